What follows belongs to an exercise in optimizing a design on an open flow for small area, a short achievable clock period and few clock cycles per item; a production flow would make more cautious choices. Where RTL was checked, it was by simulation tests only, not by an equivalence proof against the original. The runs stand in the order in which they began. Some may have run side by side, so a run need not build on the results above it, and the first need not be the original design. Not every run is shown, and edits may drop behaviour that the tests do not exercise. No functional check of the RTL was part of runs 2 to 8, 20, 21, 25 and 27. Power figures rest on the tool's default switching activity, not on a simulated workload.

==> flow/design.v <==
module wib_expander (
    input  wire        clk,
    input  wire        rst,         
    input  wire        in_valid,
    output wire        in_ready,
    input  wire [63:0] in_data,
    output wire        out_valid,
    input  wire        out_ready,
    output wire [63:0] out_data,
    output wire        out_last     
);
    localparam S_LOAD = 1'b0;
    localparam S_EMIT = 1'b1;
    reg         state;
    reg [4:0]   wcnt;       
    reg [1:0]   gcnt;       
    reg [1:0]   ocnt;       
    reg [191:0] group;      
    wire is_hdr = (wcnt <= 5'd3) || (wcnt == 5'd16) || (wcnt == 5'd17);
    wire in_fire  = in_valid  && in_ready;
    wire out_fire = out_valid && out_ready;
    assign in_ready  = (state == S_LOAD);
    assign out_valid = (state == S_EMIT);
    wire [47:0] adcs = group[48*ocnt +: 48];
    assign out_data = {4'h0, adcs[47:36], 4'h0, adcs[35:24],
                       4'h0, adcs[23:12], 4'h0, adcs[11:0]};
    assign out_last = (state == S_EMIT) && (ocnt == 2'd3) && (wcnt == 5'd0);
    always @(posedge clk) begin
        if (rst) begin
            state <= S_LOAD;
            wcnt  <= 5'd0;
            gcnt  <= 2'd0;
            ocnt  <= 2'd0;
        end else begin
            case (state)
                S_LOAD: begin
                    if (in_fire) begin
                        wcnt <= (wcnt == 5'd29) ? 5'd0 : wcnt + 5'd1;
                        if (!is_hdr) begin
                            group[64*gcnt +: 64] <= in_data;
                            if (gcnt == 2'd2) begin
                                gcnt  <= 2'd0;
                                state <= S_EMIT;
                            end else begin
                                gcnt <= gcnt + 2'd1;
                            end
                        end
                    end
                end
                S_EMIT: begin
                    if (out_fire) begin
                        ocnt <= ocnt + 2'd1;
                        if (ocnt == 2'd3)
                            state <= S_LOAD;
                    end
                end
            endcase
        end
    end
endmodule
==> flow/run.sh <==
#!/bin/bash
# synth_recipe.tcl (not shown) runs the flow's synth.tcl, then flattens the netlist and writes it again
# the make line also repeats each setting of config.mk as NAME=value (left out here)
make -C /OpenROAD-flow-scripts/flow DESIGN_CONFIG=/design/flow/config.mk WORK_HOME=/design/flow/orfs CLKGATE_MAP_FILE= SYNTH_SCRIPT=/design/flow/synth_recipe.tcl finish
==> flow/config.mk <==
export PLATFORM = sky130hd
export DESIGN_NAME = wib_expander
export DESIGN_NICKNAME = wib_expander
export VERILOG_FILES = /design/flow/design.v
export SDC_FILE = /design/flow/constraint.sdc
export NUM_CORES = 4
export LEC_CHECK = 0
export CAP_MARGIN = 20
export CORE_MARGIN = 2
export CORE_UTILIZATION = 40
export SLEW_MARGIN = 20
==> flow/constraint.sdc <==
create_clock -name core_clock -period 4.0 [get_ports {clk}]
set_input_delay 0.8000 -clock core_clock [delete_from_list [all_inputs] [get_ports {clk}]]
set_output_delay 0.8000 -clock core_clock [all_outputs]
set_load 0.01 [all_outputs]
==> summary.txt, run 1 <==
* # port buffers at 118
* Number of buffers created by CTS at 24
* Number of remaining DRC errors at 0
* Actual slew at the worst max-slew pin at 0.8388 ns
* Cell Count, Final, Fillers Out at 1410
* GRT Util Overall at about a fifth
* Yosys warning count at 1
* Max-cap violation count at 0
* Critical path class: flop to output port
* Fraction of layout cells with a size suffix above 1 at 10.56%
* Tcrit/Tclk final at 84.60%
* Buffer depth of the longest clock path at 3
* First-pass GRT wire length at 39610 µm
* Detailed Route WL at 25100 µm
* Leakage power at 4.802 nW
* Nature of the critical path endpoint: output port
* Startpoint of the most critical setup path: ocnt[0]
* Post-CTS resize count at 0
* Count of flip-flops with a built-in enable after synthesis at approximately 190
* Antenna Violating Nets Remaining at 0
* Placed Instances at 1366
* Fin worst setup slack at 0.6161 ns
* Pin count of the biggest net entering global routing at 81
* Count of clock tree sinks at 202
* Area added between synthesis and finish at 21.99%
* Die Width at approximately 160 µm
* Routed WL per cell at ~18 µm
* Main area contributors after synthesis: sky130_fd_sc_hd__edfxtp_1 (56%), sky130_fd_sc_hd__mux4_2 (10%), sky130_fd_sc_hd__o21ai_0 (8.8%)
* Number of hold-repair buffers added at the cts stage at 0
* Gpl congestion at approximately 0.76
* Netlist area before placement at 10310 µm²
* Buffer count from post-CTS setup fixing at 0
* Vertical die dimension at 164.5 µm
* Fraction of registers with async set or reset after synthesis at 0%
* Netlist cell types at approximately 40
* Final-stage net count at roughly 1100
* Worst min-delay path startpoint: wcnt[1]
* Run status: finished clean
* Setup repair after global routing missed its margin: no
* Layout Skew at 0.01070 ns
* Vias in the first global route at about 7200
* Antenna diodes at 0
* Shortest period the worst path allows at 3.384 ns
* Register bit total from synthesis at between 200 and 250
* Top flip-flop cell by instance count after synthesis: sky130_fd_sc_hd__edfxtp_1
* Count of H-tree levels built during CTS at 1
* Worst-Skew Late Latency at just over 0.5 ns
* Total number of vias at 7124
* Iteration-0 DRC Markers at 656
* CP Data Required Time at about 3.2 ns
* Cell taking the most area after synthesis: sky130_fd_sc_hd__edfxtp_1
* Global-route congestion overflow total at 0
* Die area at 27080 µm²
* Type of the most critical hold path: flop to flop
* Max-slew violations at 0
* Per-instance average area after synthesis at 10.73 µm²
* Setup Viol. Count Final at 0
* Standard-cell rows at 58
* Relative slew margins at approximately 44%
* Worst voltage drop across the vdd grid at 0.2492 mV
* Critical Path AT at around 2.6 ns
* Yosys top cell area share at 55.92%
* RR Startpoint: gcnt[0]
* Sequential area share after synthesis at just under 60%
* Initial antenna violation count at 0
* Count of mapped cells out of synthesis at 961
* Avg Vias per Cell at 5.052
* Power density cells at 388.5 nW/µm²
* Achievable Freq at 295.5 MHz
* Crit path max fanout at 26
* Setup Total Neg Slack at 0 ns
* Setup Slack @ Placement at 1.024 ns
* Initial Utilization at 40.82%
* Total half-perimeter wirelength after legalization and detailed placement at around 16000 µm
* CTS tree: built
* Nature of the critical path startpoint: flop
* Number of detailed-routing iterations run before antenna repair at 7
* Hold slack final at 0.5690 ns
* Clock slew seen by the registers of the worst setup and hold paths at roughly 0.06 ns
* Final hold viol count at 0
* Most frequent cells in the layout: sky130_fd_sc_hd__inv_1 (195), sky130_fd_sc_hd__nand2_1 (195), sky130_fd_sc_hd__edfxtp_1 (192)
* Clk Tree Root Cell: sky130_fd_sc_hd__clkbuf_16
* Core Area at around 25000 µm²
* Count of boundary I/O pins at 135
-- stage by stage --
| stage | area (µm²) | power (mW) | util [%] |
|---|---|---|---|
| floorplan | 10400 | 2.598 | - |
| global placement | 11790 | 2.741 | 46.69 |
| detailed placement | 11790 | 2.751 | 46.69 |
| CTS | 12580 | 4.939 | 49.80 |
| global route | 12580 | 5.066 | 49.80 |
| finish | 12580 | 4.886 | 49.80 |
-- routing by layer --
| layer | track usage [%] | wire length, µm |
|---|---|---|
| met3 | 3.265 | 1490 |
| met5 | 0 | 0 |
| met4 | 3.715 | 323 |
| met2 | 29.99 | 11620 |
| met1 | 26.78 | 11670 |
-- sequential cells by signal (all words and copies together) (netlist names) --
name and cells:
gcnt 2, state 1, group 192, ocnt 2, wcnt 5
-- synthesized netlist by cell type, drive strengths merged (2+ instances only) --
master  instances
a21oi           3
a22oi           2
buf            47
clkbuf         25
dfxtp          10
edfxtp        192
ha              8
inv           197
mux4           48
nand2         195
nand3           3
nand3b          2
nand4           2
nor2            5
nor2b           2
nor3            2
nor3b           3
nor4bb          2
o21ai         193
o31ai           2
xor2            2
-- worst paths after layout --
path | to | slack, ns | cells after the start
worst max register to register | group[36] | 1.51 | 7
worst max-delay path | out_data[58] | 0.62 | 3
worst min register to register | wcnt[1] | 0.57 | 2
worst min-delay path | wcnt[1] | 0.57 | 2
-- kinds of logic (layout without fill, tap and decap cells) --
kind of cell,count (synthesis),after routing,synth area share (%)
AO/OA/AOI/OAI,205,205,10.28
XOR/XNOR,3,3,0.2549
adder cells (fa/ha/maj),8,8,0.9709
buffers and inverters,269,373,10.96
flip-flops,202,202,57.86
multiplexers,49,49,10.58
other,1,16,0.03637
AND/OR/NAND/NOR,224,224,9.053
-- final cells by class --
| cell class | instances | area [µm²] |
|---|---|---|
| clock inverter | 16 | 150.1 |
| tap | 330 | 412.9 |
| timing repair buffer | 132 | 1349 |
| fill | 2286 | 12680 |
| sequential | 202 | 5973 |
| multi-input combinational | 505 | 3316 |
| inverter | 197 | 739.5 |
| clock buffer | 28 | 636.9 |
-- power by group --
part,total [mW],leakage [nW],switching (mW),internal (mW)
clock network,2.18,0.389,0.855,1.33
registers,2.36,1.81,0.0141,2.35
logic,0.341,2.60,0.201,0.139
total,4.89,4.80,1.07,3.82
-- critical path: stages, from the launching register on --
cell and delay [ns]:
sky130_fd_sc_hd__dfxtp_4 0.74, sky130_fd_sc_hd__buf_12 0.28, sky130_fd_sc_hd__mux4_2 0.53, sky130_fd_sc_hd__clkdlybuf4s50_1 0.50
Testbench counts, summed over its fixed seeds: cycles 31,744, frames 512.
==> run 2, diff against run 1 <==
==> flow/design.v (replaced) <==
module wib_expander (
    input  wire        clk,
    input  wire        rst,         
    input  wire        in_valid,
    output wire        in_ready,
    input  wire [63:0] in_data,
    output wire        out_valid,
    input  wire        out_ready,
    output wire [63:0] out_data,
    output wire        out_last     
);
    reg  [4:0]  wcnt;       
    reg  [1:0]  ph;         
    reg         hdr;        
    reg  [15:0] x, y;       
    wire [15:0] c0 = in_data[15:0];
    wire [15:0] c1 = in_data[31:16];
    wire [15:0] c2 = in_data[47:32];
    wire [15:0] c3 = in_data[63:48];
    assign out_valid = in_valid & ~hdr;
    assign in_ready  = hdr | (out_ready & (ph != 2'd2));
    assign out_last  = (ph == 2'd3) & (wcnt == 5'd29);
    reg [15:0] s0, s1, s2;
    always @(*) begin
        case (ph)
            2'd0: begin s0 = c0; s1 = c1; s2 = c2; end
            2'd1: begin s0 = x;  s1 = c0; s2 = c1; end
            2'd2: begin s0 = y;  s1 = x;  s2 = c0; end
            default: begin s0 = c1; s1 = c2; s2 = c3; end
        endcase
    end
    wire [47:0] d = {s2, s1, s0};
    assign out_data = {4'h0, d[47:36], 4'h0, d[35:24], 4'h0, d[23:12], 4'h0, d[11:0]};
    wire in_fire  = in_valid & in_ready;
    wire out_fire = in_valid & ~hdr & out_ready;
    wire [4:0] wnext = (wcnt == 5'd29) ? 5'd0 : wcnt + 5'd1;
    always @(posedge clk) begin
        if (in_valid & out_ready) begin
            x <= c3;
            y <= c2;
        end
    end
    always @(posedge clk) begin
        if (rst) begin
            wcnt <= 5'd0;
            ph   <= 2'd0;
            hdr  <= 1'b1;
        end else begin
            if (in_fire) begin
                wcnt <= wnext;
                hdr  <= (wnext <= 5'd3) | (wnext == 5'd16) | (wnext == 5'd17);
            end
            if (out_fire)
                ph <= ph + 2'd1;
        end
    end
endmodule
==> summary.txt, run 2 <==
* Actual slew at the worst max-slew pin at 0.6854 ns (was 0.8388 ns)
* Total number of vias at 2664 (was 7124)
* Number of detailed-routing iterations run before antenna repair at 9 (was 7)
* Final hold viol count at 0 (unchanged)
* Fraction of power consumed by sequential logic at 44.9% (was 48.4%)
* Final-stage net count at 470 (was 1138)
* Sequential area share after synthesis at 38.47% (was 57.86%)
* Core Area at 7137 µm² (was 25250 µm²)
* Per-instance average area after synthesis at 10.15 µm² (was 10.73 µm²)
* Worst R2R Setup Slack at 2.04 ns (was 1.51 ns)
* CP Data Required Time at 3.20 ns (about the same)
* Die area at 7983 µm² (was 27080 µm²)
* # port buffers at 118 (unchanged)
* Layout Skew at 0.007208 ns (was 0.01070 ns)
* Fraction of registers with async set or reset after synthesis at 0% (unchanged)
* Gpl congestion at 0.7957 (was 0.7648)
* Count of clock tree sinks at 40 (was 202)
* First-pass GRT wire length at 11890 µm (was 39610 µm)
* Initial antenna violation count at 0 (unchanged)
* Clock slew seen by the registers of the worst setup and hold paths at 0.08 ns (was 0.06 ns)
* Logic gate share of total power at 29.4% (was 7.0%)
* Count of mapped cells out of synthesis at 287 (was 961)
* Most frequent cells in the layout: sky130_fd_sc_hd__clkdlybuf4s50_1 (118), sky130_fd_sc_hd__inv_1 (56), sky130_fd_sc_hd__mux2i_1 (50) (was sky130_fd_sc_hd__inv_1 (195), sky130_fd_sc_hd__nand2_1 (195), sky130_fd_sc_hd__edfxtp_1 (192))
* Capture point of the worst reg-to-reg path: wcnt[3] (was group[36])
* Number of cells traversed by the worst hold path at 2 (unchanged)
* Count of boundary I/O pins at 135 (unchanged)
* Portion of total power attributed to the clock network at 25.6% (was 44.7%)
* Setup Slack @ Placement at 0.8811 ns (was 1.024 ns)
* Cell Int Power at 0.8018 mW (was 3.816 mW)
* Number of remaining DRC errors at 0 (unchanged)
* Shortest period the worst path allows at 3.404 ns (was 3.384 ns)
* Post-CTS resize count at 0 (unchanged)
* Netlist area before placement at 2914 µm² (was 10310 µm²)
* Setup Total Neg Slack at 0 ns (unchanged)
* Achievable Freq at 293.8 MHz (was 295.5 MHz)
* Routed WL per cell at 16.06 µm (was 17.80 µm)
* Tcrit/Tclk final at 85.09% (was 84.60%)
* Antenna Violating Nets Remaining at 0 (unchanged)
* Max-cap violation count at 0 (unchanged)
* Fin worst setup slack at 0.5965 ns (was 0.6161 ns)
* GRT Util Overall at 19.28% (was 18.64%)
* Fraction of layout cells with a size suffix above 1 at 5.076% (was 10.56%)
* Count of H-tree levels built during CTS at 2 (was 1)
* Number of cells traversed by the worst register-to-register path at 6 (was 7)
* Most frequently used cell type in the post-synthesis netlist: sky130_fd_sc_hd__inv_1 (unchanged)
* Total half-perimeter wirelength after legalization and detailed placement at 5658 µm (was 15590 µm)
* Type of the most critical hold path: flop to flop (unchanged)
* Worst min-delay path startpoint: wcnt[3] (was wcnt[1])
* Buffer count from post-CTS setup fixing at 0 (unchanged)
* Max-slew violations at 0 (unchanged)
* Top flip-flop cell by instance count after synthesis: sky130_fd_sc_hd__edfxtp_1 (unchanged)
* Number of hold-repair buffers added at the cts stage at 0 (unchanged)
* Largest registers ranked by flip-flop count: x (16), y (16), wcnt (5) (was group (192), wcnt (5))
* Die Width at 89.35 µm (was 164.5 µm)
* Register bit total from synthesis at 40 (was 202)
* Global-route congestion overflow total at 0 (unchanged)
* Crit path max fanout at 35 (was 26)
* Sw power at 0.2972 mW (was 1.070 mW)
* Yosys warning count at 1 (unchanged)
* Leading cell type in the layout, fill and taps excluded: sky130_fd_sc_hd__clkdlybuf4s50_1
* Number of buffers created by CTS at 5 (was 24)
* Relative slew margins at 54.31% (was 44.08%)
* Critical Path AT at 2.60 ns (was 2.58 ns)
* Power density cells at 261.3 nW/µm² (was 388.5 nW/µm²)
* Yosys top cell area share at 32.98% (was 55.92%)
* WHS Endpoint: wcnt[3] (was wcnt[1])
* Standard-cell rows at 31 (was 58)
* Switching power as a share of total power at 27.05% (was 21.91%)
* Nature of the critical path endpoint: output port (unchanged)
* Setup Viol. Count Final at 0 (unchanged)
* Count of flip-flops with a built-in enable after synthesis at 32 (was 192)
* Worst voltage drop across the vdd grid at 0.1196 mV (was 0.2492 mV)
* Pin count of the biggest net entering global routing at 40 (was 81)
* Cell taking the most area after synthesis: sky130_fd_sc_hd__edfxtp_1 (unchanged)
* Worst-Skew Late Latency at 0.30 ns (was 0.51 ns)
* Avg Vias per Cell at 5.404 (was 5.052)
* Most common library cells after synthesis: sky130_fd_sc_hd__inv_1 (56), sky130_fd_sc_hd__mux2i_1 (50), sky130_fd_sc_hd__a222oi_1 (48) (was sky130_fd_sc_hd__inv_1 (197), sky130_fd_sc_hd__nand2_1 (195), sky130_fd_sc_hd__edfxtp_1 (192))
* Detailed Route WL at 7918 µm (was 25100 µm)
* CTS tree: built (unchanged)
* Buffer depth of the longest clock path at 2 (was 3)
* Critical path class: flop to output port (unchanged)
* Run status: finished clean (unchanged)
* Vertical die dimension at 89.35 µm (was 164.5 µm)
* Antenna diodes at 0 (unchanged)
* Netlist cell types at 38 (was 41)
* Clk Tree Root Cell: sky130_fd_sc_hd__clkbuf_8 (was sky130_fd_sc_hd__clkbuf_16)
* Area added between synthesis and finish at 44.35% (was 21.99%)
* Setup repair after global routing missed its margin: no (unchanged)
* Iteration-0 DRC Markers at 268 (was 656)
* Nature of the critical path startpoint: flop (unchanged)
* Leakage power at 1.556 nW (was 4.802 nW)
* Main area contributors after synthesis: sky130_fd_sc_hd__edfxtp_1 (33%), sky130_fd_sc_hd__mux2i_1 (17%), sky130_fd_sc_hd__a222oi_1 (16%) (was sky130_fd_sc_hd__edfxtp_1 (56%), sky130_fd_sc_hd__mux4_2 (10%), sky130_fd_sc_hd__o21ai_0 (8.8%))
* RR Startpoint: ph[0] (was gcnt[0])
* Initial Utilization at 40.83% (was 40.82%)
* Vias in the first global route at 2384 (was 7198)
run 2: area by class of cell:
class	instances	area, µm²
clock buffers	7	86.33
clock inverters	1	3.754
fillers	657	2930
inverters	56	210.2
multi-input cells	166	1423
flip-flops and latches	40	1121
well taps	99	123.9
repair buffers	124	1239
run 2: worst max-delay path by stage:
stage | from | to | cells after the start
2_1_floorplan | ph[1] | out_data[17] | 5
6_report | ph[0] | out_data[8] | 6
3_5_place_dp | in_data[14] | out_data[58] | 4
5_1_grt | ph[0] | out_data[11] | 6
4_1_cts | ph[0] | out_data[11] | 6
3_3_place_gp | in_data[14] | out_data[58] | 4
run 2: critical path, cell delays in order, from the launching register on:
cell and delay [ns]:
sky130_fd_sc_hd__dfxtp_1 0.35, sky130_fd_sc_hd__inv_1 0.13, sky130_fd_sc_hd__ha_2 0.65, sky130_fd_sc_hd__buf_4 0.32, sky130_fd_sc_hd__a222oi_1 0.12, sky130_fd_sc_hd__mux2i_1 0.17, sky130_fd_sc_hd__clkdlybuf4s50_1 0.56
run 2: kinds of logic after synthesis:
group | after synthesis | share of synthesized area, %
AOI/OAI and AO/OA | 63 | 20.10
xor gates and xnor gates | 2 | 0.6012
adders and majority gates | 9 | 3.864
buffers and inverters | 96 | 15.03
DFF | 40 | 38.47
muxes | 50 | 17.17
other | 1 | 0.1287
and+or+nand+nor | 26 | 4.638
run 2: through the flow:
stage | area [µm²] | hold WS (ns) | utilization [%] | instances | power [mW]
after global placement | 4116 | 0.5530 | 57.68 | 485 | 0.8245
final | 4207 | 0.5679 | 58.94 | 493 | 1.099
after global routing | 4207 | 0.6023 | 58.94 | 493 | 1.162
after floorplan | 2970 | 0.5132 | - | 302 | 0.6466
after detailed placement | 4116 | 0.5547 | 57.68 | 485 | 0.8263
after CTS | 4207 | 0.5678 | 58.94 | 493 | 1.112
run 2: layer usage:
| metal | GRT usage [%] | wire, µm | up-vias |
|---|---|---|---|
| met3 | 3.509 | 664 | 10 |
| met4 | 7.327 | 103 | 0 |
| met1 | 26.85 | 3588 | 1230 |
| met5 | 0 | 0 | - |
| met2 | 29.83 | 3562 | 141 |
| li1 | - | - | 1283 |
run 2: power groups by stage:
stage          logic, mW  registers (mW)  clock network, mW
3_3_place_gp       0.323           0.502                  0
4_1_cts            0.325           0.493              0.294
2_1_floorplan      0.149           0.498                  0
6_report           0.324           0.494              0.282
3_5_place_dp       0.323           0.503                  0
5_1_grt            0.355           0.497              0.310
==> run 3, diff against run 2 <==
--- a/flow/config.mk
+++ b/flow/config.mk
@@ -8,4 +8,5 @@
 export CAP_MARGIN = 20
 export CORE_MARGIN = 2
 export CORE_UTILIZATION = 40
+export SETUP_SLACK_MARGIN = 2.0
 export SLEW_MARGIN = 20
==> summary.txt, run 3 <==
* Run status: finished clean (unchanged)
* Placed Instances at 483 (was 485)
* Leakage power at 1.972 nW (was 1.556 nW)
* Critical path class: flop to output port (unchanged)
* Number of remaining DRC errors at 0 (unchanged)
* Crit path max fanout at 6 (was 35)
* Pin count of the biggest net entering global routing at 25 (was 40)
* Worst-Skew Late Latency at 0.30 ns (about the same)
* Post-layout total power at 1.165 mW (was 1.099 mW)
* Power density cells at 250.9 nW/µm² (was 261.3 nW/µm²)
* Logic gate share of total power at 29.1% (was 29.4%)
* Setup Total Neg Slack at 0 ns (unchanged)
* Per-instance average area after synthesis at 10.15 µm² (unchanged)
* Die area at 7983 µm² (unchanged)
* Fraction of layout cells with a size suffix above 1 at 32.09% (was 5.076%)
* Top flip-flop cell by instance count after synthesis: sky130_fd_sc_hd__edfxtp_1 (unchanged)
* Antenna Violating Nets Remaining at 0 (unchanged)
* Type of the most critical hold path: flop to flop (unchanged)
* Most common library cells after synthesis: sky130_fd_sc_hd__inv_1 (56), sky130_fd_sc_hd__mux2i_1 (50), sky130_fd_sc_hd__a222oi_1 (48) (unchanged)
* Portion of total power attributed to the clock network at 28.6% (was 25.6%)
* Sequential area share after synthesis at 38.47% (unchanged)
* Number of buffers created by CTS at 5 (unchanged)
* Cell Count, Final, Fillers Out at 530 (was 493)
* Die Width at 89.35 µm (unchanged)
* Max-cap violation count at 0 (unchanged)
* Achievable Freq at 379.8 MHz (was 293.8 MHz)
* Cells traversed along the worst timing path: inv_4, ha_4, buf_12, buf_16, a222oi_1, mux2i_1, buf_2 (was inv_1, ha_2, buf_4, a222oi_1, mux2i_1, clkdlybuf4s50_1)
* Count of boundary I/O pins at 135 (unchanged)
* Yosys top cell area share at 32.98% (unchanged)
* # port buffers at 118 (unchanged)
* End point of the critical path: out_data[25] (was out_data[8])
* Initial Utilization at 40.83% (unchanged)
* Count of clock tree sinks at 40 (unchanged)
* Shortest period the worst path allows at 2.633 ns (was 3.404 ns)
* Most frequently used cell type in the post-synthesis netlist: sky130_fd_sc_hd__inv_1 (unchanged)
* Setup Viol. Count Final at 0 (unchanged)
* Gpl congestion at 0.7512 (was 0.7957)
* Clock slew seen by the registers of the worst setup and hold paths at 0.07 ns (was 0.08 ns)
* Routed WL per cell at 20.40 µm (was 16.06 µm)
* CP Data Required Time at 3.20 ns (about the same)
* First-pass GRT wire length at 14770 µm (was 11890 µm)
* Final-stage net count at 506 (was 470)
* Fraction of registers with async set or reset after synthesis at 0% (unchanged)
* Startpoint of the most critical setup path: ph[1] (was ph[0])
* GRT Util Overall at 25.18% (was 19.28%)
* Area of combinational cells with multiple inputs at 1579 µm² (was 1423 µm²)
* Final hold viol count at 0 (unchanged)
* Largest incremental delay on the critical path at 0.39 ns (was 0.65 ns)
* Count of mapped cells out of synthesis at 287 (unchanged)
* Cell taking the most area after synthesis: sky130_fd_sc_hd__edfxtp_1 (unchanged)
* Register bit total from synthesis at 40 (unchanged)
* Global-route congestion overflow total at 0 (unchanged)
* Worst voltage drop across the vdd grid at 0.2046 mV (was 0.1196 mV)
* Largest registers ranked by flip-flop count: x (16), y (16), wcnt (5) (unchanged)
* Layout Skew at 0.005758 ns (was 0.007208 ns)
* Setup repair after global routing missed its margin: yes (was no)
* RR Startpoint: wcnt[1] (was ph[0])
* Total half-perimeter wirelength after legalization and detailed placement at 5757 µm (was 5658 µm)
* Avg Vias per Cell at 5.581 (was 5.404)
* Standard-cell rows at 31 (unchanged)
* CTS tree: built (unchanged)
* Nature of the critical path startpoint: flop (unchanged)
* Core Area at 7137 µm² (unchanged)
* Initial antenna violation count at 1 (was 0)
* Total number of vias at 2958 (was 2664)
* Netlist area before placement at 2914 µm² (unchanged)
* Switching power as a share of total power at 28.58% (was 27.05%)
* Vertical die dimension at 89.35 µm (unchanged)
* Cell Int Power at 0.8321 mW (was 0.8018 mW)
* Tcrit/Tclk final at 65.82% (was 85.09%)
* Number of cells traversed by the worst register-to-register path at 13 (was 6)
* Number of detailed-routing iterations run before antenna repair at 8 (was 9)
* Critical Path AT at 1.83 ns (was 2.60 ns)
* Vias in the first global route at 2727 (was 2384)
* Iteration-0 DRC Markers at 478 (was 268)
* Clk Tree Root Cell: sky130_fd_sc_hd__clkbuf_8 (unchanged)
* Hold slack final at 0.5622 ns (was 0.5679 ns)
* Area added between synthesis and finish at 59.34% (was 44.35%)
* Netlist cell types at 38 (unchanged)
* Area taken by flip-flops and latches at 1136 µm² (was 1121 µm²)
* Most frequent cells in the layout: sky130_fd_sc_hd__inv_1 (52), sky130_fd_sc_hd__dlygate4sd2_1 (49), sky130_fd_sc_hd__buf_2 (49) (was sky130_fd_sc_hd__clkdlybuf4s50_1 (118), sky130_fd_sc_hd__inv_1 (56), sky130_fd_sc_hd__mux2i_1 (50))
* Filler Cells Inserted at 648 (was 657)
* Count of H-tree levels built during CTS at 2 (unchanged)
* Nature of the critical path endpoint: output port (unchanged)
* Number of hold-repair buffers added at the cts stage at 0 (unchanged)
* Capture point of the worst reg-to-reg path: hdr (was wcnt[3])
* Main area contributors after synthesis: sky130_fd_sc_hd__edfxtp_1 (33%), sky130_fd_sc_hd__mux2i_1 (17%), sky130_fd_sc_hd__a222oi_1 (16%) (unchanged)
* Setup Slack @ Placement at 0.9092 ns (was 0.8811 ns)
* Fin worst setup slack at 1.367 ns (was 0.5965 ns)
* Fraction of power consumed by sequential logic at 42.3% (was 44.9%)
* Worst R2R Setup Slack at 1.97 ns (was 2.04 ns)
* Count of flip-flops with a built-in enable after synthesis at 32 (unchanged)
* Max-slew violations at 0 (unchanged)
* Slowest CP cell: sky130_fd_sc_hd__dfxtp_4 (was sky130_fd_sc_hd__ha_2)
* Detailed Route WL at 10810 µm (was 7918 µm)
* Leading cell type in the layout, fill and taps excluded: sky130_fd_sc_hd__inv_1 (was sky130_fd_sc_hd__clkdlybuf4s50_1)
* Buffer depth of the longest clock path at 2 (unchanged)
* Yosys warning count at 1 (unchanged)
* Sw power at 0.3329 mW (was 0.2972 mW)
run 3: worst max-delay path: cells and delay by family, from the launching register on:
kind	cells	cell delay [ns]
compound gates	1	0.33
fa+ha+maj	1	0.23
buf+inv	4	0.48
flops	1	0.39
mux	1	0.11
run 3: layout make-up:
type / instances / share of cell area (%)
Clock buffer: 6 / 1.563
Tap cell: 99 / 2.668
Clock inverter: 2 / 0.7545
Inverter: 56 / 4.689
Sequential cell: 40 / 24.47
Antenna cell: 1 / 0.05389
Timing Repair Buffer: 160 / 31.80
Multi-Input combinational cell: 166 / 34.01
run 3: cell families after synthesis:
| logic type | after synthesis | share of synthesized area, % |
|---|---|---|
| buffers and inverters | 96 | 15.03 |
| adder cells (fa/ha/maj) | 9 | 3.864 |
| AND/OR/NAND/NOR | 26 | 4.638 |
| flip-flops | 40 | 38.47 |
| multiplexers | 50 | 17.17 |
| AO/OA/AOI/OAI | 63 | 20.10 |
| XOR/XNOR | 2 | 0.6012 |
| other | 1 | 0.1287 |
run 3: worst min path at each step:
stage                     cells past startpoint  slack, ns       to    start
after CTS                                     2       0.57    ph[1]    ph[1]
after global routing                          2       0.61    ph[1]    ph[1]
after floorplan                               2       0.51  wcnt[3]  wcnt[3]
after detailed placement                      2       0.56  wcnt[3]  wcnt[3]
after global placement                        2       0.55  wcnt[3]  wcnt[3]
final                                         2       0.56    ph[1]    ph[1]
run 3: routing by layer:
metal / up-vias / wire length (µm) / global-route usage [%]
li1: 1368 / - / -
met1: 1430 / 4767 / 34.06
met2: 146 / 5022 / 38.92
met3: 14 / 803 / 5.448
met4: 0 / 217 / 10.85
met5: - / 0 / 0
run 3: stage by stage:
| stage | instance area, µm² | utilization (%) |
|---|---|---|
| floorplan | 3149 | - |
| global placement | 4203 | 58.89 |
| detailed placement | 4203 | 58.89 |
| CTS | 4447 | 62.31 |
| global route | 4643 | 65.06 |
| finish | 4643 | 65.06 |
run 3: repair_timing:
action                                  in CTS  in global routing
setup buffers                               26                  5
gates cloned                                 3                  4
gates resized for setup                    276                 18
endpoints found under the setup margin      69                 53
pin swaps                                   52                 44
run 3: power groups by stage:
stage | logic (mW) | clock network, mW | registers, mW
floorplan | 0.165 | 0 | 0.497
global placement | 0.333 | 0 | 0.502
detailed placement | 0.335 | 0 | 0.502
CTS | 0.312 | 0.339 | 0.491
global route | 0.365 | 0.353 | 0.496
finish | 0.339 | 0.333 | 0.493
==> run 4, diff against run 3 <==
--- a/flow/config.mk
+++ b/flow/config.mk
@@ -8,5 +8,5 @@
 export CAP_MARGIN = 20
 export CORE_MARGIN = 2
 export CORE_UTILIZATION = 40
-export SETUP_SLACK_MARGIN = 2.0
+export SETUP_SLACK_MARGIN = 1.4
 export SLEW_MARGIN = 20
==> summary.txt, run 4 <==
* Run status: finished clean (unchanged)
* Final hold viol count at 0 (unchanged)
* Achievable Freq at 390.6 MHz (was 379.8 MHz)
* Core Area at 7137 µm² (unchanged)
* Finished Cell Area at 4197 µm² (was 4643 µm²)
* Shortest period the worst path allows at 2.560 ns (was 2.633 ns)
* Post-layout total power at 1.060 mW (was 1.165 mW)
* Fraction of registers with async set or reset after synthesis at 0% (unchanged)
* GRT Util Overall at 20.95% (was 25.18%)
* Clock slew seen by the registers of the worst setup and hold paths at 0.08 ns (was 0.07 ns)
* Final-stage net count at 490 (was 506)
* Global-route congestion overflow total at 0 (unchanged)
* Setup Total Neg Slack at 0 ns (unchanged)
* Register bit total from synthesis at 40 (unchanged)
* Actual slew at the worst max-slew pin at 0.5297 ns
* Sequential area share after synthesis at 38.47% (unchanged)
* Met3 Usage GRT at 3.601% (was 5.448%)
* Layer with the highest usage: met2 (unchanged)
* Count of clock tree sinks at 40 (unchanged)
* Top flip-flop cell by instance count after synthesis: sky130_fd_sc_hd__edfxtp_1 (unchanged)
* Vias in the first global route at 2529 (was 2727)
* Fraction of layout cells with a size suffix above 1 at 22.95% (was 32.09%)
* Setup repair after global routing missed its margin: yes (unchanged)
* Initial antenna violation count at 0 (was 1)
* Max-slew violations at 0 (unchanged)
* Area of combinational cells with multiple inputs at 1470 µm² (was 1579 µm²)
* Fin worst setup slack at 1.440 ns (was 1.367 ns)
* Most frequently used cell type in the post-synthesis netlist: sky130_fd_sc_hd__inv_1 (unchanged)
* Leading cell type in the layout, fill and taps excluded: sky130_fd_sc_hd__inv_1 (unchanged)
* Critical path class: flop to output port (unchanged)
* Routed WL per cell at 16.76 µm (was 20.40 µm)
* Total half-perimeter wirelength after legalization and detailed placement at 5658 µm (was 5757 µm)
* Count of flip-flops with a built-in enable after synthesis at 32 (unchanged)
* Relative slew margins at approximately 65%
* CP Data Required Time at 3.20 ns (about the same)
* Vertical die dimension at 89.35 µm (unchanged)
* First-pass GRT wire length at 12740 µm (was 14770 µm)
* Filler Cells Inserted at 708 (was 648)
* Number of remaining DRC errors at 0 (unchanged)
* Count of H-tree levels built during CTS at 2 (unchanged)
* Number of detailed-routing iterations run before antenna repair at 9 (was 8)
* Most frequent cells in the layout: sky130_fd_sc_hd__inv_1 (54), sky130_fd_sc_hd__mux2i_1 (50), sky130_fd_sc_hd__dlygate4sd2_1 (50) (was sky130_fd_sc_hd__inv_1 (52), sky130_fd_sc_hd__dlygate4sd2_1 (49), sky130_fd_sc_hd__buf_2 (49))
* Area taken by flip-flops and latches at 1130 µm² (was 1136 µm²)
* Buffer depth of the longest clock path at 2 (unchanged)
* Gpl congestion at 0.7957 (was 0.7512)
* Standard-cell rows at 31 (unchanged)
* Tcrit/Tclk final at 64.00% (was 65.82%)
* Yosys warning count at 1 (unchanged)
* Setup Viol. Count Final at 0 (unchanged)
* Count of mapped cells out of synthesis at 287 (unchanged)
* Cell taking the most area after synthesis: sky130_fd_sc_hd__edfxtp_1 (unchanged)
* Most common library cells after synthesis: sky130_fd_sc_hd__inv_1 (56), sky130_fd_sc_hd__mux2i_1 (50), sky130_fd_sc_hd__a222oi_1 (48) (unchanged)
* Total number of vias at 2764 (was 2958)
* # port buffers at 118 (unchanged)
* Iteration-0 DRC Markers at 282 (was 478)
* Count of boundary I/O pins at 135 (unchanged)
* Placed cell area at 4116 µm² (was 4203 µm²)
* Setup Slack @ Placement at 0.8811 ns (was 0.9092 ns)
* Avg Vias per Cell at 5.388 (was 5.581)
* Detailed Route WL at 8599 µm (was 10810 µm)
* Nature of the critical path startpoint: flop (unchanged)
* Worst-Skew Late Latency at 0.30 ns (about the same)
* Crit path max fanout at 8 (was 6)
* Clk Tree Root Cell: sky130_fd_sc_hd__clkbuf_8 (unchanged)
* Antenna diodes at 0 (was 1)
* Die area at 7983 µm² (unchanged)
* Critical Path AT at 1.76 ns (was 1.83 ns)
* Nature of the critical path endpoint: output port (unchanged)
* Power density cells at 252.6 nW/µm² (was 250.9 nW/µm²)
* Per-instance average area after synthesis at 10.15 µm² (unchanged)
* Layout Skew at 0.002541 ns (was 0.005758 ns)
* Initial Utilization at 40.83% (unchanged)
* Antenna Violating Nets Remaining at 0 (unchanged)
* Die Width at 89.35 µm (unchanged)
* CTS tree: built (unchanged)
* Max-cap violation count at 0 (unchanged)
* Netlist area before placement at 2914 µm² (unchanged)
* Main area contributors after synthesis: sky130_fd_sc_hd__edfxtp_1 (33%), sky130_fd_sc_hd__mux2i_1 (17%), sky130_fd_sc_hd__a222oi_1 (16%) (unchanged)
* Worst voltage drop across the vdd grid at 0.1180 mV (was 0.2046 mV)
* Netlist cell types at 38 (unchanged)
* Leakage power at 1.772 nW (was 1.972 nW)
* Type of the most critical hold path: flop to flop (unchanged)
* Met2 capacity usage during global routing at 34.48% (was 38.92%)
* Hold slack final at 0.5410 ns (was 0.5622 ns)
* Pin count of the biggest net entering global routing at 22 (was 25)
* Met1 capacity usage during global routing at 27.79% (was 34.06%)
* Yosys top cell area share at 32.98% (unchanged)
* Area added between synthesis and finish at 44.01% (was 59.34%)
* Largest registers ranked by flip-flop count: x (16), y (16), wcnt (5) (unchanged)
* Number of buffers created by CTS at 5 (unchanged)
## run 4: changes by cell type in the layout (fill, tap and decap cells not counted), sizes merged
cell           before  now
buf                91   70
bufinv              1    0
dlygate4sd2        49   50
diode               1    0
clkdlybuf4s50      17   19
clkbuf              9   12
## run 4: final cells by class
type | instances | share of cell area (%)
Clock buffer | 7 | 2.057
Clock inverter | 1 | 0.08945
Inverter | 56 | 5.128
Multi-Input combinational cell | 166 | 35.03
Sequential cell | 40 | 26.92
Tap cell | 99 | 2.952
Timing Repair Buffer | 144 | 27.82
## run 4: kinds of logic (layout without fill, tap and decap cells)
family                     Yosys count  after routing  share of synthesized area (%)
other                                1             16                         0.1287
buffers and inverters               96            208                          15.03
adders and majority gates            9              9                          3.864
AOI/OAI and AO/OA                   63             63                          20.10
muxes                               50             50                          17.17
and+or+nand+nor                     26             26                          4.638
xor gates and xnor gates             2              2                         0.6012
DFF                                 40             40                          38.47
## run 4: worst paths after layout
kind	depth (start not counted)	slack, ns	from	to
setup / recovery	6	1.44	ph[0]	out_data[58]
setup reg to reg	8	2.16	ph[0]	wcnt[3]
hold reg to reg	2	0.54	wcnt[0]	wcnt[0]
hold / removal	2	0.54	wcnt[0]	wcnt[0]
## run 4: metrics by stage
step | utilization [%] | std cells
floorplan | - | 302
global route | 58.80 | 513
detailed placement | 57.68 | 485
global placement | 57.68 | 485
CTS | 59.15 | 511
finish | 58.80 | 513
## run 4: repair_timing
action,4_1_cts,5_1_grt
resized for setup,254,22
hold buffers,0,0
setup buffers,17,2
endpoints found under the setup margin,51,28
pin swaps,47,20
gates cloned,1,0
## run 4: routing by layer
metal / up-vias / wire (µm)
met5: - / 0
met4: 0 / 144
met3: 9 / 674
met2: 133 / 4020
met1: 1290 / 3759
li1: 1332 / -
## run 4: critical path, cell delays in order (launching register included)
cell,delay (ns)
sky130_fd_sc_hd__dfxtp_4,0.38
sky130_fd_sc_hd__inv_4,0.05
sky130_fd_sc_hd__ha_4,0.20
sky130_fd_sc_hd__buf_6,0.12
sky130_fd_sc_hd__a222oi_1,0.40
sky130_fd_sc_hd__mux2i_1,0.14
sky130_fd_sc_hd__buf_2,0.17
## run 4: power breakdown
part / total [mW] / internal [mW] / leakage (nW) / switching [mW]
clock: 0.287 / 0.138 / 0.0459 / 0.148
combinational: 0.279 / 0.138 / 1.36 / 0.142
sequential: 0.494 / 0.477 / 0.368 / 0.0165
==> run 5, diff against run 4 <==
--- a/flow/config.mk
+++ b/flow/config.mk
@@ -8,5 +8,5 @@
 export CAP_MARGIN = 20
 export CORE_MARGIN = 2
 export CORE_UTILIZATION = 40
-export SETUP_SLACK_MARGIN = 1.4
+export SETUP_SLACK_MARGIN = 1.6
 export SLEW_MARGIN = 20
==> summary.txt, run 5 <==
* Run status: finished clean (unchanged)
* Netlist cell types at 38 (unchanged)
* Vertical die dimension at 89.35 µm (unchanged)
* Die Width at 89.35 µm (unchanged)
* Largest incremental delay on the critical path at 0.48 ns (was 0.40 ns)
* Setup Viol. Count Final at 0 (unchanged)
* Netlist area before placement at 2914 µm² (unchanged)
* Critical path buffer and inverter count at 2 (was 3)
* Setup Total Neg Slack at 0 ns (unchanged)
* Fraction of power consumed by sequential logic at 45.4% (was 46.6%)
* Initial antenna violation count at 0 (unchanged)
* Gpl congestion at 0.7957 (unchanged)
* Detailed Route WL at 9398 µm (was 8599 µm)
* Pin count of the biggest net entering global routing at 22 (unchanged)
* Clock slew seen by the registers of the worst setup and hold paths at 0.08 ns (about the same)
* Most common library cells after synthesis: sky130_fd_sc_hd__inv_1 (56), sky130_fd_sc_hd__mux2i_1 (50), sky130_fd_sc_hd__a222oi_1 (48) (unchanged)
* Shortest period the worst path allows at 2.688 ns (was 2.560 ns)
* Met3 Usage GRT at 4.340% (was 3.601%)
* Vias in the first global route at 2633 (was 2529)
* Count of clock tree sinks at 40 (unchanged)
* Critical path class: primary input to output port (was flop to output port)
* Nature of the critical path endpoint: output port (unchanged)
* Hold slack final at 0.5624 ns (was 0.5410 ns)
* Fraction of layout cells with a size suffix above 1 at 25.87% (was 22.95%)
* CTS tree: built (unchanged)
* Routed WL per cell at 17.80 µm (was 16.76 µm)
* Cell Int Power at 0.7719 mW (was 0.7532 mW)
* Filler Cells Inserted at 668 (was 708)
* Max-cap violation count at 0 (unchanged)
* Standard-cell rows at 31 (unchanged)
* Achievable Freq at 372.0 MHz (was 390.6 MHz)
* Cell class contributing the biggest share of worst-path delay: compound AO/OA/AOI/OAI gates (unchanged)
* Antenna diodes at 0 (unchanged)
* Setup repair after global routing missed its margin: yes (unchanged)
* Tcrit/Tclk final at 67.20% (was 64.00%)
* Nature of the critical path startpoint: primary input (was flop)
* Final hold viol count at 0 (unchanged)
* Worst-Skew Late Latency at 0.31 ns (was 0.30 ns)
* Die area at 7983 µm² (unchanged)
* Total half-perimeter wirelength after legalization and detailed placement at 5658 µm (unchanged)
* First-pass GRT wire length at 13410 µm (was 12740 µm)
* Max-slew violations at 0 (unchanged)
* Number of detailed-routing iterations run before antenna repair at 9 (unchanged)
* Met1 capacity usage during global routing at 28.14% (was 27.79%)
* Leakage power at 1.918 nW (was 1.772 nW)
* Most frequent cells in the layout: sky130_fd_sc_hd__inv_1 (54), sky130_fd_sc_hd__mux2i_1 (50), sky130_fd_sc_hd__a222oi_1 (48), sky130_fd_sc_hd__dlygate4sd2_1 (48), sky130_fd_sc_hd__buf_2 (48) (was sky130_fd_sc_hd__inv_1 (54), sky130_fd_sc_hd__mux2i_1 (50), sky130_fd_sc_hd__dlygate4sd2_1 (50))
* Cells traversed along the worst timing path: dlygate4sd2_1, a222oi_1, mux2i_1, buf_2 (was inv_4, ha_4, buf_6, a222oi_1, mux2i_1, buf_2)
* Count of flip-flops with a built-in enable after synthesis at 32 (unchanged)
* Worst R2R Setup Slack at 2.15 ns (was 2.16 ns)
* Number of buffers created by CTS at 5 (unchanged)
* Global-route congestion overflow total at 0 (unchanged)
* Slowest CP cell: sky130_fd_sc_hd__a222oi_1 (unchanged)
* Buffer depth of the longest clock path at 2 (unchanged)
* Actual slew at the worst max-slew pin at 0.5438 ns (was 0.5297 ns)
* Portion of total power attributed to the clock network at 26.6% (was 27.1%)
* Layout Skew at 0.01066 ns (was 0.002541 ns)
* Yosys top cell area share at 32.98% (unchanged)
* Sw power at 0.3183 mW (was 0.3066 mW)
* Antenna Violating Nets Remaining at 0 (unchanged)
* Cell taking the most area after synthesis: sky130_fd_sc_hd__edfxtp_1 (unchanged)
* Relative slew margins at 63.75% (was 64.69%)
* Layer with the highest usage: met2 (unchanged)
* Count of H-tree levels built during CTS at 2 (unchanged)
* Count of mapped cells out of synthesis at 287 (unchanged)
* Per-instance average area after synthesis at 10.15 µm² (unchanged)
* Largest registers ranked by flip-flop count: x (16), y (16), wcnt (5) (unchanged)
* Count of boundary I/O pins at 135 (unchanged)
* Most frequently used cell type in the post-synthesis netlist: sky130_fd_sc_hd__inv_1 (unchanged)
* Worst voltage drop across the vdd grid at 0.1233 mV (was 0.1180 mV)
* Number of remaining DRC errors at 0 (unchanged)
* Total number of vias at 2878 (was 2764)
* Type of the most critical hold path: flop to flop (unchanged)
* Switching power as a share of total power at 29.20% (was 28.93%)
* Main area contributors after synthesis: sky130_fd_sc_hd__edfxtp_1 (33%), sky130_fd_sc_hd__mux2i_1 (17%), sky130_fd_sc_hd__a222oi_1 (16%) (unchanged)
* Met2 capacity usage during global routing at 37.04% (was 34.48%)
* GRT Util Overall at 22.11% (was 20.95%)
* Avg Vias per Cell at 5.451 (was 5.388)
* Register bit total from synthesis at 40 (unchanged)
* Critical Path AT at 1.89 ns (was 1.76 ns)
* Logic gate share of total power at 28.0% (was 26.4%)
* Crit path max fanout at 3 (was 8)
* Final-stage net count at 505 (was 490)
* Power density cells at 242.0 nW/µm² (was 252.6 nW/µm²)
* Initial Utilization at 40.83% (unchanged)
* Sequential area share after synthesis at 38.47% (unchanged)
* Yosys warning count at 1 (unchanged)
* # port buffers at 118 (unchanged)
* Clk Tree Root Cell: sky130_fd_sc_hd__clkbuf_8 (unchanged)
* Iteration-0 DRC Markers at 299 (was 282)
* Top flip-flop cell by instance count after synthesis: sky130_fd_sc_hd__edfxtp_1 (unchanged)
* Leading cell type in the layout, fill and taps excluded: sky130_fd_sc_hd__inv_1 (unchanged)
* Number of hold-repair buffers added at the cts stage at 0 (unchanged)
* CP Data Required Time at 3.20 ns (about the same)
* Area added between synthesis and finish at 54.57% (was 44.01%)
* Core Area at 7137 µm² (unchanged)
* Fraction of registers with async set or reset after synthesis at 0% (unchanged)
[run 5: what timing repair did]
| action | 4_1_cts | 5_1_grt |
|---|---|---|
| cloned | 5 | 2 |
| resized for setup | 297 | 8 |
| setup buffers | 21 | 7 |
| setup endpoints to repair | 51 | 50 |
| pin swaps | 51 | 40 |
[run 5: worst paths after layout]
path | startpoint | to | depth (start not counted)
setup / recovery | in_data[14] | out_data[58] | 4
hold / removal | wcnt[0] | wcnt[0] | 2
setup reg to reg | ph[0] | wcnt[3] | 8
hold reg to reg | wcnt[0] | wcnt[0] | 2
[run 5: metal layers]
metal | share of wire [%] | up-vias
li1 | - | 1365
met1 | 42 | 1366
met2 | 48 | 135
met3 | 8.2 | 12
met4 | 1.9 | 0
met5 | 0 | -
[run 5: layout make-up]
class                      instances  area [µm²]  area share (%)
inverter                          56       215.2           4.778
timing repair buffer             159        1464           32.50
sequential                        40        1131           25.11
clock buffer                       7       86.33           1.917
multi-input combinational        166        1480           32.86
clock inverter                     1       3.754         0.08333
tap                               99       123.9           2.750
[run 5: tightest hold or removal path, delay by kind of cell, from the launching register on]
kind	cells	cell delay (ns)
compound gates	1	0.06
simple gates	1	0.08
flops	1	0.38
[run 5: through the flow]
step                      area (µm²)  instances  utilization (%)  setup WS (ns)  total power [mW]
after floorplan                 2970        302                -          1.742            0.6466
after global placement          4116        485            57.68         0.8740            0.8245
after detailed placement        4116        485            57.68         0.8811            0.8263
after CTS                       4347        519            60.90          1.397             1.081
after global routing            4504        528            63.11          1.260             1.143
final                           4504        528            63.11          1.312             1.090
[run 5: cell families after synthesis]
logic type / count (synthesis) / share of synthesized area [%]
AO/OA/AOI/OAI: 63 / 20.10
XOR/XNOR: 2 / 0.6012
adder cells (fa/ha/maj): 9 / 3.864
buffers and inverters: 96 / 15.03
flip-flops: 40 / 38.47
multiplexers: 50 / 17.17
other: 1 / 0.1287
AND/OR/NAND/NOR: 26 / 4.638
[run 5: power by group through the flow]
stage                     logic [mW]  registers (mW)  clock network [mW]
after global routing           0.335           0.498               0.311
after floorplan                0.149           0.498                   0
final                          0.305           0.495               0.290
after CTS                      0.295           0.493               0.294
after global placement         0.323           0.502                   0
after detailed placement       0.323           0.503                   0
==> run 6, diff against run 5 <==
--- a/flow/config.mk
+++ b/flow/config.mk
@@ -8,5 +8,5 @@
 export CAP_MARGIN = 20
 export CORE_MARGIN = 2
 export CORE_UTILIZATION = 40
-export SETUP_SLACK_MARGIN = 1.6
+export SETUP_SLACK_MARGIN = 1.8
 export SLEW_MARGIN = 20
==> summary.txt, run 6 <==
* Run status: finished clean (unchanged)
* CTS tree: built (unchanged)
* Most frequently used cell type in the post-synthesis netlist: sky130_fd_sc_hd__inv_1 (unchanged)
* Total number of vias at 2904 (was 2878)
* Count of mapped cells out of synthesis at 287 (unchanged)
* Tcrit/Tclk final at 66.45% (was 67.20%)
* GRT Util Overall at 22.07% (was 22.11%)
* Cells traversed along the worst timing path: inv_4, ha_4, buf_6, buf_6, a222oi_1, mux2i_1, buf_2 (was dlygate4sd2_1, a222oi_1, mux2i_1, buf_2)
* Setup repair after global routing missed its margin: yes (unchanged)
* Total half-perimeter wirelength after legalization and detailed placement at 5658 µm (unchanged)
* Global-route congestion overflow total at 0 (unchanged)
* Iteration-0 DRC Markers at 335 (was 299)
* Clk Tree Root Cell: sky130_fd_sc_hd__clkbuf_8 (unchanged)
* Antenna diodes at 0 (unchanged)
* Worst-Skew Late Latency at 0.30 ns (was 0.31 ns)
* Netlist cell types at 38 (unchanged)
* Setup Total Neg Slack at 0 ns (unchanged)
* Shortest period the worst path allows at 2.658 ns (was 2.688 ns)
* Critical path class: flop to output port (was primary input to output port)
* Count of clock tree sinks at 40 (unchanged)
* First-pass GRT wire length at 13380 µm (was 13410 µm)
* Vias in the first global route at 2605 (was 2633)
* Setup Viol. Count Final at 0 (unchanged)
* Actual slew at the worst max-slew pin at 0.5423 ns (was 0.5438 ns)
* Vertical die dimension at 89.35 µm (unchanged)
* Relative slew margins at 63.84% (was 63.75%)
* Count of flip-flops with a built-in enable after synthesis at 32 (unchanged)
* Main area contributors after synthesis: sky130_fd_sc_hd__edfxtp_1 (33%), sky130_fd_sc_hd__mux2i_1 (17%), sky130_fd_sc_hd__a222oi_1 (16%) (unchanged)
* Yosys top cell area share at 32.98% (unchanged)
* Avg Vias per Cell at 5.521 (was 5.451)
* Register bit total from synthesis at 40 (unchanged)
* # port buffers at 118 (unchanged)
* Critical Path AT at 1.86 ns (was 1.89 ns)
* Type of the most critical hold path: flop to flop (unchanged)
* Placed cell area at 4116 µm² (unchanged)
* Standard-cell rows at 31 (unchanged)
* Number of detailed-routing iterations run before antenna repair at 6 (was 9)
* Buffer depth of the longest clock path at 2 (unchanged)
* Worst voltage drop across the vdd grid at 0.1196 mV (was 0.1233 mV)
* Die area at 7983 µm² (unchanged)
* Initial Utilization at 40.83% (unchanged)
* Power density cells at 243.3 nW/µm² (was 242.0 nW/µm²)
* Leakage power at 1.876 nW (was 1.918 nW)
* Crit path max fanout at 7 (was 3)
* Hold slack final at 0.5623 ns (was 0.5624 ns)
* Leading cell type in the layout, fill and taps excluded: sky130_fd_sc_hd__inv_1 (unchanged)
* Cell taking the most area after synthesis: sky130_fd_sc_hd__edfxtp_1 (unchanged)
* Fraction of registers with async set or reset after synthesis at 0% (unchanged)
* Cell Count, Final, Fillers Out at 526 (was 528)
* Area added between synthesis and finish at 52.34% (was 54.57%)
* Top flip-flop cell by instance count after synthesis: sky130_fd_sc_hd__edfxtp_1 (unchanged)
* Pin count of the biggest net entering global routing at 22 (unchanged)
* CP Data Required Time at 3.20 ns (about the same)
* Post-layout total power at 1.080 mW (was 1.090 mW)
* Placed Instances at 485 (unchanged)
* Clock slew seen by the registers of the worst setup and hold paths at 0.08 ns (about the same)
* Detailed Route WL at 9277 µm (was 9398 µm)
* Nature of the critical path startpoint: flop (was primary input)
* Routed WL per cell at 17.64 µm (was 17.80 µm)
* Number of buffers created by CTS at 5 (unchanged)
* Antenna Violating Nets Remaining at 0 (unchanged)
* Count of boundary I/O pins at 135 (unchanged)
* Nature of the critical path endpoint: output port (unchanged)
* Finished Cell Area at 4439 µm² (was 4504 µm²)
* Most common library cells after synthesis: sky130_fd_sc_hd__inv_1 (56), sky130_fd_sc_hd__mux2i_1 (50), sky130_fd_sc_hd__a222oi_1 (48) (unchanged)
* Gpl congestion at 0.7957 (unchanged)
* Per-instance average area after synthesis at 10.15 µm² (unchanged)
* Core Area at 7137 µm² (unchanged)
* Fraction of layout cells with a size suffix above 1 at 26.46% (was 25.87%)
* Count of H-tree levels built during CTS at 2 (unchanged)
* Achievable Freq at 376.2 MHz (was 372.0 MHz)
* Largest registers ranked by flip-flop count: x (16), y (16), wcnt (5) (unchanged)
* Most Frequent Cell on Critical Path: sky130_fd_sc_hd__buf_6
* Layout Skew at 0.002998 ns (was 0.01066 ns)
* Max-slew violations at 0 (unchanged)
* Final-stage net count at 503 (was 505)
* Initial antenna violation count at 0 (unchanged)
* Max-cap violation count at 0 (unchanged)
* Most frequent cells in the layout: sky130_fd_sc_hd__inv_1 (53), sky130_fd_sc_hd__mux2i_1 (50), sky130_fd_sc_hd__buf_2 (50) (was sky130_fd_sc_hd__inv_1 (54), sky130_fd_sc_hd__mux2i_1 (50), sky130_fd_sc_hd__a222oi_1 (48), sky130_fd_sc_hd__dlygate4sd2_1 (48), sky130_fd_sc_hd__buf_2 (48))
* Number of remaining DRC errors at 0 (unchanged)
* Die Width at 89.35 µm (unchanged)
* Netlist area before placement at 2914 µm² (unchanged)
* Yosys warning count at 1 (unchanged)
* Largest incremental delay on the critical path at 0.38 ns (was 0.48 ns)
* Slowest CP cell: sky130_fd_sc_hd__dfxtp_4 (was sky130_fd_sc_hd__a222oi_1)
* Sequential area share after synthesis at 38.47% (unchanged)
* Final hold viol count at 0 (unchanged)
[run 6: cell counts after synthesis]
No cell type changed its count.
[run 6: cell families (layout without fill, tap and decap cells)]
logic type | count (synthesis) | in the layout | share of synthesized area, %
other cells | 1 | 16 | 0.1287
compound gates | 63 | 63 | 20.10
simple gates | 26 | 26 | 4.638
mux | 50 | 50 | 17.17
flops | 40 | 40 | 38.47
buf+inv | 96 | 221 | 15.03
xor+xnor | 2 | 2 | 0.6012
fa+ha+maj | 9 | 9 | 3.864
[run 6: power by group]
part | leakage (nW) | internal, mW | total (mW) | switching, mW
clock | 0.0459 | 0.139 | 0.288 | 0.150
combinational | 1.46 | 0.149 | 0.298 | 0.148
sequential | 0.369 | 0.477 | 0.494 | 0.0174
total | 1.88 | 0.765 | 1.08 | 0.315
[run 6: through the flow]
step | util, % | setup WS, ns
final | 62.20 | 1.342
after global routing | 62.20 | 1.246
after CTS | 60.78 | 1.417
after detailed placement | 57.68 | 0.8811
after global placement | 57.68 | 0.8740
after floorplan | - | 1.742
[run 6: layout make-up]
cell class | instances | area (µm²)
Clock buffer | 7 | 86.33
Clock inverter | 1 | 3.754
Fill cell | 668 | 2698
Inverter | 56 | 217.7
Multi-Input combinational cell | 166 | 1480
Sequential cell | 40 | 1136
Tap cell | 99 | 123.9
Timing Repair Buffer | 157 | 1391
[run 6: per-layer routing]
layer	routed length, µm	part of all wire, %	GRT usage, %
met1	3891	42	28.67
met2	4397	47	36.90
met3	755	8.1	4.155
met4	232	2.5	7.598
met5	0	0	0
[run 6: path summary, 6_finish.rpt]
| kind | from | endpoint | slack, ns | depth (start not counted) |
|---|---|---|---|---|
| max | ph[0] | out_data[40] | 1.34 | 7 |
| min | wcnt[0] | wcnt[0] | 0.56 | 2 |
| max reg2reg | ph[0] | wcnt[3] | 2.15 | 8 |
| min reg2reg | wcnt[0] | wcnt[0] | 0.56 | 2 |
[run 6: worst max-delay path, delay by kind of cell, from the launching register on]
| family | cells | cell delay [ns] |
|---|---|---|
| mux | 1 | 0.13 |
| flops | 1 | 0.38 |
| compound gates | 1 | 0.35 |
| fa+ha+maj | 1 | 0.20 |
| buf+inv | 4 | 0.49 |
[run 6: repair_timing]
action / in CTS / in global routing
hold buffers: 0 / 0
setup endpoints to repair: 64 / 51
setup buffers: 18 / 10
gates cloned: 4 / 1
pin swaps: 50 / 40
resized for setup: 302 / 11
==> run 7, diff against run 6 <==
==> flow/flow/run.sh (new file) <==
#!/bin/bash
# Standard layout, with the port buffers that buffer_ports inserts made of
# sky130_fd_sc_hd__buf_1 instead of the cell it picks by default.
set -euo pipefail
export BUFFER_PORTS_ARGS="-buffer_cell sky130_fd_sc_hd__buf_1"
bash standard.sh > standard.log 2>&1
==> flow/standard.sh (new file) <==
#!/bin/bash
# synth_recipe.tcl (not shown) runs the flow's synth.tcl, then flattens the netlist and writes it again
# the make line also repeats each setting of config.mk as NAME=value (left out here)
make -C /OpenROAD-flow-scripts/flow DESIGN_CONFIG=/design/flow/config.mk WORK_HOME=/design/flow/orfs CLKGATE_MAP_FILE= SYNTH_SCRIPT=/design/flow/synth_recipe.tcl "${@:-finish}"
--- a/flow/config.mk
+++ b/flow/config.mk
@@ -8,5 +8,5 @@
 export CAP_MARGIN = 20
 export CORE_MARGIN = 2
 export CORE_UTILIZATION = 40
-export SETUP_SLACK_MARGIN = 1.8
+export SETUP_SLACK_MARGIN = 1.4
 export SLEW_MARGIN = 20
removed: flow/run.sh
==> summary.txt, run 7 <==
* Run status: finished clean (unchanged)
* Netlist area before placement at 2914 µm² (unchanged)
* Tcrit/Tclk final at 63.23% (was 66.45%)
* Initial Utilization at 40.83% (unchanged)
* Power density cells at 282.5 nW/µm² (was 243.3 nW/µm²)
* Global-route congestion overflow total at 0 (unchanged)
* Crit path max fanout at 5 (was 7)
* Relative slew margins at 46.44% (was 63.84%)
* Count of flip-flops with a built-in enable after synthesis at 32 (unchanged)
* Portion of total power attributed to the clock network at 30.6% (was 26.7%)
* Actual slew at the worst max-slew pin at 0.8034 ns (was 0.5423 ns)
* Critical Path AT at 1.73 ns (was 1.86 ns)
* First-pass GRT wire length at 11700 µm (was 13380 µm)
* Total number of vias at 2802 (was 2904)
* Nature of the critical path endpoint: output port (unchanged)
* Area taken by flip-flops and latches at 1129 µm² (was 1136 µm²)
* Achievable Freq at 395.4 MHz (was 376.2 MHz)
* Number of buffers created by CTS at 5 (unchanged)
* Initial antenna violation count at 0 (unchanged)
* Count of clock tree sinks at 40 (unchanged)
* Netlist cell types at 38 (unchanged)
* Worst voltage drop across the vdd grid at 0.1527 mV (was 0.1196 mV)
* Count of mapped cells out of synthesis at 287 (unchanged)
* Buffer depth of the longest clock path at 2 (unchanged)
* Max-cap violation count at 0 (unchanged)
* Max-slew violations at 0 (unchanged)
* Top flip-flop cell by instance count after synthesis: sky130_fd_sc_hd__edfxtp_1 (unchanged)
* Leakage power at 1.377 nW (was 1.876 nW)
* Largest registers ranked by flip-flop count: x (16), y (16), wcnt (5) (unchanged)
* Worst-Skew Late Latency at 0.29 ns (was 0.30 ns)
* Clk Tree Root Cell: sky130_fd_sc_hd__clkbuf_8 (unchanged)
* Count of boundary I/O pins at 135 (unchanged)
* Routed length on met1 at 3400 µm (was 3891 µm)
* Layout Skew at 0.003746 ns (was 0.002998 ns)
* GRT Util Overall at 19.14% (was 22.07%)
* Post-layout total power at 1.067 mW (was 1.080 mW)
* Setup Viol. Count Final at 0 (unchanged)
* Count of H-tree levels built during CTS at 2 (unchanged)
* Yosys warning count at 1 (unchanged)
* Fraction of registers with async set or reset after synthesis at 0% (unchanged)
* Detailed Route WL at 8218 µm (was 9277 µm)
* Nature of the critical path startpoint: flop (unchanged)
* Yosys top cell area share at 32.98% (unchanged)
* Vertical die dimension at 89.35 µm (unchanged)
* Sequential area share after synthesis at 38.47% (unchanged)
* Clock slew seen by the registers of the worst setup and hold paths at 0.08 ns (about the same)
* Number of hold-repair buffers added at the cts stage at 0 (unchanged)
* Highest Signal Layer: met4 (unchanged)
* Main area contributors after synthesis: sky130_fd_sc_hd__edfxtp_1 (33%), sky130_fd_sc_hd__mux2i_1 (17%), sky130_fd_sc_hd__a222oi_1 (16%) (unchanged)
* Fraction of layout cells with a size suffix above 1 at 10.76% (was 26.46%)
* Cell taking the most area after synthesis: sky130_fd_sc_hd__edfxtp_1 (unchanged)
* CTS tree: built (unchanged)
* Most common library cells after synthesis: sky130_fd_sc_hd__inv_1 (56), sky130_fd_sc_hd__mux2i_1 (50), sky130_fd_sc_hd__a222oi_1 (48) (unchanged)
* Area added between synthesis and finish at 29.58% (was 52.34%)
* Met3 wire length at 852 µm (was 755 µm)
* Logic gate share of total power at 23.1% (was 27.6%)
* Die area at 7983 µm² (unchanged)
* Cell Int Power at 0.7655 mW (was 0.7647 mW)
* Leading cell type in the layout, fill and taps excluded: sky130_fd_sc_hd__buf_1 (was sky130_fd_sc_hd__inv_1)
* Total half-perimeter wirelength after legalization and detailed placement at 4920 µm (was 5658 µm)
* Number of detailed-routing iterations run before antenna repair at 7 (was 6)
* Core Area at 7137 µm² (unchanged)
* Antenna Violating Nets Remaining at 0 (unchanged)
* Setup repair after global routing missed its margin: yes (unchanged)
* Register bit total from synthesis at 40 (unchanged)
* Switching power as a share of total power at 28.25% (was 29.20%)
* Antenna diodes at 0 (unchanged)
* Type of the most critical hold path: flop to flop (unchanged)
* Fraction of power consumed by sequential logic at 46.3% (was 45.8%)
* Most frequent cells in the layout: sky130_fd_sc_hd__buf_1 (114), sky130_fd_sc_hd__inv_1 (54), sky130_fd_sc_hd__mux2i_1 (50) (was sky130_fd_sc_hd__inv_1 (53), sky130_fd_sc_hd__mux2i_1 (50), sky130_fd_sc_hd__buf_2 (50))
* Most frequently used cell type in the post-synthesis netlist: sky130_fd_sc_hd__inv_1 (unchanged)
* Per-instance average area after synthesis at 10.15 µm² (unchanged)
* Routed WL per cell at 16.18 µm (was 17.64 µm)
* Pin count of the biggest net entering global routing at 34 (was 22)
* Sw power at 0.3014 mW (was 0.3153 mW)
* Area of combinational cells with multiple inputs at 1463 µm² (was 1480 µm²)
* # port buffers at 118 (unchanged)
* Vias in the first global route at 2302 (was 2605)
* Metal2 WL at 3849 µm (was 4397 µm)
* Critical path class: flop to output port (unchanged)
* Avg Vias per Cell at 5.516 (was 5.521)
* CP Data Required Time at 3.20 ns (about the same)
* Number of remaining DRC errors at 0 (unchanged)
* Setup Total Neg Slack at 0 ns (unchanged)
* Shortest period the worst path allows at 2.529 ns (was 2.658 ns)
* Iteration-0 DRC Markers at 377 (was 335)
* Gpl congestion at 0.8248 (was 0.7957)
* Die Width at 89.35 µm (unchanged)
* Final hold viol count at 0 (unchanged)
* Standard-cell rows at 31 (unchanged)
* Filler Cells Inserted at 669 (was 668)
* Final-stage net count at 485 (was 503)
==> run 7: final timing paths <==
kind	startpoint	to	slack [ns]	cells past startpoint
max	ph[0]	out_data[57]	1.47	6
min	ph[1]	ph[1]	0.56	2
max reg2reg	ph[0]	wcnt[3]	2.24	7
min reg2reg	ph[1]	ph[1]	0.56	2
==> run 7: power by group through the flow <==
stage	Clock (mW)	Sequential, mW	Combinational, mW
2_1_floorplan	0	0.498	0.149
3_3_place_gp	0	0.503	0.219
3_5_place_dp	0	0.503	0.220
4_1_cts	0.335	0.493	0.237
5_1_grt	0.354	0.497	0.277
6_report	0.326	0.494	0.247
==> run 7: repair_timing <==
action                     CTS  global route
cloned                       0             1
setup buffers               12             7
setup endpoints to repair   49            42
gates resized for setup     11            13
pin swaps                    6            10
==> run 7: stage by stage <==
stage                     cells  instance area, µm²  setup WS (ns)  hold slack (ns)  utilization (%)
final                       508                3776          1.471           0.5599            52.91
after global routing        508                3776          1.366           0.5859            52.91
after CTS                   500                3657          1.416           0.5751            51.24
after detailed placement    480                3341          1.259           0.5662            46.81
after global placement      480                3341          1.292           0.5517            46.81
after floorplan             302                2970          1.742           0.5132                -
==> run 7: cell type report <==
cell class              instances  area share (%)
multi-input cells             166           38.73
flip-flops and latches         40           29.89
repair buffers                139           19.62
inverters                      56           5.633
well taps                      99           3.280
clock buffers                   6           1.922
clock inverters                 2          0.9278
==> run 7: layer usage <==
layer  track usage (%)  up-vias
li1                  -     1316
met1             26.51     1286
met5                 0        -
met4             5.292        0
met3             3.601       13
met2             30.71      187
==> run 7: kinds of logic (layout without fill, tap and decap cells) <==
| group | after synthesis | after routing | share of synthesized area (%) |
|---|---|---|---|
| buf+inv | 96 | 203 | 15.03 |
| mux | 50 | 50 | 17.17 |
| flops | 40 | 40 | 38.47 |
| fa+ha+maj | 9 | 9 | 3.864 |
| xor+xnor | 2 | 2 | 0.6012 |
| simple gates | 26 | 26 | 4.638 |
| other cells | 1 | 16 | 0.1287 |
| compound gates | 63 | 63 | 20.10 |
==> run 7: critical path: stages (launching register included) <==
cell                       delay [ns]
sky130_fd_sc_hd__dfxtp_4         0.36
sky130_fd_sc_hd__inv_2           0.07
sky130_fd_sc_hd__ha_4            0.20
sky130_fd_sc_hd__buf_4           0.15
sky130_fd_sc_hd__a222oi_1        0.38
sky130_fd_sc_hd__mux2i_1         0.14
sky130_fd_sc_hd__buf_1           0.15
==> run 8, diff against run 7 <==
==> flow/flow/run.sh (replaced) <==
#!/bin/bash
# Standard layout, with the port buffers that buffer_ports inserts made of
# sky130_fd_sc_hd__buf_2 instead of the cell it picks by default.
set -euo pipefail
export BUFFER_PORTS_ARGS="-buffer_cell sky130_fd_sc_hd__buf_2"
bash standard.sh > standard.log 2>&1
==> summary.txt, run 8 <==
* Fraction of registers with async set or reset after synthesis at 0% (unchanged)
* Final-stage net count at 489 (was 485)
* Achievable Freq at 378.0 MHz (was 395.4 MHz)
* Global-route congestion overflow total at 0 (unchanged)
* Number of detailed-routing iterations run before antenna repair at 8 (was 7)
* RR Startpoint: ph[1] (was ph[0])
* Type of the most critical hold path: flop to flop (unchanged)
* Gpl congestion at 0.8551 (was 0.8248)
* Total number of vias at 2800 (was 2802)
* Final hold viol count at 0 (unchanged)
* Count of H-tree levels built during CTS at 2 (unchanged)
* Top flip-flop cell by instance count after synthesis: sky130_fd_sc_hd__edfxtp_1 (unchanged)
* Critical path class: flop to output port (unchanged)
* Critical Path AT at 1.85 ns (was 1.73 ns)
* Worst min-delay path startpoint: wcnt[3] (was ph[1])
* Clock slew seen by the registers of the worst setup and hold paths at 0.08 ns (about the same)
* Number of buffers created by CTS at 5 (unchanged)
* Count of boundary I/O pins at 135 (unchanged)
* Initial antenna violation count at 0 (unchanged)
* Number of cells on the critical path at 6 (unchanged)
* Area added between synthesis and finish at 35.08% (was 29.58%)
* Nature of the critical path startpoint: flop (unchanged)
* Antenna Violating Nets Remaining at 0 (unchanged)
* # port buffers at 118 (unchanged)
* Max-slew violations at 0 (unchanged)
* Largest incremental delay on the critical path at 0.37 ns (was 0.38 ns)
* Count of flip-flops with a built-in enable after synthesis at 32 (unchanged)
* Cells traversed along the worst timing path: buf_4, ha_4, buf_12, a222oi_1, mux2i_1, buf_2 (was inv_2, ha_4, buf_4, a222oi_1, mux2i_1, buf_1)
* Yosys warning count at 1 (unchanged)
* Number of cells traversed by the worst register-to-register path at 7 (unchanged)
* Netlist cell types at 38 (unchanged)
* Total half-perimeter wirelength after legalization and detailed placement at 5148 µm (was 4920 µm)
* Clk Tree Root Cell: sky130_fd_sc_hd__clkbuf_8 (unchanged)
* Critical path buffer and inverter count at 3 (unchanged)
* Leading cell type in the layout, fill and taps excluded: sky130_fd_sc_hd__buf_2 (was sky130_fd_sc_hd__buf_1)
* Pin count of the biggest net entering global routing at 34 (unchanged)
* Capture point of the worst reg-to-reg path: wcnt[3] (unchanged)
* Fraction of layout cells with a size suffix above 1 at 38.98% (was 10.76%)
* Layout Skew at 0.001376 ns (was 0.003746 ns)
* Power density cells at 265.7 nW/µm² (was 282.5 nW/µm²)
* Buffer depth of the longest clock path at 2 (unchanged)
* First-pass GRT wire length at 12190 µm (was 11700 µm)
* Detailed Route WL at 8733 µm (was 8218 µm)
* Number of hold-repair buffers added at the cts stage at 0 (unchanged)
* Iteration-0 DRC Markers at 355 (was 377)
* Max-cap violation count at 0 (unchanged)
* End point of the critical path: out_data[26] (was out_data[57])
* Largest registers ranked by flip-flop count: x (16), y (16), wcnt (5) (unchanged)
* Most common library cells after synthesis: sky130_fd_sc_hd__inv_1 (56), sky130_fd_sc_hd__mux2i_1 (50), sky130_fd_sc_hd__a222oi_1 (48) (unchanged)
* Cell taking the most area after synthesis: sky130_fd_sc_hd__edfxtp_1 (unchanged)
* Main area contributors after synthesis: sky130_fd_sc_hd__edfxtp_1 (33%), sky130_fd_sc_hd__mux2i_1 (17%), sky130_fd_sc_hd__a222oi_1 (16%) (unchanged)
* Run status: finished clean (unchanged)
* Antenna diodes at 0 (unchanged)
* Most frequent cells in the layout: sky130_fd_sc_hd__buf_2 (119), sky130_fd_sc_hd__inv_1 (54), sky130_fd_sc_hd__mux2i_1 (50) (was sky130_fd_sc_hd__buf_1 (114), sky130_fd_sc_hd__inv_1 (54), sky130_fd_sc_hd__mux2i_1 (50))
* Slowest CP cell: sky130_fd_sc_hd__dfxtp_4 (was sky130_fd_sc_hd__a222oi_1)
* CTS tree: built (unchanged)
* Setup Viol. Count Final at 0 (unchanged)
* Die area at 7983 µm² (unchanged)
* Filler Cells Inserted at 674 (was 669)
* Startpoint of the most critical setup path: ph[1] (was ph[0])
* Actual slew at the worst max-slew pin at 0.7994 ns (was 0.8034 ns)
* Nature of the critical path endpoint: output port (unchanged)
* Vertical die dimension at 89.35 µm (unchanged)
* Vias in the first global route at 2408 (was 2302)
* Relative slew margins at 46.71% (was 46.44%)
* Post-Route Utilization at 55.15% (was 52.91%)
* GRT Util Overall at 20.05% (was 19.14%)
* Yosys top cell area share at 32.98% (unchanged)
* Most frequently used cell type in the post-synthesis netlist: sky130_fd_sc_hd__inv_1 (unchanged)
* Netlist area before placement at 2914 µm² (unchanged)
* Setup Total Neg Slack at 0 ns (unchanged)
* Shortest period the worst path allows at 2.645 ns (was 2.529 ns)
* Standard-cell rows at 31 (unchanged)
* Count of clock tree sinks at 40 (unchanged)
* Worst voltage drop across the vdd grid at 0.1119 mV (was 0.1527 mV)
* Routed WL per cell at 17.06 µm (was 16.18 µm)
* Register bit total from synthesis at 40 (unchanged)
* Crit path max fanout at 7 (was 5)
* Worst R2R Setup Slack at 2.13 ns (was 2.24 ns)
* Avg Vias per Cell at 5.469 (was 5.516)
* Per-instance average area after synthesis at 10.15 µm² (unchanged)
* Sequential area share after synthesis at 38.47% (unchanged)
* CP Data Required Time at 3.20 ns (about the same)
* Cell class contributing the biggest share of worst-path delay: buffers and inverters (was compound AO/OA/AOI/OAI gates)
* Die Width at 89.35 µm (unchanged)
* Tcrit/Tclk final at 66.14% (was 63.23%)
* Number of remaining DRC errors at 0 (unchanged)
* Count of mapped cells out of synthesis at 287 (unchanged)
* Worst-Skew Late Latency at 0.29 ns (about the same)
* Core Area at 7137 µm² (unchanged)
* Setup repair after global routing missed its margin: yes (unchanged)
* Initial Utilization at 40.83% (unchanged)
* Leakage power at 1.715 nW (was 1.377 nW)
## run 8: where the power goes
part | internal [mW] | total, mW | switching, mW
Clock | 0.141 | 0.279 | 0.138
Sequential | 0.477 | 0.494 | 0.0168
Combinational | 0.127 | 0.273 | 0.145
## run 8: metal layers
| metal | routed length (µm) | track usage (%) | vias up |
|---|---|---|---|
| met5 | 0 | 0 | - |
| met4 | 109 | 5.834 | 0 |
| met3 | 725 | 2.216 | 11 |
| li1 | - | - | 1326 |
| met2 | 4214 | 33.60 | 140 |
| met1 | 3684 | 27.38 | 1323 |
## run 8: tightest hold or removal path, stage by stage, from the launching register on
cell and delay (ns):
sky130_fd_sc_hd__dfxtp_1 0.38, sky130_fd_sc_hd__o31ai_1 0.09, sky130_fd_sc_hd__a21oi_1 0.06
## run 8: kinds of logic (layout without fill, tap and decap cells)
family                   Yosys count  after routing  synth area share [%]
AO/OA/AOI/OAI                     63             63                 20.10
flip-flops                        40             40                 38.47
multiplexers                      50             50                 17.17
other                              1             16                0.1287
XOR/XNOR                           2              2                0.6012
buffers and inverters             96            207                 15.03
adder cells (fa/ha/maj)            9              9                 3.864
AND/OR/NAND/NOR                   26             26                 4.638
## run 8: how the worst min path moves through the flow
stage	to	slack, ns	cells past startpoint
2_1_floorplan	wcnt[3]	0.51	2
3_3_place_gp	wcnt[3]	0.56	2
3_5_place_dp	wcnt[3]	0.57	2
4_1_cts	ph[1]	0.58	2
5_1_grt	wcnt[0]	0.62	2
6_report	wcnt[3]	0.58	2
## run 8: cell type report
type,count,area (µm²),share of cell area [%]
Multi-Input combinational cell,166,1453,36.90
Sequential cell,40,1129,28.67
Timing Repair Buffer,143,925.9,23.52
Inverter,56,215.2,5.467
Tap cell,99,123.9,3.147
Clock buffer,8,90.09,2.289
## run 8: stage by stage
stage / setup slack, ns / total power, mW / cell area (µm²) / hold slack, ns / std cells
after floorplan: 1.742 / 0.6466 / 2970 / 0.5132 / 302
after global placement: 1.314 / 0.7422 / 3483 / 0.5568 / 481
after detailed placement: 1.245 / 0.7442 / 3483 / 0.5666 / 481
after CTS: 1.400 / 1.045 / 3852 / 0.5762 / 507
after global routing: 1.317 / 1.099 / 3936 / 0.6150 / 512
final: 1.355 / 1.046 / 3936 / 0.5786 / 512
## run 8: timing repair
item	4_1_cts	5_1_grt
setup buffers	18	4
pin swaps	10	16
cloned	0	1
endpoints found under the setup margin	49	44
resized for setup	10	8
==> run 9, diff against run 8 <==
==> flow/design.v (replaced) <==
module wib_expander (
    input  wire        clk,
    input  wire        rst,         
    input  wire        in_valid,
    output wire        in_ready,
    input  wire [63:0] in_data,
    output wire        out_valid,
    input  wire        out_ready,
    output wire [63:0] out_data,
    output wire        out_last     
);
    reg  [4:0]  wcnt;       
    reg  [3:0]  ph;         
    reg         w29;        
    reg         hdr;        
    reg  [15:0] x, y;       
    wire [15:0] c0 = in_data[15:0];
    wire [15:0] c1 = in_data[31:16];
    wire [15:0] c2 = in_data[47:32];
    wire [15:0] c3 = in_data[63:48];
    assign out_valid = in_valid & ~hdr;
    assign in_ready  = hdr | (out_ready & ~ph[2]);
    assign out_last  = ph[3] & w29;
    wire [15:0] s0 = ({16{ph[0]}} & c0) | ({16{ph[1]}} & x)  | ({16{ph[2]}} & y)  | ({16{ph[3]}} & c1);
    wire [15:0] s1 = ({16{ph[0]}} & c1) | ({16{ph[1]}} & c0) | ({16{ph[2]}} & x)  | ({16{ph[3]}} & c2);
    wire [15:0] s2 = ({16{ph[0]}} & c2) | ({16{ph[1]}} & c1) | ({16{ph[2]}} & c0) | ({16{ph[3]}} & c3);
    wire [47:0] d = {s2, s1, s0};
    assign out_data = {4'h0, d[47:36], 4'h0, d[35:24], 4'h0, d[23:12], 4'h0, d[11:0]};
    wire in_fire  = in_valid & in_ready;
    wire out_fire = in_valid & ~hdr & out_ready;
    wire [4:0] wnext = (wcnt == 5'd29) ? 5'd0 : wcnt + 5'd1;
    always @(posedge clk) begin
        if (in_valid & out_ready) begin
            x <= c3;
            y <= c2;
        end
    end
    always @(posedge clk) begin
        if (rst) begin
            wcnt <= 5'd0;
            ph   <= 4'b0001;
            hdr  <= 1'b1;
            w29  <= 1'b0;
        end else begin
            if (in_fire) begin
                wcnt <= wnext;
                hdr  <= (wnext <= 5'd3) | (wnext == 5'd16) | (wnext == 5'd17);
                w29  <= (wnext == 5'd29);
            end
            if (out_fire)
                ph <= {ph[2:0], ph[3]};
        end
    end
endmodule
==> flow/flow/run.sh (replaced) <==
#!/bin/bash
# Standard layout, with the port buffers that buffer_ports inserts made of
# sky130_fd_sc_hd__buf_1 instead of the cell it picks by default.
set -euo pipefail
export BUFFER_PORTS_ARGS="-buffer_cell sky130_fd_sc_hd__buf_1"
bash standard.sh > standard.log 2>&1
==> summary.txt, run 9 <==
* Buffer depth of the longest clock path at 2 (unchanged)
* Count of mapped cells out of synthesis at 282 (was 287)
* Sequential area share after synthesis at 44.59% (was 38.47%)
* Setup Viol. Count Final at 0 (unchanged)
* Run status: finished clean (unchanged)
* Area of combinational cells with multiple inputs at 1292 µm² (was 1453 µm²)
* Vertical die dimension at 85.38 µm (was 89.35 µm)
* Fraction of registers with async set or reset after synthesis at 0% (unchanged)
* Gpl congestion at 0.8339 (was 0.8551)
* Setup repair after global routing missed its margin: no (was yes)
* Hold slack final at 0.5021 ns (was 0.5786 ns)
* Power density cells at 310.8 nW/µm² (was 265.7 nW/µm²)
* Area added between synthesis and finish at 18.52% (was 35.08%)
* Vias in the first global route at 2253 (was 2408)
* Startpoint of the most critical setup path: ph[2] (was ph[1])
* Fraction of layout cells with a size suffix above 1 at 4.974% (was 38.98%)
* CTS tree: built (unchanged)
* Initial Utilization at 41.48% (was 40.83%)
* Finished Cell Area at 3139 µm² (was 3936 µm²)
* Iteration-0 DRC Markers at 166 (was 355)
* Actual slew at the worst max-slew pin at 0.7467 ns (was 0.7994 ns)
* Die Width at 85.38 µm (was 89.35 µm)
* Antenna diodes at 0 (unchanged)
* Setup Total Neg Slack at 0 ns (unchanged)
* Filler Cells Inserted at 638 (was 674)
* Top flip-flop cell by instance count after synthesis: sky130_fd_sc_hd__edfxtp_1 (unchanged)
* Count of boundary I/O pins at 135 (unchanged)
* Yosys warning count at 1 (unchanged)
* Routed WL per cell at 14.97 µm (was 17.06 µm)
* Critical Path AT at 1.53 ns (was 1.85 ns)
* Tcrit/Tclk final at 58.36% (was 66.14%)
* Clock slew seen by the registers of the worst setup and hold paths at 0.08 ns (about the same)
* Placed cell area at 3037 µm² (was 3483 µm²)
* Netlist area before placement at 2649 µm² (was 2914 µm²)
* Crit path max fanout at 51 (was 7)
* Type of the most critical hold path: flop to flop (unchanged)
* Total number of vias at 2540 (was 2800)
* Total half-perimeter wirelength after legalization and detailed placement at 4615 µm (was 5148 µm)
* Main area contributors after synthesis: sky130_fd_sc_hd__edfxtp_1 (36%), sky130_fd_sc_hd__a22oi_1 (27%), sky130_fd_sc_hd__dfxtp_1 (8.3%) (was sky130_fd_sc_hd__edfxtp_1 (33%), sky130_fd_sc_hd__mux2i_1 (17%), sky130_fd_sc_hd__a222oi_1 (16%))
* # port buffers at 118 (unchanged)
* Nature of the critical path startpoint: flop (unchanged)
* Shortest period the worst path allows at 2.334 ns (was 2.645 ns)
* Die area at 7289 µm² (was 7983 µm²)
* Max-slew violations at 0 (unchanged)
* Number of remaining DRC errors at 0 (unchanged)
* Area taken by flip-flops and latches at 1196 µm² (was 1129 µm²)
* Achievable Freq at 428.4 MHz (was 378.0 MHz)
* Number of detailed-routing iterations run before antenna repair at 5 (was 8)
* Core Area at 6386 µm² (was 7137 µm²)
* Register bit total from synthesis at 43 (was 40)
* Logic gate share of total power at 17.4% (was 26.1%)
* Global-route congestion overflow total at 0 (unchanged)
* Avg Vias per Cell at 5.534 (was 5.469)
* Worst-Skew Late Latency at 0.29 ns (about the same)
* Final hold viol count at 0 (unchanged)
* Worst voltage drop across the vdd grid at 0.1677 mV (was 0.1119 mV)
* Final-stage net count at 451 (was 489)
* Leakage power at 1.112 nW (was 1.715 nW)
* Relative slew margins at 50.22% (was 46.71%)
* GRT Util Overall at 18.29% (was 20.05%)
* Count of H-tree levels built during CTS at 2 (unchanged)
* Worst min-delay path startpoint: wcnt[4] (was wcnt[3])
* Fraction of power consumed by sequential logic at 54.3% (was 47.2%)
* Max-cap violation count at 0 (unchanged)
* Standard-cell rows at 29 (was 31)
* Per-instance average area after synthesis at 9.393 µm² (was 10.15 µm²)
* Count of clock tree sinks at 43 (was 40)
* Detailed Route WL at 6871 µm (was 8733 µm)
* Nature of the critical path endpoint: output port (unchanged)
* CP Data Required Time at 3.20 ns (about the same)
* Critical path class: flop to output port (unchanged)
* Switching power as a share of total power at 28.75% (was 28.72%)
* Number of hold-repair buffers added at the cts stage at 0 (unchanged)
* Portion of total power attributed to the clock network at 28.4% (was 26.7%)
* RR Startpoint: wcnt[0] (was ph[1])
* Cell Int Power at 0.6951 mW (was 0.7457 mW)
* Sw power at 0.2805 mW (was 0.3004 mW)
* Initial antenna violation count at 0 (unchanged)
* Most frequent cells in the layout: sky130_fd_sc_hd__buf_1 (118), sky130_fd_sc_hd__a22oi_1 (97), sky130_fd_sc_hd__nand2_1 (53) (was sky130_fd_sc_hd__buf_2 (119), sky130_fd_sc_hd__inv_1 (54), sky130_fd_sc_hd__mux2i_1 (50))
* Pin count of the biggest net entering global routing at 52 (was 34)
* Fin worst setup slack at 1.666 ns (was 1.355 ns)
* Most common library cells after synthesis: sky130_fd_sc_hd__a22oi_1 (97), sky130_fd_sc_hd__nand2_1 (53), sky130_fd_sc_hd__edfxtp_1 (32) (was sky130_fd_sc_hd__inv_1 (56), sky130_fd_sc_hd__mux2i_1 (50), sky130_fd_sc_hd__a222oi_1 (48))
* Count of flip-flops with a built-in enable after synthesis at 32 (unchanged)
* Number of buffers created by CTS at 5 (unchanged)
* Most frequently used cell type in the post-synthesis netlist: sky130_fd_sc_hd__a22oi_1 (was sky130_fd_sc_hd__inv_1)
* Setup Slack @ Placement at 1.582 ns (was 1.245 ns)
* Leading cell type in the layout, fill and taps excluded: sky130_fd_sc_hd__buf_1 (was sky130_fd_sc_hd__buf_2)
* Layout Skew at 0.003561 ns (was 0.001376 ns)
* Netlist cell types at 33 (was 38)
* First-pass GRT wire length at 10920 µm (was 12190 µm)
* Yosys top cell area share at 36.28% (was 32.98%)
* Largest registers ranked by flip-flop count: x (16), y (16), wcnt (5) (unchanged)
* Antenna Violating Nets Remaining at 0 (unchanged)
* Cell taking the most area after synthesis: sky130_fd_sc_hd__edfxtp_1 (unchanged)
* Clk Tree Root Cell: sky130_fd_sc_hd__clkbuf_8 (unchanged)
run 9: cell count changes in the layout (fill, tap and decap cells not counted), sizes merged, moves of 3 or more:
cell	before	now
a222oi	48	0
a22oi	1	97
buf	142	119
clkbuf	9	5
dfxtp	8	11
ha	9	2
inv	56	4
mux2i	50	3
nand2	4	53
run 9: through the flow:
step	power, mW	utilization [%]	std cells
after floorplan	0.6407	-	297
after global placement	0.7096	47.55	451
after detailed placement	0.7112	47.55	451
after CTS	0.9881	49.04	459
after global routing	1.025	49.16	459
final	0.9756	49.16	459
run 9: final timing paths:
kind,to,slack [ns],cells after the start
worst min register to register,wcnt[4],0.50,2
worst min-delay path,wcnt[4],0.50,2
worst max register to register,hdr,2.42,5
worst max-delay path,in_ready,1.67,3
run 9: worst max-delay path: stages, from the launching register on:
cell and delay, ns:
sky130_fd_sc_hd__dfxtp_4 0.71, sky130_fd_sc_hd__nor2b_4 0.09, sky130_fd_sc_hd__or2_2 0.29, sky130_fd_sc_hd__buf_1 0.13
run 9: power by group through the flow:
stage | combinational [mW] | clock [mW] | sequential, mW
after floorplan | 0.113 | 0 | 0.528
after detailed placement | 0.170 | 0 | 0.541
after global routing | 0.190 | 0.301 | 0.534
after CTS | 0.170 | 0.287 | 0.531
after global placement | 0.169 | 0 | 0.541
final | 0.169 | 0.277 | 0.529
run 9: layout make-up:
type / count / area share [%]
inverters: 3 / 0.3587
multi-input cells: 209 / 41.17
well taps: 77 / 3.069
repair buffers: 119 / 14.35
flip-flops and latches: 43 / 38.10
clock buffers: 5 / 2.192
clock inverters: 3 / 0.7573
run 9: cells by family after synthesis:
logic type | count (synthesis) | share of synthesized area [%]
fa+ha+maj | 2 | 0.9446
simple gates | 78 | 13.27
flops | 43 | 44.59
compound gates | 108 | 30.52
mux | 3 | 1.134
xor+xnor | 2 | 0.6614
other cells | 1 | 0.1416
buf+inv | 45 | 8.739
run 9: metal layers:
metal / track usage, % / vias to the layer above / wire length [µm]
li1: - / 1248 / -
met1: 26.63 / 1183 / 3116
met2: 28.27 / 104 / 3245
met3: 3.113 / 5 / 451
met4: 4.762 / 0 / 57
met5: 0 / - / 0
run 9: timing repair:
action,in CTS,in global routing
resized for setup,1,3
setup buffers,0,0
setup endpoints to repair,7,48
pin swaps,0,0
Testbench counts for the RTL of run 9, summed over its fixed seeds: cycles 19,456, frames 512.
==> run 10, diff against run 9 <==
--- a/flow/config.mk
+++ b/flow/config.mk
@@ -8,5 +8,5 @@
 export CAP_MARGIN = 20
 export CORE_MARGIN = 2
 export CORE_UTILIZATION = 40
-export SETUP_SLACK_MARGIN = 1.4
+export SETUP_SLACK_MARGIN = 1.7
 export SLEW_MARGIN = 20
==> summary.txt, run 10 <==
* Post-layout total power at 0.9891 mW (was 0.9756 mW)
* Setup repair after global routing missed its margin: no (unchanged)
* Setup Viol. Count Final at 0 (unchanged)
* Max-cap violation count at 0 (unchanged)
* Initial Utilization at 41.48% (unchanged)
* Register bit total from synthesis at 43 (unchanged)
* Netlist cell types at 33 (unchanged)
* Vertical die dimension at 85.38 µm (unchanged)
* Most frequent cells in the layout: sky130_fd_sc_hd__buf_1 (118), sky130_fd_sc_hd__a22oi_1 (97), sky130_fd_sc_hd__nand2_1 (53) (unchanged)
* Core Area at 6386 µm² (unchanged)
* Per-instance average area after synthesis at 9.393 µm² (unchanged)
* Main area contributors after synthesis: sky130_fd_sc_hd__edfxtp_1 (36%), sky130_fd_sc_hd__a22oi_1 (27%), sky130_fd_sc_hd__dfxtp_1 (8.3%) (unchanged)
* Fraction of layout cells with a size suffix above 1 at 6.684% (was 4.974%)
* Critical Path AT at 1.42 ns (was 1.53 ns)
* Critical path class: primary input to output port (was flop to output port)
* Portion of total power attributed to the clock network at 28.4% (about the same)
* Most frequently used cell type in the post-synthesis netlist: sky130_fd_sc_hd__a22oi_1 (unchanged)
* Nature of the critical path startpoint: primary input (was flop)
* Count of H-tree levels built during CTS at 2 (unchanged)
* Type of the most critical hold path: flop to flop (unchanged)
* Top flip-flop cell by instance count after synthesis: sky130_fd_sc_hd__edfxtp_1 (unchanged)
* Count of flip-flops with a built-in enable after synthesis at 32 (unchanged)
* Buffer depth of the longest clock path at 2 (unchanged)
* Leakage power at 1.178 nW (was 1.112 nW)
* Initial antenna violation count at 0 (unchanged)
* Sequential area share after synthesis at 44.59% (unchanged)
* Routed WL per cell at 17.06 µm (was 14.97 µm)
* Worst-Skew Late Latency at 0.30 ns (was 0.29 ns)
* Vias in the first global route at 2253 (unchanged)
* Detailed Route WL at 7950 µm (was 6871 µm)
* Gpl congestion at 0.8339 (unchanged)
* Setup Total Neg Slack at 0 ns (unchanged)
* Relative slew margins at 46.48% (was 50.22%)
* Standard-cell rows at 29 (unchanged)
* Layout Skew at 0.008823 ns (was 0.003561 ns)
* Global-route congestion overflow total at 0 (unchanged)
* Cell Int Power at 0.7000 mW (was 0.6951 mW)
* Nature of the critical path endpoint: output port (unchanged)
* # port buffers at 118 (unchanged)
* Clock slew seen by the registers of the worst setup and hold paths at 0.08 ns (about the same)
* Die area at 7289 µm² (unchanged)
* Netlist area before placement at 2649 µm² (unchanged)
* Number of remaining DRC errors at 0 (unchanged)
* Crit path max fanout at 3 (was 51)
* Yosys warning count at 1 (unchanged)
* Final-stage net count at 458 (was 451)
* GRT Util Overall at 18.29% (unchanged)
* Startpoint of the most critical setup path: out_ready (was ph[2])
* CP Data Required Time at 3.20 ns (about the same)
* First-pass GRT wire length at 10920 µm (unchanged)
* Fraction of power consumed by sequential logic at 53.0% (was 54.3%)
* Power density cells at 301.3 nW/µm² (was 310.8 nW/µm²)
* Antenna diodes at 0 (unchanged)
* Achievable Freq at 450.1 MHz (was 428.4 MHz)
* Avg Vias per Cell at 5.758 (was 5.534)
* Antenna Violating Nets Remaining at 0 (unchanged)
* Worst voltage drop across the vdd grid at 0.1677 mV (about the same)
* RR Startpoint: wcnt[0] (unchanged)
* Shortest period the worst path allows at 2.222 ns (was 2.334 ns)
* Logic gate share of total power at 18.6% (was 17.4%)
* Clk Tree Root Cell: sky130_fd_sc_hd__clkbuf_8 (unchanged)
* Final hold viol count at 0 (unchanged)
* Iteration-0 DRC Markers at 205 (was 166)
* Count of mapped cells out of synthesis at 282 (unchanged)
* Filler Cells Inserted at 625 (was 638)
* Leading cell type in the layout, fill and taps excluded: sky130_fd_sc_hd__buf_1 (unchanged)
* Cell taking the most area after synthesis: sky130_fd_sc_hd__edfxtp_1 (unchanged)
* Finished Cell Area at 3283 µm² (was 3139 µm²)
* Number of detailed-routing iterations run before antenna repair at 5 (unchanged)
* Die Width at 85.38 µm (unchanged)
* Total half-perimeter wirelength after legalization and detailed placement at 4615 µm (unchanged)
* Most common library cells after synthesis: sky130_fd_sc_hd__a22oi_1 (97), sky130_fd_sc_hd__nand2_1 (53), sky130_fd_sc_hd__edfxtp_1 (32) (unchanged)
* Pin count of the biggest net entering global routing at 52 (unchanged)
* Yosys top cell area share at 36.28% (unchanged)
* Sw power at 0.2891 mW (was 0.2805 mW)
* Largest registers ranked by flip-flop count: x (16), y (16), wcnt (5) (unchanged)
* Area added between synthesis and finish at 23.95% (was 18.52%)
* Placed cell area at 3037 µm² (unchanged)
* Switching power as a share of total power at 29.23% (was 28.75%)
* Run status: finished clean (unchanged)
* Max-slew violations at 0 (unchanged)
* Total number of vias at 2683 (was 2540)
* Tcrit/Tclk final at 55.55% (was 58.36%)
* Fraction of registers with async set or reset after synthesis at 0% (unchanged)
* Actual slew at the worst max-slew pin at 0.8028 ns (was 0.7467 ns)
* Number of buffers created by CTS at 5 (unchanged)
* Post-Route Utilization at 51.41% (was 49.16%)
* CTS tree: built (unchanged)
* Count of boundary I/O pins at 135 (unchanged)
* Count of clock tree sinks at 43 (unchanged)
* Worst min-delay path startpoint: wcnt[4] (unchanged)
run 10: cell count changes in the layout (fill, tap and decap cells not counted):
cell | previous run | this run
sky130_fd_sc_hd__buf_16 | 0 | 4
sky130_fd_sc_hd__buf_6 | 0 | 3
run 10: area by class of cell:
class / count / area [µm²] / area share, %
Multi-Input combinational cell: 209 / 1292 / 39.37
Clock inverter: 3 / 23.77 / 0.7241
Tap cell: 77 / 96.34 / 2.934
Sequential cell: 43 / 1196 / 36.43
Timing Repair Buffer: 126 / 594.3 / 18.10
Clock buffer: 5 / 68.82 / 2.096
Inverter: 3 / 11.26 / 0.3430
run 10: timing repair:
| item | CTS | global route |
|---|---|---|
| resized for setup | 4 | 0 |
| setup endpoints to repair | 50 | 49 |
| pin swaps | 0 | 0 |
| setup buffers | 0 | 7 |
| hold buffers | 0 | 0 |
run 10: power by group through the flow:
stage / Sequential, mW / Combinational (mW) / Clock, mW
after detailed placement: 0.541 / 0.170 / 0
final: 0.524 / 0.184 / 0.281
after floorplan: 0.528 / 0.113 / 0
after global routing: 0.528 / 0.204 / 0.303
after CTS: 0.529 / 0.170 / 0.287
after global placement: 0.541 / 0.169 / 0
run 10: final timing paths:
check,end,slack [ns],cells past startpoint
max,in_ready,1.78,4
min,wcnt[4],0.50,2
max reg2reg,hdr,2.43,5
min reg2reg,wcnt[4],0.50,2
run 10: worst max-delay path: stages:
cell,delay (ns)
sky130_fd_sc_hd__buf_1,0.08
sky130_fd_sc_hd__nor2b_4,0.13
sky130_fd_sc_hd__or2_2,0.28
sky130_fd_sc_hd__buf_1,0.13
run 10: metrics by stage:
| stage | std cells | setup slack [ns] | hold WS (ns) |
|---|---|---|---|
| final | 466 | 1.778 | 0.5035 |
| after global routing | 466 | 1.711 | 0.5430 |
| after CTS | 459 | 1.654 | 0.5038 |
| after detailed placement | 451 | 1.582 | 0.4778 |
| after global placement | 451 | 1.632 | 0.4665 |
| after floorplan | 297 | 1.718 | 0.4492 |
run 10: routing by layer:
layer	routed length [µm]	part of all wire [%]	track usage [%]	vias to the layer above
li1	-	-	-	1266
met5	0	0	0	-
met3	619	7.8	3.113	9
met4	102	1.3	4.762	0
met1	3598	45	26.63	1280
met2	3630	46	28.27	128
run 10: kinds of logic after synthesis:
kind of cell,share of synthesized area [%]
simple gates,13.27
fa+ha+maj,0.9446
other cells,0.1416
flops,44.59
xor+xnor,0.6614
buf+inv,8.739
compound gates,30.52
mux,1.134
==> run 11, diff against run 10 <==
--- a/flow/config.mk
+++ b/flow/config.mk
@@ -8,5 +8,5 @@
 export CAP_MARGIN = 20
 export CORE_MARGIN = 2
 export CORE_UTILIZATION = 40
-export SETUP_SLACK_MARGIN = 1.7
+export SETUP_SLACK_MARGIN = 1.9
 export SLEW_MARGIN = 20
==> summary.txt, run 11 <==
* Setup repair after global routing missed its margin: yes (was no)
* Tcrit/Tclk final at 53.90% (was 55.55%)
* Core Area at 6386 µm² (unchanged)
* Global-route congestion overflow total at 0 (unchanged)
* Total half-perimeter wirelength after legalization and detailed placement at 4570 µm (was 4615 µm)
* Netlist area before placement at 2649 µm² (unchanged)
* Yosys warning count at 1 (unchanged)
* Setup Total Neg Slack at 0 ns (unchanged)
* GRT Util Overall at 21.93% (was 18.29%)
* Post-layout total power at 1.052 mW (was 0.9891 mW)
* Proportion of synthesized area in mux cells at 1.134% (unchanged)
* Layout Skew at 0.008334 ns (was 0.008823 ns)
* Layer with the highest usage: met2 (unchanged)
* Avg Vias per Cell at 5.687 (was 5.758)
* Fin worst setup slack at 1.844 ns (was 1.778 ns)
* Met2 capacity usage during global routing at 37.00% (was 28.27%)
* RR Startpoint: wcnt[0] (unchanged)
* Most common library cells after synthesis: sky130_fd_sc_hd__a22oi_1 (97), sky130_fd_sc_hd__nand2_1 (53), sky130_fd_sc_hd__edfxtp_1 (32) (unchanged)
* Antenna Violating Nets Remaining at 0 (unchanged)
* Critical path buffer and inverter count at 2 (unchanged)
* Total number of vias at 2747 (was 2683)
* End point of the critical path: out_data[21] (was in_ready)
* Antenna diodes at 0 (unchanged)
* Worst-Skew Late Latency at 0.30 ns (about the same)
* Crit path max fanout at 3 (unchanged)
* Count of boundary I/O pins at 135 (unchanged)
* Most frequently used cell type in the post-synthesis netlist: sky130_fd_sc_hd__a22oi_1 (unchanged)
* Count of clock tree sinks at 43 (unchanged)
* Area added between synthesis and finish at 52.90% (was 23.95%)
* Sequential area share after synthesis at 44.59% (unchanged)
* Achievable Freq at 463.9 MHz (was 450.1 MHz)
* Shortest period the worst path allows at 2.156 ns (was 2.222 ns)
* Cells traversed along the worst timing path: buf_2, a22oi_2, nand2_1, buf_2 (was buf_1, nor2b_4, or2_2, buf_1)
* Post-synthesis simple-gate area fraction at 13.27% (unchanged)
* Run status: finished clean (unchanged)
* Relative slew margins at 64.90% (was 46.48%)
* Standard-cell rows at 29 (unchanged)
* Number of buffers created by CTS at 5 (unchanged)
* Clk Tree Root Cell: sky130_fd_sc_hd__clkbuf_8 (unchanged)
* Critical Path AT at 1.36 ns (was 1.42 ns)
* Netlist cell types at 33 (unchanged)
* Slowest CP cell: sky130_fd_sc_hd__a22oi_2 (was sky130_fd_sc_hd__or2_2)
* Nature of the critical path startpoint: primary input (unchanged)
* Clock slew seen by the registers of the worst setup and hold paths at 0.07 ns (was 0.08 ns)
* Largest incremental delay on the critical path at 0.18 ns (was 0.28 ns)
* Cell class contributing the biggest share of worst-path delay: buffers and inverters (was simple AND/OR/NAND/NOR gates)
* Max-cap violation count at 0 (unchanged)
* Hold slack final at 0.4937 ns (was 0.5035 ns)
* Largest registers ranked by flip-flop count: x (16), y (16), wcnt (5) (unchanged)
* Iteration-0 DRC Markers at 187 (was 205)
* Startpoint of the most critical setup path: in_data[17] (was out_ready)
* Die Width at 85.38 µm (unchanged)
* Most frequent cells in the layout: sky130_fd_sc_hd__a22oi_2 (55), sky130_fd_sc_hd__nand2_1 (53), sky130_fd_sc_hd__buf_1 (45) (was sky130_fd_sc_hd__buf_1 (118), sky130_fd_sc_hd__a22oi_1 (97), sky130_fd_sc_hd__nand2_1 (53))
* Routed WL per cell at 18.42 µm (was 17.06 µm)
* Number of cells traversed by the worst register-to-register path at 5 (unchanged)
* Gpl congestion at 0.8298 (was 0.8339)
* Setup Viol. Count Final at 0 (unchanged)
* Pin count of the biggest net entering global routing at 34 (was 52)
* Top flip-flop cell by instance count after synthesis: sky130_fd_sc_hd__edfxtp_1 (unchanged)
* Actual slew at the worst max-slew pin at 0.5265 ns (was 0.8028 ns)
* # port buffers at 118 (unchanged)
* Power density cells at 259.6 nW/µm² (was 301.3 nW/µm²)
* Post-Route Utilization at 63.42% (was 51.41%)
* Cell taking the most area after synthesis: sky130_fd_sc_hd__edfxtp_1 (unchanged)
* Initial antenna violation count at 0 (unchanged)
* Adder-cell share of the synthesized area at 0.9447% (unchanged)
* Initial Utilization at 41.48% (unchanged)
* Leakage power at 1.592 nW (was 1.178 nW)
* Critical path class: primary input to output port (unchanged)
* Fraction of registers with async set or reset after synthesis at 0% (unchanged)
* Leading cell type in the layout, fill and taps excluded: sky130_fd_sc_hd__a22oi_2 (was sky130_fd_sc_hd__buf_1)
* Per-instance average area after synthesis at 9.393 µm² (unchanged)
* Nature of the critical path endpoint: output port (unchanged)
* Fraction of layout cells with a size suffix above 1 at 42.12% (was 6.684%)
* Main area contributors after synthesis: sky130_fd_sc_hd__edfxtp_1 (36%), sky130_fd_sc_hd__a22oi_1 (27%), sky130_fd_sc_hd__dfxtp_1 (8.3%) (unchanged)
* Buffer depth of the longest clock path at 2 (unchanged)
* Max-slew violations at 0 (unchanged)
* Share of the synthesized area in compound gates (AO/OA/AOI/OAI) at 30.51% (unchanged)
* Worst voltage drop across the vdd grid at 0.2251 mV (was 0.1677 mV)
* Met1 capacity usage during global routing at 29.98% (was 26.63%)
* First-pass GRT wire length at 12580 µm (was 10920 µm)
* Number of cells on the critical path at 4 (unchanged)
* Setup Slack @ Placement at 1.525 ns (was 1.582 ns)
* Met3 Usage GRT at 2.432% (was 3.113%)
* CTS tree: built (unchanged)
* Number of remaining DRC errors at 0 (unchanged)
* Most Frequent Cell on Critical Path: sky130_fd_sc_hd__buf_2 (was sky130_fd_sc_hd__buf_1)
* Vertical die dimension at 85.38 µm (unchanged)
* Number of detailed-routing iterations run before antenna repair at 4 (was 5)
* Count of mapped cells out of synthesis at 282 (unchanged)
* Vias in the first global route at 2469 (was 2253)
* Register bit total from synthesis at 43 (unchanged)
* Final hold viol count at 0 (unchanged)
* Worst R2R Setup Slack at 2.48 ns (was 2.43 ns)
* Die area at 7289 µm² (unchanged)
* Final-stage net count at 475 (was 458)
* Count of H-tree levels built during CTS at 2 (unchanged)
* CP Data Required Time at 3.20 ns (about the same)
* Count of flip-flops with a built-in enable after synthesis at 32 (unchanged)
* Capture point of the worst reg-to-reg path: hdr (unchanged)
* Dominant combinational cell family by area after synthesis: compound AO/OA/AOI/OAI gates (unchanged)
* Post-synthesis share of cell area spent on xor and xnor gates at 0.6613% (unchanged)
* Detailed Route WL at 8896 µm (was 7950 µm)
* Type of the most critical hold path: flop to flop (unchanged)
* Yosys top cell area share at 36.28% (unchanged)
==> run 11: worst min-delay path by stage <==
stage	start	depth (start not counted)	slack, ns	endpoint
after floorplan	w29	2	0.45	w29
after global placement	w29	2	0.47	w29
after detailed placement	w29	2	0.48	w29
after CTS	w29	2	0.50	w29
after global routing	w29	2	0.53	w29
final	w29	2	0.49	w29
==> run 11: layout make-up <==
cell class              instances  area [µm²]
fillers                       534        2336
multi-input cells             209        1573
flip-flops and latches         43        1196
repair buffers                143        1089
well taps                      77       96.34
clock buffers                   6       72.57
clock inverters                 2       12.51
inverters                       3       11.26
==> run 11: kinds of logic (layout without fill, tap and decap cells) <==
logic type                 after synthesis  after routing
AOI/OAI and AO/OA                      108            108
and+or+nand+nor                         78             78
DFF                                     43             43
adders and majority gates                2              2
other                                    1             16
buffers and inverters                   45            154
muxes                                    3              3
xor gates and xnor gates                 2              2
==> run 11: timing repair <==
item                                   CTS  global route
endpoints found under the hold margin    0             0
gates cloned                             0             3
hold buffers                             0             0
setup buffers                           20             2
setup endpoints to repair               52            54
pin swaps                               30            68
gates resized for setup                 54           158
==> run 11: per-layer routing <==
metal	routed length, µm	share of wire [%]
met5	0	0
met4	151	1.7
met3	555	6.2
met2	4443	50
met1	3745	42
==> run 11: metrics by stage <==
| step | cell area [µm²] | cells |
|---|---|---|
| after global placement | 3030 | 450 |
| after CTS | 3528 | 478 |
| after global routing | 4050 | 483 |
| after detailed placement | 3030 | 450 |
| after floorplan | 2706 | 297 |
| final | 4050 | 483 |
==> run 11: power breakdown <==
part / switching, mW / total [mW] / internal (mW)
Sequential: 0.0198 / 0.526 / 0.506
Clock: 0.148 / 0.270 / 0.122
Combinational: 0.132 / 0.256 / 0.124
Total: 0.300 / 1.05 / 0.752
==> run 11: tightest hold or removal path, stage by stage, from the launching register on <==
cell	delay, ns
sky130_fd_sc_hd__dfxtp_1	0.33
sky130_fd_sc_hd__nand3b_1	0.07
sky130_fd_sc_hd__o21ai_0	0.07
==> run 12, diff against run 11 <==
--- a/flow/config.mk
+++ b/flow/config.mk
@@ -7,6 +7,6 @@
 export LEC_CHECK = 0
 export CAP_MARGIN = 20
 export CORE_MARGIN = 2
-export CORE_UTILIZATION = 40
-export SETUP_SLACK_MARGIN = 1.9
+export CORE_UTILIZATION = 60
+export SETUP_SLACK_MARGIN = 1.7
 export SLEW_MARGIN = 20
==> summary.txt, run 12 <==
* Type of the most critical hold path: flop to flop (unchanged)
* Cell Int Power at 0.8234 mW (was 0.7516 mW)
* Avg Vias per Cell at 6.145 (was 5.687)
* Gpl congestion at 0.8256 (was 0.8298)
* Largest incremental delay on the critical path at 0.57 ns (was 0.18 ns)
* Critical Path AT at 1.42 ns (was 1.36 ns)
* Critical path buffer and inverter count at 2 (unchanged)
* Logic gate share of total power at 16.5% (was 24.3%)
* Switching power as a share of total power at 25.35% (was 28.53%)
* Layout Skew at 0.005769 ns (was 0.008334 ns)
* Count of mapped cells out of synthesis at 282 (unchanged)
* Count of H-tree levels built during CTS at 2 (unchanged)
* Most frequently used cell type in the post-synthesis netlist: sky130_fd_sc_hd__a22oi_1 (unchanged)
* Vertical die dimension at 70.44 µm (was 85.38 µm)
* Total number of vias at 2704 (was 2747)
* Fraction of layout cells with a size suffix above 1 at 6.186% (was 42.12%)
* Number of hold-repair buffers added at the cts stage at 0 (unchanged)
* Final-stage net count at 457 (was 475)
* Max-slew violations at 0 (unchanged)
* Netlist cell types at 33 (unchanged)
* Nature of the critical path endpoint: output port (unchanged)
* Run status: finished clean (unchanged)
* Buffer depth of the longest clock path at 2 (unchanged)
* Per-instance average area after synthesis at 9.393 µm² (unchanged)
* Main area contributors after synthesis: sky130_fd_sc_hd__edfxtp_1 (36%), sky130_fd_sc_hd__a22oi_1 (27%), sky130_fd_sc_hd__dfxtp_1 (8.3%) (unchanged)
* Portion of total power attributed to the clock network at 36.1% (was 25.7%)
* Leakage power at 1.179 nW (was 1.592 nW)
* Die area at 4962 µm² (was 7289 µm²)
* Cell class contributing the biggest share of worst-path delay: flip-flops (was buffers and inverters)
* Netlist area before placement at 2649 µm² (unchanged)
* Die Width at 70.44 µm (was 85.38 µm)
* Setup Slack @ Placement at 1.529 ns (was 1.525 ns)
* Critical path class: flop to output port (was primary input to output port)
* Largest registers ranked by flip-flop count: x (16), y (16), wcnt (5) (unchanged)
* Post-layout total power at 1.103 mW (was 1.052 mW)
* Count of flip-flops with a built-in enable after synthesis at 32 (unchanged)
* Global-route congestion overflow total at 0 (unchanged)
* Antenna diodes at 0 (unchanged)
* Number of detailed-routing iterations run before antenna repair at 5 (was 4)
* Register bit total from synthesis at 43 (unchanged)
* Final hold viol count at 0 (unchanged)
* Max-cap violation count at 0 (unchanged)
* Top flip-flop cell by instance count after synthesis: sky130_fd_sc_hd__edfxtp_1 (unchanged)
* Actual slew at the worst max-slew pin at 0.6213 ns (was 0.5265 ns)
* Fin worst setup slack at 1.784 ns (was 1.844 ns)
* CTS tree: built (unchanged)
* Count of boundary I/O pins at 135 (unchanged)
* Area added between synthesis and finish at 22.25% (was 52.90%)
* Power density cells at 340.6 nW/µm² (was 259.6 nW/µm²)
* Number of remaining DRC errors at 0 (unchanged)
* Setup Viol. Count Final at 0 (unchanged)
* Most common library cells after synthesis: sky130_fd_sc_hd__a22oi_1 (97), sky130_fd_sc_hd__nand2_1 (53), sky130_fd_sc_hd__edfxtp_1 (32) (unchanged)
* Worst voltage drop across the vdd grid at 0.3203 mV (was 0.2251 mV)
* Clk Tree Root Cell: sky130_fd_sc_hd__clkbuf_8 (unchanged)
* Achievable Freq at 451.3 MHz (was 463.9 MHz)
* Cells traversed along the worst timing path: buf_16, a22oi_1, nand2_1, buf_1 (was buf_2, a22oi_2, nand2_1, buf_2)
* Vias in the first global route at 2379 (was 2469)
* Setup Total Neg Slack at 0 ns (unchanged)
* Count of clock tree sinks at 43 (unchanged)
* Routed WL per cell at 16.34 µm (was 18.42 µm)
* Most frequent cells in the layout: sky130_fd_sc_hd__buf_1 (118), sky130_fd_sc_hd__a22oi_1 (97), sky130_fd_sc_hd__nand2_1 (53) (was sky130_fd_sc_hd__a22oi_2 (55), sky130_fd_sc_hd__nand2_1 (53), sky130_fd_sc_hd__buf_1 (45))
* CP Data Required Time at 3.20 ns (about the same)
* Setup repair after global routing missed its margin: no (was yes)
* Fraction of power consumed by sequential logic at 47.4% (was 50.0%)
* Total half-perimeter wirelength after legalization and detailed placement at 4584 µm (was 4570 µm)
* Fraction of registers with async set or reset after synthesis at 0% (unchanged)
* Worst-Skew Late Latency at 0.29 ns (was 0.30 ns)
* Yosys top cell area share at 36.28% (unchanged)
* Core Area at 4294 µm² (was 6386 µm²)
* Slowest CP cell: sky130_fd_sc_hd__dfxtp_4 (was sky130_fd_sc_hd__a22oi_2)
* Initial Utilization at 61.68% (was 41.48%)
* Antenna Violating Nets Remaining at 0 (unchanged)
* Tcrit/Tclk final at 55.40% (was 53.90%)
* Sw power at 0.2796 mW (was 0.3000 mW)
* Leading cell type in the layout, fill and taps excluded: sky130_fd_sc_hd__buf_1 (was sky130_fd_sc_hd__a22oi_2)
* Nature of the critical path startpoint: flop (was primary input)
* Pin count of the biggest net entering global routing at 52 (was 34)
* Initial antenna violation count at 0 (unchanged)
* Iteration-0 DRC Markers at 186 (was 187)
* Crit path max fanout at 27 (was 3)
* GRT Util Overall at 27.66% (was 21.93%)
* Shortest period the worst path allows at 2.216 ns (was 2.156 ns)
* # port buffers at 118 (unchanged)
* Clock slew seen by the registers of the worst setup and hold paths at 0.08 ns (was 0.07 ns)
* Detailed Route WL at 7189 µm (was 8896 µm)
* First-pass GRT wire length at 11040 µm (was 12580 µm)
* Sequential area share after synthesis at 44.59% (unchanged)
* Yosys warning count at 1 (unchanged)
* Number of buffers created by CTS at 5 (unchanged)
* Cell taking the most area after synthesis: sky130_fd_sc_hd__edfxtp_1 (unchanged)
* Standard-cell rows at 24 (was 29)
* Relative slew margins at 58.58% (was 64.90%)
## run 12: cell counts after synthesis
Identical to the previous run, type by type.
## run 12: worst paths after layout
path         startpoint          end  slack [ns]  cells past startpoint
max               ph[3]  out_data[1]        1.78                      4
min reg2reg         w29          w29        0.49                      2
min                 w29          w29        0.49                      2
max reg2reg     wcnt[1]          w29        2.50                      6
## run 12: layout make-up
cell class,instances,area (µm²)
flip-flops and latches,43,1194
clock buffers,6,72.57
multi-input cells,209,1292
repair buffers,125,543.0
clock inverters,2,60.06
well taps,52,65.06
inverters,3,11.26
fillers,344,1056
## run 12: power by group through the flow
| stage | logic (mW) | registers [mW] | clock network, mW |
|---|---|---|---|
| global placement | 0.173 | 0.534 | 0 |
| global route | 0.201 | 0.527 | 0.420 |
| finish | 0.182 | 0.523 | 0.398 |
| detailed placement | 0.176 | 0.535 | 0 |
| CTS | 0.177 | 0.524 | 0.401 |
| floorplan | 0.113 | 0.528 | 0 |
## run 12: layer usage
metal | global-route usage, % | up-vias | part of all wire (%)
li1 | - | 1261 | -
met1 | 36.41 | 1282 | 41
met2 | 45.18 | 152 | 49
met3 | 5.628 | 9 | 9.2
met4 | 10.04 | 0 | 1.1
met5 | 0 | - | 0
## run 12: tightest hold or removal path, cell delays in order (launching register included)
cell and delay [ns]:
sky130_fd_sc_hd__dfxtp_1 0.33, sky130_fd_sc_hd__nand3b_1 0.07, sky130_fd_sc_hd__o21ai_0 0.06
## run 12: kinds of logic (layout without fill, tap and decap cells)
family | after synthesis | in the layout | synth area share, %
flip-flops | 43 | 43 | 44.59
AND/OR/NAND/NOR | 78 | 78 | 13.27
adder cells (fa/ha/maj) | 2 | 2 | 0.9446
buffers and inverters | 45 | 136 | 8.739
AO/OA/AOI/OAI | 108 | 108 | 30.52
multiplexers | 3 | 3 | 1.134
XOR/XNOR | 2 | 2 | 0.6614
other | 1 | 16 | 0.1416
## run 12: what timing repair did
item	4_1_cts	5_1_grt
cloned	0	0
setup buffers	1	3
gates resized for setup	7	2
setup endpoints to repair	50	45
## run 12: per-stage QoR
step | hold slack [ns] | utilization, % | cells | cell area, µm²
floorplan | 0.4492 | - | 297 | 2705
global placement | 0.4633 | 70.28 | 428 | 3018
detailed placement | 0.4803 | 70.28 | 428 | 3018
CTS | 0.5025 | 74.13 | 437 | 3183
global route | 0.5400 | 75.41 | 440 | 3238
finish | 0.4948 | 75.41 | 440 | 3238
==> run 13, diff against run 12 <==
==> flow/design.v (replaced) <==
module wib_expander (
    input  wire        clk,
    input  wire        rst,         
    input  wire        in_valid,
    output wire        in_ready,
    input  wire [63:0] in_data,
    output wire        out_valid,
    input  wire        out_ready,
    output wire [63:0] out_data,
    output wire        out_last     
);
    reg  [3:0]  ph;         
    reg         hdr;        
    reg  [1:0]  hcnt;       
    reg  [2:0]  grp;        
    reg  [15:0] x, y;       
    wire [15:0] c0 = in_data[15:0];
    wire [15:0] c1 = in_data[31:16];
    wire [15:0] c2 = in_data[47:32];
    wire [15:0] c3 = in_data[63:48];
    assign out_valid = in_valid & ~hdr;
    assign in_ready  = hdr | (out_ready & ~ph[2]);
    assign out_last  = ph[3] & (grp == 3'd7);
    wire [15:0] s0 = ({16{ph[0]}} & c0) | ({16{ph[1]}} & x)  | ({16{ph[2]}} & y)  | ({16{ph[3]}} & c1);
    wire [15:0] s1 = ({16{ph[0]}} & c1) | ({16{ph[1]}} & c0) | ({16{ph[2]}} & x)  | ({16{ph[3]}} & c2);
    wire [15:0] s2 = ({16{ph[0]}} & c2) | ({16{ph[1]}} & c1) | ({16{ph[2]}} & c0) | ({16{ph[3]}} & c3);
    wire [47:0] d = {s2, s1, s0};
    assign out_data = {4'h0, d[47:36], 4'h0, d[35:24], 4'h0, d[23:12], 4'h0, d[11:0]};
    wire out_fire = in_valid & ~hdr & out_ready;
    always @(posedge clk) begin
        if (in_valid & out_ready) begin
            x <= c3;
            y <= c2;
        end
    end
    always @(posedge clk) begin
        if (rst) begin
            ph   <= 4'b0001;
            hdr  <= 1'b1;
            hcnt <= 2'd3;
            grp  <= 3'd0;
        end else begin
            if (hdr) begin
                if (in_valid) begin
                    hcnt <= hcnt - 2'd1;
                    if (hcnt == 2'd0)
                        hdr <= 1'b0;
                end
            end else if (out_fire) begin
                ph <= {ph[2:0], ph[3]};
                if (ph[3]) begin
                    grp <= grp + 3'd1;
                    if (grp[1:0] == 2'd3) begin
                        hdr  <= 1'b1;
                        hcnt <= grp[2] ? 2'd3 : 2'd1;
                    end
                end
            end
        end
    end
endmodule
--- a/flow/config.mk
+++ b/flow/config.mk
@@ -7,6 +7,6 @@
 export LEC_CHECK = 0
 export CAP_MARGIN = 20
 export CORE_MARGIN = 2
-export CORE_UTILIZATION = 60
+export CORE_UTILIZATION = 40
 export SETUP_SLACK_MARGIN = 1.7
 export SLEW_MARGIN = 20
==> summary.txt, run 13 <==
* Standard-cell rows at 29 (was 24)
* Post-layout total power at 0.9470 mW (was 1.103 mW)
* Worst-Skew Late Latency at 0.30 ns (was 0.29 ns)
* Yosys top cell area share at 37.16% (was 36.28%)
* Count of flip-flops with a built-in enable after synthesis at 32 (unchanged)
* Iteration-0 DRC Markers at 194 (was 186)
* Antenna Violating Nets Remaining at 0 (unchanged)
* Antenna diodes at 0 (unchanged)
* Cell taking the most area after synthesis: sky130_fd_sc_hd__edfxtp_1 (unchanged)
* Initial Utilization at 40.96% (was 61.68%)
* Final hold viol count at 0 (unchanged)
* Number of detailed-routing iterations run before antenna repair at 4 (was 5)
* Count of boundary I/O pins at 135 (unchanged)
* Count of H-tree levels built during CTS at 2 (unchanged)
* Vertical die dimension at 84.41 µm (was 70.44 µm)
* Number of buffers created by CTS at 5 (unchanged)
* Critical Path AT at 1.39 ns (was 1.42 ns)
* Sw power at 0.2469 mW (was 0.2796 mW)
* Yosys warning count at 1 (unchanged)
* Count of mapped cells out of synthesis at 270 (was 282)
* CP Data Required Time at 3.20 ns (about the same)
* Core Area at 6314 µm² (was 4294 µm²)
* Top flip-flop cell by instance count after synthesis: sky130_fd_sc_hd__edfxtp_1 (unchanged)
* Leakage power at 1.224 nW (was 1.179 nW)
* Fraction of power consumed by sequential logic at 53.3% (was 47.4%)
* Pin count of the biggest net entering global routing at 52 (unchanged)
* Register bit total from synthesis at 42 (was 43)
* Setup Total Neg Slack at 0 ns (unchanged)
* Worst voltage drop across the vdd grid at 0.1759 mV (was 0.3203 mV)
* Gpl congestion at 0.8090 (was 0.8256)
* CTS tree: built (unchanged)
* Relative slew margins at 48.52% (was 58.58%)
* Clock slew seen by the registers of the worst setup and hold paths at 0.08 ns (about the same)
* Critical path class: flop to output port (unchanged)
* Shortest period the worst path allows at 2.195 ns (was 2.216 ns)
* Die area at 7125 µm² (was 4962 µm²)
* Most common library cells after synthesis: sky130_fd_sc_hd__a22oi_1 (96), sky130_fd_sc_hd__nand2_1 (53), sky130_fd_sc_hd__edfxtp_1 (32) (was sky130_fd_sc_hd__a22oi_1 (97), sky130_fd_sc_hd__nand2_1 (53), sky130_fd_sc_hd__edfxtp_1 (32))
* First-pass GRT wire length at 10590 µm (was 11040 µm)
* Max-slew violations at 0 (unchanged)
* WHS Endpoint: hcnt[0] (was w29)
* Logic gate share of total power at 14.9% (was 16.5%)
* Most frequent cells in the layout: sky130_fd_sc_hd__buf_1 (117), sky130_fd_sc_hd__a22oi_1 (96), sky130_fd_sc_hd__nand2_1 (53) (was sky130_fd_sc_hd__buf_1 (118), sky130_fd_sc_hd__a22oi_1 (97), sky130_fd_sc_hd__nand2_1 (53))
* RR Startpoint: ph[3] (was wcnt[1])
* Crit path max fanout at 14 (was 27)
* Number of cells traversed by the worst register-to-register path at 4 (was 6)
* Nature of the critical path startpoint: flop (unchanged)
* Netlist area before placement at 2586 µm² (was 2649 µm²)
* Count of clock tree sinks at 42 (was 43)
* Actual slew at the worst max-slew pin at 0.7722 ns (was 0.6213 ns)
* Largest registers ranked by flip-flop count: x (16), y (16), ph (4) (was x (16), y (16), wcnt (5))
* Worst min-delay path startpoint: hcnt[0] (was w29)
* Fraction of registers with async set or reset after synthesis at 0% (unchanged)
* Setup repair after global routing missed its margin: no (unchanged)
* Fraction of layout cells with a size suffix above 1 at 6.897% (was 6.186%)
* Buffer depth of the longest clock path at 2 (unchanged)
* Sequential area share after synthesis at 44.90% (was 44.59%)
* Number of remaining DRC errors at 0 (unchanged)
* Cell Int Power at 0.7000 mW (was 0.8234 mW)
* Final-stage net count at 447 (was 457)
* Power density cells at 295.1 nW/µm² (was 340.6 nW/µm²)
* Total number of vias at 2576 (was 2704)
* GRT Util Overall at 18.06% (was 27.66%)
* Clk Tree Root Cell: sky130_fd_sc_hd__clkbuf_8 (unchanged)
* Run status: finished clean (unchanged)
* # port buffers at 118 (unchanged)
* Per-instance average area after synthesis at 9.579 µm² (was 9.393 µm²)
* Nature of the critical path endpoint: output port (unchanged)
* Tcrit/Tclk final at 54.87% (was 55.40%)
* Capture point of the worst reg-to-reg path: grp[2] (was w29)
* Worst R2R Setup Slack at 2.69 ns (was 2.50 ns)
* Number of cells traversed by the worst hold path at 2 (unchanged)
* Most frequently used cell type in the post-synthesis netlist: sky130_fd_sc_hd__a22oi_1 (unchanged)
* Switching power as a share of total power at 26.08% (was 25.35%)
* Netlist cell types at 26 (was 33)
* Die Width at 84.41 µm (was 70.44 µm)
* Total half-perimeter wirelength after legalization and detailed placement at 4204 µm (was 4584 µm)
* Type of the most critical hold path: flop to flop (unchanged)
* Area added between synthesis and finish at 24.09% (was 22.25%)
* Portion of total power attributed to the clock network at 31.8% (was 36.1%)
* Detailed Route WL at 7749 µm (was 7189 µm)
* Global-route congestion overflow total at 0 (unchanged)
* Avg Vias per Cell at 5.674 (was 6.145)
* Layout Skew at 0.003582 ns (was 0.005769 ns)
* Initial antenna violation count at 0 (unchanged)
* Achievable Freq at 455.6 MHz (was 451.3 MHz)
* Leading cell type in the layout, fill and taps excluded: sky130_fd_sc_hd__buf_1 (unchanged)
* Routed WL per cell at 17.07 µm (was 16.34 µm)
* Max-cap violation count at 0 (unchanged)
* Hold slack final at 0.4894 ns (was 0.4948 ns)
* Vias in the first global route at 2139 (was 2379)
* Main area contributors after synthesis: sky130_fd_sc_hd__edfxtp_1 (37%), sky130_fd_sc_hd__a22oi_1 (28%), sky130_fd_sc_hd__dfxtp_1 (7.7%) (was sky130_fd_sc_hd__edfxtp_1 (36%), sky130_fd_sc_hd__a22oi_1 (27%), sky130_fd_sc_hd__dfxtp_1 (8.3%))
* Setup Viol. Count Final at 0 (unchanged)
[run 13: cell count changes after synthesis, sizes merged, moves of 2 or more]
cell	previous run	this run
a211o	2	0
a21oi	5	3
buf	19	35
clkbuf	23	7
inv	3	5
mux2i	3	5
nor2	9	6
or3	2	0
xnor2	2	0
[run 13: worst max path at each step]
stage	from	to	slack, ns	depth (start not counted)
after floorplan	in_valid	out_valid	2.07	2
after global placement	ph[3]	out_data[24]	1.69	3
after detailed placement	ph[3]	out_data[24]	1.68	3
after CTS	ph[0]	out_data[17]	1.73	3
after global routing	ph[3]	out_data[55]	1.75	4
final	ph[0]	out_data[26]	1.81	4
[run 13: layout make-up]
type / instances / area (µm²)
multi-input combinational: 196 / 1219
fill: 630 / 3104
clock inverter: 1 / 3.754
timing repair buffer: 126 / 599.3
inverter: 5 / 18.77
sequential: 42 / 1176
clock buffer: 7 / 96.34
tap: 77 / 96.34
[run 13: metal layers]
metal / part of all wire (%) / GRT usage (%) / vias to the layer above
li1: - / - / 1218
met1: 45 / 26.14 / 1221
met2: 46 / 27.27 / 126
met3: 7.8 / 4.228 / 11
met4: 1.4 / 4.906 / 0
met5: 0 / 0 / -
[run 13: stage by stage]
step / cells / instance area, µm² / utilization (%) / setup slack, ns
2_1_floorplan: 285 / 2643 / - / 2.072
5_1_grt: 454 / 3209 / 50.83 / 1.745
3_3_place_gp: 438 / 2943 / 46.61 / 1.690
4_1_cts: 447 / 3080 / 48.79 / 1.729
3_5_place_dp: 438 / 2943 / 46.61 / 1.681
6_report: 454 / 3209 / 50.83 / 1.805
[run 13: kinds of logic (layout without fill, tap and decap cells)]
family	Yosys count	after routing	share of synthesized area (%)
adders and majority gates	3	3	1.452
muxes	6	6	2.371
buffers and inverters	47	139	10.16
xor gates and xnor gates	1	1	0.3387
other	1	16	0.1450
and+or+nand+nor	65	65	10.45
AOI/OAI and AO/OA	105	105	30.19
DFF	42	42	44.90
[run 13: timing repair]
action,in CTS,in global routing
pin swaps,0,0
setup buffers,1,7
setup endpoints to repair,50,48
endpoints found under the hold margin,0,0
resized for setup,4,1
hold buffers,0,0
[run 13: power by group through the flow]
stage	clock (mW)	combinational, mW	sequential (mW)
after floorplan	0	0.0836	0.513
after global placement	0	0.136	0.518
after detailed placement	0	0.136	0.518
after CTS	0.309	0.137	0.506
after global routing	0.321	0.157	0.507
final	0.301	0.141	0.505
[run 13: worst max-delay path: stages, from the launching register on]
cell,delay (ns)
sky130_fd_sc_hd__dfxtp_4,0.51
sky130_fd_sc_hd__buf_6,0.24
sky130_fd_sc_hd__a22oi_1,0.12
sky130_fd_sc_hd__nand2_1,0.08
sky130_fd_sc_hd__buf_1,0.15
Testbench counts for the RTL of run 13, summed over its fixed seeds: cycles 19,456, frames 512.
==> run 14, diff against run 13 <==
--- a/flow/config.mk
+++ b/flow/config.mk
@@ -8,5 +8,5 @@
 export CAP_MARGIN = 20
 export CORE_MARGIN = 2
 export CORE_UTILIZATION = 40
-export SETUP_SLACK_MARGIN = 1.7
+export SETUP_SLACK_MARGIN = 1.55
 export SLEW_MARGIN = 20
==> summary.txt, run 14 <==
* Portion of total power attributed to the clock network at 31.7% (was 31.8%)
* Post-layout total power at 0.9391 mW (was 0.9470 mW)
* Met3 wire length at 481 µm (was 603 µm)
* Final-stage net count at 439 (was 447)
* Antenna Violating Nets Remaining at 0 (unchanged)
* Run status: finished clean (unchanged)
* Number of remaining DRC errors at 0 (unchanged)
* Crit path max fanout at 53 (was 14)
* Initial Utilization at 40.96% (unchanged)
* Capture point of the worst reg-to-reg path: grp[2] (unchanged)
* Clk Tree Root Cell: sky130_fd_sc_hd__clkbuf_8 (unchanged)
* Routed WL per cell at 14.32 µm (was 17.07 µm)
* Achievable Freq at 434.5 MHz (was 455.6 MHz)
* Layout Skew at 0.001574 ns (was 0.003582 ns)
* # port buffers at 118 (unchanged)
* Count of boundary I/O pins at 135 (unchanged)
* Critical Path AT at 1.50 ns (was 1.39 ns)
* First-pass GRT wire length at 10250 µm (was 10590 µm)
* Setup repair after global routing missed its margin: no (unchanged)
* Standard-cell rows at 29 (unchanged)
* Main area contributors after synthesis: sky130_fd_sc_hd__edfxtp_1 (37%), sky130_fd_sc_hd__a22oi_1 (28%), sky130_fd_sc_hd__dfxtp_1 (7.7%) (unchanged)
* Leakage power at 1.148 nW (was 1.224 nW)
* Worst voltage drop across the vdd grid at 0.1738 mV (was 0.1759 mV)
* Relative slew margins at 48.41% (was 48.52%)
* Die area at 7125 µm² (unchanged)
* Tcrit/Tclk final at 57.54% (was 54.87%)
* Area added between synthesis and finish at 18.05% (was 24.09%)
* Setup Total Neg Slack at 0 ns (unchanged)
* Logic gate share of total power at 14.4% (was 14.9%)
* Number of cells on the critical path at 3 (was 4)
* Cell class contributing the biggest share of worst-path delay: flip-flops (unchanged)
* Hold slack final at 0.4885 ns (was 0.4894 ns)
* Type of the most critical hold path: flop to flop (unchanged)
* Switching power as a share of total power at 25.65% (was 26.08%)
* Nature of the critical path startpoint: flop (unchanged)
* Final hold viol count at 0 (unchanged)
* Placed Instances at 438 (unchanged)
* Count of H-tree levels built during CTS at 2 (unchanged)
* Cells traversed along the worst timing path: a22oi_1, nand2_1, buf_1 (was buf_6, a22oi_1, nand2_1, buf_1)
* Slowest CP cell: sky130_fd_sc_hd__dfxtp_4 (unchanged)
* Largest incremental delay on the critical path at 0.72 ns (was 0.51 ns)
* CP Data Required Time at 3.20 ns (about the same)
* Top flip-flop cell by instance count after synthesis: sky130_fd_sc_hd__edfxtp_1 (unchanged)
* Cell taking the most area after synthesis: sky130_fd_sc_hd__edfxtp_1 (unchanged)
* RR Startpoint: ph[3] (unchanged)
* Post-CTS resize count at 4 (unchanged)
* Actual slew at the worst max-slew pin at 0.7738 ns (was 0.7722 ns)
* Critical path class: flop to output port (unchanged)
* Nature of the critical path endpoint: output port (unchanged)
* Iteration-0 DRC Markers at 142 (was 194)
* Max-slew violations at 0 (unchanged)
* Buffer count from post-CTS setup fixing at 0 (was 1)
* Number of detailed-routing iterations run before antenna repair at 5 (was 4)
* Initial antenna violation count at 0 (unchanged)
* Yosys warning count at 1 (unchanged)
* Cell Int Power at 0.6982 mW (was 0.7000 mW)
* Die Width at 84.41 µm (unchanged)
* Sequential area share after synthesis at 44.90% (unchanged)
* Detailed Route WL at 6387 µm (was 7749 µm)
* Netlist area before placement at 2586 µm² (unchanged)
* Sw power at 0.2409 mW (was 0.2469 mW)
* Total half-perimeter wirelength after legalization and detailed placement at 4204 µm (unchanged)
* Vias in the first global route at 2121 (was 2139)
* Register bit total from synthesis at 42 (unchanged)
* Buffer depth of the longest clock path at 2 (unchanged)
* Worst R2R Setup Slack at 2.59 ns (was 2.69 ns)
* Per-instance average area after synthesis at 9.579 µm² (unchanged)
* Metal2 WL at 2973 µm (was 3559 µm)
* Largest registers ranked by flip-flop count: x (16), y (16), ph (4) (unchanged)
* Leading cell type in the layout, fill and taps excluded: sky130_fd_sc_hd__buf_1 (unchanged)
* Global-route congestion overflow total at 0 (unchanged)
* Most frequently used cell type in the post-synthesis netlist: sky130_fd_sc_hd__a22oi_1 (unchanged)
* Setup Slack @ Placement at 1.681 ns (unchanged)
* Antenna diodes at 0 (unchanged)
* Total number of vias at 2426 (was 2576)
* Vertical die dimension at 84.41 µm (unchanged)
* CTS tree: built (unchanged)
* Startpoint of the most critical setup path: ph[3] (was ph[0])
* Core Area at 6314 µm² (unchanged)
* Clock slew seen by the registers of the worst setup and hold paths at 0.08 ns (about the same)
* Shortest period the worst path allows at 2.301 ns (was 2.195 ns)
* Number of buffers created by CTS at 5 (unchanged)
* Routed length on met1 at 2889 µm (was 3476 µm)
* Most frequent cells in the layout: sky130_fd_sc_hd__buf_1 (118), sky130_fd_sc_hd__a22oi_1 (96), sky130_fd_sc_hd__nand2_1 (53) (was sky130_fd_sc_hd__buf_1 (117), sky130_fd_sc_hd__a22oi_1 (96), sky130_fd_sc_hd__nand2_1 (53))
* Max-cap violation count at 0 (unchanged)
* Fraction of layout cells with a size suffix above 1 at 4.607% (was 6.897%)
* Cell Count, Final, Fillers Out at 446 (was 454)
* Number of hold-repair buffers added at the cts stage at 0 (unchanged)
* Avg Vias per Cell at 5.439 (was 5.674)
* Count of clock tree sinks at 42 (unchanged)
* Critical path buffer and inverter count at 1 (was 2)
* Fraction of registers with async set or reset after synthesis at 0% (unchanged)
* Yosys top cell area share at 37.16% (unchanged)
* Gpl congestion at 0.8090 (unchanged)
* End point of the critical path: out_data[24] (was out_data[26])
* Netlist cell types at 26 (unchanged)
* Worst-Skew Late Latency at 0.29 ns (was 0.30 ns)
* Count of flip-flops with a built-in enable after synthesis at 32 (unchanged)
* GRT Util Overall at 17.40% (was 18.06%)
* Pin count of the biggest net entering global routing at 54 (was 52)
* Filler Cells Inserted at 644 (was 630)
* Fin worst setup slack at 1.699 ns (was 1.805 ns)
* Most common library cells after synthesis: sky130_fd_sc_hd__a22oi_1 (96), sky130_fd_sc_hd__nand2_1 (53), sky130_fd_sc_hd__edfxtp_1 (32) (unchanged)
* Setup Viol. Count Final at 0 (unchanged)
* Power density cells at 307.6 nW/µm² (was 295.1 nW/µm²)
* Number of cells traversed by the worst register-to-register path at 3 (was 4)
* Count of mapped cells out of synthesis at 270 (unchanged)
* Fraction of power consumed by sequential logic at 53.9% (was 53.3%)
* Highest Signal Layer: met4 (unchanged)
-- run 14: cell counts after synthesis --
Identical to the previous run, type by type.
-- run 14: cell families after synthesis --
family,share of synthesized area (%)
AOI/OAI and AO/OA,30.19
xor gates and xnor gates,0.3387
adders and majority gates,1.452
buffers and inverters,10.16
DFF,44.90
muxes,2.371
other,0.1450
and+or+nand+nor,10.45
-- run 14: power by group through the flow --
stage / clock [mW] / combinational [mW] / sequential [mW]
CTS: 0.309 / 0.137 / 0.506
global route: 0.321 / 0.152 / 0.509
floorplan: 0 / 0.0836 / 0.513
finish: 0.297 / 0.136 / 0.506
global placement: 0 / 0.136 / 0.518
detailed placement: 0 / 0.136 / 0.518
-- run 14: final cells by class --
cell class / count / area, µm² / area share, %
well taps: 77 / 96.34 / 3.156
multi-input cells: 196 / 1219 / 39.92
inverters: 5 / 18.77 / 0.6148
clock buffers: 7 / 96.34 / 3.156
flip-flops and latches: 42 / 1176 / 38.52
clock inverters: 1 / 3.754 / 0.1230
repair buffers: 118 / 442.9 / 14.51
-- run 14: through the flow --
step / area (µm²) / util, %
after floorplan: 2643 / -
after global placement: 2943 / 46.61
after detailed placement: 2943 / 46.61
after CTS: 3053 / 48.36
after global routing: 3053 / 48.36
final: 3053 / 48.36
-- run 14: how the worst min path moves through the flow --
stage | start | endpoint | slack [ns] | cells past startpoint
6_report | hcnt[0] | hcnt[0] | 0.49 | 2
5_1_grt | hcnt[0] | hcnt[0] | 0.52 | 2
4_1_cts | hcnt[0] | hcnt[0] | 0.49 | 2
3_5_place_dp | hcnt[0] | hcnt[0] | 0.47 | 2
3_3_place_gp | hcnt[0] | hcnt[0] | 0.45 | 2
2_1_floorplan | hcnt[0] | hcnt[0] | 0.44 | 2
-- run 14: metal layers --
metal / track usage (%) / up-vias
li1: - / 1193
met1: 24.64 / 1126
met2: 26.77 / 103
met3: 4.130 / 4
met4: 4.906 / 0
met5: 0 / -
-- run 14: worst reg2reg max path, delay by kind of cell, from the launching register on --
| family | cells | cell delay (ns) |
|---|---|---|
| and+or+nand+nor | 2 | 0.35 |
| muxes | 1 | 0.22 |
| DFF | 1 | 0.72 |
==> run 15, diff against run 14 <==
==> flow/flow/run.sh (replaced) <==
#!/bin/bash
# Standard layout, with the port buffers that buffer_ports inserts made of
# sky130_fd_sc_hd__buf_1 instead of the cell it picks by default, and the
# constant outputs left on the one tie cell that synthesis gives them.
set -euo pipefail
export BUFFER_PORTS_ARGS="-buffer_cell sky130_fd_sc_hd__buf_1"
export SKIP_REPAIR_TIE_FANOUT=1
bash standard.sh > standard.log 2>&1
==> summary.txt, run 15 <==
* Switching power as a share of total power at 26.84% (was 25.65%)
* Nature of the critical path startpoint: flop (unchanged)
* Count of flip-flops with a built-in enable after synthesis at 32 (unchanged)
* Netlist area before placement at 2586 µm² (unchanged)
* Detailed Route WL at 6516 µm (was 6387 µm)
* Count of mapped cells out of synthesis at 270 (unchanged)
* Layout Skew at 0.005419 ns (was 0.001574 ns)
* Finished Cell Area at 2987 µm² (was 3053 µm²)
* Worst-Skew Late Latency at 0.29 ns (about the same)
* Per-instance average area after synthesis at 9.579 µm² (unchanged)
* Relative slew margins at 50.45% (was 48.41%)
* Area added between synthesis and finish at 15.48% (was 18.05%)
* Sequential area share after synthesis at 44.90% (unchanged)
* Total number of vias at 2375 (was 2426)
* Setup Total Neg Slack at 0 ns (unchanged)
* Count of H-tree levels built during CTS at 2 (unchanged)
* RR Startpoint: ph[3] (unchanged)
* Hold slack final at 0.4794 ns (was 0.4885 ns)
* Global-route congestion overflow total at 0 (unchanged)
* Largest registers ranked by flip-flop count: x (16), y (16), ph (4) (unchanged)
* Leakage power at 1.092 nW (was 1.148 nW)
* Initial antenna violation count at 0 (unchanged)
* Final hold viol count at 0 (unchanged)
* Number of buffers created by CTS at 5 (unchanged)
* Run status: finished clean (unchanged)
* Gpl congestion at 0.7723 (was 0.8090)
* Number of cells traversed by the worst register-to-register path at 3 (unchanged)
* Number of detailed-routing iterations run before antenna repair at 5 (unchanged)
* Clock slew seen by the registers of the worst setup and hold paths at 0.08 ns (about the same)
* Setup Viol. Count Final at 0 (unchanged)
* Pin count of the biggest net entering global routing at 54 (unchanged)
* Total half-perimeter wirelength after legalization and detailed placement at 4360 µm (was 4204 µm)
* Core Area at 6314 µm² (unchanged)
* Placed cell area at 2887 µm² (was 2943 µm²)
* Yosys top cell area share at 37.16% (unchanged)
* Actual slew at the worst max-slew pin at 0.7432 ns (was 0.7738 ns)
* GRT Util Overall at 17.75% (was 17.40%)
* Routed WL per cell at 15.12 µm (was 14.32 µm)
* WHS Endpoint: hcnt[0] (unchanged)
* Count of clock tree sinks at 42 (unchanged)
* Tcrit/Tclk final at 57.28% (was 57.54%)
* Antenna diodes at 0 (unchanged)
* Fin worst setup slack at 1.709 ns (was 1.699 ns)
* Worst min-delay path startpoint: hcnt[0] (unchanged)
* Antenna Violating Nets Remaining at 0 (unchanged)
* Critical Path AT at 1.49 ns (was 1.50 ns)
* Most frequently used cell type in the post-synthesis netlist: sky130_fd_sc_hd__a22oi_1 (unchanged)
* Crit path max fanout at 51 (was 53)
* Fraction of registers with async set or reset after synthesis at 0% (unchanged)
* Fraction of power consumed by sequential logic at 55.7% (was 53.9%)
* Filler Cells Inserted at 653 (was 644)
* Max-cap violation count at 0 (unchanged)
* Worst R2R Setup Slack at 2.56 ns (was 2.59 ns)
* Netlist cell types at 26 (unchanged)
* Iteration-0 DRC Markers at 175 (was 142)
* Main area contributors after synthesis: sky130_fd_sc_hd__edfxtp_1 (37%), sky130_fd_sc_hd__a22oi_1 (28%), sky130_fd_sc_hd__dfxtp_1 (7.7%) (unchanged)
* CP Data Required Time at 3.20 ns (about the same)
* Logic gate share of total power at 14.9% (was 14.4%)
* Buffer count from post-CTS setup fixing at 0 (unchanged)
* Die area at 7125 µm² (unchanged)
* Yosys warning count at 1 (unchanged)
* Post-CTS resize count at 4 (unchanged)
* Most common library cells after synthesis: sky130_fd_sc_hd__a22oi_1 (96), sky130_fd_sc_hd__nand2_1 (53), sky130_fd_sc_hd__edfxtp_1 (32) (unchanged)
* Power density cells at 304.7 nW/µm² (was 307.6 nW/µm²)
* Achievable Freq at 436.5 MHz (was 434.5 MHz)
* Vias in the first global route at 2152 (was 2121)
* Fraction of layout cells with a size suffix above 1 at 5.085% (was 4.607%)
* Setup Slack @ Placement at 1.706 ns (was 1.681 ns)
* Cell Int Power at 0.6657 mW (was 0.6982 mW)
* Critical path class: flop to output port (unchanged)
* Die Width at 84.41 µm (unchanged)
* CTS tree: built (unchanged)
* Max-slew violations at 0 (unchanged)
* Cells traversed along the worst timing path: a22oi_1, nand2_1, buf_1 (unchanged)
* Most frequent cells in the layout: sky130_fd_sc_hd__buf_1 (118), sky130_fd_sc_hd__a22oi_1 (96), sky130_fd_sc_hd__nand2_1 (53) (unchanged)
* Sw power at 0.2442 mW (was 0.2409 mW)
* Post-Route Utilization at 47.30% (was 48.36%)
* Number of hold-repair buffers added at the cts stage at 0 (unchanged)
* Largest incremental delay on the critical path at 0.72 ns (about the same)
* Critical path buffer and inverter count at 1 (unchanged)
* Cell taking the most area after synthesis: sky130_fd_sc_hd__edfxtp_1 (unchanged)
* Initial Utilization at 40.96% (unchanged)
* Leading cell type in the layout, fill and taps excluded: sky130_fd_sc_hd__buf_1 (unchanged)
* Cell class contributing the biggest share of worst-path delay: flip-flops (unchanged)
* Count of boundary I/O pins at 135 (unchanged)
* Register bit total from synthesis at 42 (unchanged)
* First-pass GRT wire length at 10440 µm (was 10250 µm)
* Shortest period the worst path allows at 2.291 ns (was 2.301 ns)
* # port buffers at 118 (unchanged)
* Top flip-flop cell by instance count after synthesis: sky130_fd_sc_hd__edfxtp_1 (unchanged)
* Standard-cell rows at 29 (unchanged)
* Number of cells on the critical path at 3 (unchanged)
* Capture point of the worst reg-to-reg path: grp[1] (was grp[2])
* Portion of total power attributed to the clock network at 29.5% (was 31.7%)
* Type of the most critical hold path: flop to flop (unchanged)
* Clk Tree Root Cell: sky130_fd_sc_hd__clkbuf_8 (unchanged)
* Nature of the critical path endpoint: output port (unchanged)
* Worst voltage drop across the vdd grid at 0.1938 mV (was 0.1738 mV)
* Buffer depth of the longest clock path at 2 (unchanged)
* Avg Vias per Cell at 5.510 (was 5.439)
* Number of cells traversed by the worst hold path at 2 (unchanged)
* Slowest CP cell: sky130_fd_sc_hd__dfxtp_4 (unchanged)
* Vertical die dimension at 84.41 µm (unchanged)
* Number of remaining DRC errors at 0 (unchanged)
* Setup repair after global routing missed its margin: no (unchanged)
* Final-stage net count at 424 (was 439)
run 15: worst max-delay path by stage:
stage / from / to / slack [ns]
2_1_floorplan: in_valid / out_valid / 2.07
3_3_place_gp: ph[2] / out_data[55] / 1.73
3_5_place_dp: ph[3] / out_data[11] / 1.71
4_1_cts: ph[3] / out_data[11] / 1.70
5_1_grt: ph[2] / out_data[55] / 1.57
6_report: ph[2] / out_data[35] / 1.71
run 15: area by class of cell:
cell class	instances	area [µm²]	area share [%]
Clock buffer	5	68.82	2.304
Sequential cell	42	1176	39.38
Tap cell	77	96.34	3.226
Clock inverter	3	21.27	0.7122
Timing Repair Buffer	118	442.9	14.83
Inverter	5	18.77	0.6284
Multi-Input combinational cell	181	1162	38.92
run 15: kinds of logic (layout without fill, tap and decap cells):
logic type / Yosys count / after routing / share of synthesized area, %
buf+inv: 47 / 131 / 10.16
simple gates: 65 / 65 / 10.45
flops: 42 / 42 / 44.90
other cells: 1 / 1 / 0.1450
mux: 6 / 6 / 2.371
fa+ha+maj: 3 / 3 / 1.452
xor+xnor: 1 / 1 / 0.3387
compound gates: 105 / 105 / 30.19
run 15: power by group through the flow:
stage / clock (mW) / combinational (mW) / sequential, mW
6_report: 0.268 / 0.135 / 0.507
5_1_grt: 0.298 / 0.152 / 0.510
4_1_cts: 0.279 / 0.136 / 0.507
3_5_place_dp: 0 / 0.136 / 0.519
3_3_place_gp: 0 / 0.135 / 0.519
2_1_floorplan: 0 / 0.0836 / 0.513
run 15: per-layer routing:
layer | part of all wire, % | vias to the layer above | GRT usage [%]
li1 | - | 1182 | -
met1 | 44 | 1095 | 24.61
met2 | 48 | 96 | 28.35
met3 | 7.6 | 2 | 4.720
met4 | 0.45 | 0 | 3.463
met5 | 0 | - | 0
run 15: stage by stage:
stage	cells	power, mW
2_1_floorplan	270	0.5965
3_3_place_gp	423	0.6540
3_5_place_dp	423	0.6547
4_1_cts	431	0.9222
5_1_grt	431	0.9601
6_report	431	0.9099
run 15: worst register-to-register path: stages (launching register included):
cell                       delay, ns
sky130_fd_sc_hd__dfxtp_4        0.74
sky130_fd_sc_hd__nand4b_2       0.31
sky130_fd_sc_hd__mux2i_1        0.22
sky130_fd_sc_hd__nor2_1         0.05
==> run 16, diff against run 15 <==
--- a/flow/config.mk
+++ b/flow/config.mk
@@ -8,5 +8,7 @@
 export CAP_MARGIN = 20
 export CORE_MARGIN = 2
 export CORE_UTILIZATION = 40
+export CTS_CLUSTER_DIAMETER = 300
+export CTS_CLUSTER_SIZE = 50
 export SETUP_SLACK_MARGIN = 1.55
 export SLEW_MARGIN = 20
==> summary.txt, run 16 <==
* Leading cell type in the layout, fill and taps excluded: sky130_fd_sc_hd__buf_1 (unchanged)
* Setup Total Neg Slack at 0 ns (unchanged)
* Filler Cells Inserted at 653 (unchanged)
* Yosys top cell area share at 37.16% (unchanged)
* Fraction of layout cells with a size suffix above 1 at 5.085% (unchanged)
* Antenna Violating Nets Remaining at 0 (unchanged)
* Final-stage net count at 424 (unchanged)
* Cell Count, Final, Fillers Out at 431 (unchanged)
* Worst-Skew Late Latency at 0.29 ns (about the same)
* Shortest period the worst path allows at 2.291 ns (unchanged)
* Hold slack final at 0.4794 ns (unchanged)
* Top flip-flop cell by instance count after synthesis: sky130_fd_sc_hd__edfxtp_1 (unchanged)
* Die area at 7125 µm² (unchanged)
* Largest registers ranked by flip-flop count: x (16), y (16), ph (4) (unchanged)
* Fin worst setup slack at 1.709 ns (unchanged)
* Nature of the critical path endpoint: output port (unchanged)
* Post-layout total power at 0.9099 mW (unchanged)
* Most frequent cells in the layout: sky130_fd_sc_hd__buf_1 (118), sky130_fd_sc_hd__a22oi_1 (96), sky130_fd_sc_hd__nand2_1 (53) (unchanged)
* Post-synthesis simple-gate area fraction at 10.45% (unchanged)
* First-pass GRT wire length at 10440 µm (unchanged)
* Count of flip-flops with a built-in enable after synthesis at 32 (unchanged)
* Sequential area share after synthesis at 44.90% (unchanged)
* Total half-perimeter wirelength after legalization and detailed placement at 4360 µm (unchanged)
* Netlist area before placement at 2586 µm² (unchanged)
* Buffer depth of the longest clock path at 2 (unchanged)
* Setup Slack @ Placement at 1.706 ns (unchanged)
* Detailed Route WL at 6516 µm (unchanged)
* Yosys warning count at 1 (unchanged)
* Tcrit/Tclk final at 57.28% (unchanged)
* Max-cap violation count at 0 (unchanged)
* Post-Route Utilization at 47.30% (unchanged)
* Initial antenna violation count at 0 (unchanged)
* Per-instance average area after synthesis at 9.579 µm² (unchanged)
* CP Data Required Time at 3.20 ns (about the same)
* Number of buffers created by CTS at 5 (unchanged)
* Clock slew seen by the registers of the worst setup and hold paths at 0.08 ns (about the same)
* Count of clock tree sinks at 42 (unchanged)
* Vertical die dimension at 84.41 µm (unchanged)
* Number of hold-repair buffers added at the cts stage at 0 (unchanged)
* Dominant combinational cell family by area after synthesis: compound AO/OA/AOI/OAI gates (unchanged)
* Worst voltage drop across the vdd grid at 0.1938 mV (unchanged)
* Gpl congestion at 0.7723 (unchanged)
* Run status: finished clean (unchanged)
* Power density cells at 304.7 nW/µm² (unchanged)
* Critical path class: flop to output port (unchanged)
* Finished Cell Area at 2987 µm² (unchanged)
* Placed Instances at 423 (unchanged)
* Final hold viol count at 0 (unchanged)
* Most common library cells after synthesis: sky130_fd_sc_hd__a22oi_1 (96), sky130_fd_sc_hd__nand2_1 (53), sky130_fd_sc_hd__edfxtp_1 (32) (unchanged)
* # port buffers at 118 (unchanged)
* Initial Utilization at 40.96% (unchanged)
* Fraction of registers with async set or reset after synthesis at 0% (unchanged)
* Pin count of the biggest net entering global routing at 54 (unchanged)
* Count of H-tree levels built during CTS at 2 (unchanged)
* Relative slew margins at 50.45% (unchanged)
* Achievable Freq at 436.5 MHz (unchanged)
* Main area contributors after synthesis: sky130_fd_sc_hd__edfxtp_1 (37%), sky130_fd_sc_hd__a22oi_1 (28%), sky130_fd_sc_hd__dfxtp_1 (7.7%) (unchanged)
* Placed cell area at 2887 µm² (unchanged)
* Count of boundary I/O pins at 135 (unchanged)
* Max-slew violations at 0 (unchanged)
* Global-route congestion overflow total at 0 (unchanged)
* Iteration-0 DRC Markers at 175 (unchanged)
* Avg Vias per Cell at 5.510 (unchanged)
* Most frequently used cell type in the post-synthesis netlist: sky130_fd_sc_hd__a22oi_1 (unchanged)
* Total number of vias at 2375 (unchanged)
* Area of combinational cells with multiple inputs at 1162 µm² (unchanged)
* Routed WL per cell at 15.12 µm (unchanged)
* Die Width at 84.41 µm (unchanged)
* Register bit total from synthesis at 42 (unchanged)
* Core Area at 6314 µm² (unchanged)
* Area taken by flip-flops and latches at 1176 µm² (unchanged)
* Nature of the critical path startpoint: flop (unchanged)
* CTS tree: built (unchanged)
* Setup Viol. Count Final at 0 (unchanged)
* Setup repair after global routing missed its margin: no (unchanged)
* Count of mapped cells out of synthesis at 270 (unchanged)
* Area added between synthesis and finish at 15.48% (unchanged)
* Number of remaining DRC errors at 0 (unchanged)
* Adder-cell share of the synthesized area at 1.451% (unchanged)
* Clk Tree Root Cell: sky130_fd_sc_hd__clkbuf_8 (unchanged)
* Standard-cell rows at 29 (unchanged)
* Antenna diodes at 0 (unchanged)
* Vias in the first global route at 2152 (unchanged)
* Actual slew at the worst max-slew pin at 0.7432 ns (unchanged)
* Layout Skew at 0.005419 ns (unchanged)
* Netlist cell types at 26 (unchanged)
* Post-synthesis share of cell area spent on xor and xnor gates at 0.3387% (unchanged)
* Leakage power at 1.092 nW (unchanged)
* Proportion of synthesized area in mux cells at 2.371% (unchanged)
* Critical Path AT at 1.49 ns (about the same)
* GRT Util Overall at 17.75% (unchanged)
* Crit path max fanout at 51 (unchanged)
* Type of the most critical hold path: flop to flop (unchanged)
* Number of detailed-routing iterations run before antenna repair at 5 (unchanged)
* Share of the synthesized area in compound gates (AO/OA/AOI/OAI) at 30.19% (unchanged)
* Cell taking the most area after synthesis: sky130_fd_sc_hd__edfxtp_1 (unchanged)
run 16: cell counts after synthesis:
No cell type changed its count.
run 16: power by group:
| part | switching (mW) | leakage (nW) | internal, mW |
|---|---|---|---|
| logic | 0.0855 | 0.664 | 0.0496 |
| clock network | 0.145 | 0.0441 | 0.123 |
| registers | 0.0132 | 0.384 | 0.494 |
| total | 0.244 | 1.09 | 0.666 |
run 16: cells by family after synthesis:
group	count (synthesis)
flops	42
buf+inv	47
mux	6
fa+ha+maj	3
other cells	1
simple gates	65
compound gates	105
xor+xnor	1
run 16: routing by layer:
| metal | vias up | track usage, % | part of all wire, % |
|---|---|---|---|
| met5 | - | 0 | 0 |
| met3 | 2 | 4.720 | 7.6 |
| met2 | 96 | 28.35 | 48 |
| met4 | 0 | 3.463 | 0.45 |
| li1 | 1182 | - | - |
| met1 | 1095 | 24.61 | 44 |
run 16: final cells by class:
cell class	count	area share, %
Sequential cell	42	39.38
Clock inverter	3	0.7122
Clock buffer	5	2.304
Multi-Input combinational cell	181	38.92
Timing Repair Buffer	118	14.83
Inverter	5	0.6284
Tap cell	77	3.226
run 16: worst max-delay path, stage by stage (launching register included):
cell	delay (ns)
sky130_fd_sc_hd__dfxtp_4	0.72
sky130_fd_sc_hd__a22oi_1	0.19
sky130_fd_sc_hd__nand2_1	0.12
sky130_fd_sc_hd__buf_1	0.16
run 16: worst paths after layout:
check | start | endpoint | slack [ns] | cells past startpoint
max | ph[2] | out_data[35] | 1.71 | 3
min | hcnt[0] | hcnt[0] | 0.48 | 2
max reg2reg | ph[3] | grp[1] | 2.56 | 3
min reg2reg | hcnt[0] | hcnt[0] | 0.48 | 2
run 16: what timing repair did:
item                                    CTS  global route
endpoints found under the setup margin   50             0
resized for setup                         4             0
setup buffers                             0             0
==> run 17, diff against run 16 <==
==> flow/design.v (replaced) <==
module wib_expander (
    input  wire        clk,
    input  wire        rst,         
    input  wire        in_valid,
    output wire        in_ready,
    input  wire [63:0] in_data,
    output wire        out_valid,
    input  wire        out_ready,
    output wire [63:0] out_data,
    output wire        out_last     
);
    reg  [3:0]  ph;         
    reg         full;       
    reg         hdr;        
    reg         nhdr;       
    reg  [1:0]  hcnt;       
    reg  [2:0]  grp;        
    reg  [2:0]  igrp;       
    reg  [1:0]  iw;         
    reg  [63:0] r;          
    reg  [15:0] x, y;       
    wire [15:0] c0 = r[15:0];
    wire [15:0] c1 = r[31:16];
    wire [15:0] c2 = r[47:32];
    wire [15:0] c3 = r[63:48];
    assign out_valid = full & ~hdr;
    wire   out_fire  = out_valid & out_ready;
    wire   done      = ~full | hdr | (out_ready & ~ph[2]);
    assign in_ready  = done;
    wire   in_fire   = in_valid & done;
    assign out_last  = ph[3] & (grp == 3'd7);
    wire [15:0] s0 = ({16{ph[0]}} & c0) | ({16{ph[1]}} & x)  | ({16{ph[2]}} & y)  | ({16{ph[3]}} & c1);
    wire [15:0] s1 = ({16{ph[0]}} & c1) | ({16{ph[1]}} & c0) | ({16{ph[2]}} & x)  | ({16{ph[3]}} & c2);
    wire [15:0] s2 = ({16{ph[0]}} & c2) | ({16{ph[1]}} & c1) | ({16{ph[2]}} & c0) | ({16{ph[3]}} & c3);
    wire [47:0] d = {s2, s1, s0};
    assign out_data = {4'h0, d[47:36], 4'h0, d[35:24], 4'h0, d[23:12], 4'h0, d[11:0]};
    always @(posedge clk) begin
        if (in_fire & ~nhdr) begin
            r <= in_data;
            x <= r[63:48];
            y <= r[47:32];
        end
    end
    always @(posedge clk) begin
        if (rst) begin
            ph   <= 4'b0001;
            full <= 1'b0;
            hdr  <= 1'b0;
            nhdr <= 1'b1;
            hcnt <= 2'd3;
            grp  <= 3'd0;
            igrp <= 3'd0;
            iw   <= 2'd0;
        end else begin
            if (out_fire) begin
                ph <= {ph[2:0], ph[3]};
                if (ph[3])
                    grp <= grp + 3'd1;
            end
            if (in_fire) begin
                full <= 1'b1;
                hdr  <= nhdr;
                if (nhdr) begin
                    hcnt <= hcnt - 2'd1;
                    if (hcnt == 2'd0)
                        nhdr <= 1'b0;
                end
            end else if (done) begin
                full <= 1'b0;
            end
            if (in_fire & ~nhdr) begin
                iw <= (iw == 2'd2) ? 2'd0 : iw + 2'd1;
                if (iw == 2'd2) begin
                    igrp <= igrp + 3'd1;
                    if (igrp[1:0] == 2'd3) begin
                        nhdr <= 1'b1;
                        hcnt <= igrp[2] ? 2'd3 : 2'd1;
                    end
                end
            end
        end
    end
endmodule
==> flow/flow/run.sh (replaced) <==
#!/bin/bash
# Standard layout, with the port buffers that buffer_ports inserts made of
# sky130_fd_sc_hd__buf_1 instead of the cell it picks by default.
set -euo pipefail
export BUFFER_PORTS_ARGS="-buffer_cell sky130_fd_sc_hd__buf_1"
bash standard.sh > standard.log 2>&1
--- a/flow/config.mk
+++ b/flow/config.mk
@@ -8,7 +8,5 @@
 export CAP_MARGIN = 20
 export CORE_MARGIN = 2
 export CORE_UTILIZATION = 40
-export CTS_CLUSTER_DIAMETER = 300
-export CTS_CLUSTER_SIZE = 50
-export SETUP_SLACK_MARGIN = 1.55
+export SETUP_SLACK_MARGIN = 1.9
 export SLEW_MARGIN = 20
==> summary.txt, run 17 <==
* Run status: finished clean (unchanged)
* Initial antenna violation count at 0 (unchanged)
* Yosys top cell area share at 60.46% (was 37.16%)
* Tcrit/Tclk final at 55.11% (was 57.28%)
* Nature of the critical path startpoint: flop (unchanged)
* Count of mapped cells out of synthesis at 360 (was 270)
* Final hold viol count at 0 (unchanged)
* Largest register FFs at 64
* Post-layout total power at 2.938 mW (was 0.9099 mW)
* Most frequent cells in the layout: sky130_fd_sc_hd__edfxtp_1 (96), sky130_fd_sc_hd__buf_1 (91), sky130_fd_sc_hd__a22oi_2 (54) (was sky130_fd_sc_hd__buf_1 (118), sky130_fd_sc_hd__a22oi_1 (96), sky130_fd_sc_hd__nand2_1 (53))
* GRT Util Overall at 19.13% (was 17.75%)
* Die Width at 113.2 µm (was 84.41 µm)
* Register with the most flip-flops: r
* Global-route congestion overflow total at 0 (unchanged)
* Area added between synthesis and finish at 36.87% (was 15.48%)
* Final-stage net count at 564 (was 424)
* Layout Skew at 0.006480 ns (was 0.005419 ns)
* Worst-Skew Late Latency at 0.41 ns (was 0.29 ns)
* Largest incremental delay on the critical path at 0.37 ns (was 0.72 ns)
* Number of buffers created by CTS at 17 (was 5)
* Achievable Freq at 453.6 MHz (was 436.5 MHz)
* Sequential area share after synthesis at 67.59% (was 44.90%)
* Clock slew seen by the registers of the worst setup and hold paths at 0.06 ns (was 0.08 ns)
* Setup Viol. Count Final at 0 (unchanged)
* Largest registers ranked by flip-flop count: r (64), x (16), y (16) (was x (16), y (16), ph (4))
* Number of hold-repair buffers added at the cts stage at 0 (unchanged)
* Register bit total from synthesis at 113 (was 42)
* Antenna Violating Nets Remaining at 0 (unchanged)
* Routed WL per cell at 19.02 µm (was 15.12 µm)
* Cell Count, Final, Fillers Out at 648 (was 431)
* Type of the most critical hold path: flop to flop (unchanged)
* Netlist cell types at 30 (was 26)
* First-pass GRT wire length at 18190 µm (was 10440 µm)
* Power density cells at 450.1 nW/µm² (was 304.7 nW/µm²)
* Pin count of the biggest net entering global routing at 99 (was 54)
* Critical Path AT at 1.40 ns (was 1.49 ns)
* Yosys warning count at 1 (unchanged)
* Cell taking the most area after synthesis: sky130_fd_sc_hd__edfxtp_1 (unchanged)
* Max-slew violations at 0 (unchanged)
* Total number of vias at 3546 (was 2375)
* Total half-perimeter wirelength after legalization and detailed placement at 6187 µm (was 4360 µm)
* Most common library cells after synthesis: sky130_fd_sc_hd__a22oi_1 (96), sky130_fd_sc_hd__edfxtp_1 (96), sky130_fd_sc_hd__nand2_1 (55) (was sky130_fd_sc_hd__a22oi_1 (96), sky130_fd_sc_hd__nand2_1 (53), sky130_fd_sc_hd__edfxtp_1 (32))
* Standard-cell rows at 39 (was 29)
* Per-instance average area after synthesis at 13.25 µm² (was 9.579 µm²)
* Worst voltage drop across the vdd grid at 0.3285 mV (was 0.1938 mV)
* Fraction of layout cells with a size suffix above 1 at 29.70% (was 5.085%)
* Core Area at 11520 µm² (was 6314 µm²)
* Fraction of registers with async set or reset after synthesis at 0% (unchanged)
* Count of H-tree levels built during CTS at 4 (was 2)
* Main area contributors after synthesis: sky130_fd_sc_hd__edfxtp_1 (60%), sky130_fd_sc_hd__a22oi_1 (15%), sky130_fd_sc_hd__dfxtp_1 (7.1%) (was sky130_fd_sc_hd__edfxtp_1 (37%), sky130_fd_sc_hd__a22oi_1 (28%), sky130_fd_sc_hd__dfxtp_1 (7.7%))
* Leading cell type in the layout, fill and taps excluded: sky130_fd_sc_hd__edfxtp_1 (was sky130_fd_sc_hd__buf_1)
* CP Data Required Time at 3.20 ns (about the same)
* Gpl congestion at 0.8155 (was 0.7723)
* Relative slew margins at 52.50% (was 50.45%)
* Top flip-flop cell by instance count after synthesis: sky130_fd_sc_hd__edfxtp_1 (unchanged)
* Leakage power at 2.306 nW (was 1.092 nW)
* # port buffers at 118 (unchanged)
* Placed Instances at 596 (was 423)
* Number of detailed-routing iterations run before antenna repair at 16 (was 5)
* Nature of the critical path endpoint: output port (unchanged)
* Setup repair after global routing missed its margin: yes (was no)
* Critical path class: flop to output port (unchanged)
* Actual slew at the worst max-slew pin at 0.7125 ns (was 0.7432 ns)
* Number of remaining DRC errors at 0 (unchanged)
* Shortest period the worst path allows at 2.205 ns (was 2.291 ns)
* Setup Total Neg Slack at 0 ns (unchanged)
* Count of boundary I/O pins at 135 (unchanged)
* Initial Utilization at 41.41% (was 40.96%)
* Vias in the first global route at 3427 (was 2152)
* Count of flip-flops with a built-in enable after synthesis at 96 (was 32)
* Die area at 12810 µm² (was 7125 µm²)
* Antenna diodes at 0 (unchanged)
* Avg Vias per Cell at 5.472 (was 5.510)
* Cells traversed along the worst timing path: buf_12, a22oi_1, nand2_1, clkbuf_2 (was a22oi_1, nand2_1, buf_1)
* CTS tree: built (unchanged)
* Slowest CP cell: sky130_fd_sc_hd__dfxtp_4 (unchanged)
* Crit path max fanout at 12 (was 51)
* Netlist area before placement at 4768 µm² (was 2586 µm²)
* Vertical die dimension at 113.2 µm (was 84.41 µm)
* Filler Cells Inserted at 953 (was 653)
* Clk Tree Root Cell: sky130_fd_sc_hd__clkbuf_16 (was sky130_fd_sc_hd__clkbuf_8)
* Detailed Route WL at 12330 µm (was 6516 µm)
* Buffer depth of the longest clock path at 2 (unchanged)
* Max-cap violation count at 0 (unchanged)
* Count of clock tree sinks at 113 (was 42)
* Iteration-0 DRC Markers at 263 (was 175)
run 17: changes by cell type after synthesis, moves of 2 or more:
cell                       previous run  this run
sky130_fd_sc_hd__edfxtp_1            32        96
sky130_fd_sc_hd__nand2_1             53        55
sky130_fd_sc_hd__a211oi_4             0         2
sky130_fd_sc_hd__nand3_1              1         4
sky130_fd_sc_hd__xor2_1               1         3
sky130_fd_sc_hd__nor2b_1              0         2
sky130_fd_sc_hd__nor2_1               6        10
sky130_fd_sc_hd__clkbuf_1             7        24
sky130_fd_sc_hd__dfxtp_1             10        17
sky130_fd_sc_hd__a21oi_1              3         6
sky130_fd_sc_hd__buf_2               18         0
run 17: path summary, 6_finish.rpt:
check / startpoint / to / slack (ns) / cells past startpoint
max reg2reg: ph[2] / iw[0] / 2.04 / 6
min reg2reg: r[49] / x[1] / 0.45 / 0
min: r[49] / x[1] / 0.45 / 0
max: ph[0] / out_data[3] / 1.80 / 4
run 17: per-layer routing:
metal / vias up / global-route usage [%] / part of all wire [%]
met5: - / 0 / 0
met4: 0 / 7.236 / 1.4
met3: 16 / 6.909 / 8.0
met2: 174 / 30.34 / 51
met1: 1728 / 24.15 / 40
li1: 1628 / - / -
run 17: area by class of cell:
| class | instances | area (µm²) | area share (%) |
|---|---|---|---|
| well taps | 143 | 178.9 | 2.742 |
| inverters | 5 | 21.27 | 0.3259 |
| clock inverters | 14 | 155.1 | 2.377 |
| clock buffers | 18 | 429.2 | 6.576 |
| repair buffers | 139 | 847.1 | 12.98 |
| flip-flops and latches | 113 | 3241 | 49.65 |
| multi-input cells | 216 | 1654 | 25.35 |
run 17: kinds of logic after synthesis:
logic type	synth area share, %
buffers and inverters	5.038
adders and majority gates	1.050
and+or+nand+nor	7.006
AOI/OAI and AO/OA	17.13
xor gates and xnor gates	0.7348
DFF	67.59
other	0.07864
muxes	1.364
run 17: what timing repair did:
action                                  in CTS  in global routing
hold endpoints to repair                     0                  0
pin swaps                                    3                  4
setup buffers                               15                  3
resized for setup                           29                 79
endpoints found under the setup margin     125                 51
gates cloned                                 0                  2
run 17: worst max-delay path: cells and delay by family (launching register included):
kind	cells	cell delay (ns)
simple gates	1	0.11
buf+inv	2	0.30
compound gates	1	0.22
flops	1	0.37
run 17: through the flow:
| step | hold WS [ns] | util, % | setup slack, ns | area [µm²] |
|---|---|---|---|---|
| 2_1_floorplan | 0.4272 | - | 0.06292 | 4825 |
| 3_3_place_gp | 0.4289 | 45.59 | 1.657 | 5250 |
| 3_5_place_dp | 0.4343 | 45.59 | 1.592 | 5250 |
| 4_1_cts | 0.4479 | 53.53 | 1.825 | 6165 |
| 5_1_grt | 0.4593 | 56.67 | 1.753 | 6526 |
| 6_report | 0.4482 | 56.67 | 1.795 | 6526 |
run 17: power by group:
group	switching [mW]	internal, mW	leakage [nW]
logic	0.0998	0.0732	1.02
registers	0.00867	1.28	1.00
clock network	0.549	0.925	0.284
Testbench counts for the RTL of run 17, summed over its fixed seeds: cycles 19,464, frames 512.
==> run 18, diff against run 17 <==
==> flow/design.v (replaced) <==
module wib_expander (
    input  wire        clk,
    input  wire        rst,         
    input  wire        in_valid,
    output wire        in_ready,
    input  wire [63:0] in_data,
    output wire        out_valid,
    input  wire        out_ready,
    output wire [63:0] out_data,
    output wire        out_last     
);
    reg  [3:0]  ph;         
    reg         hdr;        
    reg  [1:0]  hcnt;       
    reg  [2:0]  grp;        
    reg  [15:0] x, y;       
    wire [15:0] c0 = in_data[15:0];
    wire [15:0] c1 = in_data[31:16];
    wire [15:0] c2 = in_data[47:32];
    wire [15:0] c3 = in_data[63:48];
    assign out_valid = in_valid & ~hdr;
    assign in_ready  = hdr | (out_ready & ~ph[2]);
    assign out_last  = ph[3] & (grp == 3'd7);
    wire [15:0] s0 = ({16{ph[0]}} & c0) | ({16{ph[1]}} & x)  | ({16{ph[2]}} & y)  | ({16{ph[3]}} & c1);
    wire [15:0] s1 = ({16{ph[0]}} & c1) | ({16{ph[1]}} & c0) | ({16{ph[2]}} & x)  | ({16{ph[3]}} & c2);
    wire [15:0] s2 = ({16{ph[0]}} & c2) | ({16{ph[1]}} & c1) | ({16{ph[2]}} & c0) | ({16{ph[3]}} & c3);
    wire [47:0] d = {s2, s1, s0};
    assign out_data = {4'h0, d[47:36], 4'h0, d[35:24], 4'h0, d[23:12], 4'h0, d[11:0]};
    wire out_fire = in_valid & ~hdr & out_ready;
    always @(posedge clk) begin
        if (in_valid & out_ready) begin
            x <= c3;
            y <= c2;
        end
    end
    always @(posedge clk) begin
        if (rst) begin
            ph   <= 4'b0001;
            hdr  <= 1'b1;
            hcnt <= 2'd3;
            grp  <= 3'd0;
        end else begin
            if (hdr) begin
                if (in_valid) begin
                    hcnt <= hcnt - 2'd1;
                    if (hcnt == 2'd0)
                        hdr <= 1'b0;
                end
            end else if (out_fire) begin
                ph <= {ph[2:0], ph[3]};
                if (ph[3]) begin
                    grp <= grp + 3'd1;
                    if (grp[1:0] == 2'd3) begin
                        hdr  <= 1'b1;
                        hcnt <= grp[2] ? 2'd3 : 2'd1;
                    end
                end
            end
        end
    end
endmodule
==> flow/flow/run.sh (replaced) <==
#!/bin/bash
# Standard layout, with the port buffers that buffer_ports inserts made of
# sky130_fd_sc_hd__buf_1 instead of the cell it picks by default, and the
# constant outputs left on the one tie cell that synthesis gives them.
set -euo pipefail
export BUFFER_PORTS_ARGS="-buffer_cell sky130_fd_sc_hd__buf_1"
export SKIP_REPAIR_TIE_FANOUT=1
bash standard.sh > standard.log 2>&1
--- a/flow/config.mk
+++ b/flow/config.mk
@@ -8,5 +8,6 @@
 export CAP_MARGIN = 20
 export CORE_MARGIN = 2
 export CORE_UTILIZATION = 40
-export SETUP_SLACK_MARGIN = 1.9
+export PLACE_DENSITY = 0.8
+export SETUP_SLACK_MARGIN = 1.7
 export SLEW_MARGIN = 20
==> summary.txt, run 18 <==
* Critical Path AT at 1.40 ns (about the same)
* Layout Skew at 0.004381 ns (was 0.006480 ns)
* Pin count of the biggest net entering global routing at 54 (was 99)
* Count of flip-flops with a built-in enable after synthesis at 32 (was 96)
* Most common library cells after synthesis: sky130_fd_sc_hd__a22oi_1 (96), sky130_fd_sc_hd__nand2_1 (53), sky130_fd_sc_hd__edfxtp_1 (32) (was sky130_fd_sc_hd__a22oi_1 (96), sky130_fd_sc_hd__edfxtp_1 (96), sky130_fd_sc_hd__nand2_1 (55))
* Fraction of power consumed by sequential logic at 55.3% (was 43.9%)
* Leakage power at 1.155 nW (was 2.306 nW)
* Count of H-tree levels built during CTS at 2 (was 4)
* Netlist cell types at 26 (was 30)
* Actual slew at the worst max-slew pin at 0.7745 ns (was 0.7125 ns)
* Most frequent cells in the layout: sky130_fd_sc_hd__buf_1 (118), sky130_fd_sc_hd__a22oi_1 (96), sky130_fd_sc_hd__nand2_1 (53) (was sky130_fd_sc_hd__edfxtp_1 (96), sky130_fd_sc_hd__buf_1 (91), sky130_fd_sc_hd__a22oi_2 (54))
* RR Startpoint: ph[3] (was ph[2])
* Cell Int Power at 0.6644 mW (was 2.280 mW)
* Routed WL per cell at 18.00 µm (was 19.02 µm)
* Run status: finished clean (unchanged)
* Count of clock tree sinks at 42 (was 113)
* Vias in the first global route at 2249 (was 3427)
* First-pass GRT wire length at 10210 µm (was 18190 µm)
* Finished Cell Area at 3122 µm² (was 6526 µm²)
* Number of detailed-routing iterations run before antenna repair at 5 (was 16)
* Max-cap violation count at 0 (unchanged)
* Initial Utilization at 40.96% (was 41.41%)
* Worst R2R Setup Slack at 2.66 ns (was 2.04 ns)
* Die Width at 84.41 µm (was 113.2 µm)
* Core Area at 6314 µm² (was 11520 µm²)
* Global-route congestion overflow total at 0 (unchanged)
* Sw power at 0.2496 mW (was 0.6577 mW)
* Critical path class: primary input to output port (was flop to output port)
* Setup repair after global routing missed its margin: no (was yes)
* Area taken by flip-flops and latches at 1176 µm² (was 3241 µm²)
* Detailed Route WL at 7903 µm (was 12330 µm)
* Relative slew margins at 48.37% (was 52.50%)
* Type of the most critical hold path: flop to flop (unchanged)
* Number of buffers created by CTS at 5 (was 17)
* Setup Total Neg Slack at 0 ns (unchanged)
* Fin worst setup slack at 1.796 ns (was 1.795 ns)
* Leading cell type in the layout, fill and taps excluded: sky130_fd_sc_hd__buf_1 (was sky130_fd_sc_hd__edfxtp_1)
* Cell taking the most area after synthesis: sky130_fd_sc_hd__edfxtp_1 (unchanged)
* Vertical die dimension at 84.41 µm (was 113.2 µm)
* Final hold viol count at 0 (unchanged)
* Clock slew seen by the registers of the worst setup and hold paths at 0.08 ns (was 0.06 ns)
* Number of cells traversed by the worst register-to-register path at 4 (was 6)
* Max-slew violations at 0 (unchanged)
* Fraction of registers with async set or reset after synthesis at 0% (unchanged)
* Final-stage net count at 432 (was 564)
* Antenna diodes at 0 (unchanged)
* Number of cells traversed by the worst hold path at 2 (was 0)
* Initial antenna violation count at 0 (unchanged)
* Area of combinational cells with multiple inputs at 1162 µm² (was 1654 µm²)
* Clk Tree Root Cell: sky130_fd_sc_hd__clkbuf_8 (was sky130_fd_sc_hd__clkbuf_16)
* Nature of the critical path endpoint: output port (unchanged)
* Crit path max fanout at 9 (was 12)
* GRT Util Overall at 17.04% (was 19.13%)
* Buffer depth of the longest clock path at 2 (unchanged)
* Power density cells at 292.8 nW/µm² (was 450.1 nW/µm²)
* Iteration-0 DRC Markers at 257 (was 263)
* Shortest period the worst path allows at 2.204 ns (was 2.205 ns)
* Capture point of the worst reg-to-reg path: grp[2] (was iw[0])
* Achievable Freq at 453.7 MHz (was 453.6 MHz)
* Standard-cell rows at 29 (was 39)
* Post-Route Utilization at 49.45% (was 56.67%)
* Per-instance average area after synthesis at 9.579 µm² (was 13.25 µm²)
* Setup Slack @ Placement at 1.738 ns (was 1.592 ns)
* Worst-Skew Late Latency at 0.29 ns (was 0.41 ns)
* Tcrit/Tclk final at 55.10% (was 55.11%)
* Number of remaining DRC errors at 0 (unchanged)
* Count of mapped cells out of synthesis at 270 (was 360)
* CTS tree: built (unchanged)
* WHS Endpoint: hcnt[0] (was x[1])
* Netlist area before placement at 2586 µm² (was 4768 µm²)
* CP Data Required Time at 3.20 ns (about the same)
* Most frequently used cell type in the post-synthesis netlist: sky130_fd_sc_hd__a22oi_1
* Sequential area share after synthesis at 44.90% (was 67.59%)
* Total number of vias at 2625 (was 3546)
* Area added between synthesis and finish at 20.71% (was 36.87%)
* Gpl congestion at 0.7701 (was 0.8155)
* Avg Vias per Cell at 5.979 (was 5.472)
* Count of boundary I/O pins at 135 (unchanged)
* Setup Viol. Count Final at 0 (unchanged)
* Switching power as a share of total power at 27.31% (was 22.39%)
* Filler Cells Inserted at 627 (was 953)
* Worst min-delay path startpoint: hcnt[0] (was r[49])
* Main area contributors after synthesis: sky130_fd_sc_hd__edfxtp_1 (37%), sky130_fd_sc_hd__a22oi_1 (28%), sky130_fd_sc_hd__dfxtp_1 (7.7%) (was sky130_fd_sc_hd__edfxtp_1 (60%), sky130_fd_sc_hd__a22oi_1 (15%), sky130_fd_sc_hd__dfxtp_1 (7.1%))
* Worst voltage drop across the vdd grid at 0.1754 mV (was 0.3285 mV)
* # port buffers at 118 (unchanged)
* Fraction of layout cells with a size suffix above 1 at 6.906% (was 29.70%)
* Largest registers ranked by flip-flop count: x (16), y (16), ph (4) (was r (64), x (16), y (16))
* Yosys warning count at 1 (unchanged)
* Logic gate share of total power at 15.4% (was 5.9%)
* Placed cell area at 2887 µm² (was 5250 µm²)
* Total half-perimeter wirelength after legalization and detailed placement at 4288 µm (was 6187 µm)
* Portion of total power attributed to the clock network at 29.3% (was 50.2%)
* Nature of the critical path startpoint: primary input (was flop)
* Antenna Violating Nets Remaining at 0 (unchanged)
* Yosys top cell area share at 37.16% (was 60.46%)
* Register bit total from synthesis at 42 (was 113)
* Top flip-flop cell by instance count after synthesis: sky130_fd_sc_hd__edfxtp_1 (unchanged)
* Die area at 7125 µm² (was 12810 µm²)
## run 18: cell type report
type	instances	area share, %
Clock buffer	5	2.204
Clock inverter	3	0.5210
Inverter	5	0.6012
Multi-Input combinational cell	181	37.23
Sequential cell	42	37.68
Tap cell	77	3.086
Timing Repair Buffer	126	18.68
## run 18: worst max-delay path: stages
cell and delay (ns):
sky130_fd_sc_hd__buf_1 0.29, sky130_fd_sc_hd__and2b_1 0.17, sky130_fd_sc_hd__buf_1 0.14
## run 18: cells by family (layout without fill, tap and decap cells)
logic type | count (synthesis) | after routing | synth area share (%)
muxes | 6 | 6 | 2.371
AOI/OAI and AO/OA | 105 | 105 | 30.19
other | 1 | 1 | 0.1450
xor gates and xnor gates | 1 | 1 | 0.3387
and+or+nand+nor | 65 | 65 | 10.45
buffers and inverters | 47 | 139 | 10.16
DFF | 42 | 42 | 44.90
adders and majority gates | 3 | 3 | 1.452
## run 18: how the worst max path moves through the flow
stage / from / end / cells past startpoint
2_1_floorplan: in_valid / out_valid / 2
3_3_place_gp: ph[3] / out_data[5] / 3
3_5_place_dp: ph[2] / out_data[35] / 3
4_1_cts: ph[2] / out_data[35] / 3
5_1_grt: in_valid / out_valid / 3
6_report: in_valid / out_valid / 3
## run 18: power by group through the flow
stage / Combinational (mW) / Clock [mW] / Sequential (mW)
CTS: 0.136 / 0.276 / 0.506
detailed placement: 0.136 / 0 / 0.519
global placement: 0.132 / 0 / 0.518
global route: 0.156 / 0.297 / 0.508
floorplan: 0.0836 / 0 / 0.513
finish: 0.141 / 0.268 / 0.505
## run 18: per-layer routing
layer  vias to the layer above  global-route usage, %  part of all wire, %  routed length [µm]
met4                         0                  5.051                  1.1                  87
met1                      1256                  21.58                   41                3233
li1                       1200                      -                    -                   -
met3                        20                  3.343                  8.3                 659
met5                         -                      0                    0                   0
met2                       149                  29.58                   50                3922
## run 18: repair_timing
item | 4_1_cts | 5_1_grt
hold buffers | 0 | 0
setup buffers | 0 | 8
setup endpoints to repair | 50 | 49
gates resized for setup | 4 | 0
## run 18: per-stage QoR
| stage | hold slack [ns] | total power, mW | instances |
|---|---|---|---|
| final | 0.4980 | 0.9140 | 439 |
| after CTS | 0.5022 | 0.9184 | 431 |
| after detailed placement | 0.4813 | 0.6548 | 423 |
| after global routing | 0.5258 | 0.9610 | 439 |
| after global placement | 0.4623 | 0.6501 | 423 |
| after floorplan | 0.4384 | 0.5965 | 270 |
Testbench counts for the RTL of run 18, summed over its fixed seeds: cycles 19,456, frames 512.
==> run 19, diff against run 18 <==
--- a/flow/config.mk
+++ b/flow/config.mk
@@ -8,6 +8,6 @@
 export CAP_MARGIN = 20
 export CORE_MARGIN = 2
 export CORE_UTILIZATION = 40
-export PLACE_DENSITY = 0.8
+export GPL_TIMING_DRIVEN = 0
 export SETUP_SLACK_MARGIN = 1.7
 export SLEW_MARGIN = 20
==> summary.txt, run 19 <==
* Number of cells traversed by the worst register-to-register path at 4 (unchanged)
* Nature of the critical path startpoint: flop (was primary input)
* Initial Utilization at 40.96% (unchanged)
* Top flip-flop cell by instance count after synthesis: sky130_fd_sc_hd__edfxtp_1 (unchanged)
* Run status: finished clean (unchanged)
* Number of buffers created by CTS at 5 (unchanged)
* Most common library cells after synthesis: sky130_fd_sc_hd__a22oi_1 (96), sky130_fd_sc_hd__nand2_1 (53), sky130_fd_sc_hd__edfxtp_1 (32) (unchanged)
* Core Area at 6314 µm² (unchanged)
* Netlist cell types at 26 (unchanged)
* Max-slew violations at 0 (unchanged)
* Setup Slack @ Placement at 1.828 ns (was 1.738 ns)
* Netlist area before placement at 2586 µm² (unchanged)
* Shortest period the worst path allows at 2.258 ns (was 2.204 ns)
* Standard-cell rows at 29 (unchanged)
* Leakage power at 1.296 nW (was 1.155 nW)
* Worst-Skew Late Latency at 0.29 ns (about the same)
* Number of detailed-routing iterations run before antenna repair at 5 (unchanged)
* Final hold viol count at 0 (unchanged)
* Register bit total from synthesis at 42 (unchanged)
* Capture point of the worst reg-to-reg path: hcnt[1] (was grp[2])
* Per-instance average area after synthesis at 9.579 µm² (unchanged)
* Area of combinational cells with multiple inputs at 1162 µm² (unchanged)
* Die Width at 84.41 µm (unchanged)
* Number of cells traversed by the worst hold path at 2 (unchanged)
* CP Data Required Time at 3.20 ns (about the same)
* Most frequent cells in the layout: sky130_fd_sc_hd__buf_1 (116), sky130_fd_sc_hd__a22oi_1 (96), sky130_fd_sc_hd__nand2_1 (53) (was sky130_fd_sc_hd__buf_1 (118), sky130_fd_sc_hd__a22oi_1 (96), sky130_fd_sc_hd__nand2_1 (53))
* Fraction of registers with async set or reset after synthesis at 0% (unchanged)
* Buffer depth of the longest clock path at 2 (unchanged)
* Yosys top cell area share at 37.16% (unchanged)
* Worst min-delay path startpoint: hcnt[0] (unchanged)
* Leading cell type in the layout, fill and taps excluded: sky130_fd_sc_hd__buf_1 (unchanged)
* Post-layout total power at 0.9495 mW (was 0.9140 mW)
* Buffer count from post-CTS setup fixing at 0 (unchanged)
* Layout Skew at 0.001288 ns (was 0.004381 ns)
* Setup repair after global routing missed its margin: yes (was no)
* Area added between synthesis and finish at 25.45% (was 20.71%)
* Initial antenna violation count at 0 (unchanged)
* Fin worst setup slack at 1.742 ns (was 1.796 ns)
* Achievable Freq at 442.8 MHz (was 453.7 MHz)
* Filler Cells Inserted at 647 (was 627)
* Antenna Violating Nets Remaining at 0 (unchanged)
* Count of boundary I/O pins at 135 (unchanged)
* Critical Path AT at 1.46 ns (was 1.40 ns)
* Actual slew at the worst max-slew pin at 0.7803 ns (was 0.7745 ns)
* Count of flip-flops with a built-in enable after synthesis at 32 (unchanged)
* Final-stage net count at 464 (was 432)
* Type of the most critical hold path: flop to flop (unchanged)
* Hold slack final at 0.4894 ns (was 0.4980 ns)
* Detailed Route WL at 8572 µm (was 7903 µm)
* Sequential area share after synthesis at 44.90% (unchanged)
* Count of clock tree sinks at 42 (unchanged)
* Power density cells at 292.7 nW/µm² (was 292.8 nW/µm²)
* Critical path buffer and inverter count at 3 (was 2)
* Cell Count, Final, Fillers Out at 471 (was 439)
* Largest registers ranked by flip-flop count: x (16), y (16), ph (4) (unchanged)
* Nature of the critical path endpoint: output port (unchanged)
* Worst R2R Setup Slack at 2.82 ns (was 2.66 ns)
* Setup Viol. Count Final at 0 (unchanged)
* Yosys warning count at 1 (unchanged)
* Number of remaining DRC errors at 0 (unchanged)
* Avg Vias per Cell at 5.781 (was 5.979)
* Max-cap violation count at 0 (unchanged)
* Antenna diodes at 0 (unchanged)
* Crit path max fanout at 10 (was 9)
* First-pass GRT wire length at 12810 µm (was 10210 µm)
* Global-route congestion overflow total at 0 (unchanged)
* Main area contributors after synthesis: sky130_fd_sc_hd__edfxtp_1 (37%), sky130_fd_sc_hd__a22oi_1 (28%), sky130_fd_sc_hd__dfxtp_1 (7.7%) (unchanged)
* Iteration-0 DRC Markers at 268 (was 257)
* Cells traversed along the worst timing path: clkbuf_1, buf_2, a22oi_1, nand2_1, buf_1 (was buf_1, and2b_1, buf_1)
* Largest incremental delay on the critical path at 0.31 ns (was 0.29 ns)
* Routed WL per cell at 18.20 µm (was 18.00 µm)
* # port buffers at 116 (was 118)
* CTS tree: built (unchanged)
* Finished Cell Area at 3244 µm² (was 3122 µm²)
* Gpl congestion at 0.8441 (was 0.7701)
* Total number of vias at 2723 (was 2625)
* Area taken by flip-flops and latches at 1161 µm² (was 1176 µm²)
* Die area at 7125 µm² (unchanged)
* Clk Tree Root Cell: sky130_fd_sc_hd__clkbuf_8 (unchanged)
* Tcrit/Tclk final at 56.45% (was 55.10%)
* Cell class contributing the biggest share of worst-path delay: buffers and inverters (unchanged)
* Placed Instances at 463 (was 423)
* Slowest CP cell: sky130_fd_sc_hd__dfxtp_1 (was sky130_fd_sc_hd__buf_1)
* GRT Util Overall at 23.18% (was 17.04%)
* Setup Total Neg Slack at 0 ns (unchanged)
* Total half-perimeter wirelength after legalization and detailed placement at 5956 µm (was 4288 µm)
* Vertical die dimension at 84.41 µm (unchanged)
* Pin count of the biggest net entering global routing at 33 (was 54)
* Most frequently used cell type in the post-synthesis netlist: sky130_fd_sc_hd__a22oi_1 (unchanged)
* Clock slew seen by the registers of the worst setup and hold paths at 0.08 ns (about the same)
* Placed cell area at 3118 µm² (was 2887 µm²)
* Critical path class: flop to output port (was primary input to output port)
* Count of H-tree levels built during CTS at 2 (unchanged)
* Cell taking the most area after synthesis: sky130_fd_sc_hd__edfxtp_1 (unchanged)
* WHS Endpoint: hcnt[0] (unchanged)
* Count of mapped cells out of synthesis at 270 (unchanged)
* Worst voltage drop across the vdd grid at 0.1449 mV (was 0.1754 mV)
* Post-Route Utilization at 51.39% (was 49.45%)
* Relative slew margins at 47.98% (was 48.37%)
* Fraction of layout cells with a size suffix above 1 at 13.20% (was 6.906%)
* RR Startpoint: grp[0] (was ph[3])
* Vias in the first global route at 2408 (was 2249)
-- run 19: cell counts after synthesis --
No cell type changed its count.
-- run 19: power by group --
group          switching [mW]  leakage (nW)  internal (mW)
clock network           0.148        0.0482          0.139
logic                  0.0951         0.867         0.0609
registers              0.0101         0.382          0.496
-- run 19: kinds of logic after synthesis --
| kind of cell | Yosys count | share of synthesized area, % |
|---|---|---|
| buffers and inverters | 47 | 10.16 |
| AND/OR/NAND/NOR | 65 | 10.45 |
| flip-flops | 42 | 44.90 |
| multiplexers | 6 | 2.371 |
| AO/OA/AOI/OAI | 105 | 30.19 |
| other | 1 | 0.1450 |
| adder cells (fa/ha/maj) | 3 | 1.452 |
| XOR/XNOR | 1 | 0.3387 |
-- run 19: cell type report --
type | instances | share of cell area, %
repair buffers | 116 | 13.42
plain buffers | 42 | 8.600
inverters | 5 | 0.5785
flip-flops and latches | 42 | 35.79
clock buffers | 7 | 2.661
clock inverters | 1 | 0.1543
multi-input cells | 181 | 35.83
well taps | 77 | 2.970
-- run 19: timing repair --
| item | 4_1_cts | 5_1_grt |
|---|---|---|
| gates resized for setup | 3 | 17 |
| setup endpoints to repair | 34 | 48 |
| hold buffers | 0 | 0 |
-- run 19: worst max-delay path by stage --
stage           startpoint            to  slack, ns  cells after the start
2_1_floorplan     in_valid     out_valid       2.07                      2
3_3_place_gp   in_data[11]  out_data[55]       1.83                      4
3_5_place_dp   in_data[27]  out_data[55]       1.83                      4
4_1_cts              ph[2]  out_data[55]       1.66                      5
5_1_grt              ph[1]  out_data[54]       1.66                      5
6_report             ph[1]  out_data[55]       1.74                      5
-- run 19: layer usage --
layer  vias to the layer above  wire [µm]  GRT usage [%]
met5                         -          0              0
met3                         6        733          4.818
met4                         0         64          6.494
met1                      1315       3648          32.46
li1                       1263          -              -
met2                       139       4125          36.65
-- run 19: worst min-delay path, delay by kind of cell (launching register included) --
family,cells,cell delay (ns)
compound gates,2,0.12
flops,1,0.34
==> run 20, diff against run 19 <==
==> flow/design.v (replaced) <==
module wib_expander (
    input  wire        clk,
    input  wire        rst,         
    input  wire        in_valid,
    output wire        in_ready,
    input  wire [63:0] in_data,
    output wire        out_valid,
    input  wire        out_ready,
    output wire [63:0] out_data,
    output wire        out_last     
);
    reg  [3:0]  ph;         
    reg         hdr;        
    reg  [3:0]  k;          
    reg  [15:0] x, y;       
    wire [15:0] c0 = in_data[15:0];
    wire [15:0] c1 = in_data[31:16];
    wire [15:0] c2 = in_data[47:32];
    wire [15:0] c3 = in_data[63:48];
    assign out_valid = in_valid & ~hdr;
    assign in_ready  = hdr | (out_ready & ~ph[2]);
    assign out_last  = ph[3] & (k == 4'd13);
    wire [15:0] s0 = ({16{ph[0]}} & c0) | ({16{ph[1]}} & x)  | ({16{ph[2]}} & y)  | ({16{ph[3]}} & c1);
    wire [15:0] s1 = ({16{ph[0]}} & c1) | ({16{ph[1]}} & c0) | ({16{ph[2]}} & x)  | ({16{ph[3]}} & c2);
    wire [15:0] s2 = ({16{ph[0]}} & c2) | ({16{ph[1]}} & c1) | ({16{ph[2]}} & c0) | ({16{ph[3]}} & c3);
    wire [47:0] d = {s2, s1, s0};
    assign out_data = {4'h0, d[47:36], 4'h0, d[35:24], 4'h0, d[23:12], 4'h0, d[11:0]};
    wire out_fire = in_valid & ~hdr & out_ready;
    always @(posedge clk) begin
        if (in_valid & out_ready) begin
            x <= c3;
            y <= c2;
        end
    end
    wire       step  = hdr ? in_valid : (out_fire & ph[3]);
    wire [3:0] knext = (k == 4'd13) ? 4'd0 : k + 4'd1;
    always @(posedge clk) begin
        if (rst) begin
            ph  <= 4'b0001;
            hdr <= 1'b1;
            k   <= 4'd0;
        end else begin
            if (out_fire)
                ph <= {ph[2:0], ph[3]};
            if (step) begin
                k   <= knext;
                hdr <= (knext <= 4'd3) | (knext == 4'd8) | (knext == 4'd9);
            end
        end
    end
endmodule
--- a/flow/config.mk
+++ b/flow/config.mk
@@ -8,6 +8,5 @@
 export CAP_MARGIN = 20
 export CORE_MARGIN = 2
 export CORE_UTILIZATION = 40
-export GPL_TIMING_DRIVEN = 0
 export SETUP_SLACK_MARGIN = 1.7
 export SLEW_MARGIN = 20
==> summary.txt, run 20 <==
* Global-route congestion overflow total at 0 (unchanged)
* Relative slew margins at 47.43% (was 47.98%)
* Die Width at 84.20 µm (was 84.41 µm)
* Crit path max fanout at 26 (was 10)
* Power density cells at 325.9 nW/µm² (was 292.7 nW/µm²)
* Layout Skew at 0.004666 ns (was 0.001288 ns)
* Capture point of the worst reg-to-reg path: k[0] (was hcnt[1])
* Critical Path AT at 1.43 ns (was 1.46 ns)
* Leakage power at 1.103 nW (was 1.296 nW)
* Count of H-tree levels built during CTS at 2 (unchanged)
* Yosys top cell area share at 37.35% (was 37.16%)
* Count of boundary I/O pins at 135 (unchanged)
* Fraction of registers with async set or reset after synthesis at 0% (unchanged)
* Cell class contributing the biggest share of worst-path delay: flip-flops (was buffers and inverters)
* Main area contributors after synthesis: sky130_fd_sc_hd__edfxtp_1 (37%), sky130_fd_sc_hd__a22oi_1 (28%), sky130_fd_sc_hd__nand2_1 (7.3%) (was sky130_fd_sc_hd__edfxtp_1 (37%), sky130_fd_sc_hd__a22oi_1 (28%), sky130_fd_sc_hd__dfxtp_1 (7.7%))
* Dominant combinational cell family by area after synthesis: compound AO/OA/AOI/OAI gates (unchanged)
* Worst R2R Setup Slack at 2.37 ns (was 2.82 ns)
* Antenna diodes at 0 (unchanged)
* Count of flip-flops with a built-in enable after synthesis at 32 (unchanged)
* Count of clock tree sinks at 41 (was 42)
* Sequential area share after synthesis at 44.36% (was 44.90%)
* Final hold viol count at 0 (unchanged)
* Antenna Violating Nets Remaining at 0 (unchanged)
* Adder-cell share of the synthesized area at 1.459% (was 1.451%)
* Max-slew violations at 0 (unchanged)
* CTS tree: built (unchanged)
* Iteration-0 DRC Markers at 153 (was 268)
* Number of remaining DRC errors at 0 (unchanged)
* Setup Viol. Count Final at 0 (unchanged)
* Clk Tree Root Cell: sky130_fd_sc_hd__clkbuf_8 (unchanged)
* Number of detailed-routing iterations run before antenna repair at 5 (unchanged)
* Setup Total Neg Slack at 0 ns (unchanged)
* Number of cells traversed by the worst register-to-register path at 5 (was 4)
* Shortest period the worst path allows at 2.226 ns (was 2.258 ns)
* Total number of vias at 2566 (was 2723)
* Netlist cell types at 28 (was 26)
* Leading cell type in the layout, fill and taps excluded: sky130_fd_sc_hd__buf_1 (unchanged)
* Actual slew at the worst max-slew pin at 0.7886 ns (was 0.7803 ns)
* Critical path class: flop to output port (unchanged)
* Achievable Freq at 449.3 MHz (was 442.8 MHz)
* Nature of the critical path startpoint: flop (unchanged)
* Placed cell area at 2895 µm² (was 3118 µm²)
* Critical path buffer and inverter count at 2 (was 3)
* Cell taking the most area after synthesis: sky130_fd_sc_hd__edfxtp_1 (unchanged)
* GRT Util Overall at 17.84% (was 23.18%)
* Pin count of the biggest net entering global routing at 53 (was 33)
* Tcrit/Tclk final at 55.64% (was 56.45%)
* Clock slew seen by the registers of the worst setup and hold paths at 0.08 ns (about the same)
* Vias in the first global route at 2179 (was 2408)
* Gpl congestion at 0.8236 (was 0.8441)
* Register bit total from synthesis at 41 (was 42)
* Most frequent cells in the layout: sky130_fd_sc_hd__buf_1 (117), sky130_fd_sc_hd__a22oi_1 (96), sky130_fd_sc_hd__nand2_1 (50) (was sky130_fd_sc_hd__buf_1 (116), sky130_fd_sc_hd__a22oi_1 (96), sky130_fd_sc_hd__nand2_1 (53))
* Number of buffers created by CTS at 5 (unchanged)
* Type of the most critical hold path: flop to flop (unchanged)
* Total half-perimeter wirelength after legalization and detailed placement at 4367 µm (was 5956 µm)
* Number of cells on the critical path at 4 (was 5)
* CP Data Required Time at 3.20 ns (about the same)
* Most frequently used cell type in the post-synthesis netlist: sky130_fd_sc_hd__a22oi_1 (unchanged)
* Per-instance average area after synthesis at 9.389 µm² (was 9.579 µm²)
* Post-synthesis simple-gate area fraction at 10.55% (was 10.45%)
* Worst-Skew Late Latency at 0.29 ns (about the same)
* Proportion of synthesized area in mux cells at 1.605% (was 2.371%)
* Initial Utilization at 40.98% (was 40.96%)
* Largest incremental delay on the critical path at 0.59 ns (was 0.31 ns)
* Setup repair after global routing missed its margin: no (was yes)
* First-pass GRT wire length at 10530 µm (was 12810 µm)
* Max-cap violation count at 0 (unchanged)
* # port buffers at 118 (was 116)
* Initial antenna violation count at 0 (unchanged)
* Post-synthesis share of cell area spent on xor and xnor gates at 0% (was 0.3387%)
* Cells traversed along the worst timing path: buf_16, a22oi_1, nand2_1, buf_1 (was clkbuf_1, buf_2, a22oi_1, nand2_1, buf_1)
* Share of the synthesized area in compound gates (AO/OA/AOI/OAI) at 32.34% (was 30.19%)
* Number of hold-repair buffers added at the cts stage at 0 (unchanged)
* Run status: finished clean (unchanged)
* Avg Vias per Cell at 5.819 (was 5.781)
* Area added between synthesis and finish at 23.20% (was 25.45%)
* Finished Cell Area at 3169 µm² (was 3244 µm²)
* Standard-cell rows at 29 (unchanged)
* Vertical die dimension at 84.20 µm (was 84.41 µm)
* Die area at 7089 µm² (was 7125 µm²)
* RR Startpoint: ph[3] (was grp[0])
* Top flip-flop cell by instance count after synthesis: sky130_fd_sc_hd__edfxtp_1 (unchanged)
* Nature of the critical path endpoint: output port (unchanged)
* Netlist area before placement at 2572 µm² (was 2586 µm²)
* Most common library cells after synthesis: sky130_fd_sc_hd__a22oi_1 (96), sky130_fd_sc_hd__nand2_1 (50), sky130_fd_sc_hd__edfxtp_1 (32) (was sky130_fd_sc_hd__a22oi_1 (96), sky130_fd_sc_hd__nand2_1 (53), sky130_fd_sc_hd__edfxtp_1 (32))
* Detailed Route WL at 7851 µm (was 8572 µm)
* Final-stage net count at 434 (was 464)
* Core Area at 6277 µm² (was 6314 µm²)
* Startpoint of the most critical setup path: ph[1] (unchanged)
* End point of the critical path: out_data[26] (was out_data[55])
* Buffer depth of the longest clock path at 2 (unchanged)
* Fraction of layout cells with a size suffix above 1 at 7.692% (was 13.20%)
* Count of mapped cells out of synthesis at 274 (was 270)
* Yosys warning count at 1 (unchanged)
* Routed WL per cell at 17.80 µm (was 18.20 µm)
* Largest registers ranked by flip-flop count: x (16), y (16) (was x (16), y (16), ph (4))
* Slowest CP cell: sky130_fd_sc_hd__dfxtp_4 (was sky130_fd_sc_hd__dfxtp_1)
* Worst voltage drop across the vdd grid at 0.1945 mV (was 0.1449 mV)
[run 20: changes by cell type after synthesis, moves of 2 or more]
cell	previous run	this run
sky130_fd_sc_hd__clkbuf_1	7	25
sky130_fd_sc_hd__buf_2	18	1
sky130_fd_sc_hd__a21oi_1	3	8
sky130_fd_sc_hd__nand2_1	53	50
sky130_fd_sc_hd__a21o_1	0	2
sky130_fd_sc_hd__mux2i_1	5	3
sky130_fd_sc_hd__nand2b_1	0	2
sky130_fd_sc_hd__o21ai_0	2	0
[run 20: cells by family after synthesis]
kind of cell             after synthesis
AND/OR/NAND/NOR                       65
AO/OA/AOI/OAI                        111
buffers and inverters                 49
multiplexers                           4
adder cells (fa/ha/maj)                3
other                                  1
flip-flops                            41
[run 20: report_power, final]
| part | internal (mW) | total, mW | switching [mW] |
|---|---|---|---|
| Combinational | 0.0713 | 0.188 | 0.117 |
| Sequential | 0.486 | 0.506 | 0.0193 |
| Clock | 0.203 | 0.339 | 0.136 |
| Total | 0.761 | 1.03 | 0.272 |
[run 20: repair_timing]
item	in CTS	in global routing
setup endpoints to repair	50	49
resized for setup	7	3
setup buffers	0	7
pin swaps	0	0
endpoints found under the hold margin	0	0
[run 20: worst min-delay path by stage]
stage          slack (ns)  startpoint    to  depth (start not counted)
2_1_floorplan        0.47        k[3]  k[3]                          2
3_3_place_gp         0.50        k[3]  k[3]                          2
3_5_place_dp         0.50        k[3]  k[3]                          2
4_1_cts              0.52        k[3]  k[3]                          2
5_1_grt              0.55        k[3]  k[3]                          2
6_report             0.53        k[3]  k[3]                          2
[run 20: metal layers]
metal  up-vias  global-route usage [%]  wire (µm)
met5         -                       0          0
met2       112                   27.13       3756
met1      1237                   26.44       3491
met3         7                   3.343        546
met4         0                   4.252         57
li1       1210                       -          -
[run 20: layout make-up]
cell class | count | area (µm²)
inverter | 6 | 22.52
clock buffer | 7 | 86.33
fill | 616 | 3108
multi-input combinational | 184 | 1195
sequential | 41 | 1159
tap | 77 | 96.34
clock inverter | 1 | 30.03
timing repair buffer | 125 | 580.6
[run 20: worst min-delay path: stages (launching register included)]
cell and delay [ns]:
sky130_fd_sc_hd__dfxtp_1 0.35, sky130_fd_sc_hd__nand2_1 0.07, sky130_fd_sc_hd__a21oi_1 0.06
[run 20: per-stage QoR]
step	utilization [%]	hold slack, ns	std cells	power, mW	setup slack (ns)
floorplan	-	0.4688	274	0.6242	2.024
global placement	46.12	0.5000	426	0.6921	1.626
detailed placement	46.12	0.5007	426	0.6945	1.584
CTS	48.20	0.5152	434	1.036	1.705
global route	50.49	0.5463	441	1.085	1.708
finish	50.49	0.5256	441	1.033	1.774
==> run 21, diff against run 20 <==
--- a/flow/config.mk
+++ b/flow/config.mk
@@ -8,5 +8,5 @@
 export CAP_MARGIN = 20
 export CORE_MARGIN = 2
 export CORE_UTILIZATION = 40
-export SETUP_SLACK_MARGIN = 1.7
+export SETUP_SLACK_MARGIN = 1.55
 export SLEW_MARGIN = 20
==> summary.txt, run 21 <==
* Count of clock tree sinks at 41 (unchanged)
* Cell Int Power at 0.6766 mW (was 0.7611 mW)
* Pin count of the biggest net entering global routing at 53 (unchanged)
* Post-layout total power at 0.9335 mW (was 1.033 mW)
* Netlist cell types at 28 (unchanged)
* Top flip-flop cell by instance count after synthesis: sky130_fd_sc_hd__edfxtp_1 (unchanged)
* Logic gate share of total power at 18.6% (was 18.2%)
* Sequential area share after synthesis at 44.36% (unchanged)
* Avg Vias per Cell at 5.579 (was 5.819)
* Worst-Skew Late Latency at 0.28 ns (was 0.29 ns)
* Leakage power at 1.025 nW (was 1.103 nW)
* Power density cells at 311.9 nW/µm² (was 325.9 nW/µm²)
* Per-instance average area after synthesis at 9.389 µm² (unchanged)
* Clock slew seen by the registers of the worst setup and hold paths at 0.07 ns (was 0.08 ns)
* Area added between synthesis and finish at 16.34% (was 23.20%)
* Largest incremental delay on the critical path at 0.38 ns (was 0.59 ns)
* Highest Signal Layer: met4 (unchanged)
* Cell taking the most area after synthesis: sky130_fd_sc_hd__edfxtp_1 (unchanged)
* Fraction of power consumed by sequential logic at 54.7% (was 49.0%)
* GRT Util Overall at 17.82% (was 17.84%)
* Routed length on met1 at 3011 µm (was 3491 µm)
* Buffer depth of the longest clock path at 2 (unchanged)
* Count of flip-flops with a built-in enable after synthesis at 32 (unchanged)
* Worst R2R Setup Slack at 2.30 ns (was 2.37 ns)
* Yosys top cell area share at 37.35% (unchanged)
* Final-stage net count at 428 (was 434)
* Leading cell type in the layout, fill and taps excluded: sky130_fd_sc_hd__buf_1 (unchanged)
* Cells traversed along the worst timing path: inv_1, ha_1, and3_1, and2_1, buf_1 (was buf_16, a22oi_1, nand2_1, buf_1)
* Count of boundary I/O pins at 135 (unchanged)
* Dominant combinational cell family by area after synthesis: compound AO/OA/AOI/OAI gates (unchanged)
* Number of remaining DRC errors at 0 (unchanged)
* Layout Skew at 0.002755 ns (was 0.004666 ns)
* Antenna Violating Nets Remaining at 0 (unchanged)
* Clk Tree Root Cell: sky130_fd_sc_hd__clkbuf_8 (unchanged)
* Critical path class: flop to output port (unchanged)
* Max-slew violations at 0 (unchanged)
* Iteration-0 DRC Markers at 168 (was 153)
* Finished Cell Area at 2993 µm² (was 3169 µm²)
* Die Width at 84.20 µm (unchanged)
* Met3 wire length at 423 µm (was 546 µm)
* Vertical die dimension at 84.20 µm (unchanged)
* Core Area at 6277 µm² (unchanged)
* # port buffers at 118 (unchanged)
* Slowest CP cell: sky130_fd_sc_hd__dfxtp_1 (was sky130_fd_sc_hd__dfxtp_4)
* Antenna diodes at 0 (unchanged)
* Actual slew at the worst max-slew pin at 0.5431 ns (was 0.7886 ns)
* Count of H-tree levels built during CTS at 2 (unchanged)
* Final hold viol count at 0 (unchanged)
* Total number of vias at 2427 (was 2566)
* Worst voltage drop across the vdd grid at 0.1989 mV (was 0.1945 mV)
* Filler Cells Inserted at 630 (was 616)
* Fraction of registers with async set or reset after synthesis at 0% (unchanged)
* Relative slew margins at 63.80% (was 47.43%)
* Portion of total power attributed to the clock network at 26.8% (was 32.8%)
* Register bit total from synthesis at 41 (unchanged)
* Critical path buffer and inverter count at 2 (unchanged)
* CP Data Required Time at 3.20 ns (about the same)
* Proportion of synthesized area in mux cells at 1.605% (unchanged)
* Placed cell area at 2902 µm² (was 2895 µm²)
* Tcrit/Tclk final at 57.89% (was 55.64%)
* Number of detailed-routing iterations run before antenna repair at 5 (unchanged)
* Setup Total Neg Slack at 0 ns (unchanged)
* Setup Viol. Count Final at 0 (unchanged)
* Largest registers ranked by flip-flop count: x (16), y (16) (unchanged)
* Die area at 7089 µm² (unchanged)
* Hold slack final at 0.5083 ns (was 0.5256 ns)
* Cell class contributing the biggest share of worst-path delay: simple AND/OR/NAND/NOR gates (was flip-flops)
* Yosys warning count at 1 (unchanged)
* Vias in the first global route at 2143 (was 2179)
* Most frequently used cell type in the post-synthesis netlist: sky130_fd_sc_hd__a22oi_1 (unchanged)
* Routed WL per cell at 15.11 µm (was 17.80 µm)
* Number of buffers created by CTS at 5 (unchanged)
* Share of the synthesized area in compound gates (AO/OA/AOI/OAI) at 32.34% (unchanged)
* Standard-cell rows at 29 (unchanged)
* Most common library cells after synthesis: sky130_fd_sc_hd__a22oi_1 (96), sky130_fd_sc_hd__nand2_1 (50), sky130_fd_sc_hd__edfxtp_1 (32) (unchanged)
* First-pass GRT wire length at 10610 µm (was 10530 µm)
* Most frequent cells in the layout: sky130_fd_sc_hd__buf_1 (118), sky130_fd_sc_hd__a22oi_1 (96), sky130_fd_sc_hd__nand2_1 (50) (was sky130_fd_sc_hd__buf_1 (117), sky130_fd_sc_hd__a22oi_1 (96), sky130_fd_sc_hd__nand2_1 (50))
* Adder-cell share of the synthesized area at 1.459% (unchanged)
* Fraction of layout cells with a size suffix above 1 at 4.190% (was 7.692%)
* Initial Utilization at 40.98% (unchanged)
* Post-Route Utilization at 47.68% (was 50.49%)
* Achievable Freq at 431.9 MHz (was 449.3 MHz)
* Initial antenna violation count at 0 (unchanged)
* Sw power at 0.2568 mW (was 0.2718 mW)
* Setup repair after global routing missed its margin: no (unchanged)
* Nature of the critical path startpoint: flop (unchanged)
* Gpl congestion at 0.8483 (was 0.8236)
* Main area contributors after synthesis: sky130_fd_sc_hd__edfxtp_1 (37%), sky130_fd_sc_hd__a22oi_1 (28%), sky130_fd_sc_hd__nand2_1 (7.3%) (unchanged)
* Shortest period the worst path allows at 2.316 ns (was 2.226 ns)
* Run status: finished clean (unchanged)
* Post-synthesis share of cell area spent on xor and xnor gates at 0% (unchanged)
* CTS tree: built (unchanged)
* Nature of the critical path endpoint: output port (unchanged)
* Count of mapped cells out of synthesis at 274 (unchanged)
* Post-synthesis simple-gate area fraction at 10.55% (unchanged)
* Critical Path AT at 1.52 ns (was 1.43 ns)
* Detailed Route WL at 6572 µm (was 7851 µm)
* Total half-perimeter wirelength after legalization and detailed placement at 4427 µm (was 4367 µm)
* Switching power as a share of total power at 27.51% (was 26.32%)
* Crit path max fanout at 4 (was 26)
* Global-route congestion overflow total at 0 (unchanged)
* Number of hold-repair buffers added at the cts stage at 0 (unchanged)
* Max-cap violation count at 0 (unchanged)
* Metal2 WL at 3120 µm (was 3756 µm)
* Netlist area before placement at 2572 µm² (unchanged)
* Type of the most critical hold path: flop to flop (unchanged)
==> run 21: per-layer routing <==
layer / vias to the layer above / global-route usage, %
met4: 0 / 3.812
met5: - / 0
li1: 1198 / -
met3: 2 / 3.835
met1: 1142 / 27.18
met2: 85 / 26.05
==> run 21: worst paths after layout <==
kind,startpoint,end,cells past startpoint
worst max register to register,ph[3],k[0],4
worst min register to register,k[0],k[0],2
worst max-delay path,k[1],out_last,5
worst min-delay path,k[0],k[0],2
==> run 21: final cells by class <==
class	count	area [µm²]	share of cell area, %
multi-input cells	184	1186	39.63
inverters	6	22.52	0.7525
repair buffers	119	450.4	15.05
clock buffers	8	80.08	2.676
flip-flops and latches	41	1157	38.67
well taps	77	96.34	3.219
==> run 21: what timing repair did <==
action	in CTS	in global routing
resized for setup	4	1
setup buffers	0	0
endpoints found under the setup margin	50	1
==> run 21: worst min-delay path: cells and delay by family, from the launching register on <==
kind	cells	cell delay [ns]
AOI/OAI and AO/OA	1	0.06
DFF	1	0.35
and+or+nand+nor	1	0.06
==> run 21: cells by family (layout without fill, tap and decap cells) <==
logic type / count (synthesis) / after routing
adders and majority gates: 3 / 3
muxes: 4 / 4
and+or+nand+nor: 65 / 65
DFF: 41 / 41
buffers and inverters: 49 / 133
AOI/OAI and AO/OA: 111 / 111
other: 1 / 1
==> run 21: power by group through the flow <==
| stage | Sequential, mW | Combinational (mW) | Clock (mW) |
|---|---|---|---|
| 4_1_cts | 0.510 | 0.174 | 0.261 |
| 6_report | 0.510 | 0.173 | 0.250 |
| 2_1_floorplan | 0.507 | 0.118 | 0 |
| 3_5_place_dp | 0.521 | 0.174 | 0 |
| 5_1_grt | 0.514 | 0.195 | 0.276 |
| 3_3_place_gp | 0.521 | 0.173 | 0 |
==> run 21: metrics by stage <==
step | setup slack [ns] | cells
finish | 1.684 | 435
global route | 1.562 | 435
CTS | 1.642 | 435
detailed placement | 1.731 | 427
global placement | 1.758 | 427
floorplan | 1.686 | 274
==> run 22, diff against run 21 <==
==> flow/design.v: back to that of run 17 <==
--- a/flow/config.mk
+++ b/flow/config.mk
@@ -8,5 +8,5 @@
 export CAP_MARGIN = 20
 export CORE_MARGIN = 2
 export CORE_UTILIZATION = 40
-export SETUP_SLACK_MARGIN = 1.55
+export SETUP_SLACK_MARGIN = 1.5
 export SLEW_MARGIN = 20
==> summary.txt, run 22 <==
* Number of buffers created by CTS at 17 (was 5)
* Antenna Violating Nets Remaining at 0 (unchanged)
* Vertical die dimension at 113.2 µm (was 84.20 µm)
* Main area contributors after synthesis: sky130_fd_sc_hd__edfxtp_1 (60%), sky130_fd_sc_hd__a22oi_1 (15%), sky130_fd_sc_hd__dfxtp_1 (7.1%) (was sky130_fd_sc_hd__edfxtp_1 (37%), sky130_fd_sc_hd__a22oi_1 (28%), sky130_fd_sc_hd__nand2_1 (7.3%))
* Setup repair after global routing missed its margin: no (unchanged)
* Register bit total from synthesis at 113 (was 41)
* Number of cells traversed by the worst hold path at 0 (was 2)
* CTS tree: built (unchanged)
* Max-cap violation count at 0 (unchanged)
* Number of hold-repair buffers added at the cts stage at 0 (unchanged)
* Number of remaining DRC errors at 0 (unchanged)
* Share of the synthesized area in compound gates (AO/OA/AOI/OAI) at 17.13% (was 32.34%)
* Worst R2R Setup Slack at 2.03 ns (was 2.30 ns)
* Cell taking the most area after synthesis: sky130_fd_sc_hd__edfxtp_1 (unchanged)
* Register with the most flip-flops: r
* Buffer depth of the longest clock path at 2 (unchanged)
* Number of cells traversed by the worst register-to-register path at 5 (was 4)
* Avg Vias per Cell at 5.390 (was 5.579)
* Critical path class: flop to output port (unchanged)
* Count of flip-flops with a built-in enable after synthesis at 96 (was 32)
* Detailed Route WL at 10390 µm (was 6572 µm)
* Setup Slack @ Placement at 1.581 ns (was 1.731 ns)
* Die area at 12810 µm² (was 7089 µm²)
* RR Startpoint: ph[2] (was ph[3])
* Actual slew at the worst max-slew pin at 0.6856 ns (was 0.5431 ns)
* Leading cell type in the layout, fill and taps excluded: sky130_fd_sc_hd__buf_1 (unchanged)
* Count of H-tree levels built during CTS at 4 (was 2)
* CP Data Required Time at 3.20 ns (about the same)
* Proportion of synthesized area in mux cells at 1.364% (was 1.605%)
* Largest registers ranked by flip-flop count: r (64), x (16), y (16) (was x (16), y (16))
* Worst min-delay path startpoint: r[61] (was k[0])
* Worst voltage drop across the vdd grid at 0.4847 mV (was 0.1989 mV)
* Dominant combinational cell family by area after synthesis: compound AO/OA/AOI/OAI gates (unchanged)
* Sequential area share after synthesis at 67.59% (was 44.36%)
* Hold slack final at 0.4456 ns (was 0.5083 ns)
* Per-instance average area after synthesis at 13.25 µm² (was 9.389 µm²)
* Iteration-0 DRC Markers at 337 (was 168)
* Cells traversed along the worst timing path: a22oi_1, nand2_1, buf_1 (was inv_1, ha_1, and3_1, and2_1, buf_1)
* Core Area at 11520 µm² (was 6277 µm²)
* Post-synthesis simple-gate area fraction at 7.006% (was 10.55%)
* Capture point of the worst reg-to-reg path: iw[0] (was k[0])
* Count of boundary I/O pins at 135 (unchanged)
* Total half-perimeter wirelength after legalization and detailed placement at 6133 µm (was 4427 µm)
* Leakage power at 2.020 nW (was 1.025 nW)
* Count of clock tree sinks at 113 (was 41)
* Area added between synthesis and finish at 22.80% (was 16.34%)
* Area of combinational cells with multiple inputs at 1305 µm² (was 1186 µm²)
* Gpl congestion at 0.8007 (was 0.8483)
* Yosys top cell area share at 60.46% (was 37.35%)
* Max-slew violations at 0 (unchanged)
* Top flip-flop cell by instance count after synthesis: sky130_fd_sc_hd__edfxtp_1 (unchanged)
* Routed WL per cell at 16.87 µm (was 15.11 µm)
* Fin worst setup slack at 1.615 ns (was 1.684 ns)
* Number of detailed-routing iterations run before antenna repair at 25 (was 5)
* Final hold viol count at 0 (unchanged)
* Vias in the first global route at 3092 (was 2143)
* Slowest CP cell: sky130_fd_sc_hd__dfxtp_4 (was sky130_fd_sc_hd__dfxtp_1)
* Type of the most critical hold path: flop to flop (unchanged)
* Area taken by flip-flops and latches at 3238 µm² (was 1157 µm²)
* Metal2 WL at 5126 µm (was 3120 µm)
* Routed length on met1 at 4362 µm (was 3011 µm)
* Initial Utilization at 41.41% (was 40.98%)
* Fraction of layout cells with a size suffix above 1 at 8.457% (was 4.190%)
* Relative slew margins at 54.29% (was 63.80%)
* Worst-Skew Late Latency at 0.40 ns (was 0.28 ns)
* Netlist area before placement at 4768 µm² (was 2572 µm²)
* Nature of the critical path startpoint: flop (unchanged)
* Netlist cell types at 30 (was 28)
* Filler Cells Inserted at 1040 (was 630)
* Critical Path AT at 1.59 ns (was 1.52 ns)
* Power density cells at 502.2 nW/µm² (was 311.9 nW/µm²)
* Adder-cell share of the synthesized area at 1.050% (was 1.459%)
* Fraction of registers with async set or reset after synthesis at 0% (unchanged)
* Pin count of the biggest net entering global routing at 99 (was 53)
* Largest register FFs at 64
* Shortest period the worst path allows at 2.385 ns (was 2.316 ns)
* Most frequent cells in the layout: sky130_fd_sc_hd__buf_1 (118), sky130_fd_sc_hd__a22oi_1 (96), sky130_fd_sc_hd__edfxtp_1 (96) (was sky130_fd_sc_hd__buf_1 (118), sky130_fd_sc_hd__a22oi_1 (96), sky130_fd_sc_hd__nand2_1 (50))
* Clk Tree Root Cell: sky130_fd_sc_hd__clkbuf_16 (was sky130_fd_sc_hd__clkbuf_8)
* Standard-cell rows at 39 (was 29)
* Clock slew seen by the registers of the worst setup and hold paths at 0.05 ns (was 0.07 ns)
* Setup Total Neg Slack at 0 ns (unchanged)
* Setup Viol. Count Final at 0 (unchanged)
* Final-stage net count at 532 (was 428)
* Die Width at 113.2 µm (was 84.20 µm)
* First-pass GRT wire length at 15390 µm (was 10610 µm)
* Highest Signal Layer: met4 (unchanged)
* Count of mapped cells out of synthesis at 360 (was 274)
* Yosys warning count at 1 (unchanged)
* Tcrit/Tclk final at 59.63% (was 57.89%)
* Global-route congestion overflow total at 0 (unchanged)
* Nature of the critical path endpoint: output port (unchanged)
* Met3 wire length at 870 µm (was 423 µm)
* Most common library cells after synthesis: sky130_fd_sc_hd__a22oi_1 (96), sky130_fd_sc_hd__edfxtp_1 (96), sky130_fd_sc_hd__nand2_1 (55) (was sky130_fd_sc_hd__a22oi_1 (96), sky130_fd_sc_hd__nand2_1 (50), sky130_fd_sc_hd__edfxtp_1 (32))
* Crit path max fanout at 50 (was 4)
* Layout Skew at 0.005535 ns (was 0.002755 ns)
* Total number of vias at 3320 (was 2427)
* # port buffers at 118 (unchanged)
* Run status: finished clean (unchanged)
* Initial antenna violation count at 0 (unchanged)
* GRT Util Overall at 15.63% (was 17.82%)
* Achievable Freq at 419.3 MHz (was 431.9 MHz)
* Largest incremental delay on the critical path at 0.68 ns (was 0.38 ns)
* Antenna diodes at 0 (unchanged)
* Post-synthesis share of cell area spent on xor and xnor gates at 0.7347% (was 0%)
* WHS Endpoint: x[13] (was k[0])
run 22: cell families (layout without fill, tap and decap cells):
kind of cell | after synthesis | after routing
flops | 113 | 113
simple gates | 78 | 78
xor+xnor | 4 | 4
fa+ha+maj | 4 | 4
other cells | 1 | 1
mux | 6 | 6
compound gates | 108 | 108
buf+inv | 46 | 159
run 22: how the worst max path moves through the flow:
| stage | slack, ns | end | depth (start not counted) | start |
|---|---|---|---|---|
| floorplan | 0.06 | iw[0] | 4 | out_ready |
| global placement | 1.65 | iw[0] | 6 | out_ready |
| detailed placement | 1.58 | iw[1] | 6 | out_ready |
| CTS | 1.50 | in_ready | 3 | ph[2] |
| global route | 1.52 | out_data[27] | 3 | ph[0] |
| finish | 1.61 | out_data[51] | 3 | ph[1] |
run 22: report_power, final:
| group | switching (mW) | internal (mW) | leakage [nW] |
|---|---|---|---|
| sequential | 0.0214 | 1.28 | 1.00 |
| clock | 0.488 | 1.03 | 0.285 |
| combinational | 0.0708 | 0.0490 | 0.731 |
run 22: what timing repair did:
item                                    in CTS  in global routing
endpoints found under the setup margin      50                 19
pin swaps                                    0                  0
setup buffers                                0                  3
hold endpoints to repair                     0                  0
resized for setup                            4                  0
run 22: through the flow:
step | utilization (%) | cells | cell area, µm² | power [mW]
after floorplan | - | 360 | 4768 | 1.404
after global placement | 45.10 | 581 | 5194 | 1.446
after detailed placement | 45.10 | 581 | 5194 | 1.450
after CTS | 50.40 | 613 | 5804 | 2.978
after global routing | 50.85 | 616 | 5856 | 3.044
final | 50.85 | 616 | 5856 | 2.940
run 22: critical path, delay by kind of cell, from the launching register on:
| kind | cells | cell delay [ns] |
|---|---|---|
| AOI/OAI and AO/OA | 1 | 0.17 |
| and+or+nand+nor | 1 | 0.11 |
| buffers and inverters | 1 | 0.18 |
| DFF | 1 | 0.68 |
run 22: final cells by class:
type / instances / share of cell area (%)
clock inverter: 13 / 2.863
tap: 143 / 3.056
clock buffer: 19 / 7.393
sequential: 113 / 55.30
timing repair buffer: 122 / 8.782
multi-input combinational: 201 / 22.29
inverter: 5 / 0.3205
run 22: metal layers:
metal  vias up  GRT usage, %
li1       1570             -
met3         2         6.909
met5         -             0
met1      1594         20.65
met2       154         23.39
met4         0         4.634
Testbench counts for the RTL of run 22, summed over its fixed seeds: cycles 19,464, frames 512.
==> run 23, diff against run 22 <==
--- a/flow/config.mk
+++ b/flow/config.mk
@@ -8,5 +8,5 @@
 export CAP_MARGIN = 20
 export CORE_MARGIN = 2
 export CORE_UTILIZATION = 40
-export SETUP_SLACK_MARGIN = 1.5
+export SETUP_SLACK_MARGIN = 1.7
 export SLEW_MARGIN = 20
==> summary.txt, run 23 <==
* Worst voltage drop across the vdd grid at 0.4835 mV (was 0.4847 mV)
* Netlist cell types at 30 (unchanged)
* Clk Tree Root Cell: sky130_fd_sc_hd__clkbuf_16 (unchanged)
* Setup Viol. Count Final at 0 (unchanged)
* Per-instance average area after synthesis at 13.25 µm² (unchanged)
* Fraction of power consumed by sequential logic at 43.5% (was 44.3%)
* Routed WL per cell at 18.34 µm (was 16.87 µm)
* Run status: finished clean (unchanged)
* Crit path max fanout at 6 (was 50)
* Critical path class: primary input to output port (was flop to output port)
* Setup Total Neg Slack at 0 ns (unchanged)
* Fraction of registers with async set or reset after synthesis at 0% (unchanged)
* Nature of the critical path startpoint: primary input (was flop)
* Switching power as a share of total power at 20.09% (was 19.74%)
* Logic gate share of total power at 5.2% (was 4.1%)
* Initial antenna violation count at 0 (unchanged)
* Gpl congestion at 0.8007 (unchanged)
* GRT Util Overall at 18.10% (was 15.63%)
* First-pass GRT wire length at 17330 µm (was 15390 µm)
* Die Width at 113.2 µm (unchanged)
* Initial Utilization at 41.41% (unchanged)
* Largest registers ranked by flip-flop count: r (64), x (16), y (16) (unchanged)
* Yosys warning count at 1 (unchanged)
* Count of clock tree sinks at 113 (unchanged)
* Number of hold-repair buffers added at the cts stage at 0 (unchanged)
* Standard-cell rows at 39 (unchanged)
* Fraction of layout cells with a size suffix above 1 at 11.11% (was 8.457%)
* Critical Path AT at 1.39 ns (was 1.59 ns)
* Post-layout total power at 2.968 mW (was 2.940 mW)
* Die area at 12810 µm² (unchanged)
* Most frequent cells in the layout: sky130_fd_sc_hd__buf_1 (117), sky130_fd_sc_hd__a22oi_1 (96), sky130_fd_sc_hd__edfxtp_1 (96) (was sky130_fd_sc_hd__buf_1 (118), sky130_fd_sc_hd__a22oi_1 (96), sky130_fd_sc_hd__edfxtp_1 (96))
* Global-route congestion overflow total at 0 (unchanged)
* Register bit total from synthesis at 113 (unchanged)
* Achievable Freq at 457.6 MHz (was 419.3 MHz)
* # port buffers at 118 (unchanged)
* Cell Int Power at 2.371 mW (was 2.360 mW)
* Setup repair after global routing missed its margin: no (unchanged)
* Buffer depth of the longest clock path at 2 (unchanged)
* Count of mapped cells out of synthesis at 360 (unchanged)
* Vias in the first global route at 3302 (was 3092)
* Count of boundary I/O pins at 135 (unchanged)
* Number of buffers created by CTS at 17 (unchanged)
* Antenna Violating Nets Remaining at 0 (unchanged)
* Final hold viol count at 0 (unchanged)
* Main area contributors after synthesis: sky130_fd_sc_hd__edfxtp_1 (60%), sky130_fd_sc_hd__a22oi_1 (15%), sky130_fd_sc_hd__dfxtp_1 (7.1%) (unchanged)
* Most common library cells after synthesis: sky130_fd_sc_hd__a22oi_1 (96), sky130_fd_sc_hd__edfxtp_1 (96), sky130_fd_sc_hd__nand2_1 (55) (unchanged)
* Sequential area share after synthesis at 67.59% (unchanged)
* Largest register FFs at 64 (unchanged)
* Relative slew margins at 51.31% (was 54.29%)
* Actual slew at the worst max-slew pin at 0.7304 ns (was 0.6856 ns)
* Shortest period the worst path allows at 2.185 ns (was 2.385 ns)
* Iteration-0 DRC Markers at 300 (was 337)
* Nature of the critical path endpoint: output port (unchanged)
* Vertical die dimension at 113.2 µm (unchanged)
* Avg Vias per Cell at 5.458 (was 5.390)
* Core Area at 11520 µm² (unchanged)
* Portion of total power attributed to the clock network at 51.4% (was 51.6%)
* Total half-perimeter wirelength after legalization and detailed placement at 6133 µm (unchanged)
* Netlist area before placement at 4768 µm² (unchanged)
* Leakage power at 2.114 nW (was 2.020 nW)
* Sw power at 0.5963 mW (was 0.5805 mW)
* Yosys top cell area share at 60.46% (unchanged)
* Top flip-flop cell by instance count after synthesis: sky130_fd_sc_hd__edfxtp_1 (unchanged)
* Number of remaining DRC errors at 0 (unchanged)
* Worst-Skew Late Latency at 0.40 ns (about the same)
* Final-stage net count at 545 (was 532)
* Max-slew violations at 0 (unchanged)
* Count of H-tree levels built during CTS at 4 (unchanged)
* CTS tree: built (unchanged)
* Clock slew seen by the registers of the worst setup and hold paths at 0.05 ns (about the same)
* Max-cap violation count at 0 (unchanged)
* Pin count of the biggest net entering global routing at 99 (unchanged)
* Power density cells at 492.2 nW/µm² (was 502.2 nW/µm²)
* CP Data Required Time at 3.20 ns (about the same)
* Number of detailed-routing iterations run before antenna repair at 24 (was 25)
* Register with the most flip-flops: r (unchanged)
* Type of the most critical hold path: flop to flop (unchanged)
* Count of flip-flops with a built-in enable after synthesis at 96 (unchanged)
* Detailed Route WL at 11540 µm (was 10390 µm)
* Leading cell type in the layout, fill and taps excluded: sky130_fd_sc_hd__buf_1 (unchanged)
* Tcrit/Tclk final at 54.64% (was 59.63%)
* Antenna diodes at 0 (unchanged)
* Area added between synthesis and finish at 26.45% (was 22.80%)
* Cell taking the most area after synthesis: sky130_fd_sc_hd__edfxtp_1 (unchanged)
* Layout Skew at 0.006045 ns (was 0.005535 ns)
* Total number of vias at 3433 (was 3320)
* Hold slack final at 0.4432 ns (was 0.4456 ns)
run 23: critical path, cell delays in order:
cell and delay [ns]:
sky130_fd_sc_hd__clkbuf_2 0.18, sky130_fd_sc_hd__nand2b_4 0.10, sky130_fd_sc_hd__nand2_1 0.14, sky130_fd_sc_hd__buf_1 0.17
run 23: final timing paths:
kind              startpoint        to  slack, ns  cells after the start
hold reg to reg        r[61]     x[13]       0.44                      0
hold / removal         r[61]     x[13]       0.44                      0
setup / recovery   out_ready  in_ready       1.81                      4
setup reg to reg         hdr     iw[0]       2.11                      6
run 23: metrics by stage:
stage	cell area, µm²	utilization, %	worst slack (ns)	instances
final	6030	52.36	1.815	629
after global routing	6030	52.36	1.729	629
after CTS	5983	51.96	1.699	623
after detailed placement	5194	45.10	1.581	581
after global placement	5194	45.10	1.654	581
after floorplan	4768	-	0.06292	360
run 23: repair_timing:
action	4_1_cts	5_1_grt
pin swaps	0	0
setup buffers	10	6
setup endpoints to repair	50	43
gates resized for setup	4	1
run 23: power groups by stage:
stage | clock [mW] | sequential, mW | combinational, mW
4_1_cts | 1.55 | 1.29 | 0.146
5_1_grt | 1.60 | 1.29 | 0.168
3_3_place_gp | 0 | 1.33 | 0.117
3_5_place_dp | 0 | 1.33 | 0.120
2_1_floorplan | 0 | 1.31 | 0.0930
6_report | 1.52 | 1.29 | 0.154
run 23: final cells by class:
cell class	count	area, µm²
fill	1018	5487
sequential	113	3238
tap	143	178.9
clock buffer	19	432.9
inverter	5	18.77
clock inverter	13	167.7
multi-input combinational	201	1305
timing repair buffer	135	688.2
run 23: kinds of logic after synthesis:
family          Yosys count  synth area share, %
simple gates             78                7.006
fa+ha+maj                 4                1.050
buf+inv                  46                5.038
xor+xnor                  4               0.7348
other cells               1              0.07864
compound gates          108                17.13
mux                       6                1.364
flops                   113                67.59
run 23: layer usage:
metal	wire [µm]	share of wire [%]	GRT usage (%)
met1	4905	43	23.64
met2	5674	49	28.30
met3	909	7.9	7.017
met4	47	0.41	5.041
met5	0	0	0
==> run 24, diff against run 23 <==
==> flow/design.v (replaced) <==
module wib_expander (
    input  wire        clk,
    input  wire        rst,         
    input  wire        in_valid,
    output wire        in_ready,
    input  wire [63:0] in_data,
    output wire        out_valid,
    input  wire        out_ready,
    output wire [63:0] out_data,
    output wire        out_last     
);
    reg  [3:0]  ph;         
    reg         hdr;        
    reg  [1:0]  hcnt;       
    reg  [2:0]  grp;        
    reg  [15:0] x, y;       
    wire [15:0] c0 = in_data[15:0];
    wire [15:0] c1 = in_data[31:16];
    wire [15:0] c2 = in_data[47:32];
    wire [15:0] c3 = in_data[63:48];
    assign out_valid = in_valid & ~hdr;
    assign in_ready  = hdr | (out_ready & ~ph[2]);
    assign out_last  = ph[3] & (grp == 3'd7);
    wire [15:0] s0 = ({16{ph[0]}} & c0) | ({16{ph[1]}} & x)  | ({16{ph[2]}} & y)  | ({16{ph[3]}} & c1);
    wire [15:0] s1 = ({16{ph[0]}} & c1) | ({16{ph[1]}} & c0) | ({16{ph[2]}} & x)  | ({16{ph[3]}} & c2);
    wire [15:0] s2 = ({16{ph[0]}} & c2) | ({16{ph[1]}} & c1) | ({16{ph[2]}} & c0) | ({16{ph[3]}} & c3);
    wire [47:0] d = {s2, s1, s0};
    assign out_data = {4'h0, d[47:36], 4'h0, d[35:24], 4'h0, d[23:12], 4'h0, d[11:0]};
    wire out_fire = in_valid & ~hdr & out_ready;
    always @(posedge clk) begin
        if (in_valid & out_ready) begin
            x <= c3;
            y <= c2;
        end
    end
    always @(posedge clk) begin
        if (rst) begin
            ph   <= 4'b0001;
            hdr  <= 1'b1;
            hcnt <= 2'd3;
            grp  <= 3'd0;
        end else begin
            if (hdr) begin
                if (in_valid) begin
                    hcnt <= hcnt - 2'd1;
                    if (hcnt == 2'd0)
                        hdr <= 1'b0;
                end
            end else if (out_fire) begin
                ph <= {ph[2:0], ph[3]};
                if (ph[3]) begin
                    grp <= grp + 3'd1;
                    if (grp[1:0] == 2'd3) begin
                        hdr  <= 1'b1;
                        hcnt <= grp[2] ? 2'd3 : 2'd1;
                    end
                end
            end
        end
    end
endmodule
==> summary.txt, run 24 <==
* Fin worst setup slack at 1.838 ns (was 1.815 ns)
* CP Data Required Time at 3.20 ns (about the same)
* Count of boundary I/O pins at 135 (unchanged)
* Type of the most critical hold path: flop to flop (unchanged)
* Largest registers ranked by flip-flop count: x (16), y (16), ph (4) (was r (64), x (16), y (16))
* Main area contributors after synthesis: sky130_fd_sc_hd__edfxtp_1 (37%), sky130_fd_sc_hd__a22oi_1 (28%), sky130_fd_sc_hd__dfxtp_1 (7.7%) (was sky130_fd_sc_hd__edfxtp_1 (60%), sky130_fd_sc_hd__a22oi_1 (15%), sky130_fd_sc_hd__dfxtp_1 (7.1%))
* Setup Viol. Count Final at 0 (unchanged)
* Layout Skew at 0.006891 ns (was 0.006045 ns)
* Buffer depth of the longest clock path at 2 (unchanged)
* Largest incremental delay on the critical path at 0.50 ns (was 0.18 ns)
* Number of detailed-routing iterations run before antenna repair at 4 (was 24)
* Nature of the critical path startpoint: flop (was primary input)
* Relative slew margins at 49.25% (was 51.31%)
* Iteration-0 DRC Markers at 189 (was 300)
* Antenna diodes at 0 (unchanged)
* Leakage power at 1.164 nW (was 2.114 nW)
* Number of hold-repair buffers added at the cts stage at 0 (unchanged)
* Setup repair after global routing missed its margin: no (unchanged)
* Netlist area before placement at 2586 µm² (was 4768 µm²)
* Sw power at 0.2508 mW (was 0.5963 mW)
* Most common library cells after synthesis: sky130_fd_sc_hd__a22oi_1 (96), sky130_fd_sc_hd__nand2_1 (53), sky130_fd_sc_hd__edfxtp_1 (32) (was sky130_fd_sc_hd__a22oi_1 (96), sky130_fd_sc_hd__edfxtp_1 (96), sky130_fd_sc_hd__nand2_1 (55))
* Area of combinational cells with multiple inputs at 1162 µm² (was 1305 µm²)
* Yosys warning count at 1 (unchanged)
* Clk Tree Root Cell: sky130_fd_sc_hd__clkbuf_8 (was sky130_fd_sc_hd__clkbuf_16)
* Setup Total Neg Slack at 0 ns (unchanged)
* Avg Vias per Cell at 5.674 (was 5.458)
* Area taken by flip-flops and latches at 1176 µm² (was 3238 µm²)
* Setup Slack @ Placement at 1.706 ns (was 1.581 ns)
* Gpl congestion at 0.7723 (was 0.8007)
* Actual slew at the worst max-slew pin at 0.7612 ns (was 0.7304 ns)
* Pin count of the biggest net entering global routing at 54 (was 99)
* Max-cap violation count at 0 (unchanged)
* Cell class contributing the biggest share of worst-path delay: flip-flops (was buffers and inverters)
* GRT Util Overall at 17.75% (was 18.10%)
* Clock slew seen by the registers of the worst setup and hold paths at 0.09 ns (was 0.05 ns)
* Nature of the critical path endpoint: output port (unchanged)
* Tcrit/Tclk final at 54.06% (was 54.64%)
* Standard-cell rows at 29 (was 39)
* RR Startpoint: ph[3] (was hdr)
* Count of clock tree sinks at 42 (was 113)
* Post-layout total power at 0.9183 mW (was 2.968 mW)
* Shortest period the worst path allows at 2.162 ns (was 2.185 ns)
* Core Area at 6314 µm² (was 11520 µm²)
* Sequential area share after synthesis at 44.90% (was 67.59%)
* Worst voltage drop across the vdd grid at 0.1898 mV (was 0.4835 mV)
* Most frequent cells in the layout: sky130_fd_sc_hd__buf_1 (117), sky130_fd_sc_hd__a22oi_1 (96), sky130_fd_sc_hd__nand2_1 (53) (was sky130_fd_sc_hd__buf_1 (117), sky130_fd_sc_hd__a22oi_1 (96), sky130_fd_sc_hd__edfxtp_1 (96))
* Routed WL per cell at 17.75 µm (was 18.34 µm)
* Initial Utilization at 40.96% (was 41.41%)
* Slowest CP cell: sky130_fd_sc_hd__dfxtp_4 (was sky130_fd_sc_hd__clkbuf_2)
* Register bit total from synthesis at 42 (was 113)
* Fraction of power consumed by sequential logic at 55.0% (was 43.5%)
* Vias in the first global route at 2152 (was 3302)
* Cells traversed along the worst timing path: buf_6, a22oi_1, nand2_1, buf_1 (was clkbuf_2, nand2b_4, nand2_1, buf_1)
* Die Width at 84.41 µm (was 113.2 µm)
* Run status: finished clean (unchanged)
* Startpoint of the most critical setup path: ph[2] (was out_ready)
* Worst min-delay path startpoint: hcnt[0] (was r[61])
* Power density cells at 292.9 nW/µm² (was 492.2 nW/µm²)
* Placed cell area at 2887 µm² (was 5194 µm²)
* Filler Cells Inserted at 645 (was 1018)
* Worst-Skew Late Latency at 0.29 ns (was 0.40 ns)
* Total half-perimeter wirelength after legalization and detailed placement at 4360 µm (was 6133 µm)
* Detailed Route WL at 7793 µm (was 11540 µm)
* Critical path class: flop to output port (was primary input to output port)
* Count of H-tree levels built during CTS at 2 (was 4)
* Crit path max fanout at 15 (was 6)
* Top flip-flop cell by instance count after synthesis: sky130_fd_sc_hd__edfxtp_1 (unchanged)
* Fraction of layout cells with a size suffix above 1 at 7.459% (was 11.11%)
* Netlist cell types at 26 (was 30)
* # port buffers at 118 (unchanged)
* Count of mapped cells out of synthesis at 270 (was 360)
* Final hold viol count at 0 (unchanged)
* Leading cell type in the layout, fill and taps excluded: sky130_fd_sc_hd__buf_1 (unchanged)
* Logic gate share of total power at 15.3% (was 5.2%)
* Count of flip-flops with a built-in enable after synthesis at 32 (was 96)
* Max-slew violations at 0 (unchanged)
* Finished Cell Area at 3136 µm² (was 6030 µm²)
* Critical Path AT at 1.36 ns (was 1.39 ns)
* Achievable Freq at 462.5 MHz (was 457.6 MHz)
* Post-Route Utilization at 49.66% (was 52.36%)
* Vertical die dimension at 84.41 µm (was 113.2 µm)
* Number of remaining DRC errors at 0 (unchanged)
* Fraction of registers with async set or reset after synthesis at 0% (unchanged)
* First-pass GRT wire length at 10440 µm (was 17330 µm)
* Per-instance average area after synthesis at 9.579 µm² (was 13.25 µm²)
* CTS tree: built (unchanged)
* Portion of total power attributed to the clock network at 29.7% (was 51.4%)
* Total number of vias at 2491 (was 3433)
* Final-stage net count at 432 (was 545)
* Initial antenna violation count at 0 (unchanged)
* Area added between synthesis and finish at 21.24% (was 26.45%)
* Switching power as a share of total power at 27.31% (was 20.09%)
* Critical path buffer and inverter count at 2 (unchanged)
* Cell taking the most area after synthesis: sky130_fd_sc_hd__edfxtp_1 (unchanged)
* Number of buffers created by CTS at 5 (was 17)
* Cell Int Power at 0.6675 mW (was 2.371 mW)
* Global-route congestion overflow total at 0 (unchanged)
* Yosys top cell area share at 37.16% (was 60.46%)
* Die area at 7125 µm² (was 12810 µm²)
* Antenna Violating Nets Remaining at 0 (unchanged)
* Most frequently used cell type in the post-synthesis netlist: sky130_fd_sc_hd__a22oi_1
==> run 24: cell count changes in the layout (fill, tap and decap cells not counted), moves of 5 or more <==
cell,previous run,this run
sky130_fd_sc_hd__buf_4,7,0
sky130_fd_sc_hd__dfxtp_1,13,6
sky130_fd_sc_hd__clkbuf_8,0,5
sky130_fd_sc_hd__clkbuf_16,17,0
sky130_fd_sc_hd__clkinv_1,5,0
sky130_fd_sc_hd__edfxtp_1,96,32
==> run 24: layout make-up <==
cell class | count | share of cell area [%]
clock buffers | 5 | 2.195
repair buffers | 126 | 18.87
well taps | 77 | 3.073
multi-input cells | 181 | 37.07
flip-flops and latches | 42 | 37.51
inverters | 5 | 0.5986
clock inverters | 3 | 0.6784
==> run 24: worst reg2reg max path: cells and delay by family (launching register included) <==
kind          cells  cell delay [ns]
flops             1             0.50
mux               1             0.21
simple gates      2             0.27
buf+inv           1             0.22
==> run 24: path summary, 6_finish.rpt <==
path / slack, ns / endpoint / cells after the start
setup / recovery: 1.84 / out_data[48] / 4
hold / removal: 0.48 / hcnt[0] / 2
setup reg to reg: 2.67 / grp[1] / 4
hold reg to reg: 0.48 / hcnt[0] / 2
==> run 24: power by group through the flow <==
| stage | logic, mW | registers [mW] | clock network (mW) |
|---|---|---|---|
| 2_1_floorplan | 0.0836 | 0.513 | 0 |
| 3_3_place_gp | 0.135 | 0.519 | 0 |
| 3_5_place_dp | 0.136 | 0.519 | 0 |
| 4_1_cts | 0.136 | 0.507 | 0.279 |
| 5_1_grt | 0.157 | 0.508 | 0.299 |
| 6_report | 0.140 | 0.505 | 0.273 |
==> run 24: metrics by stage <==
stage               cells  hold WS [ns]
CTS                   431        0.4859
floorplan             270        0.4384
global route          439        0.5049
finish                439        0.4807
detailed placement    423        0.4672
global placement      423        0.4540
==> run 24: routing by layer <==
layer / global-route usage (%) / wire [µm] / up-vias
li1: - / - / 1200
met1: 24.61 / 3413 / 1183
met2: 28.35 / 3761 / 106
met3: 4.720 / 588 / 2
met4: 3.463 / 29 / 0
met5: 0 / 0 / -
==> run 24: kinds of logic (layout without fill, tap and decap cells) <==
kind of cell / count (synthesis) / in the layout / share of synthesized area, %
compound gates: 105 / 105 / 30.19
simple gates: 65 / 65 / 10.45
mux: 6 / 6 / 2.371
flops: 42 / 42 / 44.90
fa+ha+maj: 3 / 3 / 1.452
buf+inv: 47 / 139 / 10.16
other cells: 1 / 1 / 0.1450
xor+xnor: 1 / 1 / 0.3387
==> run 24: repair_timing <==
item / 4_1_cts / 5_1_grt
endpoints found under the setup margin: 50 / 50
resized for setup: 4 / 1
gates cloned: 0 / 0
setup buffers: 0 / 8
Testbench counts for the RTL of run 24, summed over its fixed seeds: cycles 19,456, frames 512.
==> run 25, diff against run 24 <==
--- a/flow/design.v
+++ b/flow/design.v
@@ -10,6 +10,7 @@
     output wire        out_last     
 );
     reg  [3:0]  ph;         
+    reg  [3:0]  pa;         
     reg         hdr;        
     reg  [1:0]  hcnt;       
     reg  [2:0]  grp;        
@@ -21,8 +22,8 @@
     assign out_valid = in_valid & ~hdr;
     assign in_ready  = hdr | (out_ready & ~ph[2]);
     assign out_last  = ph[3] & (grp == 3'd7);
-    wire [15:0] s0 = ({16{ph[0]}} & c0) | ({16{ph[1]}} & x)  | ({16{ph[2]}} & y)  | ({16{ph[3]}} & c1);
-    wire [15:0] s1 = ({16{ph[0]}} & c1) | ({16{ph[1]}} & c0) | ({16{ph[2]}} & x)  | ({16{ph[3]}} & c2);
+    wire [15:0] s0 = ({16{pa[0]}} & c0) | ({16{pa[1]}} & x)  | ({16{pa[2]}} & y)  | ({16{pa[3]}} & c1);
+    wire [15:0] s1 = ({16{pa[0]}} & c1) | ({16{pa[1]}} & c0) | ({16{pa[2]}} & x)  | ({16{pa[3]}} & c2);
     wire [15:0] s2 = ({16{ph[0]}} & c2) | ({16{ph[1]}} & c1) | ({16{ph[2]}} & c0) | ({16{ph[3]}} & c3);
     wire [47:0] d = {s2, s1, s0};
     assign out_data = {4'h0, d[47:36], 4'h0, d[35:24], 4'h0, d[23:12], 4'h0, d[11:0]};
@@ -36,6 +37,7 @@
     always @(posedge clk) begin
         if (rst) begin
             ph   <= 4'b0001;
+            pa   <= 4'b0001;
             hdr  <= 1'b1;
             hcnt <= 2'd3;
             grp  <= 3'd0;
@@ -48,6 +50,7 @@
                 end
             end else if (out_fire) begin
                 ph <= {ph[2:0], ph[3]};
+                pa <= {pa[2:0], pa[3]};
                 if (ph[3]) begin
                     grp <= grp + 3'd1;
                     if (grp[1:0] == 2'd3) begin
==> summary.txt, run 25 <==
* Nature of the critical path endpoint: output port (unchanged)
* Total number of vias at 2571 (was 2491)
* Fraction of layout cells with a size suffix above 1 at 6.216% (was 7.459%)
* Standard-cell rows at 30 (was 29)
* Iteration-0 DRC Markers at 184 (was 189)
* Initial Utilization at 40.71% (was 40.96%)
* GRT Util Overall at 20.28% (was 17.75%)
* Die area at 7515 µm² (was 7125 µm²)
* Layout Skew at 0.002764 ns (was 0.006891 ns)
* Most common library cells after synthesis: sky130_fd_sc_hd__a22oi_1 (96), sky130_fd_sc_hd__nand2_1 (54), sky130_fd_sc_hd__edfxtp_1 (32) (was sky130_fd_sc_hd__a22oi_1 (96), sky130_fd_sc_hd__nand2_1 (53), sky130_fd_sc_hd__edfxtp_1 (32))
* Cell Count, Final, Fillers Out at 450 (was 439)
* Leading cell type in the layout, fill and taps excluded: sky130_fd_sc_hd__buf_1 (unchanged)
* Actual slew at the worst max-slew pin at 0.7499 ns (was 0.7612 ns)
* Detailed Route WL at 7626 µm (was 7793 µm)
* Setup Total Neg Slack at 0 ns (unchanged)
* Routed WL per cell at 16.95 µm (was 17.75 µm)
* Max-cap violation count at 0 (unchanged)
* Nature of the critical path startpoint: primary input (was flop)
* Achievable Freq at 454.4 MHz (was 462.5 MHz)
* Most frequently used cell type in the post-synthesis netlist: sky130_fd_sc_hd__a22oi_1 (unchanged)
* Worst-Skew Late Latency at 0.29 ns (about the same)
* Cell taking the most area after synthesis: sky130_fd_sc_hd__edfxtp_1 (unchanged)
* Setup repair after global routing missed its margin: no (unchanged)
* Run status: finished clean (unchanged)
* Count of H-tree levels built during CTS at 2 (unchanged)
* Final-stage net count at 440 (was 432)
* Main area contributors after synthesis: sky130_fd_sc_hd__edfxtp_1 (35%), sky130_fd_sc_hd__a22oi_1 (26%), sky130_fd_sc_hd__dfxtp_1 (10%) (was sky130_fd_sc_hd__edfxtp_1 (37%), sky130_fd_sc_hd__a22oi_1 (28%), sky130_fd_sc_hd__dfxtp_1 (7.7%))
* Antenna Violating Nets Remaining at 0 (unchanged)
* Register bit total from synthesis at 46 (was 42)
* Pin count of the biggest net entering global routing at 33 (was 54)
* Fin worst setup slack at 1.799 ns (was 1.838 ns)
* Die Width at 86.69 µm (was 84.41 µm)
* Count of boundary I/O pins at 135 (unchanged)
* Total half-perimeter wirelength after legalization and detailed placement at 5287 µm (was 4360 µm)
* Largest registers ranked by flip-flop count: x (16), y (16) (was x (16), y (16), ph (4))
* Global-route congestion overflow total at 0 (unchanged)
* Core Area at 6719 µm² (was 6314 µm²)
* Yosys warning count at 1 (unchanged)
* Power density cells at 300.8 nW/µm² (was 292.9 nW/µm²)
* Hold slack final at 0.4889 ns (was 0.4807 ns)
* Worst voltage drop across the vdd grid at 0.2091 mV (was 0.1898 mV)
* Crit path max fanout at 9 (was 15)
* Setup Slack @ Placement at 1.767 ns (was 1.706 ns)
* Vias in the first global route at 2449 (was 2152)
* Number of detailed-routing iterations run before antenna repair at 4 (unchanged)
* Count of flip-flops with a built-in enable after synthesis at 32 (unchanged)
* Top flip-flop cell by instance count after synthesis: sky130_fd_sc_hd__edfxtp_1 (unchanged)
* CP Data Required Time at 3.20 ns (about the same)
* Sequential area share after synthesis at 45.38% (was 44.90%)
* Yosys top cell area share at 35.13% (was 37.16%)
* Count of mapped cells out of synthesis at 283 (was 270)
* Gpl congestion at 0.7924 (was 0.7723)
* CTS tree: built (unchanged)
* Count of clock tree sinks at 46 (was 42)
* Max-slew violations at 0 (unchanged)
* Leakage power at 1.190 nW (was 1.164 nW)
* Tcrit/Tclk final at 55.02% (was 54.06%)
* Buffer depth of the longest clock path at 2 (unchanged)
* Initial antenna violation count at 0 (unchanged)
* # port buffers at 118 (unchanged)
* Clock slew seen by the registers of the worst setup and hold paths at 0.07 ns (was 0.09 ns)
* Netlist area before placement at 2735 µm² (was 2586 µm²)
* Post-Route Utilization at 47.17% (was 49.66%)
* Placed Instances at 442 (was 423)
* Number of buffers created by CTS at 5 (unchanged)
* Type of the most critical hold path: flop to flop (unchanged)
* Antenna diodes at 0 (unchanged)
* Setup Viol. Count Final at 0 (unchanged)
* Critical Path AT at 1.40 ns (was 1.36 ns)
* Critical path class: primary input to output port (was flop to output port)
* Most frequent cells in the layout: sky130_fd_sc_hd__buf_1 (118), sky130_fd_sc_hd__a22oi_1 (96), sky130_fd_sc_hd__nand2_1 (54) (was sky130_fd_sc_hd__buf_1 (117), sky130_fd_sc_hd__a22oi_1 (96), sky130_fd_sc_hd__nand2_1 (53))
* Per-instance average area after synthesis at 9.665 µm² (was 9.579 µm²)
* Number of hold-repair buffers added at the cts stage at 0 (unchanged)
* Area added between synthesis and finish at 15.87% (was 21.24%)
* Clk Tree Root Cell: sky130_fd_sc_hd__clkbuf_8 (unchanged)
* Netlist cell types at 27 (was 26)
* First-pass GRT wire length at 12040 µm (was 10440 µm)
* Vertical die dimension at 86.69 µm (was 84.41 µm)
* Final hold viol count at 0 (unchanged)
* Fraction of registers with async set or reset after synthesis at 0% (unchanged)
* Avg Vias per Cell at 5.713 (was 5.674)
* Relative slew margins at 50.01% (was 49.25%)
* Shortest period the worst path allows at 2.201 ns (was 2.162 ns)
* Number of remaining DRC errors at 0 (unchanged)
## run 25: changes by cell type after synthesis, sizes merged
cell and delta:
nor2 +3, nor2b +1, mux2i +4, and2b -1, dfxtp +4, clkbuf -1, buf +2, nand2 +1
## run 25: routing by layer
metal / wire length [µm] / global-route usage (%) / up-vias
met4: 71 / 5.824 / 0
li1: - / - / 1231
met1: 3357 / 27.14 / 1215
met3: 547 / 3.619 / 8
met5: 0 / 0 / -
met2: 3650 / 33.71 / 117
## run 25: per-stage QoR
stage | total power [mW] | instance area [µm²]
3_5_place_dp | 0.6996 | 3054
3_3_place_gp | 0.6967 | 3054
6_report | 0.9534 | 3169
5_1_grt | 1.005 | 3169
4_1_cts | 0.9683 | 3158
2_1_floorplan | 0.6384 | 2735
## run 25: critical path: stages
cell and delay [ns]:
sky130_fd_sc_hd__buf_1 0.27, sky130_fd_sc_hd__nor2b_1 0.17, sky130_fd_sc_hd__buf_1 0.15
## run 25: final cells by class
cell class	count	area, µm²
fill	692	3550
sequential	46	1261
multi-input combinational	189	1221
timing repair buffer	122	488.0
tap	80	100.1
clock buffer	8	80.08
inverter	5	18.77
## run 25: cell families after synthesis
family | synth area share [%]
AO/OA/AOI/OAI | 28.41
XOR/XNOR | 0.3203
adder cells (fa/ha/maj) | 1.373
buffers and inverters | 9.973
flip-flops | 45.38
multiplexers | 3.843
other | 0.1371
AND/OR/NAND/NOR | 10.57
## run 25: path summary, 6_finish.rpt
kind,start,endpoint,slack (ns),cells past startpoint
min,hcnt[0],hcnt[0],0.49,2
max,in_valid,out_valid,1.80,3
min reg2reg,hcnt[0],hcnt[0],0.49,2
max reg2reg,hdr,pa[1],2.69,3
## run 25: timing repair
action | in CTS | in global routing
resized for setup | 12 | 4
endpoints found under the setup margin | 50 | 20
setup buffers | 0 | 0
## run 25: power breakdown
| part | leakage (nW) | internal, mW | switching [mW] | total (mW) |
|---|---|---|---|---|
| clock network | 0.0395 | 0.124 | 0.143 | 0.267 |
| registers | 0.417 | 0.534 | 0.0121 | 0.546 |
| logic | 0.733 | 0.0509 | 0.0896 | 0.141 |
| total | 1.19 | 0.709 | 0.245 | 0.953 |
==> run 26, diff against run 25 <==
--- a/flow/design.v
+++ b/flow/design.v
@@ -10,7 +10,6 @@
     output wire        out_last     
 );
     reg  [3:0]  ph;         
-    reg  [3:0]  pa;         
     reg         hdr;        
     reg  [1:0]  hcnt;       
     reg  [2:0]  grp;        
@@ -22,8 +21,8 @@
     assign out_valid = in_valid & ~hdr;
     assign in_ready  = hdr | (out_ready & ~ph[2]);
     assign out_last  = ph[3] & (grp == 3'd7);
-    wire [15:0] s0 = ({16{pa[0]}} & c0) | ({16{pa[1]}} & x)  | ({16{pa[2]}} & y)  | ({16{pa[3]}} & c1);
-    wire [15:0] s1 = ({16{pa[0]}} & c1) | ({16{pa[1]}} & c0) | ({16{pa[2]}} & x)  | ({16{pa[3]}} & c2);
+    wire [15:0] s0 = ({16{ph[0]}} & c0) | ({16{ph[1]}} & x)  | ({16{ph[2]}} & y)  | ({16{ph[3]}} & c1);
+    wire [15:0] s1 = ({16{ph[0]}} & c1) | ({16{ph[1]}} & c0) | ({16{ph[2]}} & x)  | ({16{ph[3]}} & c2);
     wire [15:0] s2 = ({16{ph[0]}} & c2) | ({16{ph[1]}} & c1) | ({16{ph[2]}} & c0) | ({16{ph[3]}} & c3);
     wire [47:0] d = {s2, s1, s0};
     assign out_data = {4'h0, d[47:36], 4'h0, d[35:24], 4'h0, d[23:12], 4'h0, d[11:0]};
@@ -37,7 +36,6 @@
     always @(posedge clk) begin
         if (rst) begin
             ph   <= 4'b0001;
-            pa   <= 4'b0001;
             hdr  <= 1'b1;
             hcnt <= 2'd3;
             grp  <= 3'd0;
@@ -50,7 +48,6 @@
                 end
             end else if (out_fire) begin
                 ph <= {ph[2:0], ph[3]};
-                pa <= {pa[2:0], pa[3]};
                 if (ph[3]) begin
                     grp <= grp + 3'd1;
                     if (grp[1:0] == 2'd3) begin
==> flow/flow/run.sh (replaced) <==
#!/bin/bash
# Standard layout, with the port buffers that buffer_ports inserts made of
# sky130_fd_sc_hd__buf_1 instead of the cell it picks by default, the
# constant outputs left on the one tie cell that synthesis gives them, and
# clock-tree sinks clustered into larger groups.
set -euo pipefail
export BUFFER_PORTS_ARGS="-buffer_cell sky130_fd_sc_hd__buf_1"
export SKIP_REPAIR_TIE_FANOUT=1
export CTS_ARGS="-sink_clustering_enable -sink_clustering_size 60 -sink_clustering_max_diameter 400 -repair_clock_nets -buf_list sky130_fd_sc_hd__clkbuf_16"
bash standard.sh > standard.log 2>&1
==> summary.txt, run 26 <==
* Number of detailed-routing iterations run before antenna repair at 7 (was 4)
* Nature of the critical path endpoint: output port (unchanged)
* Number of hold-repair buffers added at the cts stage at 0 (unchanged)
* Count of flip-flops with a built-in enable after synthesis at 32 (unchanged)
* CP Data Required Time at 3.20 ns (about the same)
* Die area at 7125 µm² (was 7515 µm²)
* Global-route congestion overflow total at 0 (unchanged)
* Achievable Freq at 449.7 MHz (was 454.4 MHz)
* Clock slew seen by the registers of the worst setup and hold paths at 0.06 ns (was 0.07 ns)
* Leakage power at 1.178 nW (was 1.190 nW)
* Power density cells at 327.7 nW/µm² (was 300.8 nW/µm²)
* GRT Util Overall at 17.77% (was 20.28%)
* Count of mapped cells out of synthesis at 270 (was 283)
* Setup Total Neg Slack at 0 ns (unchanged)
* Total number of vias at 2537 (was 2571)
* Run status: finished clean (unchanged)
* Max-cap violation count at 0 (unchanged)
* Initial Utilization at 40.96% (was 40.71%)
* RR Startpoint: ph[3] (was hdr)
* Critical path class: flop to output port (was primary input to output port)
* Sequential area share after synthesis at 44.90% (was 45.38%)
* Main area contributors after synthesis: sky130_fd_sc_hd__edfxtp_1 (37%), sky130_fd_sc_hd__a22oi_1 (28%), sky130_fd_sc_hd__dfxtp_1 (7.7%) (was sky130_fd_sc_hd__edfxtp_1 (35%), sky130_fd_sc_hd__a22oi_1 (26%), sky130_fd_sc_hd__dfxtp_1 (10%))
* Final-stage net count at 430 (was 440)
* Detailed Route WL at 7552 µm (was 7626 µm)
* Count of H-tree levels built during CTS at 2 (unchanged)
* Actual slew at the worst max-slew pin at 0.7590 ns (was 0.7499 ns)
* Netlist cell types at 26 (was 27)
* Initial antenna violation count at 0 (unchanged)
* Antenna diodes at 0 (unchanged)
* Iteration-0 DRC Markers at 179 (was 184)
* Vias in the first global route at 2150 (was 2449)
* Cell taking the most area after synthesis: sky130_fd_sc_hd__edfxtp_1 (unchanged)
* Standard-cell rows at 29 (was 30)
* Largest registers ranked by flip-flop count: x (16), y (16), ph (4) (was x (16), y (16))
* First-pass GRT wire length at 10450 µm (was 12040 µm)
* Number of remaining DRC errors at 0 (unchanged)
* Type of the most critical hold path: flop to flop (unchanged)
* Vertical die dimension at 84.41 µm (was 86.69 µm)
* Shortest period the worst path allows at 2.224 ns (was 2.201 ns)
* Worst-Skew Late Latency at 0.28 ns (was 0.29 ns)
* Gpl congestion at 0.7723 (was 0.7924)
* Buffer depth of the longest clock path at 2 (unchanged)
* Post-layout total power at 1.039 mW (was 0.9534 mW)
* Fraction of layout cells with a size suffix above 1 at 6.944% (was 6.216%)
* Count of boundary I/O pins at 135 (unchanged)
* Number of buffers created by CTS at 5 (unchanged)
* Routed WL per cell at 17.28 µm (was 16.95 µm)
* # port buffers at 118 (unchanged)
* Yosys warning count at 1 (unchanged)
* CTS tree: built (unchanged)
* Fin worst setup slack at 1.776 ns (was 1.799 ns)
* Yosys top cell area share at 37.16% (was 35.13%)
* Tcrit/Tclk final at 55.60% (was 55.02%)
* Top flip-flop cell by instance count after synthesis: sky130_fd_sc_hd__edfxtp_1 (unchanged)
* Worst voltage drop across the vdd grid at 0.2201 mV (was 0.2091 mV)
* Fraction of registers with async set or reset after synthesis at 0% (unchanged)
* Crit path max fanout at 26 (was 9)
* Leading cell type in the layout, fill and taps excluded: sky130_fd_sc_hd__buf_1 (unchanged)
* Most frequent cells in the layout: sky130_fd_sc_hd__buf_1 (117), sky130_fd_sc_hd__a22oi_1 (96), sky130_fd_sc_hd__nand2_1 (53) (was sky130_fd_sc_hd__buf_1 (118), sky130_fd_sc_hd__a22oi_1 (96), sky130_fd_sc_hd__nand2_1 (54))
* Antenna Violating Nets Remaining at 0 (unchanged)
* Setup Slack @ Placement at 1.706 ns (was 1.767 ns)
* Worst R2R Setup Slack at 2.68 ns (was 2.69 ns)
* Core Area at 6314 µm² (was 6719 µm²)
* Post-Route Utilization at 50.20% (was 47.17%)
* Area added between synthesis and finish at 22.54% (was 15.87%)
* Relative slew margins at 49.40% (was 50.01%)
* Startpoint of the most critical setup path: ph[1] (was in_valid)
* Register bit total from synthesis at 42 (was 46)
* Critical Path AT at 1.42 ns (was 1.40 ns)
* Capture point of the worst reg-to-reg path: grp[1] (was pa[1])
* Avg Vias per Cell at 5.805 (was 5.713)
* Setup Viol. Count Final at 0 (unchanged)
* Number of cells traversed by the worst register-to-register path at 4 (was 3)
* Final hold viol count at 0 (unchanged)
* Most common library cells after synthesis: sky130_fd_sc_hd__a22oi_1 (96), sky130_fd_sc_hd__nand2_1 (53), sky130_fd_sc_hd__edfxtp_1 (32) (was sky130_fd_sc_hd__a22oi_1 (96), sky130_fd_sc_hd__nand2_1 (54), sky130_fd_sc_hd__edfxtp_1 (32))
* Clk Tree Root Cell: sky130_fd_sc_hd__clkbuf_16 (was sky130_fd_sc_hd__clkbuf_8)
* Most frequently used cell type in the post-synthesis netlist: sky130_fd_sc_hd__a22oi_1 (unchanged)
* Worst min-delay path startpoint: hcnt[0] (unchanged)
* Layout Skew at 0.005805 ns (was 0.002764 ns)
* End point of the critical path: out_data[48] (was out_valid)
* Pin count of the biggest net entering global routing at 54 (was 33)
* Total half-perimeter wirelength after legalization and detailed placement at 4360 µm (was 5287 µm)
* Per-instance average area after synthesis at 9.579 µm² (was 9.665 µm²)
* Netlist area before placement at 2586 µm² (was 2735 µm²)
* Count of clock tree sinks at 42 (was 46)
* Setup repair after global routing missed its margin: no (unchanged)
* Nature of the critical path startpoint: flop (was primary input)
* Max-slew violations at 0 (unchanged)
* Die Width at 84.41 µm (was 86.69 µm)
## run 26: worst max-delay path, cell delays in order, from the launching register on
cell and delay (ns):
sky130_fd_sc_hd__dfxtp_4 0.58, sky130_fd_sc_hd__buf_16 0.22, sky130_fd_sc_hd__a22oi_1 0.09, sky130_fd_sc_hd__nand2_1 0.09, sky130_fd_sc_hd__buf_1 0.15
## run 26: through the flow
| stage | cell area (µm²) | instances | hold WS [ns] |
|---|---|---|---|
| finish | 3169 | 437 | 0.4759 |
| CTS | 3043 | 431 | 0.4808 |
| global route | 3169 | 437 | 0.4990 |
| global placement | 2887 | 423 | 0.4540 |
| floorplan | 2586 | 270 | 0.4384 |
| detailed placement | 2887 | 423 | 0.4672 |
## run 26: report_power, final
part,internal (mW),switching [mW]
Combinational,0.0509,0.0881
Clock,0.231,0.162
Sequential,0.494,0.0127
## run 26: worst min-delay path by stage
stage / endpoint / slack, ns / depth (start not counted)
after floorplan: hcnt[0] / 0.44 / 2
after global placement: hcnt[0] / 0.45 / 2
after detailed placement: hcnt[0] / 0.47 / 2
after CTS: hcnt[0] / 0.48 / 2
after global routing: hcnt[0] / 0.50 / 2
final: hcnt[0] / 0.48 / 2
## run 26: layer usage
metal  vias to the layer above  share of wire [%]  GRT usage, %
met5                         -                  0             0
met4                         0               0.40         3.463
met3                         4                8.6         4.720
met2                       128                 48         28.43
met1                      1205                 43         24.61
li1                       1200                  -             -
## run 26: cells by family (layout without fill, tap and decap cells)
family,count (synthesis),in the layout,synth area share (%)
compound gates,105,105,30.19
fa+ha+maj,3,3,1.452
other cells,1,1,0.1450
flops,42,42,44.90
buf+inv,47,137,10.16
xor+xnor,1,1,0.3387
simple gates,65,65,10.45
mux,6,6,2.371
## run 26: timing repair
action / CTS / global route
gates resized for setup: 4 / 1
endpoints found under the setup margin: 50 / 49
setup buffers: 0 / 6
cloned: 0 / 0
## run 26: area by class of cell
type / count / area (µm²)
fill: 638 / 3144
clock inverter: 3 / 21.27
timing repair buffer: 124 / 569.3
inverter: 5 / 18.77
multi-input combinational: 181 / 1162
tap: 77 / 96.34
clock buffer: 5 / 125.1
sequential: 42 / 1176
Testbench counts for the RTL of run 26, summed over its fixed seeds: cycles 19,456, frames 512.
==> run 27, diff against run 26 <==
==> flow/design.v (replaced) <==
module wib_expander (
    input  wire        clk,
    input  wire        rst,         
    input  wire        in_valid,
    output wire        in_ready,
    input  wire [63:0] in_data,
    output wire        out_valid,
    input  wire        out_ready,
    output wire [63:0] out_data,
    output wire        out_last     
);
    reg  [3:0]  ph;         
    reg         hdr;        
    reg  [1:0]  hcnt;       
    reg  [2:0]  grp;        
    reg  [15:0] x, y, z;    
    wire [15:0] c0 = in_data[15:0];
    wire [15:0] c1 = in_data[31:16];
    wire [15:0] c2 = in_data[47:32];
    wire [15:0] c3 = in_data[63:48];
    assign out_valid = ph[3] | (in_valid & ~hdr);
    assign in_ready  = hdr | (out_ready & ~ph[3]);
    assign out_last  = ph[3] & (grp == 3'd0);
    wire [15:0] s0 = ({16{ph[0]}} & c0) | ({16{ph[1]}} & x)  | ({16{ph[2]}} & y)  | ({16{ph[3]}} & z);
    wire [15:0] s1 = ({16{ph[0]}} & c1) | ({16{ph[1]}} & c0) | ({16{ph[2]}} & x)  | ({16{ph[3]}} & y);
    wire [15:0] s2 = ({16{ph[0]}} & c2) | ({16{ph[1]}} & c1) | ({16{ph[2]}} & c0) | ({16{ph[3]}} & x);
    wire [47:0] d = {s2, s1, s0};
    assign out_data = {4'h0, d[47:36], 4'h0, d[35:24], 4'h0, d[23:12], 4'h0, d[11:0]};
    wire out_fire = out_valid & out_ready;
    wire din_fire = in_valid & ~hdr & out_ready & ~ph[3];
    always @(posedge clk) begin
        if (in_valid & out_ready & ~ph[3]) begin
            x <= c3;
            y <= c2;
            z <= c1;
        end
    end
    always @(posedge clk) begin
        if (rst) begin
            ph   <= 4'b0001;
            hdr  <= 1'b1;
            hcnt <= 2'd3;
            grp  <= 3'd0;
        end else begin
            if (out_fire)
                ph <= {ph[2:0], ph[3]};
            if (hdr) begin
                if (in_valid) begin
                    hcnt <= hcnt - 2'd1;
                    if (hcnt == 2'd0)
                        hdr <= 1'b0;
                end
            end else if (din_fire & ph[2]) begin
                grp <= grp + 3'd1;
                if (grp[1:0] == 2'd3) begin
                    hdr  <= 1'b1;
                    hcnt <= grp[2] ? 2'd3 : 2'd1;
                end
            end
        end
    end
endmodule
==> flow/flow/run.sh (replaced) <==
#!/bin/bash
# Standard layout, with the port buffers that buffer_ports inserts made of
# sky130_fd_sc_hd__buf_1 instead of the cell it picks by default, and the
# constant outputs left on the one tie cell that synthesis gives them.
set -euo pipefail
export BUFFER_PORTS_ARGS="-buffer_cell sky130_fd_sc_hd__buf_1"
export SKIP_REPAIR_TIE_FANOUT=1
bash standard.sh > standard.log 2>&1
==> summary.txt, run 27 <==
* Run status: finished clean (unchanged)
* Worst voltage drop across the vdd grid at 0.1566 mV (was 0.2201 mV)
* Logic gate share of total power at 10.7% (was 13.4%)
* Leakage power at 1.340 nW (was 1.178 nW)
* Most frequent cells in the layout: sky130_fd_sc_hd__buf_1 (116), sky130_fd_sc_hd__a22oi_1 (96), sky130_fd_sc_hd__nand2_1 (50) (was sky130_fd_sc_hd__buf_1 (117), sky130_fd_sc_hd__a22oi_1 (96), sky130_fd_sc_hd__nand2_1 (53))
* Tcrit/Tclk final at 56.39% (was 55.60%)
* Layout Skew at 0.004899 ns (was 0.005805 ns)
* Critical path class: primary input to output port (was flop to output port)
* Count of mapped cells out of synthesis at 284 (was 270)
* First-pass GRT wire length at 11580 µm (was 10450 µm)
* Gpl congestion at 0.7569 (was 0.7723)
* Critical Path AT at 1.46 ns (was 1.42 ns)
* Number of hold-repair buffers added at the cts stage at 0 (unchanged)
* Largest registers ranked by flip-flop count: x (16), y (16), z (16) (was x (16), y (16), ph (4))
* Total number of vias at 2683 (was 2537)
* Main area contributors after synthesis: sky130_fd_sc_hd__edfxtp_1 (47%), sky130_fd_sc_hd__a22oi_1 (24%), sky130_fd_sc_hd__dfxtp_1 (6.6%) (was sky130_fd_sc_hd__edfxtp_1 (37%), sky130_fd_sc_hd__a22oi_1 (28%), sky130_fd_sc_hd__dfxtp_1 (7.7%))
* Nature of the critical path startpoint: primary input (was flop)
* Antenna Violating Nets Remaining at 0 (unchanged)
* Register bit total from synthesis at 58 (was 42)
* Count of clock tree sinks at 58 (was 42)
* Fraction of power consumed by sequential logic at 54.7% (was 48.8%)
* Max-slew violations at 0 (unchanged)
* Sw power at 0.3147 mW (was 0.2625 mW)
* Vertical die dimension at 91.31 µm (was 84.41 µm)
* Die area at 8338 µm² (was 7125 µm²)
* Switching power as a share of total power at 24.20% (was 25.27%)
* Number of remaining DRC errors at 0 (unchanged)
* Sequential area share after synthesis at 53.84% (was 44.90%)
* Leading cell type in the layout, fill and taps excluded: sky130_fd_sc_hd__buf_1 (unchanged)
* Number of detailed-routing iterations run before antenna repair at 5 (was 7)
* Achievable Freq at 443.3 MHz (was 449.7 MHz)
* Yosys top cell area share at 47.27% (was 37.16%)
* Final-stage net count at 452 (was 430)
* Shortest period the worst path allows at 2.256 ns (was 2.224 ns)
* CP Data Required Time at 3.20 ns (about the same)
* Cell taking the most area after synthesis: sky130_fd_sc_hd__edfxtp_1 (unchanged)
* Netlist area before placement at 3049 µm² (was 2586 µm²)
* Actual slew at the worst max-slew pin at 0.5419 ns (was 0.7590 ns)
* Worst-Skew Late Latency at 0.32 ns (was 0.28 ns)
* Area added between synthesis and finish at 22.40% (was 22.54%)
* Routed WL per cell at 17.76 µm (was 17.28 µm)
* Global-route congestion overflow total at 0 (unchanged)
* Die Width at 91.31 µm (was 84.41 µm)
* Iteration-0 DRC Markers at 177 (was 179)
* Count of H-tree levels built during CTS at 3 (was 2)
* Post-layout total power at 1.301 mW (was 1.039 mW)
* Cell Count, Final, Fillers Out at 485 (was 437)
* Vias in the first global route at 2408 (was 2150)
* Setup Viol. Count Final at 0 (unchanged)
* Fraction of layout cells with a size suffix above 1 at 8.290% (was 6.944%)
* Most frequently used cell type in the post-synthesis netlist: sky130_fd_sc_hd__a22oi_1 (unchanged)
* Yosys warning count at 1 (unchanged)
* Relative slew margins at 63.87% (was 49.40%)
* Type of the most critical hold path: flop to flop (unchanged)
* Per-instance average area after synthesis at 10.74 µm² (was 9.579 µm²)
* Count of boundary I/O pins at 135 (unchanged)
* Antenna diodes at 0 (unchanged)
* Buffer depth of the longest clock path at 2 (unchanged)
* Post-Route Utilization at 50.91% (was 50.20%)
* Total half-perimeter wirelength after legalization and detailed placement at 4810 µm (was 4360 µm)
* Worst R2R Setup Slack at 1.98 ns (was 2.68 ns)
* Standard-cell rows at 31 (was 29)
* Count of flip-flops with a built-in enable after synthesis at 48 (was 32)
* Setup Total Neg Slack at 0 ns (unchanged)
* Detailed Route WL at 8616 µm (was 7552 µm)
* CTS tree: built (unchanged)
* Fraction of registers with async set or reset after synthesis at 0% (unchanged)
* Setup repair after global routing missed its margin: no (unchanged)
* Crit path max fanout at 5 (was 26)
* Number of buffers created by CTS at 9 (was 5)
* Initial Utilization at 41.59% (was 40.96%)
* Max-cap violation count at 0 (unchanged)
* Placed Instances at 461 (was 423)
* Final hold viol count at 0 (unchanged)
* Hold slack final at 0.4719 ns (was 0.4759 ns)
* Avg Vias per Cell at 5.532 (was 5.805)
* Core Area at 7331 µm² (was 6314 µm²)
* Cell Int Power at 0.9860 mW (was 0.7760 mW)
* Power density cells at 348.5 nW/µm² (was 327.7 nW/µm²)
* Portion of total power attributed to the clock network at 34.6% (was 37.8%)
* Most common library cells after synthesis: sky130_fd_sc_hd__a22oi_1 (96), sky130_fd_sc_hd__nand2_1 (50), sky130_fd_sc_hd__edfxtp_1 (48) (was sky130_fd_sc_hd__a22oi_1 (96), sky130_fd_sc_hd__nand2_1 (53), sky130_fd_sc_hd__edfxtp_1 (32))
* Filler Cells Inserted at 702 (was 638)
* Clock slew seen by the registers of the worst setup and hold paths at 0.06 ns (about the same)
* Netlist cell types at 28 (was 26)
* Pin count of the biggest net entering global routing at 56 (was 54)
* Nature of the critical path endpoint: output port (unchanged)
* GRT Util Overall at 17.50% (was 17.77%)
* # port buffers at 118 (unchanged)
* Top flip-flop cell by instance count after synthesis: sky130_fd_sc_hd__edfxtp_1 (unchanged)
* Initial antenna violation count at 0 (unchanged)
* Clk Tree Root Cell: sky130_fd_sc_hd__clkbuf_8 (was sky130_fd_sc_hd__clkbuf_16)
-- run 27: cell count changes after synthesis, moves of 3 or more --
| cell | previous run | this run |
|---|---|---|
| sky130_fd_sc_hd__clkbuf_1 | 7 | 22 |
| sky130_fd_sc_hd__nand2_1 | 53 | 50 |
| sky130_fd_sc_hd__edfxtp_1 | 32 | 48 |
| sky130_fd_sc_hd__a21oi_1 | 3 | 0 |
| sky130_fd_sc_hd__buf_2 | 18 | 1 |
-- run 27: path summary, 6_finish.rpt --
path	from	endpoint	cells after the start
min reg2reg	hcnt[1]	hcnt[1]	1
max	in_valid	out_valid	4
max reg2reg	ph[3]	z[8]	3
min	hcnt[1]	hcnt[1]	1
-- run 27: metrics by stage --
| stage | setup slack, ns | cell area, µm² |
|---|---|---|
| floorplan | 1.812 | 3050 |
| global placement | 1.663 | 3407 |
| detailed placement | 1.608 | 3407 |
| CTS | 1.565 | 3582 |
| global route | 1.726 | 3732 |
| finish | 1.744 | 3732 |
-- run 27: what timing repair did --
item,CTS,global route
pin swaps,0,0
resized for setup,6,4
setup endpoints to repair,51,51
setup buffers,0,8
-- run 27: cell type report --
cell class	instances	area [µm²]	share of cell area, %
clock inverter	1	5.005	0.1341
clock buffer	15	156.4	4.190
multi-input combinational	179	1169	31.31
sequential	58	1657	44.38
inverter	6	22.52	0.6034
tap	99	123.9	3.319
timing repair buffer	127	599.3	16.06
-- run 27: logic make-up (layout without fill, tap and decap cells) --
kind of cell	count (synthesis)	in the layout	synth area share [%]
AOI/OAI and AO/OA	104	104	25.85
and+or+nand+nor	65	65	9.028
DFF	58	58	53.84
buffers and inverters	47	149	8.043
muxes	4	4	1.313
adders and majority gates	3	3	1.231
xor gates and xnor gates	2	2	0.5746
other	1	1	0.1230
-- run 27: layer usage --
layer  wire length (µm)  GRT usage (%)
met4                104          6.818
met3                617          3.568
met1               3690          23.32
met2               4203          28.09
met5                  0              0
-- run 27: power groups by stage --
stage	registers (mW)	clock network, mW	logic, mW
after floorplan	0.721	0	0.0829
after global placement	0.726	0	0.133
after detailed placement	0.727	0	0.135
after CTS	0.713	0.456	0.136
after global routing	0.716	0.489	0.156
final	0.712	0.450	0.139
-- run 27: worst max-delay path, cell delays in order --
cell                      delay (ns)
sky130_fd_sc_hd__buf_2          0.13
sky130_fd_sc_hd__nor2b_2        0.17
sky130_fd_sc_hd__or2_4          0.24
sky130_fd_sc_hd__buf_6          0.12
==> run 28, diff against run 27 <==
==> flow/design.v: back to that of run 17 <==
--- a/flow/config.mk
+++ b/flow/config.mk
@@ -8,5 +8,6 @@
 export CAP_MARGIN = 20
 export CORE_MARGIN = 2
 export CORE_UTILIZATION = 40
+export CTS_BUF_LIST = sky130_fd_sc_hd__clkbuf_8
 export SETUP_SLACK_MARGIN = 1.7
 export SLEW_MARGIN = 20
==> summary.txt, run 28 <==
* Setup Slack @ Placement at 1.581 ns (was 1.608 ns)
* Critical Path AT at 1.39 ns (was 1.46 ns)
* Yosys warning count at 1 (unchanged)
* Max-slew violations at 0 (unchanged)
* CTS tree: built (unchanged)
* Portion of total power attributed to the clock network at 43.3% (was 34.6%)
* Post-Route Utilization at 50.80% (was 50.91%)
* Nature of the critical path endpoint: output port (unchanged)
* Die area at 12810 µm² (was 8338 µm²)
* Final hold viol count at 0 (unchanged)
* Worst R2R Setup Slack at 2.26 ns (was 1.98 ns)
* Antenna Violating Nets Remaining at 0 (unchanged)
* Share of the synthesized area in compound gates (AO/OA/AOI/OAI) at 17.13% (was 25.85%)
* Placed cell area at 5194 µm² (was 3407 µm²)
* Leading cell type in the layout, fill and taps excluded: sky130_fd_sc_hd__buf_1 (unchanged)
* Per-instance average area after synthesis at 13.25 µm² (was 10.74 µm²)
* Setup repair after global routing missed its margin: no (unchanged)
* Largest register FFs at 64
* Worst voltage drop across the vdd grid at 0.2880 mV (was 0.1566 mV)
* Main area contributors after synthesis: sky130_fd_sc_hd__edfxtp_1 (60%), sky130_fd_sc_hd__a22oi_1 (15%), sky130_fd_sc_hd__dfxtp_1 (7.1%) (was sky130_fd_sc_hd__edfxtp_1 (47%), sky130_fd_sc_hd__a22oi_1 (24%), sky130_fd_sc_hd__dfxtp_1 (6.6%))
* Die Width at 113.2 µm (was 91.31 µm)
* Global-route congestion overflow total at 0 (unchanged)
* Netlist area before placement at 4768 µm² (was 3049 µm²)
* Proportion of synthesized area in mux cells at 1.364% (was 1.313%)
* Number of buffers created by CTS at 17 (was 9)
* Count of boundary I/O pins at 135 (unchanged)
* Tcrit/Tclk final at 54.86% (was 56.39%)
* Register with the most flip-flops: r
* # port buffers at 118 (unchanged)
* Count of mapped cells out of synthesis at 360 (was 284)
* Total half-perimeter wirelength after legalization and detailed placement at 6133 µm (was 4810 µm)
* Iteration-0 DRC Markers at 276 (was 177)
* First-pass GRT wire length at 17440 µm (was 11580 µm)
* Cell Int Power at 2.004 mW (was 0.9860 mW)
* Critical path buffer and inverter count at 2 (unchanged)
* Nature of the critical path startpoint: flop (was primary input)
* Fraction of registers with async set or reset after synthesis at 0% (unchanged)
* Leakage power at 2.037 nW (was 1.340 nW)
* Vertical die dimension at 113.2 µm (was 91.31 µm)
* Count of flip-flops with a built-in enable after synthesis at 96 (was 48)
* Cell Count, Final, Fillers Out at 629 (was 485)
* Sw power at 0.5379 mW (was 0.3147 mW)
* Fraction of power consumed by sequential logic at 50.7% (was 54.7%)
* Crit path max fanout at 13 (was 5)
* Standard-cell rows at 39 (was 31)
* Netlist cell types at 30 (was 28)
* Logic gate share of total power at 6.1% (was 10.7%)
* Adder-cell share of the synthesized area at 1.050% (was 1.231%)
* Most common library cells after synthesis: sky130_fd_sc_hd__a22oi_1 (96), sky130_fd_sc_hd__edfxtp_1 (96), sky130_fd_sc_hd__nand2_1 (55) (was sky130_fd_sc_hd__a22oi_1 (96), sky130_fd_sc_hd__nand2_1 (50), sky130_fd_sc_hd__edfxtp_1 (48))
* Antenna diodes at 0 (unchanged)
* Type of the most critical hold path: flop to flop (unchanged)
* Clock slew seen by the registers of the worst setup and hold paths at 0.07 ns (was 0.06 ns)
* Dominant combinational cell family by area after synthesis: compound AO/OA/AOI/OAI gates (unchanged)
* Final-stage net count at 545 (was 452)
* Switching power as a share of total power at 21.16% (was 24.20%)
* GRT Util Overall at 18.14% (was 17.50%)
* Area added between synthesis and finish at 22.70% (was 22.40%)
* Initial Utilization at 41.41% (was 41.59%)
* Sequential area share after synthesis at 67.59% (was 53.84%)
* Power density cells at 434.4 nW/µm² (was 348.5 nW/µm²)
* Buffer depth of the longest clock path at 2 (unchanged)
* Fin worst setup slack at 1.805 ns (was 1.744 ns)
* Number of hold-repair buffers added at the cts stage at 0 (unchanged)
* Max-cap violation count at 0 (unchanged)
* Critical path class: flop to output port (was primary input to output port)
* Detailed Route WL at 11460 µm (was 8616 µm)
* Finished Cell Area at 5851 µm² (was 3732 µm²)
* Top flip-flop cell by instance count after synthesis: sky130_fd_sc_hd__edfxtp_1 (unchanged)
* Setup Total Neg Slack at 0 ns (unchanged)
* Initial antenna violation count at 0 (unchanged)
* Placed Instances at 581 (was 461)
* Total number of vias at 3436 (was 2683)
* Post-synthesis simple-gate area fraction at 7.006% (was 9.027%)
* Yosys top cell area share at 60.46% (was 47.27%)
* Cell taking the most area after synthesis: sky130_fd_sc_hd__edfxtp_1 (unchanged)
* Actual slew at the worst max-slew pin at 0.7400 ns (was 0.5419 ns)
* Slowest CP cell: sky130_fd_sc_hd__dfxtp_4 (was sky130_fd_sc_hd__or2_4)
* Largest incremental delay on the critical path at 0.41 ns (was 0.24 ns)
* Count of clock tree sinks at 113 (was 58)
* Relative slew margins at 50.67% (was 63.87%)
* Vias in the first global route at 3317 (was 2408)
* Setup Viol. Count Final at 0 (unchanged)
* Cells traversed along the worst timing path: buf_6, a22oi_1, nand2_1, buf_1 (was buf_2, nor2b_2, or2_4, buf_6)
* Cell class contributing the biggest share of worst-path delay: flip-flops (was simple AND/OR/NAND/NOR gates)
* Gpl congestion at 0.8007 (was 0.7569)
* CP Data Required Time at 3.20 ns (about the same)
* Number of detailed-routing iterations run before antenna repair at 25 (was 5)
* Post-synthesis share of cell area spent on xor and xnor gates at 0.7347% (was 0.5745%)
* Layout Skew at 0.009032 ns (was 0.004899 ns)
* Most frequent cells in the layout: sky130_fd_sc_hd__buf_1 (117), sky130_fd_sc_hd__a22oi_1 (96), sky130_fd_sc_hd__edfxtp_1 (96) (was sky130_fd_sc_hd__buf_1 (116), sky130_fd_sc_hd__a22oi_1 (96), sky130_fd_sc_hd__nand2_1 (50))
* Routed WL per cell at 18.22 µm (was 17.76 µm)
* Core Area at 11520 µm² (was 7331 µm²)
* Count of H-tree levels built during CTS at 4 (was 3)
* Largest registers ranked by flip-flop count: r (64), x (16), y (16) (was x (16), y (16), z (16))
* Register bit total from synthesis at 113 (was 58)
* Worst-Skew Late Latency at 0.42 ns (was 0.32 ns)
* Clk Tree Root Cell: sky130_fd_sc_hd__clkbuf_8 (unchanged)
* Avg Vias per Cell at 5.463 (was 5.532)
* Shortest period the worst path allows at 2.195 ns (was 2.256 ns)
* Number of remaining DRC errors at 0 (unchanged)
* Pin count of the biggest net entering global routing at 99 (was 56)
* Run status: finished clean (unchanged)
* Achievable Freq at 455.7 MHz (was 443.3 MHz)
* Fraction of layout cells with a size suffix above 1 at 11.11% (was 8.290%)
run 28: changes by cell type in the layout (fill, tap and decap cells not counted), sizes merged, moves of 3 or more:
cell	previous run	this run
edfxtp	48	96
a21oi	0	7
buf	127	134
dfxtp	10	17
clkinv	1	7
nand2	50	55
bufinv	0	4
clkbuf	15	18
nand3	1	4
nor2	7	10
xor2	0	3
run 28: cells by family (layout without fill, tap and decap cells):
group | Yosys count | count (layout)
adders and majority gates | 4 | 4
AOI/OAI and AO/OA | 108 | 108
buffers and inverters | 46 | 172
other | 1 | 1
DFF | 113 | 113
muxes | 6 | 6
xor gates and xnor gates | 4 | 4
and+or+nand+nor | 78 | 78
run 28: final timing paths:
| path | from | end | depth (start not counted) |
|---|---|---|---|
| hold / removal | r[59] | x[11] | 0 |
| hold reg to reg | r[59] | x[11] | 0 |
| setup reg to reg | hdr | y[6] | 4 |
| setup / recovery | ph[2] | out_data[59] | 4 |
run 28: timing repair:
item                                    4_1_cts  5_1_grt
setup buffers                                13        3
pin swaps                                     0        0
endpoints found under the setup margin       50       36
resized for setup                             4        1
hold endpoints to repair                      0        0
cloned                                        0        0
run 28: layout make-up:
class | count | area [µm²]
inverters | 5 | 18.77
clock buffers | 17 | 234.0
well taps | 143 | 178.9
flip-flops and latches | 113 | 3238
multi-input cells | 201 | 1305
repair buffers | 135 | 700.7
clock inverters | 15 | 175.2
fillers | 1033 | 5665
run 28: metrics by stage:
| stage | hold WS, ns | total power, mW |
|---|---|---|
| after floorplan | 0.4272 | 1.404 |
| after global placement | 0.4350 | 1.446 |
| after detailed placement | 0.4335 | 1.450 |
| after CTS | 0.4490 | 2.568 |
| after global routing | 0.4586 | 2.633 |
| final | 0.4509 | 2.541 |
run 28: layer usage:
metal	global-route usage, %	vias up	routed length (µm)
met2	29.02	168	5751
met4	5.854	0	87
met5	0	-	0
met3	5.463	11	1019
met1	23.80	1658	4603
li1	-	1599	-
run 28: power by group through the flow:
stage	sequential, mW	combinational (mW)	clock [mW]
2_1_floorplan	1.31	0.0930	0
3_3_place_gp	1.33	0.117	0
3_5_place_dp	1.33	0.120	0
4_1_cts	1.29	0.150	1.13
5_1_grt	1.29	0.169	1.18
6_report	1.29	0.154	1.10
Testbench counts for the RTL of run 28, summed over its fixed seeds: cycles 19,464, frames 512.
==> run 29, diff against run 28 <==
==> flow/design.v (replaced) <==
module wib_expander (
    input  wire        clk,
    input  wire        rst,         
    input  wire        in_valid,
    output wire        in_ready,
    input  wire [63:0] in_data,
    output wire        out_valid,
    input  wire        out_ready,
    output wire [63:0] out_data,
    output wire        out_last     
);
    reg  [3:0]  ph;         
    reg         hdr;        
    reg  [1:0]  hcnt;       
    reg  [2:0]  grp;        
    reg  [15:0] x, y;       
    wire [15:0] c0 = in_data[15:0];
    wire [15:0] c1 = in_data[31:16];
    wire [15:0] c2 = in_data[47:32];
    wire [15:0] c3 = in_data[63:48];
    assign out_valid = in_valid & ~hdr;
    assign in_ready  = hdr | (out_ready & ~ph[2]);
    assign out_last  = ph[3] & (grp == 3'd7);
    wire [15:0] s0 = ({16{ph[0]}} & c0) | ({16{ph[1]}} & x)  | ({16{ph[2]}} & y)  | ({16{ph[3]}} & c1);
    wire [15:0] s1 = ({16{ph[0]}} & c1) | ({16{ph[1]}} & c0) | ({16{ph[2]}} & x)  | ({16{ph[3]}} & c2);
    wire [15:0] s2 = ({16{ph[0]}} & c2) | ({16{ph[1]}} & c1) | ({16{ph[2]}} & c0) | ({16{ph[3]}} & c3);
    wire [47:0] d = {s2, s1, s0};
    assign out_data = {4'h0, d[47:36], 4'h0, d[35:24], 4'h0, d[23:12], 4'h0, d[11:0]};
    wire out_fire = in_valid & ~hdr & out_ready;
    always @(posedge clk) begin
        if (in_valid & out_ready) begin
            x <= c3;
            y <= c2;
        end
    end
    always @(posedge clk) begin
        if (rst) begin
            ph   <= 4'b0001;
            hdr  <= 1'b1;
            hcnt <= 2'd3;
            grp  <= 3'd0;
        end else begin
            if (hdr) begin
                if (in_valid) begin
                    hcnt <= hcnt - 2'd1;
                    if (hcnt == 2'd0)
                        hdr <= 1'b0;
                end
            end else if (out_fire) begin
                ph <= {ph[2:0], ph[3]};
                if (ph[3]) begin
                    grp <= grp + 3'd1;
                    if (grp[1:0] == 2'd3) begin
                        hdr  <= 1'b1;
                        hcnt <= grp[2] ? 2'd3 : 2'd1;
                    end
                end
            end
        end
    end
endmodule
==> flow/config.mk (replaced) <==
export PLATFORM = sky130hd
export DESIGN_NAME = wib_expander
export DESIGN_NICKNAME = wib_expander
export VERILOG_FILES = /design/flow/design.v
export SDC_FILE = /design/flow/constraint.sdc
export NUM_CORES = 4
export LEC_CHECK = 0
export CAP_MARGIN = 0
export CORE_MARGIN = 2
export CORE_UTILIZATION = 40
export SETUP_SLACK_MARGIN = 1.7
export SLEW_MARGIN = 0
==> summary.txt, run 29 <==
* Buffer depth of the longest clock path at 2 (unchanged)
* Number of cells traversed by the worst register-to-register path at 4 (unchanged)
* Initial Utilization at 40.96% (was 41.41%)
* Register bit total from synthesis at 42 (was 113)
* Total half-perimeter wirelength after legalization and detailed placement at 4360 µm (was 6133 µm)
* Shortest period the worst path allows at 2.162 ns (was 2.195 ns)
* Number of cells traversed by the worst hold path at 2 (was 0)
* Most common library cells after synthesis: sky130_fd_sc_hd__a22oi_1 (96), sky130_fd_sc_hd__nand2_1 (53), sky130_fd_sc_hd__edfxtp_1 (32) (was sky130_fd_sc_hd__a22oi_1 (96), sky130_fd_sc_hd__edfxtp_1 (96), sky130_fd_sc_hd__nand2_1 (55))
* Area added between synthesis and finish at 21.24% (was 22.70%)
* Die area at 7125 µm² (was 12810 µm²)
* Critical Path AT at 1.36 ns (was 1.39 ns)
* Pin count of the biggest net entering global routing at 54 (was 99)
* Clk Tree Root Cell: sky130_fd_sc_hd__clkbuf_8 (unchanged)
* Setup repair after global routing missed its margin: no (unchanged)
* Leading cell type in the layout, fill and taps excluded: sky130_fd_sc_hd__buf_1 (unchanged)
* Yosys top cell area share at 37.16% (was 60.46%)
* First-pass GRT wire length at 10440 µm (was 17440 µm)
* Netlist area before placement at 2586 µm² (was 4768 µm²)
* Setup Total Neg Slack at 0 ns (unchanged)
* CTS tree: built (unchanged)
* Per-instance average area after synthesis at 9.579 µm² (was 13.25 µm²)
* Standard-cell rows at 29 (was 39)
* RR Startpoint: ph[3] (was hdr)
* Power density cells at 292.9 nW/µm² (was 434.4 nW/µm²)
* Count of mapped cells out of synthesis at 270 (was 360)
* Count of boundary I/O pins at 135 (unchanged)
* Number of hold-repair buffers added at the cts stage at 0 (unchanged)
* Capture point of the worst reg-to-reg path: grp[1] (was y[6])
* Worst min-delay path startpoint: hcnt[0] (was r[59])
* Worst voltage drop across the vdd grid at 0.1898 mV (was 0.2880 mV)
* Achievable Freq at 462.5 MHz (was 455.7 MHz)
* Final-stage net count at 432 (was 545)
* Gpl congestion at 0.7723 (was 0.8007)
* Routed WL per cell at 17.75 µm (was 18.22 µm)
* Fraction of registers with async set or reset after synthesis at 0% (unchanged)
* Layout Skew at 0.006891 ns (was 0.009032 ns)
* Netlist cell types at 26 (was 30)
* Tcrit/Tclk final at 54.06% (was 54.86%)
* Most frequent cells in the layout: sky130_fd_sc_hd__buf_1 (117), sky130_fd_sc_hd__a22oi_1 (96), sky130_fd_sc_hd__nand2_1 (53) (was sky130_fd_sc_hd__buf_1 (117), sky130_fd_sc_hd__a22oi_1 (96), sky130_fd_sc_hd__edfxtp_1 (96))
* Cell Count, Final, Fillers Out at 439 (was 629)
* Clock slew seen by the registers of the worst setup and hold paths at 0.09 ns (was 0.07 ns)
* WHS Endpoint: hcnt[0] (was x[11])
* Worst-Skew Late Latency at 0.29 ns (was 0.42 ns)
* Sequential area share after synthesis at 44.90% (was 67.59%)
* Main area contributors after synthesis: sky130_fd_sc_hd__edfxtp_1 (37%), sky130_fd_sc_hd__a22oi_1 (28%), sky130_fd_sc_hd__dfxtp_1 (7.7%) (was sky130_fd_sc_hd__edfxtp_1 (60%), sky130_fd_sc_hd__a22oi_1 (15%), sky130_fd_sc_hd__dfxtp_1 (7.1%))
* Relative slew margins at 49.25% (was 50.67%)
* Largest registers ranked by flip-flop count: x (16), y (16), ph (4) (was r (64), x (16), y (16))
* Iteration-0 DRC Markers at 189 (was 276)
* Max-slew violations at 0 (unchanged)
* Number of buffers created by CTS at 5 (was 17)
* Worst R2R Setup Slack at 2.67 ns (was 2.26 ns)
* Final hold viol count at 0 (unchanged)
* Count of flip-flops with a built-in enable after synthesis at 32 (was 96)
* Total number of vias at 2491 (was 3436)
* Detailed Route WL at 7793 µm (was 11460 µm)
* Count of clock tree sinks at 42 (was 113)
* Leakage power at 1.164 nW (was 2.037 nW)
* Initial antenna violation count at 0 (unchanged)
* Crit path max fanout at 15 (was 13)
* Setup Viol. Count Final at 0 (unchanged)
* Global-route congestion overflow total at 0 (unchanged)
* GRT Util Overall at 17.75% (was 18.14%)
* Filler Cells Inserted at 645 (was 1033)
* Avg Vias per Cell at 5.674 (was 5.463)
* Number of remaining DRC errors at 0 (unchanged)
* Antenna diodes at 0 (unchanged)
* Max-cap violation count at 0 (unchanged)
* Number of detailed-routing iterations run before antenna repair at 4 (was 25)
* Vertical die dimension at 84.41 µm (was 113.2 µm)
* Fraction of layout cells with a size suffix above 1 at 7.459% (was 11.11%)
* Yosys warning count at 1 (unchanged)
* # port buffers at 118 (unchanged)
* Run status: finished clean (unchanged)
* Antenna Violating Nets Remaining at 0 (unchanged)
* Critical path class: flop to output port (unchanged)
* Type of the most critical hold path: flop to flop (unchanged)
* Actual slew at the worst max-slew pin at 0.7612 ns (was 0.7400 ns)
* Core Area at 6314 µm² (was 11520 µm²)
* Nature of the critical path endpoint: output port (unchanged)
* Vias in the first global route at 2152 (was 3317)
* CP Data Required Time at 3.20 ns (about the same)
* Placed Instances at 423 (was 581)
* Nature of the critical path startpoint: flop (unchanged)
* Cell taking the most area after synthesis: sky130_fd_sc_hd__edfxtp_1 (unchanged)
* Die Width at 84.41 µm (was 113.2 µm)
* Top flip-flop cell by instance count after synthesis: sky130_fd_sc_hd__edfxtp_1 (unchanged)
* Count of H-tree levels built during CTS at 2 (was 4)
* Most frequently used cell type in the post-synthesis netlist: sky130_fd_sc_hd__a22oi_1
## run 29: cell type report
cell class | instances | area, µm² | area share [%]
Clock buffer | 5 | 68.82 | 2.195
Clock inverter | 3 | 21.27 | 0.6784
Inverter | 5 | 18.77 | 0.5986
Multi-Input combinational cell | 181 | 1162 | 37.07
Sequential cell | 42 | 1176 | 37.51
Tap cell | 77 | 96.34 | 3.073
Timing Repair Buffer | 126 | 591.8 | 18.87
## run 29: metal layers
layer / up-vias / routed length, µm / global-route usage [%]
li1: 1200 / - / -
met1: 1183 / 3413 / 24.61
met2: 106 / 3761 / 28.35
met3: 2 / 588 / 4.720
met4: 0 / 29 / 3.463
met5: - / 0 / 0
## run 29: per-stage QoR
| stage | power (mW) | instance area [µm²] | setup WS, ns | hold WS (ns) | util, % |
|---|---|---|---|---|---|
| global route | 0.9639 | 3136 | 1.745 | 0.5049 | 49.66 |
| floorplan | 0.5965 | 2586 | 2.072 | 0.4384 | - |
| detailed placement | 0.6547 | 2887 | 1.706 | 0.4672 | 45.72 |
| CTS | 0.9222 | 2987 | 1.703 | 0.4859 | 47.30 |
| global placement | 0.6540 | 2887 | 1.727 | 0.4540 | 45.72 |
| finish | 0.9183 | 3136 | 1.838 | 0.4807 | 49.66 |
## run 29: worst max-delay path by stage
stage | endpoint | from | slack (ns)
3_5_place_dp | out_data[11] | ph[3] | 1.71
4_1_cts | out_data[11] | ph[3] | 1.70
6_report | out_data[48] | ph[2] | 1.84
2_1_floorplan | out_valid | in_valid | 2.07
5_1_grt | out_data[4] | ph[2] | 1.75
3_3_place_gp | out_data[55] | ph[2] | 1.73
## run 29: critical path, cell delays in order, from the launching register on
cell,delay (ns)
sky130_fd_sc_hd__dfxtp_4,0.50
sky130_fd_sc_hd__buf_6,0.21
sky130_fd_sc_hd__a22oi_1,0.11
sky130_fd_sc_hd__nand2_1,0.09
sky130_fd_sc_hd__buf_1,0.15
## run 29: what timing repair did
| action | CTS | global route |
|---|---|---|
| endpoints found under the setup margin | 50 | 50 |
| gates cloned | 0 | 0 |
| pin swaps | 0 | 0 |
| resized for setup | 4 | 1 |
| setup buffers | 0 | 8 |
## run 29: where the power goes
part	switching [mW]	internal, mW	leakage, nW
Combinational	0.0890	0.0513	0.736
Sequential	0.0118	0.494	0.384
Clock	0.150	0.123	0.0441
Total	0.251	0.668	1.16
## run 29: kinds of logic (layout without fill, tap and decap cells)
group	Yosys count	after routing	share of synthesized area, %
AOI/OAI and AO/OA	105	105	30.19
and+or+nand+nor	65	65	10.45
buffers and inverters	47	139	10.16
DFF	42	42	44.90
muxes	6	6	2.371
adders and majority gates	3	3	1.452
other	1	1	0.1450
xor gates and xnor gates	1	1	0.3387
Testbench counts for the RTL of run 29, summed over its fixed seeds: cycles 19,456, frames 512.
==> run 30, diff against run 29 <==
--- a/flow/config.mk
+++ b/flow/config.mk
@@ -5,8 +5,9 @@
 export SDC_FILE = /design/flow/constraint.sdc
 export NUM_CORES = 4
 export LEC_CHECK = 0
-export CAP_MARGIN = 0
+export ABC_CLOCK_PERIOD_IN_PS = 2000
+export CAP_MARGIN = 20
 export CORE_MARGIN = 2
 export CORE_UTILIZATION = 40
 export SETUP_SLACK_MARGIN = 1.7
-export SLEW_MARGIN = 0
+export SLEW_MARGIN = 20
==> summary.txt, run 30 <==
* Run status: finished clean (unchanged)
* Layout Skew at 0.006891 ns (unchanged)
* Count of boundary I/O pins at 135 (unchanged)
* Avg Vias per Cell at 5.674 (unchanged)
* Fraction of layout cells with a size suffix above 1 at 7.459% (unchanged)
* Count of mapped cells out of synthesis at 270 (unchanged)
* Yosys top cell area share at 37.16% (unchanged)
* Number of detailed-routing iterations run before antenna repair at 4 (unchanged)
* Total half-perimeter wirelength after legalization and detailed placement at 4360 µm (unchanged)
* Switching power as a share of total power at 27.31% (unchanged)
* Fin worst setup slack at 1.838 ns (unchanged)
* # port buffers at 118 (unchanged)
* Number of cells traversed by the worst register-to-register path at 4 (unchanged)
* Routed WL per cell at 17.75 µm (unchanged)
* Sw power at 0.2508 mW (unchanged)
* CTS tree: built (unchanged)
* Filler Cells Inserted at 645 (unchanged)
* Detailed Route WL at 7793 µm (unchanged)
* Antenna diodes at 0 (unchanged)
* Yosys warning count at 1 (unchanged)
* Global-route congestion overflow total at 0 (unchanged)
* Top flip-flop cell by instance count after synthesis: sky130_fd_sc_hd__edfxtp_1 (unchanged)
* Initial antenna violation count at 0 (unchanged)
* Most frequently used cell type in the post-synthesis netlist: sky130_fd_sc_hd__a22oi_1 (unchanged)
* Largest registers ranked by flip-flop count: x (16), y (16), ph (4) (unchanged)
* Final-stage net count at 432 (unchanged)
* Count of flip-flops with a built-in enable after synthesis at 32 (unchanged)
* Number of cells traversed by the worst hold path at 2 (unchanged)
* Count of H-tree levels built during CTS at 2 (unchanged)
* Worst voltage drop across the vdd grid at 0.1898 mV (unchanged)
* Achievable Freq at 462.5 MHz (unchanged)
* Most frequent cells in the layout: sky130_fd_sc_hd__buf_1 (117), sky130_fd_sc_hd__a22oi_1 (96), sky130_fd_sc_hd__nand2_1 (53) (unchanged)
* Gpl congestion at 0.7723 (unchanged)
* Count of clock tree sinks at 42 (unchanged)
* Setup Viol. Count Final at 0 (unchanged)
* Crit path max fanout at 15 (unchanged)
* Standard-cell rows at 29 (unchanged)
* Setup Slack @ Placement at 1.706 ns (unchanged)
* Per-instance average area after synthesis at 9.579 µm² (unchanged)
* Max-cap violation count at 0 (unchanged)
* Setup Total Neg Slack at 0 ns (unchanged)
* Post-layout total power at 0.9183 mW (unchanged)
* CP Data Required Time at 3.20 ns (about the same)
* Leading cell type in the layout, fill and taps excluded: sky130_fd_sc_hd__buf_1 (unchanged)
* Sequential area share after synthesis at 44.90% (unchanged)
* Max-slew violations at 0 (unchanged)
* Worst-Skew Late Latency at 0.29 ns (about the same)
* Power density cells at 292.9 nW/µm² (unchanged)
* Area of combinational cells with multiple inputs at 1162 µm² (unchanged)
* Buffer depth of the longest clock path at 2 (unchanged)
* Pin count of the biggest net entering global routing at 54 (unchanged)
* Setup repair after global routing missed its margin: no (unchanged)
* Core Area at 6314 µm² (unchanged)
* Vias in the first global route at 2152 (unchanged)
* Die area at 7125 µm² (unchanged)
* Area added between synthesis and finish at 21.24% (unchanged)
* Netlist cell types at 26 (unchanged)
* Relative slew margins at 49.25% (unchanged)
* Actual slew at the worst max-slew pin at 0.7612 ns (unchanged)
* Die Width at 84.41 µm (unchanged)
* Logic gate share of total power at 15.3% (about the same)
* Netlist area before placement at 2586 µm² (unchanged)
* Cell Int Power at 0.6675 mW (unchanged)
* Initial Utilization at 40.96% (unchanged)
* Nature of the critical path startpoint: flop (unchanged)
* Most common library cells after synthesis: sky130_fd_sc_hd__a22oi_1 (96), sky130_fd_sc_hd__nand2_1 (53), sky130_fd_sc_hd__edfxtp_1 (32) (unchanged)
* Main area contributors after synthesis: sky130_fd_sc_hd__edfxtp_1 (37%), sky130_fd_sc_hd__a22oi_1 (28%), sky130_fd_sc_hd__dfxtp_1 (7.7%) (unchanged)
* Area taken by flip-flops and latches at 1176 µm² (unchanged)
* Nature of the critical path endpoint: output port (unchanged)
* Tcrit/Tclk final at 54.06% (unchanged)
* GRT Util Overall at 17.75% (unchanged)
* Total number of vias at 2491 (unchanged)
* Antenna Violating Nets Remaining at 0 (unchanged)
* First-pass GRT wire length at 10440 µm (unchanged)
* Number of remaining DRC errors at 0 (unchanged)
* Type of the most critical hold path: flop to flop (unchanged)
* Number of buffers created by CTS at 5 (unchanged)
* Iteration-0 DRC Markers at 189 (unchanged)
* Critical Path AT at 1.36 ns (about the same)
* Portion of total power attributed to the clock network at 29.7% (about the same)
* Clock slew seen by the registers of the worst setup and hold paths at 0.09 ns (about the same)
* Leakage power at 1.164 nW (unchanged)
* Vertical die dimension at 84.41 µm (unchanged)
* Register bit total from synthesis at 42 (unchanged)
* Clk Tree Root Cell: sky130_fd_sc_hd__clkbuf_8 (unchanged)
* Critical path class: flop to output port (unchanged)
* Cell Count, Final, Fillers Out at 439 (unchanged)
* Fraction of registers with async set or reset after synthesis at 0% (unchanged)
* Cell taking the most area after synthesis: sky130_fd_sc_hd__edfxtp_1 (unchanged)
* Placed Instances at 423 (unchanged)
* Shortest period the worst path allows at 2.162 ns (unchanged)
* Fraction of power consumed by sequential logic at 55.0% (about the same)
* Final hold viol count at 0 (unchanged)
==> run 30: cell counts after synthesis <==
No cell type changed its count.
==> run 30: timing repair <==
action / CTS / global route
setup buffers: 0 / 8
pin swaps: 0 / 0
gates cloned: 0 / 0
endpoints found under the setup margin: 50 / 50
hold buffers: 0 / 0
gates resized for setup: 4 / 1
==> run 30: path summary, 6_finish.rpt <==
kind | startpoint | end | slack, ns
worst max-delay path | ph[2] | out_data[48] | 1.84
worst min-delay path | hcnt[0] | hcnt[0] | 0.48
worst max register to register | ph[3] | grp[1] | 2.67
worst min register to register | hcnt[0] | hcnt[0] | 0.48
==> run 30: layer usage <==
layer  track usage [%]  share of wire [%]  vias up
li1                  -                  -     1200
met2             28.35                 48      106
met3             4.720                7.5        2
met1             24.61                 44     1183
met4             3.463               0.37        0
met5                 0                  0        -
==> run 30: cell families (layout without fill, tap and decap cells) <==
group / Yosys count / in the layout / synth area share [%]
AO/OA/AOI/OAI: 105 / 105 / 30.19
XOR/XNOR: 1 / 1 / 0.3387
adder cells (fa/ha/maj): 3 / 3 / 1.452
buffers and inverters: 47 / 139 / 10.16
flip-flops: 42 / 42 / 44.90
multiplexers: 6 / 6 / 2.371
other: 1 / 1 / 0.1450
AND/OR/NAND/NOR: 65 / 65 / 10.45
==> run 30: cell type report <==
class / count / area share (%)
Inverter: 5 / 0.5986
Clock buffer: 5 / 2.195
Tap cell: 77 / 3.073
Timing Repair Buffer: 126 / 18.87
Sequential cell: 42 / 37.51
Multi-Input combinational cell: 181 / 37.07
Clock inverter: 3 / 0.6784
==> run 30: through the flow <==
| stage | hold slack (ns) | util (%) | area [µm²] |
|---|---|---|---|
| 2_1_floorplan | 0.4384 | - | 2586 |
| 3_3_place_gp | 0.4540 | 45.72 | 2887 |
| 3_5_place_dp | 0.4672 | 45.72 | 2887 |
| 4_1_cts | 0.4859 | 47.30 | 2987 |
| 5_1_grt | 0.5049 | 49.66 | 3136 |
| 6_report | 0.4807 | 49.66 | 3136 |
==> run 30: worst max-delay path, cell delays in order (launching register included) <==
cell and delay (ns):
sky130_fd_sc_hd__dfxtp_4 0.50, sky130_fd_sc_hd__buf_6 0.21, sky130_fd_sc_hd__a22oi_1 0.11, sky130_fd_sc_hd__nand2_1 0.09, sky130_fd_sc_hd__buf_1 0.15
==> run 30: power by group through the flow <==
stage	Sequential, mW	Combinational (mW)	Clock, mW
2_1_floorplan	0.513	0.0836	0
3_3_place_gp	0.519	0.135	0
3_5_place_dp	0.519	0.136	0
4_1_cts	0.507	0.136	0.279
5_1_grt	0.508	0.157	0.299
6_report	0.505	0.140	0.273
==> run 31, diff against run 30 <==
--- a/flow/config.mk
+++ b/flow/config.mk
@@ -5,9 +5,9 @@
 export SDC_FILE = /design/flow/constraint.sdc
 export NUM_CORES = 4
 export LEC_CHECK = 0
-export ABC_CLOCK_PERIOD_IN_PS = 2000
 export CAP_MARGIN = 20
 export CORE_MARGIN = 2
 export CORE_UTILIZATION = 40
+export GPL_ROUTABILITY_DRIVEN = 0
 export SETUP_SLACK_MARGIN = 1.7
 export SLEW_MARGIN = 20
==> summary.txt, run 31 <==
* Number of buffers created by CTS at 5 (unchanged)
* Worst voltage drop across the vdd grid at 0.1898 mV (unchanged)
* Met3 Usage GRT at 4.720% (unchanged)
* Pin count of the biggest net entering global routing at 54 (unchanged)
* Most common library cells after synthesis: sky130_fd_sc_hd__a22oi_1 (96), sky130_fd_sc_hd__nand2_1 (53), sky130_fd_sc_hd__edfxtp_1 (32) (unchanged)
* Setup Slack @ Placement at 1.706 ns (unchanged)
* First-pass GRT wire length at 10440 µm (unchanged)
* Crit path max fanout at 15 (unchanged)
* Layout Skew at 0.006891 ns (unchanged)
* Power density cells at 292.9 nW/µm² (unchanged)
* Area added between synthesis and finish at 21.24% (unchanged)
* Netlist cell types at 26 (unchanged)
* Cell Int Power at 0.6675 mW (unchanged)
* Count of mapped cells out of synthesis at 270 (unchanged)
* Setup Viol. Count Final at 0 (unchanged)
* Vias in the first global route at 2152 (unchanged)
* Met1 capacity usage during global routing at 24.61% (unchanged)
* Critical Path AT at 1.36 ns (about the same)
* Logic gate share of total power at 15.3% (about the same)
* Initial Utilization at 40.96% (unchanged)
* Total half-perimeter wirelength after legalization and detailed placement at 4360 µm (unchanged)
* Most frequently used cell type in the post-synthesis netlist: sky130_fd_sc_hd__a22oi_1 (unchanged)
* Vertical die dimension at 84.41 µm (unchanged)
* Top flip-flop cell by instance count after synthesis: sky130_fd_sc_hd__edfxtp_1 (unchanged)
* Most frequent cells in the layout: sky130_fd_sc_hd__buf_1 (117), sky130_fd_sc_hd__a22oi_1 (96), sky130_fd_sc_hd__nand2_1 (53) (unchanged)
* Largest registers ranked by flip-flop count: x (16), y (16), ph (4) (unchanged)
* Shortest period the worst path allows at 2.162 ns (unchanged)
* Avg Vias per Cell at 5.674 (unchanged)
* Setup Total Neg Slack at 0 ns (unchanged)
* # port buffers at 118 (unchanged)
* Per-instance average area after synthesis at 9.579 µm² (unchanged)
* Met2 capacity usage during global routing at 28.35% (unchanged)
* Register bit total from synthesis at 42 (unchanged)
* CP Data Required Time at 3.20 ns (about the same)
* Worst R2R Setup Slack at 2.67 ns (about the same)
* Portion of total power attributed to the clock network at 29.7% (about the same)
* Worst-Skew Late Latency at 0.29 ns (about the same)
* Die Width at 84.41 µm (unchanged)
* Relative slew margins at 49.25% (unchanged)
* Netlist area before placement at 2586 µm² (unchanged)
* Antenna Violating Nets Remaining at 0 (unchanged)
* Count of boundary I/O pins at 135 (unchanged)
* Core Area at 6314 µm² (unchanged)
* Yosys top cell area share at 37.16% (unchanged)
* Cell taking the most area after synthesis: sky130_fd_sc_hd__edfxtp_1 (unchanged)
* Layer with the highest usage: met2 (unchanged)
* Fraction of layout cells with a size suffix above 1 at 7.459% (unchanged)
* Clock slew seen by the registers of the worst setup and hold paths at 0.09 ns (about the same)
* Count of clock tree sinks at 42 (unchanged)
* Yosys warning count at 1 (unchanged)
* Final hold viol count at 0 (unchanged)
* Hold slack final at 0.4807 ns (unchanged)
* Number of remaining DRC errors at 0 (unchanged)
* Number of detailed-routing iterations run before antenna repair at 4 (unchanged)
* Max-cap violation count at 0 (unchanged)
* Fin worst setup slack at 1.838 ns (unchanged)
* Type of the most critical hold path: flop to flop (unchanged)
* Leakage power at 1.164 nW (unchanged)
* Global-route congestion overflow total at 0 (unchanged)
* Nature of the critical path startpoint: flop (unchanged)
* Count of flip-flops with a built-in enable after synthesis at 32 (unchanged)
* Actual slew at the worst max-slew pin at 0.7612 ns (unchanged)
* Count of H-tree levels built during CTS at 2 (unchanged)
* Antenna diodes at 0 (unchanged)
* GRT Util Overall at 17.75% (unchanged)
* Leading cell type in the layout, fill and taps excluded: sky130_fd_sc_hd__buf_1 (unchanged)
* Fraction of power consumed by sequential logic at 55.0% (about the same)
* Post-layout total power at 0.9183 mW (unchanged)
* Critical path class: flop to output port (unchanged)
* Die area at 7125 µm² (unchanged)
* Setup repair after global routing missed its margin: no (unchanged)
* Max-slew violations at 0 (unchanged)
* Main area contributors after synthesis: sky130_fd_sc_hd__edfxtp_1 (37%), sky130_fd_sc_hd__a22oi_1 (28%), sky130_fd_sc_hd__dfxtp_1 (7.7%) (unchanged)
* Run status: finished clean (unchanged)
* Tcrit/Tclk final at 54.06% (unchanged)
* Iteration-0 DRC Markers at 189 (unchanged)
* Sw power at 0.2508 mW (unchanged)
* CTS tree: built (unchanged)
* Routed WL per cell at 17.75 µm (unchanged)
* Buffer depth of the longest clock path at 2 (unchanged)
* Clk Tree Root Cell: sky130_fd_sc_hd__clkbuf_8 (unchanged)
* Final-stage net count at 432 (unchanged)
* Switching power as a share of total power at 27.31% (unchanged)
* Standard-cell rows at 29 (unchanged)
* Fraction of registers with async set or reset after synthesis at 0% (unchanged)
* Total number of vias at 2491 (unchanged)
* Number of hold-repair buffers added at the cts stage at 0 (unchanged)
* Detailed Route WL at 7793 µm (unchanged)
* Nature of the critical path endpoint: output port (unchanged)
* Sequential area share after synthesis at 44.90% (unchanged)
* Initial antenna violation count at 0 (unchanged)
* Achievable Freq at 462.5 MHz (unchanged)
run 31: cell counts in the layout (fill, tap and decap cells not counted):
Identical to the previous run, type by type.
run 31: final timing paths:
| path | start | end | cells after the start |
|---|---|---|---|
| max | ph[2] | out_data[48] | 4 |
| min | hcnt[0] | hcnt[0] | 2 |
| max reg2reg | ph[3] | grp[1] | 4 |
| min reg2reg | hcnt[0] | hcnt[0] | 2 |
run 31: worst max-delay path: stages, from the launching register on:
cell                      delay [ns]
sky130_fd_sc_hd__dfxtp_4        0.50
sky130_fd_sc_hd__buf_6          0.21
sky130_fd_sc_hd__a22oi_1        0.11
sky130_fd_sc_hd__nand2_1        0.09
sky130_fd_sc_hd__buf_1          0.15
run 31: power by group through the flow:
stage / clock network, mW / logic [mW] / registers (mW)
5_1_grt: 0.299 / 0.157 / 0.508
6_report: 0.273 / 0.140 / 0.505
3_3_place_gp: 0 / 0.135 / 0.519
4_1_cts: 0.279 / 0.136 / 0.507
2_1_floorplan: 0 / 0.0836 / 0.513
3_5_place_dp: 0 / 0.136 / 0.519
run 31: what timing repair did:
| action | in CTS | in global routing |
|---|---|---|
| setup endpoints to repair | 50 | 50 |
| resized for setup | 4 | 1 |
| setup buffers | 0 | 8 |
run 31: final cells by class:
cell class	count	area, µm²
Fill cell	645	3178
Sequential cell	42	1176
Multi-Input combinational cell	181	1162
Timing Repair Buffer	126	591.8
Tap cell	77	96.34
Clock buffer	5	68.82
Clock inverter	3	21.27
Inverter	5	18.77
run 31: metal layers:
layer / vias to the layer above / wire [µm]
met2: 106 / 3761
met3: 2 / 588
met5: - / 0
met1: 1183 / 3413
li1: 1200 / -
met4: 0 / 29
run 31: through the flow:
stage / cell area (µm²) / instances / util (%)
finish: 3136 / 439 / 49.66
global route: 3136 / 439 / 49.66
CTS: 2987 / 431 / 47.30
detailed placement: 2887 / 423 / 45.72
global placement: 2887 / 423 / 45.72
floorplan: 2586 / 270 / -
run 31: cells by family after synthesis:
logic type	Yosys count	synth area share, %
other	1	0.1450
adders and majority gates	3	1.452
xor gates and xnor gates	1	0.3387
and+or+nand+nor	65	10.45
muxes	6	2.371
buffers and inverters	47	10.16
DFF	42	44.90
AOI/OAI and AO/OA	105	30.19
==> run 32, diff against run 31 <==
--- a/flow/config.mk
+++ b/flow/config.mk
@@ -8,6 +8,5 @@
 export CAP_MARGIN = 20
 export CORE_MARGIN = 2
 export CORE_UTILIZATION = 40
-export GPL_ROUTABILITY_DRIVEN = 0
-export SETUP_SLACK_MARGIN = 1.7
+export SETUP_SLACK_MARGIN = 1.63
 export SLEW_MARGIN = 20
==> summary.txt, run 32 <==
* Yosys warning count at 1 (unchanged)
* Antenna diodes at 0 (unchanged)
* Clock slew seen by the registers of the worst setup and hold paths at 0.08 ns (was 0.09 ns)
* Routed WL per cell at 16.18 µm (was 17.75 µm)
* Area added between synthesis and finish at 18.38% (was 21.24%)
* Detailed Route WL at 7020 µm (was 7793 µm)
* Relative slew margins at 50.85% (was 49.25%)
* Nature of the critical path startpoint: flop (unchanged)
* Final hold viol count at 0 (unchanged)
* Most common library cells after synthesis: sky130_fd_sc_hd__a22oi_1 (96), sky130_fd_sc_hd__nand2_1 (53), sky130_fd_sc_hd__edfxtp_1 (32) (unchanged)
* Count of H-tree levels built during CTS at 2 (unchanged)
* Shortest period the worst path allows at 2.261 ns (was 2.162 ns)
* Count of clock tree sinks at 42 (unchanged)
* Worst voltage drop across the vdd grid at 0.1943 mV (was 0.1898 mV)
* Setup Viol. Count Final at 0 (unchanged)
* Main area contributors after synthesis: sky130_fd_sc_hd__edfxtp_1 (37%), sky130_fd_sc_hd__a22oi_1 (28%), sky130_fd_sc_hd__dfxtp_1 (7.7%) (unchanged)
* Leakage power at 1.125 nW (was 1.164 nW)
* Total number of vias at 2437 (was 2491)
* Core Area at 6314 µm² (unchanged)
* Yosys top cell area share at 37.16% (unchanged)
* CP Data Required Time at 3.20 ns (about the same)
* Critical Path AT at 1.46 ns (was 1.36 ns)
* Top flip-flop cell by instance count after synthesis: sky130_fd_sc_hd__edfxtp_1 (unchanged)
* CTS tree: built (unchanged)
* Initial antenna violation count at 0 (unchanged)
* Vias in the first global route at 2152 (unchanged)
* Setup Slack @ Placement at 1.706 ns (unchanged)
* Critical path class: flop to output port (unchanged)
* Cell taking the most area after synthesis: sky130_fd_sc_hd__edfxtp_1 (unchanged)
* Total half-perimeter wirelength after legalization and detailed placement at 4360 µm (unchanged)
* Worst-Skew Late Latency at 0.29 ns (about the same)
* Run status: finished clean (unchanged)
* Final-stage net count at 427 (was 432)
* Cell Count, Final, Fillers Out at 434 (was 439)
* Leading cell type in the layout, fill and taps excluded: sky130_fd_sc_hd__buf_1 (unchanged)
* Register bit total from synthesis at 42 (unchanged)
* Number of buffers created by CTS at 5 (unchanged)
* Startpoint of the most critical setup path: ph[1] (was ph[2])
* Netlist cell types at 26 (unchanged)
* Power density cells at 297.9 nW/µm² (was 292.9 nW/µm²)
* Netlist area before placement at 2586 µm² (unchanged)
* Achievable Freq at 442.4 MHz (was 462.5 MHz)
* Gpl congestion at 0.7723
* Iteration-0 DRC Markers at 173 (was 189)
* Setup repair after global routing missed its margin: yes (was no)
* Antenna Violating Nets Remaining at 0 (unchanged)
* Fraction of registers with async set or reset after synthesis at 0% (unchanged)
* Buffer depth of the longest clock path at 2 (unchanged)
* Type of the most critical hold path: flop to flop (unchanged)
* Largest registers ranked by flip-flop count: x (16), y (16), ph (4) (unchanged)
* Actual slew at the worst max-slew pin at 0.7372 ns (was 0.7612 ns)
* Vertical die dimension at 84.41 µm (unchanged)
* Setup Total Neg Slack at 0 ns (unchanged)
* Pin count of the biggest net entering global routing at 54 (unchanged)
* Post-layout total power at 0.9121 mW (was 0.9183 mW)
* Most frequently used cell type in the post-synthesis netlist: sky130_fd_sc_hd__a22oi_1 (unchanged)
* RR Startpoint: ph[3] (unchanged)
* Worst R2R Setup Slack at 2.58 ns (was 2.67 ns)
* Standard-cell rows at 29 (unchanged)
* Most frequent cells in the layout: sky130_fd_sc_hd__buf_1 (118), sky130_fd_sc_hd__a22oi_1 (96), sky130_fd_sc_hd__nand2_1 (53) (was sky130_fd_sc_hd__buf_1 (117), sky130_fd_sc_hd__a22oi_1 (96), sky130_fd_sc_hd__nand2_1 (53))
* Global-route congestion overflow total at 0 (unchanged)
* Number of remaining DRC errors at 0 (unchanged)
* Nature of the critical path endpoint: output port (unchanged)
* First-pass GRT wire length at 10440 µm (unchanged)
* Count of mapped cells out of synthesis at 270 (unchanged)
* Layout Skew at 0.004641 ns (was 0.006891 ns)
* # port buffers at 118 (unchanged)
* Avg Vias per Cell at 5.615 (was 5.674)
* Sequential area share after synthesis at 44.90% (unchanged)
* Fin worst setup slack at 1.740 ns (was 1.838 ns)
* Tcrit/Tclk final at 56.51% (was 54.06%)
* Max-cap violation count at 0 (unchanged)
* Number of detailed-routing iterations run before antenna repair at 5 (was 4)
* GRT Util Overall at 17.75% (unchanged)
* Max-slew violations at 0 (unchanged)
* Count of flip-flops with a built-in enable after synthesis at 32 (unchanged)
* Worst min-delay path startpoint: hcnt[0] (unchanged)
* Hold slack final at 0.4797 ns (was 0.4807 ns)
* Fraction of layout cells with a size suffix above 1 at 5.882% (was 7.459%)
* Crit path max fanout at 50 (was 15)
* Number of hold-repair buffers added at the cts stage at 0 (unchanged)
* Initial Utilization at 40.96% (unchanged)
* Clk Tree Root Cell: sky130_fd_sc_hd__clkbuf_8 (unchanged)
* Placed Instances at 423 (unchanged)
* Per-instance average area after synthesis at 9.579 µm² (unchanged)
* Count of boundary I/O pins at 135 (unchanged)
* Die area at 7125 µm² (unchanged)
* Die Width at 84.41 µm (unchanged)
==> run 32: metal layers <==
metal | GRT usage (%) | up-vias | wire (µm)
li1 | - | 1188 | -
met1 | 24.61 | 1145 | 3087
met2 | 28.35 | 102 | 3383
met3 | 4.720 | 2 | 519
met4 | 3.463 | 0 | 29
met5 | 0 | - | 0
==> run 32: critical path: stages, from the launching register on <==
cell and delay [ns]:
sky130_fd_sc_hd__dfxtp_4 0.69, sky130_fd_sc_hd__a22oi_1 0.18, sky130_fd_sc_hd__nand2_1 0.11, sky130_fd_sc_hd__buf_1 0.18
==> run 32: logic make-up (layout without fill, tap and decap cells) <==
kind of cell	count (synthesis)	in the layout	synth area share [%]
flip-flops	42	42	44.90
AND/OR/NAND/NOR	65	65	10.45
AO/OA/AOI/OAI	105	105	30.19
XOR/XNOR	1	1	0.3387
multiplexers	6	6	2.371
adder cells (fa/ha/maj)	3	3	1.452
other	1	1	0.1450
buffers and inverters	47	134	10.16
==> run 32: path summary, 6_finish.rpt <==
| path | endpoint | cells past startpoint |
|---|---|---|
| worst max register to register | grp[1] | 4 |
| worst max-delay path | out_data[55] | 3 |
| worst min register to register | hcnt[0] | 2 |
| worst min-delay path | hcnt[0] | 2 |
==> run 32: cell type report <==
type                            count  area [µm²]
Timing Repair Buffer              121       518.0
Fill cell                         651        3252
Clock inverter                      3       21.27
Tap cell                           77       96.34
Inverter                            5       18.77
Clock buffer                        5       68.82
Sequential cell                    42        1176
Multi-Input combinational cell    181        1162
==> run 32: where the power goes <==
| group | internal, mW | switching, mW | total [mW] |
|---|---|---|---|
| Combinational | 0.0502 | 0.0866 | 0.137 |
| Sequential | 0.494 | 0.0128 | 0.506 |
| Clock | 0.123 | 0.146 | 0.269 |
==> run 32: stage by stage <==
step	instance area, µm²	utilization (%)
after floorplan	2586	-
after global placement	2887	45.72
after detailed placement	2887	45.72
after CTS	2987	47.30
after global routing	3062	48.49
final	3062	48.49
==> run 32: repair_timing <==
action | in CTS | in global routing
setup buffers | 0 | 3
setup endpoints to repair | 50 | 30
resized for setup | 4 | 0

==> port drivers added, routing unchanged <==
How much do the figures lean on ideal ports? The routed layouts below were timed once more, with nothing changed but the port constraints.
Step 1: set_driving_cell puts a clkbuf_16 on clk and a buf_2 on each other input, an assumption about the parent block.
Step 2 also shifts input and output timing later by t, the mid clock arrival at the registers, as if the neighbouring blocks saw the same clock.
a / b / c = no drivers / after step 1 / after step 2; a / b = the first two.
| run | t (ns) | setup WS [ns] | latest minus earliest clock arrival (ns) | slew at the worst register clock pin (ns) | worst slew at a driven data input, ns |
|---|---|---|---|---|---|
| run 1 | 0.548 | 0.616 / 0.568 / 1.017 | 0.011 / 0.011 | 0.06 / 0.06 | 0.06 |
| run 2 | 0.323 | 0.596 / 0.565 / 0.832 | 0.008 / 0.008 | 0.08 / 0.08 | 0.06 |
| run 3 | 0.327 | 1.367 / 1.338 / 1.417 | 0.011 / 0.011 | 0.09 / 0.09 | 0.07 |
| run 4 | 0.329 | 1.440 / 1.408 / 1.421 | 0.006 / 0.006 | 0.08 / 0.08 | 0.06 |
| run 5 | 0.331 | 1.312 / 1.280 / 1.291 | 0.013 / 0.014 | 0.09 / 0.09 | 0.05 |
| run 6 | 0.330 | 1.342 / 1.310 / 1.418 | 0.010 / 0.009 | 0.08 / 0.08 | 0.06 |
| run 7 | 0.315 | 1.471 / 1.441 / 1.576 | 0.006 / 0.006 | 0.08 / 0.08 | 0.04 |
| run 8 | 0.314 | 1.355 / 1.325 / 1.503 | 0.009 / 0.008 | 0.08 / 0.08 | 0.05 |
| run 9 | 0.321 | 1.666 / 1.635 / 1.619 | 0.005 / 0.004 | 0.08 / 0.08 | 0.04 |
| run 10 | 0.324 | 1.778 / 1.758 / 1.559 | 0.009 / 0.009 | 0.09 / 0.09 | 0.04 |
| run 11 | 0.324 | 1.844 / 1.821 / 1.821 | 0.010 / 0.010 | 0.08 / 0.08 | 0.08 |
| run 12 | 0.319 | 1.784 / 1.758 / 1.699 | 0.008 / 0.008 | 0.08 / 0.08 | 0.05 |
| run 13 | 0.320 | 1.805 / 1.777 / 1.805 | 0.008 / 0.008 | 0.08 / 0.08 | 0.04 |
| run 14 | 0.317 | 1.699 / 1.671 / 1.756 | 0.003 / 0.004 | 0.08 / 0.08 | 0.04 |
| run 15 | 0.315 | 1.709 / 1.681 / 1.771 | 0.006 / 0.006 | 0.08 / 0.08 | 0.05 |
| run 16 | 0.315 | 1.709 / 1.681 / 1.771 | 0.006 / 0.006 | 0.08 / 0.08 | 0.05 |
| run 17 | 0.440 | 1.795 / 1.759 / 1.529 | 0.010 / 0.010 | 0.06 / 0.06 | 0.06 |
| run 18 | 0.316 | 1.796 / 1.769 / 1.770 | 0.011 / 0.010 | 0.08 / 0.08 | 0.04 |
| run 19 | 0.322 | 1.742 / 1.711 / 1.784 | 0.004 / 0.004 | 0.08 / 0.08 | 0.06 |
| run 20 | 0.312 | 1.774 / 1.747 / 1.605 | 0.005 / 0.006 | 0.08 / 0.08 | 0.05 |
| run 21 | 0.302 | 1.684 / 1.659 / 1.834 | 0.003 / 0.003 | 0.07 / 0.07 | 0.04 |
| run 22 | 0.435 | 1.615 / 1.577 / 1.495 | 0.007 / 0.006 | 0.05 / 0.05 | 0.05 |
| run 23 | 0.436 | 1.815 / 1.784 / 1.568 | 0.006 / 0.006 | 0.05 / 0.05 | 0.05 |
| run 24 | 0.319 | 1.838 / 1.809 / 1.812 | 0.007 / 0.007 | 0.09 / 0.09 | 0.05 |
| run 25 | 0.320 | 1.799 / 1.778 / 1.778 | 0.008 / 0.008 | 0.08 / 0.08 | 0.05 |
| run 26 | 0.308 | 1.776 / 1.746 / 1.803 | 0.007 / 0.007 | 0.06 / 0.06 | 0.05 |
| run 27 | 0.349 | 1.744 / 1.726 / 1.632 | 0.008 / 0.007 | 0.06 / 0.06 | 0.06 |
| run 28 | 0.443 | 1.805 / 1.773 / 1.721 | 0.010 / 0.010 | 0.07 / 0.07 | 0.05 |
| run 29 | 0.319 | 1.838 / 1.809 / 1.812 | 0.007 / 0.007 | 0.09 / 0.09 | 0.05 |
| run 30 | 0.319 | 1.838 / 1.809 / 1.812 | 0.007 / 0.007 | 0.09 / 0.09 | 0.05 |
| run 31 | 0.319 | 1.838 / 1.809 / 1.812 | 0.007 / 0.007 | 0.09 / 0.09 | 0.05 |
| run 32 | 0.317 | 1.739 / 1.711 / 1.770 | 0.006 / 0.005 | 0.08 / 0.08 | 0.05 |
After both steps setup and hold are still met in every run listed. For run 17, which loses most, drivers alone change the setup slack by -0.036 ns; drivers and shift together by -0.266 ns.
